From an optimization exercise on the open Yosys and OpenROAD flow, aimed at small area, a short achievable clock period and few clock cycles; shortcuts taken in it are not production practice. RTL that was checked went through simulation tests only; none was proved equivalent to the original. The runs stand in the order in which they began. Some may have run side by side, so a run need not build on the results above it, and the first need not be the original design. Not every run is shown, and edits may drop behaviour that the tests do not exercise. The RTL of runs 1 to 7, 10 to 13, 16 to 19, 22, 23, 26 and 28 was laid out without a check of its function. No driver is modelled on the clock port, so clocking that relies on it looks cheaper here than on a real chip.

$ cat flow/design.v
module ash_rx (
    input  wire       clk,
    input  wire       rst,
    input  wire       in_valid,
    input  wire [7:0] in_byte,
    output wire       in_ready,
    output wire       out_valid,
    input  wire       out_ready,
    output wire [4:0] out_tag,
    output wire [7:0] out_data,
    output wire       out_last
);
    localparam integer BUF_MAX = 128;    
    localparam [7:0] FLAG = 8'h7E, ESC = 8'h7D, XON = 8'h11, XOFF = 8'h13,
                     SUB  = 8'h18, CAN = 8'h1A;
    localparam [4:0] T_DATA = 5'h01, T_ACK = 5'h02, T_NAK = 5'h03,
                     T_RST = 5'h04, T_RSTACK = 5'h05, T_ERROR = 5'h06,
                     T_BODY = 5'h07,
                     T_BAD_ESCAPE = 5'h08, T_SHORT_FRAME = 5'h09,
                     T_CRC_ERROR = 5'h0A, T_UNKNOWN_CONTROL = 5'h0B,
                     T_BAD_LENGTH = 5'h0C, T_BAD_VERSION = 5'h0D,
                     T_CANCEL = 5'h0E, T_SUBSTITUTE = 5'h0F,
                     T_XON = 5'h10, T_XOFF = 5'h11, T_OVERFLOW = 5'h12;
    localparam [1:0] S_RECV = 2'd0, S_PARSE = 2'd1, S_EMIT = 2'd2;
    function automatic is_reserved(input [7:0] b);
        is_reserved = (b == FLAG) || (b == ESC) || (b == XON) ||
                      (b == XOFF) || (b == SUB) || (b == CAN);
    endfunction
    function automatic [15:0] crc16_byte(input [15:0] c_in, input [7:0] b);
        integer k;
        reg [15:0] c;
        begin
            c = c_in ^ {b, 8'h00};
            for (k = 0; k < 8; k = k + 1)
                c = c[15] ? ((c << 1) ^ 16'h1021) : (c << 1);
            crc16_byte = c;
        end
    endfunction
    function automatic [7:0] lfsr_step(input [7:0] r);
        lfsr_step = (r >> 1) ^ (r[0] ? 8'hB8 : 8'h00);
    endfunction
    reg [1:0]  state;
    reg        discard;              
    reg [7:0]  buf_len;              
    reg [7:0]  rx_buf [0:BUF_MAX-1];
    reg [7:0]  rd_idx;               
    reg [7:0]  u_len;                
    reg        esc_pend;             
    reg        esc_err;
    reg [15:0] crc;
    reg [4:0]  hd_tag;               
    reg [7:0]  hd_data;
    reg [7:0]  body_len;             
    reg [7:0]  body_idx;
    reg        hd_sent;
    reg        scramble;             
    reg [7:0]  lfsr;
    reg        d_valid;
    reg [4:0]  d_tag;
    wire [7:0] body_byte = rx_buf[body_idx] ^ (scramble ? lfsr : 8'h00);
    assign in_ready  = (state == S_RECV) && !d_valid;
    assign out_valid = d_valid || (state == S_EMIT);
    assign out_tag   = d_valid ? d_tag : (hd_sent ? T_BODY : hd_tag);
    assign out_data  = d_valid ? 8'h00 : (hd_sent ? body_byte : hd_data);
    assign out_last  = d_valid ? 1'b1 :
                       (hd_sent ? (body_len == 8'd1) : (body_len == 8'd0));
    wire [7:0]  rd_byte   = rx_buf[rd_idx];
    wire        rd_done   = (rd_idx == buf_len);
    wire [7:0]  unesc     = rd_byte ^ 8'h20;
    wire [15:0] crc_next  = crc16_byte(crc, esc_pend ? unesc : rd_byte);
    wire [7:0]  ctl       = rx_buf[0];
    wire [7:0]  blen      = u_len - 8'd3;
    reg  [4:0]  res_tag;
    reg  [7:0]  res_body;
    reg         res_scr;
    always @* begin
        res_body = 8'd0;
        res_scr  = 1'b0;
        if (esc_err || esc_pend)
            res_tag = T_BAD_ESCAPE;
        else if (u_len < 8'd3)
            res_tag = T_SHORT_FRAME;
        else if (crc != 16'h0000)
            res_tag = T_CRC_ERROR;
        else if (ctl[7] == 1'b0) begin
            res_tag  = T_DATA;
            res_body = blen;
            res_scr  = 1'b1;
        end else if (ctl[7:5] == 3'b100)
            res_tag = (blen == 8'd0) ? T_ACK : T_BAD_LENGTH;
        else if (ctl[7:5] == 3'b101)
            res_tag = (blen == 8'd0) ? T_NAK : T_BAD_LENGTH;
        else if (ctl == 8'hC0)
            res_tag = (blen == 8'd0) ? T_RST : T_BAD_LENGTH;
        else if (ctl == 8'hC1) begin
            if (blen != 8'd2)
                res_tag = T_BAD_LENGTH;
            else if (rx_buf[1] != 8'h02)
                res_tag = T_BAD_VERSION;
            else begin
                res_tag  = T_RSTACK;
                res_body = 8'd2;
            end
        end else if (ctl == 8'hC2) begin
            if (blen != 8'd2)
                res_tag = T_BAD_LENGTH;
            else begin
                res_tag  = T_ERROR;
                res_body = 8'd2;
            end
        end else
            res_tag = T_UNKNOWN_CONTROL;
    end
    integer i;
    always @(posedge clk) begin
        if (rst) begin
            state    <= S_RECV;
            discard  <= 1'b0;
            buf_len  <= 8'd0;
            d_valid  <= 1'b0;
            d_tag    <= 5'd0;
            rd_idx   <= 8'd0;
            u_len    <= 8'd0;
            esc_pend <= 1'b0;
            esc_err  <= 1'b0;
            crc      <= 16'hFFFF;
            hd_tag   <= 5'd0;
            hd_data  <= 8'd0;
            body_len <= 8'd0;
            body_idx <= 8'd0;
            hd_sent  <= 1'b0;
            scramble <= 1'b0;
            lfsr     <= 8'h42;
        end else begin
            if (d_valid && out_ready)
                d_valid <= 1'b0;
            case (state)
            S_RECV: if (in_valid && in_ready) begin
                if (discard) begin
                    if (in_byte == FLAG)
                        discard <= 1'b0;
                end else if (in_byte == FLAG) begin
                    if (buf_len != 8'd0) begin
                        state    <= S_PARSE;
                        rd_idx   <= 8'd0;
                        u_len    <= 8'd0;
                        esc_pend <= 1'b0;
                        esc_err  <= 1'b0;
                        crc      <= 16'hFFFF;
                    end
                end else if (in_byte == CAN) begin
                    buf_len <= 8'd0;
                    d_valid <= 1'b1;
                    d_tag   <= T_CANCEL;
                end else if (in_byte == SUB) begin
                    buf_len <= 8'd0;
                    discard <= 1'b1;
                    d_valid <= 1'b1;
                    d_tag   <= T_SUBSTITUTE;
                end else if (in_byte == XON) begin
                    d_valid <= 1'b1;
                    d_tag   <= T_XON;
                end else if (in_byte == XOFF) begin
                    d_valid <= 1'b1;
                    d_tag   <= T_XOFF;
                end else if (buf_len == BUF_MAX) begin
                    buf_len <= 8'd0;
                    discard <= 1'b1;
                    d_valid <= 1'b1;
                    d_tag   <= T_OVERFLOW;
                end else begin
                    rx_buf[buf_len[6:0]] <= in_byte;
                    buf_len <= buf_len + 8'd1;
                end
            end
            S_PARSE: begin
                if (rd_done || esc_err) begin
                    state    <= S_EMIT;
                    hd_tag   <= res_tag;
                    hd_data  <= (res_tag <= T_ERROR) ? ctl : 8'h00;
                    body_len <= res_body;
                    body_idx <= 8'd1;
                    hd_sent  <= 1'b0;
                    scramble <= res_scr;
                    lfsr     <= 8'h42;
                end else begin
                    rd_idx <= rd_idx + 8'd1;
                    if (esc_pend) begin
                        esc_pend <= 1'b0;
                        if (!is_reserved(unesc))
                            esc_err <= 1'b1;
                        else begin
                            rx_buf[u_len[6:0]] <= unesc;
                            u_len <= u_len + 8'd1;
                            crc   <= crc_next;
                        end
                    end else if (rd_byte == ESC) begin
                        esc_pend <= 1'b1;
                    end else begin
                        rx_buf[u_len[6:0]] <= rd_byte;
                        u_len <= u_len + 8'd1;
                        crc   <= crc_next;
                    end
                end
            end
            S_EMIT: if (out_ready) begin
                if (!hd_sent) begin
                    hd_sent <= 1'b1;
                    if (body_len == 8'd0) begin
                        state   <= S_RECV;
                        buf_len <= 8'd0;
                    end
                end else begin
                    body_idx <= body_idx + 8'd1;
                    body_len <= body_len - 8'd1;
                    lfsr     <= lfsr_step(lfsr);
                    if (body_len == 8'd1) begin
                        state   <= S_RECV;
                        buf_len <= 8'd0;
                    end
                end
            end
            default: state <= S_RECV;
            endcase
        end
    end
endmodule
$ cat flow/run.sh
#!/bin/bash
# synth_recipe.tcl (not shown) runs the flow's synth.tcl, then flattens the netlist and writes it again
# the make line also repeats each setting of config.mk as NAME=value (left out here)
make -C /OpenROAD-flow-scripts/flow DESIGN_CONFIG=/design/flow/config.mk WORK_HOME=/design/flow/orfs CLKGATE_MAP_FILE= SYNTH_SCRIPT=/design/flow/synth_recipe.tcl finish
$ cat flow/config.mk
export PLATFORM = sky130hd
export DESIGN_NAME = ash_rx
export DESIGN_NICKNAME = ash_rx
export VERILOG_FILES = /design/flow/design.v
export SDC_FILE = /design/flow/constraint.sdc
export NUM_CORES = 4
export LEC_CHECK = 0
export CAP_MARGIN = 20
export CORE_MARGIN = 2
export CORE_UTILIZATION = 40
export SLEW_MARGIN = 20
$ cat flow/constraint.sdc
create_clock -name core_clock -period 8.0 [get_ports {clk}]
set_input_delay 1.6000 -clock core_clock [delete_from_list [all_inputs] [get_ports {clk}]]
set_output_delay 1.6000 -clock core_clock [all_outputs]
set_load 0.01 [all_outputs]
==> qor.json, run 1 <==
{
  "antenna_found_initial": 12,
  "dr.first_iter.drc_count": 4335,
  "cts_buffers": 116,
  "cts-root-to-sink-buffers": 3,
  "dr.pass1.iters": 6,
  "die_h_um": 369.1,
  "achievable-frequency_mhz": 137.8,
  "yosysWarnings": 1,
  "totalWireLength_um": 163300,
  "die_outline_area_mm2": 0.1363,
  "chipWidth_um": 369.1,
  "clock_tree.htree_level_count": 3,
  "synthesis.nets": 2904,
  "stdcell_area_mm2": 0.06033,
  "synth.avg_cell_area_um2": 18.50,
  "core_area_mm2": 0.1320,
  "crit_path_end_kind": "flip-flop",
  "synthesized_flop_and_latch_total": 1125,
  "synth_enable_flop_cells": 1024,
  "synth-seq-area-share": 0.6145,
  "antenna_cells": 0,
  "hold_path_class": "flip-flop to flip-flop",
  "drtAntennaViolNets": 0,
  "synth_fa_ha_area_frac": 0.002111,
  "critical_path.cell_chain": "buf_4 > mux4_2 > mux4_2 > mux4_2 > mux2i_1 > nand2b_1 > nor3_1 > nand4_1 > or2_1 > a211oi_4 > buf_4 > mux2i_1 > nor2_1",
  "area_growth_pct": 13.12,
  "final-setup-viol-count": 0,
  "io-pin-count": 28,
  "floorplan.initialDensity": 0.4041,
  "critical_path.most_common_cell": "mux4_2",
  "num-fill-cells": 10960,
  "outcome": "complete, no violations",
  "final.period_utilization": 0.9071,
  "routed-via-count": 31350,
  "worst_slew_pin_slew_ns": 1.097,
  "synth_comb_area_leader": "multiplexers",
  "fraction_of_synthesis_flops_using_an_asynchronous_set_or_reset_pin": 0,
  "cts.sinks": 1125,
  "globalRouteTotalUtil": 0.2395,
  "standard_cell_row_count": 133,
  "critical_path_arrival_ns": 7.63,
  "placed_area_mm2": 0.05648,
  "post_cts_resize_count": 0,
  "drt-wirelength-per-cell_um": 33.85,
  "finClkSkew_ns": 0.03781,
  "largest_driver_fanout_on_the_critical_path": 61,
  "place_hpwl_um": 110200,
  "path_clk_slew_ns": 0.06,
  "timing.critical_path.slowest_stage_cell": "dfxtp_4",
  "worstPathRequired_ns": 8.37,
  "finalWorstPathRequiredPeriod_ns": 7.257,
  "critical_path.startpoint_type": "flip-flop",
  "synth_simple_gate_area_frac": 0.04246,
  "syn-instance-count": 2883,
  "cap_viol_max_count": 0,
  "grt_first_pass_wirelength_um": 233200,
  "final-max-slew-violation-count": 0,
  "cts_hold_buffers": 0,
  "postCtsSetupRepairBufs": 0,
  "synth_top_flop_cell": "edfxtp_1",
  "maximum_number_of_pins_on_one_net_before_global_route_repair": 129,
  "category_of_the_critical_setup_timing_path": "flip-flop to flip-flop",
  "hold_viol_final": 0,
  "place.gp.congestion": 0.9163,
  "worst_path_largest_cell_delay_ns": 1.03,
  "clock_tree.root_cell": "clkbuf_16",
  "global_route.overflow_total": 0,
  "port_buffers": 27,
  "syn-cell-area_mm2": 0.05333,
  "hold-worst-slack_ns": 0.4758,
  "setup_repair_after_global_routing_missed_its_margin": "false",
  "clkLatencyLatePin_ns": 0.75,
  "finalNetCount": 2989,
  "timing.max_slew.rel_slack": 0.2479,
  "synth-compound-area-share": 0.02574,
  "post_synth_num_cell_types": 64,
  "post_synth_mux_area_share": 0.2847,
  "post_synth_xor_area_fraction": 0.01143,
  "first_global_vias": 31130,
  "cts_tree": "built",
  "viasPerCell": 6.498,
  "layout-drive-gt1-share": 0.3304,
  "post-route-drc-count": 0
}
==> cell type report <==
cell class                      count  area, um2  area share
Sequential cell                  1125      32800      0.5437
Clock inverter                     75      774.5     0.01284
Inverter                           20      76.32    0.001265
Multi-Input combinational cell   1525      19700      0.3265
Tap cell                         1755       2196     0.03640
Timing Repair Buffer              180       1719     0.02850
Clock buffer                      144       3069     0.05087
==> final timing paths <==
path / slack (ns) / endpoint / cells past startpoint / startpoint
worst max-delay path: 0.74 / rx_buf[115][1] / 13 / flip-flop
worst min-delay path: 0.48 / hd_tag[1] / 2 / hd_tag[1]
worst max register to register: 0.74 / rx_buf[115][1] / 13 / flip-flop
worst min register to register: 0.48 / hd_tag[1] / 2 / hd_tag[1]
==> per-stage QoR <==
step / utilization / setup TNS, ns / instances / setup WS, ns
2_1_floorplan: - / -321.40 / 2883 / -0.4549
3_3_place_gp: 0.4280 / 0 / 4605 / 0.9144
3_5_place_dp: 0.4280 / 0 / 4605 / 0.8992
4_1_cts: 0.4571 / 0 / 4824 / 0.8788
5_1_grt: 0.4572 / 0 / 4824 / 0.6032
6_report: 0.4572 / 0 / 4824 / 0.7429
==> cell usage after synthesis (4+ instances only) <==
master     instances  area share
buf_6              6      0.0013
a31oi_1            5     0.00059
and2_1             6     0.00070
o22ai_1           19      0.0022
nand2_1           86      0.0061
mux2_2            13      0.0027
a211oi_1          17      0.0024
o21ai_0           44      0.0041
nor3_1            52      0.0049
edfxtp_1        1024        0.58
or3_1             11      0.0013
nand3_1           20      0.0019
xor2_1            37      0.0061
mux4_2           624        0.26
clkbuf_1         109      0.0077
ha_1               9      0.0021
a22oi_1           34      0.0048
o211ai_1           4     0.00056
nand3b_1           5     0.00070
or2_2              5     0.00059
a32oi_1            4     0.00066
nor4_1            13      0.0015
buf_4             12      0.0017
nor2b_1           11      0.0013
a2111oi_0          4     0.00066
nand4_1           10      0.0012
xnor2_1           30      0.0049
dfxtp_1          101       0.038
buf_1             52      0.0037
and3_1             7     0.00082
buf_2             33      0.0031
inv_1             17      0.0012
mux2i_1           92       0.017
nand2b_1          20      0.0023
a21oi_1           42      0.0039
a22o_1            13      0.0021
nor2_1           254       0.018
==> cells in the final DEF (no fill, tap or decap), types with 23 or more instances in the layout <==
master	synthesis	final
edfxtp_1	1024	1024
mux4_2	624	624
nor2_1	254	251
buf_4	12	129
clkbuf_16	0	117
dfxtp_1	101	93
mux2i_1	92	92
nand2_1	86	86
nor3_1	52	51
o21ai_0	44	44
xor2_1	37	37
a21oi_1	42	35
a22oi_1	34	31
xnor2_1	30	30
clkinv_2	0	29
clkdlybuf4s50_1	0	27
buf_12	0	24
clkbuf_1	109	23
==> state kept, by name, indices dropped and copies added (netlist names), named ones only <==
name      count
body_idx      7
body_len      8
buf_len       8
crc          16
d_tag         4
d_valid       1
discard       1
esc_err       1
esc_pend      1
hd_data       8
hd_sent       1
hd_tag        4
lfsr          8
rd_idx        8
rx_buf     1024
scramble      1
state         2
u_len         8
==> routing by layer <==
metal / part of all wire / vias up / track usage
met5: 0.00017 / - / 0
met4: 0.039 / 4 / 0.08768
met1: 0.39 / 16720 / 0.3358
li1: - / 12320 / -
met3: 0.10 / 295 / 0.04648
met2: 0.47 / 2007 / 0.3733
==> critical path, delay by kind of cell (launching register included) <==
family                 cells  cell delay (ns)
flip-flops                 1             1.03
multiplexers               5             2.86
AO/OA/AOI/OAI              1             0.57
AND/OR/NAND/NOR            5             1.51
buffers and inverters      2             0.82
==> logic make-up after synthesis <==
kind of cell / count (synthesis)
buffers and inverters: 233
DFF: 1125
and+or+nand+nor: 508
muxes: 733
AOI/OAI and AO/OA: 207
adders and majority gates: 9
xor gates and xnor gates: 68
Power of run 1 is not shown: the default activity estimate is doubtful for this run.
==> run 2: changes to the inputs <==
==> flow/design.v (replaced) <==
module ash_rx (
    input  wire       clk,
    input  wire       rst,
    input  wire       in_valid,
    input  wire [7:0] in_byte,
    output wire       in_ready,
    output wire       out_valid,
    input  wire       out_ready,
    output wire [4:0] out_tag,
    output wire [7:0] out_data,
    output wire       out_last
);
    localparam integer N    = 128;         
    localparam integer RS   = 8;           
    localparam integer RSB  = 3;           
    localparam integer WS   = 16;          
    localparam integer WSB  = 4;           
    localparam integer NWT  = N / WS;
    localparam integer D    = 16;          
    localparam integer DB   = 4;           
    localparam [7:0] FLAG = 8'h7E, ESC = 8'h7D, XON = 8'h11, XOFF = 8'h13,
                     SUB  = 8'h18, CAN = 8'h1A;
    localparam [3:0] C_GOOD = 4'd0, C_BAD_ESCAPE = 4'd1, C_SHORT = 4'd2,
                     C_CRC = 4'd3, C_UNKNOWN = 4'd4, C_BAD_LENGTH = 4'd5,
                     C_BAD_VERSION = 4'd6, C_CANCEL = 4'd7, C_SUB = 4'd8,
                     C_XON = 4'd9, C_XOFF = 4'd10, C_OVERFLOW = 4'd11;
    localparam [4:0] T_BODY = 5'h07;
    function automatic is_reserved(input [7:0] b);
        is_reserved = (b == FLAG) || (b == ESC) || (b == XON) ||
                      (b == XOFF) || (b == SUB) || (b == CAN);
    endfunction
    function automatic [15:0] crc16_byte(input [15:0] c_in, input [7:0] b);
        integer k;
        reg [15:0] c;
        begin
            c = c_in ^ {b, 8'h00};
            for (k = 0; k < 8; k = k + 1)
                c = c[15] ? ((c << 1) ^ 16'h1021) : (c << 1);
            crc16_byte = c;
        end
    endfunction
    function automatic [7:0] lfsr_step(input [7:0] r);
        lfsr_step = (r >> 1) ^ (r[0] ? 8'hB8 : 8'h00);
    endfunction
    function automatic [4:0] hdr_tag(input [7:0] c);
        if (!c[7])                 hdr_tag = 5'h01;
        else if (c[6:5] == 2'b00)  hdr_tag = 5'h02;
        else if (c[6:5] == 2'b01)  hdr_tag = 5'h03;
        else if (c[1:0] == 2'b00)  hdr_tag = 5'h04;
        else if (c[1:0] == 2'b01)  hdr_tag = 5'h05;
        else                       hdr_tag = 5'h06;
    endfunction
    reg [7:0] ring [0:N-1];
    reg [6:0] ph;
    reg        rdy;             
    reg        discard;
    reg        in_frame;        
    reg [7:0]  cnt;             
    reg [7:0]  wslot;           
    reg [6:0]  wpos;            
    reg        esc_pend, esc_err;
    reg [2:0]  ulen;            
    reg [15:0] crc;
    reg [7:0]  ctl;
    reg        u1ok;            
    reg [4:0]  q_ent [0:D-1];
    reg [DB:0] q_cnt;
    reg [DB-1:0] q_wp, q_rp;
    reg        rbusy;           
    reg        rgood;           
    reg        rfull;           
    reg [7:0]  rslot;           
    reg [6:0]  rpos;            
    reg [7:0]  rwalk;           
    reg        resc;
    reg [1:0]  uj;              
    reg [7:0]  d1, d2, d3;      
    reg        hdr;             
    reg        scr;             
    reg [7:0]  lfsr;
    reg        ov;
    reg [4:0]  otag;
    reg [7:0]  odata;
    reg        olast;
    assign in_ready  = rdy;
    assign out_valid = ov;
    assign out_tag   = otag;
    assign out_data  = odata;
    assign out_last  = olast;
    wire       acc      = in_valid && rdy;
    wire       b_flag   = in_byte == FLAG;
    wire       b_can    = in_byte == CAN;
    wire       b_sub    = in_byte == SUB;
    wire       b_xon    = in_byte == XON;
    wire       b_xoff   = in_byte == XOFF;
    wire       b_esc    = in_byte == ESC;
    wire       live     = acc && !discard;
    wire       ev_flag  = live && b_flag && in_frame;
    wire       ev_can   = live && b_can;
    wire       ev_sub   = live && b_sub;
    wire       ev_xo    = live && (b_xon || b_xoff);
    wire       is_data  = !(b_flag || b_can || b_sub || b_xon || b_xoff);
    wire       full     = cnt[7];
    wire       ev_ovf   = live && is_data && full;
    wire       ev_app   = live && is_data && !full;
    wire       ev_mark  = ev_flag && !full;
    wire       wr       = ev_app || ev_mark;
    wire [NWT-1:0] wtap = {{(NWT-1){1'b0}}, 1'b1} << wpos[6:WSB];
    wire [7:0]  unesc   = in_byte ^ 8'h20;
    wire        u_valid = !esc_err && (esc_pend ? is_reserved(unesc) : !b_esc);
    wire [7:0]  u_byte  = esc_pend ? unesc : in_byte;
    reg [3:0] fcode;
    always @* begin
        if (esc_err || esc_pend)          fcode = C_BAD_ESCAPE;
        else if (ulen < 3'd3)             fcode = C_SHORT;
        else if (crc != 16'h0000)         fcode = C_CRC;
        else if (!ctl[7])                 fcode = C_GOOD;
        else if (ctl[6] == 1'b0 || ctl == 8'hC0)
            fcode = (ulen == 3'd3) ? C_GOOD : C_BAD_LENGTH;
        else if (ctl == 8'hC1)
            fcode = (ulen != 3'd5) ? C_BAD_LENGTH :
                    (!u1ok ? C_BAD_VERSION : C_GOOD);
        else if (ctl == 8'hC2)
            fcode = (ulen == 3'd5) ? C_GOOD : C_BAD_LENGTH;
        else                              fcode = C_UNKNOWN;
    end
    wire        push = ev_flag || ev_can || ev_sub || ev_xo || ev_ovf;
    wire [3:0]  push_code = ev_flag ? fcode :
                            ev_can  ? C_CANCEL :
                            ev_sub  ? C_SUB :
                            ev_ovf  ? C_OVERFLOW :
                            (b_xon  ? C_XON : C_XOFF);
    wire        ofree   = !ov || out_ready;
    wire        qne     = q_cnt != 0;
    wire [3:0]  h_code  = q_ent[q_rp][3:0];
    wire        h_full  = q_ent[q_rp][4];
    wire        h_frame = h_code < C_CANCEL;
    wire        rhit    = rbusy && (rpos[RSB-1:0] == 0);
    wire [7:0]  rbyte   = ring[{rpos[6:RSB], {RSB{1'b0}}}];
    wire        r_vend  = rfull && rwalk[7];            
    wire        r_mark  = rbyte == FLAG;
    wire        rstep   = rbusy && ofree && (r_vend || rhit);
    wire        r_end   = r_vend || r_mark;
    wire        r_escb  = !resc && (rbyte == ESC);
    wire [7:0]  r_u     = resc ? (rbyte ^ 8'h20) : rbyte;
    wire        r_emit  = rstep && rgood && (r_end || (!r_escb && (uj == 2'd3)));
    wire        r_adv   = rstep && !r_vend;             
    wire        pop_idle  = !rbusy && qne && ofree;
    wire        pop_chain = rstep && r_end && qne && h_frame && (h_code == C_GOOD);
    wire        pop = pop_idle || pop_chain;
    reg        in_frame_n, discard_n;
    reg [7:0]  wslot_n;
    reg [6:0]  wpos_n;
    reg [7:0]  cnt_n;
    always @* begin
        in_frame_n = in_frame;
        discard_n  = discard;
        wslot_n    = wslot;
        wpos_n     = wpos - 7'd1;
        cnt_n      = cnt;
        if (acc && discard) begin
            if (b_flag) discard_n = 1'b0;
        end else if (ev_flag) begin
            in_frame_n = 1'b0;
            cnt_n      = 8'd0;
            if (!full) begin
                wslot_n = wslot + 8'd1;
                wpos_n  = wpos;
            end
        end else if (ev_can || ev_sub || ev_ovf) begin
            in_frame_n = 1'b0;
            cnt_n      = 8'd0;
            wslot_n    = wslot - cnt;
            wpos_n     = wpos - cnt[6:0] - 7'd1;
            if (ev_sub || ev_ovf) discard_n = 1'b1;
        end else if (ev_app) begin
            in_frame_n = 1'b1;
            cnt_n      = cnt + 8'd1;
            wslot_n    = wslot + 8'd1;
            wpos_n     = wpos;
        end
    end
    wire [DB:0] q_cnt_n = q_cnt + (push ? 1'b1 : 1'b0) - (pop ? 1'b1 : 1'b0);
    wire [7:0]  wdist   = wslot_n - rslot;
    wire        rdy_n   = (q_cnt_n < D) &&
                          (discard_n || cnt_n[7] ||
                           ((wpos_n[WSB-1:0] == 0) && !wdist[7]));
    integer i;
    always @(posedge clk) begin
        for (i = 0; i < N; i = i + 1) begin
            if ((i % WS) == WS - 1 && wr && wtap[((i + 1) % N) / WS])
                ring[i] <= in_byte;
            else
                ring[i] <= ring[(i + 1) % N];
        end
        if (push)
            q_ent[q_wp] <= {full, push_code};
    end
    always @(posedge clk) begin
        if (rst) begin
            ph       <= 7'd0;
            rdy      <= 1'b0;
            discard  <= 1'b0;
            in_frame <= 1'b0;
            cnt      <= 8'd0;
            wslot    <= 8'd0;
            wpos     <= 7'd0;
            esc_pend <= 1'b0;
            esc_err  <= 1'b0;
            ulen     <= 3'd0;
            crc      <= 16'hFFFF;
            ctl      <= 8'd0;
            u1ok     <= 1'b0;
            q_cnt    <= 0;
            q_wp     <= 0;
            q_rp     <= 0;
            rbusy    <= 1'b0;
            rgood    <= 1'b0;
            rfull    <= 1'b0;
            rslot    <= 8'd0;
            rpos     <= 7'd0;
            rwalk    <= 8'd0;
            resc     <= 1'b0;
            uj       <= 2'd0;
            d1       <= 8'd0;
            d2       <= 8'd0;
            d3       <= 8'd0;
            hdr      <= 1'b0;
            scr      <= 1'b0;
            lfsr     <= 8'h42;
            ov       <= 1'b0;
            otag     <= 5'd0;
            odata    <= 8'd0;
            olast    <= 1'b0;
        end else begin
            ph       <= ph + 7'd1;
            rdy      <= rdy_n;
            discard  <= discard_n;
            in_frame <= in_frame_n;
            cnt      <= cnt_n;
            wslot    <= wslot_n;
            wpos     <= wpos_n;
            if (ev_flag || ev_can || ev_sub || ev_ovf) begin
                esc_pend <= 1'b0;
                esc_err  <= 1'b0;
                ulen     <= 3'd0;
                crc      <= 16'hFFFF;
            end else if (ev_app) begin
                if (!esc_err) begin
                    if (esc_pend) begin
                        esc_pend <= 1'b0;
                        if (!u_valid) esc_err <= 1'b1;
                    end else if (b_esc)
                        esc_pend <= 1'b1;
                end
                if (u_valid) begin
                    if (ulen == 3'd0) ctl <= u_byte;
                    if (ulen == 3'd1) u1ok <= (u_byte == 8'h02);
                    if (ulen != 3'd6) ulen <= ulen + 3'd1;
                    crc <= crc16_byte(crc, u_byte);
                end
            end
            if (push)
                q_wp <= q_wp + 1'b1;
            if (pop)
                q_rp <= q_rp + 1'b1;
            q_cnt <= q_cnt_n;
            if (ov && out_ready)
                ov <= 1'b0;
            if (r_emit) begin
                ov    <= 1'b1;
                olast <= r_end;
                if (hdr) begin
                    hdr   <= 1'b0;
                    scr   <= !d3[7];
                    otag  <= hdr_tag(d3);
                    odata <= d3;
                end else begin
                    otag  <= T_BODY;
                    odata <= d3 ^ (scr ? lfsr : 8'h00);
                    lfsr  <= lfsr_step(lfsr);
                end
            end
            if (r_adv) begin
                rslot <= rslot + 8'd1;
            end else
                rpos <= rpos - 7'd1;
            if (pop) begin
                rbusy <= h_frame;
                rgood <= h_code == C_GOOD;
                rfull <= h_full;
                rwalk <= 8'd0;
                resc  <= 1'b0;
                uj    <= 2'd0;
                hdr   <= 1'b1;
                lfsr  <= 8'h42;
                if (h_code != C_GOOD) begin
                    ov    <= 1'b1;
                    otag  <= {1'b0, h_code} + 5'd7;
                    odata <= 8'd0;
                    olast <= 1'b1;
                end
            end else if (rstep) begin
                if (r_end)
                    rbusy <= 1'b0;
                else begin
                    rwalk <= rwalk + 8'd1;
                    if (r_escb)
                        resc <= 1'b1;
                    else begin
                        resc <= 1'b0;
                        d1   <= r_u;
                        d2   <= d1;
                        d3   <= d2;
                        if (uj != 2'd3) uj <= uj + 2'd1;
                    end
                end
            end
        end
    end
endmodule
==> qor.json, run 2 <==
{
  "outcome": {"value": "complete, no violations", "change": "unchanged"},
  "cts.sinks": {"value": 1255, "change": "was 1125"},
  "placed_area": {"value": 0.03556, "unit": "mm2", "change": "was 0.05648 mm2"},
  "grt_first_pass_wirelength": {"value": 99530, "unit": "um", "change": "was 233200 um"},
  "achievable-frequency": {"value": 166.5, "unit": "MHz", "change": "was 137.8 MHz"},
  "clock_tree.htree_level_count": {"value": 3, "change": "unchanged"},
  "synth_enable_flop_cells": {"value": 80, "change": "was 1024"},
  "fraction_of_synthesis_flops_using_an_asynchronous_set_or_reset_pin": {"value": 0, "change": "unchanged"},
  "clkLatencyLatePin": {"value": 0.69, "unit": "ns", "change": "was 0.75 ns"},
  "num-fill-cells": {"value": 7274, "change": "was 10960"},
  "critical_path.startpoint_type": {"value": "primary input", "change": "was flip-flop"},
  "place_hpwl": {"value": 42920, "unit": "um", "change": "was 110200 um"},
  "category_of_the_critical_setup_timing_path": {"value": "primary input to flip-flop", "change": "was flip-flop to flip-flop"},
  "post_synth_num_cell_types": {"value": 82, "change": "was 64"},
  "crit_path_end_kind": {"value": "flip-flop", "change": "unchanged"},
  "syn-instance-count": {"value": 2421, "change": "was 2883"},
  "global_route.overflow_total": {"value": 0, "change": "unchanged"},
  "path_clk_slew": {"value": 0.06, "unit": "ns", "change": "about the same"},
  "worst_r2r_path_depth": {"value": 22, "change": "was 13"},
  "timing.max_slew.rel_slack": {"value": 0.3168, "change": "was 0.2479"},
  "yosys.area.top_type": {"value": "dfxtp_1", "change": "was edfxtp_1"},
  "top_library_cells_by_usage_in_the_layout_fill_and_taps_aside": {"value": "1172 x dfxtp_1, 163 x nor2_1, 113 x clkbuf_16", "change": "was 1024 x edfxtp_1, 624 x mux4_2, 251 x nor2_1"},
  "syn-cell-area": {"value": 0.03401, "unit": "mm2", "change": "was 0.05333 mm2"},
  "die_h": {"value": 295.6, "unit": "um", "change": "was 369.1 um"},
  "synthesis.nets": {"value": 2481, "change": "was 2904"},
  "cts-root-to-sink-buffers": {"value": 3, "change": "unchanged"},
  "postCtsSetupRepairBufs": {"value": 0, "change": "unchanged"},
  "worst_path_largest_cell_delay": {"value": 0.76, "unit": "ns", "change": "was 1.03 ns"},
  "post-route-drc-count": {"value": 0, "change": "unchanged"},
  "maximum_number_of_pins_on_one_net_before_global_route_repair": {"value": 70, "change": "was 129"},
  "dr.pass1.iters": {"value": 5, "change": "was 6"},
  "viasPerCell": {"value": 4.641, "change": "was 6.498"},
  "synth.avg_cell_area": {"value": 14.05, "unit": "um2", "change": "was 18.50 um2"},
  "port_buffers": {"value": 27, "change": "unchanged"},
  "timing.critical_path.slowest_stage_cell": {"value": "clkdlybuf4s50_1", "change": "was dfxtp_4"},
  "r2r_setup_slack": {"value": 2.11, "unit": "ns", "change": "was 0.74 ns"},
  "dr.first_iter.drc_count": {"value": 1262, "change": "was 4335"},
  "stdcell_area": {"value": 0.03937, "unit": "mm2", "change": "was 0.06033 mm2"},
  "largest_driver_fanout_on_the_critical_path": {"value": 16, "change": "was 61"},
  "chipWidth": {"value": 295.6, "unit": "um", "change": "was 369.1 um"},
  "finalWorstPathRequiredPeriod": {"value": 6.007, "unit": "ns", "change": "was 7.257 ns"},
  "post_cts_resize_count": {"value": 0, "change": "unchanged"},
  "antenna_found_initial": {"value": 0, "change": "was 12"},
  "final-setup-viol-count": {"value": 0, "change": "unchanged"},
  "setup_repair_after_global_routing_missed_its_margin": {"value": "false", "change": "unchanged"},
  "place.gp.congestion": {"value": 0.8737, "change": "was 0.9163"},
  "min_from": {"value": "ring[37][1]", "change": "was hd_tag[1]"},
  "hold_path_class": {"value": "flip-flop to flip-flop", "change": "unchanged"},
  "cts_hold_buffers": {"value": 0, "change": "unchanged"},
  "synth_top_flop_cell": {"value": "dfxtp_1", "change": "was edfxtp_1"},
  "final-max-slew-violation-count": {"value": 0, "change": "unchanged"},
  "totalNegativeSetupSlack": {"value": 0, "unit": "ns", "change": "unchanged"},
  "io-pin-count": {"value": 28, "change": "unchanged"},
  "routed-via-count": {"value": 17310, "change": "was 31350"},
  "critical_path.cell_chain": {"value": "clkdlybuf4s50_1 > or3_1 > a211o_1 > and3_1 > nor2_1 > buf_4 > o211ai_1 > inv_1 > ha_1 > inv_1 > ha_1 > inv_1 > fa_1 > inv_1 > a21oi_1 > nor2_1 > nor2_1 > xnor2_1 > nor2_1 > o311a_1 > and3_1 > a22o_1", "change": "was buf_4 > mux4_2 > mux4_2 > mux4_2 > mux2i_1 > nand2b_1 > nor3_1 > nand4_1 > or2_1 > a211oi_4 > buf_4 > mux2i_1 > nor2_1"},
  "clock_tree.root_cell": {"value": "clkbuf_16", "change": "unchanged"},
  "rr_startpoint": "rpos[3]",
  "die_outline_area": {"value": 0.08736, "unit": "mm2", "change": "was 0.1363 mm2"},
  "final.period_utilization": {"value": 0.7508, "change": "was 0.9071"},
  "floorplan.initialDensity": {"value": 0.4051, "change": "was 0.4041"},
  "cts_tree": {"value": "built", "change": "unchanged"},
  "worstPathRequired": {"value": 8.56, "unit": "ns", "change": "was 8.37 ns"},
  "first_global_vias": {"value": 17310, "change": "was 31130"},
  "totalWireLength": {"value": 63980, "unit": "um", "change": "was 163300 um"},
  "layout.cells.most_common": {"value": "dfxtp_1", "change": "was edfxtp_1"},
  "synth.top_cell.area_share": {"value": 0.6917, "change": "was 0.5766"},
  "hold_viol_final": {"value": 0, "change": "unchanged"},
  "synth-seq-area-share": {"value": 0.7624, "change": "was 0.6145"},
  "yosysMostFrequentCell": {"value": "dfxtp_1", "change": "was edfxtp_1"},
  "cap_viol_max_count": {"value": 0, "change": "unchanged"},
  "critical_path_arrival": {"value": 6.56, "unit": "ns", "change": "was 7.63 ns"},
  "synthesized_flop_and_latch_total": {"value": 1255, "change": "was 1125"},
  "drtAntennaViolNets": {"value": 0, "change": "unchanged"},
  "hold-worst-slack": {"value": 0.2959, "unit": "ns", "change": "was 0.4758 ns"},
  "synth_top_cells_by_count": {"value": "1175 x dfxtp_1, 164 x nor2_1, 102 x nand2_1", "change": "was 1024 x edfxtp_1, 624 x mux4_2, 254 x nor2_1"},
  "yosysWarnings": {"value": 2, "change": "was 1"},
  "globalRouteTotalUtil": {"value": 0.1485, "change": "was 0.2395"},
  "standard_cell_row_count": {"value": 106, "change": "was 133"},
  "rr_endpoint": {"value": "rdy", "change": "was rx_buf[115][1]"},
  "area_growth": {"value": 15.78, "unit": "%", "change": "was 13.12%"},
  "worst_hold_path.num_cells": {"value": 0, "change": "was 2"},
  "crit_start": "in_byte[2]",
  "core_area": {"value": 0.08395, "unit": "mm2", "change": "was 0.1320 mm2"},
  "cts_buffers": {"value": 112, "change": "was 116"},
  "finClkSkew": {"value": 0.05268, "unit": "ns", "change": "was 0.03781 ns"},
  "worst_slew_pin_slew": {"value": 1.015, "unit": "ns", "change": "was 1.097 ns"},
  "largest_reg_flops": {"value": 1024, "change": "unchanged"},
  "multi_input_area": {"value": 0.007547, "unit": "mm2", "change": "was 0.01970 mm2"},
  "post_synth_main_area_contributors": {"value": "dfxtp_1 69%, edfxtp_1 7.1%, mux2_2 2.2%", "change": "was edfxtp_1 58%, mux4_2 26%, dfxtp_1 3.8%"},
  "layout-drive-gt1-share": {"value": 0.1299, "change": "was 0.3304"},
  "finalNetCount": {"value": 2561, "change": "was 2989"},
  "regArea": {"value": 0.02593, "unit": "mm2", "change": "was 0.03280 mm2"},
  "drt-wirelength-per-cell": {"value": 17.15, "unit": "um", "change": "was 33.85 um"},
  "hold_path_end": {"value": "ring[36][1]", "change": "was hd_tag[1]"}
}
## run 2: area by class of cell
type,count,share of cell area
antenna,1,0.00006356
clock buffer,161,0.08199
clock inverter,47,0.01471
multi-input combinational,1022,0.1917
timing repair buffer,51,0.01131
tap,1134,0.03604
sequential,1255,0.6586
inverter,59,0.005625
## run 2: how the worst max path moves through the flow
stage	cells past startpoint	endpoint
after detailed placement	22	rdy
after floorplan	26	rdy
after global routing	22	rdy
after CTS	24	rdy
after global placement	22	rdy
final	22	rdy
## run 2: metrics by stage
| step | util | worst slack [ns] | instances |
|---|---|---|---|
| finish | 0.4690 | 1.993 | 3730 |
| global route | 0.4689 | 1.635 | 3729 |
| CTS | 0.4689 | 1.820 | 3729 |
| detailed placement | 0.4236 | 1.401 | 3521 |
| global placement | 0.4235 | 1.412 | 3521 |
| floorplan | - | 2.620 | 2421 |
## run 2: cell families after synthesis
kind of cell	synth area share
flip-flops	0.7624
AND/OR/NAND/NOR	0.06807
buffers and inverters	0.01704
multiplexers	0.05949
XOR/XNOR	0.02447
AO/OA/AOI/OAI	0.05026
adder cells (fa/ha/maj)	0.01832
## run 2: worst max-delay path, delay by kind of cell
kind / cells / cell delay (ns)
simple gates: 7 / 1.38
xor+xnor: 1 / 0.20
fa+ha+maj: 3 / 0.81
buf+inv: 6 / 1.37
compound gates: 5 / 1.17
## run 2: routing by layer
layer	vias up	share of wire	global-route usage
met3	146	0.048	0.02857
met5	-	0	0
li1	8425	-	-
met2	446	0.44	0.2267
met4	0	0.035	0.06500
met1	8294	0.48	0.2055
Power of run 2 is not shown: the default activity estimate is doubtful for this run.
==> run 3: changes to the inputs <==
--- a/flow/design.v
+++ b/flow/design.v
@@ -12,6 +12,6 @@
 );
     localparam integer N    = 128;         
-    localparam integer RS   = 8;           
-    localparam integer RSB  = 3;           
+    localparam integer RS   = 16;          
+    localparam integer RSB  = 4;           
     localparam integer WS   = 16;          
     localparam integer WSB  = 4;           
@@ -24,5 +24,6 @@
                      C_CRC = 4'd3, C_UNKNOWN = 4'd4, C_BAD_LENGTH = 4'd5,
                      C_BAD_VERSION = 4'd6, C_CANCEL = 4'd7, C_SUB = 4'd8,
-                     C_XON = 4'd9, C_XOFF = 4'd10, C_OVERFLOW = 4'd11;
+                     C_XON = 4'd9, C_XOFF = 4'd10, C_OVERFLOW = 4'd11,
+                     C_GOOD_FULL = 4'd15;
     localparam [4:0] T_BODY = 5'h07;
     function automatic is_reserved(input [7:0] b);
@@ -52,11 +53,11 @@
     endfunction
     reg [7:0] ring [0:N-1];
-    reg [6:0] ph;
-    reg        rdy;             
+    reg        pv, sv;
+    reg [7:0]  pb, sb;
     reg        discard;
     reg        in_frame;        
     reg [7:0]  cnt;             
-    reg [7:0]  wslot;           
     reg [6:0]  wpos;            
+    reg [7:0]  occ;             
     reg        esc_pend, esc_err;
     reg [2:0]  ulen;            
@@ -64,11 +65,9 @@
     reg [7:0]  ctl;
     reg        u1ok;            
-    reg [4:0]  q_ent [0:D-1];
+    reg [3:0]  q_ent [0:D-1];
     reg [DB:0] q_cnt;
     reg [DB-1:0] q_wp, q_rp;
     reg        rbusy;           
-    reg        rgood;           
     reg        rfull;           
-    reg [7:0]  rslot;           
     reg [6:0]  rpos;            
     reg [7:0]  rwalk;           
@@ -83,31 +82,19 @@
     reg [7:0]  odata;
     reg        olast;
-    assign in_ready  = rdy;
+    assign in_ready  = !sv;
     assign out_valid = ov;
     assign out_tag   = otag;
     assign out_data  = odata;
     assign out_last  = olast;
-    wire       acc      = in_valid && rdy;
-    wire       b_flag   = in_byte == FLAG;
-    wire       b_can    = in_byte == CAN;
-    wire       b_sub    = in_byte == SUB;
-    wire       b_xon    = in_byte == XON;
-    wire       b_xoff   = in_byte == XOFF;
-    wire       b_esc    = in_byte == ESC;
-    wire       live     = acc && !discard;
-    wire       ev_flag  = live && b_flag && in_frame;
-    wire       ev_can   = live && b_can;
-    wire       ev_sub   = live && b_sub;
-    wire       ev_xo    = live && (b_xon || b_xoff);
-    wire       is_data  = !(b_flag || b_can || b_sub || b_xon || b_xoff);
+    wire       b_flag   = pb == FLAG;
+    wire       b_can    = pb == CAN;
+    wire       b_sub    = pb == SUB;
+    wire       b_xo     = (pb == XON) || (pb == XOFF);
+    wire       b_esc    = pb == ESC;
+    wire       is_data  = !(b_flag || b_can || b_sub || b_xo);
     wire       full     = cnt[7];
-    wire       ev_ovf   = live && is_data && full;
-    wire       ev_app   = live && is_data && !full;
-    wire       ev_mark  = ev_flag && !full;
-    wire       wr       = ev_app || ev_mark;
-    wire [NWT-1:0] wtap = {{(NWT-1){1'b0}}, 1'b1} << wpos[6:WSB];
-    wire [7:0]  unesc   = in_byte ^ 8'h20;
+    wire [7:0]  unesc   = pb ^ 8'h20;
     wire        u_valid = !esc_err && (esc_pend ? is_reserved(unesc) : !b_esc);
-    wire [7:0]  u_byte  = esc_pend ? unesc : in_byte;
+    wire [7:0]  u_byte  = esc_pend ? unesc : pb;
     reg [3:0] fcode;
     always @* begin
@@ -125,16 +112,31 @@
         else                              fcode = C_UNKNOWN;
     end
-    wire        push = ev_flag || ev_can || ev_sub || ev_xo || ev_ovf;
-    wire [3:0]  push_code = ev_flag ? fcode :
-                            ev_can  ? C_CANCEL :
-                            ev_sub  ? C_SUB :
-                            ev_ovf  ? C_OVERFLOW :
-                            (b_xon  ? C_XON : C_XOFF);
+    wire        f_good  = fcode == C_GOOD;
+    wire        aligned  = wpos[WSB-1:0] == 0;
+    wire        slot_ok  = aligned && !occ[7];
+    wire        q_room   = q_cnt != D;
+    wire        need_slot = !discard && ((is_data && !full) ||
+                                         (b_flag && in_frame && !full && f_good));
+    wire        need_q   = !discard && ((b_flag && in_frame) || b_can || b_sub ||
+                                        b_xo || (is_data && full));
+    wire        go       = pv && (!need_slot || slot_ok) && (!need_q || q_room);
+    wire        live     = go && !discard;
+    wire        ev_flag  = live && b_flag && in_frame;
+    wire        ev_drop  = live && (b_can || b_sub || (is_data && full) ||
+                                    (b_flag && in_frame && !f_good));
+    wire        ev_app   = live && is_data && !full;
+    wire        wr       = live && need_slot;
+    wire        push     = live && need_q;
+    wire [3:0]  push_code = b_flag ? (full ? (f_good ? C_GOOD_FULL : fcode) : fcode) :
+                            b_can  ? C_CANCEL :
+                            b_sub  ? C_SUB :
+                            b_xo   ? (pb[1] ? C_XOFF : C_XON) :
+                                     C_OVERFLOW;
+    wire [NWT-1:0] wtap = {{(NWT-1){1'b0}}, 1'b1} << wpos[6:WSB];
     wire        ofree   = !ov || out_ready;
     wire        qne     = q_cnt != 0;
-    wire [3:0]  h_code  = q_ent[q_rp][3:0];
-    wire        h_full  = q_ent[q_rp][4];
-    wire        h_frame = h_code < C_CANCEL;
-    wire        rhit    = rbusy && (rpos[RSB-1:0] == 0);
+    wire [3:0]  h_code  = q_ent[q_rp];
+    wire        h_good  = (h_code == C_GOOD) || (h_code == C_GOOD_FULL);
+    wire        rhit    = rpos[RSB-1:0] == 0;
     wire [7:0]  rbyte   = ring[{rpos[6:RSB], {RSB{1'b0}}}];
     wire        r_vend  = rfull && rwalk[7];            
@@ -144,66 +146,33 @@
     wire        r_escb  = !resc && (rbyte == ESC);
     wire [7:0]  r_u     = resc ? (rbyte ^ 8'h20) : rbyte;
-    wire        r_emit  = rstep && rgood && (r_end || (!r_escb && (uj == 2'd3)));
+    wire        r_emit  = rstep && (r_end || (!r_escb && (uj == 2'd3)));
     wire        r_adv   = rstep && !r_vend;             
     wire        pop_idle  = !rbusy && qne && ofree;
-    wire        pop_chain = rstep && r_end && qne && h_frame && (h_code == C_GOOD);
+    wire        pop_chain = rstep && r_end && qne && h_good;
     wire        pop = pop_idle || pop_chain;
-    reg        in_frame_n, discard_n;
-    reg [7:0]  wslot_n;
-    reg [6:0]  wpos_n;
-    reg [7:0]  cnt_n;
-    always @* begin
-        in_frame_n = in_frame;
-        discard_n  = discard;
-        wslot_n    = wslot;
-        wpos_n     = wpos - 7'd1;
-        cnt_n      = cnt;
-        if (acc && discard) begin
-            if (b_flag) discard_n = 1'b0;
-        end else if (ev_flag) begin
-            in_frame_n = 1'b0;
-            cnt_n      = 8'd0;
-            if (!full) begin
-                wslot_n = wslot + 8'd1;
-                wpos_n  = wpos;
-            end
-        end else if (ev_can || ev_sub || ev_ovf) begin
-            in_frame_n = 1'b0;
-            cnt_n      = 8'd0;
-            wslot_n    = wslot - cnt;
-            wpos_n     = wpos - cnt[6:0] - 7'd1;
-            if (ev_sub || ev_ovf) discard_n = 1'b1;
-        end else if (ev_app) begin
-            in_frame_n = 1'b1;
-            cnt_n      = cnt + 8'd1;
-            wslot_n    = wslot + 8'd1;
-            wpos_n     = wpos;
-        end
-    end
-    wire [DB:0] q_cnt_n = q_cnt + (push ? 1'b1 : 1'b0) - (pop ? 1'b1 : 1'b0);
-    wire [7:0]  wdist   = wslot_n - rslot;
-    wire        rdy_n   = (q_cnt_n < D) &&
-                          (discard_n || cnt_n[7] ||
-                           ((wpos_n[WSB-1:0] == 0) && !wdist[7]));
     integer i;
     always @(posedge clk) begin
         for (i = 0; i < N; i = i + 1) begin
             if ((i % WS) == WS - 1 && wr && wtap[((i + 1) % N) / WS])
-                ring[i] <= in_byte;
+                ring[i] <= pb;
             else
                 ring[i] <= ring[(i + 1) % N];
         end
         if (push)
-            q_ent[q_wp] <= {full, push_code};
+            q_ent[q_wp] <= push_code;
+        if (!pv || go)
+            pb <= sv ? sb : in_byte;
+        if (!sv)
+            sb <= in_byte;
     end
     always @(posedge clk) begin
         if (rst) begin
-            ph       <= 7'd0;
-            rdy      <= 1'b0;
+            pv       <= 1'b0;
+            sv       <= 1'b0;
             discard  <= 1'b0;
             in_frame <= 1'b0;
             cnt      <= 8'd0;
-            wslot    <= 8'd0;
             wpos     <= 7'd0;
+            occ      <= 8'd0;
             esc_pend <= 1'b0;
             esc_err  <= 1'b0;
@@ -216,7 +185,5 @@
             q_rp     <= 0;
             rbusy    <= 1'b0;
-            rgood    <= 1'b0;
             rfull    <= 1'b0;
-            rslot    <= 8'd0;
             rpos     <= 7'd0;
             rwalk    <= 8'd0;
@@ -234,17 +201,23 @@
             olast    <= 1'b0;
         end else begin
-            ph       <= ph + 7'd1;
-            rdy      <= rdy_n;
-            discard  <= discard_n;
-            in_frame <= in_frame_n;
-            cnt      <= cnt_n;
-            wslot    <= wslot_n;
-            wpos     <= wpos_n;
-            if (ev_flag || ev_can || ev_sub || ev_ovf) begin
+            if (!pv || go) begin
+                pv <= sv || in_valid;
+                sv <= 1'b0;
+            end else if (!sv)
+                sv <= in_valid;
+            if (go && discard) begin
+                if (b_flag) discard <= 1'b0;
+            end
+            if (ev_flag || ev_drop) begin
+                in_frame <= 1'b0;
+                cnt      <= 8'd0;
                 esc_pend <= 1'b0;
                 esc_err  <= 1'b0;
                 ulen     <= 3'd0;
                 crc      <= 16'hFFFF;
+                if (ev_drop && !b_flag && !b_can) discard <= 1'b1;
             end else if (ev_app) begin
+                in_frame <= 1'b1;
+                cnt      <= cnt + 8'd1;
                 if (!esc_err) begin
                     if (esc_pend) begin
@@ -261,9 +234,15 @@
                 end
             end
+            if (ev_drop)
+                wpos <= wpos - cnt[6:0] - 7'd1;
+            else if (!wr)
+                wpos <= wpos - 7'd1;
+            occ <= occ + (wr ? 8'd1 : 8'd0) - (ev_drop ? cnt : 8'd0)
+                       - (r_adv ? 8'd1 : 8'd0);
             if (push)
                 q_wp <= q_wp + 1'b1;
             if (pop)
                 q_rp <= q_rp + 1'b1;
-            q_cnt <= q_cnt_n;
+            q_cnt <= q_cnt + (push ? 1'b1 : 1'b0) - (pop ? 1'b1 : 1'b0);
             if (ov && out_ready)
                 ov <= 1'b0;
@@ -282,12 +261,9 @@
                 end
             end
-            if (r_adv) begin
-                rslot <= rslot + 8'd1;
-            end else
+            if (!r_adv)
                 rpos <= rpos - 7'd1;
             if (pop) begin
-                rbusy <= h_frame;
-                rgood <= h_code == C_GOOD;
-                rfull <= h_full;
+                rbusy <= h_good;
+                rfull <= h_code == C_GOOD_FULL;
                 rwalk <= 8'd0;
                 resc  <= 1'b0;
@@ -295,5 +271,5 @@
                 hdr   <= 1'b1;
                 lfsr  <= 8'h42;
-                if (h_code != C_GOOD) begin
+                if (!h_good) begin
                     ov    <= 1'b1;
                     otag  <= {1'b0, h_code} + 5'd7;
--- a/flow/config.mk
+++ b/flow/config.mk
@@ -9,3 +9,4 @@
 export CORE_MARGIN = 2
 export CORE_UTILIZATION = 40
+export SETUP_SLACK_MARGIN = 5
 export SLEW_MARGIN = 20
==> qor.json, run 3 <==
{
  "outcome": {"value": "complete, no violations", "change": "unchanged"},
  "globalRouteTotalUtil": {"value": 0.1328, "change": "was 0.1485"},
  "largest_driver_fanout_on_the_critical_path": {"value": 3, "change": "was 16"},
  "synth-seq-area-share": {"value": 0.7916, "change": "was 0.7624"},
  "clkLatencyLatePin": {"value": 0.67, "unit": "ns", "change": "was 0.69 ns"},
  "synthesized_flop_and_latch_total": {"value": 1247, "change": "was 1255"},
  "timing.critical_path.max_delay_family": {"value": "compound AO/OA/AOI/OAI gates", "change": "was simple AND/OR/NAND/NOR gates"},
  "syn-cell-area": {"value": 0.03245, "unit": "mm2", "change": "was 0.03401 mm2"},
  "stdcell_area": {"value": 0.03902, "unit": "mm2", "change": "was 0.03937 mm2"},
  "post-route-drc-count": {"value": 0, "change": "unchanged"},
  "routed-via-count": {"value": 15760, "change": "was 17310"},
  "largest_reg_flops": {"value": 1024, "change": "unchanged"},
  "achievable-frequency": {"value": 223.6, "unit": "MHz", "change": "was 166.5 MHz"},
  "final-setup-viol-count": {"value": 0, "change": "unchanged"},
  "cts_tree": {"value": "built", "change": "unchanged"},
  "clock_tree.root_cell": {"value": "clkbuf_16", "change": "unchanged"},
  "die_h": {"value": 288.8, "unit": "um", "change": "was 295.6 um"},
  "final.period_utilization": {"value": 0.5591, "change": "was 0.7508"},
  "layout-drive-gt1-share": {"value": 0.2013, "change": "was 0.1299"},
  "fraction_of_synthesis_flops_using_an_asynchronous_set_or_reset_pin": {"value": 0, "change": "unchanged"},
  "antenna_found_initial": {"value": 2, "change": "was 0"},
  "finalNetCount": {"value": 2433, "change": "was 2561"},
  "worst_hold_path.num_cells": {"value": 0, "change": "unchanged"},
  "crit_path_end_kind": {"value": "flip-flop", "change": "unchanged"},
  "cts_hold_buffers": {"value": 0, "change": "unchanged"},
  "viasPerCell": {"value": 4.483, "change": "was 4.641"},
  "yosys.area.top_type": {"value": "dfxtp_1", "change": "unchanged"},
  "worstPathRequired": {"value": 8.51, "unit": "ns", "change": "was 8.56 ns"},
  "setup_repair_after_global_routing_missed_its_margin": {"value": "true", "change": "was false"},
  "place_hpwl": {"value": 34120, "unit": "um", "change": "was 42920 um"},
  "dr.first_iter.drc_count": {"value": 678, "change": "was 1262"},
  "placed_area": {"value": 0.03400, "unit": "mm2", "change": "was 0.03556 mm2"},
  "cts.sinks": {"value": 1247, "change": "was 1255"},
  "timing.critical_path.slowest_stage_cell": {"value": "fa_1", "change": "was clkdlybuf4s50_1"},
  "path_clk_slew": {"value": 0.07, "unit": "ns", "change": "was 0.06 ns"},
  "global_route.overflow_total": {"value": 0, "change": "unchanged"},
  "cap_viol_max_count": {"value": 0, "change": "unchanged"},
  "die_outline_area": {"value": 0.08341, "unit": "mm2", "change": "was 0.08736 mm2"},
  "critical_path.startpoint_type": {"value": "flip-flop", "change": "was primary input"},
  "clock_tree.htree_level_count": {"value": 3, "change": "unchanged"},
  "drtAntennaViolNets": {"value": 0, "change": "unchanged"},
  "synth.top_cell.area_share": {"value": 0.7249, "change": "was 0.6917"},
  "cp.buffers_inverters": {"value": 4, "change": "was 6"},
  "place.gp.congestion": {"value": 0.8010, "change": "was 0.8737"},
  "synth_top_flop_cell": {"value": "dfxtp_1", "change": "unchanged"},
  "category_of_the_critical_setup_timing_path": {"value": "flip-flop to flip-flop", "change": "was primary input to flip-flop"},
  "yosysWarnings": {"value": 2, "change": "unchanged"},
  "synth.avg_cell_area": {"value": 14.82, "unit": "um2", "change": "was 14.05 um2"},
  "finClkSkew": {"value": 0.03495, "unit": "ns", "change": "was 0.05268 ns"},
  "io-pin-count": {"value": 28, "change": "unchanged"},
  "min_from": {"value": "ring[33][7]", "change": "was ring[37][1]"},
  "core_area": {"value": 0.08042, "unit": "mm2", "change": "was 0.08395 mm2"},
  "syn-instance-count": {"value": 2189, "change": "was 2421"},
  "cts_buffers": {"value": 109, "change": "was 112"},
  "area_growth": {"value": 20.24, "unit": "%", "change": "was 15.78%"},
  "worst_slew_pin_slew": {"value": 1.061, "unit": "ns", "change": "was 1.015 ns"},
  "top_library_cells_by_usage_in_the_layout_fill_and_taps_aside": {"value": "1165 x dfxtp_1, 130 x nor2_1, 110 x clkbuf_16", "change": "was 1172 x dfxtp_1, 163 x nor2_1, 113 x clkbuf_16"},
  "synthesis.nets": {"value": 2252, "change": "was 2481"},
  "r2r_setup_slack": {"value": 3.53, "unit": "ns", "change": "was 2.11 ns"},
  "rr_startpoint": {"value": "ctl[3]", "change": "was rpos[3]"},
  "post_synth_num_cell_types": {"value": 81, "change": "was 82"},
  "post_synth_main_area_contributors": {"value": "dfxtp_1 72%, edfxtp_1 6.7%, mux2_2 2.4%", "change": "was dfxtp_1 69%, edfxtp_1 7.1%, mux2_2 2.2%"},
  "port_buffers": {"value": 27, "change": "unchanged"},
  "dr.pass1.iters": {"value": 5, "change": "unchanged"},
  "yosysMostFrequentCell": {"value": "dfxtp_1", "change": "unchanged"},
  "cts-root-to-sink-buffers": {"value": 3, "change": "unchanged"},
  "placed_cells": {"value": 3228, "change": "was 3521"},
  "floorplan.initialDensity": {"value": 0.4035, "change": "was 0.4051"},
  "drt-wirelength-per-cell": {"value": 15.78, "unit": "um", "change": "was 17.15 um"},
  "hold_path_end": {"value": "ring[32][7]", "change": "was ring[36][1]"},
  "hold_viol_final": {"value": 0, "change": "unchanged"},
  "critical_path_arrival": {"value": 4.99, "unit": "ns", "change": "was 6.56 ns"},
  "synth_enable_flop_cells": {"value": 72, "change": "was 80"},
  "standard_cell_row_count": {"value": 104, "change": "was 106"},
  "final_cells": {"value": 3515, "change": "was 3730"},
  "totalWireLength": {"value": 55450, "unit": "um", "change": "was 63980 um"},
  "maximum_number_of_pins_on_one_net_before_global_route_repair": {"value": 83, "change": "was 70"},
  "worst_r2r_path_depth": {"value": 22, "change": "unchanged"},
  "totalNegativeSetupSlack": {"value": 0, "unit": "ns", "change": "unchanged"},
  "timing.max_slew.rel_slack": {"value": 0.2885, "change": "was 0.3168"},
  "final-max-slew-violation-count": {"value": 0, "change": "unchanged"},
  "rr_endpoint": {"value": "occ[7]", "change": "was rdy"},
  "layout.cells.most_common": {"value": "dfxtp_1", "change": "unchanged"},
  "grt_first_pass_wirelength": {"value": 86220, "unit": "um", "change": "was 99530 um"},
  "chipWidth": {"value": 288.8, "unit": "um", "change": "was 295.6 um"},
  "first_global_vias": {"value": 15650, "change": "was 17310"},
  "finalWorstPathRequiredPeriod": {"value": 4.473, "unit": "ns", "change": "was 6.007 ns"},
  "hold_path_class": {"value": "flip-flop to flip-flop", "change": "unchanged"},
  "worst_path_largest_cell_delay": {"value": 0.42, "unit": "ns", "change": "was 0.76 ns"},
  "synth_top_cells_by_count": {"value": "1175 x dfxtp_1, 136 x nor2_1, 75 x nand2_1", "change": "was 1175 x dfxtp_1, 164 x nor2_1, 102 x nand2_1"},
  "critical_path.cell_chain": {"value": "nor4_4 > o2111a_1 > o211ai_1 > buf_4 > a2111oi_4 > nor3b_4 > buf_6 > and2_4 > fa_2 > inv_2 > fa_1 > ha_4 > inv_2 > fa_2 > nor2b_4 > o21ai_2 > nand2b_1 > a21o_1 > a21oi_2 > xnor2_2 > xnor2_1 > nor2_1", "change": "was clkdlybuf4s50_1 > or3_1 > a211o_1 > and3_1 > nor2_1 > buf_4 > o211ai_1 > inv_1 > ha_1 > inv_1 > ha_1 > inv_1 > fa_1 > inv_1 > a21oi_1 > nor2_1 > nor2_1 > xnor2_1 > nor2_1 > o311a_1 > and3_1 > a22o_1"}
}
==> run 3: logic make-up (layout without fill, tap and decap cells) <==
| logic type | Yosys count | in the layout | share of synthesized area |
|---|---|---|---|
| other | 0 | 1 | 0 |
| muxes | 153 | 153 | 0.05873 |
| AOI/OAI and AO/OA | 158 | 158 | 0.03339 |
| xor gates and xnor gates | 82 | 82 | 0.02213 |
| adders and majority gates | 51 | 51 | 0.02082 |
| and+or+nand+nor | 372 | 375 | 0.05692 |
| buffers and inverters | 126 | 388 | 0.01643 |
| DFF | 1247 | 1247 | 0.7916 |
==> run 3: cell type report <==
cell class	count	area [um2]
diodes	1	2.502
repair buffers	127	1070
clock inverters	49	558.0
multi-input cells	819	6977
clock buffers	146	3108
flip-flops and latches	1247	25710
well taps	1060	1326
inverters	66	262.8
fillers	6821	41400
==> run 3: worst max-delay path by stage <==
stage | from | to | slack, ns | cells after the start
final | ctl[3] | occ[7] | 3.53 | 22
after global routing | ctl[3] | occ[7] | 3.40 | 22
after CTS | ctl[3] | occ[7] | 3.68 | 22
after detailed placement | out_ready | occ[7] | 2.95 | 20
after global placement | out_ready | occ[7] | 3.05 | 20
after floorplan | out_ready | occ[7] | 3.73 | 19
==> run 3: metal layers <==
metal  vias up  global-route usage  routed length [um]
li1       7694                   -                   -
met1      7617              0.1799               26500
met2       307              0.2068               24690
met3       140             0.02843                2316
met4         0             0.05567                1946
met5         -                   0                   0
==> run 3: worst register-to-register path: cells and delay by family (launching register included) <==
| kind | cells | cell delay, ns |
|---|---|---|
| simple gates | 6 | 0.82 |
| xor+xnor | 2 | 0.28 |
| buf+inv | 4 | 0.43 |
| flops | 1 | 0.34 |
| compound gates | 6 | 1.29 |
| fa+ha+maj | 4 | 1.17 |
==> run 3: through the flow <==
stage	hold WS, ns	worst slack, ns	util
floorplan	0.3096	3.731	-
global placement	0.3097	3.047	0.4228
detailed placement	0.3121	2.951	0.4228
CTS	0.2933	3.677	0.4784
global route	0.3043	3.396	0.4851
finish	0.2942	3.527	0.4852
==> run 3: repair_timing <==
item	in CTS	in global routing
setup endpoints to repair	266	248
cloned	2	4
pin swaps	26	21
endpoints found under the hold margin	0	0
gates resized for setup	100	67
setup buffers	58	27
Power of run 3 is not shown: the default activity estimate is doubtful for this run.
==> run 4: changes to the inputs <==
--- a/flow/config.mk
+++ b/flow/config.mk
@@ -6,7 +6,8 @@
 export NUM_CORES = 4
 export LEC_CHECK = 0
+export ABC_CLOCK_PERIOD_IN_PS = 2500
 export CAP_MARGIN = 20
 export CORE_MARGIN = 2
-export CORE_UTILIZATION = 40
+export CORE_UTILIZATION = 65
 export SETUP_SLACK_MARGIN = 5
 export SLEW_MARGIN = 20
==> qor.json, run 4 <==
{
  "outcome": {"value": "complete, no violations", "change": "unchanged"},
  "critical_path_arrival": {"value": 4.83, "unit": "ns", "change": "was 4.99 ns"},
  "die_outline_area": {"value": 0.05172, "unit": "mm2", "change": "was 0.08341 mm2"},
  "layout-drive-gt1-share": {"value": 0.2005, "change": "was 0.2013"},
  "cts_hold_buffers": {"value": 0, "change": "unchanged"},
  "busiest_layer": {"value": "met2", "change": "unchanged"},
  "worstPathRequired": {"value": 8.50, "unit": "ns", "change": "was 8.51 ns"},
  "achievable-frequency": {"value": 231.2, "unit": "MHz", "change": "was 223.6 MHz"},
  "core_area": {"value": 0.04915, "unit": "mm2", "change": "was 0.08042 mm2"},
  "dr.pass1.iters": {"value": 7, "change": "was 5"},
  "layout.cells.most_common": {"value": "dfxtp_1", "change": "unchanged"},
  "syn-cell-area": {"value": 0.03245, "unit": "mm2", "change": "unchanged"},
  "worst_slew_pin_slew": {"value": 0.7685, "unit": "ns", "change": "was 1.061 ns"},
  "setup_repair_after_global_routing_missed_its_margin": {"value": "true", "change": "unchanged"},
  "syn-instance-count": {"value": 2189, "change": "unchanged"},
  "antenna_found_initial": {"value": 1, "change": "was 2"},
  "clkLatencyLatePin": {"value": 0.66, "unit": "ns", "change": "was 0.67 ns"},
  "timing.max_slew.rel_slack": {"value": 0.4805, "change": "was 0.2885"},
  "grt_first_pass_wirelength": {"value": 92820, "unit": "um", "change": "was 86220 um"},
  "critical_path.startpoint_type": {"value": "flip-flop", "change": "unchanged"},
  "drtAntennaViolNets": {"value": 0, "change": "unchanged"},
  "post_synth_num_cell_types": {"value": 81, "change": "unchanged"},
  "dr.first_iter.drc_count": {"value": 1066, "change": "was 678"},
  "clock_tree.root_cell": {"value": "clkbuf_16", "change": "unchanged"},
  "largest_driver_fanout_on_the_critical_path": {"value": 4, "change": "was 3"},
  "post_synth_main_area_contributors": {"value": "dfxtp_1 72%, edfxtp_1 6.7%, mux2_2 2.4%", "change": "unchanged"},
  "final-setup-viol-count": {"value": 0, "change": "unchanged"},
  "cts_tree": {"value": "built", "change": "unchanged"},
  "synth.avg_cell_area": {"value": 14.82, "unit": "um2", "change": "unchanged"},
  "met3_global_route_usage": {"value": 0.04375, "change": "was 0.02843"},
  "synthesis.nets": {"value": 2252, "change": "unchanged"},
  "final_cells": {"value": 3118, "change": "was 3515"},
  "global_route.overflow_total": {"value": 0, "change": "unchanged"},
  "finalWorstPathRequiredPeriod": {"value": 4.326, "unit": "ns", "change": "was 4.473 ns"},
  "synth.top_cell.area_share": {"value": 0.7249, "change": "unchanged"},
  "finalNetCount": {"value": 2427, "change": "was 2433"},
  "worst_path_largest_cell_delay": {"value": 0.44, "unit": "ns", "change": "was 0.42 ns"},
  "area_growth": {"value": 18.84, "unit": "%", "change": "was 20.24%"},
  "yosysMostFrequentCell": {"value": "dfxtp_1", "change": "unchanged"},
  "worst_hold_path.num_cells": {"value": 0, "change": "unchanged"},
  "category_of_the_critical_setup_timing_path": {"value": "flip-flop to flip-flop", "change": "unchanged"},
  "synthesized_flop_and_latch_total": {"value": 1247, "change": "unchanged"},
  "globalRouteTotalUtil": {"value": 0.2378, "change": "was 0.1328"},
  "timing.critical_path.slowest_stage_cell": {"value": "fa_1", "change": "unchanged"},
  "floorplan.initialDensity": {"value": 0.6601, "change": "was 0.4035"},
  "final-max-slew-violation-count": {"value": 0, "change": "unchanged"},
  "chipWidth": {"value": 227.4, "unit": "um", "change": "was 288.8 um"},
  "antenna_cells": {"value": 0, "change": "was 1"},
  "stdcell_area": {"value": 0.03856, "unit": "mm2", "change": "was 0.03902 mm2"},
  "drt-wirelength-per-cell": {"value": 19.51, "unit": "um", "change": "was 15.78 um"},
  "place.gp.congestion": {"value": 0.8407, "change": "was 0.8010"},
  "place_hpwl": {"value": 33270, "unit": "um", "change": "was 34120 um"},
  "top_library_cells_by_usage_in_the_layout_fill_and_taps_aside": {"value": "1167 x dfxtp_1, 133 x nor2_1, 109 x clkbuf_16", "change": "was 1165 x dfxtp_1, 130 x nor2_1, 110 x clkbuf_16"},
  "cts_buffers": {"value": 105, "change": "was 109"},
  "io-pin-count": {"value": 28, "change": "unchanged"},
  "synth-seq-area-share": {"value": 0.7916, "change": "unchanged"},
  "viasPerCell": {"value": 5.165, "change": "was 4.483"},
  "first_global_vias": {"value": 16510, "change": "was 15650"},
  "fraction_of_synthesis_flops_using_an_asynchronous_set_or_reset_pin": {"value": 0, "change": "unchanged"},
  "path_clk_slew": {"value": 0.06, "unit": "ns", "change": "was 0.07 ns"},
  "totalNegativeSetupSlack": {"value": 0, "unit": "ns", "change": "unchanged"},
  "placed_area": {"value": 0.03349, "unit": "mm2", "change": "was 0.03400 mm2"},
  "maximum_number_of_pins_on_one_net_before_global_route_repair": {"value": 84, "change": "was 83"},
  "hold_path_class": {"value": "flip-flop to flip-flop", "change": "unchanged"},
  "synth_top_cells_by_count": {"value": "1175 x dfxtp_1, 136 x nor2_1, 75 x nand2_1", "change": "unchanged"},
  "final.period_utilization": {"value": 0.5407, "change": "was 0.5591"},
  "hold_viol_final": {"value": 0, "change": "unchanged"},
  "placed_cells": {"value": 2830, "change": "was 3228"},
  "yosysWarnings": {"value": 2, "change": "unchanged"},
  "standard_cell_row_count": {"value": 81, "change": "was 104"},
  "routed-via-count": {"value": 16110, "change": "was 15760"},
  "largest_reg_flops": {"value": 1024, "change": "unchanged"},
  "met2_track_demand_over_resource_in_global_routing": {"value": 0.3907, "change": "was 0.2068"},
  "die_h": {"value": 227.4, "unit": "um", "change": "was 288.8 um"},
  "critical_path.cell_chain": {"value": "nor4_4 > buf_4 > o2111a_1 > o211ai_1 > buf_4 > a2111oi_4 > nor3b_2 > buf_6 > and2_4 > fa_2 > inv_2 > fa_1 > ha_4 > inv_2 > fa_2 > nor2b_2 > o21ai_1 > nand2b_1 > a21o_1 > a21oi_2 > xnor2_2 > xnor2_1 > nor2_1", "change": "was nor4_4 > o2111a_1 > o211ai_1 > buf_4 > a2111oi_4 > nor3b_4 > buf_6 > and2_4 > fa_2 > inv_2 > fa_1 > ha_4 > inv_2 > fa_2 > nor2b_4 > o21ai_2 > nand2b_1 > a21o_1 > a21oi_2 > xnor2_2 > xnor2_1 > nor2_1"},
  "synth_top_flop_cell": {"value": "dfxtp_1", "change": "unchanged"},
  "crit_path_end_kind": {"value": "flip-flop", "change": "unchanged"},
  "yosys.area.top_type": {"value": "dfxtp_1", "change": "unchanged"},
  "clock_tree.htree_level_count": {"value": 3, "change": "unchanged"},
  "hold-worst-slack": {"value": 0.3097, "unit": "ns", "change": "was 0.2942 ns"},
  "totalWireLength": {"value": 60840, "unit": "um", "change": "was 55450 um"},
  "cts-root-to-sink-buffers": {"value": 3, "change": "unchanged"},
  "cts.sinks": {"value": 1247, "change": "unchanged"},
  "synth_enable_flop_cells": {"value": 72, "change": "unchanged"},
  "port_buffers": {"value": 27, "change": "unchanged"},
  "worst_r2r_path_depth": {"value": 23, "change": "was 22"},
  "use_met1": {"value": 0.3187, "change": "was 0.1799"},
  "finClkSkew": {"value": 0.02678, "unit": "ns", "change": "was 0.03495 ns"},
  "post-route-drc-count": {"value": 0, "change": "unchanged"},
  "cap_viol_max_count": {"value": 0, "change": "unchanged"}
}
==> run 4: cell counts after synthesis <==
No cell type changed its count.
==> run 4: logic make-up after synthesis <==
logic type,count (synthesis),synth area share
multiplexers,153,0.05873
flip-flops,1247,0.7916
AO/OA/AOI/OAI,158,0.03339
adder cells (fa/ha/maj),51,0.02082
XOR/XNOR,82,0.02213
AND/OR/NAND/NOR,372,0.05692
buffers and inverters,126,0.01643
==> run 4: critical path, delay by kind of cell, from the launching register on <==
| kind | cells | cell delay, ns |
|---|---|---|
| buf+inv | 5 | 0.62 |
| compound gates | 6 | 1.07 |
| fa+ha+maj | 4 | 1.16 |
| simple gates | 6 | 0.71 |
| flops | 1 | 0.33 |
| xor+xnor | 2 | 0.29 |
==> run 4: cell type report <==
class	instances	area [um2]
fillers	2651	10590
flip-flops and latches	1247	25700
inverters	66	262.8
well taps	664	830.8
clock inverters	42	524.3
repair buffers	126	1134
multi-input cells	818	6967
clock buffers	155	3139
==> run 4: final timing paths <==
check,from,end,slack [ns]
max,ctl[5],occ[7],3.67
min,ring[2][0],ring[1][0],0.31
max reg2reg,ctl[5],occ[7],3.67
min reg2reg,ring[2][0],ring[1][0],0.31
==> run 4: per-stage QoR <==
step / util / worst slack, ns
after CTS: 0.7746 / 3.727
after floorplan: - / 3.731
after detailed placement: 0.6813 / 2.961
after global routing: 0.7845 / 3.412
final: 0.7845 / 3.674
after global placement: 0.6813 / 3.061
==> run 4: repair_timing <==
action                                  CTS  global route
pin swaps                                35            15
endpoints found under the setup margin  297           280
setup buffers                            63            21
cloned                                    2             5
hold endpoints to repair                  0             0
gates resized for setup                 111            60
==> run 4: per-layer routing <==
| layer | part of all wire | wire [um] | vias up |
|---|---|---|---|
| met5 | 0 | 0 | - |
| met4 | 0.033 | 1992 | 0 |
| met3 | 0.043 | 2605 | 138 |
| met2 | 0.48 | 29130 | 374 |
| met1 | 0.45 | 27110 | 7906 |
| li1 | - | - | 7688 |
Power of run 4 is not shown: the default activity estimate is doubtful for this run.
==> run 5: changes to the inputs <==
--- a/flow/design.v
+++ b/flow/design.v
@@ -63,5 +63,6 @@
     reg [2:0]  ulen;            
     reg [15:0] crc;
-    reg [7:0]  ctl;
+    reg        crc_ok;          
+    reg        k_data, k_hdr, k_rstack, k_error;    
     reg        u1ok;            
     reg [3:0]  q_ent [0:D-1];
@@ -71,4 +72,6 @@
     reg        rfull;           
     reg [6:0]  rpos;            
+    reg [7:0]  rb;              
+    reg        rb_mark, rb_esc;
     reg [7:0]  rwalk;           
     reg        resc;
@@ -78,13 +81,13 @@
     reg        scr;             
     reg [7:0]  lfsr;
-    reg        ov;
-    reg [4:0]  otag;
-    reg [7:0]  odata;
-    reg        olast;
+    reg        av, bv;
+    reg [4:0]  atag, btag;
+    reg [7:0]  adata, bdata;
+    reg        alast, blast;
     assign in_ready  = !sv;
-    assign out_valid = ov;
-    assign out_tag   = otag;
-    assign out_data  = odata;
-    assign out_last  = olast;
+    assign out_valid = av;
+    assign out_tag   = atag;
+    assign out_data  = adata;
+    assign out_last  = alast;
     wire       b_flag   = pb == FLAG;
     wire       b_can    = pb == CAN;
@@ -97,20 +100,17 @@
     wire        u_valid = !esc_err && (esc_pend ? is_reserved(unesc) : !b_esc);
     wire [7:0]  u_byte  = esc_pend ? unesc : pb;
-    reg [3:0] fcode;
-    always @* begin
-        if (esc_err || esc_pend)          fcode = C_BAD_ESCAPE;
-        else if (ulen < 3'd3)             fcode = C_SHORT;
-        else if (crc != 16'h0000)         fcode = C_CRC;
-        else if (!ctl[7])                 fcode = C_GOOD;
-        else if (ctl[6] == 1'b0 || ctl == 8'hC0)
-            fcode = (ulen == 3'd3) ? C_GOOD : C_BAD_LENGTH;
-        else if (ctl == 8'hC1)
-            fcode = (ulen != 3'd5) ? C_BAD_LENGTH :
-                    (!u1ok ? C_BAD_VERSION : C_GOOD);
-        else if (ctl == 8'hC2)
-            fcode = (ulen == 3'd5) ? C_GOOD : C_BAD_LENGTH;
-        else                              fcode = C_UNKNOWN;
-    end
-    wire        f_good  = fcode == C_GOOD;
+    wire [15:0] crc_nx  = crc16_byte(crc, u_byte);
+    wire        esc_bad = esc_err || esc_pend;
+    wire        f_good  = !esc_bad && crc_ok && (ulen >= 3'd3) &&
+                          (k_data || (k_hdr && ulen == 3'd3) ||
+                           ((k_rstack && u1ok || k_error) && ulen == 3'd5));
+    wire [3:0]  fcode   = esc_bad              ? C_BAD_ESCAPE :
+                          (ulen < 3'd3)        ? C_SHORT :
+                          !crc_ok              ? C_CRC :
+                          k_data               ? C_GOOD :
+                          k_hdr                ? ((ulen == 3'd3) ? C_GOOD : C_BAD_LENGTH) :
+                          (k_rstack || k_error) ? ((ulen != 3'd5) ? C_BAD_LENGTH :
+                                                   (k_rstack && !u1ok) ? C_BAD_VERSION : C_GOOD) :
+                                                  C_UNKNOWN;
     wire        aligned  = wpos[WSB-1:0] == 0;
     wire        slot_ok  = aligned && !occ[7];
@@ -128,5 +128,5 @@
     wire        wr       = live && need_slot;
     wire        push     = live && need_q;
-    wire [3:0]  push_code = b_flag ? (full ? (f_good ? C_GOOD_FULL : fcode) : fcode) :
+    wire [3:0]  push_code = b_flag ? ((full && f_good) ? C_GOOD_FULL : fcode) :
                             b_can  ? C_CANCEL :
                             b_sub  ? C_SUB :
@@ -134,21 +134,33 @@
                                      C_OVERFLOW;
     wire [NWT-1:0] wtap = {{(NWT-1){1'b0}}, 1'b1} << wpos[6:WSB];
-    wire        ofree   = !ov || out_ready;
+    wire        space   = !bv;
     wire        qne     = q_cnt != 0;
     wire [3:0]  h_code  = q_ent[q_rp];
     wire        h_good  = (h_code == C_GOOD) || (h_code == C_GOOD_FULL);
     wire        rhit    = rpos[RSB-1:0] == 0;
-    wire [7:0]  rbyte   = ring[{rpos[6:RSB], {RSB{1'b0}}}];
     wire        r_vend  = rfull && rwalk[7];            
-    wire        r_mark  = rbyte == FLAG;
-    wire        rstep   = rbusy && ofree && (r_vend || rhit);
-    wire        r_end   = r_vend || r_mark;
-    wire        r_escb  = !resc && (rbyte == ESC);
-    wire [7:0]  r_u     = resc ? (rbyte ^ 8'h20) : rbyte;
+    wire        rstep   = rbusy && space && (r_vend || rhit);
+    wire        r_end   = r_vend || rb_mark;
+    wire        r_escb  = !resc && rb_esc;
+    wire [7:0]  r_u     = resc ? (rb ^ 8'h20) : rb;
     wire        r_emit  = rstep && (r_end || (!r_escb && (uj == 2'd3)));
     wire        r_adv   = rstep && !r_vend;             
-    wire        pop_idle  = !rbusy && qne && ofree;
+    wire        pop_idle  = !rbusy && qne && space;
     wire        pop_chain = rstep && r_end && qne && h_good;
     wire        pop = pop_idle || pop_chain;
+    wire        e_diag  = pop_idle && !h_good;
+    wire        ev      = r_emit || e_diag;
+    wire [4:0]  etag    = e_diag ? ({1'b0, h_code} + 5'd7) :
+                          hdr    ? hdr_tag(d3) : T_BODY;
+    wire [7:0]  edata   = e_diag ? 8'h00 :
+                          hdr    ? d3 : (d3 ^ (scr ? lfsr : 8'h00));
+    wire        elast   = e_diag || r_end;
+    wire [7:0]  rpre    = ring[{rpos[6:RSB], {(RSB-1){1'b0}}, 1'b1}];
+    wire [7:0]  occ_dr  = occ - cnt;
+    wire [7:0]  occ_n   = ev_drop ? (r_adv ? occ_dr - 8'd1 : occ_dr) :
+                          wr      ? (r_adv ? occ : occ + 8'd1) :
+                                    (r_adv ? occ - 8'd1 : occ);
+    wire [6:0]  wpos_n  = ev_drop ? (wpos - cnt[6:0] - 7'd1) :
+                          wr      ? wpos : (wpos - 7'd1);
     integer i;
     always @(posedge clk) begin
@@ -165,4 +177,7 @@
         if (!sv)
             sb <= in_byte;
+        rb      <= rpre;
+        rb_mark <= rpre == FLAG;
+        rb_esc  <= rpre == ESC;
     end
     always @(posedge clk) begin
@@ -179,5 +194,9 @@
             ulen     <= 3'd0;
             crc      <= 16'hFFFF;
-            ctl      <= 8'd0;
+            crc_ok   <= 1'b0;
+            k_data   <= 1'b0;
+            k_hdr    <= 1'b0;
+            k_rstack <= 1'b0;
+            k_error  <= 1'b0;
             u1ok     <= 1'b0;
             q_cnt    <= 0;
@@ -196,8 +215,12 @@
             scr      <= 1'b0;
             lfsr     <= 8'h42;
-            ov       <= 1'b0;
-            otag     <= 5'd0;
-            odata    <= 8'd0;
-            olast    <= 1'b0;
+            av       <= 1'b0;
+            atag     <= 5'd0;
+            adata    <= 8'd0;
+            alast    <= 1'b0;
+            bv       <= 1'b0;
+            btag     <= 5'd0;
+            bdata    <= 8'd0;
+            blast    <= 1'b0;
         end else begin
             if (!pv || go) begin
@@ -216,4 +239,5 @@
                 ulen     <= 3'd0;
                 crc      <= 16'hFFFF;
+                crc_ok   <= 1'b0;
                 if (ev_drop && !b_flag && !b_can) discard <= 1'b1;
             end else if (ev_app) begin
@@ -228,36 +252,44 @@
                 end
                 if (u_valid) begin
-                    if (ulen == 3'd0) ctl <= u_byte;
+                    if (ulen == 3'd0) begin
+                        k_data   <= !u_byte[7];
+                        k_hdr    <= u_byte[7] && (!u_byte[6] || u_byte == 8'hC0);
+                        k_rstack <= u_byte == 8'hC1;
+                        k_error  <= u_byte == 8'hC2;
+                    end
                     if (ulen == 3'd1) u1ok <= (u_byte == 8'h02);
                     if (ulen != 3'd6) ulen <= ulen + 3'd1;
-                    crc <= crc16_byte(crc, u_byte);
+                    crc    <= crc_nx;
+                    crc_ok <= crc_nx == 16'h0000;
                 end
             end
-            if (ev_drop)
-                wpos <= wpos - cnt[6:0] - 7'd1;
-            else if (!wr)
-                wpos <= wpos - 7'd1;
-            occ <= occ + (wr ? 8'd1 : 8'd0) - (ev_drop ? cnt : 8'd0)
-                       - (r_adv ? 8'd1 : 8'd0);
+            wpos <= wpos_n;
+            occ  <= occ_n;
             if (push)
                 q_wp <= q_wp + 1'b1;
             if (pop)
                 q_rp <= q_rp + 1'b1;
-            q_cnt <= q_cnt + (push ? 1'b1 : 1'b0) - (pop ? 1'b1 : 1'b0);
-            if (ov && out_ready)
-                ov <= 1'b0;
+            if (push && !pop)
+                q_cnt <= q_cnt + 1'b1;
+            else if (pop && !push)
+                q_cnt <= q_cnt - 1'b1;
+            if (!av || out_ready) begin
+                av    <= bv || ev;
+                atag  <= bv ? btag  : etag;
+                adata <= bv ? bdata : edata;
+                alast <= bv ? blast : elast;
+                bv    <= 1'b0;
+            end else if (ev) begin
+                bv    <= 1'b1;
+                btag  <= etag;
+                bdata <= edata;
+                blast <= elast;
+            end
             if (r_emit) begin
-                ov    <= 1'b1;
-                olast <= r_end;
                 if (hdr) begin
-                    hdr   <= 1'b0;
-                    scr   <= !d3[7];
-                    otag  <= hdr_tag(d3);
-                    odata <= d3;
-                end else begin
-                    otag  <= T_BODY;
-                    odata <= d3 ^ (scr ? lfsr : 8'h00);
-                    lfsr  <= lfsr_step(lfsr);
-                end
+                    hdr <= 1'b0;
+                    scr <= !d3[7];
+                end else
+                    lfsr <= lfsr_step(lfsr);
             end
             if (!r_adv)
@@ -271,10 +303,4 @@
                 hdr   <= 1'b1;
                 lfsr  <= 8'h42;
-                if (!h_good) begin
-                    ov    <= 1'b1;
-                    otag  <= {1'b0, h_code} + 5'd7;
-                    odata <= 8'd0;
-                    olast <= 1'b1;
-                end
             end else if (rstep) begin
                 if (r_end)
--- a/flow/config.mk
+++ b/flow/config.mk
@@ -6,8 +6,7 @@
 export NUM_CORES = 4
 export LEC_CHECK = 0
-export ABC_CLOCK_PERIOD_IN_PS = 2500
 export CAP_MARGIN = 20
 export CORE_MARGIN = 2
-export CORE_UTILIZATION = 65
+export CORE_UTILIZATION = 40
 export SETUP_SLACK_MARGIN = 5
 export SLEW_MARGIN = 20
==> qor.json, run 5 <==
{
  "outcome": {"value": "complete, no violations", "change": "unchanged"},
  "core_area": {"value": 0.08342, "unit": "mm2", "change": "was 0.04915 mm2"},
  "r2r_setup_slack": {"value": 3.89, "unit": "ns", "change": "was 3.67 ns"},
  "antenna_found_initial": {"value": 0, "change": "was 1"},
  "place.gp.congestion": {"value": 0.8183, "change": "was 0.8407"},
  "final.period_utilization": {"value": 0.5137, "change": "was 0.5407"},
  "yosys.area.top_type": {"value": "dfxtp_1", "change": "unchanged"},
  "global_route.overflow_total": {"value": 0, "change": "unchanged"},
  "yosysMostFrequentCell": {"value": "dfxtp_1", "change": "unchanged"},
  "cts.sinks": {"value": 1269, "change": "was 1247"},
  "synth_enable_flop_cells": {"value": 72, "change": "unchanged"},
  "first_global_vias": {"value": 16710, "change": "was 16510"},
  "die_h": {"value": 294.1, "unit": "um", "change": "was 227.4 um"},
  "synth_simple_gate_area_frac": {"value": 0.06460, "change": "was 0.05692"},
  "standard_cell_row_count": {"value": 106, "change": "was 81"},
  "critical_path.startpoint_type": {"value": "flip-flop", "change": "unchanged"},
  "placed_cells": {"value": 3392, "change": "was 2830"},
  "routed-via-count": {"value": 16720, "change": "was 16110"},
  "crit_path_end_kind": {"value": "flip-flop", "change": "unchanged"},
  "layout.cells.most_common": {"value": "dfxtp_1", "change": "unchanged"},
  "synthesis.nets": {"value": 2408, "change": "was 2252"},
  "finalWorstPathRequiredPeriod": {"value": 4.109, "unit": "ns", "change": "was 4.326 ns"},
  "chipWidth": {"value": 294.1, "unit": "um", "change": "was 227.4 um"},
  "worst_slew_pin_slew": {"value": 1.042, "unit": "ns", "change": "was 0.7685 ns"},
  "area_growth": {"value": 19.72, "unit": "%", "change": "was 18.84%"},
  "setup_repair_after_global_routing_missed_its_margin": {"value": "true", "change": "unchanged"},
  "viasPerCell": {"value": 4.533, "change": "was 5.165"},
  "fraction_of_synthesis_flops_using_an_asynchronous_set_or_reset_pin": {"value": 0, "change": "unchanged"},
  "finClkSkew": {"value": 0.04254, "unit": "ns", "change": "was 0.02678 ns"},
  "top_library_cells_by_usage_in_the_layout_fill_and_taps_aside": {"value": "1190 x dfxtp_1, 137 x nand2_1, 126 x nor2_1", "change": "was 1167 x dfxtp_1, 133 x nor2_1, 109 x clkbuf_16"},
  "clock_tree.root_cell": {"value": "clkbuf_16", "change": "unchanged"},
  "category_of_the_critical_setup_timing_path": {"value": "flip-flop to flip-flop", "change": "unchanged"},
  "clkLatencyLatePin": {"value": 0.69, "unit": "ns", "change": "was 0.66 ns"},
  "antenna_cells": {"value": 0, "change": "unchanged"},
  "dr.pass1.iters": {"value": 5, "change": "was 7"},
  "synth.avg_cell_area": {"value": 14.32, "unit": "um2", "change": "was 14.82 um2"},
  "syn-instance-count": {"value": 2350, "change": "was 2189"},
  "cts_hold_buffers": {"value": 0, "change": "unchanged"},
  "synth_top_flop_cell": {"value": "dfxtp_1", "change": "unchanged"},
  "yosysWarnings": {"value": 2, "change": "unchanged"},
  "achievable-frequency": {"value": 243.3, "unit": "MHz", "change": "was 231.2 MHz"},
  "critical_path_arrival": {"value": 4.69, "unit": "ns", "change": "was 4.83 ns"},
  "post_synth_mux_area_share": {"value": 0.05721, "change": "was 0.05873"},
  "syn-cell-area": {"value": 0.03366, "unit": "mm2", "change": "was 0.03245 mm2"},
  "clock_tree.htree_level_count": {"value": 3, "change": "unchanged"},
  "final-setup-viol-count": {"value": 0, "change": "unchanged"},
  "post_synth_main_area_contributors": {"value": "dfxtp_1 71%, edfxtp_1 6.4%, mux2_2 2.5%", "change": "was dfxtp_1 72%, edfxtp_1 6.7%, mux2_2 2.4%"},
  "largest_reg_flops": {"value": 1024, "change": "unchanged"},
  "totalNegativeSetupSlack": {"value": 0, "unit": "ns", "change": "unchanged"},
  "multi_input_area": {"value": 0.007636, "unit": "mm2", "change": "was 0.006967 mm2"},
  "grt_first_pass_wirelength": {"value": 92010, "unit": "um", "change": "was 92820 um"},
  "synthesized_flop_and_latch_total": {"value": 1269, "change": "was 1247"},
  "dr.first_iter.drc_count": {"value": 774, "change": "was 1066"},
  "post_synth_num_cell_types": {"value": 79, "change": "was 81"},
  "regArea": {"value": 0.02614, "unit": "mm2", "change": "was 0.02570 mm2"},
  "port_buffers": {"value": 27, "change": "unchanged"},
  "timing.critical_path.to": {"value": "q_cnt[4]", "change": "was occ[7]"},
  "cts_tree": {"value": "built", "change": "unchanged"},
  "synth-seq-area-share": {"value": 0.7761, "change": "was 0.7916"},
  "synth_top_cells_by_count": {"value": "1197 x dfxtp_1, 145 x nand2_1, 144 x nor2_1", "change": "was 1175 x dfxtp_1, 136 x nor2_1, 75 x nand2_1"},
  "drt-wirelength-per-cell": {"value": 15.84, "unit": "um", "change": "was 19.51 um"},
  "hold-worst-slack": {"value": 0.2975, "unit": "ns", "change": "was 0.3097 ns"},
  "totalWireLength": {"value": 58420, "unit": "um", "change": "was 60840 um"},
  "worstPathRequired": {"value": 8.58, "unit": "ns", "change": "was 8.50 ns"},
  "timing.max_slew.rel_slack": {"value": 0.3036, "change": "was 0.4805"},
  "largest_driver_fanout_on_the_critical_path": {"value": 4, "change": "unchanged"},
  "globalRouteTotalUtil": {"value": 0.1362, "change": "was 0.2378"},
  "io-pin-count": {"value": 28, "change": "unchanged"},
  "synth_comb_area_leader": {"value": "simple AND/OR/NAND/NOR gates", "change": "was multiplexers"},
  "cap_viol_max_count": {"value": 0, "change": "unchanged"},
  "path_clk_slew": {"value": 0.06, "unit": "ns", "change": "about the same"},
  "die_outline_area": {"value": 0.08649, "unit": "mm2", "change": "was 0.05172 mm2"},
  "num-fill-cells": {"value": 7063, "change": "was 2651"},
  "cts_buffers": {"value": 112, "change": "was 105"},
  "synth-compound-area-share": {"value": 0.04386, "change": "was 0.03339"},
  "post_synth_xor_area_fraction": {"value": 0.02409, "change": "was 0.02213"},
  "layout-drive-gt1-share": {"value": 0.1967, "change": "was 0.2005"},
  "hold_path_class": {"value": "flip-flop to flip-flop", "change": "unchanged"},
  "maximum_number_of_pins_on_one_net_before_global_route_repair": {"value": 63, "change": "was 84"},
  "post-route-drc-count": {"value": 0, "change": "unchanged"},
  "synth_fa_ha_area_frac": {"value": 0.01799, "change": "was 0.02082"},
  "drtAntennaViolNets": {"value": 0, "change": "unchanged"},
  "worst_r2r_path_depth": {"value": 18, "change": "was 23"},
  "finalNetCount": {"value": 2575, "change": "was 2427"},
  "final_cells": {"value": 3688, "change": "was 3118"},
  "rr_endpoint": {"value": "q_cnt[4]", "change": "was occ[7]"},
  "synth.top_cell.area_share": {"value": 0.7119, "change": "was 0.7249"},
  "place_hpwl": {"value": 35070, "unit": "um", "change": "was 33270 um"},
  "cts-root-to-sink-buffers": {"value": 3, "change": "unchanged"},
  "final-max-slew-violation-count": {"value": 0, "change": "unchanged"},
  "hold_viol_final": {"value": 0, "change": "unchanged"},
  "floorplan.initialDensity": {"value": 0.4035, "change": "was 0.6601"}
}
run 5: cell types whose count changed after synthesis, moves of 18 or more:
cell      previous run  this run
a21oi_1             37        87
and3_1              24         6
clkbuf_1            29        49
dfxtp_1           1175      1197
inv_1               63        43
mux2i_1             61        42
nand2_1             75       145
run 5: cell families after synthesis:
family | count (synthesis)
xor gates and xnor gates | 91
muxes | 145
buffers and inverters | 122
adders and majority gates | 46
DFF | 1269
AOI/OAI and AO/OA | 229
and+or+nand+nor | 448
run 5: repair_timing:
action                                  4_1_cts  5_1_grt
setup buffers                                64       23
pin swaps                                    20       26
endpoints found under the setup margin      283      197
gates cloned                                  4        0
gates resized for setup                     104       51
run 5: routing by layer:
| metal | wire length [um] | global-route usage | vias to the layer above |
|---|---|---|---|
| met1 | 27580 | 0.1808 | 8068 |
| met5 | 0 | 0 | - |
| li1 | - | - | 8225 |
| met4 | 1888 | 0.05276 | 0 |
| met2 | 26420 | 0.2149 | 288 |
| met3 | 2534 | 0.03285 | 137 |
run 5: cell type report:
| type | instances | share of cell area |
|---|---|---|
| clock inverters | 52 | 0.01543 |
| multi-input cells | 963 | 0.1895 |
| well taps | 1080 | 0.03353 |
| clock buffers | 153 | 0.07995 |
| inverters | 44 | 0.004502 |
| flip-flops and latches | 1269 | 0.6488 |
| repair buffers | 127 | 0.02835 |
run 5: worst min-delay path by stage:
| stage | cells past startpoint | to | slack [ns] | from |
|---|---|---|---|---|
| finish | 0 | ring[43][2] | 0.30 | ring[44][2] |
| global route | 0 | ring[54][5] | 0.29 | ring[55][5] |
| floorplan | 0 | ring[100][0] | 0.31 | ring[101][0] |
| CTS | 0 | ring[54][5] | 0.30 | ring[55][5] |
| global placement | 0 | ring[57][7] | 0.31 | ring[58][7] |
| detailed placement | 0 | ring[106][7] | 0.31 | ring[107][7] |
run 5: per-stage QoR:
| step | cell area (um2) | worst slack [ns] | util |
|---|---|---|---|
| finish | 40300 | 3.891 | 0.4831 |
| global route | 40300 | 3.731 | 0.4831 |
| CTS | 39900 | 3.911 | 0.4783 |
| detailed placement | 35170 | 3.449 | 0.4215 |
| global placement | 35170 | 3.563 | 0.4215 |
| floorplan | 33850 | 3.995 | - |
run 5: worst max-delay path: stages (launching register included):
cell and delay [ns]:
dfxtp_4 0.38, buf_12 0.12, mux4_2 0.49, mux4_2 0.56, ha_4 0.20, nand4_1 0.11
o311ai_2 0.12, mux2_4 0.31, a31oi_4 0.20, nor2_4 0.06, inv_2 0.07, ha_4 0.15
inv_6 0.04, fa_2 0.35, a21o_1 0.20, a21oi_2 0.13, xnor2_1 0.08, or3_1 0.31
a21oi_1 0.13
Power of run 5 is not shown: the default activity estimate is doubtful for this run.
==> run 6: changes to the inputs <==
--- a/flow/config.mk
+++ b/flow/config.mk
@@ -9,4 +9,6 @@
 export CORE_MARGIN = 2
 export CORE_UTILIZATION = 40
+export CTS_BUF_LIST = sky130_fd_sc_hd__clkbuf_8
+export CTS_CLUSTER_SIZE = 30
 export SETUP_SLACK_MARGIN = 5
 export SLEW_MARGIN = 20
==> qor.json, run 6 <==
{
  "hold_path_class": {"value": "flip-flop to flip-flop", "change": "unchanged"},
  "timing.critical_path.slowest_stage_cell": {"value": "mux4_2", "change": "unchanged"},
  "clkLatencyLatePin": {"value": 0.81, "unit": "ns", "change": "was 0.69 ns"},
  "outcome": {"value": "complete, no violations", "change": "unchanged"},
  "timing.max_slew.rel_slack": {"value": 0.3348, "change": "was 0.3036"},
  "worst_slew_pin_slew": {"value": 0.9957, "unit": "ns", "change": "was 1.042 ns"},
  "dr.pass1.iters": {"value": 4, "change": "was 5"},
  "place_hpwl": {"value": 35070, "unit": "um", "change": "unchanged"},
  "chipWidth": {"value": 294.1, "unit": "um", "change": "unchanged"},
  "synth_enable_flop_cells": {"value": 72, "change": "unchanged"},
  "timing.critical_path.max_delay_family": {"value": "multiplexers", "change": "unchanged"},
  "synth_comb_area_leader": {"value": "simple AND/OR/NAND/NOR gates", "change": "unchanged"},
  "largest_reg_flops": {"value": 1024, "change": "unchanged"},
  "category_of_the_critical_setup_timing_path": {"value": "flip-flop to flip-flop", "change": "unchanged"},
  "place.gp.congestion": {"value": 0.8183, "change": "unchanged"},
  "finalNetCount": {"value": 2642, "change": "was 2575"},
  "cp.buffers_inverters": {"value": 3, "change": "unchanged"},
  "setup_repair_after_global_routing_missed_its_margin": {"value": "true", "change": "unchanged"},
  "worst_path_largest_cell_delay": {"value": 0.56, "unit": "ns", "change": "about the same"},
  "drtAntennaViolNets": {"value": 0, "change": "unchanged"},
  "post-route-drc-count": {"value": 0, "change": "unchanged"},
  "globalRouteTotalUtil": {"value": 0.1392, "change": "was 0.1362"},
  "maximum_number_of_pins_on_one_net_before_global_route_repair": {"value": 63, "change": "unchanged"},
  "cts-root-to-sink-buffers": {"value": 3, "change": "unchanged"},
  "finClkSkew": {"value": 0.03575, "unit": "ns", "change": "was 0.04254 ns"},
  "totalWireLength": {"value": 59090, "unit": "um", "change": "was 58420 um"},
  "worstPathRequired": {"value": 8.71, "unit": "ns", "change": "was 8.58 ns"},
  "synth-seq-area-share": {"value": 0.7761, "change": "unchanged"},
  "final-max-slew-violation-count": {"value": 0, "change": "unchanged"},
  "viasPerCell": {"value": 4.488, "change": "was 4.533"},
  "synthesized_flop_and_latch_total": {"value": 1269, "change": "unchanged"},
  "timing.critical_path.depth": {"value": 18, "change": "unchanged"},
  "worst_hold_path.num_cells": {"value": 0, "change": "unchanged"},
  "path_clk_slew": {"value": 0.06, "unit": "ns", "change": "about the same"},
  "routed-via-count": {"value": 17060, "change": "was 16720"},
  "synth_simple_gate_area_frac": {"value": 0.06460, "change": "unchanged"},
  "area_growth": {"value": 19.32, "unit": "%", "change": "was 19.72%"},
  "cts.sinks": {"value": 1269, "change": "unchanged"},
  "floorplan.initialDensity": {"value": 0.4035, "change": "unchanged"},
  "totalNegativeSetupSlack": {"value": 0, "unit": "ns", "change": "unchanged"},
  "synth.top_cell.area_share": {"value": 0.7119, "change": "unchanged"},
  "first_global_vias": {"value": 17510, "change": "was 16710"},
  "post_synth_num_cell_types": {"value": 79, "change": "unchanged"},
  "final.period_utilization": {"value": 0.5181, "change": "was 0.5137"},
  "crit_path_end_kind": {"value": "flip-flop", "change": "unchanged"},
  "post_synth_main_area_contributors": {"value": "dfxtp_1 71%, edfxtp_1 6.4%, mux2_2 2.5%", "change": "unchanged"},
  "cap_viol_max_count": {"value": 0, "change": "unchanged"},
  "final-setup-viol-count": {"value": 0, "change": "unchanged"},
  "placed_cells": {"value": 3392, "change": "unchanged"},
  "die_outline_area": {"value": 0.08649, "unit": "mm2", "change": "unchanged"},
  "port_buffers": {"value": 27, "change": "unchanged"},
  "cts_hold_buffers": {"value": 0, "change": "unchanged"},
  "fraction_of_synthesis_flops_using_an_asynchronous_set_or_reset_pin": {"value": 0, "change": "unchanged"},
  "largest_driver_fanout_on_the_critical_path": {"value": 4, "change": "unchanged"},
  "yosysMostFrequentCell": {"value": "dfxtp_1", "change": "unchanged"},
  "synth_fa_ha_area_frac": {"value": 0.01799, "change": "unchanged"},
  "clock_tree.root_cell": {"value": "clkbuf_8", "change": "was clkbuf_16"},
  "post_synth_mux_area_share": {"value": 0.05721, "change": "unchanged"},
  "syn-instance-count": {"value": 2350, "change": "unchanged"},
  "finalWorstPathRequiredPeriod": {"value": 4.145, "unit": "ns", "change": "was 4.109 ns"},
  "critical_path.cell_chain": {"value": "buf_12 > mux4_2 > mux4_2 > ha_4 > nand4_1 > o311ai_2 > mux2_4 > a31oi_4 > nor2_4 > inv_2 > ha_4 > inv_6 > fa_2 > a21o_1 > a21oi_2 > xnor2_1 > or3_1 > a21oi_1", "change": "unchanged"},
  "dr.first_iter.drc_count": {"value": 771, "change": "was 774"},
  "final_cells": {"value": 3801, "change": "was 3688"},
  "global_route.overflow_total": {"value": 0, "change": "unchanged"},
  "synthesis.nets": {"value": 2408, "change": "unchanged"},
  "synth_top_flop_cell": {"value": "dfxtp_1", "change": "unchanged"},
  "achievable-frequency": {"value": 241.2, "unit": "MHz", "change": "was 243.3 MHz"},
  "critical_path.startpoint_type": {"value": "flip-flop", "change": "unchanged"},
  "yosys.area.top_type": {"value": "dfxtp_1", "change": "unchanged"},
  "syn-cell-area": {"value": 0.03366, "unit": "mm2", "change": "unchanged"},
  "layout.cells.most_common": {"value": "dfxtp_1", "change": "unchanged"},
  "synth_top_cells_by_count": {"value": "1197 x dfxtp_1, 145 x nand2_1, 144 x nor2_1", "change": "unchanged"},
  "layout-drive-gt1-share": {"value": 0.2232, "change": "was 0.1967"},
  "hold_viol_final": {"value": 0, "change": "unchanged"},
  "core_area": {"value": 0.08342, "unit": "mm2", "change": "unchanged"},
  "post_synth_xor_area_fraction": {"value": 0.02409, "change": "unchanged"},
  "critical_path_arrival": {"value": 4.85, "unit": "ns", "change": "was 4.69 ns"},
  "grt_first_pass_wirelength": {"value": 93520, "unit": "um", "change": "was 92010 um"},
  "synth.avg_cell_area": {"value": 14.32, "unit": "um2", "change": "unchanged"},
  "top_library_cells_by_usage_in_the_layout_fill_and_taps_aside": {"value": "1181 x dfxtp_1, 221 x clkbuf_8, 136 x nand2_1", "change": "was 1190 x dfxtp_1, 137 x nand2_1, 126 x nor2_1"},
  "yosysWarnings": {"value": 2, "change": "unchanged"},
  "drt-wirelength-per-cell": {"value": 15.55, "unit": "um", "change": "was 15.84 um"},
  "die_h": {"value": 294.1, "unit": "um", "change": "unchanged"},
  "cts_tree": {"value": "built", "change": "unchanged"},
  "worst_r2r_path_depth": {"value": 18, "change": "unchanged"},
  "clock_tree.htree_level_count": {"value": 4, "change": "was 3"},
  "io-pin-count": {"value": 28, "change": "unchanged"},
  "standard_cell_row_count": {"value": 106, "change": "unchanged"},
  "synth-compound-area-share": {"value": 0.04386, "change": "unchanged"},
  "antenna_found_initial": {"value": 1, "change": "was 0"},
  "cts_buffers": {"value": 181, "change": "was 112"}
}
run 6: cell counts after synthesis:
Identical to the previous run, type by type.
run 6: path summary, 6_finish.rpt:
kind	from	end	slack (ns)
worst max-delay path	flip-flop	q_cnt[4]	3.85
worst min-delay path	ring[29][6]	ring[28][6]	0.30
worst max register to register	flip-flop	q_cnt[4]	3.85
worst min register to register	ring[29][6]	ring[28][6]	0.30
run 6: cell type report:
cell class,count,area (um2)
Antenna cell,1,2.502
Clock buffer,221,3042
Clock inverter,98,720.7
Fill cell,7173,43260
Inverter,44,181.4
Multi-Input combinational cell,961,7599
Sequential cell,1269,26160
Tap cell,1080,1351
Timing Repair Buffer,127,1110
run 6: per-layer routing:
layer | part of all wire | GRT usage
met1 | 0.48 | 0.1807
met2 | 0.45 | 0.2155
met3 | 0.040 | 0.03769
met5 | 0 | 0
met4 | 0.030 | 0.06658
run 6: worst reg2reg max path, cell delays in order, from the launching register on:
cell	delay [ns]
dfxtp_4	0.37
buf_12	0.12
mux4_2	0.50
mux4_2	0.56
ha_4	0.20
nand4_1	0.11
o311ai_2	0.12
mux2_4	0.31
a31oi_4	0.21
nor2_4	0.07
inv_2	0.07
ha_4	0.15
inv_6	0.04
fa_2	0.37
a21o_1	0.20
a21oi_2	0.13
xnor2_1	0.08
or3_1	0.31
a21oi_1	0.13
run 6: through the flow:
| step | setup slack (ns) | hold slack [ns] | cell area, um2 | utilization |
|---|---|---|---|---|
| 6_report | 3.855 | 0.2976 | 40160 | 0.4814 |
| 5_1_grt | 3.679 | 0.3044 | 40160 | 0.4814 |
| 4_1_cts | 3.878 | 0.2936 | 39890 | 0.4781 |
| 3_5_place_dp | 3.449 | 0.3121 | 35170 | 0.4215 |
| 3_3_place_gp | 3.563 | 0.3098 | 35170 | 0.4215 |
| 2_1_floorplan | 3.995 | 0.3096 | 33850 | - |
run 6: kinds of logic after synthesis:
logic type      after synthesis
flops                      1269
simple gates                448
compound gates              229
mux                         145
buf+inv                     122
xor+xnor                     91
fa+ha+maj                    46
run 6: timing repair:
item / CTS / global route
cloned: 2 / 0
pin swaps: 20 / 17
setup buffers: 75 / 12
gates resized for setup: 172 / 41
setup endpoints to repair: 281 / 205
Power of run 6 is not shown: the default activity estimate is doubtful for this run.
==> run 7: changes to the inputs <==
--- a/flow/design.v
+++ b/flow/design.v
@@ -17,6 +17,6 @@
     localparam integer WSB  = 4;           
     localparam integer NWT  = N / WS;
-    localparam integer D    = 16;          
-    localparam integer DB   = 4;           
+    localparam integer D    = 8;           
+    localparam integer DB   = 3;           
     localparam [7:0] FLAG = 8'h7E, ESC = 8'h7D, XON = 8'h11, XOFF = 8'h13,
                      SUB  = 8'h18, CAN = 8'h1A;
@@ -67,6 +67,8 @@
     reg        u1ok;            
     reg [3:0]  q_ent [0:D-1];
-    reg [DB:0] q_cnt;
-    reg [DB-1:0] q_wp, q_rp;
+    reg [DB:0] q_wp, q_rp;      
+    reg        hv;              
+    reg [3:0]  h_code;
+    reg        h_good;
     reg        rbusy;           
     reg        rfull;           
@@ -115,5 +117,5 @@
     wire        aligned  = wpos[WSB-1:0] == 0;
     wire        slot_ok  = aligned && !occ[7];
-    wire        q_room   = q_cnt != D;
+    wire        q_room   = (q_wp[DB-1:0] != q_rp[DB-1:0]) || (q_wp[DB] == q_rp[DB]);
     wire        need_slot = !discard && ((is_data && !full) ||
                                          (b_flag && in_frame && !full && f_good));
@@ -135,7 +137,5 @@
     wire [NWT-1:0] wtap = {{(NWT-1){1'b0}}, 1'b1} << wpos[6:WSB];
     wire        space   = !bv;
-    wire        qne     = q_cnt != 0;
-    wire [3:0]  h_code  = q_ent[q_rp];
-    wire        h_good  = (h_code == C_GOOD) || (h_code == C_GOOD_FULL);
+    wire        q_empty = q_wp == q_rp;
     wire        rhit    = rpos[RSB-1:0] == 0;
     wire        r_vend  = rfull && rwalk[7];            
@@ -146,6 +146,6 @@
     wire        r_emit  = rstep && (r_end || (!r_escb && (uj == 2'd3)));
     wire        r_adv   = rstep && !r_vend;             
-    wire        pop_idle  = !rbusy && qne && space;
-    wire        pop_chain = rstep && r_end && qne && h_good;
+    wire        pop_idle  = !rbusy && hv && space;
+    wire        pop_chain = rstep && r_end && hv && h_good;
     wire        pop = pop_idle || pop_chain;
     wire        e_diag  = pop_idle && !h_good;
@@ -156,4 +156,5 @@
                           hdr    ? d3 : (d3 ^ (scr ? lfsr : 8'h00));
     wire        elast   = e_diag || r_end;
+    wire        h_load  = !hv || pop;
     wire [7:0]  rpre    = ring[{rpos[6:RSB], {(RSB-1){1'b0}}, 1'b1}];
     wire [7:0]  occ_dr  = occ - cnt;
@@ -171,6 +172,12 @@
                 ring[i] <= ring[(i + 1) % N];
         end
-        if (push)
-            q_ent[q_wp] <= push_code;
+        if (push && !(h_load && q_empty))
+            q_ent[q_wp[DB-1:0]] <= push_code;
+        if (h_load) begin
+            h_code <= q_empty ? push_code : q_ent[q_rp[DB-1:0]];
+            h_good <= q_empty ? (push_code == C_GOOD || push_code == C_GOOD_FULL)
+                              : (q_ent[q_rp[DB-1:0]] == C_GOOD ||
+                                 q_ent[q_rp[DB-1:0]] == C_GOOD_FULL);
+        end
         if (!pv || go)
             pb <= sv ? sb : in_byte;
@@ -200,7 +207,7 @@
             k_error  <= 1'b0;
             u1ok     <= 1'b0;
-            q_cnt    <= 0;
             q_wp     <= 0;
             q_rp     <= 0;
+            hv       <= 1'b0;
             rbusy    <= 1'b0;
             rfull    <= 1'b0;
@@ -266,12 +273,11 @@
             wpos <= wpos_n;
             occ  <= occ_n;
-            if (push)
+            if (push && !(h_load && q_empty))
                 q_wp <= q_wp + 1'b1;
-            if (pop)
-                q_rp <= q_rp + 1'b1;
-            if (push && !pop)
-                q_cnt <= q_cnt + 1'b1;
-            else if (pop && !push)
-                q_cnt <= q_cnt - 1'b1;
+            if (h_load) begin
+                hv <= !q_empty || push;
+                if (!q_empty)
+                    q_rp <= q_rp + 1'b1;
+            end
             if (!av || out_ready) begin
                 av    <= bv || ev;
--- a/flow/config.mk
+++ b/flow/config.mk
@@ -9,6 +9,4 @@
 export CORE_MARGIN = 2
 export CORE_UTILIZATION = 40
-export CTS_BUF_LIST = sky130_fd_sc_hd__clkbuf_8
-export CTS_CLUSTER_SIZE = 30
 export SETUP_SLACK_MARGIN = 5
 export SLEW_MARGIN = 20
==> qor.json, run 7 <==
{
  "outcome": {"value": "complete, no violations", "change": "unchanged"},
  "die_h": {"value": 287.4, "unit": "um", "change": "was 294.1 um"},
  "dr.pass1.iters": {"value": 5, "change": "was 4"},
  "clock_tree.htree_level_count": {"value": 3, "change": "was 4"},
  "path_clk_slew": {"value": 0.07, "unit": "ns", "change": "was 0.06 ns"},
  "floorplan.initialDensity": {"value": 0.4055, "change": "was 0.4035"},
  "io-pin-count": {"value": 28, "change": "unchanged"},
  "layout.cells.most_common": {"value": "dfxtp_1", "change": "unchanged"},
  "globalRouteTotalUtil": {"value": 0.1392, "change": "about the same"},
  "synth.top_cell.area_share": {"value": 0.7425, "change": "was 0.7119"},
  "cts.sinks": {"value": 1237, "change": "was 1269"},
  "final-max-slew-violation-count": {"value": 0, "change": "unchanged"},
  "final.period_utilization": {"value": 0.4210, "change": "was 0.5181"},
  "met3_global_route_usage": {"value": 0.02897, "change": "was 0.03769"},
  "layout-drive-gt1-share": {"value": 0.1715, "change": "was 0.2232"},
  "synthesis.nets": {"value": 2320, "change": "was 2408"},
  "post-route-drc-count": {"value": 0, "change": "unchanged"},
  "critical_path.startpoint_type": {"value": "flip-flop", "change": "unchanged"},
  "chipWidth": {"value": 287.4, "unit": "um", "change": "was 294.1 um"},
  "busiest_layer": {"value": "met2", "change": "unchanged"},
  "synth_top_flop_cell": {"value": "dfxtp_1", "change": "unchanged"},
  "largest_driver_fanout_on_the_critical_path": {"value": 7, "change": "was 4"},
  "worst_slew_pin_slew": {"value": 1.071, "unit": "ns", "change": "was 0.9957 ns"},
  "use_met1": {"value": 0.1878, "change": "was 0.1807"},
  "finClkSkew": {"value": 0.05477, "unit": "ns", "change": "was 0.03575 ns"},
  "synth.avg_cell_area": {"value": 14.16, "unit": "um2", "change": "was 14.32 um2"},
  "synth-compound-area-share": {"value": 0.04656, "change": "was 0.04386"},
  "yosysWarnings": {"value": 2, "change": "unchanged"},
  "critical_path_arrival": {"value": 3.94, "unit": "ns", "change": "was 4.85 ns"},
  "yosysMostFrequentCell": {"value": "dfxtp_1", "change": "unchanged"},
  "port_buffers": {"value": 27, "change": "unchanged"},
  "setup_repair_after_global_routing_missed_its_margin": {"value": "true", "change": "unchanged"},
  "post_synth_mux_area_share": {"value": 0.05015, "change": "was 0.05721"},
  "cts-root-to-sink-buffers": {"value": 3, "change": "unchanged"},
  "standard_cell_row_count": {"value": 103, "change": "was 106"},
  "clkLatencyLatePin": {"value": 0.69, "unit": "ns", "change": "was 0.81 ns"},
  "cap_viol_max_count": {"value": 0, "change": "unchanged"},
  "crit_path_end_kind": {"value": "flip-flop", "change": "unchanged"},
  "synth_comb_area_leader": {"value": "simple AND/OR/NAND/NOR gates", "change": "unchanged"},
  "syn-instance-count": {"value": 2270, "change": "was 2350"},
  "maximum_number_of_pins_on_one_net_before_global_route_repair": {"value": 77, "change": "was 63"},
  "placed_cells": {"value": 3279, "change": "was 3392"},
  "clock_tree.root_cell": {"value": "clkbuf_16", "change": "was clkbuf_8"},
  "post_synth_num_cell_types": {"value": 76, "change": "was 79"},
  "largest_reg_flops": {"value": 1024, "change": "unchanged"},
  "synth_top_cells_by_count": {"value": "1192 x dfxtp_1, 142 x nor2_1, 130 x nand2_1", "change": "was 1197 x dfxtp_1, 145 x nand2_1, 144 x nor2_1"},
  "top_library_cells_by_usage_in_the_layout_fill_and_taps_aside": {"value": "1186 x dfxtp_1, 139 x nor2_1, 127 x nand2_1", "change": "was 1181 x dfxtp_1, 221 x clkbuf_8, 136 x nand2_1"},
  "finalNetCount": {"value": 2466, "change": "was 2642"},
  "viasPerCell": {"value": 4.531, "change": "was 4.488"},
  "final-setup-viol-count": {"value": 0, "change": "unchanged"},
  "synth_simple_gate_area_frac": {"value": 0.06366, "change": "was 0.06460"},
  "dr.first_iter.drc_count": {"value": 943, "change": "was 771"},
  "synth_enable_flop_cells": {"value": 45, "change": "was 72"},
  "first_global_vias": {"value": 15930, "change": "was 17510"},
  "global_route.overflow_total": {"value": 0, "change": "unchanged"},
  "yosys.area.top_type": {"value": "dfxtp_1", "change": "unchanged"},
  "worstPathRequired": {"value": 8.58, "unit": "ns", "change": "was 8.71 ns"},
  "finalWorstPathRequiredPeriod": {"value": 3.368, "unit": "ns", "change": "was 4.145 ns"},
  "hold_path_class": {"value": "flip-flop to flip-flop", "change": "unchanged"},
  "post_synth_xor_area_fraction": {"value": 0.02605, "change": "was 0.02409"},
  "area_growth": {"value": 19.45, "unit": "%", "change": "was 19.32%"},
  "place_hpwl": {"value": 35390, "unit": "um", "change": "was 35070 um"},
  "die_outline_area": {"value": 0.08262, "unit": "mm2", "change": "was 0.08649 mm2"},
  "synth-seq-area-share": {"value": 0.7846, "change": "was 0.7761"},
  "synthesized_flop_and_latch_total": {"value": 1237, "change": "was 1269"},
  "core_area": {"value": 0.07926, "unit": "mm2", "change": "was 0.08342 mm2"},
  "drtAntennaViolNets": {"value": 0, "change": "unchanged"},
  "syn-cell-area": {"value": 0.03214, "unit": "mm2", "change": "was 0.03366 mm2"},
  "grt_first_pass_wirelength": {"value": 89160, "unit": "um", "change": "was 93520 um"},
  "totalWireLength": {"value": 57310, "unit": "um", "change": "was 59090 um"},
  "synth_fa_ha_area_frac": {"value": 0.01550, "change": "was 0.01799"},
  "antenna_found_initial": {"value": 4, "change": "was 1"},
  "achievable-frequency": {"value": 296.9, "unit": "MHz", "change": "was 241.2 MHz"},
  "r2r_setup_slack": {"value": 4.63, "unit": "ns", "change": "was 3.85 ns"},
  "drt-wirelength-per-cell": {"value": 16.10, "unit": "um", "change": "was 15.55 um"},
  "final_cells": {"value": 3559, "change": "was 3801"},
  "cts_hold_buffers": {"value": 0, "change": "unchanged"},
  "totalNegativeSetupSlack": {"value": 0, "unit": "ns", "change": "unchanged"},
  "timing.max_slew.rel_slack": {"value": 0.2860, "change": "was 0.3348"},
  "category_of_the_critical_setup_timing_path": {"value": "flip-flop to flip-flop", "change": "unchanged"},
  "routed-via-count": {"value": 16130, "change": "was 17060"},
  "fraction_of_synthesis_flops_using_an_asynchronous_set_or_reset_pin": {"value": 0, "change": "unchanged"},
  "place.gp.congestion": {"value": 0.8065, "change": "was 0.8183"},
  "cts_buffers": {"value": 107, "change": "was 181"},
  "cts_tree": {"value": "built", "change": "unchanged"},
  "met2_track_demand_over_resource_in_global_routing": {"value": 0.2150, "change": "was 0.2155"},
  "hold_viol_final": {"value": 0, "change": "unchanged"},
  "post_synth_main_area_contributors": {"value": "dfxtp_1 74%, edfxtp_1 4.2%, mux2_2 2.6%", "change": "was dfxtp_1 71%, edfxtp_1 6.4%, mux2_2 2.5%"}
}
## run 7: worst paths after layout
path / cells past startpoint / end / from
setup / recovery: 13 / occ[7] / pb[7]
hold / removal: 0 / ring[33][5] / ring[34][5]
setup reg to reg: 13 / occ[7] / pb[7]
hold reg to reg: 0 / ring[33][5] / ring[34][5]
## run 7: what timing repair did
item / 4_1_cts / 5_1_grt
gates resized for setup: 59 / 59
gates cloned: 3 / 6
endpoints found under the setup margin: 226 / 145
pin swaps: 22 / 28
hold endpoints to repair: 0 / 0
setup buffers: 39 / 30
## run 7: critical path, cell delays in order, from the launching register on
cell and delay, ns:
edfxtp_1 0.50, or4b_4 0.53, or3b_4 0.39, and3_4 0.20, o2111a_2 0.33, inv_8 0.11
ha_4 0.21, buf_4 0.14, a21oi_2 0.18, o21ai_2 0.11, o41ai_4 0.27, nand3_1 0.14
o32ai_2 0.12, nor2_1 0.05
## run 7: cell families after synthesis
kind of cell / after synthesis
flops: 1237
simple gates: 421
compound gates: 230
mux: 138
buf+inv: 112
xor+xnor: 94
fa+ha+maj: 38
## run 7: per-stage QoR
stage	hold WS, ns	worst slack, ns	instance area (um2)	util
detailed placement	0.3121	3.580	33590	0.4238
global placement	0.3097	3.691	33580	0.4237
floorplan	0.3096	4.559	32240	-
CTS	0.3096	4.622	37830	0.4773
global route	0.3175	4.445	38380	0.4843
finish	0.3081	4.632	38390	0.4843
## run 7: per-layer routing
metal,up-vias,wire length [um]
met4,2,2218
met1,7753,27320
li1,7923,-
met5,-,13
met3,134,2318
met2,314,25440
## run 7: cell type report
type                       count  area [um2]
timing repair inverter         1       6.256
multi-input combinational    925        7015
tap                         1050        1314
clock buffer                 148        3067
clock inverter                52       608.1
antenna                        2       5.005
timing repair buffer         107       998.5
sequential                  1237       25220
inverter                      37       150.1
fill                        6799       40870
Power of run 7 is not shown: the default activity estimate is doubtful for this run.
==> run 8: changes to the inputs <==
--- a/flow/design.v
+++ b/flow/design.v
@@ -55,4 +55,5 @@
     reg        pv, sv;
     reg [7:0]  pb, sb;
+    reg        b_flag, b_can, b_sub, b_xo, b_esc, is_data;    
     reg        discard;
     reg        in_frame;        
@@ -92,10 +93,5 @@
     assign out_data  = adata;
     assign out_last  = alast;
-    wire       b_flag   = pb == FLAG;
-    wire       b_can    = pb == CAN;
-    wire       b_sub    = pb == SUB;
-    wire       b_xo     = (pb == XON) || (pb == XOFF);
-    wire       b_esc    = pb == ESC;
-    wire       is_data  = !(b_flag || b_can || b_sub || b_xo);
+    wire [7:0] nb       = sv ? sb : in_byte;      
     wire       full     = cnt[7];
     wire [7:0]  unesc   = pb ^ 8'h20;
@@ -180,6 +176,14 @@
                                  q_ent[q_rp[DB-1:0]] == C_GOOD_FULL);
         end
-        if (!pv || go)
-            pb <= sv ? sb : in_byte;
+        if (!pv || go) begin
+            pb      <= nb;
+            b_flag  <= nb == FLAG;
+            b_can   <= nb == CAN;
+            b_sub   <= nb == SUB;
+            b_xo    <= (nb == XON) || (nb == XOFF);
+            b_esc   <= nb == ESC;
+            is_data <= !((nb == FLAG) || (nb == CAN) || (nb == SUB) ||
+                         (nb == XON) || (nb == XOFF));
+        end
         if (!sv)
             sb <= in_byte;
==> qor.json, run 8 <==
{
  "synth_top_flop_cell": {"value": "dfxtp_1", "change": "unchanged"},
  "drtAntennaViolNets": {"value": 0, "change": "unchanged"},
  "hold_path_end": {"value": "ring[67][2]", "change": "was ring[33][5]"},
  "worst_slew_pin_slew": {"value": 0.7970, "unit": "ns", "change": "was 1.071 ns"},
  "synth.avg_cell_area": {"value": 14.23, "unit": "um2", "change": "was 14.16 um2"},
  "global_route.overflow_total": {"value": 0, "change": "unchanged"},
  "cts_tree": {"value": "built", "change": "unchanged"},
  "port_buffers": {"value": 27, "change": "unchanged"},
  "path_clk_slew": {"value": 0.06, "unit": "ns", "change": "was 0.07 ns"},
  "synth_top_cells_by_count": {"value": "1192 x dfxtp_1, 136 x nand2_1, 131 x nor2_1", "change": "was 1192 x dfxtp_1, 142 x nor2_1, 130 x nand2_1"},
  "layout.cells.most_common": {"value": "dfxtp_1", "change": "unchanged"},
  "first_global_vias": {"value": 15760, "change": "was 15930"},
  "finalNetCount": {"value": 2423, "change": "was 2466"},
  "stdcell_area": {"value": 0.03804, "unit": "mm2", "change": "was 0.03839 mm2"},
  "clkLatencyLatePin": {"value": 0.68, "unit": "ns", "change": "was 0.69 ns"},
  "rr_startpoint": {"value": "wpos[0]", "change": "was pb[7]"},
  "setup_repair_after_global_routing_missed_its_margin": {"value": "true", "change": "unchanged"},
  "place_hpwl": {"value": 32320, "unit": "um", "change": "was 35390 um"},
  "yosysWarnings": {"value": 2, "change": "unchanged"},
  "floorplan.initialDensity": {"value": 0.4032, "change": "was 0.4055"},
  "syn-instance-count": {"value": 2279, "change": "was 2270"},
  "yosys.area.top_type": {"value": "dfxtp_1", "change": "unchanged"},
  "top_library_cells_by_usage_in_the_layout_fill_and_taps_aside": {"value": "1182 x dfxtp_1, 136 x nand2_1, 129 x nor2_1", "change": "was 1186 x dfxtp_1, 139 x nor2_1, 127 x nand2_1"},
  "fraction_of_synthesis_flops_using_an_asynchronous_set_or_reset_pin": {"value": 0, "change": "unchanged"},
  "antenna_found_initial": {"value": 0, "change": "was 4"},
  "critical_path.startpoint_type": {"value": "flip-flop", "change": "unchanged"},
  "viasPerCell": {"value": 4.439, "change": "was 4.531"},
  "chipWidth": {"value": 288.7, "unit": "um", "change": "was 287.4 um"},
  "core_area": {"value": 0.08042, "unit": "mm2", "change": "was 0.07926 mm2"},
  "min_from": {"value": "ring[68][2]", "change": "was ring[34][5]"},
  "largest_reg_flops": {"value": 1024, "change": "unchanged"},
  "dr.pass1.iters": {"value": 5, "change": "unchanged"},
  "grt_first_pass_wirelength": {"value": 84770, "unit": "um", "change": "was 89160 um"},
  "cts-root-to-sink-buffers": {"value": 3, "change": "unchanged"},
  "final_util": {"value": 0.4730, "change": "was 0.4843"},
  "timing.max_slew.rel_slack": {"value": 0.4687, "change": "was 0.2860"},
  "worst_hold_path.num_cells": {"value": 0, "change": "unchanged"},
  "standard_cell_row_count": {"value": 104, "change": "was 103"},
  "syn-cell-area": {"value": 0.03243, "unit": "mm2", "change": "was 0.03214 mm2"},
  "r2r_setup_slack": {"value": 5.02, "unit": "ns", "change": "was 4.63 ns"},
  "final-setup-viol-count": {"value": 0, "change": "unchanged"},
  "worstPathRequired": {"value": 8.56, "unit": "ns", "change": "was 8.58 ns"},
  "globalRouteTotalUtil": {"value": 0.1287, "change": "was 0.1392"},
  "synth.top_cell.area_share": {"value": 0.7359, "change": "was 0.7425"},
  "yosysMostFrequentCell": {"value": "dfxtp_1", "change": "unchanged"},
  "crit_path_end_kind": {"value": "flip-flop", "change": "unchanged"},
  "drt-wirelength-per-cell": {"value": 14.99, "unit": "um", "change": "was 16.10 um"},
  "outcome": {"value": "complete, no violations", "change": "unchanged"},
  "io-pin-count": {"value": 28, "change": "unchanged"},
  "clock_tree.htree_level_count": {"value": 3, "change": "unchanged"},
  "die_h": {"value": 288.7, "unit": "um", "change": "was 287.4 um"},
  "category_of_the_critical_setup_timing_path": {"value": "flip-flop to flip-flop", "change": "unchanged"},
  "synth_enable_flop_cells": {"value": 51, "change": "was 45"},
  "placed_area": {"value": 0.03381, "unit": "mm2", "change": "was 0.03359 mm2"},
  "die_outline_area": {"value": 0.08336, "unit": "mm2", "change": "was 0.08262 mm2"},
  "maximum_number_of_pins_on_one_net_before_global_route_repair": {"value": 63, "change": "was 77"},
  "critical_path_arrival": {"value": 3.55, "unit": "ns", "change": "was 3.94 ns"},
  "final-max-slew-violation-count": {"value": 0, "change": "unchanged"},
  "clock_tree.root_cell": {"value": "clkbuf_16", "change": "unchanged"},
  "cap_viol_max_count": {"value": 0, "change": "unchanged"},
  "worst_r2r_path_depth": {"value": 15, "change": "was 13"},
  "hold_path_class": {"value": "flip-flop to flip-flop", "change": "unchanged"},
  "post-route-drc-count": {"value": 0, "change": "unchanged"},
  "post_synth_num_cell_types": {"value": 75, "change": "was 76"},
  "antenna_cells": {"value": 0, "change": "was 2"},
  "finClkSkew": {"value": 0.04256, "unit": "ns", "change": "was 0.05477 ns"},
  "num-fill-cells": {"value": 6947, "change": "was 6799"},
  "rr_endpoint": {"value": "occ[6]", "change": "was occ[7]"},
  "routed-via-count": {"value": 15660, "change": "was 16130"},
  "layout-drive-gt1-share": {"value": 0.1520, "change": "was 0.1715"},
  "final.period_utilization": {"value": 0.3727, "change": "was 0.4210"},
  "totalNegativeSetupSlack": {"value": 0, "unit": "ns", "change": "unchanged"},
  "achievable-frequency": {"value": 335.4, "unit": "MHz", "change": "was 296.9 MHz"},
  "finalWorstPathRequiredPeriod": {"value": 2.982, "unit": "ns", "change": "was 3.368 ns"},
  "cts.sinks": {"value": 1243, "change": "was 1237"},
  "dr.first_iter.drc_count": {"value": 923, "change": "was 943"},
  "totalWireLength": {"value": 52870, "unit": "um", "change": "was 57310 um"},
  "synth-seq-area-share": {"value": 0.7831, "change": "was 0.7846"},
  "post_synth_main_area_contributors": {"value": "dfxtp_1 74%, edfxtp_1 4.7%, mux2_2 2.5%", "change": "was dfxtp_1 74%, edfxtp_1 4.2%, mux2_2 2.6%"},
  "synthesis.nets": {"value": 2330, "change": "was 2320"},
  "cts_hold_buffers": {"value": 0, "change": "unchanged"},
  "area_growth": {"value": 17.31, "unit": "%", "change": "was 19.45%"},
  "synthesized_flop_and_latch_total": {"value": 1243, "change": "was 1237"},
  "hold_viol_final": {"value": 0, "change": "unchanged"},
  "cts_buffers": {"value": 111, "change": "was 107"},
  "largest_driver_fanout_on_the_critical_path": {"value": 10, "change": "was 7"},
  "place.gp.congestion": {"value": 0.7864, "change": "was 0.8065"}
}
run 8: critical path: stages (launching register included):
cell and delay, ns:
dfxtp_2 0.35, inv_1 0.07, ha_2 0.20, nor4b_4 0.21
and3b_2 0.25, o21ai_2 0.09, nor2_4 0.20, inv_8 0.07
fa_1 0.42, a21o_1 0.19, a21oi_2 0.17, o21bai_1 0.09
a21oi_2 0.14, xnor2_1 0.13, mux2i_1 0.09, a211oi_1 0.23
run 8: per-layer routing:
| metal | vias up | global-route usage | share of wire |
|---|---|---|---|
| met4 | 0 | 0.05026 | 0.030 |
| met1 | 7449 | 0.1747 | 0.49 |
| met5 | - | 0 | 0 |
| li1 | 7815 | - | - |
| met3 | 114 | 0.02994 | 0.044 |
| met2 | 279 | 0.1996 | 0.44 |
run 8: final cells by class:
cell class	count	area [um2]	area share
clock buffers	149	3152	0.08285
clock inverters	59	774.5	0.02036
inverters	39	153.9	0.004046
multi-input cells	920	6750	0.1774
flip-flops and latches	1243	25410	0.6680
well taps	1060	1326	0.03486
repair buffers	57	474.2	0.01247
run 8: worst max path at each step:
stage / endpoint / start / slack (ns) / depth (start not counted)
final: occ[6] / wpos[0] / 5.02 / 15
after global placement: bdata[5] / out_ready / 4.46 / 6
after global routing: occ[6] / wpos[0] / 4.85 / 15
after CTS: occ[6] / wpos[1] / 4.84 / 15
after floorplan: occ[6] / ulen[0] / 5.02 / 16
after detailed placement: occ[6] / wpos[1] / 4.36 / 15
run 8: what timing repair did:
| action | CTS | global route |
|---|---|---|
| setup buffers | 6 | 11 |
| pin swaps | 3 | 9 |
| setup endpoints to repair | 106 | 90 |
| cloned | 0 | 1 |
| resized for setup | 34 | 31 |
| hold endpoints to repair | 0 | 0 |
run 8: kinds of logic (layout without fill, tap and decap cells):
logic type / Yosys count / count (layout) / synth area share
buffers and inverters: 117 / 304 / 0.01493
adder cells (fa/ha/maj): 39 / 39 / 0.01574
flip-flops: 1243 / 1243 / 0.7831
AO/OA/AOI/OAI: 207 / 207 / 0.04059
multiplexers: 146 / 146 / 0.05402
XOR/XNOR: 99 / 99 / 0.02716
AND/OR/NAND/NOR: 428 / 429 / 0.06444
run 8: through the flow:
stage,std cells,setup WS [ns],hold WS (ns)
CTS,3515,4.845,0.2914
floorplan,2279,5.019,0.3096
finish,3527,5.018,0.2943
detailed placement,3301,4.364,0.3121
global placement,3301,4.456,0.3099
global route,3527,4.850,0.2938
Testbench counts for the RTL of run 8, summed over its fixed seeds: cycles 10,103.
Power of run 8 is not shown: the default activity estimate is doubtful for this run.
==> run 9: changes to the inputs <==
--- a/flow/config.mk
+++ b/flow/config.mk
@@ -9,4 +9,5 @@
 export CORE_MARGIN = 2
 export CORE_UTILIZATION = 40
+export CTS_CLUSTER_SIZE = 35
 export SETUP_SLACK_MARGIN = 5
 export SLEW_MARGIN = 20
==> qor.json, run 9 <==
{
  "yosysWarnings": {"value": 2, "change": "unchanged"},
  "synth_top_cells_by_count": {"value": "1192 x dfxtp_1, 136 x nand2_1, 131 x nor2_1", "change": "unchanged"},
  "finClkSkew": {"value": 0.04256, "unit": "ns", "change": "unchanged"},
  "chipWidth": {"value": 288.7, "unit": "um", "change": "unchanged"},
  "cts-root-to-sink-buffers": {"value": 3, "change": "unchanged"},
  "viasPerCell": {"value": 4.439, "change": "unchanged"},
  "standard_cell_row_count": {"value": 104, "change": "unchanged"},
  "place.gp.congestion": {"value": 0.7864, "change": "unchanged"},
  "num-fill-cells": {"value": 6947, "change": "unchanged"},
  "synth-seq-area-share": {"value": 0.7831, "change": "unchanged"},
  "cts_buffers": {"value": 111, "change": "unchanged"},
  "routed-via-count": {"value": 15660, "change": "unchanged"},
  "antenna_found_initial": {"value": 0, "change": "unchanged"},
  "worst_slew_pin_slew": {"value": 0.7970, "unit": "ns", "change": "unchanged"},
  "drtAntennaViolNets": {"value": 0, "change": "unchanged"},
  "worstPathRequired": {"value": 8.56, "unit": "ns", "change": "about the same"},
  "post_synth_main_area_contributors": {"value": "dfxtp_1 74%, edfxtp_1 4.7%, mux2_2 2.5%", "change": "unchanged"},
  "placement.setup.worst_slack": {"value": 4.364, "unit": "ns", "change": "unchanged"},
  "critical_path.startpoint_type": {"value": "flip-flop", "change": "unchanged"},
  "critical_path_arrival": {"value": 3.55, "unit": "ns", "change": "about the same"},
  "global_route.overflow_total": {"value": 0, "change": "unchanged"},
  "hold_path_class": {"value": "flip-flop to flip-flop", "change": "unchanged"},
  "place_hpwl": {"value": 32320, "unit": "um", "change": "unchanged"},
  "finalWorstPathRequiredPeriod": {"value": 2.982, "unit": "ns", "change": "unchanged"},
  "syn-instance-count": {"value": 2279, "change": "unchanged"},
  "clkLatencyLatePin": {"value": 0.68, "unit": "ns", "change": "about the same"},
  "hold_viol_final": {"value": 0, "change": "unchanged"},
  "io-pin-count": {"value": 28, "change": "unchanged"},
  "synth.avg_cell_area": {"value": 14.23, "unit": "um2", "change": "unchanged"},
  "final_cells": {"value": 3527, "change": "unchanged"},
  "final-setup-viol-count": {"value": 0, "change": "unchanged"},
  "cap_viol_max_count": {"value": 0, "change": "unchanged"},
  "placed_cells": {"value": 3301, "change": "unchanged"},
  "setup_repair_after_global_routing_missed_its_margin": {"value": "true", "change": "unchanged"},
  "drt-wirelength-per-cell": {"value": 14.99, "unit": "um", "change": "unchanged"},
  "achievable-frequency": {"value": 335.4, "unit": "MHz", "change": "unchanged"},
  "area_growth": {"value": 17.31, "unit": "%", "change": "unchanged"},
  "final-max-slew-violation-count": {"value": 0, "change": "unchanged"},
  "die_outline_area": {"value": 0.08336, "unit": "mm2", "change": "unchanged"},
  "synthesized_flop_and_latch_total": {"value": 1243, "change": "unchanged"},
  "dr.first_iter.drc_count": {"value": 923, "change": "unchanged"},
  "clock_tree.htree_level_count": {"value": 3, "change": "unchanged"},
  "post-route-drc-count": {"value": 0, "change": "unchanged"},
  "worst_r2r_path_depth": {"value": 15, "change": "unchanged"},
  "cts_tree": {"value": "built", "change": "unchanged"},
  "yosysMostFrequentCell": {"value": "dfxtp_1", "change": "unchanged"},
  "synth_top_flop_cell": {"value": "dfxtp_1", "change": "unchanged"},
  "totalWireLength": {"value": 52870, "unit": "um", "change": "unchanged"},
  "maximum_number_of_pins_on_one_net_before_global_route_repair": {"value": 63, "change": "unchanged"},
  "largest_reg_flops": {"value": 1024, "change": "unchanged"},
  "port_buffers": {"value": 27, "change": "unchanged"},
  "synth_enable_flop_cells": {"value": 51, "change": "unchanged"},
  "rr_endpoint": {"value": "occ[6]", "change": "unchanged"},
  "final.period_utilization": {"value": 0.3727, "change": "unchanged"},
  "worst_hold_path.num_cells": {"value": 0, "change": "unchanged"},
  "globalRouteTotalUtil": {"value": 0.1287, "change": "unchanged"},
  "hold_path_end": {"value": "ring[67][2]", "change": "unchanged"},
  "synthesis.nets": {"value": 2330, "change": "unchanged"},
  "layout-drive-gt1-share": {"value": 0.1520, "change": "unchanged"},
  "outcome": {"value": "complete, no violations", "change": "unchanged"},
  "largest_driver_fanout_on_the_critical_path": {"value": 10, "change": "unchanged"},
  "timing.final.ws_setup": {"value": 5.018, "unit": "ns", "change": "unchanged"},
  "dr.pass1.iters": {"value": 5, "change": "unchanged"},
  "syn-cell-area": {"value": 0.03243, "unit": "mm2", "change": "unchanged"},
  "wl_met3": {"value": 2337, "unit": "um", "change": "unchanged"},
  "die_h": {"value": 288.7, "unit": "um", "change": "unchanged"},
  "first_global_vias": {"value": 15760, "change": "unchanged"},
  "finalNetCount": {"value": 2423, "change": "unchanged"},
  "synth.top_cell.area_share": {"value": 0.7359, "change": "unchanged"},
  "category_of_the_critical_setup_timing_path": {"value": "flip-flop to flip-flop", "change": "unchanged"},
  "top_library_cells_by_usage_in_the_layout_fill_and_taps_aside": {"value": "1182 x dfxtp_1, 136 x nand2_1, 129 x nor2_1", "change": "unchanged"},
  "layout.cells.most_common": {"value": "dfxtp_1", "change": "unchanged"},
  "wl_met2": {"value": 23160, "unit": "um", "change": "unchanged"},
  "timing.max_slew.rel_slack": {"value": 0.4687, "change": "unchanged"},
  "fraction_of_synthesis_flops_using_an_asynchronous_set_or_reset_pin": {"value": 0, "change": "unchanged"},
  "met1Wirelength": {"value": 25770, "unit": "um", "change": "unchanged"},
  "post_synth_num_cell_types": {"value": 75, "change": "unchanged"},
  "cts.sinks": {"value": 1243, "change": "unchanged"},
  "path_clk_slew": {"value": 0.06, "unit": "ns", "change": "about the same"},
  "core_area": {"value": 0.08042, "unit": "mm2", "change": "unchanged"},
  "highest_layer": {"value": "met4", "change": "unchanged"},
  "totalNegativeSetupSlack": {"value": 0, "unit": "ns", "change": "unchanged"},
  "min_from": {"value": "ring[68][2]", "change": "unchanged"},
  "rr_startpoint": {"value": "wpos[0]", "change": "unchanged"},
  "floorplan.initialDensity": {"value": 0.4032, "change": "unchanged"},
  "clock_tree.root_cell": {"value": "clkbuf_16", "change": "unchanged"},
  "crit_path_end_kind": {"value": "flip-flop", "change": "unchanged"},
  "antenna_cells": {"value": 0, "change": "unchanged"},
  "r2r_setup_slack": {"value": 5.02, "unit": "ns", "change": "about the same"},
  "yosys.area.top_type": {"value": "dfxtp_1", "change": "unchanged"},
  "grt_first_pass_wirelength": {"value": 84770, "unit": "um", "change": "unchanged"}
}
-- run 9: cell counts after synthesis --
No cell type changed its count.
-- run 9: per-layer routing --
metal | GRT usage | up-vias
li1 | - | 7815
met1 | 0.1747 | 7449
met2 | 0.1996 | 279
met3 | 0.02994 | 114
met4 | 0.05026 | 0
met5 | 0 | -
-- run 9: cell type report --
cell class	count	area, um2	share of cell area
sequential	1243	25410	0.6680
tap	1060	1326	0.03486
multi-input combinational	920	6750	0.1774
clock inverter	59	774.5	0.02036
inverter	39	153.9	0.004046
clock buffer	149	3152	0.08285
timing repair buffer	57	474.2	0.01247
-- run 9: logic make-up after synthesis --
family                     count (synthesis)  share of synthesized area
buffers and inverters                    117                    0.01493
adders and majority gates                 39                    0.01574
and+or+nand+nor                          428                    0.06444
xor gates and xnor gates                  99                    0.02716
muxes                                    146                    0.05402
DFF                                     1243                     0.7831
AOI/OAI and AO/OA                        207                    0.04059
-- run 9: through the flow --
stage          cell area, um2  utilization  hold WS, ns
2_1_floorplan           32440            -       0.3096
3_3_place_gp            33810       0.4205       0.3099
3_5_place_dp            33810       0.4205       0.3121
4_1_cts                 37830       0.4704       0.2914
5_1_grt                 38040       0.4730       0.2938
6_report                38040       0.4730       0.2943
-- run 9: worst max path at each step --
stage,from,slack [ns],depth (start not counted),end
finish,wpos[0],5.02,15,occ[6]
floorplan,ulen[0],5.02,16,occ[6]
global route,wpos[0],4.85,15,occ[6]
global placement,out_ready,4.46,6,bdata[5]
detailed placement,wpos[1],4.36,15,occ[6]
CTS,wpos[1],4.84,15,occ[6]
-- run 9: critical path: stages, from the launching register on --
cell,delay [ns]
dfxtp_2,0.35
inv_1,0.07
ha_2,0.20
nor4b_4,0.21
and3b_2,0.25
o21ai_2,0.09
nor2_4,0.20
inv_8,0.07
fa_1,0.42
a21o_1,0.19
a21oi_2,0.17
o21bai_1,0.09
a21oi_2,0.14
xnor2_1,0.13
mux2i_1,0.09
a211oi_1,0.23
-- run 9: repair_timing --
item	CTS	global route
pin swaps	3	9
gates resized for setup	34	31
hold buffers	0	0
setup buffers	6	11
endpoints found under the setup margin	106	90
gates cloned	0	1
Power of run 9 is not shown: the default activity estimate is doubtful for this run.
==> run 10: changes to the inputs <==
--- a/flow/design.v
+++ b/flow/design.v
@@ -60,5 +60,7 @@
     reg [7:0]  cnt;             
     reg [6:0]  wpos;            
+    reg        al;              
     reg [7:0]  occ;             
+    reg        ofull;           
     reg        esc_pend, esc_err;
     reg [2:0]  ulen;            
@@ -84,8 +86,8 @@
     reg        scr;             
     reg [7:0]  lfsr;
-    reg        av, bv;
-    reg [4:0]  atag, btag;
-    reg [7:0]  adata, bdata;
-    reg        alast, blast;
+    reg        av;
+    reg [4:0]  atag;
+    reg [7:0]  adata;
+    reg        alast;
     assign in_ready  = !sv;
     assign out_valid = av;
@@ -111,9 +113,7 @@
                                                    (k_rstack && !u1ok) ? C_BAD_VERSION : C_GOOD) :
                                                   C_UNKNOWN;
-    wire        aligned  = wpos[WSB-1:0] == 0;
-    wire        slot_ok  = aligned && !occ[7];
+    wire        slot_ok  = al && !ofull;
     wire        q_room   = (q_wp[DB-1:0] != q_rp[DB-1:0]) || (q_wp[DB] == q_rp[DB]);
-    wire        need_slot = !discard && ((is_data && !full) ||
-                                         (b_flag && in_frame && !full && f_good));
+    wire        need_slot = !discard && !full && (is_data || (b_flag && in_frame));
     wire        need_q   = !discard && ((b_flag && in_frame) || b_can || b_sub ||
                                         b_xo || (is_data && full));
@@ -124,5 +124,5 @@
                                     (b_flag && in_frame && !f_good));
     wire        ev_app   = live && is_data && !full;
-    wire        wr       = live && need_slot;
+    wire        wr       = live && !full && (is_data || (b_flag && in_frame && f_good));
     wire        push     = live && need_q;
     wire [3:0]  push_code = b_flag ? ((full && f_good) ? C_GOOD_FULL : fcode) :
@@ -132,5 +132,5 @@
                                      C_OVERFLOW;
     wire [NWT-1:0] wtap = {{(NWT-1){1'b0}}, 1'b1} << wpos[6:WSB];
-    wire        space   = !bv;
+    wire        space   = !av || out_ready;
     wire        q_empty = q_wp == q_rp;
     wire        rhit    = rpos[RSB-1:0] == 0;
@@ -158,6 +158,11 @@
                           wr      ? (r_adv ? occ : occ + 8'd1) :
                                     (r_adv ? occ - 8'd1 : occ);
-    wire [6:0]  wpos_n  = ev_drop ? (wpos - cnt[6:0] - 7'd1) :
-                          wr      ? wpos : (wpos - 7'd1);
+    wire [6:0]  wpos_dr = wpos - cnt[6:0] - 7'd1;
+    wire [6:0]  wpos_n  = ev_drop ? wpos_dr : wr ? wpos : (wpos - 7'd1);
+    wire        al_n    = ev_drop ? (wpos_dr[WSB-1:0] == 0) :
+                          wr      ? al : (wpos[WSB-1:0] == 1);
+    wire        ofull_n = ev_drop ? (cnt == 8'd0 && ofull && !r_adv) :
+                          wr      ? (r_adv ? ofull : (occ == 8'd127)) :
+                                    (ofull && !r_adv);
     integer i;
     always @(posedge clk) begin
@@ -200,5 +205,7 @@
             cnt      <= 8'd0;
             wpos     <= 7'd0;
+            al       <= 1'b1;
             occ      <= 8'd0;
+            ofull    <= 1'b0;
             esc_pend <= 1'b0;
             esc_err  <= 1'b0;
@@ -230,8 +237,4 @@
             adata    <= 8'd0;
             alast    <= 1'b0;
-            bv       <= 1'b0;
-            btag     <= 5'd0;
-            bdata    <= 8'd0;
-            blast    <= 1'b0;
         end else begin
             if (!pv || go) begin
@@ -275,6 +278,8 @@
                 end
             end
-            wpos <= wpos_n;
-            occ  <= occ_n;
+            wpos  <= wpos_n;
+            al    <= al_n;
+            occ   <= occ_n;
+            ofull <= ofull_n;
             if (push && !(h_load && q_empty))
                 q_wp <= q_wp + 1'b1;
@@ -284,15 +289,9 @@
                     q_rp <= q_rp + 1'b1;
             end
-            if (!av || out_ready) begin
-                av    <= bv || ev;
-                atag  <= bv ? btag  : etag;
-                adata <= bv ? bdata : edata;
-                alast <= bv ? blast : elast;
-                bv    <= 1'b0;
-            end else if (ev) begin
-                bv    <= 1'b1;
-                btag  <= etag;
-                bdata <= edata;
-                blast <= elast;
+            if (space) begin
+                av    <= ev;
+                atag  <= etag;
+                adata <= edata;
+                alast <= elast;
             end
             if (r_emit) begin
--- a/flow/config.mk
+++ b/flow/config.mk
@@ -9,5 +9,4 @@
 export CORE_MARGIN = 2
 export CORE_UTILIZATION = 40
-export CTS_CLUSTER_SIZE = 35
 export SETUP_SLACK_MARGIN = 5
 export SLEW_MARGIN = 20
==> qor.json, run 10 <==
{
  "outcome": {"value": "complete, no violations", "change": "unchanged"},
  "clkLatencyLatePin": {"value": 0.67, "unit": "ns", "change": "was 0.68 ns"},
  "synth_top_flop_cell": {"value": "dfxtp_1", "change": "unchanged"},
  "die_outline_area": {"value": 0.08158, "unit": "mm2", "change": "was 0.08336 mm2"},
  "worst_hold_path.num_cells": {"value": 0, "change": "unchanged"},
  "synth.avg_cell_area": {"value": 14.25, "unit": "um2", "change": "was 14.23 um2"},
  "totalNegativeSetupSlack": {"value": 0, "unit": "ns", "change": "unchanged"},
  "chipWidth": {"value": 285.6, "unit": "um", "change": "was 288.7 um"},
  "floorplan.initialDensity": {"value": 0.4029, "change": "was 0.4032"},
  "largest_reg_flops": {"value": 1024, "change": "unchanged"},
  "die_h": {"value": 285.6, "unit": "um", "change": "was 288.7 um"},
  "crit_path_end_kind": {"value": "flip-flop", "change": "unchanged"},
  "hold_path_class": {"value": "flip-flop to flip-flop", "change": "unchanged"},
  "clock_tree.root_cell": {"value": "clkbuf_16", "change": "unchanged"},
  "post_synth_main_area_contributors": {"value": "dfxtp_1 74%, edfxtp_1 4.8%, mux2_2 2.3%", "change": "was dfxtp_1 74%, edfxtp_1 4.7%, mux2_2 2.5%"},
  "totalWireLength": {"value": 52960, "unit": "um", "change": "was 52870 um"},
  "worst_slew_pin_slew": {"value": 0.9222, "unit": "ns", "change": "was 0.7970 ns"},
  "critical_path.startpoint_type": {"value": "flip-flop", "change": "unchanged"},
  "final-setup-viol-count": {"value": 0, "change": "unchanged"},
  "place_hpwl": {"value": 32490, "unit": "um", "change": "was 32320 um"},
  "place.gp.congestion": {"value": 0.8120, "change": "was 0.7864"},
  "syn-instance-count": {"value": 2227, "change": "was 2279"},
  "multi_input_area": {"value": 0.006502, "unit": "mm2", "change": "was 0.006750 mm2"},
  "cp.buffers_inverters": {"value": 2, "change": "unchanged"},
  "finalWorstPathRequiredPeriod": {"value": 3.000, "unit": "ns", "change": "was 2.982 ns"},
  "clock_tree.htree_level_count": {"value": 3, "change": "unchanged"},
  "port_buffers": {"value": 27, "change": "unchanged"},
  "layout-drive-gt1-share": {"value": 0.1589, "change": "was 0.1520"},
  "synth-seq-area-share": {"value": 0.7922, "change": "was 0.7831"},
  "yosysMostFrequentCell": {"value": "dfxtp_1", "change": "unchanged"},
  "synth_top_cells_by_count": {"value": "1179 x dfxtp_1, 130 x nand2_1, 124 x nor2_1", "change": "was 1192 x dfxtp_1, 136 x nand2_1, 131 x nor2_1"},
  "routed-via-count": {"value": 15590, "change": "was 15660"},
  "rr_endpoint": {"value": "occ[7]", "change": "was occ[6]"},
  "final.period_utilization": {"value": 0.3750, "change": "was 0.3727"},
  "fraction_of_synthesis_flops_using_an_asynchronous_set_or_reset_pin": {"value": 0, "change": "unchanged"},
  "finalNetCount": {"value": 2418, "change": "was 2423"},
  "timing.critical_path.max_delay_family": {"value": "compound AO/OA/AOI/OAI gates", "change": "unchanged"},
  "worstPathRequired": {"value": 8.57, "unit": "ns", "change": "was 8.56 ns"},
  "timing.critical_path.slowest_stage_cell": {"value": "dfxtp_4", "change": "was fa_1"},
  "hold_viol_final": {"value": 0, "change": "unchanged"},
  "achievable-frequency": {"value": 333.4, "unit": "MHz", "change": "was 335.4 MHz"},
  "critical_path_arrival": {"value": 3.56, "unit": "ns", "change": "was 3.55 ns"},
  "globalRouteTotalUtil": {"value": 0.1304, "change": "was 0.1287"},
  "standard_cell_row_count": {"value": 103, "change": "was 104"},
  "critical_path.most_common_cell": {"value": "ha_4", "change": "was a21oi_2"},
  "drt-wirelength-per-cell": {"value": 15.11, "unit": "um", "change": "was 14.99 um"},
  "maximum_number_of_pins_on_one_net_before_global_route_repair": {"value": 62, "change": "was 63"},
  "cts_buffers": {"value": 105, "change": "was 111"},
  "path_clk_slew": {"value": 0.07, "unit": "ns", "change": "was 0.06 ns"},
  "io-pin-count": {"value": 28, "change": "unchanged"},
  "hold_path_end": {"value": "ring[53][0]", "change": "was ring[67][2]"},
  "cts-root-to-sink-buffers": {"value": 3, "change": "unchanged"},
  "synthesis.nets": {"value": 2279, "change": "was 2330"},
  "finClkSkew": {"value": 0.04444, "unit": "ns", "change": "was 0.04256 ns"},
  "largest_driver_fanout_on_the_critical_path": {"value": 6, "change": "was 10"},
  "dr.pass1.iters": {"value": 5, "change": "unchanged"},
  "core_area": {"value": 0.07874, "unit": "mm2", "change": "was 0.08042 mm2"},
  "layout.cells.most_common": {"value": "dfxtp_1", "change": "unchanged"},
  "timing.final.ws_setup": {"value": 5.000, "unit": "ns", "change": "was 5.018 ns"},
  "yosys.area.top_type": {"value": "dfxtp_1", "change": "unchanged"},
  "category_of_the_critical_setup_timing_path": {"value": "flip-flop to flip-flop", "change": "unchanged"},
  "final-max-slew-violation-count": {"value": 0, "change": "unchanged"},
  "min_from": {"value": "ring[54][0]", "change": "was ring[68][2]"},
  "viasPerCell": {"value": 4.449, "change": "was 4.439"},
  "cts_tree": {"value": "built", "change": "unchanged"},
  "yosysWarnings": {"value": 2, "change": "unchanged"},
  "worst_path_largest_cell_delay": {"value": 0.37, "unit": "ns", "change": "was 0.42 ns"},
  "critical_path.cell_chain": {"value": "ha_4 > ha_4 > a21oi_4 > o21ai_2 > a41oi_2 > nor2_4 > inv_8 > buf_12 > ha_4 > nand3_1 > o211ai_1 > o41ai_2 > xnor2_1 > mux2i_1 > nand2_1 > a41oi_2", "change": "was inv_1 > ha_2 > nor4b_4 > and3b_2 > o21ai_2 > nor2_4 > inv_8 > fa_1 > a21o_1 > a21oi_2 > o21bai_1 > a21oi_2 > xnor2_1 > mux2i_1 > a211oi_1"},
  "cts.sinks": {"value": 1230, "change": "was 1243"},
  "dr.first_iter.drc_count": {"value": 817, "change": "was 923"},
  "post_synth_num_cell_types": {"value": 74, "change": "was 75"},
  "post-route-drc-count": {"value": 0, "change": "unchanged"},
  "top_library_cells_by_usage_in_the_layout_fill_and_taps_aside": {"value": "1173 x dfxtp_1, 128 x nand2_1, 119 x nor2_1", "change": "was 1182 x dfxtp_1, 136 x nand2_1, 129 x nor2_1"},
  "final_util": {"value": 0.4792, "change": "was 0.4730"},
  "syn-cell-area": {"value": 0.03173, "unit": "mm2", "change": "was 0.03243 mm2"},
  "antenna_found_initial": {"value": 0, "change": "unchanged"},
  "area_growth": {"value": 18.93, "unit": "%", "change": "was 17.31%"},
  "placement.setup.worst_slack": {"value": 3.484, "unit": "ns", "change": "was 4.364 ns"},
  "cap_viol_max_count": {"value": 0, "change": "unchanged"},
  "synth_enable_flop_cells": {"value": 51, "change": "unchanged"},
  "global_route.overflow_total": {"value": 0, "change": "unchanged"},
  "drtAntennaViolNets": {"value": 0, "change": "unchanged"},
  "grt_first_pass_wirelength": {"value": 84660, "unit": "um", "change": "was 84770 um"},
  "rr_startpoint": {"value": "ulen[1]", "change": "was wpos[0]"},
  "setup_repair_after_global_routing_missed_its_margin": {"value": "true", "change": "unchanged"},
  "synth.top_cell.area_share": {"value": 0.7440, "change": "was 0.7359"},
  "timing.max_slew.rel_slack": {"value": 0.3832, "change": "was 0.4687"},
  "num-fill-cells": {"value": 6712, "change": "was 6947"},
  "worst_r2r_path_depth": {"value": 16, "change": "was 15"},
  "synthesized_flop_and_latch_total": {"value": 1230, "change": "was 1243"},
  "regArea": {"value": 0.02515, "unit": "mm2", "change": "was 0.02541 mm2"},
  "first_global_vias": {"value": 15590, "change": "was 15760"},
  "r2r_setup_slack": {"value": 5.00, "unit": "ns", "change": "was 5.02 ns"}
}
[run 10: what timing repair did]
action	CTS	global route
setup buffers	43	13
pin swaps	23	19
resized for setup	57	25
hold buffers	0	0
gates cloned	1	0
setup endpoints to repair	114	69
[run 10: routing by layer]
layer	track usage	wire length [um]	vias to the layer above
met5	0	0	-
met4	0.04346	1285	0
met3	0.02823	2121	99
met2	0.2041	23680	287
met1	0.1799	25870	7474
li1	-	-	7734
[run 10: cells by family after synthesis]
logic type / share of synthesized area
DFF: 0.7922
and+or+nand+nor: 0.06152
adders and majority gates: 0.01649
buffers and inverters: 0.01475
AOI/OAI and AO/OA: 0.05060
xor gates and xnor gates: 0.02485
muxes: 0.03956
[run 10: layout make-up]
type                    count  share of cell area
flip-flops and latches   1230              0.6666
repair inverters            1           0.0001658
multi-input cells         880              0.1723
clock inverters            49             0.01990
diodes                      1          0.00006632
well taps                1050             0.03482
inverters                  52            0.005439
repair buffers             96             0.02102
clock buffers             146             0.07962
[run 10: worst max-delay path by stage]
stage | startpoint | end | slack (ns) | cells after the start
floorplan | out_ready | rpos[5] | 4.78 | 8
detailed placement | out_ready | uj[0] | 3.48 | 8
global route | is_data | occ[6] | 4.86 | 14
CTS | is_data | occ[6] | 4.88 | 14
finish | ulen[1] | occ[7] | 5.00 | 16
global placement | out_ready | uj[0] | 3.55 | 8
[run 10: stage by stage]
| step | instance area [um2] | hold WS [ns] | std cells |
|---|---|---|---|
| detailed placement | 33250 | 0.3121 | 3252 |
| CTS | 37510 | 0.2945 | 3491 |
| global placement | 33230 | 0.3096 | 3250 |
| finish | 37730 | 0.2912 | 3505 |
| floorplan | 31850 | 0.3096 | 2227 |
| global route | 37730 | 0.2994 | 3504 |
Power of run 10 is not shown: the default activity estimate is doubtful for this run.
==> run 11: changes to the inputs <==
--- a/flow/design.v
+++ b/flow/design.v
@@ -79,8 +79,8 @@
     reg [7:0]  rb;              
     reg        rb_mark, rb_esc;
-    reg [7:0]  rwalk;           
+    reg [6:0]  rwalk;           
     reg        resc;
     reg [1:0]  uj;              
-    reg [7:0]  d1, d2, d3;      
+    reg [7:0]  d1, d2;          
     reg        hdr;             
     reg        scr;             
@@ -135,11 +135,12 @@
     wire        q_empty = q_wp == q_rp;
     wire        rhit    = rpos[RSB-1:0] == 0;
-    wire        r_vend  = rfull && rwalk[7];            
-    wire        rstep   = rbusy && space && (r_vend || rhit);
-    wire        r_end   = r_vend || rb_mark;
+    wire [7:0]  rpre    = ring[{rpos[6:RSB], {(RSB-1){1'b0}}, 1'b1}];
+    wire        rstep   = rbusy && space && rhit;
+    wire        r_lastu = (rpre == FLAG) || (rfull && rwalk == 7'd127);
+    wire        r_end   = rb_mark || (rfull && rwalk == 7'd127);
     wire        r_escb  = !resc && rb_esc;
     wire [7:0]  r_u     = resc ? (rb ^ 8'h20) : rb;
-    wire        r_emit  = rstep && (r_end || (!r_escb && (uj == 2'd3)));
-    wire        r_adv   = rstep && !r_vend;             
+    wire        r_emit  = rstep && !rb_mark && !r_escb && uj[1];
+    wire        r_adv   = rstep;
     wire        pop_idle  = !rbusy && hv && space;
     wire        pop_chain = rstep && r_end && hv && h_good;
@@ -148,10 +149,9 @@
     wire        ev      = r_emit || e_diag;
     wire [4:0]  etag    = e_diag ? ({1'b0, h_code} + 5'd7) :
-                          hdr    ? hdr_tag(d3) : T_BODY;
+                          hdr    ? hdr_tag(d2) : T_BODY;
     wire [7:0]  edata   = e_diag ? 8'h00 :
-                          hdr    ? d3 : (d3 ^ (scr ? lfsr : 8'h00));
-    wire        elast   = e_diag || r_end;
+                          hdr    ? d2 : (d2 ^ (scr ? lfsr : 8'h00));
+    wire        elast   = e_diag || r_lastu;
     wire        h_load  = !hv || pop;
-    wire [7:0]  rpre    = ring[{rpos[6:RSB], {(RSB-1){1'b0}}, 1'b1}];
     wire [7:0]  occ_dr  = occ - cnt;
     wire [7:0]  occ_n   = ev_drop ? (r_adv ? occ_dr - 8'd1 : occ_dr) :
@@ -224,10 +224,9 @@
             rfull    <= 1'b0;
             rpos     <= 7'd0;
-            rwalk    <= 8'd0;
+            rwalk    <= 7'd0;
             resc     <= 1'b0;
             uj       <= 2'd0;
             d1       <= 8'd0;
             d2       <= 8'd0;
-            d3       <= 8'd0;
             hdr      <= 1'b0;
             scr      <= 1'b0;
@@ -298,5 +297,5 @@
                 if (hdr) begin
                     hdr <= 1'b0;
-                    scr <= !d3[7];
+                    scr <= !d2[7];
                 end else
                     lfsr <= lfsr_step(lfsr);
@@ -307,5 +306,5 @@
                 rbusy <= h_good;
                 rfull <= h_code == C_GOOD_FULL;
-                rwalk <= 8'd0;
+                rwalk <= 7'd0;
                 resc  <= 1'b0;
                 uj    <= 2'd0;
@@ -315,6 +314,6 @@
                 if (r_end)
                     rbusy <= 1'b0;
-                else begin
-                    rwalk <= rwalk + 8'd1;
+                if (!rb_mark) begin
+                    rwalk <= rwalk + 7'd1;
                     if (r_escb)
                         resc <= 1'b1;
@@ -323,6 +322,5 @@
                         d1   <= r_u;
                         d2   <= d1;
-                        d3   <= d2;
-                        if (uj != 2'd3) uj <= uj + 2'd1;
+                        if (!uj[1]) uj <= uj + 2'd1;
                     end
                 end
--- a/flow/config.mk
+++ b/flow/config.mk
@@ -9,4 +9,6 @@
 export CORE_MARGIN = 2
 export CORE_UTILIZATION = 40
+export CTS_CLUSTER_DIAMETER = 45
+export CTS_CLUSTER_SIZE = 40
 export SETUP_SLACK_MARGIN = 5
 export SLEW_MARGIN = 20
==> qor.json, run 11 <==
{
  "place.gp.congestion": {"value": 0.8235, "change": "was 0.8120"},
  "drt-wirelength-per-cell": {"value": 15.55, "unit": "um", "change": "was 15.11 um"},
  "wl_met3": {"value": 3092, "unit": "um", "change": "was 2121 um"},
  "chipWidth": {"value": 285.0, "unit": "um", "change": "was 285.6 um"},
  "setup_repair_after_global_routing_missed_its_margin": {"value": "true", "change": "unchanged"},
  "first_global_vias": {"value": 15460, "change": "was 15590"},
  "layout.cells.most_common": {"value": "dfxtp_1", "change": "unchanged"},
  "core_area": {"value": 0.07861, "unit": "mm2", "change": "was 0.07874 mm2"},
  "totalNegativeSetupSlack": {"value": 0, "unit": "ns", "change": "unchanged"},
  "synthesized_flop_and_latch_total": {"value": 1221, "change": "was 1230"},
  "synth_enable_flop_cells": {"value": 51, "change": "unchanged"},
  "critical_path_arrival": {"value": 3.57, "unit": "ns", "change": "was 3.56 ns"},
  "post_synth_main_area_contributors": {"value": "dfxtp_1 74%, edfxtp_1 4.8%, mux2_2 2.0%", "change": "was dfxtp_1 74%, edfxtp_1 4.8%, mux2_2 2.3%"},
  "place_hpwl": {"value": 32030, "unit": "um", "change": "was 32490 um"},
  "highest_layer": {"value": "met4", "change": "unchanged"},
  "category_of_the_critical_setup_timing_path": {"value": "flip-flop to flip-flop", "change": "unchanged"},
  "path_clk_slew": {"value": 0.08, "unit": "ns", "change": "was 0.07 ns"},
  "cts_tree": {"value": "built", "change": "unchanged"},
  "globalRouteTotalUtil": {"value": 0.1323, "change": "was 0.1304"},
  "stdcell_area": {"value": 0.03765, "unit": "mm2", "change": "was 0.03773 mm2"},
  "synthesis.nets": {"value": 2214, "change": "was 2279"},
  "final-max-slew-violation-count": {"value": 0, "change": "unchanged"},
  "global_route.overflow_total": {"value": 0, "change": "unchanged"},
  "worstPathRequired": {"value": 8.53, "unit": "ns", "change": "was 8.57 ns"},
  "cts-root-to-sink-buffers": {"value": 3, "change": "unchanged"},
  "worst_path_largest_cell_delay": {"value": 0.37, "unit": "ns", "change": "about the same"},
  "critical_path.cell_chain": {"value": "ha_4 > ha_4 > a21oi_4 > o21ai_4 > a41oi_4 > nor2_8 > inv_8 > ha_1 > a21oi_2 > o211ai_1 > o41ai_2 > xnor2_1 > nand3_1 > o211ai_1 > a41oi_2", "change": "was ha_4 > ha_4 > a21oi_4 > o21ai_2 > a41oi_2 > nor2_4 > inv_8 > buf_12 > ha_4 > nand3_1 > o211ai_1 > o41ai_2 > xnor2_1 > mux2i_1 > nand2_1 > a41oi_2"},
  "synth_top_flop_cell": {"value": "dfxtp_1", "change": "unchanged"},
  "cts_hold_buffers": {"value": 0, "change": "unchanged"},
  "totalWireLength": {"value": 53340, "unit": "um", "change": "was 52960 um"},
  "finalNetCount": {"value": 2343, "change": "was 2418"},
  "timing.critical_path.slowest_stage_cell": {"value": "dfxtp_4", "change": "unchanged"},
  "wl_met2": {"value": 22350, "unit": "um", "change": "was 23680 um"},
  "yosysWarnings": {"value": 2, "change": "unchanged"},
  "finalWorstPathRequiredPeriod": {"value": 3.041, "unit": "ns", "change": "was 3.000 ns"},
  "yosys.area.top_type": {"value": "dfxtp_1", "change": "unchanged"},
  "clkLatencyLatePin": {"value": 0.66, "unit": "ns", "change": "was 0.67 ns"},
  "die_h": {"value": 285.0, "unit": "um", "change": "was 285.6 um"},
  "crit_path_end_kind": {"value": "flip-flop", "change": "unchanged"},
  "top_library_cells_by_usage_in_the_layout_fill_and_taps_aside": {"value": "1162 x dfxtp_1, 113 x nor2_1, 103 x clkbuf_16", "change": "was 1173 x dfxtp_1, 128 x nand2_1, 119 x nor2_1"},
  "post-route-drc-count": {"value": 0, "change": "unchanged"},
  "fraction_of_synthesis_flops_using_an_asynchronous_set_or_reset_pin": {"value": 0, "change": "unchanged"},
  "achievable-frequency": {"value": 328.8, "unit": "MHz", "change": "was 333.4 MHz"},
  "synth.avg_cell_area": {"value": 14.60, "unit": "um2", "change": "was 14.25 um2"},
  "hold_viol_final": {"value": 0, "change": "unchanged"},
  "finClkSkew": {"value": 0.03314, "unit": "ns", "change": "was 0.04444 ns"},
  "synth-seq-area-share": {"value": 0.7900, "change": "was 0.7922"},
  "critical_path.startpoint_type": {"value": "flip-flop", "change": "unchanged"},
  "clock_tree.htree_level_count": {"value": 3, "change": "unchanged"},
  "hold-worst-slack": {"value": 0.3013, "unit": "ns", "change": "was 0.2912 ns"},
  "layout-drive-gt1-share": {"value": 0.1714, "change": "was 0.1589"},
  "cts.sinks": {"value": 1221, "change": "was 1230"},
  "syn-instance-count": {"value": 2163, "change": "was 2227"},
  "antenna_cells": {"value": 0, "change": "was 1"},
  "placed_area": {"value": 0.03314, "unit": "mm2", "change": "was 0.03325 mm2"},
  "maximum_number_of_pins_on_one_net_before_global_route_repair": {"value": 82, "change": "was 62"},
  "yosysMostFrequentCell": {"value": "dfxtp_1", "change": "unchanged"},
  "cap_viol_max_count": {"value": 0, "change": "unchanged"},
  "floorplan.initialDensity": {"value": 0.4018, "change": "was 0.4029"},
  "outcome": {"value": "complete, no violations", "change": "unchanged"},
  "largest_reg_flops": {"value": 1024, "change": "unchanged"},
  "dr.first_iter.drc_count": {"value": 837, "change": "was 817"},
  "area_growth": {"value": 19.19, "unit": "%", "change": "was 18.93%"},
  "num-fill-cells": {"value": 6760, "change": "was 6712"},
  "port_buffers": {"value": 27, "change": "unchanged"},
  "antenna_found_initial": {"value": 0, "change": "unchanged"},
  "routed-via-count": {"value": 15440, "change": "was 15590"},
  "dr.pass1.iters": {"value": 5, "change": "unchanged"},
  "clock_tree.root_cell": {"value": "clkbuf_16", "change": "unchanged"},
  "die_outline_area": {"value": 0.08123, "unit": "mm2", "change": "was 0.08158 mm2"},
  "io-pin-count": {"value": 28, "change": "unchanged"},
  "post_synth_num_cell_types": {"value": 88, "change": "was 74"},
  "hold_path_class": {"value": "flip-flop to flip-flop", "change": "unchanged"},
  "syn-cell-area": {"value": 0.03159, "unit": "mm2", "change": "was 0.03173 mm2"},
  "drtAntennaViolNets": {"value": 0, "change": "unchanged"},
  "grt_first_pass_wirelength": {"value": 84700, "unit": "um", "change": "was 84660 um"},
  "final-setup-viol-count": {"value": 0, "change": "unchanged"},
  "synth.top_cell.area_share": {"value": 0.7416, "change": "was 0.7440"},
  "final.period_utilization": {"value": 0.3801, "change": "was 0.3750"},
  "cts_buffers": {"value": 103, "change": "was 105"},
  "standard_cell_row_count": {"value": 103, "change": "unchanged"},
  "viasPerCell": {"value": 4.500, "change": "was 4.449"},
  "timing.max_slew.rel_slack": {"value": 0.3762, "change": "was 0.3832"},
  "met1Wirelength": {"value": 26230, "unit": "um", "change": "was 25870 um"},
  "synth_top_cells_by_count": {"value": "1170 x dfxtp_1, 116 x nor2_1, 94 x nand2_1", "change": "was 1179 x dfxtp_1, 130 x nand2_1, 124 x nor2_1"},
  "largest_driver_fanout_on_the_critical_path": {"value": 7, "change": "was 6"},
  "worst_slew_pin_slew": {"value": 0.9337, "unit": "ns", "change": "was 0.9222 ns"}
}
-- run 11: cell types whose count changed after synthesis, sizes merged, moves of 7 or more --
cell	delta
clkbuf	-17
nand2	-37
a21oi	-13
nor2b	-8
a221oi	-10
buf	+16
nor2	-8
mux2i	+10
dfxtp	-9
nor3	-7
-- run 11: final cells by class --
type	count	area (um2)	share of cell area
tap	1050	1314	0.03490
sequential	1221	24980	0.6636
clock inverter	85	1264	0.03357
multi-input combinational	832	6536	0.1736
inverter	46	180.2	0.004786
timing repair buffer	88	742.0	0.01971
clock buffer	109	2630	0.06986
-- run 11: worst paths after layout --
path                            slack [ns]        start  depth (start not counted)           to
worst max-delay path                  4.96      ulen[0]                         15       occ[7]
worst min-delay path                  0.30  ring[36][1]                          0  ring[35][1]
worst max register to register        4.96      ulen[0]                         15       occ[7]
worst min register to register        0.30  ring[36][1]                          0  ring[35][1]
-- run 11: timing repair --
| item | in CTS | in global routing |
|---|---|---|
| setup endpoints to repair | 145 | 89 |
| pin swaps | 22 | 24 |
| gates resized for setup | 59 | 17 |
| setup buffers | 35 | 17 |
| cloned | 0 | 0 |
-- run 11: routing by layer --
| metal | track usage | vias up |
|---|---|---|
| met4 | 0.05759 | 0 |
| met3 | 0.03480 | 89 |
| met1 | 0.1858 | 7456 |
| met5 | 0 | - |
| li1 | - | 7555 |
| met2 | 0.1923 | 340 |
-- run 11: cell families (layout without fill, tap and decap cells) --
| kind of cell | Yosys count | after routing | synth area share |
|---|---|---|---|
| flip-flops | 1221 | 1221 | 0.7900 |
| AO/OA/AOI/OAI | 221 | 221 | 0.04968 |
| XOR/XNOR | 93 | 93 | 0.02579 |
| multiplexers | 116 | 116 | 0.04611 |
| adder cells (fa/ha/maj) | 39 | 39 | 0.01616 |
| AND/OR/NAND/NOR | 363 | 363 | 0.05720 |
| buffers and inverters | 110 | 328 | 0.01501 |
-- run 11: worst max-delay path, delay by kind of cell (launching register included) --
family / cells / cell delay, ns
simple gates: 2 / 0.16
buf+inv: 1 / 0.08
xor+xnor: 1 / 0.19
fa+ha+maj: 3 / 0.58
flops: 1 / 0.37
compound gates: 8 / 1.54
-- run 11: through the flow --
step	instances	utilization	setup slack [ns]
after floorplan	2163	-	4.757
after global placement	3185	0.4216	4.050
after detailed placement	3185	0.4216	3.958
after CTS	3414	0.4763	4.822
after global routing	3431	0.4789	4.805
final	3431	0.4789	4.959
Power of run 11 is not shown: the default activity estimate is doubtful for this run.
==> run 12: changes to the inputs <==
--- a/flow/config.mk
+++ b/flow/config.mk
@@ -9,6 +9,4 @@
 export CORE_MARGIN = 2
 export CORE_UTILIZATION = 40
-export CTS_CLUSTER_DIAMETER = 45
-export CTS_CLUSTER_SIZE = 40
 export SETUP_SLACK_MARGIN = 5
 export SLEW_MARGIN = 20
==> qor.json, run 12 <==
{
  "dr.first_iter.drc_count": {"value": 913, "change": "was 837"},
  "cap_viol_max_count": {"value": 0, "change": "unchanged"},
  "area_growth": {"value": 18.67, "unit": "%", "change": "was 19.19%"},
  "r2r_setup_slack": {"value": 4.94, "unit": "ns", "change": "was 4.96 ns"},
  "yosysMostFrequentCell": {"value": "dfxtp_1", "change": "unchanged"},
  "global_route.overflow_total": {"value": 0, "change": "unchanged"},
  "crit_path_end_kind": {"value": "flip-flop", "change": "unchanged"},
  "dr.pass1.iters": {"value": 5, "change": "unchanged"},
  "finalNetCount": {"value": 2346, "change": "was 2343"},
  "post_synth_main_area_contributors": {"value": "dfxtp_1 74%, edfxtp_1 4.8%, mux2_2 2.0%", "change": "unchanged"},
  "grt_first_pass_wirelength": {"value": 84260, "unit": "um", "change": "was 84700 um"},
  "synthesized_flop_and_latch_total": {"value": 1221, "change": "unchanged"},
  "synthesis.nets": {"value": 2214, "change": "unchanged"},
  "globalRouteTotalUtil": {"value": 0.1315, "change": "was 0.1323"},
  "layout-drive-gt1-share": {"value": 0.1627, "change": "was 0.1714"},
  "antenna_cells": {"value": 0, "change": "unchanged"},
  "synth.avg_cell_area": {"value": 14.60, "unit": "um2", "change": "unchanged"},
  "maximum_number_of_pins_on_one_net_before_global_route_repair": {"value": 82, "change": "unchanged"},
  "floorplan.initialDensity": {"value": 0.4018, "change": "unchanged"},
  "synth_enable_flop_cells": {"value": 51, "change": "unchanged"},
  "cts_tree": {"value": "built", "change": "unchanged"},
  "largest_reg_flops": {"value": 1024, "change": "unchanged"},
  "io-pin-count": {"value": 28, "change": "unchanged"},
  "die_h": {"value": 285.0, "unit": "um", "change": "unchanged"},
  "outcome": {"value": "complete, no violations", "change": "unchanged"},
  "finClkSkew": {"value": 0.02853, "unit": "ns", "change": "was 0.03314 ns"},
  "timing.max_slew.rel_slack": {"value": 0.4023, "change": "was 0.3762"},
  "finalWorstPathRequiredPeriod": {"value": 3.062, "unit": "ns", "change": "was 3.041 ns"},
  "post_synth_num_cell_types": {"value": 88, "change": "unchanged"},
  "synth-seq-area-share": {"value": 0.7900, "change": "unchanged"},
  "worst_hold_path.num_cells": {"value": 0, "change": "unchanged"},
  "placement.setup.worst_slack": {"value": 3.958, "unit": "ns", "change": "unchanged"},
  "layout.cells.most_common": {"value": "dfxtp_1", "change": "unchanged"},
  "setup_repair_after_global_routing_missed_its_margin": {"value": "true", "change": "unchanged"},
  "clkLatencyLatePin": {"value": 0.67, "unit": "ns", "change": "was 0.66 ns"},
  "antenna_found_initial": {"value": 1, "change": "was 0"},
  "hold_viol_final": {"value": 0, "change": "unchanged"},
  "place_hpwl": {"value": 32030, "unit": "um", "change": "unchanged"},
  "syn-instance-count": {"value": 2163, "change": "unchanged"},
  "critical_path_arrival": {"value": 3.61, "unit": "ns", "change": "was 3.57 ns"},
  "synth.top_cell.area_share": {"value": 0.7416, "change": "unchanged"},
  "port_buffers": {"value": 27, "change": "unchanged"},
  "final-setup-viol-count": {"value": 0, "change": "unchanged"},
  "min_from": {"value": "ring[5][3]", "change": "was ring[36][1]"},
  "drtAntennaViolNets": {"value": 0, "change": "unchanged"},
  "worst_slew_pin_slew": {"value": 0.8966, "unit": "ns", "change": "was 0.9337 ns"},
  "syn-cell-area": {"value": 0.03159, "unit": "mm2", "change": "unchanged"},
  "post-route-drc-count": {"value": 0, "change": "unchanged"},
  "achievable-frequency": {"value": 326.6, "unit": "MHz", "change": "was 328.8 MHz"},
  "clock_tree.root_cell": {"value": "clkbuf_16", "change": "unchanged"},
  "synth_top_flop_cell": {"value": "dfxtp_1", "change": "unchanged"},
  "worstPathRequired": {"value": 8.55, "unit": "ns", "change": "was 8.53 ns"},
  "timing.final.ws_setup": {"value": 4.938, "unit": "ns", "change": "was 4.959 ns"},
  "hold_path_class": {"value": "flip-flop to flip-flop", "change": "unchanged"},
  "cts-root-to-sink-buffers": {"value": 3, "change": "unchanged"},
  "die_outline_area": {"value": 0.08123, "unit": "mm2", "change": "unchanged"},
  "drt-wirelength-per-cell": {"value": 15.55, "unit": "um", "change": "about the same"},
  "category_of_the_critical_setup_timing_path": {"value": "flip-flop to flip-flop", "change": "unchanged"},
  "path_clk_slew": {"value": 0.06, "unit": "ns", "change": "was 0.08 ns"},
  "largest_driver_fanout_on_the_critical_path": {"value": 6, "change": "was 7"},
  "hold_path_end": {"value": "ring[4][3]", "change": "was ring[35][1]"},
  "synth_top_cells_by_count": {"value": "1170 x dfxtp_1, 116 x nor2_1, 94 x nand2_1", "change": "unchanged"},
  "cts.sinks": {"value": 1221, "change": "unchanged"},
  "final.period_utilization": {"value": 0.3827, "change": "was 0.3801"},
  "first_global_vias": {"value": 15440, "change": "was 15460"},
  "top_library_cells_by_usage_in_the_layout_fill_and_taps_aside": {"value": "1160 x dfxtp_1, 113 x nor2_1, 108 x clkbuf_16", "change": "was 1162 x dfxtp_1, 113 x nor2_1, 103 x clkbuf_16"},
  "yosysWarnings": {"value": 2, "change": "unchanged"},
  "rr_endpoint": {"value": "occ[6]", "change": "was occ[7]"},
  "critical_path.startpoint_type": {"value": "flip-flop", "change": "unchanged"},
  "totalNegativeSetupSlack": {"value": 0, "unit": "ns", "change": "unchanged"},
  "chipWidth": {"value": 285.0, "unit": "um", "change": "unchanged"},
  "yosys.area.top_type": {"value": "dfxtp_1", "change": "unchanged"},
  "viasPerCell": {"value": 4.501, "change": "was 4.500"},
  "rr_startpoint": {"value": "is_data", "change": "was ulen[0]"},
  "routed-via-count": {"value": 15460, "change": "was 15440"},
  "crit_start": {"value": "is_data", "change": "was ulen[0]"},
  "place.gp.congestion": {"value": 0.8235, "change": "unchanged"},
  "clock_tree.htree_level_count": {"value": 3, "change": "unchanged"},
  "standard_cell_row_count": {"value": 103, "change": "unchanged"},
  "core_area": {"value": 0.07861, "unit": "mm2", "change": "unchanged"},
  "final-max-slew-violation-count": {"value": 0, "change": "unchanged"},
  "worst_r2r_path_depth": {"value": 14, "change": "was 15"},
  "totalWireLength": {"value": 53420, "unit": "um", "change": "was 53340 um"},
  "fraction_of_synthesis_flops_using_an_asynchronous_set_or_reset_pin": {"value": 0, "change": "unchanged"},
  "cts_buffers": {"value": 108, "change": "was 103"}
}
-- run 12: through the flow --
stage,area [um2],std cells,util,hold WS (ns)
after floorplan,31820,2163,-,0.3096
after global placement,33140,3185,0.4216,0.3098
after detailed placement,33140,3185,0.4216,0.3121
after CTS,37210,3414,0.4733,0.3047
after global routing,37480,3435,0.4768,0.3058
final,37480,3435,0.4768,0.3128
-- run 12: how the worst max path moves through the flow --
stage          cells past startpoint  endpoint  slack [ns]
5_1_grt                           14    occ[6]        4.80
2_1_floorplan                      9     d2[0]        4.76
3_5_place_dp                       7  rwalk[4]        3.96
3_3_place_gp                       7   lfsr[6]        4.05
4_1_cts                           16    occ[7]        4.82
6_report                          14    occ[6]        4.94
-- run 12: kinds of logic (layout without fill, tap and decap cells) --
family | Yosys count | after routing | synth area share
flops | 1221 | 1221 | 0.7900
mux | 116 | 116 | 0.04611
fa+ha+maj | 39 | 39 | 0.01616
xor+xnor | 93 | 93 | 0.02579
buf+inv | 110 | 331 | 0.01501
simple gates | 363 | 364 | 0.05720
compound gates | 221 | 221 | 0.04968
-- run 12: layer usage --
metal | vias up | wire [um] | track usage
li1 | 7545 | - | -
met1 | 7463 | 26220 | 0.1844
met2 | 349 | 22380 | 0.1921
met3 | 104 | 3061 | 0.03272
met4 | 0 | 1756 | 0.05929
met5 | - | 0 | 0
-- run 12: area by class of cell --
type / count / area [um2]
timing repair buffer: 85 / 753.2
multi-input combinational: 833 / 6576
sequential: 1221 / 24980
fill: 6761 / 41130
clock buffer: 157 / 3077
inverter: 46 / 180.2
tap: 1050 / 1314
clock inverter: 43 / 598.1
-- run 12: what timing repair did --
action | CTS | global route
setup endpoints to repair | 144 | 97
gates resized for setup | 59 | 24
setup buffers | 29 | 20
pin swaps | 20 | 18
hold buffers | 0 | 0
cloned | 0 | 1
-- run 12: worst max-delay path, cell delays in order (launching register included) --
cell       delay, ns
edfxtp_1        0.47
a211oi_4        0.30
a211oi_4        0.11
a21o_4          0.25
nor2_8          0.15
inv_8           0.05
buf_6           0.11
fa_2            0.35
a21o_1          0.20
a21oi_2         0.14
o21bai_1        0.09
a21oi_1         0.17
xor2_1          0.09
and3_1          0.19
a2111oi_2       0.28
Power of run 12 is not shown: the default activity estimate is doubtful for this run.
==> run 13: changes to the inputs <==
--- a/flow/design.v
+++ b/flow/design.v
@@ -69,4 +69,5 @@
     reg        k_data, k_hdr, k_rstack, k_error;    
     reg        u1ok;            
+    reg        fg;              
     reg [3:0]  q_ent [0:D-1];
     reg [DB:0] q_wp, q_rp;      
@@ -102,7 +103,8 @@
     wire [15:0] crc_nx  = crc16_byte(crc, u_byte);
     wire        esc_bad = esc_err || esc_pend;
-    wire        f_good  = !esc_bad && crc_ok && (ulen >= 3'd3) &&
-                          (k_data || (k_hdr && ulen == 3'd3) ||
-                           ((k_rstack && u1ok || k_error) && ulen == 3'd5));
+    wire        lenok_n = (ulen == 3'd2) ? (k_data || k_hdr) :
+                          (ulen == 3'd4) ? (k_data || (k_rstack && u1ok) || k_error) :
+                          (ulen != 3'd0 && ulen != 3'd1) && k_data;
+    wire        fg_n    = u_valid && (crc_nx == 16'h0000) && lenok_n;
     wire [3:0]  fcode   = esc_bad              ? C_BAD_ESCAPE :
                           (ulen < 3'd3)        ? C_SHORT :
@@ -122,9 +124,9 @@
     wire        ev_flag  = live && b_flag && in_frame;
     wire        ev_drop  = live && (b_can || b_sub || (is_data && full) ||
-                                    (b_flag && in_frame && !f_good));
+                                    (b_flag && in_frame && !fg));
     wire        ev_app   = live && is_data && !full;
-    wire        wr       = live && !full && (is_data || (b_flag && in_frame && f_good));
+    wire        wr       = live && !full && (is_data || (b_flag && in_frame && fg));
     wire        push     = live && need_q;
-    wire [3:0]  push_code = b_flag ? ((full && f_good) ? C_GOOD_FULL : fcode) :
+    wire [3:0]  push_code = b_flag ? ((full && fg) ? C_GOOD_FULL : fcode) :
                             b_can  ? C_CANCEL :
                             b_sub  ? C_SUB :
@@ -213,4 +215,5 @@
             crc      <= 16'hFFFF;
             crc_ok   <= 1'b0;
+            fg       <= 1'b0;
             k_data   <= 1'b0;
             k_hdr    <= 1'b0;
@@ -253,8 +256,10 @@
                 crc      <= 16'hFFFF;
                 crc_ok   <= 1'b0;
+                fg       <= 1'b0;
                 if (ev_drop && !b_flag && !b_can) discard <= 1'b1;
             end else if (ev_app) begin
                 in_frame <= 1'b1;
                 cnt      <= cnt + 8'd1;
+                fg       <= fg_n;
                 if (!esc_err) begin
                     if (esc_pend) begin
==> qor.json, run 13 <==
{
  "finClkSkew": {"value": 0.02250, "unit": "ns", "change": "was 0.02853 ns"},
  "hold-worst-slack": {"value": 0.3117, "unit": "ns", "change": "was 0.3128 ns"},
  "drt-wirelength-per-cell": {"value": 14.99, "unit": "um", "change": "was 15.55 um"},
  "cts_buffers": {"value": 109, "change": "was 108"},
  "die_h": {"value": 285.2, "unit": "um", "change": "was 285.0 um"},
  "post_synth_num_cell_types": {"value": 76, "change": "was 88"},
  "hold_viol_final": {"value": 0, "change": "unchanged"},
  "chipWidth": {"value": 285.2, "unit": "um", "change": "was 285.0 um"},
  "largest_driver_fanout_on_the_critical_path": {"value": 11, "change": "was 6"},
  "finalWorstPathRequiredPeriod": {"value": 2.937, "unit": "ns", "change": "was 3.062 ns"},
  "drtAntennaViolNets": {"value": 0, "change": "unchanged"},
  "timing.critical_path.to": {"value": "occ[7]", "change": "was occ[6]"},
  "synth.top_cell.area_share": {"value": 0.7412, "change": "was 0.7416"},
  "globalRouteTotalUtil": {"value": 0.1274, "change": "was 0.1315"},
  "floorplan.initialDensity": {"value": 0.4023, "change": "was 0.4018"},
  "rr_startpoint": {"value": "b_can", "change": "was is_data"},
  "worst_slew_pin_slew": {"value": 1.140, "unit": "ns", "change": "was 0.8966 ns"},
  "finalNetCount": {"value": 2351, "change": "was 2346"},
  "syn-cell-area": {"value": 0.03163, "unit": "mm2", "change": "was 0.03159 mm2"},
  "area_growth": {"value": 17.69, "unit": "%", "change": "was 18.67%"},
  "place.gp.congestion": {"value": 0.8085, "change": "was 0.8235"},
  "dr.pass1.iters": {"value": 5, "change": "unchanged"},
  "grt_first_pass_wirelength": {"value": 82540, "unit": "um", "change": "was 84260 um"},
  "rr_endpoint": {"value": "occ[7]", "change": "was occ[6]"},
  "yosys.area.top_type": {"value": "dfxtp_1", "change": "unchanged"},
  "cts-root-to-sink-buffers": {"value": 3, "change": "unchanged"},
  "path_clk_slew": {"value": 0.06, "unit": "ns", "change": "about the same"},
  "die_outline_area": {"value": 0.08133, "unit": "mm2", "change": "was 0.08123 mm2"},
  "antenna_found_initial": {"value": 2, "change": "was 1"},
  "synth_top_flop_cell": {"value": "dfxtp_1", "change": "unchanged"},
  "synth_enable_flop_cells": {"value": 51, "change": "unchanged"},
  "clock_tree.htree_level_count": {"value": 3, "change": "unchanged"},
  "yosysWarnings": {"value": 2, "change": "unchanged"},
  "timing.max_slew.rel_slack": {"value": 0.2370, "change": "was 0.4023"},
  "num-fill-cells": {"value": 6781, "change": "was 6761"},
  "crit_start": {"value": "b_can", "change": "was is_data"},
  "cts_tree": {"value": "built", "change": "unchanged"},
  "clock_tree.root_cell": {"value": "clkbuf_16", "change": "unchanged"},
  "dr.first_iter.drc_count": {"value": 781, "change": "was 913"},
  "viasPerCell": {"value": 4.402, "change": "was 4.501"},
  "post-route-drc-count": {"value": 0, "change": "unchanged"},
  "clkLatencyLatePin": {"value": 0.66, "unit": "ns", "change": "was 0.67 ns"},
  "core_area": {"value": 0.07861, "unit": "mm2", "change": "unchanged"},
  "final-setup-viol-count": {"value": 0, "change": "unchanged"},
  "final_util": {"value": 0.4735, "change": "was 0.4768"},
  "worstPathRequired": {"value": 8.59, "unit": "ns", "change": "was 8.55 ns"},
  "cap_viol_max_count": {"value": 0, "change": "unchanged"},
  "layout.cells.most_common": {"value": "dfxtp_1", "change": "unchanged"},
  "syn-instance-count": {"value": 2188, "change": "was 2163"},
  "worst_r2r_path_depth": {"value": 12, "change": "was 14"},
  "placement.setup.worst_slack": {"value": 3.699, "unit": "ns", "change": "was 3.958 ns"},
  "place_hpwl": {"value": 31660, "unit": "um", "change": "was 32030 um"},
  "synthesized_flop_and_latch_total": {"value": 1222, "change": "was 1221"},
  "fraction_of_synthesis_flops_using_an_asynchronous_set_or_reset_pin": {"value": 0, "change": "unchanged"},
  "final.period_utilization": {"value": 0.3672, "change": "was 0.3827"},
  "largest_reg_flops": {"value": 1024, "change": "unchanged"},
  "crit_path_end_kind": {"value": "flip-flop", "change": "unchanged"},
  "cts_hold_buffers": {"value": 0, "change": "unchanged"},
  "first_global_vias": {"value": 15260, "change": "was 15440"},
  "layout-drive-gt1-share": {"value": 0.1579, "change": "was 0.1627"},
  "synth_top_cells_by_count": {"value": "1171 x dfxtp_1, 135 x nand2_1, 104 x nor2_1", "change": "was 1170 x dfxtp_1, 116 x nor2_1, 94 x nand2_1"},
  "standard_cell_row_count": {"value": 103, "change": "unchanged"},
  "hold_path_class": {"value": "flip-flop to flip-flop", "change": "unchanged"},
  "post_synth_main_area_contributors": {"value": "dfxtp_1 74%, edfxtp_1 4.8%, mux2_2 2.6%", "change": "was dfxtp_1 74%, edfxtp_1 4.8%, mux2_2 2.0%"},
  "synth-seq-area-share": {"value": 0.7897, "change": "was 0.7900"},
  "totalWireLength": {"value": 51520, "unit": "um", "change": "was 53420 um"},
  "critical_path_arrival": {"value": 3.52, "unit": "ns", "change": "was 3.61 ns"},
  "synth.avg_cell_area": {"value": 14.45, "unit": "um2", "change": "was 14.60 um2"},
  "maximum_number_of_pins_on_one_net_before_global_route_repair": {"value": 42, "change": "was 82"},
  "top_library_cells_by_usage_in_the_layout_fill_and_taps_aside": {"value": "1166 x dfxtp_1, 131 x nand2_1, 110 x clkbuf_16", "change": "was 1160 x dfxtp_1, 113 x nor2_1, 108 x clkbuf_16"},
  "cts.sinks": {"value": 1222, "change": "was 1221"},
  "critical_path.startpoint_type": {"value": "flip-flop", "change": "unchanged"},
  "io-pin-count": {"value": 28, "change": "unchanged"},
  "category_of_the_critical_setup_timing_path": {"value": "flip-flop to flip-flop", "change": "unchanged"},
  "port_buffers": {"value": 27, "change": "unchanged"},
  "r2r_setup_slack": {"value": 5.06, "unit": "ns", "change": "was 4.94 ns"},
  "antenna_cells": {"value": 0, "change": "unchanged"},
  "totalNegativeSetupSlack": {"value": 0, "unit": "ns", "change": "unchanged"},
  "routed-via-count": {"value": 15130, "change": "was 15460"},
  "final-max-slew-violation-count": {"value": 0, "change": "unchanged"},
  "synthesis.nets": {"value": 2239, "change": "was 2214"},
  "global_route.overflow_total": {"value": 0, "change": "unchanged"},
  "setup_repair_after_global_routing_missed_its_margin": {"value": "true", "change": "unchanged"},
  "achievable-frequency": {"value": 340.4, "unit": "MHz", "change": "was 326.6 MHz"},
  "timing.final.ws_setup": {"value": 5.063, "unit": "ns", "change": "was 4.938 ns"},
  "yosysMostFrequentCell": {"value": "dfxtp_1", "change": "unchanged"},
  "outcome": {"value": "complete, no violations", "change": "unchanged"}
}
[run 13: layer usage]
layer	track usage	vias up	part of all wire
met3	0.02688	130	0.039
met4	0.05144	0	0.032
met1	0.1768	7193	0.49
met2	0.1942	254	0.44
met5	0	-	0
li1	-	7553	-
[run 13: area by class of cell]
type | instances | area, um2 | area share
clock buffer | 143 | 3097 | 0.08320
clock inverter | 55 | 643.1 | 0.01728
inverter | 43 | 168.9 | 0.004538
multi-input combinational | 859 | 6450 | 0.1733
sequential | 1222 | 24990 | 0.6713
tap | 1050 | 1314 | 0.03530
timing repair buffer | 65 | 561.8 | 0.01509
[run 13: kinds of logic (layout without fill, tap and decap cells)]
family / after synthesis / in the layout / synth area share
simple gates: 392 / 392 / 0.06168
compound gates: 214 / 214 / 0.04360
xor+xnor: 90 / 90 / 0.02492
mux: 124 / 124 / 0.04929
fa+ha+maj: 39 / 39 / 0.01614
buf+inv: 107 / 306 / 0.01472
flops: 1222 / 1222 / 0.7897
[run 13: critical path, cell delays in order (launching register included)]
cell and delay, ns:
edfxtp_1 0.46, a211oi_4 0.30, a21oi_4 0.12, a21oi_4 0.25, inv_8 0.08, ha_1 0.31, a211oi_2 0.28, o21ai_1 0.13
a311oi_2 0.29, xor2_1 0.16, nor2_1 0.05, a311o_1 0.33, a21oi_1 0.11
[run 13: how the worst min path moves through the flow]
stage	from	end	slack [ns]	depth (start not counted)
after floorplan	ring[101][0]	ring[100][0]	0.31	0
after global placement	ring[114][2]	ring[113][2]	0.31	0
after detailed placement	ring[109][7]	ring[108][7]	0.31	0
after CTS	ring[101][7]	ring[100][7]	0.32	0
after global routing	ring[40][1]	ring[39][1]	0.32	0
final	ring[109][5]	ring[108][5]	0.31	0
[run 13: what timing repair did]
action | in CTS | in global routing
setup buffers | 9 | 17
resized for setup | 37 | 25
setup endpoints to repair | 124 | 89
pin swaps | 6 | 13
[run 13: stage by stage]
stage               instance area (um2)  instances
global route                      37220       3437
detailed placement                33110       3213
CTS                               36990       3420
global placement                  33110       3213
floorplan                         31730       2188
finish                            37220       3437
Power of run 13 is not shown: the default activity estimate is doubtful for this run.
==> run 14: changes to the inputs <==
--- a/flow/design.v
+++ b/flow/design.v
@@ -61,5 +61,4 @@
     reg [6:0]  wpos;            
     reg        al;              
-    reg [7:0]  occ;             
     reg        ofull;           
     reg        esc_pend, esc_err;
@@ -156,8 +155,5 @@
     wire        elast   = e_diag || r_lastu;
     wire        h_load  = !hv || pop;
-    wire [7:0]  occ_dr  = occ - cnt;
-    wire [7:0]  occ_n   = ev_drop ? (r_adv ? occ_dr - 8'd1 : occ_dr) :
-                          wr      ? (r_adv ? occ : occ + 8'd1) :
-                                    (r_adv ? occ - 8'd1 : occ);
+    wire        occ127  = rpos == wpos + 7'd1;
     wire [6:0]  wpos_dr = wpos - cnt[6:0] - 7'd1;
     wire [6:0]  wpos_n  = ev_drop ? wpos_dr : wr ? wpos : (wpos - 7'd1);
@@ -165,5 +161,5 @@
                           wr      ? al : (wpos[WSB-1:0] == 1);
     wire        ofull_n = ev_drop ? (cnt == 8'd0 && ofull && !r_adv) :
-                          wr      ? (r_adv ? ofull : (occ == 8'd127)) :
+                          wr      ? (r_adv ? ofull : occ127) :
                                     (ofull && !r_adv);
     integer i;
@@ -208,5 +204,4 @@
             wpos     <= 7'd0;
             al       <= 1'b1;
-            occ      <= 8'd0;
             ofull    <= 1'b0;
             esc_pend <= 1'b0;
@@ -284,5 +279,4 @@
             wpos  <= wpos_n;
             al    <= al_n;
-            occ   <= occ_n;
             ofull <= ofull_n;
             if (push && !(h_load && q_empty))
==> qor.json, run 14 <==
{
  "outcome": {"value": "complete, no violations", "change": "unchanged"},
  "achievable-frequency": {"value": 340.1, "unit": "MHz", "change": "was 340.4 MHz"},
  "first_global_vias": {"value": 14570, "change": "was 15260"},
  "final-max-slew-violation-count": {"value": 0, "change": "unchanged"},
  "cts-root-to-sink-buffers": {"value": 3, "change": "unchanged"},
  "synth.top_cell.area_share": {"value": 0.7520, "change": "was 0.7412"},
  "path_clk_slew": {"value": 0.06, "unit": "ns", "change": "about the same"},
  "floorplan.initialDensity": {"value": 0.4017, "change": "was 0.4023"},
  "antenna_found_initial": {"value": 1, "change": "was 2"},
  "cts_buffers": {"value": 106, "change": "was 109"},
  "dr.pass1.iters": {"value": 5, "change": "unchanged"},
  "synthesized_flop_and_latch_total": {"value": 1214, "change": "was 1222"},
  "post_synth_main_area_contributors": {"value": "dfxtp_1 75%, edfxtp_1 4.9%, mux2_2 1.9%", "change": "was dfxtp_1 74%, edfxtp_1 4.8%, mux2_2 2.6%"},
  "yosysMostFrequentCell": {"value": "dfxtp_1", "change": "unchanged"},
  "finalWorstPathRequiredPeriod": {"value": 2.940, "unit": "ns", "change": "was 2.937 ns"},
  "final.period_utilization": {"value": 0.3675, "change": "was 0.3672"},
  "use_met1": {"value": 0.1708, "change": "was 0.1768"},
  "synth_top_flop_cell": {"value": "dfxtp_1", "change": "unchanged"},
  "hold-worst-slack": {"value": 0.3153, "unit": "ns", "change": "was 0.3117 ns"},
  "finalNetCount": {"value": 2204, "change": "was 2351"},
  "yosys.area.top_type": {"value": "dfxtp_1", "change": "unchanged"},
  "worst_slew_pin_slew": {"value": 0.8800, "unit": "ns", "change": "was 1.140 ns"},
  "synth_enable_flop_cells": {"value": 51, "change": "unchanged"},
  "rr_startpoint": {"value": "q_wp[0]", "change": "was b_can"},
  "top_library_cells_by_usage_in_the_layout_fill_and_taps_aside": {"value": "1156 x dfxtp_1, 112 x clkbuf_16, 108 x nor2_1", "change": "was 1166 x dfxtp_1, 131 x nand2_1, 110 x clkbuf_16"},
  "totalWireLength": {"value": 50770, "unit": "um", "change": "was 51520 um"},
  "layout.cells.most_common": {"value": "dfxtp_1", "change": "unchanged"},
  "io-pin-count": {"value": 28, "change": "unchanged"},
  "cts_tree": {"value": "built", "change": "unchanged"},
  "fraction_of_synthesis_flops_using_an_asynchronous_set_or_reset_pin": {"value": 0, "change": "unchanged"},
  "globalRouteTotalUtil": {"value": 0.1296, "change": "was 0.1274"},
  "dr.first_iter.drc_count": {"value": 722, "change": "was 781"},
  "yosysWarnings": {"value": 2, "change": "unchanged"},
  "timing.critical_path.slowest_stage_cell": {"value": "dfxtp_1", "change": "was edfxtp_1"},
  "place.gp.congestion": {"value": 0.7816, "change": "was 0.8085"},
  "timing.max_slew.rel_slack": {"value": 0.4057, "change": "was 0.2370"},
  "setup_repair_after_global_routing_missed_its_margin": {"value": "false", "change": "was true"},
  "port_buffers": {"value": 27, "change": "unchanged"},
  "finClkSkew": {"value": 0.02679, "unit": "ns", "change": "was 0.02250 ns"},
  "global_route.overflow_total": {"value": 0, "change": "unchanged"},
  "final-setup-viol-count": {"value": 0, "change": "unchanged"},
  "critical_path.cell_chain": {"value": "dlygate4sd2_1", "change": "was a211oi_4 > a21oi_4 > a21oi_4 > inv_8 > ha_1 > a211oi_2 > o21ai_1 > a311oi_2 > xor2_1 > nor2_1 > a311o_1 > a21oi_1"},
  "cap_viol_max_count": {"value": 0, "change": "unchanged"},
  "critical_path_arrival": {"value": 1.34, "unit": "ns", "change": "was 3.52 ns"},
  "routed-via-count": {"value": 14500, "change": "was 15130"},
  "busiest_layer": {"value": "met2", "change": "unchanged"},
  "post-route-drc-count": {"value": 0, "change": "unchanged"},
  "die_h": {"value": 282.2, "unit": "um", "change": "was 285.2 um"},
  "drt-wirelength-per-cell": {"value": 15.40, "unit": "um", "change": "was 14.99 um"},
  "die_outline_area": {"value": 0.07965, "unit": "mm2", "change": "was 0.08133 mm2"},
  "area_growth": {"value": 17.99, "unit": "%", "change": "was 17.69%"},
  "met2_track_demand_over_resource_in_global_routing": {"value": 0.2106, "change": "was 0.1942"},
  "worst_path_largest_cell_delay": {"value": 0.39, "unit": "ns", "change": "was 0.46 ns"},
  "largest_driver_fanout_on_the_critical_path": {"value": 2, "change": "was 11"},
  "largest_reg_flops": {"value": 1024, "change": "unchanged"},
  "place_hpwl": {"value": 30550, "unit": "um", "change": "was 31660 um"},
  "timing.critical_path.max_delay_family": {"value": "flip-flops", "change": "was compound AO/OA/AOI/OAI gates"},
  "chipWidth": {"value": 282.2, "unit": "um", "change": "was 285.2 um"},
  "totalNegativeSetupSlack": {"value": 0, "unit": "ns", "change": "unchanged"},
  "hold_viol_final": {"value": 0, "change": "unchanged"},
  "synth.avg_cell_area": {"value": 15.04, "unit": "um2", "change": "was 14.45 um2"},
  "grt_first_pass_wirelength": {"value": 80740, "unit": "um", "change": "was 82540 um"},
  "viasPerCell": {"value": 4.399, "change": "was 4.402"},
  "worstPathRequired": {"value": 6.40, "unit": "ns", "change": "was 8.59 ns"},
  "clkLatencyLatePin": {"value": 0.66, "unit": "ns", "change": "about the same"},
  "category_of_the_critical_setup_timing_path": {"value": "flip-flop to output pin", "change": "was flip-flop to flip-flop"},
  "standard_cell_row_count": {"value": 102, "change": "was 103"},
  "hold_path_class": {"value": "flip-flop to flip-flop", "change": "unchanged"},
  "post_synth_num_cell_types": {"value": 95, "change": "was 76"},
  "met3_global_route_usage": {"value": 0.02354, "change": "was 0.02688"},
  "layout-drive-gt1-share": {"value": 0.1520, "change": "was 0.1579"},
  "drtAntennaViolNets": {"value": 0, "change": "unchanged"},
  "cp.buffers_inverters": {"value": 1, "change": "unchanged"},
  "critical_path.startpoint_type": {"value": "flip-flop", "change": "unchanged"},
  "antenna_cells": {"value": 0, "change": "unchanged"},
  "core_area": {"value": 0.07708, "unit": "mm2", "change": "was 0.07861 mm2"},
  "clock_tree.root_cell": {"value": "clkbuf_16", "change": "unchanged"},
  "min_from": {"value": "ring[50][2]", "change": "was ring[109][5]"},
  "synth_top_cells_by_count": {"value": "1163 x dfxtp_1, 109 x nor2_1, 69 x nand2_1", "change": "was 1171 x dfxtp_1, 135 x nand2_1, 104 x nor2_1"},
  "clock_tree.htree_level_count": {"value": 3, "change": "unchanged"},
  "crit_start": {"value": "adata[4]", "change": "was b_can"},
  "maximum_number_of_pins_on_one_net_before_global_route_repair": {"value": 77, "change": "was 42"},
  "crit_path_end_kind": {"value": "output pin", "change": "was flip-flop"},
  "syn-cell-area": {"value": 0.03096, "unit": "mm2", "change": "was 0.03163 mm2"},
  "synthesis.nets": {"value": 2095, "change": "was 2239"},
  "cts.sinks": {"value": 1214, "change": "was 1222"},
  "synth-seq-area-share": {"value": 0.8014, "change": "was 0.7897"},
  "syn-instance-count": {"value": 2059, "change": "was 2188"}
}
run 14: cell types whose count changed after synthesis, sizes merged, moves of 9 or more:
| cell | change |
|---|---|
| o21ai | -15 |
| a21oi | -31 |
| nand2 | -66 |
| ha | -13 |
| mux2i | +14 |
| xnor2 | -9 |
run 14: timing repair:
action,4_1_cts,5_1_grt
setup buffers,17,7
cloned,1,0
gates resized for setup,35,4
setup endpoints to repair,171,44
hold endpoints to repair,0,0
pin swaps,9,5
hold buffers,0,0
run 14: layout make-up:
type	instances	area (um2)
clock inverters	51	708.2
clock buffers	145	3077
repair buffers	58	554.3
fillers	6587	40550
multi-input cells	743	5898
flip-flops and latches	1214	24830
inverters	45	168.9
well taps	1040	1301
run 14: final timing paths:
| kind | end | slack (ns) | depth (start not counted) |
|---|---|---|---|
| worst max-delay path | out_data[4] | 5.06 | 1 |
| worst min-delay path | ring[49][2] | 0.32 | 0 |
| worst max register to register | ring[127][4] | 5.15 | 6 |
| worst min register to register | ring[49][2] | 0.32 | 0 |
run 14: cell families (layout without fill, tap and decap cells):
logic type | after synthesis | in the layout | synth area share
XOR/XNOR | 80 | 80 | 0.02312
AO/OA/AOI/OAI | 166 | 166 | 0.04057
buffers and inverters | 103 | 299 | 0.01443
AND/OR/NAND/NOR | 335 | 336 | 0.05649
adder cells (fa/ha/maj) | 24 | 24 | 0.009941
flip-flops | 1214 | 1214 | 0.8014
multiplexers | 137 | 137 | 0.05403
run 14: metrics by stage:
step	instance area, um2	worst slack [ns]	util	cells
3_3_place_gp	32420	3.575	0.4205	3075
2_1_floorplan	31080	4.725	-	2059
5_1_grt	36530	5.010	0.4739	3296
6_report	36530	5.060	0.4739	3296
4_1_cts	36410	5.011	0.4724	3289
3_5_place_dp	32420	3.494	0.4206	3075
run 14: routing by layer:
metal	routed length (um)	part of all wire
met5	0	0
met4	1362	0.027
met3	1983	0.039
met2	23450	0.46
met1	23980	0.47
Testbench counts for the RTL of run 14, summed over its fixed seeds: cycles 10,095.
Power of run 14 is not shown: the default activity estimate is doubtful for this run.
==> run 15: changes to the inputs <==
==> flow/flow/run.sh (new file) <==
#!/bin/bash
# The standard layout (standard.sh: the standard synthesis and the ORFS
# steps to finish), with one change: clock tree synthesis is run without
# dummy loads. Everything the steps print goes to standard.log here; ORFS
# keeps each step's own log under orfs/logs/.
set -euo pipefail
export CTS_ARGS="-sink_clustering_enable -repair_clock_nets -dont_use_dummy_load"
bash standard.sh > standard.log 2>&1
==> flow/standard.sh (new file) <==
#!/bin/bash
# synth_recipe.tcl (not shown) runs the flow's synth.tcl, then flattens the netlist and writes it again
# the make line also repeats each setting of config.mk as NAME=value (left out here)
make -C /OpenROAD-flow-scripts/flow DESIGN_CONFIG=/design/flow/config.mk WORK_HOME=/design/flow/orfs CLKGATE_MAP_FILE= SYNTH_SCRIPT=/design/flow/synth_recipe.tcl "${@:-finish}"
removed: flow/run.sh
==> qor.json, run 15 <==
{
  "worst_hold_path.num_cells": {"value": 0, "change": "unchanged"},
  "fraction_of_synthesis_flops_using_an_asynchronous_set_or_reset_pin": {"value": 0, "change": "unchanged"},
  "cts_hold_buffers": {"value": 0, "change": "unchanged"},
  "yosys.area.top_type": {"value": "dfxtp_1", "change": "unchanged"},
  "cap_viol_max_count": {"value": 0, "change": "unchanged"},
  "cp.buffers_inverters": {"value": 1, "change": "unchanged"},
  "post_synth_main_area_contributors": {"value": "dfxtp_1 75%, edfxtp_1 4.9%, mux2_2 1.9%", "change": "unchanged"},
  "layout-drive-gt1-share": {"value": 0.1233, "change": "was 0.1520"},
  "standard_cell_row_count": {"value": 102, "change": "unchanged"},
  "final.period_utilization": {"value": 0.3657, "change": "was 0.3675"},
  "finClkSkew": {"value": 0.05785, "unit": "ns", "change": "was 0.02679 ns"},
  "totalWireLength": {"value": 49920, "unit": "um", "change": "was 50770 um"},
  "chipWidth": {"value": 282.2, "unit": "um", "change": "unchanged"},
  "largest_driver_fanout_on_the_critical_path": {"value": 16, "change": "was 2"},
  "post_synth_num_cell_types": {"value": 95, "change": "unchanged"},
  "synth-seq-area-share": {"value": 0.8014, "change": "unchanged"},
  "yosysMostFrequentCell": {"value": "dfxtp_1", "change": "unchanged"},
  "hold_path_class": {"value": "flip-flop to flip-flop", "change": "unchanged"},
  "final-setup-viol-count": {"value": 0, "change": "unchanged"},
  "drt-wirelength-per-cell": {"value": 15.58, "unit": "um", "change": "was 15.40 um"},
  "worst_slew_pin_slew": {"value": 0.8838, "unit": "ns", "change": "was 0.8800 ns"},
  "hold-worst-slack": {"value": 0.2970, "unit": "ns", "change": "was 0.3153 ns"},
  "io-pin-count": {"value": 28, "change": "unchanged"},
  "category_of_the_critical_setup_timing_path": {"value": "primary input to flip-flop", "change": "was flip-flop to output pin"},
  "place_hpwl": {"value": 30550, "unit": "um", "change": "unchanged"},
  "die_outline_area": {"value": 0.07965, "unit": "mm2", "change": "unchanged"},
  "synth.top_cell.area_share": {"value": 0.7520, "change": "unchanged"},
  "cts.sinks": {"value": 1214, "change": "unchanged"},
  "place.gp.congestion": {"value": 0.7816, "change": "unchanged"},
  "yosysWarnings": {"value": 2, "change": "unchanged"},
  "crit_path_end_kind": {"value": "flip-flop", "change": "was output pin"},
  "post_synth_xor_area_fraction": {"value": 0.02311, "change": "unchanged"},
  "critical_path.cell_chain": {"value": "dlygate4sd2_1 > nor2b_4 > or2_4 > o31ai_2 > a21o_2 > mux2i_1 > nor2_1", "change": "was dlygate4sd2_1"},
  "synth_comb_area_leader": {"value": "simple AND/OR/NAND/NOR gates", "change": "unchanged"},
  "top_library_cells_by_usage_in_the_layout_fill_and_taps_aside": {"value": "1158 x dfxtp_1, 108 x nor2_1, 106 x clkbuf_16", "change": "was 1156 x dfxtp_1, 112 x clkbuf_16, 108 x nor2_1"},
  "antenna_cells": {"value": 0, "change": "unchanged"},
  "clock_tree.htree_level_count": {"value": 3, "change": "unchanged"},
  "r2r_setup_slack": {"value": 5.11, "unit": "ns", "change": "was 5.15 ns"},
  "syn-instance-count": {"value": 2059, "change": "unchanged"},
  "final_cells": {"value": 3205, "change": "was 3296"},
  "synth-compound-area-share": {"value": 0.04057, "change": "unchanged"},
  "globalRouteTotalUtil": {"value": 0.1284, "change": "was 0.1296"},
  "port_buffers": {"value": 27, "change": "unchanged"},
  "synthesis.nets": {"value": 2095, "change": "unchanged"},
  "syn-cell-area": {"value": 0.03096, "unit": "mm2", "change": "unchanged"},
  "core_area": {"value": 0.07708, "unit": "mm2", "change": "unchanged"},
  "num-fill-cells": {"value": 6714, "change": "was 6587"},
  "outcome": {"value": "complete, no violations", "change": "unchanged"},
  "timing.critical_path.max_delay_family": {"value": "compound AO/OA/AOI/OAI gates", "change": "was flip-flops"},
  "post-route-drc-count": {"value": 0, "change": "unchanged"},
  "viasPerCell": {"value": 4.441, "change": "was 4.399"},
  "dr.first_iter.drc_count": {"value": 713, "change": "was 722"},
  "maximum_number_of_pins_on_one_net_before_global_route_repair": {"value": 77, "change": "unchanged"},
  "min_from": {"value": "ring[59][4]", "change": "was ring[50][2]"},
  "synth_top_flop_cell": {"value": "dfxtp_1", "change": "unchanged"},
  "finalNetCount": {"value": 2203, "change": "was 2204"},
  "setup_repair_after_global_routing_missed_its_margin": {"value": "true", "change": "was false"},
  "critical_path_arrival": {"value": 3.37, "unit": "ns", "change": "was 1.34 ns"},
  "clkLatencyLatePin": {"value": 0.65, "unit": "ns", "change": "was 0.66 ns"},
  "cts_tree": {"value": "built", "change": "unchanged"},
  "area_growth": {"value": 14.23, "unit": "%", "change": "was 17.99%"},
  "worstPathRequired": {"value": 8.45, "unit": "ns", "change": "was 6.40 ns"},
  "totalNegativeSetupSlack": {"value": 0, "unit": "ns", "change": "unchanged"},
  "post_synth_mux_area_share": {"value": 0.05403, "change": "unchanged"},
  "synth_top_cells_by_count": {"value": "1163 x dfxtp_1, 109 x nor2_1, 69 x nand2_1", "change": "unchanged"},
  "rr_endpoint": {"value": "ring[111][7]", "change": "was ring[127][4]"},
  "drtAntennaViolNets": {"value": 0, "change": "unchanged"},
  "rr_startpoint": {"value": "q_wp[0]", "change": "unchanged"},
  "global_route.overflow_total": {"value": 0, "change": "unchanged"},
  "timing.critical_path.depth": {"value": 7, "change": "was 1"},
  "hold_path_end": {"value": "ring[58][4]", "change": "was ring[49][2]"},
  "worst_r2r_path_depth": {"value": 6, "change": "unchanged"},
  "synthesized_flop_and_latch_total": {"value": 1214, "change": "unchanged"},
  "hold_viol_final": {"value": 0, "change": "unchanged"},
  "path_clk_slew": {"value": 0.06, "unit": "ns", "change": "about the same"},
  "clock_tree.root_cell": {"value": "clkbuf_16", "change": "unchanged"},
  "final-max-slew-violation-count": {"value": 0, "change": "unchanged"},
  "synth.avg_cell_area": {"value": 15.04, "unit": "um2", "change": "unchanged"},
  "timing.critical_path.slowest_stage_cell": {"value": "a21o_2", "change": "was dfxtp_1"},
  "die_h": {"value": 282.2, "unit": "um", "change": "unchanged"},
  "achievable-frequency": {"value": 341.8, "unit": "MHz", "change": "was 340.1 MHz"},
  "layout.cells.most_common": {"value": "dfxtp_1", "change": "unchanged"},
  "routed-via-count": {"value": 14230, "change": "was 14500"},
  "cts-root-to-sink-buffers": {"value": 3, "change": "unchanged"},
  "worst_path_largest_cell_delay": {"value": 0.50, "unit": "ns", "change": "was 0.39 ns"},
  "dr.pass1.iters": {"value": 5, "change": "unchanged"},
  "critical_path.startpoint_type": {"value": "primary input", "change": "was flip-flop"},
  "largest_reg_flops": {"value": 1024, "change": "unchanged"},
  "synth_enable_flop_cells": {"value": 51, "change": "unchanged"},
  "placed_cells": {"value": 3075, "change": "unchanged"},
  "finalWorstPathRequiredPeriod": {"value": 2.926, "unit": "ns", "change": "was 2.940 ns"},
  "floorplan.initialDensity": {"value": 0.4017, "change": "unchanged"},
  "synth_simple_gate_area_frac": {"value": 0.05649, "change": "unchanged"},
  "first_global_vias": {"value": 14460, "change": "was 14570"},
  "timing.max_slew.rel_slack": {"value": 0.4031, "change": "was 0.4057"},
  "grt_first_pass_wirelength": {"value": 79900, "unit": "um", "change": "was 80740 um"},
  "cts_buffers": {"value": 106, "change": "unchanged"},
  "antenna_found_initial": {"value": 2, "change": "was 1"},
  "synth_fa_ha_area_frac": {"value": 0.009941, "change": "unchanged"}
}
==> run 15: cell counts after synthesis <==
No cell type changed its count.
==> run 15: final cells by class <==
type / count / area [um2] / area share
well taps: 1040 / 1301 / 0.03679
inverters: 45 / 168.9 / 0.004776
multi-input cells: 743 / 5889 / 0.1665
repair buffers: 57 / 534.3 / 0.01511
clock buffers: 106 / 2653 / 0.07500
flip-flops and latches: 1214 / 24820 / 0.7018
==> run 15: repair_timing <==
action / 4_1_cts / 5_1_grt
gates resized for setup: 32 / 3
endpoints found under the setup margin: 166 / 45
endpoints found under the hold margin: 0 / 0
pin swaps: 8 / 4
gates cloned: 1 / 0
setup buffers: 15 / 8
==> run 15: how the worst max path moves through the flow <==
stage / start / end / slack (ns)
2_1_floorplan: out_ready / q_wp[3] / 4.72
3_3_place_gp: out_ready / q_wp[3] / 3.58
3_5_place_dp: out_ready / q_ent[0][2] / 3.49
4_1_cts: rpos[4] / alast / 5.02
5_1_grt: out_ready / d1[5] / 4.94
6_report: out_ready / d2[1] / 5.07
==> run 15: routing by layer <==
metal / vias to the layer above / GRT usage / part of all wire
li1: 7021 / - / -
met1: 6896 / 0.1699 / 0.47
met2: 234 / 0.2085 / 0.46
met3: 83 / 0.02379 / 0.039
met4: 0 / 0.05155 / 0.026
met5: - / 0 / 0
==> run 15: per-stage QoR <==
stage / util / area [um2] / setup WS, ns
after floorplan: - / 31080 / 4.725
after global placement: 0.4205 / 32420 / 3.575
after detailed placement: 0.4206 / 32420 / 3.494
after CTS: 0.4576 / 35270 / 5.020
after global routing: 0.4588 / 35370 / 4.943
final: 0.4588 / 35370 / 5.074
==> run 15: cells by family (layout without fill, tap and decap cells) <==
group	after synthesis	after routing
AND/OR/NAND/NOR	335	336
XOR/XNOR	80	80
adder cells (fa/ha/maj)	24	24
flip-flops	1214	1214
multiplexers	137	137
buffers and inverters	103	208
AO/OA/AOI/OAI	166	166
Power of run 15 is not shown: the default activity estimate is doubtful for this run.
==> run 16: changes to the inputs <==
--- a/flow/design.v
+++ b/flow/design.v
@@ -31,4 +31,8 @@
                       (b == XOFF) || (b == SUB) || (b == CAN);
     endfunction
+    function automatic is_mark(input [7:0] b);
+        is_mark = (b == FLAG) || (b == XON) || (b == XOFF) ||
+                  (b == SUB) || (b == CAN);
+    endfunction
     function automatic [15:0] crc16_byte(input [15:0] c_in, input [7:0] b);
         integer k;
@@ -127,4 +131,6 @@
     wire        wr       = live && !full && (is_data || (b_flag && in_frame && fg));
     wire        push     = live && need_q;
+    wire        junk     = go && !in_frame && !is_data && slot_ok;
+    wire        wr_any   = wr || junk;
     wire [3:0]  push_code = b_flag ? ((full && fg) ? C_GOOD_FULL : fcode) :
                             b_can  ? C_CANCEL :
@@ -138,10 +144,13 @@
     wire [7:0]  rpre    = ring[{rpos[6:RSB], {(RSB-1){1'b0}}, 1'b1}];
     wire        rstep   = rbusy && space && rhit;
-    wire        r_lastu = (rpre == FLAG) || (rfull && rwalk == 7'd127);
-    wire        r_end   = rb_mark || (rfull && rwalk == 7'd127);
+    wire        r_lead  = (uj == 2'd0) && !resc;
+    wire        r_lastu = is_mark(rpre) || (rfull && rwalk == 7'd127);
+    wire        r_end   = (rb_mark && !r_lead) || (rfull && rwalk == 7'd127);
     wire        r_escb  = !resc && rb_esc;
     wire [7:0]  r_u     = resc ? (rb ^ 8'h20) : rb;
     wire        r_emit  = rstep && !rb_mark && !r_escb && uj[1];
-    wire        r_adv   = rstep;
+    wire        r_used  = ofull || (wpos != rpos);       
+    wire        r_iskip = !rbusy && rhit && rb_mark && r_used;
+    wire        r_adv   = rstep || r_iskip;
     wire        pop_idle  = !rbusy && hv && space;
     wire        pop_chain = rstep && r_end && hv && h_good;
@@ -157,14 +166,16 @@
     wire        occ127  = rpos == wpos + 7'd1;
     wire [6:0]  wpos_dr = wpos - cnt[6:0] - 7'd1;
-    wire [6:0]  wpos_n  = ev_drop ? wpos_dr : wr ? wpos : (wpos - 7'd1);
+    wire        r_empty = !ofull && (wpos == rpos) && !in_frame;
+    wire        frz     = r_empty && !wr_any && al;
+    wire [6:0]  wpos_n  = ev_drop ? wpos_dr : (wr_any || frz) ? wpos : (wpos - 7'd1);
     wire        al_n    = ev_drop ? (wpos_dr[WSB-1:0] == 0) :
-                          wr      ? al : (wpos[WSB-1:0] == 1);
+                          (wr_any || frz) ? al : (wpos[WSB-1:0] == 1);
     wire        ofull_n = ev_drop ? (cnt == 8'd0 && ofull && !r_adv) :
-                          wr      ? (r_adv ? ofull : occ127) :
+                          wr_any  ? (r_adv ? ofull : occ127) :
                                     (ofull && !r_adv);
     integer i;
     always @(posedge clk) begin
         for (i = 0; i < N; i = i + 1) begin
-            if ((i % WS) == WS - 1 && wr && wtap[((i + 1) % N) / WS])
+            if ((i % WS) == WS - 1 && wr_any && wtap[((i + 1) % N) / WS])
                 ring[i] <= pb;
             else
@@ -192,5 +203,5 @@
             sb <= in_byte;
         rb      <= rpre;
-        rb_mark <= rpre == FLAG;
+        rb_mark <= is_mark(rpre);
         rb_esc  <= rpre == ESC;
     end
@@ -300,5 +311,5 @@
                     lfsr <= lfsr_step(lfsr);
             end
-            if (!r_adv)
+            if (!r_adv && !frz)
                 rpos <= rpos - 7'd1;
             if (pop) begin
==> qor.json, run 16 <==
{
  "synth.top_cell.area_share": {"value": 0.7575, "change": "was 0.7520"},
  "path_clk_slew": {"value": 0.06, "unit": "ns", "change": "about the same"},
  "synth_top_flop_cell": {"value": "dfxtp_1", "change": "unchanged"},
  "totalNegativeSetupSlack": {"value": 0, "unit": "ns", "change": "unchanged"},
  "core_area": {"value": 0.07595, "unit": "mm2", "change": "was 0.07708 mm2"},
  "global_route.overflow_total": {"value": 0, "change": "unchanged"},
  "post_synth_main_area_contributors": {"value": "dfxtp_1 76%, edfxtp_1 5.0%, mux2_2 2.4%", "change": "was dfxtp_1 75%, edfxtp_1 4.9%, mux2_2 1.9%"},
  "rr_startpoint": {"value": "rpos[5]", "change": "was q_wp[0]"},
  "place_hpwl": {"value": 29220, "unit": "um", "change": "was 30550 um"},
  "maximum_number_of_pins_on_one_net_before_global_route_repair": {"value": 76, "change": "was 77"},
  "synth.avg_cell_area": {"value": 14.87, "unit": "um2", "change": "was 15.04 um2"},
  "final.period_utilization": {"value": 0.3615, "change": "was 0.3657"},
  "worstPathRequired": {"value": 6.40, "unit": "ns", "change": "was 8.45 ns"},
  "place.gp.congestion": {"value": 0.8065, "change": "was 0.7816"},
  "yosysWarnings": {"value": 2, "change": "unchanged"},
  "top_library_cells_by_usage_in_the_layout_fill_and_taps_aside": {"value": "1160 x dfxtp_1, 123 x nor2_1, 108 x clkbuf_16", "change": "was 1158 x dfxtp_1, 108 x nor2_1, 106 x clkbuf_16"},
  "clock_tree.htree_level_count": {"value": 3, "change": "unchanged"},
  "hold_path_class": {"value": "flip-flop to flip-flop", "change": "unchanged"},
  "first_global_vias": {"value": 14260, "change": "was 14460"},
  "die_outline_area": {"value": 0.07907, "unit": "mm2", "change": "was 0.07965 mm2"},
  "worst_path_largest_cell_delay": {"value": 0.40, "unit": "ns", "change": "was 0.50 ns"},
  "cts_hold_buffers": {"value": 0, "change": "unchanged"},
  "fraction_of_synthesis_flops_using_an_asynchronous_set_or_reset_pin": {"value": 0, "change": "unchanged"},
  "cts_tree": {"value": "built", "change": "unchanged"},
  "dr.pass1.iters": {"value": 5, "change": "unchanged"},
  "cts.sinks": {"value": 1214, "change": "unchanged"},
  "final-setup-viol-count": {"value": 0, "change": "unchanged"},
  "floorplan.initialDensity": {"value": 0.4047, "change": "was 0.4017"},
  "viasPerCell": {"value": 4.444, "change": "was 4.441"},
  "die_h": {"value": 281.2, "unit": "um", "change": "was 282.2 um"},
  "synth-seq-area-share": {"value": 0.8074, "change": "was 0.8014"},
  "hold_viol_final": {"value": 0, "change": "unchanged"},
  "timing.max_slew.rel_slack": {"value": 0.4445, "change": "was 0.4031"},
  "clock_tree.root_cell": {"value": "clkbuf_16", "change": "unchanged"},
  "timing.critical_path.slowest_stage_cell": {"value": "dfxtp_1", "change": "was a21o_2"},
  "critical_path.cell_chain": {"value": "dlygate4sd2_1", "change": "was dlygate4sd2_1 > nor2b_4 > or2_4 > o31ai_2 > a21o_2 > mux2i_1 > nor2_1"},
  "regArea": {"value": 0.02482, "unit": "mm2", "change": "about the same"},
  "critical_path.startpoint_type": {"value": "flip-flop", "change": "was primary input"},
  "cp.buffers_inverters": {"value": 1, "change": "unchanged"},
  "synthesized_flop_and_latch_total": {"value": 1214, "change": "unchanged"},
  "synth_top_cells_by_count": {"value": "1163 x dfxtp_1, 125 x nor2_1, 80 x nand2_1", "change": "was 1163 x dfxtp_1, 109 x nor2_1, 69 x nand2_1"},
  "layout.cells.most_common": {"value": "dfxtp_1", "change": "unchanged"},
  "syn-instance-count": {"value": 2067, "change": "was 2059"},
  "grt_first_pass_wirelength": {"value": 77520, "unit": "um", "change": "was 79900 um"},
  "setup_repair_after_global_routing_missed_its_margin": {"value": "false", "change": "was true"},
  "finClkSkew": {"value": 0.05106, "unit": "ns", "change": "was 0.05785 ns"},
  "clkLatencyLatePin": {"value": 0.64, "unit": "ns", "change": "was 0.65 ns"},
  "critical_path_arrival": {"value": 1.29, "unit": "ns", "change": "was 3.37 ns"},
  "yosys.area.top_type": {"value": "dfxtp_1", "change": "unchanged"},
  "standard_cell_row_count": {"value": 101, "change": "was 102"},
  "crit_start": {"value": "av", "change": "was out_ready"},
  "totalWireLength": {"value": 47740, "unit": "um", "change": "was 49920 um"},
  "cts-root-to-sink-buffers": {"value": 3, "change": "unchanged"},
  "cap_viol_max_count": {"value": 0, "change": "unchanged"},
  "chipWidth": {"value": 281.2, "unit": "um", "change": "was 282.2 um"},
  "synth_enable_flop_cells": {"value": 51, "change": "unchanged"},
  "post_synth_num_cell_types": {"value": 79, "change": "was 95"},
  "multi_input_area": {"value": 0.005692, "unit": "mm2", "change": "was 0.005889 mm2"},
  "globalRouteTotalUtil": {"value": 0.1242, "change": "was 0.1284"},
  "finalWorstPathRequiredPeriod": {"value": 2.892, "unit": "ns", "change": "was 2.926 ns"},
  "outcome": {"value": "complete, no violations", "change": "unchanged"},
  "port_buffers": {"value": 27, "change": "unchanged"},
  "area_growth": {"value": 14.30, "unit": "%", "change": "was 14.23%"},
  "timing.critical_path.max_delay_family": {"value": "flip-flops", "change": "was compound AO/OA/AOI/OAI gates"},
  "layout-drive-gt1-share": {"value": 0.1218, "change": "was 0.1233"},
  "crit_path_end_kind": {"value": "output pin", "change": "was flip-flop"},
  "min_from": {"value": "ring[11][6]", "change": "was ring[59][4]"},
  "worst_slew_pin_slew": {"value": 0.8333, "unit": "ns", "change": "was 0.8838 ns"},
  "category_of_the_critical_setup_timing_path": {"value": "flip-flop to output pin", "change": "was primary input to flip-flop"},
  "final-max-slew-violation-count": {"value": 0, "change": "unchanged"},
  "finalNetCount": {"value": 2204, "change": "was 2203"},
  "drtAntennaViolNets": {"value": 0, "change": "unchanged"},
  "antenna_found_initial": {"value": 1, "change": "was 2"},
  "num-fill-cells": {"value": 6551, "change": "was 6714"},
  "yosysMostFrequentCell": {"value": "dfxtp_1", "change": "unchanged"},
  "synthesis.nets": {"value": 2102, "change": "was 2095"},
  "dr.first_iter.drc_count": {"value": 763, "change": "was 713"},
  "achievable-frequency": {"value": 345.8, "unit": "MHz", "change": "was 341.8 MHz"},
  "cts_buffers": {"value": 108, "change": "was 106"},
  "largest_reg_flops": {"value": 1024, "change": "unchanged"},
  "largest_driver_fanout_on_the_critical_path": {"value": 3, "change": "was 16"},
  "drt-wirelength-per-cell": {"value": 14.93, "unit": "um", "change": "was 15.58 um"},
  "io-pin-count": {"value": 28, "change": "unchanged"},
  "routed-via-count": {"value": 14210, "change": "was 14230"},
  "post-route-drc-count": {"value": 0, "change": "unchanged"},
  "syn-cell-area": {"value": 0.03073, "unit": "mm2", "change": "was 0.03096 mm2"}
}
[run 16: cell count changes after synthesis, moves of 11 or more]
cell / before / now
mux2_1: 18 / 0
nor2_1: 109 / 125
mux2_2: 51 / 66
nand4_1: 7 / 21
o21ai_0: 17 / 31
nand2_1: 69 / 80
[run 16: final timing paths]
| check | end | slack, ns | depth (start not counted) |
|---|---|---|---|
| worst max-delay path | out_valid | 5.11 | 1 |
| worst min-delay path | ring[10][6] | 0.29 | 0 |
| worst max register to register | alast | 5.21 | 8 |
| worst min register to register | ring[10][6] | 0.29 | 0 |
[run 16: cell type report]
cell class	instances	area share
flip-flops and latches	1214	0.7065
multi-input cells	755	0.1620
clock buffers	108	0.07693
well taps	1030	0.03668
repair buffers	51	0.01361
inverters	39	0.004167
diodes	1	0.00007123
[run 16: per-layer routing]
layer	up-vias	GRT usage	routed length [um]
met5	-	0	0
met4	0	0.04168	1028
met3	84	0.02777	1949
met2	224	0.1926	21340
met1	6875	0.1717	23420
li1	7029	-	-
[run 16: cell families (layout without fill, tap and decap cells)]
logic type,after synthesis,after routing,synth area share
other,0,1,0
flip-flops,1214,1214,0.8074
XOR/XNOR,91,91,0.02593
AO/OA/AOI/OAI,175,175,0.03929
multiplexers,125,125,0.04910
AND/OR/NAND/NOR,341,341,0.05557
buffers and inverters,98,198,0.01315
adder cells (fa/ha/maj),23,23,0.009607
[run 16: through the flow]
stage	instances	setup slack (ns)	utilization	hold slack, ns	instance area [um2]
3_3_place_gp	3073	3.816	0.4241	0.3096	32210
6_report	3198	5.108	0.4625	0.2900	35130
3_5_place_dp	3073	3.747	0.4241	0.3121	32210
4_1_cts	3193	4.975	0.4619	0.2837	35080
5_1_grt	3197	5.022	0.4625	0.2929	35130
2_1_floorplan	2067	4.958	-	0.3096	30860
[run 16: timing repair]
action,4_1_cts,5_1_grt
setup buffers,12,4
resized for setup,29,5
endpoints found under the setup margin,113,28
pin swaps,6,0
Power of run 16 is not shown: the default activity estimate is doubtful for this run.
==> run 17: changes to the inputs <==
==> flow/flow/run.sh (replaced) <==
#!/bin/bash
# The standard layout (standard.sh: the standard synthesis and the ORFS
# steps to finish), with two changes: clock tree synthesis is run without
# dummy loads, and timing repair aims at a setup slack margin of 5.3 ns.
# Everything the steps print goes to standard.log here; ORFS keeps each
# step's own log under orfs/logs/.
set -euo pipefail
export CTS_ARGS="-sink_clustering_enable -repair_clock_nets -dont_use_dummy_load"
export SETUP_SLACK_MARGIN=5.3
bash standard.sh > standard.log 2>&1
--- a/flow/config.mk
+++ b/flow/config.mk
@@ -9,4 +9,3 @@
 export CORE_MARGIN = 2
 export CORE_UTILIZATION = 40
-export SETUP_SLACK_MARGIN = 5
 export SLEW_MARGIN = 20
==> qor.json, run 17 <==
{
  "post_synth_num_cell_types": {"value": 79, "change": "unchanged"},
  "clock_tree.root_cell": {"value": "clkbuf_16", "change": "unchanged"},
  "synth_top_flop_cell": {"value": "dfxtp_1", "change": "unchanged"},
  "post_synth_mux_area_share": {"value": 0.04910, "change": "unchanged"},
  "die_outline_area": {"value": 0.07907, "unit": "mm2", "change": "unchanged"},
  "synth_comb_area_leader": {"value": "simple AND/OR/NAND/NOR gates", "change": "unchanged"},
  "floorplan.initialDensity": {"value": 0.4047, "change": "unchanged"},
  "category_of_the_critical_setup_timing_path": {"value": "flip-flop to output pin", "change": "unchanged"},
  "met3_global_route_usage": {"value": 0.02768, "change": "was 0.02777"},
  "maximum_number_of_pins_on_one_net_before_global_route_repair": {"value": 76, "change": "unchanged"},
  "yosys.area.top_type": {"value": "dfxtp_1", "change": "unchanged"},
  "cts.sinks": {"value": 1214, "change": "unchanged"},
  "core_area": {"value": 0.07595, "unit": "mm2", "change": "unchanged"},
  "antenna_cells": {"value": 0, "change": "was 1"},
  "synth.avg_cell_area": {"value": 14.87, "unit": "um2", "change": "unchanged"},
  "antenna_found_initial": {"value": 1, "change": "unchanged"},
  "die_h": {"value": 281.2, "unit": "um", "change": "unchanged"},
  "layout.cells.most_common": {"value": "dfxtp_1", "change": "unchanged"},
  "standard_cell_row_count": {"value": 101, "change": "unchanged"},
  "synthesized_flop_and_latch_total": {"value": 1214, "change": "unchanged"},
  "hold_viol_final": {"value": 0, "change": "unchanged"},
  "place_hpwl": {"value": 28930, "unit": "um", "change": "was 29220 um"},
  "finalNetCount": {"value": 2223, "change": "was 2204"},
  "yosysMostFrequentCell": {"value": "dfxtp_1", "change": "unchanged"},
  "finClkSkew": {"value": 0.07700, "unit": "ns", "change": "was 0.05106 ns"},
  "synth_top_cells_by_count": {"value": "1163 x dfxtp_1, 125 x nor2_1, 80 x nand2_1", "change": "unchanged"},
  "globalRouteTotalUtil": {"value": 0.1264, "change": "was 0.1242"},
  "largest_driver_fanout_on_the_critical_path": {"value": 2, "change": "was 3"},
  "post_synth_xor_area_fraction": {"value": 0.02593, "change": "unchanged"},
  "synthesis.nets": {"value": 2102, "change": "unchanged"},
  "finalWorstPathRequiredPeriod": {"value": 2.749, "unit": "ns", "change": "was 2.892 ns"},
  "met2_track_demand_over_resource_in_global_routing": {"value": 0.1970, "change": "was 0.1926"},
  "setup_repair_after_global_routing_missed_its_margin": {"value": "true", "change": "was false"},
  "busiest_layer": {"value": "met2", "change": "unchanged"},
  "crit_path_end_kind": {"value": "output pin", "change": "unchanged"},
  "drtAntennaViolNets": {"value": 0, "change": "unchanged"},
  "critical_path_arrival": {"value": 1.15, "unit": "ns", "change": "was 1.29 ns"},
  "synth_fa_ha_area_frac": {"value": 0.009608, "change": "unchanged"},
  "global_route.overflow_total": {"value": 0, "change": "unchanged"},
  "achievable-frequency": {"value": 363.7, "unit": "MHz", "change": "was 345.8 MHz"},
  "synth_simple_gate_area_frac": {"value": 0.05557, "change": "unchanged"},
  "viasPerCell": {"value": 4.432, "change": "was 4.444"},
  "totalWireLength": {"value": 48560, "unit": "um", "change": "was 47740 um"},
  "worstPathRequired": {"value": 6.40, "unit": "ns", "change": "about the same"},
  "synth.top_cell.area_share": {"value": 0.7575, "change": "unchanged"},
  "cts_tree": {"value": "built", "change": "unchanged"},
  "fraction_of_synthesis_flops_using_an_asynchronous_set_or_reset_pin": {"value": 0, "change": "unchanged"},
  "clock_tree.htree_level_count": {"value": 3, "change": "unchanged"},
  "cap_viol_max_count": {"value": 0, "change": "unchanged"},
  "final-setup-viol-count": {"value": 0, "change": "unchanged"},
  "grt_first_pass_wirelength": {"value": 78540, "unit": "um", "change": "was 77520 um"},
  "area_growth": {"value": 15.32, "unit": "%", "change": "was 14.30%"},
  "post-route-drc-count": {"value": 0, "change": "unchanged"},
  "drt-wirelength-per-cell": {"value": 15.10, "unit": "um", "change": "was 14.93 um"},
  "cts_buffers": {"value": 108, "change": "unchanged"},
  "path_clk_slew": {"value": 0.06, "unit": "ns", "change": "about the same"},
  "syn-cell-area": {"value": 0.03073, "unit": "mm2", "change": "unchanged"},
  "hold_path_class": {"value": "flip-flop to flip-flop", "change": "unchanged"},
  "routed-via-count": {"value": 14250, "change": "was 14210"},
  "synth_enable_flop_cells": {"value": 51, "change": "unchanged"},
  "use_met1": {"value": 0.1738, "change": "was 0.1717"},
  "dr.pass1.iters": {"value": 7, "change": "was 5"},
  "layout-drive-gt1-share": {"value": 0.1510, "change": "was 0.1218"},
  "io-pin-count": {"value": 28, "change": "unchanged"},
  "chipWidth": {"value": 281.2, "unit": "um", "change": "unchanged"},
  "timing.max_slew.rel_slack": {"value": 0.4604, "change": "was 0.4445"},
  "place.gp.congestion": {"value": 0.7737, "change": "was 0.8065"},
  "critical_path.startpoint_type": {"value": "flip-flop", "change": "unchanged"},
  "clkLatencyLatePin": {"value": 0.65, "unit": "ns", "change": "was 0.64 ns"},
  "dr.first_iter.drc_count": {"value": 856, "change": "was 763"},
  "outcome": {"value": "complete, no violations", "change": "unchanged"},
  "worst_slew_pin_slew": {"value": 0.8094, "unit": "ns", "change": "was 0.8333 ns"},
  "synth-seq-area-share": {"value": 0.8074, "change": "unchanged"},
  "final.period_utilization": {"value": 0.3437, "change": "was 0.3615"},
  "syn-instance-count": {"value": 2067, "change": "unchanged"},
  "cts-root-to-sink-buffers": {"value": 3, "change": "unchanged"},
  "port_buffers": {"value": 27, "change": "unchanged"},
  "largest_reg_flops": {"value": 1024, "change": "unchanged"},
  "synth-compound-area-share": {"value": 0.03929, "change": "unchanged"},
  "top_library_cells_by_usage_in_the_layout_fill_and_taps_aside": {"value": "1143 x dfxtp_1, 123 x nor2_1, 108 x clkbuf_16", "change": "was 1160 x dfxtp_1, 123 x nor2_1, 108 x clkbuf_16"},
  "totalNegativeSetupSlack": {"value": 0, "unit": "ns", "change": "unchanged"},
  "first_global_vias": {"value": 14500, "change": "was 14260"},
  "post_synth_main_area_contributors": {"value": "dfxtp_1 76%, edfxtp_1 5.0%, mux2_2 2.4%", "change": "unchanged"},
  "final-max-slew-violation-count": {"value": 0, "change": "unchanged"},
  "yosysWarnings": {"value": 2, "change": "unchanged"}
}
[run 17: cell counts after synthesis]
No cell type changed its count.
[run 17: layout make-up]
| class | instances | area, um2 |
|---|---|---|
| Clock buffer | 108 | 2703 |
| Fill cell | 6535 | 40510 |
| Inverter | 39 | 150.1 |
| Multi-Input combinational cell | 755 | 5791 |
| Sequential cell | 1214 | 24840 |
| Tap cell | 1030 | 1289 |
| Timing Repair Buffer | 70 | 668.1 |
[run 17: kinds of logic after synthesis]
group                      count (synthesis)
muxes                                    125
adders and majority gates                 23
buffers and inverters                     98
xor gates and xnor gates                  91
and+or+nand+nor                          341
DFF                                     1214
AOI/OAI and AO/OA                        175
[run 17: final timing paths]
path | start | end | slack, ns | cells past startpoint
setup / recovery | sv | in_ready | 5.25 | 2
setup reg to reg | is_data | ring[79][3] | 5.33 | 7
hold reg to reg | ring[11][6] | ring[10][6] | 0.28 | 0
hold / removal | ring[11][6] | ring[10][6] | 0.28 | 0
[run 17: timing repair]
action / in CTS / in global routing
gates cloned: 1 / 0
pin swaps: 6 / 4
setup buffers: 25 / 8
setup endpoints to repair: 188 / 88
hold buffers: 0 / 0
gates resized for setup: 105 / 25
[run 17: per-layer routing]
| layer | wire length (um) | share of wire | vias up |
|---|---|---|---|
| li1 | - | - | 7051 |
| met1 | 23860 | 0.49 | 6870 |
| met2 | 21560 | 0.44 | 225 |
| met3 | 1867 | 0.038 | 108 |
| met4 | 1274 | 0.026 | 0 |
| met5 | 0 | 0 | - |
[run 17: stage by stage]
step / utilization / worst slack, ns / instances / hold slack [ns] / instance area [um2]
floorplan: - / 4.959 / 2067 / 0.3096 / 30910
global placement: 0.4246 / 3.901 / 3074 / 0.3098 / 32240
detailed placement: 0.4246 / 3.869 / 3074 / 0.3121 / 32240
CTS: 0.4646 / 5.060 / 3208 / 0.2824 / 35290
global route: 0.4666 / 5.188 / 3216 / 0.2818 / 35440
finish: 0.4666 / 5.251 / 3216 / 0.2799 / 35440
[run 17: worst max-delay path: stages, from the launching register on]
cell and delay [ns]:
dfxtp_4 0.36, inv_2 0.03, buf_2 0.12
Power of run 17 is not shown: the default activity estimate is doubtful for this run.
==> run 18: changes to the inputs <==
--- a/flow/design.v
+++ b/flow/design.v
@@ -58,4 +58,5 @@
     reg [7:0] ring [0:N-1];
     reg        pv, sv;
+    reg        rdy;             
     reg [7:0]  pb, sb;
     reg        b_flag, b_can, b_sub, b_xo, b_esc, is_data;    
@@ -94,5 +95,5 @@
     reg [7:0]  adata;
     reg        alast;
-    assign in_ready  = !sv;
+    assign in_ready  = rdy;
     assign out_valid = av;
     assign out_tag   = atag;
@@ -182,5 +183,5 @@
                 ring[i] <= ring[(i + 1) % N];
         end
-        if (push && !(h_load && q_empty))
+        if (push)        
             q_ent[q_wp[DB-1:0]] <= push_code;
         if (h_load) begin
@@ -210,4 +211,5 @@
             pv       <= 1'b0;
             sv       <= 1'b0;
+            rdy      <= 1'b1;
             discard  <= 1'b0;
             in_frame <= 1'b0;
@@ -247,8 +249,11 @@
         end else begin
             if (!pv || go) begin
-                pv <= sv || in_valid;
-                sv <= 1'b0;
-            end else if (!sv)
-                sv <= in_valid;
+                pv  <= sv || in_valid;
+                sv  <= 1'b0;
+                rdy <= 1'b1;
+            end else if (!sv) begin
+                sv  <= in_valid;
+                rdy <= !in_valid;
+            end
             if (go && discard) begin
                 if (b_flag) discard <= 1'b0;
==> flow/flow/run.sh (replaced) <==
#!/bin/bash
# The standard layout (standard.sh: the standard synthesis and the ORFS
# steps to finish), with two changes: clock tree synthesis is run without
# dummy loads, and timing repair aims at a setup slack margin of 5.6 ns.
# Everything the steps print goes to standard.log here; ORFS keeps each
# step's own log under orfs/logs/.
set -euo pipefail
export CTS_ARGS="-sink_clustering_enable -repair_clock_nets -dont_use_dummy_load"
export SETUP_SLACK_MARGIN=5.6
bash standard.sh > standard.log 2>&1
==> qor.json, run 18 <==
{
  "outcome": {"value": "complete, no violations", "change": "unchanged"},
  "category_of_the_critical_setup_timing_path": {"value": "flip-flop to output pin", "change": "unchanged"},
  "post-route-drc-count": {"value": 0, "change": "unchanged"},
  "num-fill-cells": {"value": 6598, "change": "was 6535"},
  "synthesized_flop_and_latch_total": {"value": 1215, "change": "was 1214"},
  "yosys.area.top_type": {"value": "dfxtp_1", "change": "unchanged"},
  "drt-wirelength-per-cell": {"value": 16.05, "unit": "um", "change": "was 15.10 um"},
  "drtAntennaViolNets": {"value": 0, "change": "unchanged"},
  "viasPerCell": {"value": 4.533, "change": "was 4.432"},
  "synth_top_flop_cell": {"value": "dfxtp_1", "change": "unchanged"},
  "fraction_of_synthesis_flops_using_an_asynchronous_set_or_reset_pin": {"value": 0, "change": "unchanged"},
  "final-setup-viol-count": {"value": 0, "change": "unchanged"},
  "area_growth": {"value": 19.38, "unit": "%", "change": "was 15.32%"},
  "standard_cell_row_count": {"value": 102, "change": "was 101"},
  "crit_path_end_kind": {"value": "output pin", "change": "unchanged"},
  "first_global_vias": {"value": 14770, "change": "was 14500"},
  "finalNetCount": {"value": 2309, "change": "was 2223"},
  "clock_tree.htree_level_count": {"value": 3, "change": "unchanged"},
  "critical_path.startpoint_type": {"value": "flip-flop", "change": "unchanged"},
  "die_h": {"value": 282.3, "unit": "um", "change": "was 281.2 um"},
  "synth.top_cell.area_share": {"value": 0.7523, "change": "was 0.7575"},
  "place.gp.congestion": {"value": 0.8333, "change": "was 0.7737"},
  "synth.avg_cell_area": {"value": 14.88, "unit": "um2", "change": "was 14.87 um2"},
  "worst_slew_pin_slew": {"value": 0.6946, "unit": "ns", "change": "was 0.8094 ns"},
  "hold_path_class": {"value": "flip-flop to flip-flop", "change": "unchanged"},
  "hold_viol_final": {"value": 0, "change": "unchanged"},
  "setup_repair_after_global_routing_missed_its_margin": {"value": "true", "change": "unchanged"},
  "cp.buffers_inverters": {"value": 1, "change": "was 2"},
  "post_synth_num_cell_types": {"value": 82, "change": "was 79"},
  "global_route.overflow_total": {"value": 0, "change": "unchanged"},
  "place_hpwl": {"value": 31210, "unit": "um", "change": "was 28930 um"},
  "totalWireLength": {"value": 53180, "unit": "um", "change": "was 48560 um"},
  "antenna_found_initial": {"value": 0, "change": "was 1"},
  "critical_path.cell_chain": {"value": "buf_6", "change": "was inv_2 > buf_2"},
  "layout.cells.most_common": {"value": "dfxtp_1", "change": "unchanged"},
  "crit_start": {"value": "rdy", "change": "was sv"},
  "min_from": {"value": "ring[14][1]", "change": "was ring[11][6]"},
  "globalRouteTotalUtil": {"value": 0.1336, "change": "was 0.1264"},
  "largest_driver_fanout_on_the_critical_path": {"value": 2, "change": "unchanged"},
  "finClkSkew": {"value": 0.07600, "unit": "ns", "change": "was 0.07700 ns"},
  "final-max-slew-violation-count": {"value": 0, "change": "unchanged"},
  "die_outline_area": {"value": 0.07968, "unit": "mm2", "change": "was 0.07907 mm2"},
  "core_area": {"value": 0.07708, "unit": "mm2", "change": "was 0.07595 mm2"},
  "dr.first_iter.drc_count": {"value": 892, "change": "was 856"},
  "post_synth_main_area_contributors": {"value": "dfxtp_1 75%, edfxtp_1 4.9%, mux2_2 2.5%", "change": "was dfxtp_1 76%, edfxtp_1 5.0%, mux2_2 2.4%"},
  "clkLatencyLatePin": {"value": 0.66, "unit": "ns", "change": "was 0.65 ns"},
  "layout-drive-gt1-share": {"value": 0.2025, "change": "was 0.1510"},
  "synth_enable_flop_cells": {"value": 51, "change": "unchanged"},
  "port_buffers": {"value": 27, "change": "unchanged"},
  "dr.pass1.iters": {"value": 5, "change": "was 7"},
  "synth_top_cells_by_count": {"value": "1164 x dfxtp_1, 98 x nor2_1, 79 x nand2_1", "change": "was 1163 x dfxtp_1, 125 x nor2_1, 80 x nand2_1"},
  "io-pin-count": {"value": 28, "change": "unchanged"},
  "maximum_number_of_pins_on_one_net_before_global_route_repair": {"value": 70, "change": "was 76"},
  "totalNegativeSetupSlack": {"value": 0, "unit": "ns", "change": "unchanged"},
  "critical_path_arrival": {"value": 1.09, "unit": "ns", "change": "was 1.15 ns"},
  "largest_reg_flops": {"value": 1024, "change": "unchanged"},
  "floorplan.initialDensity": {"value": 0.4018, "change": "was 0.4047"},
  "worst_path_largest_cell_delay": {"value": 0.33, "unit": "ns", "change": "was 0.36 ns"},
  "clock_tree.root_cell": {"value": "clkbuf_16", "change": "unchanged"},
  "synth-seq-area-share": {"value": 0.8018, "change": "was 0.8074"},
  "cts_tree": {"value": "built", "change": "unchanged"},
  "cts.sinks": {"value": 1215, "change": "was 1214"},
  "synthesis.nets": {"value": 2117, "change": "was 2102"},
  "chipWidth": {"value": 282.3, "unit": "um", "change": "was 281.2 um"},
  "cap_viol_max_count": {"value": 0, "change": "unchanged"},
  "worstPathRequired": {"value": 6.40, "unit": "ns", "change": "about the same"},
  "path_clk_slew": {"value": 0.07, "unit": "ns", "change": "was 0.06 ns"},
  "timing.max_slew.rel_slack": {"value": 0.5363, "change": "was 0.4604"},
  "yosysWarnings": {"value": 2, "change": "unchanged"},
  "cts_hold_buffers": {"value": 0, "change": "unchanged"},
  "cts_buffers": {"value": 109, "change": "was 108"},
  "yosysMostFrequentCell": {"value": "dfxtp_1", "change": "unchanged"},
  "achievable-frequency": {"value": 371.3, "unit": "MHz", "change": "was 363.7 MHz"},
  "syn-cell-area": {"value": 0.03097, "unit": "mm2", "change": "was 0.03073 mm2"},
  "routed-via-count": {"value": 15020, "change": "was 14250"},
  "cts-root-to-sink-buffers": {"value": 3, "change": "unchanged"},
  "grt_first_pass_wirelength": {"value": 82320, "unit": "um", "change": "was 78540 um"},
  "syn-instance-count": {"value": 2082, "change": "was 2067"},
  "finalWorstPathRequiredPeriod": {"value": 2.693, "unit": "ns", "change": "was 2.749 ns"},
  "timing.critical_path.slowest_stage_cell": {"value": "dfxtp_2", "change": "was dfxtp_4"},
  "top_library_cells_by_usage_in_the_layout_fill_and_taps_aside": {"value": "1137 x dfxtp_1, 110 x clkbuf_16, 89 x nor2_1", "change": "was 1143 x dfxtp_1, 123 x nor2_1, 108 x clkbuf_16"},
  "timing.critical_path.max_delay_family": {"value": "flip-flops", "change": "unchanged"},
  "rr_startpoint": {"value": "is_data", "change": "unchanged"},
  "final.period_utilization": {"value": 0.3366, "change": "was 0.3437"}
}
==> run 18: worst paths after layout <==
path | endpoint | slack, ns | cells after the start
setup reg to reg | ring[111][4] | 5.60 | 8
hold / removal | ring[13][1] | 0.28 | 0
setup / recovery | in_ready | 5.31 | 1
hold reg to reg | ring[13][1] | 0.28 | 0
==> run 18: cell type report <==
class	instances	area, um2	area share
multi-input combinational	760	6347	0.1717
sequential	1215	24890	0.6730
clock buffer	109	2728	0.07377
timing repair buffer	141	1529	0.04135
antenna	1	2.502	0.00006768
inverter	47	183.9	0.004974
tap	1040	1301	0.03519
==> run 18: through the flow <==
step                      std cells  hold WS [ns]    util  setup slack, ns  instance area, um2
after floorplan                2082        0.3096       -            4.883               31090
after global placement         3098        0.3096  0.4206            3.831               32420
after detailed placement       3098        0.3121  0.4206            3.752               32420
after CTS                      3262        0.2777  0.4704            5.254               36260
after global routing           3312        0.2874  0.4797            5.243               36970
final                          3313        0.2793  0.4797            5.307               36980
==> run 18: logic make-up (layout without fill, tap and decap cells) <==
| family | after synthesis | count (layout) | synth area share |
|---|---|---|---|
| xor gates and xnor gates | 79 | 79 | 0.02416 |
| and+or+nand+nor | 336 | 336 | 0.05421 |
| other | 0 | 1 | 0 |
| buffers and inverters | 107 | 297 | 0.01474 |
| AOI/OAI and AO/OA | 188 | 188 | 0.04217 |
| DFF | 1215 | 1215 | 0.8018 |
| muxes | 134 | 134 | 0.05340 |
| adders and majority gates | 23 | 23 | 0.009533 |
==> run 18: per-layer routing <==
metal | up-vias | part of all wire | GRT usage
met5 | - | 0 | 0
met4 | 0 | 0.038 | 0.06376
met3 | 126 | 0.046 | 0.03246
met2 | 308 | 0.42 | 0.1927
met1 | 7285 | 0.50 | 0.1882
li1 | 7298 | - | -
==> run 18: repair_timing <==
action                     in CTS  in global routing
hold endpoints to repair        0                  0
cloned                          4                  1
pin swaps                      18                 28
resized for setup             197                 70
setup buffers                  51                 49
setup endpoints to repair     261                216
Power of run 18 is not shown: the default activity estimate is doubtful for this run.
==> run 19: changes to the inputs <==
==> flow/flow/run.sh (replaced) <==
#!/bin/bash
# The standard layout (standard.sh: the standard synthesis and the ORFS
# steps to finish), with two changes: clock tree synthesis is run without
# dummy loads, and timing repair aims at a setup slack margin of 5.45 ns.
# Everything the steps print goes to standard.log here; ORFS keeps each
# step's own log under orfs/logs/.
set -euo pipefail
export CTS_ARGS="-sink_clustering_enable -repair_clock_nets -dont_use_dummy_load"
export SETUP_SLACK_MARGIN=5.45
bash standard.sh > standard.log 2>&1
==> qor.json, run 19 <==
{
  "rr_startpoint": {"value": "rpos[6]", "change": "was is_data"},
  "cts_buffers": {"value": 107, "change": "was 109"},
  "clock_tree.root_cell": {"value": "clkbuf_16", "change": "unchanged"},
  "path_clk_slew": {"value": 0.06, "unit": "ns", "change": "was 0.07 ns"},
  "synth_top_cells_by_count": {"value": "1164 x dfxtp_1, 98 x nor2_1, 79 x nand2_1", "change": "unchanged"},
  "largest_reg_flops": {"value": 1024, "change": "unchanged"},
  "io-pin-count": {"value": 28, "change": "unchanged"},
  "die_outline_area": {"value": 0.07968, "unit": "mm2", "change": "unchanged"},
  "post_synth_main_area_contributors": {"value": "dfxtp_1 75%, edfxtp_1 4.9%, mux2_2 2.5%", "change": "unchanged"},
  "die_h": {"value": 282.3, "unit": "um", "change": "unchanged"},
  "critical_path.startpoint_type": {"value": "flip-flop", "change": "unchanged"},
  "worst_path_largest_cell_delay": {"value": 0.32, "unit": "ns", "change": "was 0.33 ns"},
  "hold_viol_final": {"value": 0, "change": "unchanged"},
  "post_synth_num_cell_types": {"value": 82, "change": "unchanged"},
  "synth_top_flop_cell": {"value": "dfxtp_1", "change": "unchanged"},
  "antenna_found_initial": {"value": 1, "change": "was 0"},
  "routed-via-count": {"value": 14760, "change": "was 15020"},
  "synth.avg_cell_area": {"value": 14.88, "unit": "um2", "change": "unchanged"},
  "layout-drive-gt1-share": {"value": 0.1720, "change": "was 0.2025"},
  "syn-cell-area": {"value": 0.03097, "unit": "mm2", "change": "unchanged"},
  "category_of_the_critical_setup_timing_path": {"value": "flip-flop to output pin", "change": "unchanged"},
  "yosysMostFrequentCell": {"value": "dfxtp_1", "change": "unchanged"},
  "final_util": {"value": 0.4688, "change": "was 0.4797"},
  "global_route.overflow_total": {"value": 0, "change": "unchanged"},
  "finalNetCount": {"value": 2258, "change": "was 2309"},
  "final-max-slew-violation-count": {"value": 0, "change": "unchanged"},
  "antenna_cells": {"value": 0, "change": "was 1"},
  "cts_tree": {"value": "built", "change": "unchanged"},
  "clock_tree.htree_level_count": {"value": 3, "change": "unchanged"},
  "worstPathRequired": {"value": 6.40, "unit": "ns", "change": "about the same"},
  "floorplan.initialDensity": {"value": 0.4018, "change": "unchanged"},
  "cap_viol_max_count": {"value": 0, "change": "unchanged"},
  "worst_r2r_path_depth": {"value": 7, "change": "was 8"},
  "dr.first_iter.drc_count": {"value": 942, "change": "was 892"},
  "place_hpwl": {"value": 31380, "unit": "um", "change": "was 31210 um"},
  "cts-root-to-sink-buffers": {"value": 3, "change": "unchanged"},
  "drt-wirelength-per-cell": {"value": 15.86, "unit": "um", "change": "was 16.05 um"},
  "hold_path_class": {"value": "flip-flop to flip-flop", "change": "unchanged"},
  "hold-worst-slack": {"value": 0.2902, "unit": "ns", "change": "was 0.2793 ns"},
  "area_growth": {"value": 16.66, "unit": "%", "change": "was 19.38%"},
  "yosys.area.top_type": {"value": "dfxtp_1", "change": "unchanged"},
  "finalWorstPathRequiredPeriod": {"value": 2.681, "unit": "ns", "change": "was 2.693 ns"},
  "stdcell_area": {"value": 0.03613, "unit": "mm2", "change": "was 0.03698 mm2"},
  "timing.critical_path.max_delay_family": {"value": "flip-flops", "change": "unchanged"},
  "totalWireLength": {"value": 51730, "unit": "um", "change": "was 53180 um"},
  "cp.buffers_inverters": {"value": 1, "change": "unchanged"},
  "place.gp.congestion": {"value": 0.8093, "change": "was 0.8333"},
  "r2r_setup_slack": {"value": 5.46, "unit": "ns", "change": "was 5.60 ns"},
  "cts.sinks": {"value": 1215, "change": "unchanged"},
  "cts_hold_buffers": {"value": 0, "change": "unchanged"},
  "core_area": {"value": 0.07708, "unit": "mm2", "change": "unchanged"},
  "timing.max_slew.rel_slack": {"value": 0.5584, "change": "was 0.5363"},
  "critical_path.cell_chain": {"value": "buf_6", "change": "unchanged"},
  "synth_enable_flop_cells": {"value": 51, "change": "unchanged"},
  "final-setup-viol-count": {"value": 0, "change": "unchanged"},
  "globalRouteTotalUtil": {"value": 0.1318, "change": "was 0.1336"},
  "outcome": {"value": "complete, no violations", "change": "unchanged"},
  "viasPerCell": {"value": 4.527, "change": "was 4.533"},
  "timing.critical_path.slowest_stage_cell": {"value": "dfxtp_2", "change": "unchanged"},
  "maximum_number_of_pins_on_one_net_before_global_route_repair": {"value": 70, "change": "unchanged"},
  "synth-seq-area-share": {"value": 0.8018, "change": "unchanged"},
  "timing.critical_path.depth": {"value": 1, "change": "unchanged"},
  "post-route-drc-count": {"value": 0, "change": "unchanged"},
  "chipWidth": {"value": 282.3, "unit": "um", "change": "unchanged"},
  "synthesis.nets": {"value": 2117, "change": "unchanged"},
  "achievable-frequency": {"value": 373.0, "unit": "MHz", "change": "was 371.3 MHz"},
  "syn-instance-count": {"value": 2082, "change": "unchanged"},
  "setup_repair_after_global_routing_missed_its_margin": {"value": "true", "change": "unchanged"},
  "top_library_cells_by_usage_in_the_layout_fill_and_taps_aside": {"value": "1138 x dfxtp_1, 109 x clkbuf_16, 93 x nor2_1", "change": "was 1137 x dfxtp_1, 110 x clkbuf_16, 89 x nor2_1"},
  "crit_path_end_kind": {"value": "output pin", "change": "unchanged"},
  "finClkSkew": {"value": 0.07690, "unit": "ns", "change": "was 0.07600 ns"},
  "port_buffers": {"value": 27, "change": "unchanged"},
  "largest_driver_fanout_on_the_critical_path": {"value": 2, "change": "unchanged"},
  "layout.cells.most_common": {"value": "dfxtp_1", "change": "unchanged"},
  "synth.top_cell.area_share": {"value": 0.7523, "change": "unchanged"},
  "totalNegativeSetupSlack": {"value": 0, "unit": "ns", "change": "unchanged"},
  "yosysWarnings": {"value": 2, "change": "unchanged"},
  "synthesized_flop_and_latch_total": {"value": 1215, "change": "unchanged"},
  "timing.critical_path.to": {"value": "in_ready", "change": "unchanged"},
  "standard_cell_row_count": {"value": 102, "change": "unchanged"},
  "grt_first_pass_wirelength": {"value": 81470, "unit": "um", "change": "was 82320 um"},
  "critical_path_arrival": {"value": 1.08, "unit": "ns", "change": "was 1.09 ns"},
  "dr.pass1.iters": {"value": 6, "change": "was 5"},
  "drtAntennaViolNets": {"value": 0, "change": "unchanged"},
  "first_global_vias": {"value": 14710, "change": "was 14770"},
  "rr_endpoint": {"value": "alast", "change": "was ring[111][4]"},
  "clkLatencyLatePin": {"value": 0.64, "unit": "ns", "change": "was 0.66 ns"},
  "fraction_of_synthesis_flops_using_an_asynchronous_set_or_reset_pin": {"value": 0, "change": "unchanged"},
  "crit_start": {"value": "rdy", "change": "unchanged"},
  "placed_area": {"value": 0.03240, "unit": "mm2", "change": "was 0.03242 mm2"},
  "worst_slew_pin_slew": {"value": 0.6625, "unit": "ns", "change": "was 0.6946 ns"},
  "final.period_utilization": {"value": 0.3351, "change": "was 0.3366"}
}
run 19: area by class of cell:
class,instances,area [um2]
Sequential cell,1215,24880
Fill cell,6710,40950
Tap cell,1040,1301
Timing Repair Buffer,92,970.9
Clock buffer,107,2678
Inverter,47,180.2
Multi-Input combinational cell,760,6125
run 19: cell families (layout without fill, tap and decap cells):
| logic type | count (synthesis) | count (layout) | synth area share |
|---|---|---|---|
| fa+ha+maj | 23 | 23 | 0.009533 |
| flops | 1215 | 1215 | 0.8018 |
| compound gates | 188 | 188 | 0.04217 |
| simple gates | 336 | 336 | 0.05421 |
| xor+xnor | 79 | 79 | 0.02416 |
| mux | 134 | 134 | 0.05340 |
| buf+inv | 107 | 246 | 0.01474 |
run 19: layer usage:
metal	vias up	global-route usage	wire length, um
met3	105	0.02949	2244
met2	286	0.1893	21630
met5	-	0	0
met1	7163	0.1915	26240
li1	7207	-	-
met4	0	0.05372	1614
run 19: what timing repair did:
item / in CTS / in global routing
endpoints found under the setup margin: 245 / 142
setup buffers: 37 / 15
cloned: 2 / 2
pin swaps: 8 / 6
resized for setup: 174 / 34
run 19: how the worst min path moves through the flow:
| stage | start | endpoint | slack [ns] | depth (start not counted) |
|---|---|---|---|---|
| after global placement | ring[98][5] | ring[97][5] | 0.31 | 0 |
| after global routing | ring[12][6] | ring[11][6] | 0.30 | 0 |
| after detailed placement | ring[124][0] | ring[123][0] | 0.31 | 0 |
| after CTS | ring[12][6] | ring[11][6] | 0.29 | 0 |
| final | ring[12][6] | ring[11][6] | 0.29 | 0 |
| after floorplan | ring[101][0] | ring[100][0] | 0.31 | 0 |
run 19: worst register-to-register path, cell delays in order, from the launching register on:
cell and delay [ns]:
dfxtp_2 0.50, buf_6 0.24, inv_1 0.21, o32a_1 0.43
o211a_1 0.19, a211oi_1 0.38, a32o_1 0.34, o21ba_2 0.16
run 19: through the flow:
stage,setup WS [ns],instances
floorplan,4.883,2082
global placement,3.812,3098
detailed placement,3.754,3098
CTS,5.258,3244
global route,5.247,3261
finish,5.319,3261
Power of run 19 is not shown: the default activity estimate is doubtful for this run.
==> run 20: changes to the inputs <==
--- a/flow/design.v
+++ b/flow/design.v
@@ -61,4 +61,6 @@
     reg [7:0]  pb, sb;
     reg        b_flag, b_can, b_sub, b_xo, b_esc, is_data;    
+    reg        need_slot;       
+    reg        need_q;          
     reg        discard;
     reg        in_frame;        
@@ -120,8 +122,5 @@
                                                   C_UNKNOWN;
     wire        slot_ok  = al && !ofull;
-    wire        q_room   = (q_wp[DB-1:0] != q_rp[DB-1:0]) || (q_wp[DB] == q_rp[DB]);
-    wire        need_slot = !discard && !full && (is_data || (b_flag && in_frame));
-    wire        need_q   = !discard && ((b_flag && in_frame) || b_can || b_sub ||
-                                        b_xo || (is_data && full));
+    reg         q_room;          
     wire        go       = pv && (!need_slot || slot_ok) && (!need_q || q_room);
     wire        live     = go && !discard;
@@ -132,4 +131,15 @@
     wire        wr       = live && !full && (is_data || (b_flag && in_frame && fg));
     wire        push     = live && need_q;
+    wire        ends_n    = ev_flag || ev_drop;
+    wire        discard_n = (go && discard && b_flag) ? 1'b0 :
+                            (ev_drop && !b_flag && !b_can) ? 1'b1 : discard;
+    wire        in_frame_n = ends_n ? 1'b0 : (ev_app || in_frame);
+    wire        full_n    = ends_n ? 1'b0 : ev_app ? (cnt == 8'd127) : full;
+    wire        ld_p      = !pv || go;
+    wire        c_flag    = ld_p ? (nb == FLAG) : b_flag;
+    wire        c_ctl     = ld_p ? ((nb == FLAG) || (nb == CAN) || (nb == SUB) ||
+                                    (nb == XON) || (nb == XOFF)) : !is_data;
+    wire        need_slot_n = !discard_n && !full_n && (!c_ctl || (c_flag && in_frame_n));
+    wire        need_q_n  = !discard_n && (c_flag ? in_frame_n : (c_ctl || full_n));
     wire        junk     = go && !in_frame && !is_data && slot_ok;
     wire        wr_any   = wr || junk;
@@ -165,4 +175,9 @@
     wire        elast   = e_diag || r_lastu;
     wire        h_load  = !hv || pop;
+    wire        q_in    = push && !(h_load && q_empty);      
+    wire        q_out   = h_load && !q_empty;                
+    wire [DB:0] q_wp_n  = q_in  ? q_wp + 1'b1 : q_wp;
+    wire [DB:0] q_rp_n  = q_out ? q_rp + 1'b1 : q_rp;
+    wire        q_room_n = (q_wp_n[DB-1:0] != q_rp_n[DB-1:0]) || (q_wp_n[DB] == q_rp_n[DB]);
     wire        occ127  = rpos == wpos + 7'd1;
     wire [6:0]  wpos_dr = wpos - cnt[6:0] - 7'd1;
@@ -231,4 +246,7 @@
             q_wp     <= 0;
             q_rp     <= 0;
+            q_room   <= 1'b1;
+            need_slot <= 1'b0;
+            need_q   <= 1'b0;
             hv       <= 1'b0;
             rbusy    <= 1'b0;
@@ -296,11 +314,11 @@
             al    <= al_n;
             ofull <= ofull_n;
-            if (push && !(h_load && q_empty))
-                q_wp <= q_wp + 1'b1;
-            if (h_load) begin
+            q_wp   <= q_wp_n;
+            q_rp   <= q_rp_n;
+            q_room <= q_room_n;
+            if (h_load)
                 hv <= !q_empty || push;
-                if (!q_empty)
-                    q_rp <= q_rp + 1'b1;
-            end
+            need_slot <= need_slot_n;
+            need_q    <= need_q_n;
             if (space) begin
                 av    <= ev;
==> flow/flow/run.sh (replaced) <==
#!/bin/bash
# The standard layout (standard.sh: the standard synthesis and the ORFS
# steps to finish), with two changes: clock tree synthesis is run without
# dummy loads, and timing repair aims at a setup slack margin of 5.4 ns.
# Everything the steps print goes to standard.log here; ORFS keeps each
# step's own log under orfs/logs/.
set -euo pipefail
export CTS_ARGS="-sink_clustering_enable -repair_clock_nets -dont_use_dummy_load"
export SETUP_SLACK_MARGIN=5.4
bash standard.sh > standard.log 2>&1
==> qor.json, run 20 <==
{
  "min_from": {"value": "ring[68][7]", "change": "was ring[12][6]"},
  "worst_path_largest_cell_delay": {"value": 0.34, "unit": "ns", "change": "was 0.32 ns"},
  "largest_driver_fanout_on_the_critical_path": {"value": 2, "change": "unchanged"},
  "synth_fa_ha_area_frac": {"value": 0.009968, "change": "was 0.009533"},
  "place_hpwl": {"value": 30310, "unit": "um", "change": "was 31380 um"},
  "category_of_the_critical_setup_timing_path": {"value": "flip-flop to output pin", "change": "unchanged"},
  "r2r_setup_slack": {"value": 5.48, "unit": "ns", "change": "was 5.46 ns"},
  "finClkSkew": {"value": 0.06338, "unit": "ns", "change": "was 0.07690 ns"},
  "cts_buffers": {"value": 107, "change": "unchanged"},
  "cts.sinks": {"value": 1215, "change": "unchanged"},
  "clock_tree.htree_level_count": {"value": 3, "change": "unchanged"},
  "finalWorstPathRequiredPeriod": {"value": 2.685, "unit": "ns", "change": "was 2.681 ns"},
  "worstPathRequired": {"value": 6.40, "unit": "ns", "change": "about the same"},
  "layout.cells.most_common": {"value": "dfxtp_1", "change": "unchanged"},
  "globalRouteTotalUtil": {"value": 0.1282, "change": "was 0.1318"},
  "totalNegativeSetupSlack": {"value": 0, "unit": "ns", "change": "unchanged"},
  "cp.buffers_inverters": {"value": 1, "change": "unchanged"},
  "standard_cell_row_count": {"value": 101, "change": "was 102"},
  "crit_path_end_kind": {"value": "output pin", "change": "unchanged"},
  "post-route-drc-count": {"value": 0, "change": "unchanged"},
  "die_h": {"value": 281.8, "unit": "um", "change": "was 282.3 um"},
  "grt_first_pass_wirelength": {"value": 79550, "unit": "um", "change": "was 81470 um"},
  "synthesized_flop_and_latch_total": {"value": 1215, "change": "unchanged"},
  "setup_repair_after_global_routing_missed_its_margin": {"value": "true", "change": "unchanged"},
  "rr_startpoint": {"value": "rpos[5]", "change": "was rpos[6]"},
  "post_synth_num_cell_types": {"value": 76, "change": "was 82"},
  "synth-compound-area-share": {"value": 0.04186, "change": "was 0.04217"},
  "synth.top_cell.area_share": {"value": 0.7553, "change": "was 0.7523"},
  "io-pin-count": {"value": 28, "change": "unchanged"},
  "syn-instance-count": {"value": 2113, "change": "was 2082"},
  "path_clk_slew": {"value": 0.06, "unit": "ns", "change": "about the same"},
  "chipWidth": {"value": 281.8, "unit": "um", "change": "was 282.3 um"},
  "hold_path_class": {"value": "flip-flop to flip-flop", "change": "unchanged"},
  "synth_simple_gate_area_frac": {"value": 0.05851, "change": "was 0.05421"},
  "yosysMostFrequentCell": {"value": "dfxtp_1", "change": "unchanged"},
  "totalWireLength": {"value": 50380, "unit": "um", "change": "was 51730 um"},
  "yosysWarnings": {"value": 2, "change": "unchanged"},
  "post_synth_mux_area_share": {"value": 0.04470, "change": "was 0.05340"},
  "synth_top_flop_cell": {"value": "dfxtp_1", "change": "unchanged"},
  "core_area": {"value": 0.07620, "unit": "mm2", "change": "was 0.07708 mm2"},
  "viasPerCell": {"value": 4.461, "change": "was 4.527"},
  "synth_enable_flop_cells": {"value": 50, "change": "was 51"},
  "hold_path_end": {"value": "ring[67][7]", "change": "was ring[11][6]"},
  "fraction_of_synthesis_flops_using_an_asynchronous_set_or_reset_pin": {"value": 0, "change": "unchanged"},
  "achievable-frequency": {"value": 372.5, "unit": "MHz", "change": "was 373.0 MHz"},
  "critical_path.startpoint_type": {"value": "flip-flop", "change": "unchanged"},
  "place.gp.congestion": {"value": 0.7733, "change": "was 0.8093"},
  "layout-drive-gt1-share": {"value": 0.1574, "change": "was 0.1720"},
  "maximum_number_of_pins_on_one_net_before_global_route_repair": {"value": 63, "change": "was 70"},
  "cts_hold_buffers": {"value": 0, "change": "unchanged"},
  "global_route.overflow_total": {"value": 0, "change": "unchanged"},
  "final-max-slew-violation-count": {"value": 0, "change": "unchanged"},
  "syn-cell-area": {"value": 0.03088, "unit": "mm2", "change": "was 0.03097 mm2"},
  "synth_top_cells_by_count": {"value": "1165 x dfxtp_1, 124 x nor2_1, 88 x nand2_1", "change": "was 1164 x dfxtp_1, 98 x nor2_1, 79 x nand2_1"},
  "die_outline_area": {"value": 0.07943, "unit": "mm2", "change": "was 0.07968 mm2"},
  "post_synth_main_area_contributors": {"value": "dfxtp_1 76%, edfxtp_1 4.9%, mux2_2 2.3%", "change": "was dfxtp_1 75%, edfxtp_1 4.9%, mux2_2 2.5%"},
  "cts-root-to-sink-buffers": {"value": 3, "change": "unchanged"},
  "timing.max_slew.rel_slack": {"value": 0.2822, "change": "was 0.5584"},
  "timing.critical_path.slowest_stage_cell": {"value": "dfxtp_2", "change": "unchanged"},
  "cts_tree": {"value": "built", "change": "unchanged"},
  "top_library_cells_by_usage_in_the_layout_fill_and_taps_aside": {"value": "1145 x dfxtp_1, 119 x nor2_1, 107 x clkbuf_16", "change": "was 1138 x dfxtp_1, 109 x clkbuf_16, 93 x nor2_1"},
  "synthesis.nets": {"value": 2149, "change": "was 2117"},
  "synth_comb_area_leader": {"value": "simple AND/OR/NAND/NOR gates", "change": "unchanged"},
  "cap_viol_max_count": {"value": 0, "change": "unchanged"},
  "worst_r2r_path_depth": {"value": 8, "change": "was 7"},
  "floorplan.initialDensity": {"value": 0.4052, "change": "was 0.4018"},
  "area_growth": {"value": 16.02, "unit": "%", "change": "was 16.66%"},
  "drt-wirelength-per-cell": {"value": 15.39, "unit": "um", "change": "was 15.86 um"},
  "worst_slew_pin_slew": {"value": 1.062, "unit": "ns", "change": "was 0.6625 ns"},
  "synth.avg_cell_area": {"value": 14.61, "unit": "um2", "change": "was 14.88 um2"},
  "outcome": {"value": "complete, no violations", "change": "unchanged"},
  "critical_path.cell_chain": {"value": "buf_6", "change": "unchanged"},
  "timing.critical_path.max_delay_family": {"value": "flip-flops", "change": "unchanged"},
  "clock_tree.root_cell": {"value": "clkbuf_16", "change": "unchanged"},
  "clkLatencyLatePin": {"value": 0.65, "unit": "ns", "change": "was 0.64 ns"},
  "final-setup-viol-count": {"value": 0, "change": "unchanged"},
  "drtAntennaViolNets": {"value": 0, "change": "unchanged"},
  "dr.first_iter.drc_count": {"value": 700, "change": "was 942"},
  "largest_reg_flops": {"value": 1024, "change": "unchanged"},
  "first_global_vias": {"value": 14620, "change": "was 14710"},
  "final.period_utilization": {"value": 0.3356, "change": "was 0.3351"},
  "worst_hold_path.num_cells": {"value": 0, "change": "unchanged"},
  "post_synth_xor_area_fraction": {"value": 0.02666, "change": "was 0.02416"},
  "routed-via-count": {"value": 14600, "change": "was 14760"},
  "synth-seq-area-share": {"value": 0.8040, "change": "was 0.8018"},
  "antenna_found_initial": {"value": 0, "change": "was 1"},
  "yosys.area.top_type": {"value": "dfxtp_1", "change": "unchanged"},
  "critical_path_arrival": {"value": 1.08, "unit": "ns", "change": "about the same"},
  "dr.pass1.iters": {"value": 6, "change": "unchanged"},
  "hold_viol_final": {"value": 0, "change": "unchanged"},
  "port_buffers": {"value": 27, "change": "unchanged"},
  "rr_endpoint": {"value": "alast", "change": "unchanged"},
  "finalNetCount": {"value": 2280, "change": "was 2258"}
}
==> run 20: cell count changes in the layout (fill, tap and decap cells not counted), moves of 7 or more <==
| cell | change |
|---|---|
| xor2_1 | +7 |
| nor2_1 | +26 |
| mux2i_1 | -10 |
| dfxtp_1 | +7 |
| xnor2_1 | +10 |
| a21oi_1 | -10 |
| or3_1 | -7 |
| o21ai_0 | +16 |
| mux2_2 | -9 |
| nand2_1 | +8 |
==> run 20: what timing repair did <==
item,4_1_cts,5_1_grt
gates cloned,1,0
endpoints found under the setup margin,172,68
gates resized for setup,145,37
pin swaps,15,9
setup buffers,41,8
==> run 20: worst max-delay path by stage <==
stage	startpoint	end	slack [ns]	cells past startpoint
after floorplan	out_ready	d2[2]	4.83	9
after global placement	out_ready	d2[6]	3.76	8
after detailed placement	out_ready	d2[6]	3.59	8
after CTS	adata[3]	out_data[3]	5.26	1
after global routing	adata[4]	out_data[4]	5.26	1
final	adata[2]	out_data[2]	5.32	1
==> run 20: cell type report <==
| class | count | area [um2] |
|---|---|---|
| repair buffers | 86 | 835.8 |
| inverters | 46 | 175.2 |
| diodes | 1 | 2.502 |
| fillers | 6510 | 40380 |
| flip-flops and latches | 1215 | 24850 |
| well taps | 1030 | 1289 |
| multi-input cells | 788 | 5996 |
| clock buffers | 107 | 2678 |
==> run 20: logic make-up after synthesis <==
| logic type | count (synthesis) |
|---|---|
| xor gates and xnor gates | 94 |
| muxes | 115 |
| DFF | 1215 |
| buffers and inverters | 110 |
| adders and majority gates | 24 |
| AOI/OAI and AO/OA | 192 |
| and+or+nand+nor | 363 |
==> run 20: stage by stage <==
stage	instances	util	setup WS [ns]	hold WS [ns]	instance area, um2
finish	3273	0.4701	5.315	0.3060	35820
floorplan	2113	-	4.832	0.3096	31040
CTS	3264	0.4674	5.262	0.3145	35620
global placement	3115	0.4251	3.758	0.3097	32390
global route	3272	0.4701	5.258	0.3193	35820
detailed placement	3115	0.4251	3.594	0.3121	32390
==> run 20: routing by layer <==
metal	up-vias	part of all wire	track usage	wire, um
met5	-	0	0	0
met3	91	0.036	0.02892	1818
li1	7224	-	-	-
met1	7058	0.49	0.1745	24870
met4	0	0.025	0.04610	1270
met2	227	0.44	0.2005	22420
Testbench counts for the RTL of run 20, summed over its fixed seeds: cycles 9,847.
Power of run 20 is not shown: the default activity estimate is doubtful for this run.
==> run 21: changes to the inputs <==
==> flow/flow/run.sh (replaced) <==
#!/bin/bash
# The standard layout (standard.sh: the standard synthesis and the ORFS
# steps to finish), with two changes: clock tree synthesis is run without
# dummy loads, and timing repair aims at a setup slack margin of 5.45 ns.
# Everything the steps print goes to standard.log here; ORFS keeps each
# step's own log under orfs/logs/.
set -euo pipefail
export CTS_ARGS="-sink_clustering_enable -repair_clock_nets -dont_use_dummy_load"
export SETUP_SLACK_MARGIN=5.45
bash standard.sh > standard.log 2>&1
==> qor.json, run 21 <==
{
  "global_route.overflow_total": {"value": 0, "change": "unchanged"},
  "yosys.area.top_type": {"value": "dfxtp_1", "change": "unchanged"},
  "synth_top_flop_cell": {"value": "dfxtp_1", "change": "unchanged"},
  "finClkSkew": {"value": 0.06794, "unit": "ns", "change": "was 0.06338 ns"},
  "die_outline_area": {"value": 0.07943, "unit": "mm2", "change": "unchanged"},
  "placement.setup.worst_slack": {"value": 3.651, "unit": "ns", "change": "was 3.594 ns"},
  "final.period_utilization": {"value": 0.3370, "change": "was 0.3356"},
  "dr.first_iter.drc_count": {"value": 717, "change": "was 700"},
  "final-max-slew-violation-count": {"value": 0, "change": "unchanged"},
  "globalRouteTotalUtil": {"value": 0.1302, "change": "was 0.1282"},
  "chipWidth": {"value": 281.8, "unit": "um", "change": "unchanged"},
  "final-setup-viol-count": {"value": 0, "change": "unchanged"},
  "critical_path.cell_chain": {"value": "buf_6", "change": "unchanged"},
  "synth.top_cell.area_share": {"value": 0.7553, "change": "unchanged"},
  "synthesized_flop_and_latch_total": {"value": 1215, "change": "unchanged"},
  "post-route-drc-count": {"value": 0, "change": "unchanged"},
  "timing.max_slew.rel_slack": {"value": 0.2947, "change": "was 0.2822"},
  "standard_cell_row_count": {"value": 101, "change": "unchanged"},
  "path_clk_slew": {"value": 0.06, "unit": "ns", "change": "about the same"},
  "post_synth_num_cell_types": {"value": 76, "change": "unchanged"},
  "routed-via-count": {"value": 14620, "change": "was 14600"},
  "syn-instance-count": {"value": 2113, "change": "unchanged"},
  "core_area": {"value": 0.07620, "unit": "mm2", "change": "unchanged"},
  "outcome": {"value": "complete, no violations", "change": "unchanged"},
  "clock_tree.htree_level_count": {"value": 3, "change": "unchanged"},
  "timing.critical_path.slowest_stage_cell": {"value": "dfxtp_2", "change": "unchanged"},
  "synth_top_cells_by_count": {"value": "1165 x dfxtp_1, 124 x nor2_1, 88 x nand2_1", "change": "unchanged"},
  "layout-drive-gt1-share": {"value": 0.1561, "change": "was 0.1574"},
  "clkLatencyLatePin": {"value": 0.65, "unit": "ns", "change": "about the same"},
  "viasPerCell": {"value": 4.467, "change": "was 4.461"},
  "worst_slew_pin_slew": {"value": 1.043, "unit": "ns", "change": "was 1.062 ns"},
  "yosysMostFrequentCell": {"value": "dfxtp_1", "change": "unchanged"},
  "place_hpwl": {"value": 30410, "unit": "um", "change": "was 30310 um"},
  "antenna_found_initial": {"value": 0, "change": "unchanged"},
  "worst_hold_path.num_cells": {"value": 0, "change": "unchanged"},
  "dr.pass1.iters": {"value": 4, "change": "was 6"},
  "drtAntennaViolNets": {"value": 0, "change": "unchanged"},
  "die_h": {"value": 281.8, "unit": "um", "change": "unchanged"},
  "synthesis.nets": {"value": 2149, "change": "unchanged"},
  "drt-wirelength-per-cell": {"value": 15.44, "unit": "um", "change": "was 15.39 um"},
  "achievable-frequency": {"value": 370.9, "unit": "MHz", "change": "was 372.5 MHz"},
  "first_global_vias": {"value": 15050, "change": "was 14620"},
  "floorplan.initialDensity": {"value": 0.4052, "change": "unchanged"},
  "cap_viol_max_count": {"value": 0, "change": "unchanged"},
  "largest_driver_fanout_on_the_critical_path": {"value": 2, "change": "unchanged"},
  "syn-cell-area": {"value": 0.03088, "unit": "mm2", "change": "unchanged"},
  "cts-root-to-sink-buffers": {"value": 3, "change": "unchanged"},
  "post_synth_main_area_contributors": {"value": "dfxtp_1 76%, edfxtp_1 4.9%, mux2_2 2.3%", "change": "unchanged"},
  "io-pin-count": {"value": 28, "change": "unchanged"},
  "r2r_setup_slack": {"value": 5.49, "unit": "ns", "change": "was 5.48 ns"},
  "synth.avg_cell_area": {"value": 14.61, "unit": "um2", "change": "unchanged"},
  "synth_enable_flop_cells": {"value": 50, "change": "unchanged"},
  "worst_r2r_path_depth": {"value": 6, "change": "was 8"},
  "cts_tree": {"value": "built", "change": "unchanged"},
  "yosysWarnings": {"value": 2, "change": "unchanged"},
  "critical_path.startpoint_type": {"value": "flip-flop", "change": "unchanged"},
  "layout.cells.most_common": {"value": "dfxtp_1", "change": "unchanged"},
  "timing.final.ws_setup": {"value": 5.304, "unit": "ns", "change": "was 5.315 ns"},
  "critical_path_arrival": {"value": 1.10, "unit": "ns", "change": "was 1.08 ns"},
  "totalWireLength": {"value": 50550, "unit": "um", "change": "was 50380 um"},
  "worst_path_largest_cell_delay": {"value": 0.35, "unit": "ns", "change": "was 0.34 ns"},
  "hold_viol_final": {"value": 0, "change": "unchanged"},
  "top_library_cells_by_usage_in_the_layout_fill_and_taps_aside": {"value": "1145 x dfxtp_1, 118 x nor2_1, 106 x clkbuf_16", "change": "was 1145 x dfxtp_1, 119 x nor2_1, 107 x clkbuf_16"},
  "place.gp.congestion": {"value": 0.7773, "change": "was 0.7733"},
  "timing.critical_path.depth": {"value": 1, "change": "unchanged"},
  "timing.critical_path.max_delay_family": {"value": "flip-flops", "change": "unchanged"},
  "cp.buffers_inverters": {"value": 1, "change": "unchanged"},
  "finalWorstPathRequiredPeriod": {"value": 2.696, "unit": "ns", "change": "was 2.685 ns"},
  "cts.sinks": {"value": 1215, "change": "unchanged"},
  "cts_buffers": {"value": 106, "change": "was 107"},
  "maximum_number_of_pins_on_one_net_before_global_route_repair": {"value": 60, "change": "was 63"},
  "category_of_the_critical_setup_timing_path": {"value": "flip-flop to output pin", "change": "unchanged"},
  "grt_first_pass_wirelength": {"value": 81080, "unit": "um", "change": "was 79550 um"},
  "setup_repair_after_global_routing_missed_its_margin": {"value": "true", "change": "unchanged"},
  "largest_reg_flops": {"value": 1024, "change": "unchanged"},
  "synth-seq-area-share": {"value": 0.8040, "change": "unchanged"},
  "crit_path_end_kind": {"value": "output pin", "change": "unchanged"},
  "worstPathRequired": {"value": 6.40, "unit": "ns", "change": "about the same"},
  "finalNetCount": {"value": 2280, "change": "unchanged"},
  "cts_hold_buffers": {"value": 0, "change": "unchanged"},
  "hold_path_class": {"value": "flip-flop to flip-flop", "change": "unchanged"},
  "clock_tree.root_cell": {"value": "clkbuf_16", "change": "unchanged"},
  "area_growth": {"value": 16.12, "unit": "%", "change": "was 16.02%"},
  "fraction_of_synthesis_flops_using_an_asynchronous_set_or_reset_pin": {"value": 0, "change": "unchanged"},
  "totalNegativeSetupSlack": {"value": 0, "unit": "ns", "change": "unchanged"},
  "port_buffers": {"value": 27, "change": "unchanged"}
}
## run 21: cell type report
cell class                      count  area [um2]
Sequential cell                  1215       24850
Tap cell                         1030        1289
Antenna cell                        1       2.502
Inverter                           46       175.2
Multi-Input combinational cell    788        6006
Fill cell                        6565       40350
Clock buffer                      106        2653
Timing Repair Buffer               87       879.6
## run 21: per-stage QoR
step / instances / util / area, um2 / hold slack (ns)
finish: 3273 / 0.4705 / 35850 / 0.2841
global route: 3272 / 0.4705 / 35850 / 0.2986
CTS: 3268 / 0.4681 / 35670 / 0.2836
detailed placement: 3115 / 0.4251 / 32390 / 0.3121
global placement: 3115 / 0.4251 / 32390 / 0.3096
floorplan: 2113 / - / 31040 / 0.3096
## run 21: path summary, 6_finish.rpt
kind / from / endpoint
min: ring[27][2] / ring[26][2]
max: adata[3] / out_data[3]
max reg2reg: al / ring[15][2]
min reg2reg: ring[27][2] / ring[26][2]
## run 21: worst reg2reg max path, delay by kind of cell (launching register included)
family / cells / cell delay [ns]
flip-flops: 1 / 0.39
AND/OR/NAND/NOR: 3 / 1.12
multiplexers: 1 / 0.41
AO/OA/AOI/OAI: 1 / 0.29
buffers and inverters: 1 / 0.19
## run 21: cells by family (layout without fill, tap and decap cells)
kind of cell    after synthesis  after routing  share of synthesized area
simple gates                363            363                    0.05851
other cells                   0              1                          0
buf+inv                     110            239                    0.01434
xor+xnor                     94             94                    0.02666
fa+ha+maj                    24             24                   0.009969
flops                      1215           1215                     0.8040
compound gates              192            192                    0.04186
mux                         115            115                    0.04470
## run 21: timing repair
item	in CTS	in global routing
endpoints found under the hold margin	0	0
pin swaps	23	11
gates resized for setup	154	35
setup endpoints to repair	176	76
setup buffers	45	4
gates cloned	2	0
## run 21: routing by layer
metal,wire [um],vias up,track usage
li1,-,7246,-
met1,24750,7040,0.1766
met2,22460,228,0.2046
met3,1840,106,0.02768
met4,1501,0,0.04924
met5,0,-,0
Power of run 21 is not shown: the default activity estimate is doubtful for this run.
==> run 22: changes to the inputs <==
--- a/flow/design.v
+++ b/flow/design.v
@@ -60,5 +60,4 @@
     reg        rdy;             
     reg [7:0]  pb, sb;
-    reg        b_flag, b_can, b_sub, b_xo, b_esc, is_data;    
     reg        need_slot;       
     reg        need_q;          
@@ -103,4 +102,10 @@
     assign out_last  = alast;
     wire [7:0] nb       = sv ? sb : in_byte;      
+    wire       b_flag   = pb == FLAG;
+    wire       b_can    = pb == CAN;
+    wire       b_sub    = pb == SUB;
+    wire       b_xo     = (pb == XON) || (pb == XOFF);
+    wire       b_esc    = pb == ESC;
+    wire       is_data  = !(b_flag || b_can || b_sub || b_xo);
     wire       full     = cnt[7];
     wire [7:0]  unesc   = pb ^ 8'h20;
@@ -206,14 +211,6 @@
                                  q_ent[q_rp[DB-1:0]] == C_GOOD_FULL);
         end
-        if (!pv || go) begin
-            pb      <= nb;
-            b_flag  <= nb == FLAG;
-            b_can   <= nb == CAN;
-            b_sub   <= nb == SUB;
-            b_xo    <= (nb == XON) || (nb == XOFF);
-            b_esc   <= nb == ESC;
-            is_data <= !((nb == FLAG) || (nb == CAN) || (nb == SUB) ||
-                         (nb == XON) || (nb == XOFF));
-        end
+        if (!pv || go)
+            pb <= nb;
         if (!sv)
             sb <= in_byte;
--- a/flow/flow/run.sh
+++ b/flow/flow/run.sh
@@ -6,5 +6,5 @@
 # step's own log under orfs/logs/.
 set -euo pipefail
-export CTS_ARGS="-sink_clustering_enable -repair_clock_nets -dont_use_dummy_load"
+export CTS_ARGS="-sink_clustering_enable -repair_clock_nets -dont_use_dummy_load -sink_clustering_size 30 -sink_clustering_max_diameter 70"
 export SETUP_SLACK_MARGIN=5.45
 bash standard.sh > standard.log 2>&1
==> qor.json, run 22 <==
{
  "top_library_cells_by_usage_in_the_layout_fill_and_taps_aside": {"value": "1144 x dfxtp_1, 116 x nand2_1, 102 x nor2_1", "change": "was 1145 x dfxtp_1, 118 x nor2_1, 106 x clkbuf_16"},
  "cap_viol_max_count": {"value": 0, "change": "unchanged"},
  "synthesis.nets": {"value": 2181, "change": "was 2149"},
  "worst_path_largest_cell_delay": {"value": 0.50, "unit": "ns", "change": "was 0.35 ns"},
  "synth-compound-area-share": {"value": 0.04464, "change": "was 0.04186"},
  "layout.cells.most_common": {"value": "dfxtp_1", "change": "unchanged"},
  "synth_top_flop_cell": {"value": "dfxtp_1", "change": "unchanged"},
  "final-setup-viol-count": {"value": 0, "change": "unchanged"},
  "critical_path_arrival": {"value": 3.29, "unit": "ns", "change": "was 1.10 ns"},
  "dr.pass1.iters": {"value": 5, "change": "was 4"},
  "totalNegativeSetupSlack": {"value": 0, "unit": "ns", "change": "unchanged"},
  "finalWorstPathRequiredPeriod": {"value": 2.769, "unit": "ns", "change": "was 2.696 ns"},
  "critical_path.startpoint_type": {"value": "flip-flop", "change": "unchanged"},
  "post_synth_main_area_contributors": {"value": "dfxtp_1 75%, edfxtp_1 4.4%, mux2_2 3.0%", "change": "was dfxtp_1 76%, edfxtp_1 4.9%, mux2_2 2.3%"},
  "grt_first_pass_wirelength": {"value": 81720, "unit": "um", "change": "was 81080 um"},
  "crit_start": {"value": "pb[7]", "change": "was adata[3]"},
  "largest_reg_flops": {"value": 1024, "change": "unchanged"},
  "final-max-slew-violation-count": {"value": 0, "change": "unchanged"},
  "synth.top_cell.area_share": {"value": 0.7537, "change": "was 0.7553"},
  "cts.sinks": {"value": 1209, "change": "was 1215"},
  "area_growth": {"value": 14.07, "unit": "%", "change": "was 16.12%"},
  "viasPerCell": {"value": 4.522, "change": "was 4.467"},
  "die_outline_area": {"value": 0.07953, "unit": "mm2", "change": "was 0.07943 mm2"},
  "largest_driver_fanout_on_the_critical_path": {"value": 5, "change": "was 2"},
  "timing.critical_path.to": {"value": "ring[31][0]", "change": "was out_data[3]"},
  "rr_endpoint": {"value": "ring[31][0]", "change": "was ring[15][2]"},
  "cp.buffers_inverters": {"value": 2, "change": "was 1"},
  "drtAntennaViolNets": {"value": 0, "change": "unchanged"},
  "placement.setup.worst_slack": {"value": 3.912, "unit": "ns", "change": "was 3.651 ns"},
  "r2r_setup_slack": {"value": 5.23, "unit": "ns", "change": "was 5.49 ns"},
  "synth_simple_gate_area_frac": {"value": 0.06253, "change": "was 0.05851"},
  "global_route.overflow_total": {"value": 0, "change": "unchanged"},
  "post-route-drc-count": {"value": 0, "change": "unchanged"},
  "yosysWarnings": {"value": 2, "change": "unchanged"},
  "standard_cell_row_count": {"value": 101, "change": "unchanged"},
  "final_cells": {"value": 3303, "change": "was 3273"},
  "clock_tree.htree_level_count": {"value": 2, "change": "was 3"},
  "totalWireLength": {"value": 52080, "unit": "um", "change": "was 50550 um"},
  "synth_comb_area_leader": {"value": "simple AND/OR/NAND/NOR gates", "change": "unchanged"},
  "hold_viol_final": {"value": 0, "change": "unchanged"},
  "timing.critical_path.max_delay_family": {"value": "simple AND/OR/NAND/NOR gates", "change": "was flip-flops"},
  "drt-wirelength-per-cell": {"value": 15.77, "unit": "um", "change": "was 15.44 um"},
  "globalRouteTotalUtil": {"value": 0.1313, "change": "was 0.1302"},
  "num-fill-cells": {"value": 6548, "change": "was 6565"},
  "category_of_the_critical_setup_timing_path": {"value": "flip-flop to flip-flop", "change": "was flip-flop to output pin"},
  "synth_enable_flop_cells": {"value": 45, "change": "was 50"},
  "post_synth_xor_area_fraction": {"value": 0.02408, "change": "was 0.02666"},
  "first_global_vias": {"value": 14840, "change": "was 15050"},
  "post_synth_num_cell_types": {"value": 77, "change": "was 76"},
  "placed_cells": {"value": 3141, "change": "was 3115"},
  "yosys.area.top_type": {"value": "dfxtp_1", "change": "unchanged"},
  "critical_path.cell_chain": {"value": "buf_4 > nor3_4 > o211ai_2 > a2111oi_4 > a21oi_4 > or2_4 > nor3b_4 > buf_12 > mux2_2", "change": "was buf_6"},
  "floorplan.initialDensity": {"value": 0.4057, "change": "was 0.4052"},
  "finClkSkew": {"value": 0.06340, "unit": "ns", "change": "was 0.06794 ns"},
  "antenna_found_initial": {"value": 1, "change": "was 0"},
  "timing.final.ws_setup": {"value": 5.231, "unit": "ns", "change": "was 5.304 ns"},
  "syn-cell-area": {"value": 0.03092, "unit": "mm2", "change": "was 0.03088 mm2"},
  "finalNetCount": {"value": 2310, "change": "was 2280"},
  "port_buffers": {"value": 27, "change": "unchanged"},
  "achievable-frequency": {"value": 361.2, "unit": "MHz", "change": "was 370.9 MHz"},
  "rr_startpoint": {"value": "pb[7]", "change": "was al"},
  "core_area": {"value": 0.07620, "unit": "mm2", "change": "unchanged"},
  "maximum_number_of_pins_on_one_net_before_global_route_repair": {"value": 71, "change": "was 60"},
  "synth_fa_ha_area_frac": {"value": 0.009956, "change": "was 0.009968"},
  "cts-root-to-sink-buffers": {"value": 3, "change": "unchanged"},
  "clkLatencyLatePin": {"value": 0.63, "unit": "ns", "change": "was 0.65 ns"},
  "chipWidth": {"value": 282.0, "unit": "um", "change": "was 281.8 um"},
  "worst_r2r_path_depth": {"value": 9, "change": "was 6"},
  "synthesized_flop_and_latch_total": {"value": 1209, "change": "was 1215"},
  "synth-seq-area-share": {"value": 0.7974, "change": "was 0.8040"},
  "place.gp.congestion": {"value": 0.8169, "change": "was 0.7773"},
  "synth.avg_cell_area": {"value": 14.41, "unit": "um2", "change": "was 14.61 um2"},
  "syn-instance-count": {"value": 2145, "change": "was 2113"},
  "cts_hold_buffers": {"value": 0, "change": "unchanged"},
  "post_synth_mux_area_share": {"value": 0.04715, "change": "was 0.04470"},
  "synth_top_cells_by_count": {"value": "1164 x dfxtp_1, 122 x nand2_1, 106 x nor2_1", "change": "was 1165 x dfxtp_1, 124 x nor2_1, 88 x nand2_1"},
  "setup_repair_after_global_routing_missed_its_margin": {"value": "true", "change": "unchanged"},
  "clock_tree.root_cell": {"value": "clkbuf_16", "change": "unchanged"},
  "hold_path_class": {"value": "flip-flop to flip-flop", "change": "unchanged"},
  "worstPathRequired": {"value": 8.52, "unit": "ns", "change": "was 6.40 ns"},
  "worst_slew_pin_slew": {"value": 1.017, "unit": "ns", "change": "was 1.043 ns"},
  "die_h": {"value": 282.0, "unit": "um", "change": "was 281.8 um"},
  "routed-via-count": {"value": 14940, "change": "was 14620"},
  "yosysMostFrequentCell": {"value": "dfxtp_1", "change": "unchanged"},
  "cts_buffers": {"value": 52, "change": "was 106"},
  "path_clk_slew": {"value": 0.11, "unit": "ns", "change": "was 0.06 ns"},
  "timing.max_slew.rel_slack": {"value": 0.3123, "change": "was 0.2947"},
  "dr.first_iter.drc_count": {"value": 895, "change": "was 717"},
  "layout-drive-gt1-share": {"value": 0.1783, "change": "was 0.1561"},
  "outcome": {"value": "complete, no violations", "change": "unchanged"},
  "final_util": {"value": 0.4628, "change": "was 0.4705"},
  "io-pin-count": {"value": 28, "change": "unchanged"},
  "fraction_of_synthesis_flops_using_an_asynchronous_set_or_reset_pin": {"value": 0, "change": "unchanged"},
  "timing.critical_path.depth": {"value": 9, "change": "was 1"},
  "crit_path_end_kind": {"value": "flip-flop", "change": "was output pin"},
  "final.period_utilization": {"value": 0.3461, "change": "was 0.3370"},
  "cts_tree": {"value": "built", "change": "unchanged"},
  "timing.critical_path.slowest_stage_cell": {"value": "edfxtp_1", "change": "was dfxtp_2"},
  "place_hpwl": {"value": 31980, "unit": "um", "change": "was 30410 um"}
}
[run 22: cell types whose count changed in the layout (fill, tap and decap cells not counted), moves of 11 or more]
cell,change
clkbuf_16,-54
buf_4,+42
mux2_4,+35
nand2_1,+31
mux2i_1,-19
nor2_1,-16
mux2_2,-15
a21oi_1,+12
o21ai_0,-12
xor2_1,-12
buf_6,+11
[run 22: per-layer routing]
metal | track usage | wire length, um | vias to the layer above
met5 | 0 | 0 | -
met4 | 0.04760 | 1486 | 0
met3 | 0.02288 | 1918 | 93
met2 | 0.2088 | 23240 | 236
met1 | 0.1800 | 25440 | 7251
li1 | - | - | 7357
[run 22: worst min path at each step]
stage | start | endpoint | slack, ns | depth (start not counted)
floorplan | ring[101][0] | ring[100][0] | 0.31 | 0
global placement | ring[72][5] | ring[71][5] | 0.31 | 0
detailed placement | ring[126][6] | ring[125][6] | 0.31 | 0
CTS | ring[106][0] | ring[105][0] | 0.27 | 0
global route | ring[106][0] | ring[105][0] | 0.26 | 0
finish | ring[106][0] | ring[105][0] | 0.26 | 0
[run 22: kinds of logic (layout without fill, tap and decap cells)]
family	Yosys count	count (layout)
flip-flops	1209	1209
AND/OR/NAND/NOR	392	397
AO/OA/AOI/OAI	206	206
multiplexers	119	119
buffers and inverters	110	232
XOR/XNOR	85	85
adder cells (fa/ha/maj)	24	24
other	0	1
[run 22: final cells by class]
class / count / area, um2 / share of cell area
sequential: 1209 / 24680 / 0.6999
multi-input combinational: 831 / 6601 / 0.1872
clock buffer: 52 / 1301 / 0.03690
tap: 1030 / 1289 / 0.03654
timing repair buffer: 136 / 1217 / 0.03452
inverter: 44 / 172.7 / 0.004896
antenna: 1 / 2.502 / 0.00007096
[run 22: repair_timing]
item	4_1_cts	5_1_grt
setup endpoints to repair	231	156
endpoints found under the hold margin	0	0
resized for setup	188	70
gates cloned	4	1
pin swaps	28	33
setup buffers	77	27
[run 22: per-stage QoR]
stage / hold slack [ns] / cell area (um2)
3_5_place_dp: 0.3121 / 32490
6_report: 0.2642 / 35270
4_1_cts: 0.2651 / 34790
3_3_place_gp: 0.3100 / 32490
2_1_floorplan: 0.3096 / 31230
5_1_grt: 0.2610 / 35260
Power of run 22 is not shown: the default activity estimate is doubtful for this run.
==> run 23: changes to the inputs <==
--- a/flow/config.mk
+++ b/flow/config.mk
@@ -8,4 +8,4 @@
 export CAP_MARGIN = 20
 export CORE_MARGIN = 2
-export CORE_UTILIZATION = 40
+export CORE_UTILIZATION = 60
 export SLEW_MARGIN = 20
==> qor.json, run 23 <==
{
  "synth-seq-area-share": {"value": 0.7974, "change": "unchanged"},
  "dr.first_iter.drc_count": {"value": 894, "change": "was 895"},
  "hold_path_class": {"value": "flip-flop to flip-flop", "change": "unchanged"},
  "area_growth": {"value": 12.09, "unit": "%", "change": "was 14.07%"},
  "clock_tree.root_cell": {"value": "clkbuf_16", "change": "unchanged"},
  "die_outline_area": {"value": 0.05336, "unit": "mm2", "change": "was 0.07953 mm2"},
  "worst_slew_pin_slew": {"value": 0.9531, "unit": "ns", "change": "was 1.017 ns"},
  "io-pin-count": {"value": 28, "change": "unchanged"},
  "r2r_setup_slack": {"value": 5.28, "unit": "ns", "change": "was 5.23 ns"},
  "totalNegativeSetupSlack": {"value": 0, "unit": "ns", "change": "unchanged"},
  "globalRouteTotalUtil": {"value": 0.1915, "change": "was 0.1313"},
  "finalWorstPathRequiredPeriod": {"value": 2.722, "unit": "ns", "change": "was 2.769 ns"},
  "setup_repair_after_global_routing_missed_its_margin": {"value": "true", "change": "unchanged"},
  "viasPerCell": {"value": 5.010, "change": "was 4.522"},
  "cap_viol_max_count": {"value": 0, "change": "unchanged"},
  "post_synth_main_area_contributors": {"value": "dfxtp_1 75%, edfxtp_1 4.4%, mux2_2 3.0%", "change": "unchanged"},
  "timing.critical_path.slowest_stage_cell": {"value": "or3_4", "change": "was edfxtp_1"},
  "antenna_cells": {"value": 0, "change": "was 1"},
  "worst_r2r_path_depth": {"value": 8, "change": "was 9"},
  "totalWireLength": {"value": 50420, "unit": "um", "change": "was 52080 um"},
  "place.gp.congestion": {"value": 0.8394, "change": "was 0.8169"},
  "crit_path_end_kind": {"value": "flip-flop", "change": "unchanged"},
  "synthesized_flop_and_latch_total": {"value": 1209, "change": "unchanged"},
  "final-setup-viol-count": {"value": 0, "change": "unchanged"},
  "cts_hold_buffers": {"value": 0, "change": "unchanged"},
  "placed_cells": {"value": 2792, "change": "was 3141"},
  "cp.buffers_inverters": {"value": 1, "change": "was 2"},
  "die_h": {"value": 231.0, "unit": "um", "change": "was 282.0 um"},
  "synth.avg_cell_area": {"value": 14.41, "unit": "um2", "change": "unchanged"},
  "syn-cell-area": {"value": 0.03092, "unit": "mm2", "change": "unchanged"},
  "drt-wirelength-per-cell": {"value": 17.18, "unit": "um", "change": "was 15.77 um"},
  "rr_startpoint": {"value": "pb[0]", "change": "was pb[7]"},
  "drtAntennaViolNets": {"value": 0, "change": "unchanged"},
  "finalNetCount": {"value": 2292, "change": "was 2310"},
  "top_library_cells_by_usage_in_the_layout_fill_and_taps_aside": {"value": "1141 x dfxtp_1, 116 x nand2_1, 102 x nor2_1", "change": "was 1144 x dfxtp_1, 116 x nand2_1, 102 x nor2_1"},
  "timing.critical_path.to": {"value": "ring[111][4]", "change": "was ring[31][0]"},
  "first_global_vias": {"value": 14320, "change": "was 14840"},
  "cts_buffers": {"value": 50, "change": "was 52"},
  "dr.pass1.iters": {"value": 6, "change": "was 5"},
  "floorplan.initialDensity": {"value": 0.6051, "change": "was 0.4057"},
  "synth_enable_flop_cells": {"value": 45, "change": "unchanged"},
  "port_buffers": {"value": 27, "change": "unchanged"},
  "core_area": {"value": 0.05109, "unit": "mm2", "change": "was 0.07620 mm2"},
  "largest_driver_fanout_on_the_critical_path": {"value": 8, "change": "was 5"},
  "outcome": {"value": "complete, no violations", "change": "unchanged"},
  "final-max-slew-violation-count": {"value": 0, "change": "unchanged"},
  "post_synth_num_cell_types": {"value": 77, "change": "unchanged"},
  "grt_first_pass_wirelength": {"value": 79080, "unit": "um", "change": "was 81720 um"},
  "num-fill-cells": {"value": 3642, "change": "was 6548"},
  "routed-via-count": {"value": 14700, "change": "was 14940"},
  "achievable-frequency": {"value": 367.4, "unit": "MHz", "change": "was 361.2 MHz"},
  "layout.cells.most_common": {"value": "dfxtp_1", "change": "unchanged"},
  "timing.max_slew.rel_slack": {"value": 0.3556, "change": "was 0.3123"},
  "path_clk_slew": {"value": 0.10, "unit": "ns", "change": "was 0.11 ns"},
  "rr_endpoint": {"value": "ring[111][4]", "change": "was ring[31][0]"},
  "layout-drive-gt1-share": {"value": 0.1681, "change": "was 0.1783"},
  "clock_tree.htree_level_count": {"value": 2, "change": "unchanged"},
  "synth_top_flop_cell": {"value": "dfxtp_1", "change": "unchanged"},
  "place_hpwl": {"value": 31050, "unit": "um", "change": "was 31980 um"},
  "cts_tree": {"value": "built", "change": "unchanged"},
  "syn-instance-count": {"value": 2145, "change": "unchanged"},
  "cts-root-to-sink-buffers": {"value": 3, "change": "unchanged"},
  "yosysWarnings": {"value": 2, "change": "unchanged"},
  "synthesis.nets": {"value": 2181, "change": "unchanged"},
  "maximum_number_of_pins_on_one_net_before_global_route_repair": {"value": 71, "change": "unchanged"},
  "critical_path.startpoint_type": {"value": "flip-flop", "change": "unchanged"},
  "clkLatencyLatePin": {"value": 0.62, "unit": "ns", "change": "was 0.63 ns"},
  "standard_cell_row_count": {"value": 83, "change": "was 101"},
  "cts.sinks": {"value": 1209, "change": "unchanged"},
  "antenna_found_initial": {"value": 6, "change": "was 1"},
  "finClkSkew": {"value": 0.05930, "unit": "ns", "change": "was 0.06340 ns"},
  "critical_path.cell_chain": {"value": "nand3b_1 > or3_4 > a2111oi_4 > a21oi_4 > buf_4 > nor2b_4 > nand3_4 > mux2_4", "change": "was buf_4 > nor3_4 > o211ai_2 > a2111oi_4 > a21oi_4 > or2_4 > nor3b_4 > buf_12 > mux2_2"},
  "yosysMostFrequentCell": {"value": "dfxtp_1", "change": "unchanged"},
  "timing.critical_path.max_delay_family": {"value": "simple AND/OR/NAND/NOR gates", "change": "unchanged"},
  "post-route-drc-count": {"value": 0, "change": "unchanged"},
  "final_cells": {"value": 2934, "change": "was 3303"},
  "crit_start": {"value": "pb[0]", "change": "was pb[7]"},
  "synth_top_cells_by_count": {"value": "1164 x dfxtp_1, 122 x nand2_1, 106 x nor2_1", "change": "unchanged"},
  "worst_path_largest_cell_delay": {"value": 0.46, "unit": "ns", "change": "was 0.50 ns"},
  "chipWidth": {"value": 231.0, "unit": "um", "change": "was 282.0 um"},
  "global_route.overflow_total": {"value": 0, "change": "unchanged"},
  "synth.top_cell.area_share": {"value": 0.7537, "change": "unchanged"},
  "critical_path_arrival": {"value": 3.23, "unit": "ns", "change": "was 3.29 ns"},
  "final.period_utilization": {"value": 0.3403, "change": "was 0.3461"},
  "timing.critical_path.depth": {"value": 8, "change": "was 9"},
  "yosys.area.top_type": {"value": "dfxtp_1", "change": "unchanged"},
  "hold_viol_final": {"value": 0, "change": "unchanged"},
  "largest_reg_flops": {"value": 1024, "change": "unchanged"},
  "worstPathRequired": {"value": 8.50, "unit": "ns", "change": "was 8.52 ns"},
  "fraction_of_synthesis_flops_using_an_asynchronous_set_or_reset_pin": {"value": 0, "change": "unchanged"},
  "category_of_the_critical_setup_timing_path": {"value": "flip-flop to flip-flop", "change": "unchanged"}
}
## run 23: routing by layer
layer / vias up / track usage / wire length (um)
met5: - / 0 / 0
met4: 0 / 0.06089 / 1218
met3: 77 / 0.02952 / 2091
met2: 261 / 0.2964 / 22200
met1: 7035 / 0.2786 / 24900
li1: 7327 / - / -
## run 23: worst min path at each step
stage / depth (start not counted) / to / start
4_1_cts: 0 / ring[9][2] / ring[10][2]
3_5_place_dp: 0 / ring[108][4] / ring[109][4]
6_report: 0 / ring[9][2] / ring[10][2]
2_1_floorplan: 0 / ring[100][0] / ring[101][0]
5_1_grt: 0 / ring[9][2] / ring[10][2]
3_3_place_gp: 0 / ring[87][1] / ring[88][1]
## run 23: stage by stage
step | hold WS, ns | utilization | setup slack [ns] | cell area [um2]
2_1_floorplan | 0.3096 | - | 5.006 | 31230
3_3_place_gp | 0.3095 | 0.6275 | 4.012 | 32060
3_5_place_dp | 0.3121 | 0.6275 | 3.940 | 32060
4_1_cts | 0.3043 | 0.6684 | 5.234 | 34150
5_1_grt | 0.3032 | 0.6783 | 5.193 | 34650
6_report | 0.3116 | 0.6783 | 5.278 | 34650
## run 23: cell families (layout without fill, tap and decap cells)
logic type | after synthesis | after routing | share of synthesized area
buffers and inverters | 110 | 216 | 0.01421
adders and majority gates | 24 | 24 | 0.009956
xor gates and xnor gates | 85 | 85 | 0.02408
and+or+nand+nor | 392 | 394 | 0.06253
DFF | 1209 | 1209 | 0.7974
muxes | 119 | 119 | 0.04715
AOI/OAI and AO/OA | 206 | 207 | 0.04464
## run 23: layout make-up
| class | instances | area (um2) | share of cell area |
|---|---|---|---|
| clock buffers | 50 | 1251 | 0.03610 |
| inverters | 44 | 176.4 | 0.005091 |
| flip-flops and latches | 1209 | 24680 | 0.7122 |
| repair buffers | 122 | 1196 | 0.03452 |
| multi-input cells | 829 | 6497 | 0.1875 |
| well taps | 680 | 850.8 | 0.02455 |
## run 23: what timing repair did
item,CTS,global route
pin swaps,23,24
setup buffers,62,26
resized for setup,170,64
gates cloned,3,1
endpoints found under the setup margin,232,174
Power of run 23 is not shown: the default activity estimate is doubtful for this run.
==> run 24: changes to the inputs <==
--- a/flow/design.v
+++ b/flow/design.v
@@ -60,4 +60,5 @@
     reg        rdy;             
     reg [7:0]  pb, sb;
+    reg        b_flag, b_can, b_sub, b_xo, b_esc, is_data;    
     reg        need_slot;       
     reg        need_q;          
@@ -102,10 +103,4 @@
     assign out_last  = alast;
     wire [7:0] nb       = sv ? sb : in_byte;      
-    wire       b_flag   = pb == FLAG;
-    wire       b_can    = pb == CAN;
-    wire       b_sub    = pb == SUB;
-    wire       b_xo     = (pb == XON) || (pb == XOFF);
-    wire       b_esc    = pb == ESC;
-    wire       is_data  = !(b_flag || b_can || b_sub || b_xo);
     wire       full     = cnt[7];
     wire [7:0]  unesc   = pb ^ 8'h20;
@@ -211,6 +206,14 @@
                                  q_ent[q_rp[DB-1:0]] == C_GOOD_FULL);
         end
-        if (!pv || go)
-            pb <= nb;
+        if (!pv || go) begin
+            pb      <= nb;
+            b_flag  <= nb == FLAG;
+            b_can   <= nb == CAN;
+            b_sub   <= nb == SUB;
+            b_xo    <= (nb == XON) || (nb == XOFF);
+            b_esc   <= nb == ESC;
+            is_data <= !((nb == FLAG) || (nb == CAN) || (nb == SUB) ||
+                         (nb == XON) || (nb == XOFF));
+        end
         if (!sv)
             sb <= in_byte;
--- a/flow/config.mk
+++ b/flow/config.mk
@@ -8,4 +8,4 @@
 export CAP_MARGIN = 20
 export CORE_MARGIN = 2
-export CORE_UTILIZATION = 60
+export CORE_UTILIZATION = 40
 export SLEW_MARGIN = 20
==> qor.json, run 24 <==
{
  "final.period_utilization": {"value": 0.3363, "change": "was 0.3403"},
  "chipWidth": {"value": 281.8, "unit": "um", "change": "was 231.0 um"},
  "cap_viol_max_count": {"value": 0, "change": "unchanged"},
  "cts-root-to-sink-buffers": {"value": 3, "change": "unchanged"},
  "synth.avg_cell_area": {"value": 14.61, "unit": "um2", "change": "was 14.41 um2"},
  "timing.max_slew.rel_slack": {"value": 0.3026, "change": "was 0.3556"},
  "globalRouteTotalUtil": {"value": 0.1260, "change": "was 0.1915"},
  "maximum_number_of_pins_on_one_net_before_global_route_repair": {"value": 60, "change": "was 71"},
  "hold_path_class": {"value": "flip-flop to flip-flop", "change": "unchanged"},
  "crit_path_end_kind": {"value": "output pin", "change": "was flip-flop"},
  "global_route.overflow_total": {"value": 0, "change": "unchanged"},
  "post_synth_num_cell_types": {"value": 76, "change": "was 77"},
  "largest_reg_flops": {"value": 1024, "change": "unchanged"},
  "synth_enable_flop_cells": {"value": 50, "change": "was 45"},
  "critical_path_arrival": {"value": 1.09, "unit": "ns", "change": "was 3.23 ns"},
  "path_clk_slew": {"value": 0.11, "unit": "ns", "change": "was 0.10 ns"},
  "totalNegativeSetupSlack": {"value": 0, "unit": "ns", "change": "unchanged"},
  "post-route-drc-count": {"value": 0, "change": "unchanged"},
  "clock_tree.root_cell": {"value": "clkbuf_16", "change": "unchanged"},
  "viasPerCell": {"value": 4.448, "change": "was 5.010"},
  "synth_top_cells_by_count": {"value": "1165 x dfxtp_1, 124 x nor2_1, 88 x nand2_1", "change": "was 1164 x dfxtp_1, 122 x nand2_1, 106 x nor2_1"},
  "post_synth_main_area_contributors": {"value": "dfxtp_1 76%, edfxtp_1 4.9%, mux2_2 2.3%", "change": "was dfxtp_1 75%, edfxtp_1 4.4%, mux2_2 3.0%"},
  "die_outline_area": {"value": 0.07943, "unit": "mm2", "change": "was 0.05336 mm2"},
  "port_buffers": {"value": 27, "change": "unchanged"},
  "final-setup-viol-count": {"value": 0, "change": "unchanged"},
  "category_of_the_critical_setup_timing_path": {"value": "flip-flop to output pin", "change": "was flip-flop to flip-flop"},
  "clkLatencyLatePin": {"value": 0.63, "unit": "ns", "change": "was 0.62 ns"},
  "antenna_found_initial": {"value": 0, "change": "was 6"},
  "synthesized_flop_and_latch_total": {"value": 1215, "change": "was 1209"},
  "syn-instance-count": {"value": 2113, "change": "was 2145"},
  "core_area": {"value": 0.07620, "unit": "mm2", "change": "was 0.05109 mm2"},
  "finalNetCount": {"value": 2239, "change": "was 2292"},
  "timing.critical_path.depth": {"value": 1, "change": "was 8"},
  "achievable-frequency": {"value": 371.7, "unit": "MHz", "change": "was 367.4 MHz"},
  "worstPathRequired": {"value": 6.40, "unit": "ns", "change": "was 8.50 ns"},
  "dr.first_iter.drc_count": {"value": 710, "change": "was 894"},
  "totalWireLength": {"value": 49340, "unit": "um", "change": "was 50420 um"},
  "yosysMostFrequentCell": {"value": "dfxtp_1", "change": "unchanged"},
  "final-max-slew-violation-count": {"value": 0, "change": "unchanged"},
  "timing.critical_path.max_delay_family": {"value": "flip-flops", "change": "was simple AND/OR/NAND/NOR gates"},
  "cp.buffers_inverters": {"value": 1, "change": "unchanged"},
  "setup_repair_after_global_routing_missed_its_margin": {"value": "true", "change": "unchanged"},
  "worst_slew_pin_slew": {"value": 1.032, "unit": "ns", "change": "was 0.9531 ns"},
  "worst_path_largest_cell_delay": {"value": 0.37, "unit": "ns", "change": "was 0.46 ns"},
  "cts_tree": {"value": "built", "change": "unchanged"},
  "critical_path.startpoint_type": {"value": "flip-flop", "change": "unchanged"},
  "yosys.area.top_type": {"value": "dfxtp_1", "change": "unchanged"},
  "cts.sinks": {"value": 1215, "change": "was 1209"},
  "synthesis.nets": {"value": 2149, "change": "was 2181"},
  "drt-wirelength-per-cell": {"value": 15.27, "unit": "um", "change": "was 17.18 um"},
  "cts_hold_buffers": {"value": 0, "change": "unchanged"},
  "timing.critical_path.slowest_stage_cell": {"value": "dfxtp_2", "change": "was or3_4"},
  "synth-seq-area-share": {"value": 0.8040, "change": "was 0.7974"},
  "rr_endpoint": {"value": "alast", "change": "was ring[111][4]"},
  "largest_driver_fanout_on_the_critical_path": {"value": 2, "change": "was 8"},
  "synth_top_flop_cell": {"value": "dfxtp_1", "change": "unchanged"},
  "critical_path.cell_chain": {"value": "buf_6", "change": "was nand3b_1 > or3_4 > a2111oi_4 > a21oi_4 > buf_4 > nor2b_4 > nand3_4 > mux2_4"},
  "antenna_cells": {"value": 0, "change": "unchanged"},
  "crit_start": {"value": "adata[2]", "change": "was pb[0]"},
  "grt_first_pass_wirelength": {"value": 78690, "unit": "um", "change": "was 79080 um"},
  "finClkSkew": {"value": 0.06241, "unit": "ns", "change": "was 0.05930 ns"},
  "fraction_of_synthesis_flops_using_an_asynchronous_set_or_reset_pin": {"value": 0, "change": "unchanged"},
  "die_h": {"value": 281.8, "unit": "um", "change": "was 231.0 um"},
  "floorplan.initialDensity": {"value": 0.4052, "change": "was 0.6051"},
  "clock_tree.htree_level_count": {"value": 2, "change": "unchanged"},
  "syn-cell-area": {"value": 0.03088, "unit": "mm2", "change": "was 0.03092 mm2"},
  "synth.top_cell.area_share": {"value": 0.7553, "change": "was 0.7537"},
  "routed-via-count": {"value": 14370, "change": "was 14700"},
  "r2r_setup_slack": {"value": 5.49, "unit": "ns", "change": "was 5.28 ns"},
  "standard_cell_row_count": {"value": 101, "change": "was 83"},
  "hold_viol_final": {"value": 0, "change": "unchanged"},
  "finalWorstPathRequiredPeriod": {"value": 2.691, "unit": "ns", "change": "was 2.722 ns"},
  "area_growth": {"value": 12.22, "unit": "%", "change": "was 12.09%"},
  "top_library_cells_by_usage_in_the_layout_fill_and_taps_aside": {"value": "1145 x dfxtp_1, 118 x nor2_1, 85 x nand2_1", "change": "was 1141 x dfxtp_1, 116 x nand2_1, 102 x nor2_1"},
  "layout-drive-gt1-share": {"value": 0.1413, "change": "was 0.1681"},
  "first_global_vias": {"value": 14370, "change": "was 14320"},
  "num-fill-cells": {"value": 6685, "change": "was 3642"},
  "drtAntennaViolNets": {"value": 0, "change": "unchanged"},
  "timing.critical_path.to": {"value": "out_data[2]", "change": "was ring[111][4]"},
  "yosysWarnings": {"value": 2, "change": "unchanged"},
  "place.gp.congestion": {"value": 0.7773, "change": "was 0.8394"},
  "dr.pass1.iters": {"value": 5, "change": "was 6"},
  "cts_buffers": {"value": 52, "change": "was 50"},
  "hold-worst-slack": {"value": 0.2612, "unit": "ns", "change": "was 0.3116 ns"},
  "rr_startpoint": {"value": "rpos[5]", "change": "was pb[0]"},
  "layout.cells.most_common": {"value": "dfxtp_1", "change": "unchanged"},
  "io-pin-count": {"value": 28, "change": "unchanged"},
  "place_hpwl": {"value": 30410, "unit": "um", "change": "was 31050 um"},
  "outcome": {"value": "complete, no violations", "change": "unchanged"},
  "worst_r2r_path_depth": {"value": 8, "change": "unchanged"}
}
## run 24: cell count changes after synthesis, sizes merged, moves of 9 or more
cell    change
clkbuf      -9
a21oi      -17
mux2       -20
nor2       +18
nand2      -34
mux2i      +17
xor2       +12
## run 24: cell type report
class | count | area (um2) | share of cell area
multi-input cells | 789 | 6038 | 0.1743
flip-flops and latches | 1215 | 24850 | 0.7171
repair buffers | 99 | 997.2 | 0.02878
inverters | 46 | 175.2 | 0.005055
clock buffers | 52 | 1301 | 0.03755
well taps | 1030 | 1289 | 0.03719
## run 24: per-layer routing
layer  GRT usage  share of wire
met2      0.1995           0.44
met4     0.04269          0.027
met3     0.01848          0.032
met5           0              0
met1      0.1769           0.50
## run 24: logic make-up after synthesis
| kind of cell | after synthesis | share of synthesized area |
|---|---|---|
| and+or+nand+nor | 363 | 0.05851 |
| muxes | 115 | 0.04470 |
| AOI/OAI and AO/OA | 192 | 0.04186 |
| xor gates and xnor gates | 94 | 0.02666 |
| DFF | 1215 | 0.8040 |
| adders and majority gates | 24 | 0.009969 |
| buffers and inverters | 110 | 0.01434 |
## run 24: worst min-delay path by stage
stage | from | to | slack (ns) | depth (start not counted)
3_5_place_dp | ring[47][0] | ring[46][0] | 0.31 | 0
2_1_floorplan | ring[101][0] | ring[100][0] | 0.31 | 0
6_report | ring[123][2] | ring[122][2] | 0.26 | 0
5_1_grt | ring[13][2] | ring[12][2] | 0.26 | 0
4_1_cts | ring[108][2] | ring[107][2] | 0.27 | 0
3_3_place_gp | ring[105][6] | ring[104][6] | 0.31 | 0
## run 24: per-stage QoR
stage	cell area, um2	setup slack, ns	util	cells
2_1_floorplan	31040	4.832	-	2113
3_3_place_gp	32390	3.758	0.4251	3115
3_5_place_dp	32390	3.651	0.4251	3115
4_1_cts	34380	5.255	0.4512	3216
5_1_grt	34650	5.247	0.4547	3231
6_report	34650	5.309	0.4547	3231
## run 24: repair_timing
item | in CTS | in global routing
gates cloned | 2 | 2
resized for setup | 161 | 33
endpoints found under the setup margin | 178 | 81
pin swaps | 23 | 12
setup buffers | 47 | 13
Testbench counts for the RTL of run 24, summed over its fixed seeds: cycles 9,847.
Power of run 24 is not shown: the default activity estimate is doubtful for this run.
==> run 25: changes to the inputs <==
--- a/flow/config.mk
+++ b/flow/config.mk
@@ -8,4 +8,4 @@
 export CAP_MARGIN = 20
 export CORE_MARGIN = 2
-export CORE_UTILIZATION = 40
+export CORE_UTILIZATION = 60
 export SLEW_MARGIN = 20
==> qor.json, run 25 <==
{
  "outcome": {"value": "complete, no violations", "change": "unchanged"},
  "synth_top_cells_by_count": {"value": "1165 x dfxtp_1, 124 x nor2_1, 88 x nand2_1", "change": "unchanged"},
  "cts-root-to-sink-buffers": {"value": 3, "change": "unchanged"},
  "totalNegativeSetupSlack": {"value": 0, "unit": "ns", "change": "unchanged"},
  "fraction_of_synthesis_flops_using_an_asynchronous_set_or_reset_pin": {"value": 0, "change": "unchanged"},
  "finalWorstPathRequiredPeriod": {"value": 2.642, "unit": "ns", "change": "was 2.691 ns"},
  "critical_path_arrival": {"value": 1.04, "unit": "ns", "change": "was 1.09 ns"},
  "core_area": {"value": 0.05109, "unit": "mm2", "change": "was 0.07620 mm2"},
  "yosysMostFrequentCell": {"value": "dfxtp_1", "change": "unchanged"},
  "met1Wirelength": {"value": 24790, "unit": "um", "change": "was 24510 um"},
  "synth_top_flop_cell": {"value": "dfxtp_1", "change": "unchanged"},
  "highest_layer": {"value": "met4", "change": "unchanged"},
  "drtAntennaViolNets": {"value": 0, "change": "unchanged"},
  "synth.avg_cell_area": {"value": 14.61, "unit": "um2", "change": "unchanged"},
  "yosys.area.top_type": {"value": "dfxtp_1", "change": "unchanged"},
  "final.period_utilization": {"value": 0.3303, "change": "was 0.3363"},
  "global_route.overflow_total": {"value": 0, "change": "unchanged"},
  "post_synth_num_cell_types": {"value": 76, "change": "unchanged"},
  "cts_buffers": {"value": 50, "change": "was 52"},
  "synth-seq-area-share": {"value": 0.8040, "change": "unchanged"},
  "dr.first_iter.drc_count": {"value": 777, "change": "was 710"},
  "wl_met2": {"value": 21880, "unit": "um", "change": "was 21940 um"},
  "place_hpwl": {"value": 29800, "unit": "um", "change": "was 30410 um"},
  "antenna_found_initial": {"value": 0, "change": "unchanged"},
  "grt_first_pass_wirelength": {"value": 78560, "unit": "um", "change": "was 78690 um"},
  "standard_cell_row_count": {"value": 83, "change": "was 101"},
  "layout-drive-gt1-share": {"value": 0.1543, "change": "was 0.1413"},
  "setup_repair_after_global_routing_missed_its_margin": {"value": "true", "change": "unchanged"},
  "hold_path_class": {"value": "flip-flop to flip-flop", "change": "unchanged"},
  "globalRouteTotalUtil": {"value": 0.1889, "change": "was 0.1260"},
  "io-pin-count": {"value": 28, "change": "unchanged"},
  "dr.pass1.iters": {"value": 5, "change": "unchanged"},
  "totalWireLength": {"value": 49570, "unit": "um", "change": "was 49340 um"},
  "path_clk_slew": {"value": 0.09, "unit": "ns", "change": "was 0.11 ns"},
  "synth.top_cell.area_share": {"value": 0.7553, "change": "unchanged"},
  "yosysWarnings": {"value": 2, "change": "unchanged"},
  "cp.buffers_inverters": {"value": 1, "change": "unchanged"},
  "worstPathRequired": {"value": 6.40, "unit": "ns", "change": "about the same"},
  "port_buffers": {"value": 27, "change": "unchanged"},
  "worst_r2r_path_depth": {"value": 10, "change": "was 8"},
  "cap_viol_max_count": {"value": 0, "change": "unchanged"},
  "timing.critical_path.slowest_stage_cell": {"value": "dfxtp_2", "change": "unchanged"},
  "die_h": {"value": 230.9, "unit": "um", "change": "was 281.8 um"},
  "viasPerCell": {"value": 4.998, "change": "was 4.448"},
  "largest_reg_flops": {"value": 1024, "change": "unchanged"},
  "worst_slew_pin_slew": {"value": 1.123, "unit": "ns", "change": "was 1.032 ns"},
  "area_growth": {"value": 11.34, "unit": "%", "change": "was 12.22%"},
  "clock_tree.htree_level_count": {"value": 2, "change": "unchanged"},
  "layout.cells.most_common": {"value": "dfxtp_1", "change": "unchanged"},
  "drt-wirelength-per-cell": {"value": 17.11, "unit": "um", "change": "was 15.27 um"},
  "die_outline_area": {"value": 0.05329, "unit": "mm2", "change": "was 0.07943 mm2"},
  "category_of_the_critical_setup_timing_path": {"value": "flip-flop to output pin", "change": "unchanged"},
  "timing.critical_path.max_delay_family": {"value": "flip-flops", "change": "unchanged"},
  "critical_path.startpoint_type": {"value": "flip-flop", "change": "unchanged"},
  "timing.final.ws_setup": {"value": 5.358, "unit": "ns", "change": "was 5.309 ns"},
  "syn-instance-count": {"value": 2113, "change": "unchanged"},
  "first_global_vias": {"value": 14170, "change": "was 14370"},
  "floorplan.initialDensity": {"value": 0.6043, "change": "was 0.4052"},
  "r2r_setup_slack": {"value": 5.46, "unit": "ns", "change": "was 5.49 ns"},
  "min_from": {"value": "ring[99][1]", "change": "was ring[123][2]"},
  "cts_tree": {"value": "built", "change": "unchanged"},
  "syn-cell-area": {"value": 0.03088, "unit": "mm2", "change": "unchanged"},
  "largest_driver_fanout_on_the_critical_path": {"value": 2, "change": "unchanged"},
  "placement.setup.worst_slack": {"value": 3.653, "unit": "ns", "change": "was 3.651 ns"},
  "chipWidth": {"value": 230.9, "unit": "um", "change": "was 281.8 um"},
  "maximum_number_of_pins_on_one_net_before_global_route_repair": {"value": 75, "change": "was 60"},
  "finalNetCount": {"value": 2255, "change": "was 2239"},
  "finClkSkew": {"value": 0.06244, "unit": "ns", "change": "was 0.06241 ns"},
  "routed-via-count": {"value": 14480, "change": "was 14370"},
  "rr_endpoint": {"value": "k_rstack", "change": "was alast"},
  "final-max-slew-violation-count": {"value": 0, "change": "unchanged"},
  "crit_path_end_kind": {"value": "output pin", "change": "unchanged"},
  "post_synth_main_area_contributors": {"value": "dfxtp_1 76%, edfxtp_1 4.9%, mux2_2 2.3%", "change": "unchanged"},
  "post-route-drc-count": {"value": 0, "change": "unchanged"},
  "final-setup-viol-count": {"value": 0, "change": "unchanged"},
  "synthesis.nets": {"value": 2149, "change": "unchanged"},
  "synth_enable_flop_cells": {"value": 50, "change": "unchanged"},
  "wl_met3": {"value": 1536, "unit": "um", "change": "was 1562 um"},
  "cts_hold_buffers": {"value": 0, "change": "unchanged"},
  "worst_hold_path.num_cells": {"value": 0, "change": "unchanged"},
  "hold_path_end": {"value": "ring[98][1]", "change": "was ring[122][2]"},
  "clock_tree.root_cell": {"value": "clkbuf_16", "change": "unchanged"},
  "hold_viol_final": {"value": 0, "change": "unchanged"},
  "place.gp.congestion": {"value": 0.8119, "change": "was 0.7773"},
  "achievable-frequency": {"value": 378.5, "unit": "MHz", "change": "was 371.7 MHz"},
  "critical_path.cell_chain": {"value": "buf_6", "change": "unchanged"},
  "timing.max_slew.rel_slack": {"value": 0.2406, "change": "was 0.3026"},
  "cts.sinks": {"value": 1215, "change": "unchanged"},
  "rr_startpoint": {"value": "pb[6]", "change": "was rpos[5]"},
  "worst_path_largest_cell_delay": {"value": 0.34, "unit": "ns", "change": "was 0.37 ns"},
  "antenna_cells": {"value": 0, "change": "unchanged"},
  "synthesized_flop_and_latch_total": {"value": 1215, "change": "unchanged"},
  "top_library_cells_by_usage_in_the_layout_fill_and_taps_aside": {"value": "1140 x dfxtp_1, 118 x nor2_1, 83 x nand2_1", "change": "was 1145 x dfxtp_1, 118 x nor2_1, 85 x nand2_1"},
  "clkLatencyLatePin": {"value": 0.63, "unit": "ns", "change": "about the same"}
}
[run 25: cell counts after synthesis]
Identical to the previous run, type by type.
[run 25: repair_timing]
| item | CTS | global route |
|---|---|---|
| gates resized for setup | 165 | 39 |
| gates cloned | 4 | 0 |
| pin swaps | 22 | 14 |
| endpoints found under the setup margin | 168 | 110 |
| setup buffers | 55 | 23 |
[run 25: metrics by stage]
stage,cells,cell area (um2),utilization,hold slack [ns]
after floorplan,2113,31040,-,0.3096
after detailed placement,2765,31940,0.6250,0.3121
after CTS,2874,34020,0.6658,0.3034
final,2897,34380,0.6729,0.3076
after global routing,2897,34380,0.6729,0.3120
after global placement,2765,31940,0.6250,0.3096
[run 25: kinds of logic (layout without fill, tap and decap cells)]
family	after synthesis	in the layout	share of synthesized area
flip-flops	1215	1215	0.8040
AND/OR/NAND/NOR	363	363	0.05851
AO/OA/AOI/OAI	192	192	0.04186
multiplexers	115	115	0.04470
buffers and inverters	110	214	0.01434
XOR/XNOR	94	94	0.02666
adder cells (fa/ha/maj)	24	24	0.009969
[run 25: metal layers]
metal,GRT usage,vias to the layer above
met5,0,-
met2,0.2908,173
li1,-,7188
met1,0.2782,7031
met3,0.02520,87
met4,0.06169,0
[run 25: area by class of cell]
| type | count | area (um2) |
|---|---|---|
| Tap cell | 680 | 850.8 |
| Inverter | 46 | 176.4 |
| Multi-Input combinational cell | 788 | 6063 |
| Timing Repair Buffer | 118 | 1180 |
| Clock buffer | 50 | 1251 |
| Sequential cell | 1215 | 24860 |
| Fill cell | 3708 | 16710 |
[run 25: how the worst max path moves through the flow]
| stage | from | to | slack (ns) | depth (start not counted) |
|---|---|---|---|---|
| 5_1_grt | adata[2] | out_data[2] | 5.31 | 1 |
| 3_3_place_gp | out_ready | d2[6] | 3.74 | 8 |
| 3_5_place_dp | out_ready | d1[7] | 3.65 | 7 |
| 2_1_floorplan | out_ready | d2[2] | 4.83 | 9 |
| 4_1_cts | adata[2] | out_data[2] | 5.31 | 1 |
| 6_report | alast | out_last | 5.36 | 1 |
Power of run 25 is not shown: the default activity estimate is doubtful for this run.
==> run 26: changes to the inputs <==
--- a/flow/design.v
+++ b/flow/design.v
@@ -14,6 +14,6 @@
     localparam integer RS   = 16;          
     localparam integer RSB  = 4;           
-    localparam integer WS   = 16;          
-    localparam integer WSB  = 4;           
+    localparam integer WS   = 32;          
+    localparam integer WSB  = 5;           
     localparam integer NWT  = N / WS;
     localparam integer D    = 8;           
--- a/flow/config.mk
+++ b/flow/config.mk
@@ -8,4 +8,4 @@
 export CAP_MARGIN = 20
 export CORE_MARGIN = 2
-export CORE_UTILIZATION = 60
+export CORE_UTILIZATION = 40
 export SLEW_MARGIN = 20
==> qor.json, run 26 <==
{
  "cts_buffers": {"value": 51, "change": "was 50"},
  "place_hpwl": {"value": 29230, "unit": "um", "change": "was 29800 um"},
  "category_of_the_critical_setup_timing_path": {"value": "primary input to flip-flop", "change": "was flip-flop to output pin"},
  "outcome": {"value": "complete, no violations", "change": "unchanged"},
  "placement.setup.worst_slack": {"value": 3.878, "unit": "ns", "change": "was 3.653 ns"},
  "multi_input_area": {"value": 0.005695, "unit": "mm2", "change": "was 0.006063 mm2"},
  "cts.sinks": {"value": 1215, "change": "unchanged"},
  "viasPerCell": {"value": 4.514, "change": "was 4.998"},
  "synth_simple_gate_area_frac": {"value": 0.05289, "change": "was 0.05851"},
  "hold_viol_final": {"value": 0, "change": "unchanged"},
  "post_synth_num_cell_types": {"value": 79, "change": "was 76"},
  "timing.max_slew.rel_slack": {"value": 0.3546, "change": "was 0.2406"},
  "layout.cells.most_common": {"value": "dfxtp_1", "change": "unchanged"},
  "synthesis.nets": {"value": 2083, "change": "was 2149"},
  "final-setup-viol-count": {"value": 0, "change": "unchanged"},
  "hold_path_class": {"value": "flip-flop to flip-flop", "change": "unchanged"},
  "cts-root-to-sink-buffers": {"value": 3, "change": "unchanged"},
  "antenna_found_initial": {"value": 1, "change": "was 0"},
  "yosysWarnings": {"value": 2, "change": "unchanged"},
  "totalNegativeSetupSlack": {"value": 0, "unit": "ns", "change": "unchanged"},
  "synth_comb_area_leader": {"value": "simple AND/OR/NAND/NOR gates", "change": "unchanged"},
  "largest_driver_fanout_on_the_critical_path": {"value": 4, "change": "was 2"},
  "post_synth_xor_area_fraction": {"value": 0.02753, "change": "was 0.02666"},
  "syn-instance-count": {"value": 2047, "change": "was 2113"},
  "global_route.overflow_total": {"value": 0, "change": "unchanged"},
  "layout-drive-gt1-share": {"value": 0.1439, "change": "was 0.1543"},
  "syn-cell-area": {"value": 0.03049, "unit": "mm2", "change": "was 0.03088 mm2"},
  "die_outline_area": {"value": 0.07846, "unit": "mm2", "change": "was 0.05329 mm2"},
  "synth-compound-area-share": {"value": 0.04235, "change": "was 0.04186"},
  "finalNetCount": {"value": 2185, "change": "was 2255"},
  "standard_cell_row_count": {"value": 101, "change": "was 83"},
  "final-max-slew-violation-count": {"value": 0, "change": "unchanged"},
  "totalWireLength": {"value": 47980, "unit": "um", "change": "was 49570 um"},
  "grt_first_pass_wirelength": {"value": 76240, "unit": "um", "change": "was 78560 um"},
  "chipWidth": {"value": 280.1, "unit": "um", "change": "was 230.9 um"},
  "synth.top_cell.area_share": {"value": 0.7648, "change": "was 0.7553"},
  "first_global_vias": {"value": 13890, "change": "was 14170"},
  "floorplan.initialDensity": {"value": 0.4028, "change": "was 0.6043"},
  "synthesized_flop_and_latch_total": {"value": 1215, "change": "unchanged"},
  "setup_repair_after_global_routing_missed_its_margin": {"value": "true", "change": "unchanged"},
  "area_growth": {"value": 12.34, "unit": "%", "change": "was 11.34%"},
  "critical_path_arrival": {"value": 3.16, "unit": "ns", "change": "was 1.04 ns"},
  "post_synth_main_area_contributors": {"value": "dfxtp_1 76%, edfxtp_1 4.9%, xnor2_1 1.7%", "change": "was dfxtp_1 76%, edfxtp_1 4.9%, mux2_2 2.3%"},
  "timing.final.ws_setup": {"value": 5.299, "unit": "ns", "change": "was 5.358 ns"},
  "largest_reg_flops": {"value": 1024, "change": "unchanged"},
  "num-fill-cells": {"value": 6601, "change": "was 3708"},
  "synth-seq-area-share": {"value": 0.8141, "change": "was 0.8040"},
  "regArea": {"value": 0.02486, "unit": "mm2", "change": "unchanged"},
  "routed-via-count": {"value": 14110, "change": "was 14480"},
  "worst_slew_pin_slew": {"value": 0.9546, "unit": "ns", "change": "was 1.123 ns"},
  "top_library_cells_by_usage_in_the_layout_fill_and_taps_aside": {"value": "1142 x dfxtp_1, 108 x nor2_1, 69 x nand2_1", "change": "was 1140 x dfxtp_1, 118 x nor2_1, 83 x nand2_1"},
  "finalWorstPathRequiredPeriod": {"value": 2.701, "unit": "ns", "change": "was 2.642 ns"},
  "cts_tree": {"value": "built", "change": "unchanged"},
  "finClkSkew": {"value": 0.07595, "unit": "ns", "change": "was 0.06244 ns"},
  "port_buffers": {"value": 27, "change": "unchanged"},
  "path_clk_slew": {"value": 0.10, "unit": "ns", "change": "was 0.09 ns"},
  "globalRouteTotalUtil": {"value": 0.1221, "change": "was 0.1889"},
  "achievable-frequency": {"value": 370.2, "unit": "MHz", "change": "was 378.5 MHz"},
  "clock_tree.root_cell": {"value": "clkbuf_16", "change": "unchanged"},
  "fraction_of_synthesis_flops_using_an_asynchronous_set_or_reset_pin": {"value": 0, "change": "unchanged"},
  "clkLatencyLatePin": {"value": 0.63, "unit": "ns", "change": "about the same"},
  "final.period_utilization": {"value": 0.3376, "change": "was 0.3303"},
  "crit_path_end_kind": {"value": "flip-flop", "change": "was output pin"},
  "synth_top_flop_cell": {"value": "dfxtp_1", "change": "unchanged"},
  "synth_fa_ha_area_frac": {"value": 0.01009, "change": "was 0.009968"},
  "drtAntennaViolNets": {"value": 0, "change": "unchanged"},
  "cts_hold_buffers": {"value": 0, "change": "unchanged"},
  "synth_enable_flop_cells": {"value": 50, "change": "unchanged"},
  "post-route-drc-count": {"value": 0, "change": "unchanged"},
  "die_h": {"value": 280.1, "unit": "um", "change": "was 230.9 um"},
  "cap_viol_max_count": {"value": 0, "change": "unchanged"},
  "critical_path.startpoint_type": {"value": "primary input", "change": "was flip-flop"},
  "core_area": {"value": 0.07570, "unit": "mm2", "change": "was 0.05109 mm2"},
  "clock_tree.htree_level_count": {"value": 2, "change": "unchanged"},
  "place.gp.congestion": {"value": 0.7941, "change": "was 0.8119"},
  "drt-wirelength-per-cell": {"value": 15.35, "unit": "um", "change": "was 17.11 um"},
  "synth.avg_cell_area": {"value": 14.90, "unit": "um2", "change": "was 14.61 um2"},
  "yosysMostFrequentCell": {"value": "dfxtp_1", "change": "unchanged"},
  "maximum_number_of_pins_on_one_net_before_global_route_repair": {"value": 70, "change": "was 75"},
  "yosys.area.top_type": {"value": "dfxtp_1", "change": "unchanged"},
  "dr.first_iter.drc_count": {"value": 721, "change": "was 777"},
  "synth_top_cells_by_count": {"value": "1165 x dfxtp_1, 113 x nor2_1, 71 x nand2_1", "change": "was 1165 x dfxtp_1, 124 x nor2_1, 88 x nand2_1"},
  "worstPathRequired": {"value": 8.46, "unit": "ns", "change": "was 6.40 ns"},
  "post_synth_mux_area_share": {"value": 0.03935, "change": "was 0.04470"},
  "dr.pass1.iters": {"value": 5, "change": "unchanged"},
  "io-pin-count": {"value": 28, "change": "unchanged"},
  "final_util": {"value": 0.4525, "change": "was 0.6729"}
}
==> run 26: changes by cell type after synthesis, moves of 4 or more <==
cell | previous run | this run
a211oi_1 | 17 | 12
nor4b_1 | 8 | 4
nand3_1 | 26 | 17
nand2_1 | 88 | 71
nor2_1 | 124 | 113
o21ai_0 | 43 | 33
nand4_1 | 12 | 17
a22oi_1 | 10 | 3
inv_1 | 45 | 51
and3_1 | 12 | 8
clkbuf_1 | 42 | 34
mux2_2 | 63 | 43
nor3_1 | 21 | 27
==> run 26: cell families after synthesis <==
group,count (synthesis)
buf+inv,104
compound gates,186
mux,97
flops,1215
fa+ha+maj,24
simple gates,326
xor+xnor,95
==> run 26: cell type report <==
cell class / count / share of cell area
well taps: 978 / 0.03572
inverters: 52 / 0.005990
clock buffers: 51 / 0.03726
diodes: 1 / 0.00007305
flip-flops and latches: 1215 / 0.7257
multi-input cells: 728 / 0.1663
repair buffers: 101 / 0.02904
==> run 26: path summary, 6_finish.rpt <==
check	startpoint	endpoint	slack, ns	depth (start not counted)
max	out_ready	q_room	5.30	10
min	ring[11][6]	ring[10][6]	0.27	0
max reg2reg	rpos[0]	q_room	5.52	10
min reg2reg	ring[11][6]	ring[10][6]	0.27	0
==> run 26: metrics by stage <==
stage / hold WS (ns) / area (um2) / cells
finish: 0.2729 / 34260 / 3126
global route: 0.2705 / 34250 / 3125
CTS: 0.2758 / 33910 / 3106
detailed placement: 0.3121 / 31980 / 3010
global placement: 0.3097 / 31980 / 3010
floorplan: 0.3096 / 30660 / 2047
==> run 26: critical path, cell delays in order <==
cell and delay, ns:
buf_8 0.10, nor2b_4 0.13, buf_12 0.12, o21ai_2 0.06
a41oi_4 0.22, inv_4 0.06, mux2_4 0.31, or3_1 0.30
a21boi_1 0.14, o2111ai_1 0.11
==> run 26: repair_timing <==
action / in CTS / in global routing
gates resized for setup: 163 / 59
gates cloned: 2 / 1
pin swaps: 15 / 19
endpoints found under the setup margin: 119 / 76
setup buffers: 43 / 18
==> run 26: per-layer routing <==
layer	global-route usage	vias to the layer above	routed length, um
met5	0	-	15
met4	0.03428	2	981
met3	0.02007	71	1930
met2	0.1815	202	20240
met1	0.1829	6877	24810
li1	-	6959	-
Power of run 26 is not shown: the default activity estimate is doubtful for this run.
==> run 27: changes to the inputs <==
--- a/flow/design.v
+++ b/flow/design.v
@@ -179,5 +179,8 @@
     wire [DB:0] q_wp_n  = q_in  ? q_wp + 1'b1 : q_wp;
     wire [DB:0] q_rp_n  = q_out ? q_rp + 1'b1 : q_rp;
-    wire        q_room_n = (q_wp_n[DB-1:0] != q_rp_n[DB-1:0]) || (q_wp_n[DB] == q_rp_n[DB]);
+    wire [DB:0] q_wp_p1 = q_wp + 1'b1;
+    wire        q_almost = (q_wp_p1[DB-1:0] == q_rp[DB-1:0]) && (q_wp_p1[DB] != q_rp[DB]);
+    wire        q_room_n = (q_in && !q_out) ? !q_almost :
+                           (q_out && !q_in) ? 1'b1 : q_room;
     wire        occ127  = rpos == wpos + 7'd1;
     wire [6:0]  wpos_dr = wpos - cnt[6:0] - 7'd1;
==> qor.json, run 27 <==
{
  "outcome": {"value": "complete, no violations", "change": "unchanged"},
  "clkLatencyLatePin": {"value": 0.64, "unit": "ns", "change": "was 0.63 ns"},
  "timing.critical_path.max_delay_family": {"value": "flip-flops", "change": "was compound AO/OA/AOI/OAI gates"},
  "cp.buffers_inverters": {"value": 1, "change": "was 3"},
  "path_clk_slew": {"value": 0.10, "unit": "ns", "change": "about the same"},
  "post-route-drc-count": {"value": 0, "change": "unchanged"},
  "hold_path_end": {"value": "ring[94][0]", "change": "was ring[10][6]"},
  "layout.cells.most_common": {"value": "dfxtp_1", "change": "unchanged"},
  "cts_tree": {"value": "built", "change": "unchanged"},
  "finalWorstPathRequiredPeriod": {"value": 2.709, "unit": "ns", "change": "was 2.701 ns"},
  "post_synth_main_area_contributors": {"value": "dfxtp_1 76%, edfxtp_1 4.9%, xnor2_1 1.8%", "change": "was dfxtp_1 76%, edfxtp_1 4.9%, xnor2_1 1.7%"},
  "timing.max_slew.rel_slack": {"value": 0.3391, "change": "was 0.3546"},
  "r2r_setup_slack": {"value": 5.53, "unit": "ns", "change": "was 5.52 ns"},
  "worstPathRequired": {"value": 6.40, "unit": "ns", "change": "was 8.46 ns"},
  "worst_hold_path.num_cells": {"value": 0, "change": "unchanged"},
  "yosysMostFrequentCell": {"value": "dfxtp_1", "change": "unchanged"},
  "setup_repair_after_global_routing_missed_its_margin": {"value": "true", "change": "unchanged"},
  "globalRouteTotalUtil": {"value": 0.1219, "change": "was 0.1221"},
  "worst_r2r_path_depth": {"value": 8, "change": "was 10"},
  "synth.avg_cell_area": {"value": 14.96, "unit": "um2", "change": "was 14.90 um2"},
  "die_outline_area": {"value": 0.07918, "unit": "mm2", "change": "was 0.07846 mm2"},
  "io-pin-count": {"value": 28, "change": "unchanged"},
  "final.period_utilization": {"value": 0.3387, "change": "was 0.3376"},
  "critical_path.startpoint_type": {"value": "flip-flop", "change": "was primary input"},
  "synth_top_flop_cell": {"value": "dfxtp_1", "change": "unchanged"},
  "synthesis.nets": {"value": 2094, "change": "was 2083"},
  "yosys.area.top_type": {"value": "dfxtp_1", "change": "unchanged"},
  "global_route.overflow_total": {"value": 0, "change": "unchanged"},
  "floorplan.initialDensity": {"value": 0.4046, "change": "was 0.4028"},
  "first_global_vias": {"value": 13860, "change": "was 13890"},
  "final-max-slew-violation-count": {"value": 0, "change": "unchanged"},
  "cts_buffers": {"value": 51, "change": "unchanged"},
  "dr.first_iter.drc_count": {"value": 870, "change": "was 721"},
  "cts-root-to-sink-buffers": {"value": 3, "change": "unchanged"},
  "timing.final.ws_setup": {"value": 5.291, "unit": "ns", "change": "was 5.299 ns"},
  "clock_tree.htree_level_count": {"value": 2, "change": "unchanged"},
  "fraction_of_synthesis_flops_using_an_asynchronous_set_or_reset_pin": {"value": 0, "change": "unchanged"},
  "maximum_number_of_pins_on_one_net_before_global_route_repair": {"value": 81, "change": "was 70"},
  "num-fill-cells": {"value": 6689, "change": "was 6601"},
  "viasPerCell": {"value": 4.433, "change": "was 4.514"},
  "dr.pass1.iters": {"value": 5, "change": "unchanged"},
  "timing.critical_path.slowest_stage_cell": {"value": "dfxtp_4", "change": "was mux2_4"},
  "cap_viol_max_count": {"value": 0, "change": "unchanged"},
  "rr_endpoint": {"value": "ring[31][7]", "change": "was q_room"},
  "routed-via-count": {"value": 14100, "change": "was 14110"},
  "category_of_the_critical_setup_timing_path": {"value": "flip-flop to output pin", "change": "was primary input to flip-flop"},
  "final_util": {"value": 0.4536, "change": "was 0.4525"},
  "achievable-frequency": {"value": 369.1, "unit": "MHz", "change": "was 370.2 MHz"},
  "hold_viol_final": {"value": 0, "change": "unchanged"},
  "yosysWarnings": {"value": 2, "change": "unchanged"},
  "critical_path.cell_chain": {"value": "buf_6", "change": "was buf_8 > nor2b_4 > buf_12 > o21ai_2 > a41oi_4 > inv_4 > mux2_4 > or3_1 > a21boi_1 > o2111ai_1"},
  "final-setup-viol-count": {"value": 0, "change": "unchanged"},
  "place_hpwl": {"value": 30040, "unit": "um", "change": "was 29230 um"},
  "totalWireLength": {"value": 48100, "unit": "um", "change": "was 47980 um"},
  "synth.top_cell.area_share": {"value": 0.7597, "change": "was 0.7648"},
  "core_area": {"value": 0.07608, "unit": "mm2", "change": "was 0.07570 mm2"},
  "syn-instance-count": {"value": 2057, "change": "was 2047"},
  "grt_first_pass_wirelength": {"value": 75760, "unit": "um", "change": "was 76240 um"},
  "layout-drive-gt1-share": {"value": 0.1401, "change": "was 0.1439"},
  "syn-cell-area": {"value": 0.03078, "unit": "mm2", "change": "was 0.03049 mm2"},
  "placement.setup.worst_slack": {"value": 3.543, "unit": "ns", "change": "was 3.878 ns"},
  "cts.sinks": {"value": 1218, "change": "was 1215"},
  "placed_area": {"value": 0.03225, "unit": "mm2", "change": "was 0.03198 mm2"},
  "synth_top_cells_by_count": {"value": "1168 x dfxtp_1, 110 x nor2_1, 78 x nand2_1", "change": "was 1165 x dfxtp_1, 113 x nor2_1, 71 x nand2_1"},
  "rr_startpoint": {"value": "pv", "change": "was rpos[0]"},
  "synth_enable_flop_cells": {"value": 50, "change": "unchanged"},
  "drtAntennaViolNets": {"value": 0, "change": "unchanged"},
  "crit_path_end_kind": {"value": "output pin", "change": "was flip-flop"},
  "antenna_found_initial": {"value": 6, "change": "was 1"},
  "synth-seq-area-share": {"value": 0.8085, "change": "was 0.8141"},
  "port_buffers": {"value": 27, "change": "unchanged"},
  "standard_cell_row_count": {"value": 101, "change": "unchanged"},
  "top_library_cells_by_usage_in_the_layout_fill_and_taps_aside": {"value": "1143 x dfxtp_1, 110 x nor2_1, 74 x nand2_1", "change": "was 1142 x dfxtp_1, 108 x nor2_1, 69 x nand2_1"},
  "finalNetCount": {"value": 2187, "change": "was 2185"},
  "hold_path_class": {"value": "flip-flop to flip-flop", "change": "unchanged"},
  "drt-wirelength-per-cell": {"value": 15.13, "unit": "um", "change": "was 15.35 um"},
  "clock_tree.root_cell": {"value": "clkbuf_16", "change": "unchanged"},
  "chipWidth": {"value": 281.4, "unit": "um", "change": "was 280.1 um"},
  "worst_slew_pin_slew": {"value": 0.9883, "unit": "ns", "change": "was 0.9546 ns"},
  "worst_path_largest_cell_delay": {"value": 0.36, "unit": "ns", "change": "was 0.31 ns"},
  "synthesized_flop_and_latch_total": {"value": 1218, "change": "was 1215"},
  "min_from": {"value": "ring[95][0]", "change": "was ring[11][6]"},
  "largest_driver_fanout_on_the_critical_path": {"value": 2, "change": "was 4"},
  "totalNegativeSetupSlack": {"value": 0, "unit": "ns", "change": "unchanged"},
  "stdcell_area": {"value": 0.03451, "unit": "mm2", "change": "was 0.03426 mm2"},
  "place.gp.congestion": {"value": 0.8646, "change": "was 0.7941"},
  "finClkSkew": {"value": 0.07169, "unit": "ns", "change": "was 0.07595 ns"},
  "area_growth": {"value": 12.13, "unit": "%", "change": "was 12.34%"},
  "critical_path_arrival": {"value": 1.11, "unit": "ns", "change": "was 3.16 ns"},
  "die_h": {"value": 281.4, "unit": "um", "change": "was 280.1 um"},
  "post_synth_num_cell_types": {"value": 88, "change": "was 79"},
  "largest_reg_flops": {"value": 1024, "change": "unchanged"}
}
## run 27: layout make-up
type                            count  area [um2]  share of cell area
Multi-Input combinational cell    741        5914              0.1714
Inverter                           39       148.9            0.004314
Sequential cell                  1218       24930              0.7222
Clock buffer                       51        1276             0.03698
Tap cell                         1030        1289             0.03734
Antenna cell                        2       5.005           0.0001450
Timing Repair Buffer               99       952.2             0.02759
## run 27: logic make-up (layout without fill, tap and decap cells)
kind of cell	Yosys count	in the layout	share of synthesized area
simple gates	345	345	0.05687
xor+xnor	88	88	0.02504
fa+ha+maj	25	25	0.01041
flops	1218	1218	0.8085
mux	107	107	0.04309
other cells	0	2	0
buf+inv	98	189	0.01301
compound gates	176	176	0.04309
## run 27: worst max-delay path by stage
stage	startpoint	end	slack, ns	cells after the start
after floorplan	out_ready	d1[6]	4.82	9
after global placement	out_ready	d2[4]	3.65	7
after detailed placement	out_ready	d1[2]	3.54	7
after CTS	alast	out_last	5.24	1
after global routing	alast	out_last	5.24	1
final	alast	out_last	5.29	1
## run 27: per-stage QoR
| stage | hold slack [ns] | cells |
|---|---|---|
| final | 0.2739 | 3180 |
| after global routing | 0.2763 | 3178 |
| after CTS | 0.2736 | 3155 |
| after detailed placement | 0.3121 | 3065 |
| after global placement | 0.3095 | 3065 |
| after floorplan | 0.3096 | 2057 |
## run 27: timing repair
action | 4_1_cts | 5_1_grt
hold buffers | 0 | 0
pin swaps | 17 | 12
setup endpoints to repair | 167 | 82
gates resized for setup | 162 | 40
setup buffers | 39 | 21
hold endpoints to repair | 0 | 0
gates cloned | 0 | 2
## run 27: routing by layer
| metal | global-route usage | up-vias | routed length, um |
|---|---|---|---|
| met4 | 0.04433 | 4 | 1429 |
| met2 | 0.1808 | 226 | 19840 |
| met5 | 0 | - | 24 |
| met1 | 0.1759 | 6787 | 24490 |
| met3 | 0.02536 | 83 | 2309 |
| li1 | - | 6996 | - |
Testbench counts for the RTL of run 27, summed over its fixed seeds: cycles 9,879.
Power of run 27 is not shown: the default activity estimate is doubtful for this run.
==> run 28: changes to the inputs <==
--- a/flow/design.v
+++ b/flow/design.v
@@ -14,6 +14,6 @@
     localparam integer RS   = 16;          
     localparam integer RSB  = 4;           
-    localparam integer WS   = 32;          
-    localparam integer WSB  = 5;           
+    localparam integer WS   = 16;          
+    localparam integer WSB  = 4;           
     localparam integer NWT  = N / WS;
     localparam integer D    = 8;           
==> qor.json, run 28 <==
{
  "outcome": {"value": "complete, no violations", "change": "unchanged"},
  "chipWidth": {"value": 282.2, "unit": "um", "change": "was 281.4 um"},
  "largest_driver_fanout_on_the_critical_path": {"value": 6, "change": "was 2"},
  "multi_input_area": {"value": 0.006011, "unit": "mm2", "change": "was 0.005914 mm2"},
  "rr_startpoint": {"value": "pb[0]", "change": "was pv"},
  "port_buffers": {"value": 27, "change": "unchanged"},
  "synth_enable_flop_cells": {"value": 50, "change": "unchanged"},
  "wl_met2": {"value": 22370, "unit": "um", "change": "was 19840 um"},
  "fraction_of_synthesis_flops_using_an_asynchronous_set_or_reset_pin": {"value": 0, "change": "unchanged"},
  "regArea": {"value": 0.02492, "unit": "mm2", "change": "was 0.02493 mm2"},
  "final-max-slew-violation-count": {"value": 0, "change": "unchanged"},
  "totalWireLength": {"value": 49420, "unit": "um", "change": "was 48100 um"},
  "finClkSkew": {"value": 0.06760, "unit": "ns", "change": "was 0.07169 ns"},
  "achievable-frequency": {"value": 371.4, "unit": "MHz", "change": "was 369.1 MHz"},
  "routed-via-count": {"value": 14480, "change": "was 14100"},
  "wl_met3": {"value": 1448, "unit": "um", "change": "was 2309 um"},
  "final-setup-viol-count": {"value": 0, "change": "unchanged"},
  "critical_path.startpoint_type": {"value": "flip-flop", "change": "unchanged"},
  "finalNetCount": {"value": 2262, "change": "was 2187"},
  "top_library_cells_by_usage_in_the_layout_fill_and_taps_aside": {"value": "1146 x dfxtp_1, 126 x nand2_1, 96 x nor2_1", "change": "was 1143 x dfxtp_1, 110 x nor2_1, 74 x nand2_1"},
  "maximum_number_of_pins_on_one_net_before_global_route_repair": {"value": 42, "change": "was 81"},
  "path_clk_slew": {"value": 0.10, "unit": "ns", "change": "about the same"},
  "viasPerCell": {"value": 4.453, "change": "was 4.433"},
  "syn-cell-area": {"value": 0.03095, "unit": "mm2", "change": "was 0.03078 mm2"},
  "cts_hold_buffers": {"value": 0, "change": "unchanged"},
  "cts-root-to-sink-buffers": {"value": 3, "change": "unchanged"},
  "synth-seq-area-share": {"value": 0.8040, "change": "was 0.8085"},
  "synth_top_flop_cell": {"value": "dfxtp_1", "change": "unchanged"},
  "yosysMostFrequentCell": {"value": "dfxtp_1", "change": "unchanged"},
  "worstPathRequired": {"value": 8.49, "unit": "ns", "change": "was 6.40 ns"},
  "floorplan.initialDensity": {"value": 0.4055, "change": "was 0.4046"},
  "timing.critical_path.to": {"value": "k_rstack", "change": "was out_last"},
  "grt_first_pass_wirelength": {"value": 78520, "unit": "um", "change": "was 75760 um"},
  "final_util": {"value": 0.4531, "change": "was 0.4536"},
  "synthesized_flop_and_latch_total": {"value": 1218, "change": "unchanged"},
  "largest_reg_flops": {"value": 1024, "change": "unchanged"},
  "worst_slew_pin_slew": {"value": 0.8228, "unit": "ns", "change": "was 0.9883 ns"},
  "antenna_found_initial": {"value": 0, "change": "was 6"},
  "global_route.overflow_total": {"value": 0, "change": "unchanged"},
  "layout.cells.most_common": {"value": "dfxtp_1", "change": "unchanged"},
  "io-pin-count": {"value": 28, "change": "unchanged"},
  "category_of_the_critical_setup_timing_path": {"value": "flip-flop to flip-flop", "change": "was flip-flop to output pin"},
  "r2r_setup_slack": {"value": 5.31, "unit": "ns", "change": "was 5.53 ns"},
  "yosys.area.top_type": {"value": "dfxtp_1", "change": "unchanged"},
  "synth.top_cell.area_share": {"value": 0.7555, "change": "was 0.7597"},
  "synthesis.nets": {"value": 2184, "change": "was 2094"},
  "num-fill-cells": {"value": 6711, "change": "was 6689"},
  "place.gp.congestion": {"value": 0.7997, "change": "was 0.8646"},
  "critical_path_arrival": {"value": 3.18, "unit": "ns", "change": "was 1.11 ns"},
  "highest_layer": {"value": "met4", "change": "was met5"},
  "standard_cell_row_count": {"value": 101, "change": "unchanged"},
  "synth.avg_cell_area": {"value": 14.41, "unit": "um2", "change": "was 14.96 um2"},
  "layout-drive-gt1-share": {"value": 0.1345, "change": "was 0.1401"},
  "hold_path_class": {"value": "flip-flop to flip-flop", "change": "unchanged"},
  "cts_buffers": {"value": 52, "change": "was 51"},
  "post-route-drc-count": {"value": 0, "change": "unchanged"},
  "crit_path_end_kind": {"value": "flip-flop", "change": "was output pin"},
  "setup_repair_after_global_routing_missed_its_margin": {"value": "true", "change": "unchanged"},
  "clkLatencyLatePin": {"value": 0.63, "unit": "ns", "change": "was 0.64 ns"},
  "dr.first_iter.drc_count": {"value": 821, "change": "was 870"},
  "cts_tree": {"value": "built", "change": "unchanged"},
  "hold_viol_final": {"value": 0, "change": "unchanged"},
  "post_synth_main_area_contributors": {"value": "dfxtp_1 76%, edfxtp_1 4.9%, mux2_2 2.3%", "change": "was dfxtp_1 76%, edfxtp_1 4.9%, xnor2_1 1.8%"},
  "timing.max_slew.rel_slack": {"value": 0.4464, "change": "was 0.3391"},
  "die_outline_area": {"value": 0.07961, "unit": "mm2", "change": "was 0.07918 mm2"},
  "clock_tree.htree_level_count": {"value": 2, "change": "unchanged"},
  "post_synth_num_cell_types": {"value": 73, "change": "was 88"},
  "clock_tree.root_cell": {"value": "clkbuf_16", "change": "unchanged"},
  "cts.sinks": {"value": 1218, "change": "unchanged"},
  "yosysWarnings": {"value": 2, "change": "unchanged"},
  "antenna_cells": {"value": 0, "change": "was 2"},
  "hold-worst-slack": {"value": 0.2796, "unit": "ns", "change": "was 0.2739 ns"},
  "met1Wirelength": {"value": 24580, "unit": "um", "change": "was 24490 um"},
  "placed_area": {"value": 0.03242, "unit": "mm2", "change": "was 0.03225 mm2"},
  "drtAntennaViolNets": {"value": 0, "change": "unchanged"},
  "first_global_vias": {"value": 14320, "change": "was 13860"},
  "synth_top_cells_by_count": {"value": "1168 x dfxtp_1, 131 x nand2_1, 103 x nor2_1", "change": "was 1168 x dfxtp_1, 110 x nor2_1, 78 x nand2_1"},
  "finalWorstPathRequiredPeriod": {"value": 2.693, "unit": "ns", "change": "was 2.709 ns"},
  "cap_viol_max_count": {"value": 0, "change": "unchanged"},
  "core_area": {"value": 0.07633, "unit": "mm2", "change": "was 0.07608 mm2"},
  "place_hpwl": {"value": 30760, "unit": "um", "change": "was 30040 um"},
  "rr_endpoint": {"value": "k_rstack", "change": "was ring[31][7]"},
  "globalRouteTotalUtil": {"value": 0.1248, "change": "was 0.1219"},
  "die_h": {"value": 282.2, "unit": "um", "change": "was 281.4 um"},
  "totalNegativeSetupSlack": {"value": 0, "unit": "ns", "change": "unchanged"},
  "area_growth": {"value": 11.75, "unit": "%", "change": "was 12.13%"},
  "crit_start": {"value": "pb[0]", "change": "was alast"},
  "worst_r2r_path_depth": {"value": 7, "change": "was 8"},
  "syn-instance-count": {"value": 2147, "change": "was 2057"},
  "stdcell_area": {"value": 0.03459, "unit": "mm2", "change": "was 0.03451 mm2"},
  "dr.pass1.iters": {"value": 5, "change": "unchanged"},
  "final.period_utilization": {"value": 0.3366, "change": "was 0.3387"},
  "drt-wirelength-per-cell": {"value": 15.19, "unit": "um", "change": "was 15.13 um"}
}
[run 28: logic make-up (layout without fill, tap and decap cells)]
group,Yosys count,in the layout,synth area share
xor+xnor,93,93,0.02632
buf+inv,112,188,0.01358
flops,1218,1218,0.8040
mux,101,101,0.04011
compound gates,208,208,0.04500
simple gates,390,390,0.06060
fa+ha+maj,25,25,0.01035
[run 28: timing repair]
action	CTS	global route
setup buffers	43	7
gates resized for setup	180	38
gates cloned	0	1
endpoints found under the setup margin	222	79
pin swaps	16	12
[run 28: layer usage]
layer,up-vias,track usage
li1,7224,-
met1,7030,0.1757
met2,160,0.2002
met3,70,0.02098
met4,0,0.03147
met5,-,0
[run 28: worst min path at each step]
stage	start	slack (ns)	to	cells after the start
after floorplan	ring[101][0]	0.31	ring[100][0]	0
after global placement	ring[20][3]	0.31	ring[19][3]	0
after detailed placement	ring[77][5]	0.31	ring[76][5]	0
after CTS	ring[23][1]	0.27	ring[22][1]	0
after global routing	ring[23][1]	0.28	ring[22][1]	0
final	ring[74][2]	0.28	ring[73][2]	0
[run 28: layout make-up]
| class | count | share of cell area |
|---|---|---|
| timing repair buffer | 89 | 0.02554 |
| multi-input combinational | 817 | 0.1738 |
| tap | 1030 | 0.03726 |
| inverter | 47 | 0.005282 |
| clock buffer | 52 | 0.03762 |
| sequential | 1218 | 0.7205 |
[run 28: through the flow]
stage	setup WS (ns)	cells
2_1_floorplan	4.658	2147
3_3_place_gp	3.835	3150
3_5_place_dp	3.860	3150
4_1_cts	5.293	3245
5_1_grt	5.234	3253
6_report	5.307	3253
[run 28: critical path, cell delays in order, from the launching register on]
cell	delay (ns)
edfxtp_1	0.47
inv_2	0.19
o21ai_0	0.19
a2111oi_4	0.44
o211ai_1	0.17
or4b_4	0.57
or4_1	0.42
a21oi_1	0.14
Power of run 28 is not shown: the default activity estimate is doubtful for this run.
==> run 29: changes to the inputs <==
--- a/flow/design.v
+++ b/flow/design.v
@@ -14,6 +14,6 @@
     localparam integer RS   = 16;          
     localparam integer RSB  = 4;           
-    localparam integer WS   = 16;          
-    localparam integer WSB  = 4;           
+    localparam integer WS   = 32;          
+    localparam integer WSB  = 5;           
     localparam integer NWT  = N / WS;
     localparam integer D    = 8;           
--- a/flow/flow/run.sh
+++ b/flow/flow/run.sh
@@ -6,5 +6,5 @@
 # step's own log under orfs/logs/.
 set -euo pipefail
-export CTS_ARGS="-sink_clustering_enable -repair_clock_nets -dont_use_dummy_load -sink_clustering_size 30 -sink_clustering_max_diameter 70"
+export CTS_ARGS="-sink_clustering_enable -repair_clock_nets -dont_use_dummy_load -sink_clustering_size 35 -sink_clustering_max_diameter 70"
 export SETUP_SLACK_MARGIN=5.45
 bash standard.sh > standard.log 2>&1
==> qor.json, run 29 <==
{
  "antenna_found_initial": {"value": 6, "change": "was 0"},
  "synth_top_cells_by_count": {"value": "1168 x dfxtp_1, 110 x nor2_1, 78 x nand2_1", "change": "was 1168 x dfxtp_1, 131 x nand2_1, 103 x nor2_1"},
  "crit_path_end_kind": {"value": "output pin", "change": "was flip-flop"},
  "finalNetCount": {"value": 2180, "change": "was 2262"},
  "worstPathRequired": {"value": 6.40, "unit": "ns", "change": "was 8.49 ns"},
  "largest_driver_fanout_on_the_critical_path": {"value": 2, "change": "was 6"},
  "yosys.area.top_type": {"value": "dfxtp_1", "change": "unchanged"},
  "timing.critical_path.max_delay_family": {"value": "flip-flops", "change": "was simple AND/OR/NAND/NOR gates"},
  "largest_reg_flops": {"value": 1024, "change": "unchanged"},
  "area_growth": {"value": 11.61, "unit": "%", "change": "was 11.75%"},
  "yosysWarnings": {"value": 2, "change": "unchanged"},
  "totalNegativeSetupSlack": {"value": 0, "unit": "ns", "change": "unchanged"},
  "final-max-slew-violation-count": {"value": 0, "change": "unchanged"},
  "post_synth_main_area_contributors": {"value": "dfxtp_1 76%, edfxtp_1 4.9%, xnor2_1 1.8%", "change": "was dfxtp_1 76%, edfxtp_1 4.9%, mux2_2 2.3%"},
  "fraction_of_synthesis_flops_using_an_asynchronous_set_or_reset_pin": {"value": 0, "change": "unchanged"},
  "maximum_number_of_pins_on_one_net_before_global_route_repair": {"value": 81, "change": "was 42"},
  "hold_viol_final": {"value": 0, "change": "unchanged"},
  "timing.critical_path.depth": {"value": 1, "change": "was 7"},
  "cts.sinks": {"value": 1218, "change": "unchanged"},
  "global_route.overflow_total": {"value": 0, "change": "unchanged"},
  "rr_startpoint": {"value": "rpos[4]", "change": "was pb[0]"},
  "first_global_vias": {"value": 13740, "change": "was 14320"},
  "drtAntennaViolNets": {"value": 0, "change": "unchanged"},
  "worst_slew_pin_slew": {"value": 0.9780, "unit": "ns", "change": "was 0.8228 ns"},
  "category_of_the_critical_setup_timing_path": {"value": "flip-flop to output pin", "change": "was flip-flop to flip-flop"},
  "viasPerCell": {"value": 4.421, "change": "was 4.453"},
  "cts_tree": {"value": "built", "change": "unchanged"},
  "critical_path_arrival": {"value": 1.12, "unit": "ns", "change": "was 3.18 ns"},
  "totalWireLength": {"value": 47820, "unit": "um", "change": "was 49420 um"},
  "die_outline_area": {"value": 0.07918, "unit": "mm2", "change": "was 0.07961 mm2"},
  "port_buffers": {"value": 27, "change": "unchanged"},
  "hold_path_class": {"value": "flip-flop to flip-flop", "change": "unchanged"},
  "place_hpwl": {"value": 30040, "unit": "um", "change": "was 30760 um"},
  "routed-via-count": {"value": 14020, "change": "was 14480"},
  "critical_path.cell_chain": {"value": "buf_6", "change": "was inv_2 > o21ai_0 > a2111oi_4 > o211ai_1 > or4b_4 > or4_1 > a21oi_1"},
  "layout-drive-gt1-share": {"value": 0.1383, "change": "was 0.1345"},
  "final.period_utilization": {"value": 0.3405, "change": "was 0.3366"},
  "synth_top_flop_cell": {"value": "dfxtp_1", "change": "unchanged"},
  "drt-wirelength-per-cell": {"value": 15.07, "unit": "um", "change": "was 15.19 um"},
  "post_synth_num_cell_types": {"value": 88, "change": "was 73"},
  "layout.cells.most_common": {"value": "dfxtp_1", "change": "unchanged"},
  "grt_first_pass_wirelength": {"value": 75270, "unit": "um", "change": "was 78520 um"},
  "cts_buffers": {"value": 46, "change": "was 52"},
  "syn-instance-count": {"value": 2057, "change": "was 2147"},
  "core_area": {"value": 0.07608, "unit": "mm2", "change": "was 0.07633 mm2"},
  "finalWorstPathRequiredPeriod": {"value": 2.724, "unit": "ns", "change": "was 2.693 ns"},
  "cts-root-to-sink-buffers": {"value": 3, "change": "unchanged"},
  "outcome": {"value": "complete, no violations", "change": "unchanged"},
  "dr.first_iter.drc_count": {"value": 827, "change": "was 821"},
  "timing.critical_path.to": {"value": "out_last", "change": "was k_rstack"},
  "floorplan.initialDensity": {"value": 0.4046, "change": "was 0.4055"},
  "dr.pass1.iters": {"value": 5, "change": "unchanged"},
  "synthesized_flop_and_latch_total": {"value": 1218, "change": "unchanged"},
  "finClkSkew": {"value": 0.07661, "unit": "ns", "change": "was 0.06760 ns"},
  "clock_tree.htree_level_count": {"value": 2, "change": "unchanged"},
  "die_h": {"value": 281.4, "unit": "um", "change": "was 282.2 um"},
  "syn-cell-area": {"value": 0.03078, "unit": "mm2", "change": "was 0.03095 mm2"},
  "globalRouteTotalUtil": {"value": 0.1209, "change": "was 0.1248"},
  "min_from": {"value": "ring[87][2]", "change": "was ring[74][2]"},
  "timing.critical_path.slowest_stage_cell": {"value": "dfxtp_2", "change": "was or4b_4"},
  "yosysMostFrequentCell": {"value": "dfxtp_1", "change": "unchanged"},
  "synth-seq-area-share": {"value": 0.8085, "change": "was 0.8040"},
  "synth.top_cell.area_share": {"value": 0.7597, "change": "was 0.7555"},
  "r2r_setup_slack": {"value": 5.55, "unit": "ns", "change": "was 5.31 ns"},
  "setup_repair_after_global_routing_missed_its_margin": {"value": "true", "change": "unchanged"},
  "worst_path_largest_cell_delay": {"value": 0.38, "unit": "ns", "change": "was 0.57 ns"},
  "cts_hold_buffers": {"value": 0, "change": "unchanged"},
  "crit_start": {"value": "alast", "change": "was pb[0]"},
  "synthesis.nets": {"value": 2094, "change": "was 2184"},
  "rr_endpoint": {"value": "wpos[6]", "change": "was k_rstack"},
  "chipWidth": {"value": 281.4, "unit": "um", "change": "was 282.2 um"},
  "path_clk_slew": {"value": 0.12, "unit": "ns", "change": "was 0.10 ns"},
  "clkLatencyLatePin": {"value": 0.63, "unit": "ns", "change": "about the same"},
  "top_library_cells_by_usage_in_the_layout_fill_and_taps_aside": {"value": "1141 x dfxtp_1, 109 x nor2_1, 74 x nand2_1", "change": "was 1146 x dfxtp_1, 126 x nand2_1, 96 x nor2_1"},
  "critical_path.startpoint_type": {"value": "flip-flop", "change": "unchanged"},
  "timing.max_slew.rel_slack": {"value": 0.3460, "change": "was 0.4464"},
  "num-fill-cells": {"value": 6699, "change": "was 6711"},
  "achievable-frequency": {"value": 367.1, "unit": "MHz", "change": "was 371.4 MHz"},
  "worst_r2r_path_depth": {"value": 7, "change": "unchanged"},
  "final-setup-viol-count": {"value": 0, "change": "unchanged"},
  "synth_enable_flop_cells": {"value": 50, "change": "unchanged"},
  "cap_viol_max_count": {"value": 0, "change": "unchanged"},
  "clock_tree.root_cell": {"value": "clkbuf_16", "change": "unchanged"},
  "place.gp.congestion": {"value": 0.8646, "change": "was 0.7997"},
  "io-pin-count": {"value": 28, "change": "unchanged"},
  "standard_cell_row_count": {"value": 101, "change": "unchanged"},
  "cp.buffers_inverters": {"value": 1, "change": "unchanged"},
  "synth.avg_cell_area": {"value": 14.96, "unit": "um2", "change": "was 14.41 um2"},
  "post-route-drc-count": {"value": 0, "change": "unchanged"}
}
==> run 29: cell types whose count changed after synthesis, sizes merged, moves of 9 or more <==
cell,change
nor2,+9
nand2,-53
a21oi,-18
clkbuf,-23
buf,+17
o21ai,-18
mux2,-20
mux2i,+22
==> run 29: worst min path at each step <==
stage	end	slack, ns	cells after the start
after floorplan	ring[100][0]	0.31	0
after global placement	ring[15][0]	0.31	0
after detailed placement	ring[111][4]	0.31	0
after CTS	ring[100][2]	0.28	0
after global routing	ring[102][2]	0.28	0
final	ring[86][2]	0.28	0
==> run 29: layout make-up <==
class | count | area [um2] | area share
Multi-Input combinational cell | 741 | 5909 | 0.1720
Timing Repair Buffer | 97 | 925.9 | 0.02695
Tap cell | 1030 | 1289 | 0.03752
Sequential cell | 1218 | 24930 | 0.7257
Antenna cell | 1 | 2.502 | 0.00007285
Clock buffer | 46 | 1151 | 0.03351
Inverter | 39 | 146.4 | 0.004262
==> run 29: kinds of logic after synthesis <==
kind of cell / synth area share
flops: 0.8085
simple gates: 0.05687
compound gates: 0.04309
mux: 0.04309
buf+inv: 0.01301
xor+xnor: 0.02504
fa+ha+maj: 0.01041
==> run 29: repair_timing <==
item / 4_1_cts / 5_1_grt
resized for setup: 162 / 40
setup buffers: 37 / 21
pin swaps: 18 / 10
endpoints found under the setup margin: 166 / 80
cloned: 0 / 2
==> run 29: metal layers <==
| metal | up-vias | wire length (um) | GRT usage |
|---|---|---|---|
| met5 | - | 23 | 0 |
| met4 | 4 | 1301 | 0.03914 |
| met3 | 75 | 2161 | 0.02643 |
| met2 | 219 | 19730 | 0.1792 |
| met1 | 6746 | 24600 | 0.1755 |
| li1 | 6980 | - | - |
==> run 29: per-stage QoR <==
| step | setup WS, ns | area, um2 | hold WS, ns | util | std cells |
|---|---|---|---|---|---|
| global route | 5.222 | 34350 | 0.2757 | 0.4515 | 3171 |
| CTS | 5.224 | 34010 | 0.2800 | 0.4471 | 3148 |
| detailed placement | 3.543 | 32250 | 0.3121 | 0.4240 | 3065 |
| finish | 5.276 | 34350 | 0.2813 | 0.4515 | 3172 |
| floorplan | 4.815 | 30900 | 0.3096 | - | 2057 |
| global placement | 3.649 | 32250 | 0.3095 | 0.4240 | 3065 |
Testbench counts for the RTL of run 29, summed over its fixed seeds: cycles 9,879.
Power of run 29 is not shown: the default activity estimate is doubtful for this run.
==> run 30: changes to the inputs <==
--- a/flow/flow/run.sh
+++ b/flow/flow/run.sh
@@ -6,5 +6,5 @@
 # step's own log under orfs/logs/.
 set -euo pipefail
-export CTS_ARGS="-sink_clustering_enable -repair_clock_nets -dont_use_dummy_load -sink_clustering_size 35 -sink_clustering_max_diameter 70"
+export CTS_ARGS="-sink_clustering_enable -repair_clock_nets -dont_use_dummy_load -sink_clustering_size 30 -sink_clustering_max_diameter 70"
 export SETUP_SLACK_MARGIN=5.45
 bash standard.sh > standard.log 2>&1
--- a/flow/config.mk
+++ b/flow/config.mk
@@ -6,4 +6,5 @@
 export NUM_CORES = 4
 export LEC_CHECK = 0
+export ABC_AREA = 1
 export CAP_MARGIN = 20
 export CORE_MARGIN = 2
==> qor.json, run 30 <==
{
  "critical_path_arrival": {"value": 1.08, "unit": "ns", "change": "was 1.12 ns"},
  "dr.first_iter.drc_count": {"value": 1114, "change": "was 827"},
  "rr_endpoint": {"value": "alast", "change": "was wpos[6]"},
  "maximum_number_of_pins_on_one_net_before_global_route_repair": {"value": 54, "change": "was 81"},
  "synthesis.nets": {"value": 2566, "change": "was 2094"},
  "worst_slew_pin_slew": {"value": 0.7125, "unit": "ns", "change": "was 0.9780 ns"},
  "final_util": {"value": 0.4461, "change": "was 0.4515"},
  "post_synth_main_area_contributors": {"value": "dfxtp_1 75%, nand2_1 4.8%, edfxtp_1 4.8%", "change": "was dfxtp_1 76%, edfxtp_1 4.9%, xnor2_1 1.8%"},
  "critical_path.startpoint_type": {"value": "flip-flop", "change": "unchanged"},
  "post-route-drc-count": {"value": 0, "change": "unchanged"},
  "final-setup-viol-count": {"value": 0, "change": "unchanged"},
  "place_hpwl": {"value": 34080, "unit": "um", "change": "was 30040 um"},
  "layout.cells.most_common": {"value": "dfxtp_1", "change": "unchanged"},
  "hold_viol_final": {"value": 0, "change": "unchanged"},
  "finalWorstPathRequiredPeriod": {"value": 2.678, "unit": "ns", "change": "was 2.724 ns"},
  "post_synth_xor_area_fraction": {"value": 0.01459, "change": "was 0.02504"},
  "dr.pass1.iters": {"value": 7, "change": "was 5"},
  "timing.critical_path.max_delay_family": {"value": "flip-flops", "change": "unchanged"},
  "largest_reg_flops": {"value": 1024, "change": "unchanged"},
  "floorplan.initialDensity": {"value": 0.4037, "change": "was 0.4046"},
  "critical_path.cell_chain": {"value": "buf_6", "change": "unchanged"},
  "yosys.area.top_type": {"value": "dfxtp_1", "change": "unchanged"},
  "r2r_setup_slack": {"value": 5.63, "unit": "ns", "change": "was 5.55 ns"},
  "largest_driver_fanout_on_the_critical_path": {"value": 2, "change": "unchanged"},
  "finalNetCount": {"value": 2638, "change": "was 2180"},
  "post_synth_mux_area_share": {"value": 0, "change": "was 0.04309"},
  "grt_first_pass_wirelength": {"value": 81390, "unit": "um", "change": "was 75270 um"},
  "worst_path_largest_cell_delay": {"value": 0.37, "unit": "ns", "change": "was 0.38 ns"},
  "post_synth_num_cell_types": {"value": 52, "change": "was 88"},
  "first_global_vias": {"value": 15550, "change": "was 13740"},
  "num-fill-cells": {"value": 6985, "change": "was 6699"},
  "hold_path_end": {"value": "ring[87][6]", "change": "was ring[86][2]"},
  "outcome": {"value": "complete, no violations", "change": "unchanged"},
  "cts.sinks": {"value": 1218, "change": "unchanged"},
  "worst_hold_path.num_cells": {"value": 0, "change": "unchanged"},
  "yosysMostFrequentCell": {"value": "dfxtp_1", "change": "unchanged"},
  "drtAntennaViolNets": {"value": 0, "change": "unchanged"},
  "worst_r2r_path_depth": {"value": 13, "change": "was 7"},
  "cts-root-to-sink-buffers": {"value": 3, "change": "unchanged"},
  "finClkSkew": {"value": 0.09421, "unit": "ns", "change": "was 0.07661 ns"},
  "die_outline_area": {"value": 0.08030, "unit": "mm2", "change": "was 0.07918 mm2"},
  "synth.avg_cell_area": {"value": 12.34, "unit": "um2", "change": "was 14.96 um2"},
  "chipWidth": {"value": 283.4, "unit": "um", "change": "was 281.4 um"},
  "die_h": {"value": 283.4, "unit": "um", "change": "was 281.4 um"},
  "fraction_of_synthesis_flops_using_an_asynchronous_set_or_reset_pin": {"value": 0, "change": "unchanged"},
  "synth_enable_flop_cells": {"value": 50, "change": "unchanged"},
  "rr_startpoint": {"value": "rpos[4]", "change": "unchanged"},
  "synth_top_flop_cell": {"value": "dfxtp_1", "change": "unchanged"},
  "synth-compound-area-share": {"value": 0.04850, "change": "was 0.04309"},
  "hold-worst-slack": {"value": 0.2889, "unit": "ns", "change": "was 0.2813 ns"},
  "cts_buffers": {"value": 52, "change": "was 46"},
  "io-pin-count": {"value": 28, "change": "unchanged"},
  "timing.max_slew.rel_slack": {"value": 0.5218, "change": "was 0.3460"},
  "yosysWarnings": {"value": 2, "change": "unchanged"},
  "port_buffers": {"value": 27, "change": "unchanged"},
  "clock_tree.htree_level_count": {"value": 2, "change": "unchanged"},
  "totalWireLength": {"value": 51650, "unit": "um", "change": "was 47820 um"},
  "globalRouteTotalUtil": {"value": 0.1254, "change": "was 0.1209"},
  "min_from": {"value": "ring[88][6]", "change": "was ring[87][2]"},
  "timing.critical_path.slowest_stage_cell": {"value": "dfxtp_2", "change": "unchanged"},
  "clock_tree.root_cell": {"value": "clkbuf_16", "change": "unchanged"},
  "synth.top_cell.area_share": {"value": 0.7490, "change": "was 0.7597"},
  "layout-drive-gt1-share": {"value": 0.08580, "change": "was 0.1383"},
  "cap_viol_max_count": {"value": 0, "change": "unchanged"},
  "syn-instance-count": {"value": 2529, "change": "was 2057"},
  "place.gp.congestion": {"value": 0.8440, "change": "was 0.8646"},
  "top_library_cells_by_usage_in_the_layout_fill_and_taps_aside": {"value": "1149 x dfxtp_1, 384 x nand2_1, 165 x inv_1", "change": "was 1141 x dfxtp_1, 109 x nor2_1, 74 x nand2_1"},
  "synth_comb_area_leader": {"value": "simple AND/OR/NAND/NOR gates", "change": "unchanged"},
  "achievable-frequency": {"value": 373.4, "unit": "MHz", "change": "was 367.1 MHz"},
  "synthesized_flop_and_latch_total": {"value": 1218, "change": "unchanged"},
  "synth_top_cells_by_count": {"value": "1168 x dfxtp_1, 401 x nand2_1, 173 x inv_1", "change": "was 1168 x dfxtp_1, 110 x nor2_1, 78 x nand2_1"},
  "viasPerCell": {"value": 4.422, "change": "was 4.421"},
  "synth_fa_ha_area_frac": {"value": 0.01026, "change": "was 0.01041"},
  "synth_simple_gate_area_frac": {"value": 0.1007, "change": "was 0.05687"},
  "global_route.overflow_total": {"value": 0, "change": "unchanged"},
  "cp.buffers_inverters": {"value": 1, "change": "unchanged"},
  "syn-cell-area": {"value": 0.03122, "unit": "mm2", "change": "was 0.03078 mm2"},
  "final-max-slew-violation-count": {"value": 0, "change": "unchanged"},
  "crit_start": {"value": "alast", "change": "unchanged"},
  "category_of_the_critical_setup_timing_path": {"value": "flip-flop to output pin", "change": "unchanged"},
  "worstPathRequired": {"value": 6.40, "unit": "ns", "change": "about the same"},
  "cts_tree": {"value": "built", "change": "unchanged"},
  "cts_hold_buffers": {"value": 0, "change": "unchanged"},
  "totalNegativeSetupSlack": {"value": 0, "unit": "ns", "change": "unchanged"},
  "synth-seq-area-share": {"value": 0.7971, "change": "was 0.8085"},
  "crit_path_end_kind": {"value": "output pin", "change": "unchanged"},
  "routed-via-count": {"value": 16110, "change": "was 14020"},
  "final.period_utilization": {"value": 0.3348, "change": "was 0.3405"},
  "core_area": {"value": 0.07734, "unit": "mm2", "change": "was 0.07608 mm2"},
  "area_growth": {"value": 10.50, "unit": "%", "change": "was 11.61%"},
  "antenna_found_initial": {"value": 1, "change": "was 6"},
  "clkLatencyLatePin": {"value": 0.65, "unit": "ns", "change": "was 0.63 ns"},
  "standard_cell_row_count": {"value": 102, "change": "was 101"},
  "drt-wirelength-per-cell": {"value": 14.18, "unit": "um", "change": "was 15.07 um"},
  "path_clk_slew": {"value": 0.10, "unit": "ns", "change": "was 0.12 ns"},
  "setup_repair_after_global_routing_missed_its_margin": {"value": "true", "change": "unchanged"},
  "hold_path_class": {"value": "flip-flop to flip-flop", "change": "unchanged"}
}
[run 30: cell count changes after synthesis, sizes merged, moves of 16 or more]
cell    delta
a21oi     +57
clkbuf    -25
inv      +143
mux2      -44
mux2i     -47
mux4      -16
nand2    +337
nand2b    -21
nand3     +59
nand4     +19
nor2      +48
o21ai    +130
xnor2     -54
xor2      +18
[run 30: what timing repair did]
| item | CTS | global route |
|---|---|---|
| gates cloned | 1 | 0 |
| resized for setup | 125 | 58 |
| pin swaps | 8 | 20 |
| setup buffers | 13 | 15 |
| setup endpoints to repair | 128 | 65 |
[run 30: layout make-up]
class | instances | area (um2) | share of cell area
clock buffer | 52 | 1301 | 0.03772
multi-input combinational | 1087 | 5692 | 0.1650
antenna | 3 | 7.507 | 0.0002176
timing repair inverter | 1 | 7.507 | 0.0002176
inverter | 185 | 744.5 | 0.02158
sequential | 1218 | 24920 | 0.7223
tap | 1040 | 1301 | 0.03772
timing repair buffer | 56 | 526.8 | 0.01527
[run 30: layer usage]
metal / vias to the layer above / routed length (um) / GRT usage
met4: 0 / 1337 / 0.04074
met5: - / 0 / 0
li1: 8156 / - / -
met1: 7613 / 25510 / 0.1790
met3: 82 / 2084 / 0.02002
met2: 255 / 22710 / 0.1949
[run 30: cell families (layout without fill, tap and decap cells)]
group                      count (synthesis)  count (layout)
other                                      0               3
and+or+nand+nor                          728             728
DFF                                     1218            1218
xor gates and xnor gates                  52              52
buffers and inverters                    224             294
adders and majority gates                 25              25
AOI/OAI and AO/OA                        282             282
[run 30: worst reg2reg max path: cells and delay by family, from the launching register on]
family                 cells  cell delay (ns)
buffers and inverters      3             0.48
flip-flops                 1             0.47
AO/OA/AOI/OAI              1             0.19
AND/OR/NAND/NOR            9             1.12
[run 30: worst max path at each step]
stage	to	slack [ns]	depth (start not counted)
after global routing	out_last	5.29	1
after detailed placement	ulen[2]	4.02	7
after global placement	cnt[0]	4.15	7
after floorplan	q_room	5.09	12
final	out_last	5.32	1
after CTS	out_last	5.28	1
[run 30: stage by stage]
stage | cells | worst slack [ns] | instance area [um2]
final | 3642 | 5.322 | 34500
after global placement | 3558 | 4.148 | 32690
after detailed placement | 3558 | 4.025 | 32690
after floorplan | 2529 | 5.091 | 31340
after CTS | 3624 | 5.285 | 34190
after global routing | 3639 | 5.288 | 34490
Power of run 30 is not shown: the default activity estimate is doubtful for this run.
==> run 31: changes to the inputs <==
--- a/flow/flow/run.sh
+++ b/flow/flow/run.sh
@@ -7,4 +7,4 @@
 set -euo pipefail
 export CTS_ARGS="-sink_clustering_enable -repair_clock_nets -dont_use_dummy_load -sink_clustering_size 30 -sink_clustering_max_diameter 70"
-export SETUP_SLACK_MARGIN=5.45
+export SETUP_SLACK_MARGIN=5.5
 bash standard.sh > standard.log 2>&1
==> qor.json, run 31 <==
{
  "synth_comb_area_leader": {"value": "simple AND/OR/NAND/NOR gates", "change": "unchanged"},
  "post_synth_mux_area_share": {"value": 0, "change": "unchanged"},
  "critical_path_arrival": {"value": 1.10, "unit": "ns", "change": "was 1.08 ns"},
  "cp.buffers_inverters": {"value": 1, "change": "unchanged"},
  "post_synth_main_area_contributors": {"value": "dfxtp_1 75%, nand2_1 4.8%, edfxtp_1 4.8%", "change": "unchanged"},
  "synth-seq-area-share": {"value": 0.7971, "change": "unchanged"},
  "largest_reg_flops": {"value": 1024, "change": "unchanged"},
  "drt-wirelength-per-cell": {"value": 14.23, "unit": "um", "change": "was 14.18 um"},
  "timing.critical_path.max_delay_family": {"value": "flip-flops", "change": "unchanged"},
  "synth_enable_flop_cells": {"value": 50, "change": "unchanged"},
  "totalWireLength": {"value": 51900, "unit": "um", "change": "was 51650 um"},
  "hold_viol_final": {"value": 0, "change": "unchanged"},
  "outcome": {"value": "complete, no violations", "change": "unchanged"},
  "layout-drive-gt1-share": {"value": 0.08759, "change": "was 0.08580"},
  "maximum_number_of_pins_on_one_net_before_global_route_repair": {"value": 53, "change": "was 54"},
  "post_synth_xor_area_fraction": {"value": 0.01459, "change": "unchanged"},
  "cts_tree": {"value": "built", "change": "unchanged"},
  "post_synth_num_cell_types": {"value": 52, "change": "unchanged"},
  "final-setup-viol-count": {"value": 0, "change": "unchanged"},
  "finClkSkew": {"value": 0.07886, "unit": "ns", "change": "was 0.09421 ns"},
  "final.period_utilization": {"value": 0.3375, "change": "was 0.3348"},
  "synthesized_flop_and_latch_total": {"value": 1218, "change": "unchanged"},
  "largest_driver_fanout_on_the_critical_path": {"value": 2, "change": "unchanged"},
  "yosysWarnings": {"value": 2, "change": "unchanged"},
  "syn-cell-area": {"value": 0.03122, "unit": "mm2", "change": "unchanged"},
  "synth_top_cells_by_count": {"value": "1168 x dfxtp_1, 401 x nand2_1, 173 x inv_1", "change": "unchanged"},
  "dr.pass1.iters": {"value": 5, "change": "was 7"},
  "wl_met2": {"value": 22870, "unit": "um", "change": "was 22710 um"},
  "worstPathRequired": {"value": 6.40, "unit": "ns", "change": "about the same"},
  "layout.cells.most_common": {"value": "dfxtp_1", "change": "unchanged"},
  "floorplan.initialDensity": {"value": 0.4037, "change": "unchanged"},
  "die_outline_area": {"value": 0.08030, "unit": "mm2", "change": "unchanged"},
  "cap_viol_max_count": {"value": 0, "change": "unchanged"},
  "timing.critical_path.slowest_stage_cell": {"value": "dfxtp_4", "change": "was dfxtp_2"},
  "wl_met3": {"value": 2046, "unit": "um", "change": "was 2084 um"},
  "final_util": {"value": 0.4466, "change": "was 0.4461"},
  "met1Wirelength": {"value": 25720, "unit": "um", "change": "was 25510 um"},
  "top_library_cells_by_usage_in_the_layout_fill_and_taps_aside": {"value": "1148 x dfxtp_1, 387 x nand2_1, 162 x inv_1", "change": "was 1149 x dfxtp_1, 384 x nand2_1, 165 x inv_1"},
  "cts-root-to-sink-buffers": {"value": 3, "change": "unchanged"},
  "critical_path.startpoint_type": {"value": "flip-flop", "change": "unchanged"},
  "clock_tree.htree_level_count": {"value": 2, "change": "unchanged"},
  "achievable-frequency": {"value": 370.4, "unit": "MHz", "change": "was 373.4 MHz"},
  "setup_repair_after_global_routing_missed_its_margin": {"value": "true", "change": "unchanged"},
  "first_global_vias": {"value": 15720, "change": "was 15550"},
  "synth_fa_ha_area_frac": {"value": 0.01026, "change": "unchanged"},
  "worst_path_largest_cell_delay": {"value": 0.38, "unit": "ns", "change": "was 0.37 ns"},
  "chipWidth": {"value": 283.4, "unit": "um", "change": "unchanged"},
  "post-route-drc-count": {"value": 0, "change": "unchanged"},
  "cts.sinks": {"value": 1218, "change": "unchanged"},
  "path_clk_slew": {"value": 0.10, "unit": "ns", "change": "about the same"},
  "routed-via-count": {"value": 16140, "change": "was 16110"},
  "io-pin-count": {"value": 28, "change": "unchanged"},
  "fraction_of_synthesis_flops_using_an_asynchronous_set_or_reset_pin": {"value": 0, "change": "unchanged"},
  "finalNetCount": {"value": 2642, "change": "was 2638"},
  "timing.max_slew.rel_slack": {"value": 0.5085, "change": "was 0.5218"},
  "clock_tree.root_cell": {"value": "clkbuf_16", "change": "unchanged"},
  "port_buffers": {"value": 27, "change": "unchanged"},
  "synth_simple_gate_area_frac": {"value": 0.1007, "change": "unchanged"},
  "hold_path_class": {"value": "flip-flop to flip-flop", "change": "unchanged"},
  "synth.avg_cell_area": {"value": 12.34, "unit": "um2", "change": "unchanged"},
  "synth.top_cell.area_share": {"value": 0.7490, "change": "unchanged"},
  "crit_path_end_kind": {"value": "output pin", "change": "unchanged"},
  "global_route.overflow_total": {"value": 0, "change": "unchanged"},
  "clkLatencyLatePin": {"value": 0.64, "unit": "ns", "change": "was 0.65 ns"},
  "place_hpwl": {"value": 34200, "unit": "um", "change": "was 34080 um"},
  "place.gp.congestion": {"value": 0.8314, "change": "was 0.8440"},
  "highest_layer": {"value": "met4", "change": "unchanged"},
  "syn-instance-count": {"value": 2529, "change": "unchanged"},
  "cts_buffers": {"value": 52, "change": "unchanged"},
  "globalRouteTotalUtil": {"value": 0.1264, "change": "was 0.1254"},
  "core_area": {"value": 0.07734, "unit": "mm2", "change": "unchanged"},
  "critical_path.cell_chain": {"value": "buf_6", "change": "unchanged"},
  "finalWorstPathRequiredPeriod": {"value": 2.700, "unit": "ns", "change": "was 2.678 ns"},
  "drtAntennaViolNets": {"value": 0, "change": "unchanged"},
  "antenna_found_initial": {"value": 1, "change": "unchanged"},
  "yosysMostFrequentCell": {"value": "dfxtp_1", "change": "unchanged"},
  "yosys.area.top_type": {"value": "dfxtp_1", "change": "unchanged"},
  "viasPerCell": {"value": 4.425, "change": "was 4.422"},
  "area_growth": {"value": 10.64, "unit": "%", "change": "was 10.50%"},
  "totalNegativeSetupSlack": {"value": 0, "unit": "ns", "change": "unchanged"},
  "final-max-slew-violation-count": {"value": 0, "change": "unchanged"},
  "category_of_the_critical_setup_timing_path": {"value": "flip-flop to output pin", "change": "unchanged"},
  "synth-compound-area-share": {"value": 0.04850, "change": "unchanged"},
  "grt_first_pass_wirelength": {"value": 82070, "unit": "um", "change": "was 81390 um"},
  "synth_top_flop_cell": {"value": "dfxtp_1", "change": "unchanged"},
  "synthesis.nets": {"value": 2566, "change": "unchanged"},
  "r2r_setup_slack": {"value": 5.65, "unit": "ns", "change": "was 5.63 ns"},
  "dr.first_iter.drc_count": {"value": 990, "change": "was 1114"},
  "worst_slew_pin_slew": {"value": 0.7323, "unit": "ns", "change": "was 0.7125 ns"},
  "standard_cell_row_count": {"value": 102, "change": "unchanged"},
  "die_h": {"value": 283.4, "unit": "um", "change": "unchanged"}
}
==> run 31: cell counts after synthesis <==
No cell type changed its count.
==> run 31: cell type report <==
type	count	area [um2]
Timing Repair inverter	1	3.754
Timing Repair Buffer	60	544.3
Sequential cell	1218	24920
Fill cell	7063	42800
Antenna cell	4	10.01
Tap cell	1040	1301
Multi-Input combinational cell	1087	5725
Inverter	185	738.2
Clock buffer	52	1301
==> run 31: routing by layer <==
metal	vias to the layer above	track usage
met5	-	0
met4	0	0.03757
met3	88	0.02219
met2	222	0.1993
met1	7674	0.1781
li1	8155	-
==> run 31: timing repair <==
action | 4_1_cts | 5_1_grt
setup buffers | 25 | 7
gates resized for setup | 140 | 36
pin swaps | 21 | 19
hold buffers | 0 | 0
endpoints found under the setup margin | 130 | 65
gates cloned | 0 | 1
endpoints found under the hold margin | 0 | 0
==> run 31: final timing paths <==
check	startpoint	end	cells past startpoint
max	alast	out_last	1
min	ring[7][7]	ring[6][7]	0
max reg2reg	rpos[4]	alast	14
min reg2reg	ring[7][7]	ring[6][7]	0
==> run 31: per-stage QoR <==
stage / worst slack (ns) / instance area, um2 / hold WS (ns) / std cells
after floorplan: 5.091 / 31380 / 0.3096 / 2529
after global placement: 4.247 / 32730 / 0.3095 / 3558
after detailed placement: 4.186 / 32730 / 0.3121 / 3558
after CTS: 5.258 / 34340 / 0.2642 / 3635
after global routing: 5.254 / 34530 / 0.2680 / 3643
final: 5.300 / 34540 / 0.2636 / 3647
==> run 31: logic make-up (layout without fill, tap and decap cells) <==
logic type / after synthesis / count (layout)
AOI/OAI and AO/OA: 282 / 282
xor gates and xnor gates: 52 / 52
adders and majority gates: 25 / 25
buffers and inverters: 224 / 298
DFF: 1218 / 1218
other: 0 / 4
and+or+nand+nor: 728 / 728
Power of run 31 is not shown: the default activity estimate is doubtful for this run.
==> run 32: changes to the inputs <==
--- a/flow/design.v
+++ b/flow/design.v
@@ -14,6 +14,6 @@
     localparam integer RS   = 16;          
     localparam integer RSB  = 4;           
-    localparam integer WS   = 32;          
-    localparam integer WSB  = 5;           
+    localparam integer WS   = 16;          
+    localparam integer WSB  = 4;           
     localparam integer NWT  = N / WS;
     localparam integer D    = 8;           
@@ -179,8 +179,5 @@
     wire [DB:0] q_wp_n  = q_in  ? q_wp + 1'b1 : q_wp;
     wire [DB:0] q_rp_n  = q_out ? q_rp + 1'b1 : q_rp;
-    wire [DB:0] q_wp_p1 = q_wp + 1'b1;
-    wire        q_almost = (q_wp_p1[DB-1:0] == q_rp[DB-1:0]) && (q_wp_p1[DB] != q_rp[DB]);
-    wire        q_room_n = (q_in && !q_out) ? !q_almost :
-                           (q_out && !q_in) ? 1'b1 : q_room;
+    wire        q_room_n = (q_wp_n[DB-1:0] != q_rp_n[DB-1:0]) || (q_wp_n[DB] == q_rp_n[DB]);
     wire        occ127  = rpos == wpos + 7'd1;
     wire [6:0]  wpos_dr = wpos - cnt[6:0] - 7'd1;
--- a/flow/flow/run.sh
+++ b/flow/flow/run.sh
@@ -7,4 +7,4 @@
 set -euo pipefail
 export CTS_ARGS="-sink_clustering_enable -repair_clock_nets -dont_use_dummy_load -sink_clustering_size 30 -sink_clustering_max_diameter 70"
-export SETUP_SLACK_MARGIN=5.5
+export SETUP_SLACK_MARGIN=5.45
 bash standard.sh > standard.log 2>&1
==> qor.json, run 32 <==
{
  "placement.setup.worst_slack": {"value": 4.230, "unit": "ns", "change": "was 4.186 ns"},
  "layout.cells.most_common": {"value": "dfxtp_1", "change": "unchanged"},
  "cp.buffers_inverters": {"value": 1, "change": "unchanged"},
  "yosysMostFrequentCell": {"value": "dfxtp_1", "change": "unchanged"},
  "synth.top_cell.area_share": {"value": 0.7401, "change": "was 0.7490"},
  "totalWireLength": {"value": 53110, "unit": "um", "change": "was 51900 um"},
  "syn-cell-area": {"value": 0.03151, "unit": "mm2", "change": "was 0.03122 mm2"},
  "synth_top_flop_cell": {"value": "dfxtp_1", "change": "unchanged"},
  "met2_track_demand_over_resource_in_global_routing": {"value": 0.2002, "change": "was 0.1993"},
  "worst_path_largest_cell_delay": {"value": 0.33, "unit": "ns", "change": "was 0.38 ns"},
  "timing.critical_path.slowest_stage_cell": {"value": "dfxtp_2", "change": "was dfxtp_4"},
  "die_h": {"value": 284.7, "unit": "um", "change": "was 283.4 um"},
  "cts-root-to-sink-buffers": {"value": 3, "change": "unchanged"},
  "place.gp.congestion": {"value": 0.8324, "change": "was 0.8314"},
  "met3_global_route_usage": {"value": 0.01886, "change": "was 0.02219"},
  "synth.avg_cell_area": {"value": 12.55, "unit": "um2", "change": "was 12.34 um2"},
  "layout-drive-gt1-share": {"value": 0.1160, "change": "was 0.08759"},
  "synth-seq-area-share": {"value": 0.7877, "change": "was 0.7971"},
  "achievable-frequency": {"value": 377.8, "unit": "MHz", "change": "was 370.4 MHz"},
  "largest_driver_fanout_on_the_critical_path": {"value": 2, "change": "unchanged"},
  "global_route.overflow_total": {"value": 0, "change": "unchanged"},
  "outcome": {"value": "complete, no violations", "change": "unchanged"},
  "finalNetCount": {"value": 2625, "change": "was 2642"},
  "cts_buffers": {"value": 52, "change": "unchanged"},
  "top_library_cells_by_usage_in_the_layout_fill_and_taps_aside": {"value": "1144 x dfxtp_1, 329 x nand2_1, 138 x inv_1", "change": "was 1148 x dfxtp_1, 387 x nand2_1, 162 x inv_1"},
  "timing.max_slew.rel_slack": {"value": 0.3378, "change": "was 0.5085"},
  "rr_endpoint": {"value": "h_code[2]", "change": "was alast"},
  "floorplan.initialDensity": {"value": 0.4055, "change": "was 0.4037"},
  "viasPerCell": {"value": 4.452, "change": "was 4.425"},
  "grt_first_pass_wirelength": {"value": 82920, "unit": "um", "change": "was 82070 um"},
  "finClkSkew": {"value": 0.07458, "unit": "ns", "change": "was 0.07886 ns"},
  "stdcell_area": {"value": 0.03488, "unit": "mm2", "change": "was 0.03454 mm2"},
  "final-setup-viol-count": {"value": 0, "change": "unchanged"},
  "crit_path_end_kind": {"value": "output pin", "change": "unchanged"},
  "globalRouteTotalUtil": {"value": 0.1283, "change": "was 0.1264"},
  "post_synth_num_cell_types": {"value": 63, "change": "was 52"},
  "timing.critical_path.depth": {"value": 1, "change": "unchanged"},
  "r2r_setup_slack": {"value": 5.57, "unit": "ns", "change": "was 5.65 ns"},
  "finalWorstPathRequiredPeriod": {"value": 2.647, "unit": "ns", "change": "was 2.700 ns"},
  "yosys.area.top_type": {"value": "dfxtp_1", "change": "unchanged"},
  "crit_start": {"value": "rdy", "change": "was alast"},
  "path_clk_slew": {"value": 0.10, "unit": "ns", "change": "about the same"},
  "die_outline_area": {"value": 0.08105, "unit": "mm2", "change": "was 0.08030 mm2"},
  "critical_path.startpoint_type": {"value": "flip-flop", "change": "unchanged"},
  "cts_hold_buffers": {"value": 0, "change": "unchanged"},
  "cts.sinks": {"value": 1215, "change": "was 1218"},
  "routed-via-count": {"value": 16150, "change": "was 16140"},
  "use_met1": {"value": 0.1851, "change": "was 0.1781"},
  "timing.critical_path.max_delay_family": {"value": "flip-flops", "change": "unchanged"},
  "io-pin-count": {"value": 28, "change": "unchanged"},
  "timing.final.ws_setup": {"value": 5.353, "unit": "ns", "change": "was 5.300 ns"},
  "setup_repair_after_global_routing_missed_its_margin": {"value": "true", "change": "unchanged"},
  "standard_cell_row_count": {"value": 102, "change": "unchanged"},
  "clock_tree.htree_level_count": {"value": 2, "change": "unchanged"},
  "core_area": {"value": 0.07772, "unit": "mm2", "change": "was 0.07734 mm2"},
  "num-fill-cells": {"value": 6917, "change": "was 7063"},
  "fraction_of_synthesis_flops_using_an_asynchronous_set_or_reset_pin": {"value": 0, "change": "unchanged"},
  "antenna_found_initial": {"value": 1, "change": "unchanged"},
  "port_buffers": {"value": 27, "change": "unchanged"},
  "hold_viol_final": {"value": 0, "change": "unchanged"},
  "critical_path.cell_chain": {"value": "buf_6", "change": "unchanged"},
  "drtAntennaViolNets": {"value": 0, "change": "unchanged"},
  "maximum_number_of_pins_on_one_net_before_global_route_repair": {"value": 54, "change": "was 53"},
  "totalNegativeSetupSlack": {"value": 0, "unit": "ns", "change": "unchanged"},
  "timing.critical_path.to": {"value": "in_ready", "change": "was out_last"},
  "area_growth": {"value": 10.68, "unit": "%", "change": "was 10.64%"},
  "first_global_vias": {"value": 15270, "change": "was 15720"},
  "final.period_utilization": {"value": 0.3309, "change": "was 0.3375"},
  "worstPathRequired": {"value": 6.40, "unit": "ns", "change": "about the same"},
  "worst_slew_pin_slew": {"value": 0.9829, "unit": "ns", "change": "was 0.7323 ns"},
  "cap_viol_max_count": {"value": 0, "change": "unchanged"},
  "synth_enable_flop_cells": {"value": 50, "change": "unchanged"},
  "hold-worst-slack": {"value": 0.2619, "unit": "ns", "change": "was 0.2636 ns"},
  "post_synth_main_area_contributors": {"value": "dfxtp_1 74%, edfxtp_1 4.8%, nand2_1 4.2%", "change": "was dfxtp_1 75%, nand2_1 4.8%, edfxtp_1 4.8%"},
  "critical_path_arrival": {"value": 1.05, "unit": "ns", "change": "was 1.10 ns"},
  "clkLatencyLatePin": {"value": 0.65, "unit": "ns", "change": "was 0.64 ns"},
  "rr_startpoint": {"value": "ulen[2]", "change": "was rpos[4]"},
  "worst_r2r_path_depth": {"value": 7, "change": "was 14"},
  "dr.pass1.iters": {"value": 5, "change": "unchanged"},
  "clock_tree.root_cell": {"value": "clkbuf_16", "change": "unchanged"},
  "synth_top_cells_by_count": {"value": "1165 x dfxtp_1, 349 x nand2_1, 156 x inv_1", "change": "was 1168 x dfxtp_1, 401 x nand2_1, 173 x inv_1"},
  "cts_tree": {"value": "built", "change": "unchanged"},
  "post-route-drc-count": {"value": 0, "change": "unchanged"},
  "syn-instance-count": {"value": 2511, "change": "was 2529"},
  "largest_reg_flops": {"value": 1024, "change": "unchanged"},
  "dr.first_iter.drc_count": {"value": 950, "change": "was 990"},
  "yosysWarnings": {"value": 2, "change": "unchanged"},
  "place_hpwl": {"value": 33310, "unit": "um", "change": "was 34200 um"},
  "busiest_layer": {"value": "met2", "change": "unchanged"},
  "drt-wirelength-per-cell": {"value": 14.64, "unit": "um", "change": "was 14.23 um"},
  "category_of_the_critical_setup_timing_path": {"value": "flip-flop to output pin", "change": "unchanged"},
  "final-max-slew-violation-count": {"value": 0, "change": "unchanged"},
  "chipWidth": {"value": 284.7, "unit": "um", "change": "was 283.4 um"},
  "synthesis.nets": {"value": 2547, "change": "was 2566"},
  "placed_area": {"value": 0.03293, "unit": "mm2", "change": "was 0.03273 mm2"},
  "hold_path_class": {"value": "flip-flop to flip-flop", "change": "unchanged"},
  "synthesized_flop_and_latch_total": {"value": 1215, "change": "was 1218"}
}
[run 32: how the worst min path moves through the flow]
stage / endpoint / depth (start not counted) / slack, ns / start
floorplan: ring[100][0] / 0 / 0.31 / ring[101][0]
global placement: ring[104][5] / 0 / 0.31 / ring[105][5]
detailed placement: ring[76][3] / 0 / 0.31 / ring[77][3]
CTS: ring[107][7] / 0 / 0.27 / ring[108][7]
global route: ring[107][7] / 0 / 0.26 / ring[108][7]
finish: ring[107][7] / 0 / 0.26 / ring[108][7]
[run 32: layout make-up]
cell class | instances | area, um2 | area share
antenna | 1 | 2.502 | 0.00007174
clock buffer | 52 | 1301 | 0.03731
inverter | 170 | 716.9 | 0.02055
multi-input combinational | 1077 | 6045 | 0.1733
sequential | 1215 | 24860 | 0.7126
tap | 1040 | 1301 | 0.03731
timing repair buffer | 72 | 651.9 | 0.01869
timing repair inverter | 1 | 7.507 | 0.0002152
[run 32: timing repair]
item	4_1_cts	5_1_grt
endpoints found under the setup margin	130	78
setup buffers	16	26
cloned	1	1
gates resized for setup	131	48
pin swaps	11	22
[run 32: per-stage QoR]
step	utilization	cells
6_report	0.4488	3628
5_1_grt	0.4488	3627
4_1_cts	0.4438	3600
3_5_place_dp	0.4236	3531
3_3_place_gp	0.4236	3531
2_1_floorplan	-	2511
[run 32: cell families (layout without fill, tap and decap cells)]
logic type               count (synthesis)  count (layout)  share of synthesized area
XOR/XNOR                                54              54                    0.01501
adder cells (fa/ha/maj)                 24              24                   0.009767
multiplexers                             2               2                  0.0006353
AND/OR/NAND/NOR                        687             688                    0.09946
flip-flops                            1215            1215                     0.7877
buffers and inverters                  220             295                    0.03125
other                                    0               1                          0
AO/OA/AOI/OAI                          309             309                    0.05618
[run 32: worst reg2reg max path, stage by stage (launching register included)]
cell	delay [ns]
dfxtp_1	0.49
inv_1	0.14
ha_1	0.21
a21oi_1	0.16
inv_1	0.07
o41ai_1	0.64
nand2_1	0.22
o21ai_1	0.28
[run 32: metal layers]
metal | wire length [um] | part of all wire | vias up
met3 | 1813 | 0.034 | 77
li1 | - | - | 8155
met1 | 26860 | 0.51 | 7665
met4 | 1141 | 0.021 | 0
met2 | 23290 | 0.44 | 255
met5 | 0 | 0 | -
Testbench counts for the RTL of run 32, summed over its fixed seeds: cycles 9,847.
Power of run 32 is not shown: the default activity estimate is doubtful for this run.
==> run 33: changes to the inputs <==
--- a/flow/design.v
+++ b/flow/design.v
@@ -14,6 +14,6 @@
     localparam integer RS   = 16;          
     localparam integer RSB  = 4;           
-    localparam integer WS   = 16;          
-    localparam integer WSB  = 4;           
+    localparam integer WS   = 32;          
+    localparam integer WSB  = 5;           
     localparam integer NWT  = N / WS;
     localparam integer D    = 8;           
@@ -179,5 +179,8 @@
     wire [DB:0] q_wp_n  = q_in  ? q_wp + 1'b1 : q_wp;
     wire [DB:0] q_rp_n  = q_out ? q_rp + 1'b1 : q_rp;
-    wire        q_room_n = (q_wp_n[DB-1:0] != q_rp_n[DB-1:0]) || (q_wp_n[DB] == q_rp_n[DB]);
+    wire [DB:0] q_wp_p1 = q_wp + 1'b1;
+    wire        q_almost = (q_wp_p1[DB-1:0] == q_rp[DB-1:0]) && (q_wp_p1[DB] != q_rp[DB]);
+    wire        q_room_n = (q_in && !q_out) ? !q_almost :
+                           (q_out && !q_in) ? 1'b1 : q_room;
     wire        occ127  = rpos == wpos + 7'd1;
     wire [6:0]  wpos_dr = wpos - cnt[6:0] - 7'd1;
--- a/flow/config.mk
+++ b/flow/config.mk
@@ -9,4 +9,4 @@
 export CAP_MARGIN = 20
 export CORE_MARGIN = 2
-export CORE_UTILIZATION = 40
+export CORE_UTILIZATION = 60
 export SLEW_MARGIN = 20
==> qor.json, run 33 <==
{
  "outcome": {"value": "complete, no violations", "change": "unchanged"},
  "crit_start": {"value": "atag[3]", "change": "was rdy"},
  "timing.critical_path.slowest_stage_cell": {"value": "dfxtp_2", "change": "unchanged"},
  "cts-root-to-sink-buffers": {"value": 3, "change": "unchanged"},
  "totalNegativeSetupSlack": {"value": 0, "unit": "ns", "change": "unchanged"},
  "fraction_of_synthesis_flops_using_an_asynchronous_set_or_reset_pin": {"value": 0, "change": "unchanged"},
  "post-route-drc-count": {"value": 0, "change": "unchanged"},
  "drtAntennaViolNets": {"value": 0, "change": "unchanged"},
  "stdcell_area": {"value": 0.03408, "unit": "mm2", "change": "was 0.03488 mm2"},
  "worst_slew_pin_slew": {"value": 1.044, "unit": "ns", "change": "was 0.9829 ns"},
  "globalRouteTotalUtil": {"value": 0.1927, "change": "was 0.1283"},
  "cts.sinks": {"value": 1218, "change": "was 1215"},
  "final.period_utilization": {"value": 0.3302, "change": "was 0.3309"},
  "synth.avg_cell_area": {"value": 12.34, "unit": "um2", "change": "was 12.55 um2"},
  "final-max-slew-violation-count": {"value": 0, "change": "unchanged"},
  "cap_viol_max_count": {"value": 0, "change": "unchanged"},
  "synth_enable_flop_cells": {"value": 50, "change": "unchanged"},
  "routed-via-count": {"value": 15950, "change": "was 16150"},
  "placed_area": {"value": 0.03224, "unit": "mm2", "change": "was 0.03293 mm2"},
  "synth_top_cells_by_count": {"value": "1168 x dfxtp_1, 401 x nand2_1, 173 x inv_1", "change": "was 1165 x dfxtp_1, 349 x nand2_1, 156 x inv_1"},
  "antenna_cells": {"value": 0, "change": "was 1"},
  "largest_reg_flops": {"value": 1024, "change": "unchanged"},
  "first_global_vias": {"value": 15230, "change": "was 15270"},
  "post_synth_num_cell_types": {"value": 52, "change": "was 63"},
  "path_clk_slew": {"value": 0.10, "unit": "ns", "change": "about the same"},
  "viasPerCell": {"value": 4.852, "change": "was 4.452"},
  "port_buffers": {"value": 27, "change": "unchanged"},
  "standard_cell_row_count": {"value": 83, "change": "was 102"},
  "cp.buffers_inverters": {"value": 1, "change": "unchanged"},
  "dr.pass1.iters": {"value": 6, "change": "was 5"},
  "place.gp.congestion": {"value": 0.8231, "change": "was 0.8324"},
  "yosysWarnings": {"value": 2, "change": "unchanged"},
  "core_area": {"value": 0.05141, "unit": "mm2", "change": "was 0.07772 mm2"},
  "drt-wirelength-per-cell": {"value": 15.61, "unit": "um", "change": "was 14.64 um"},
  "largest_driver_fanout_on_the_critical_path": {"value": 2, "change": "unchanged"},
  "yosysMostFrequentCell": {"value": "dfxtp_1", "change": "unchanged"},
  "synth_top_flop_cell": {"value": "dfxtp_1", "change": "unchanged"},
  "crit_path_end_kind": {"value": "output pin", "change": "unchanged"},
  "finClkSkew": {"value": 0.1012, "unit": "ns", "change": "was 0.07458 ns"},
  "die_h": {"value": 232.1, "unit": "um", "change": "was 284.7 um"},
  "critical_path.cell_chain": {"value": "buf_6", "change": "unchanged"},
  "synthesis.nets": {"value": 2566, "change": "was 2547"},
  "totalWireLength": {"value": 51320, "unit": "um", "change": "was 53110 um"},
  "place_hpwl": {"value": 33500, "unit": "um", "change": "was 33310 um"},
  "hold_path_class": {"value": "flip-flop to flip-flop", "change": "unchanged"},
  "min_from": {"value": "ring[34][2]", "change": "was ring[108][7]"},
  "io-pin-count": {"value": 28, "change": "unchanged"},
  "clock_tree.root_cell": {"value": "clkbuf_16", "change": "unchanged"},
  "setup_repair_after_global_routing_missed_its_margin": {"value": "true", "change": "unchanged"},
  "grt_first_pass_wirelength": {"value": 80880, "unit": "um", "change": "was 82920 um"},
  "synthesized_flop_and_latch_total": {"value": 1218, "change": "was 1215"},
  "finalNetCount": {"value": 2646, "change": "was 2625"},
  "rr_endpoint": {"value": "h_good", "change": "was h_code[2]"},
  "cts_hold_buffers": {"value": 0, "change": "unchanged"},
  "r2r_setup_slack": {"value": 5.54, "unit": "ns", "change": "was 5.57 ns"},
  "layout.cells.most_common": {"value": "dfxtp_1", "change": "unchanged"},
  "finalWorstPathRequiredPeriod": {"value": 2.642, "unit": "ns", "change": "was 2.647 ns"},
  "syn-instance-count": {"value": 2529, "change": "was 2511"},
  "timing.critical_path.to": {"value": "out_tag[3]", "change": "was in_ready"},
  "category_of_the_critical_setup_timing_path": {"value": "flip-flop to output pin", "change": "unchanged"},
  "chipWidth": {"value": 232.1, "unit": "um", "change": "was 284.7 um"},
  "top_library_cells_by_usage_in_the_layout_fill_and_taps_aside": {"value": "1150 x dfxtp_1, 382 x nand2_1, 163 x inv_1", "change": "was 1144 x dfxtp_1, 329 x nand2_1, 138 x inv_1"},
  "area_growth": {"value": 9.174, "unit": "%", "change": "was 10.68%"},
  "dr.first_iter.drc_count": {"value": 972, "change": "was 950"},
  "global_route.overflow_total": {"value": 0, "change": "unchanged"},
  "synth-seq-area-share": {"value": 0.7971, "change": "was 0.7877"},
  "antenna_found_initial": {"value": 1, "change": "unchanged"},
  "yosys.area.top_type": {"value": "dfxtp_1", "change": "unchanged"},
  "clkLatencyLatePin": {"value": 0.64, "unit": "ns", "change": "was 0.65 ns"},
  "floorplan.initialDensity": {"value": 0.6073, "change": "was 0.4055"},
  "worstPathRequired": {"value": 6.40, "unit": "ns", "change": "about the same"},
  "timing.critical_path.max_delay_family": {"value": "flip-flops", "change": "unchanged"},
  "maximum_number_of_pins_on_one_net_before_global_route_repair": {"value": 54, "change": "unchanged"},
  "layout-drive-gt1-share": {"value": 0.08937, "change": "was 0.1160"},
  "timing.max_slew.rel_slack": {"value": 0.2965, "change": "was 0.3378"},
  "post_synth_main_area_contributors": {"value": "dfxtp_1 75%, nand2_1 4.8%, edfxtp_1 4.8%", "change": "was dfxtp_1 74%, edfxtp_1 4.8%, nand2_1 4.2%"},
  "synth.top_cell.area_share": {"value": 0.7490, "change": "was 0.7401"},
  "critical_path_arrival": {"value": 1.04, "unit": "ns", "change": "was 1.05 ns"},
  "cts_tree": {"value": "built", "change": "unchanged"},
  "worst_r2r_path_depth": {"value": 9, "change": "was 7"},
  "worst_path_largest_cell_delay": {"value": 0.36, "unit": "ns", "change": "was 0.33 ns"},
  "cts_buffers": {"value": 51, "change": "was 52"},
  "hold_viol_final": {"value": 0, "change": "unchanged"},
  "syn-cell-area": {"value": 0.03122, "unit": "mm2", "change": "was 0.03151 mm2"},
  "die_outline_area": {"value": 0.05387, "unit": "mm2", "change": "was 0.08105 mm2"},
  "clock_tree.htree_level_count": {"value": 2, "change": "unchanged"},
  "critical_path.startpoint_type": {"value": "flip-flop", "change": "unchanged"},
  "final-setup-viol-count": {"value": 0, "change": "unchanged"},
  "achievable-frequency": {"value": 378.5, "unit": "MHz", "change": "was 377.8 MHz"},
  "timing.critical_path.depth": {"value": 1, "change": "unchanged"}
}
-- run 33: changes by cell type in the layout (fill, tap and decap cells not counted), sizes merged, moves of 5 or more --
cell / delta
nand3b: -5
dlymetal6s2s: +6
nor3: -6
a21oi: -7
o211ai: +5
nand4: +12
o22ai: -7
nor2: +8
nand3: -14
nand2: +49
inv: +20
buf: -7
-- run 33: worst min path at each step --
stage / endpoint / slack (ns) / cells past startpoint
6_report: ring[33][2] / 0.28 / 0
5_1_grt: ring[33][2] / 0.26 / 0
4_1_cts: ring[33][2] / 0.27 / 0
3_5_place_dp: ring[124][4] / 0.31 / 0
3_3_place_gp: ring[109][0] / 0.31 / 0
2_1_floorplan: ring[100][0] / 0.31 / 0
-- run 33: per-layer routing --
metal	GRT usage	up-vias	wire length (um)
li1	-	8148	-
met1	0.2807	7534	25750
met2	0.3016	194	22760
met3	0.02517	74	1548
met4	0.06010	0	1258
met5	0	-	0
-- run 33: logic make-up after synthesis --
group	Yosys count	synth area share
adders and majority gates	25	0.01026
xor gates and xnor gates	52	0.01459
buffers and inverters	224	0.02890
AOI/OAI and AO/OA	282	0.04850
and+or+nand+nor	728	0.1007
DFF	1218	0.7971
-- run 33: cell type report --
type	count	area (um2)
Sequential cell	1218	24910
Fill cell	3853	17320
Multi-Input combinational cell	1087	5699
Clock buffer	51	1276
Tap cell	680	850.8
Inverter	185	739.5
Timing Repair Buffer	65	603.1
Timing Repair inverter	1	5.005
-- run 33: stage by stage --
| step | worst slack [ns] | hold slack (ns) | cells | util |
|---|---|---|---|---|
| 2_1_floorplan | 5.091 | 0.3096 | 2529 | - |
| 3_3_place_gp | 3.713 | 0.3095 | 3198 | 0.6272 |
| 3_5_place_dp | 3.703 | 0.3121 | 3198 | 0.6272 |
| 4_1_cts | 5.330 | 0.2652 | 3269 | 0.6577 |
| 5_1_grt | 5.270 | 0.2576 | 3287 | 0.6630 |
| 6_report | 5.358 | 0.2775 | 3287 | 0.6630 |
-- run 33: what timing repair did --
| item | CTS | global route |
|---|---|---|
| setup buffers | 19 | 18 |
| pin swaps | 15 | 22 |
| cloned | 1 | 0 |
| setup endpoints to repair | 133 | 49 |
| resized for setup | 137 | 52 |
Testbench counts for the RTL of run 33, summed over its fixed seeds: cycles 9,879.
Power of run 33 is not shown: the default activity estimate is doubtful for this run.
==> run 34: changes to the inputs <==
--- a/flow/config.mk
+++ b/flow/config.mk
@@ -9,4 +9,4 @@
 export CAP_MARGIN = 20
 export CORE_MARGIN = 2
-export CORE_UTILIZATION = 60
+export CORE_UTILIZATION = 70
 export SLEW_MARGIN = 20
==> qor.json, run 34 <==
{
  "outcome": {"value": "complete, no violations", "change": "unchanged"},
  "num-fill-cells": {"value": 2662, "change": "was 3853"},
  "post-route-drc-count": {"value": 0, "change": "unchanged"},
  "cp.buffers_inverters": {"value": 1, "change": "unchanged"},
  "synth-seq-area-share": {"value": 0.7971, "change": "unchanged"},
  "die_outline_area": {"value": 0.04630, "unit": "mm2", "change": "was 0.05387 mm2"},
  "floorplan.initialDensity": {"value": 0.7075, "change": "was 0.6073"},
  "synthesis.nets": {"value": 2566, "change": "unchanged"},
  "cts.sinks": {"value": 1218, "change": "unchanged"},
  "yosysMostFrequentCell": {"value": "dfxtp_1", "change": "unchanged"},
  "viasPerCell": {"value": 5.140, "change": "was 4.852"},
  "path_clk_slew": {"value": 0.10, "unit": "ns", "change": "about the same"},
  "critical_path.cell_chain": {"value": "buf_6", "change": "unchanged"},
  "critical_path_arrival": {"value": 1.04, "unit": "ns", "change": "about the same"},
  "cts_buffers": {"value": 50, "change": "was 51"},
  "clock_tree.htree_level_count": {"value": 2, "change": "unchanged"},
  "critical_path.startpoint_type": {"value": "flip-flop", "change": "unchanged"},
  "timing.max_slew.rel_slack": {"value": 0.3363, "change": "was 0.2965"},
  "cts-root-to-sink-buffers": {"value": 3, "change": "unchanged"},
  "final-max-slew-violation-count": {"value": 0, "change": "unchanged"},
  "placed_cells": {"value": 3109, "change": "was 3198"},
  "global_route.overflow_total": {"value": 0, "change": "unchanged"},
  "drtAntennaViolNets": {"value": 0, "change": "unchanged"},
  "syn-instance-count": {"value": 2529, "change": "unchanged"},
  "category_of_the_critical_setup_timing_path": {"value": "flip-flop to output pin", "change": "unchanged"},
  "cap_viol_max_count": {"value": 0, "change": "unchanged"},
  "post_synth_main_area_contributors": {"value": "dfxtp_1 75%, nand2_1 4.8%, edfxtp_1 4.8%", "change": "unchanged"},
  "clock_tree.root_cell": {"value": "clkbuf_16", "change": "unchanged"},
  "final-setup-viol-count": {"value": 0, "change": "unchanged"},
  "r2r_setup_slack": {"value": 5.47, "unit": "ns", "change": "was 5.54 ns"},
  "cts_hold_buffers": {"value": 0, "change": "unchanged"},
  "core_area": {"value": 0.04412, "unit": "mm2", "change": "was 0.05141 mm2"},
  "crit_path_end_kind": {"value": "output pin", "change": "unchanged"},
  "synth.avg_cell_area": {"value": 12.34, "unit": "um2", "change": "unchanged"},
  "standard_cell_row_count": {"value": 77, "change": "was 83"},
  "synth_top_cells_by_count": {"value": "1168 x dfxtp_1, 401 x nand2_1, 173 x inv_1", "change": "unchanged"},
  "setup_repair_after_global_routing_missed_its_margin": {"value": "true", "change": "unchanged"},
  "area_growth": {"value": 8.593, "unit": "%", "change": "was 9.174%"},
  "die_h": {"value": 215.2, "unit": "um", "change": "was 232.1 um"},
  "drt-wirelength-per-cell": {"value": 17.46, "unit": "um", "change": "was 15.61 um"},
  "totalNegativeSetupSlack": {"value": 0, "unit": "ns", "change": "unchanged"},
  "io-pin-count": {"value": 28, "change": "unchanged"},
  "yosysWarnings": {"value": 2, "change": "unchanged"},
  "achievable-frequency": {"value": 378.6, "unit": "MHz", "change": "was 378.5 MHz"},
  "dr.first_iter.drc_count": {"value": 1266, "change": "was 972"},
  "fraction_of_synthesis_flops_using_an_asynchronous_set_or_reset_pin": {"value": 0, "change": "unchanged"},
  "timing.critical_path.max_delay_family": {"value": "flip-flops", "change": "unchanged"},
  "finalNetCount": {"value": 2641, "change": "was 2646"},
  "synth_enable_flop_cells": {"value": 50, "change": "unchanged"},
  "globalRouteTotalUtil": {"value": 0.2411, "change": "was 0.1927"},
  "totalWireLength": {"value": 55750, "unit": "um", "change": "was 51320 um"},
  "place_hpwl": {"value": 34260, "unit": "um", "change": "was 33500 um"},
  "worst_path_largest_cell_delay": {"value": 0.36, "unit": "ns", "change": "about the same"},
  "worst_r2r_path_depth": {"value": 13, "change": "was 9"},
  "layout.cells.most_common": {"value": "dfxtp_1", "change": "unchanged"},
  "first_global_vias": {"value": 16200, "change": "was 15230"},
  "grt_first_pass_wirelength": {"value": 87050, "unit": "um", "change": "was 80880 um"},
  "hold_path_end": {"value": "ring[66][7]", "change": "was ring[33][2]"},
  "stdcell_area": {"value": 0.03390, "unit": "mm2", "change": "was 0.03408 mm2"},
  "port_buffers": {"value": 27, "change": "unchanged"},
  "hold-worst-slack": {"value": 0.2696, "unit": "ns", "change": "was 0.2775 ns"},
  "post_synth_num_cell_types": {"value": 52, "change": "unchanged"},
  "largest_reg_flops": {"value": 1024, "change": "unchanged"},
  "synth_top_flop_cell": {"value": "dfxtp_1", "change": "unchanged"},
  "timing.critical_path.slowest_stage_cell": {"value": "dfxtp_2", "change": "unchanged"},
  "antenna_cells": {"value": 0, "change": "unchanged"},
  "rr_startpoint": "rpos[4]",
  "worstPathRequired": {"value": 6.40, "unit": "ns", "change": "about the same"},
  "largest_driver_fanout_on_the_critical_path": {"value": 2, "change": "unchanged"},
  "synthesized_flop_and_latch_total": {"value": 1218, "change": "unchanged"},
  "maximum_number_of_pins_on_one_net_before_global_route_repair": {"value": 54, "change": "unchanged"},
  "routed-via-count": {"value": 16420, "change": "was 15950"},
  "top_library_cells_by_usage_in_the_layout_fill_and_taps_aside": {"value": "1148 x dfxtp_1, 382 x nand2_1, 165 x inv_1", "change": "was 1150 x dfxtp_1, 382 x nand2_1, 163 x inv_1"},
  "dr.pass1.iters": {"value": 5, "change": "was 6"},
  "chipWidth": {"value": 215.2, "unit": "um", "change": "was 232.1 um"},
  "clkLatencyLatePin": {"value": 0.62, "unit": "ns", "change": "was 0.64 ns"},
  "final_cells": {"value": 3194, "change": "was 3287"},
  "synth.top_cell.area_share": {"value": 0.7490, "change": "unchanged"},
  "rr_endpoint": {"value": "alast", "change": "was h_good"},
  "syn-cell-area": {"value": 0.03122, "unit": "mm2", "change": "unchanged"},
  "min_from": {"value": "ring[67][7]", "change": "was ring[34][2]"},
  "worst_hold_path.num_cells": {"value": 0, "change": "unchanged"},
  "finClkSkew": {"value": 0.07784, "unit": "ns", "change": "was 0.1012 ns"},
  "antenna_found_initial": {"value": 4, "change": "was 1"},
  "cts_tree": {"value": "built", "change": "unchanged"},
  "worst_slew_pin_slew": {"value": 0.9852, "unit": "ns", "change": "was 1.044 ns"},
  "finalWorstPathRequiredPeriod": {"value": 2.642, "unit": "ns", "change": "about the same"},
  "hold_viol_final": {"value": 0, "change": "unchanged"},
  "final.period_utilization": {"value": 0.3302, "change": "about the same"},
  "placed_area": {"value": 0.03212, "unit": "mm2", "change": "was 0.03224 mm2"},
  "yosys.area.top_type": {"value": "dfxtp_1", "change": "unchanged"},
  "place.gp.congestion": {"value": 0.8381, "change": "was 0.8231"},
  "layout-drive-gt1-share": {"value": 0.08647, "change": "was 0.08937"},
  "hold_path_class": {"value": "flip-flop to flip-flop", "change": "unchanged"}
}
## run 34: changes by cell type in the layout (fill, tap and decap cells not counted), sizes merged
cell,change
buf,-4
clkinvlp,-2
clkbuf,-1
clkdlybuf4s50,+1
clkinv,+1
dlymetal6s2s,-1
inv,+1
## run 34: repair_timing
action / CTS / global route
setup buffers: 18 / 16
setup endpoints to repair: 130 / 51
pin swaps: 9 / 23
gates resized for setup: 123 / 54
cloned: 1 / 0
## run 34: worst max path at each step
stage	cells after the start	to	slack, ns	start
CTS	1	out_tag[3]	5.33	atag[3]
finish	1	out_tag[3]	5.36	atag[3]
detailed placement	6	cnt[0]	3.78	rst
global placement	6	cnt[1]	3.81	rst
global route	13	alast	5.31	rpos[4]
floorplan	12	q_room	5.09	out_ready
## run 34: cells by family after synthesis
| group | count (synthesis) | share of synthesized area |
|---|---|---|
| buffers and inverters | 224 | 0.02890 |
| AOI/OAI and AO/OA | 282 | 0.04850 |
| adders and majority gates | 25 | 0.01026 |
| and+or+nand+nor | 728 | 0.1007 |
| xor gates and xnor gates | 52 | 0.01459 |
| DFF | 1218 | 0.7971 |
## run 34: cell type report
class	count	area (um2)	share of cell area
tap	592	740.7	0.02185
inverter	185	725.7	0.02141
timing repair inverter	1	5.005	0.0001476
multi-input combinational	1087	5702	0.1682
timing repair buffer	61	565.5	0.01668
clock buffer	50	1251	0.03691
sequential	1218	24910	0.7348
## run 34: through the flow
step,worst slack [ns],util
3_5_place_dp,3.775,0.7280
6_report,5.358,0.7683
4_1_cts,5.325,0.7616
5_1_grt,5.312,0.7683
3_3_place_gp,3.810,0.7280
2_1_floorplan,5.091,-
## run 34: routing by layer
layer / GRT usage / wire (um) / part of all wire / up-vias
met3: 0.03567 / 2610 / 0.047 / 110
li1: - / - / - / 8136
met1: 0.3365 / 25310 / 0.45 / 7774
met2: 0.3952 / 26370 / 0.47 / 398
met4: 0.07218 / 1467 / 0.026 / 0
met5: 0 / 0 / 0 / -
Power of run 34 is not shown: the default activity estimate is doubtful for this run.

==> what the ideal ports hide <==
Ports are ideal in the flow. The routed layouts listed here were re-timed in OpenROAD.
Step 1, drivers: a clkbuf_16 drives clk and a buf_2 each remaining input, both assumed.
Step 2 adds t to the input delays and takes it off the output delays; t is the mean of the earliest and latest rising clock arrival at the registers after step 1. Input paths then give back, and output paths get back, about the clock's delay inside the block.
a / b / c = ideal / step 1 / step 2; a / b = the first two.
run	t, ns	setup WS [ns]	slew at the worst register clock pin (ns)	cell pins on the clock port's net
run 1	0.816	0.743 / 0.743 / 0.743	0.07 / 0.07	1
run 2	0.722	1.993 / 2.030 / 1.308	0.07 / 0.07	1
run 3	0.716	3.527 / 3.527 / 2.912	0.07 / 0.07	1
run 4	0.706	3.674 / 3.674 / 3.127	0.07 / 0.07	1
run 5	0.734	3.891 / 3.891 / 3.891	0.07 / 0.07	1
run 6	0.852	3.855 / 3.855 / 3.855	0.07 / 0.07	1
run 7	0.720	4.632 / 4.632 / 4.566	0.07 / 0.07	1
run 8	0.716	5.018 / 5.018 / 4.634	0.07 / 0.07	1
run 9	0.716	5.018 / 5.018 / 4.634	0.07 / 0.07	1
run 10	0.704	5.000 / 5.000 / 4.478	0.07 / 0.07	1
run 11	0.709	4.959 / 4.959 / 4.454	0.09 / 0.09	1
run 12	0.722	4.938 / 4.938 / 4.461	0.07 / 0.07	1
run 13	0.710	5.063 / 5.015 / 4.437	0.07 / 0.07	1
run 14	0.710	5.060 / 4.996 / 4.392	0.07 / 0.07	1
run 15	0.684	5.074 / 5.033 / 4.426	0.07 / 0.07	1
run 16	0.673	5.108 / 5.051 / 4.483	0.06 / 0.06	1
run 17	0.672	5.251 / 5.194 / 4.683	0.06 / 0.06	1
run 18	0.684	5.307 / 5.246 / 4.888	0.07 / 0.07	1
run 19	0.670	5.319 / 5.259 / 4.858	0.06 / 0.06	1
run 20	0.678	5.315 / 5.254 / 4.690	0.06 / 0.06	1
run 21	0.681	5.304 / 5.243 / 4.734	0.07 / 0.07	1
run 22	0.653	5.231 / 5.231 / 4.807	0.11 / 0.11	1
run 23	0.645	5.278 / 5.278 / 4.758	0.11 / 0.11	1
run 24	0.657	5.309 / 5.251 / 4.707	0.11 / 0.11	1
run 25	0.657	5.358 / 5.299 / 4.728	0.10 / 0.10	1
run 26	0.639	5.299 / 5.271 / 4.670	0.11 / 0.11	1
run 27	0.665	5.291 / 5.231 / 4.779	0.10 / 0.10	1
run 28	0.653	5.307 / 5.282 / 4.716	0.11 / 0.11	1
run 29	0.657	5.276 / 5.216 / 4.817	0.12 / 0.12	1
run 30	0.662	5.322 / 5.260 / 4.882	0.11 / 0.11	1
run 31	0.659	5.300 / 5.236 / 4.929	0.11 / 0.11	1
run 32	0.666	5.353 / 5.291 / 4.860	0.11 / 0.11	1
run 33	0.653	5.358 / 5.299 / 4.866	0.10 / 0.10	1
run 34	0.639	5.358 / 5.300 / 4.854	0.11 / 0.11	1
After both steps setup and hold are still met in every run listed. The setup slack of run 2, which loses most, moves by +0.037 ns with the drivers and by -0.685 ns with both steps.
